Context: an optimization exercise on an open-source flow, tuned for small area, a short achievable clock period and few clock cycles. The choices shown serve that exercise and are no tape-out recipe.
RTL that was checked went through simulation tests only; none was proved equivalent to the original.
Runs are listed by start time; runs that overlapped did not see each other's results, and the first one shown may already differ from the original design.
Some runs may be left out. An edit can pass the tests and still lose a function that they never use.
The RTL of runs 3 to 6, 9, 11, 12, 17 and 22 was laid out without a check of its function.
Power is estimated from default activity; no workload was simulated.

### flow/config.mk
export PLATFORM = sky130hd
export DESIGN_NAME = prf_frame_codec
export DESIGN_NICKNAME = prf_frame_codec
export VERILOG_FILES = /design/flow/design.v
export SDC_FILE = /design/flow/constraint.sdc
export NUM_CORES = 4
export LEC_CHECK = 0
export CAP_MARGIN = 20
export CORE_MARGIN = 2
export CORE_UTILIZATION = 40
export SLEW_MARGIN = 20
### flow/design.v
module prf_crc_byte (
    input  wire [31:0] crc_in,
    input  wire [7:0]  data,
    output reg  [31:0] crc_out
);
    localparam [31:0] POLY = 32'h04C11DB7;
    integer i;
    always @(*) begin
        crc_out = crc_in ^ {data, 24'h000000};
        for (i = 0; i < 8; i = i + 1) begin
            if (crc_out[31])
                crc_out = {crc_out[30:0], 1'b0} ^ POLY;
            else
                crc_out = {crc_out[30:0], 1'b0};
        end
    end
endmodule
module prf_frame_codec (
    input  wire        clk,
    input  wire        rst,
    input  wire        in_valid,
    output wire        in_ready,
    input  wire [1:0]  in_op,
    input  wire [4:0]  in_kind,
    input  wire [31:0] in_data,
    input  wire [2:0]  in_nbytes,
    input  wire        in_last,
    output reg         rsp_valid,
    input  wire        rsp_ready,
    output reg  [1:0]  rsp_status,
    output reg  [31:0] rsp_crc,
    output reg  [31:0] rsp_rcv,
    output reg  [15:0] rsp_expected,
    output reg  [15:0] rsp_actual
);
    localparam [1:0] OP_CRC32  = 2'd1;
    localparam [1:0] OP_ENCODE = 2'd2;
    localparam [1:0] OP_DECODE = 2'd3;
    localparam [1:0] ST_OK       = 2'd0;
    localparam [1:0] ST_SIZE     = 2'd1;
    localparam [1:0] ST_CHECKSUM = 2'd2;
    localparam [1:0] S_ACCEPT = 2'd0;   
    localparam [1:0] S_BYTES  = 2'd1;   
    localparam [1:0] S_RESP   = 2'd2;   
    reg [1:0]  state;
    reg        first;        
    reg [1:0]  op;
    reg [4:0]  kind;
    reg [31:0] beat;
    reg [2:0]  beat_n;
    reg        beat_last;
    reg [1:0]  lane;
    reg [15:0] count;        
    reg [31:0] crc;
    reg [31:0] rcv;
    reg [4:0] rec_size;
    always @(*) begin
        case (kind)
            5'd0:  rec_size = 5'd12;   
            5'd1:  rec_size = 5'd11;   
            5'd2:  rec_size = 5'd14;   
            5'd3:  rec_size = 5'd13;   
            5'd4:  rec_size = 5'd11;   
            5'd5:  rec_size = 5'd10;   
            5'd6:  rec_size = 5'd10;   
            5'd7:  rec_size = 5'd9;    
            5'd8:  rec_size = 5'd8;    
            5'd9:  rec_size = 5'd6;    
            5'd10: rec_size = 5'd6;    
            5'd11: rec_size = 5'd7;    
            5'd12: rec_size = 5'd12;   
            5'd13: rec_size = 5'd8;    
            5'd14: rec_size = 5'd5;    
            5'd15: rec_size = 5'd8;    
            5'd16: rec_size = 5'd5;    
            5'd17: rec_size = 5'd16;   
            5'd18: rec_size = 5'd8;    
            default: rec_size = 5'd4;
        endcase
    end
    wire [15:0] size_full = {11'd0, rec_size};
    wire [15:0] size_body = size_full - 16'd4;
    reg [7:0] cur_byte;
    always @(*) begin
        case (lane)
            2'd0: cur_byte = beat[7:0];
            2'd1: cur_byte = beat[15:8];
            2'd2: cur_byte = beat[23:16];
            default: cur_byte = beat[31:24];
        endcase
    end
    wire [31:0] crc_next;
    prf_crc_byte u_crc (.crc_in(crc), .data(cur_byte), .crc_out(crc_next));
    wire        in_body   = (op != OP_DECODE) || (count < size_body);
    wire        in_trail  = (op == OP_DECODE) && (count >= size_body) && (count < size_full);
    wire [15:0] trail_pos = count - size_body;
    wire last_lane = ({1'b0, lane} + 3'd1 >= beat_n);
    assign in_ready = (state == S_ACCEPT);
    always @(posedge clk) begin
        if (rst) begin
            state     <= S_ACCEPT;
            first     <= 1'b1;
            rsp_valid <= 1'b0;
        end else begin
            case (state)
                S_ACCEPT: begin
                    if (in_valid) begin
                        beat      <= in_data;
                        beat_n    <= in_nbytes;
                        beat_last <= in_last;
                        lane      <= 2'd0;
                        if (first) begin
                            op    <= in_op;
                            kind  <= in_kind;
                            count <= 16'd0;
                            crc   <= 32'hFFFFFFFF;
                            rcv   <= 32'd0;
                        end
                        first <= in_last;
                        if (in_nbytes != 3'd0)
                            state <= S_BYTES;
                        else if (in_last)
                            state <= S_RESP;
                    end
                end
                S_BYTES: begin
                    if (in_body)
                        crc <= crc_next;
                    if (in_trail)
                        case (trail_pos[1:0])
                            2'd0: rcv[7:0]   <= cur_byte;
                            2'd1: rcv[15:8]  <= cur_byte;
                            2'd2: rcv[23:16] <= cur_byte;
                            default: rcv[31:24] <= cur_byte;
                        endcase
                    count <= count + 16'd1;
                    lane  <= lane + 2'd1;
                    if (last_lane)
                        state <= beat_last ? S_RESP : S_ACCEPT;
                end
                default: begin   
                    if (!rsp_valid) begin
                        rsp_valid    <= 1'b1;
                        rsp_crc      <= crc;
                        rsp_rcv      <= rcv;
                        rsp_actual   <= count;
                        rsp_expected <= (op == OP_DECODE) ? size_full : size_body;
                        if (op == OP_ENCODE && count != size_body)
                            rsp_status <= ST_SIZE;
                        else if (op == OP_DECODE && count != size_full)
                            rsp_status <= ST_SIZE;
                        else if (op == OP_DECODE && crc != rcv)
                            rsp_status <= ST_CHECKSUM;
                        else
                            rsp_status <= ST_OK;
                    end else if (rsp_ready) begin
                        rsp_valid <= 1'b0;
                        state     <= S_ACCEPT;
                    end
                end
            endcase
        end
    end
endmodule
### flow/run.sh
#!/bin/bash
# synth_recipe.tcl (not shown) runs the flow's synth.tcl, then flattens the netlist and writes it again
# the make line also repeats each setting of config.mk as NAME=value (left out here)
make -C /OpenROAD-flow-scripts/flow DESIGN_CONFIG=/design/flow/config.mk WORK_HOME=/design/flow/orfs CLKGATE_MAP_FILE= SYNTH_SCRIPT=/design/flow/synth_recipe.tcl finish
### flow/constraint.sdc
create_clock -name core_clock -period 10.0 [get_ports {clk}]
set_input_delay 2.0000 -clock core_clock [delete_from_list [all_inputs] [get_ports {clk}]]
set_output_delay 2.0000 -clock core_clock [all_outputs]
set_load 0.01 [all_outputs]
==> results.txt, run 1 <==
Logic synthesis:
- Yosys mapped a number of flops with a built-in enable equal to between 200 and 250.
- The average cell area after synthesis is 14.9 sq um.
- The primary flip-flop cell chosen by synthesis mapping is sky130_fd_sc_hd__edfxtp_1.
- Summed over all instances, the cell type with the most area after synthesis is sky130_fd_sc_hd__edfxtp_1.
- The cell area after synthesis is 9660 sq um.
- The fraction of registers with async set or reset after synthesis is 0%.
- The cell count after synthesis came out at between 600 and 700.
- The count of state elements after synthesis is 222.
- The share of synthesized area occupied by flip-flops and latches is roughly 70%.
- By area the synthesized netlist is led by sky130_fd_sc_hd__edfxtp_1 66%, sky130_fd_sc_hd__xor2_1 5.5%, sky130_fd_sc_hd__ha_1 4.4%.
- The count of synthesis-stage warnings from yosys is 2.
- The top cell type by area accounts for between 60 and 70% of the synthesized area.
- The synthesized netlist contains 45 unique library cells.

Routing:
- For this block, the initial DRC count from the detailed router was 349.
- For this block, the via count after detailed routing is about 5600.
- The total length of routed wires is between 20000 and 25000 microns.
- For this run, design rule violations remaining after detail routing come to 0.
- The number of vias per cell after detailed routing is a little under 5.
- The average wire per cell in the routed design is between 15 and 20 microns.
- The number of nets with antenna violations after routing is 0.
- The number of detailed-routing iterations run before antenna repair is 8.

Critical path:
- The slack of the worst reg-to-reg path is 6420 ps.
- Traced cell by cell, the critical path runs through clkdlybuf4s50_1, or4_1, inv_2, mux2i_1, inv_1, ha_1, nor2_1, a21oi_1, a21oi_1, o22ai_1.
- STA puts the critical path data arrival time at 5290 ps.
- The source of the worst register-to-register timing path is rec_size[2].
- The worst register-to-register path ends at rcv[12].
- The cell with the largest stage delay on the worst path is sky130_fd_sc_hd__or4_1.
- The largest stage delay on the critical path is about 770 ps.
- By startpoint and endpoint, the worst setup path is classified as input port to flip-flop.
- The dominant cell type by count on the critical path is sky130_fd_sc_hd__a21oi_1.
- The critical path contains buffers and inverters numbering 3 combined.
- Grouping stages by cell kind, the critical path spends the most delay in buffers and inverters.
- Data on the critical path is required at its endpoint by 10380 ps.
- The count of cells along the worst register-to-register path is 10.
- The count of cell instances traversed by the critical path is 10.
- The largest driver fanout on the critical path is 12.
- The worst setup path is captured at a flip-flop.
- The kind of start point of the critical path is an input port.

Layout:
- The number of fillers in the final layout is about 2000.
- The final core utilization is around 52%.
- The net count of the finished layout is between 800 and 900.
- The sequential standard cell area is around 6600 sq um.
- The share of cells above drive strength 1 is approximately 8.1%.
- The area of the multi-input gates is ~2900 sq um.
- The area growth from synthesis to layout is 27.4%.
- The count of antenna diodes in the layout is 0.

Power:
- Total power for the finished layout comes to slightly above 0.003 W.
- The total power divided by cell area is between 200 and 250 nW/um^2.
- The static leakage power is around 4.3 nW.
- The maximum vdd drop is 0.121 mV.

Global route:
- After global routing the overflow that remains totals 0.
- The wire length of the first global-routing pass is 32500 microns.
- For this run, the total global-route usage over all layers was measured as 16.2%.
- Entering global routing, the biggest net connects 68 pins.
- The initial antenna violation count is 0.
- The via count of the first global-routing pass came to 5683.

CTS:
- TritonCTS built the clock tree.
- The maximum level of the CTS H-tree is 1.
- The clock passes through at most 3 buffers.
- The post-CTS setup buffer count is 0.
- The tree built by TritonCTS fans out to between 200 and 250 sinks.
- The cell sitting at the root of the clock tree is a sky130_fd_sc_hd__clkbuf_16.
- The clock reaches the later pin of the worst-skew pair after between 500 and 600 ps.
- After clock tree synthesis, the clock-pin slew on the worst setup and hold paths is about 60 ps.
- The number of buffers added to fix hold violations after cts is 0.
- The number of buffers added by the clock tree synthesis step is 24.
- Post-CTS repair changed the size of 0 cells.

STA:
- The final number of setup-violating endpoints is 0.
- The headroom to the max-slew limit is between 20% and 30%.
- Between clock sinks in the finished design, the worst skew comes to around 19 ps.
- For the pin with the worst max-slew slack, the measured transition is 1050 ps.
- The final worst setup slack is 5090 ps.
- Setup repair after global routing left no endpoint under its margin.
- The number of pins exceeding their max-slew limit in the final report is 0.
- The final critical path takes up approximately half of the cycle.
- The hold violation count in the final report is 0.
- The post-route minimum period is 4910 ps.
- The maximum clock rate is 0.204 GHz.
- The setup TNS after final layout is 0 ps.

Hold path:
- The worst hold-check path type is flip-flop to flip-flop.
- The worst hold path terminates at rsp_rcv[23].
- The worst min-delay path startpoint is rcv[23].
- The worst hold path passes through 0 cells.

Floorplanning:
- The total core area is roughly 24000 sq um.
- The initial core utilization is 40.9%.
- From left edge to right edge, the die measures 159 microns.
- The die outline area is roughly 25000 sq um.
- In this run the count of I/O pins placed on the die edge is roughly 150.
- After floorplanning, the core was divided into 56 placement rows.
- The floorplan step set the die height to approximately 160 microns.

Placed design:
- The count of buffers added on input and output ports is 146.
- The congestion estimate from routability-driven global placement came to between 0.8 and 0.9.
- The placed wire-length estimate after detailed placement is about 15000 microns.
- Before CTS, the worst setup slack after placement is 4700 ps.

Run status:
- The run finished with no timing, DRC or antenna violations.

Job:
- The number of maximum-capacitance violations is 0.
-- layout make-up --
| cell class | instances | share of cell area, % |
|---|---|---|
| Clock inverter | 14 | 1.63 |
| Multi-Input combinational cell | 374 | 23.5 |
| Clock buffer | 30 | 5.14 |
| Sequential cell | 222 | 53.4 |
| Tap cell | 319 | 3.24 |
| Timing Repair Buffer | 151 | 12.2 |
| Inverter | 28 | 0.854 |
-- flip-flops by register name (all words and copies together), names as in the netlist, 3 cells and up --
name / count
beat: 32
beat_n: 3
count: 16
crc: 32
kind: 5
rcv: 32
rec_size: 5
rsp_actual: 16
rsp_crc: 32
rsp_expected: 6
rsp_rcv: 32
-- cell families (layout without fill, tap and decap cells) --
group                    after synthesis  after routing  synth area share (%)
multiplexers                          15             15                  1.68
buffers and inverters                 53            223                  2.63
AO/OA/AOI/OAI                         55             55                  3.91
flip-flops                           222            222                  68.1
adder cells (fa/ha/maj)               35             35                  4.61
XOR/XNOR                             114            114                  11.5
AND/OR/NAND/NOR                      155            155                  7.60
-- synth_stat cells, types with 2 or more instances --
library cell               count
sky130_fd_sc_hd__nor4_1       12
sky130_fd_sc_hd__o22ai_1       2
sky130_fd_sc_hd__nand2b_1      5
sky130_fd_sc_hd__and3_1        5
sky130_fd_sc_hd__xnor2_2      10
sky130_fd_sc_hd__xor2_1       61
sky130_fd_sc_hd__nor2_1       36
sky130_fd_sc_hd__mux2i_1      14
sky130_fd_sc_hd__buf_2         2
sky130_fd_sc_hd__buf_6         2
sky130_fd_sc_hd__nand2_1      50
sky130_fd_sc_hd__edfxtp_1    213
sky130_fd_sc_hd__a222oi_1      8
sky130_fd_sc_hd__ha_1         34
sky130_fd_sc_hd__a21oi_1      16
sky130_fd_sc_hd__a21o_1        5
sky130_fd_sc_hd__nor2b_1       3
sky130_fd_sc_hd__o21ai_0      11
sky130_fd_sc_hd__nor3_1        9
sky130_fd_sc_hd__nand3_1      10
sky130_fd_sc_hd__inv_1        27
sky130_fd_sc_hd__or3_1         3
sky130_fd_sc_hd__nand4_1       6
sky130_fd_sc_hd__dfxtp_1       9
sky130_fd_sc_hd__buf_4        10
sky130_fd_sc_hd__clkbuf_1     11
sky130_fd_sc_hd__o41ai_1       4
sky130_fd_sc_hd__xnor2_1      41
sky130_fd_sc_hd__and2_1       13
sky130_fd_sc_hd__o211a_1       2
-- metal layers --
layer / GRT usage, % / routed length [microns]
met1: 22.5 / 9560
met2: 26.6 / 9840
met3: 2.76 / 1020
met4: 4.05 / 407
met5: 0 / 0
-- metrics by stage --
stage | instances | hold slack (ps) | cell area [sq um]
2_1_floorplan | 649 | 412 | 9660
5_1_grt | 1138 | 512 | 12300
6_report | 1138 | 496 | 12300
4_1_cts | 1138 | 499 | 12300
3_5_place_dp | 1094 | 466 | 11400
3_3_place_gp | 1094 | 478 | 11400
-- worst max path at each step --
stage | start | endpoint | slack, ps
after floorplan | rst | rsp_actual[0] | 730
after global placement | rst | rec_size[0] | 4990
after detailed placement | rst | rec_size[0] | 4700
after CTS | rst | rec_size[0] | 5240
after global routing | rst | rec_size[0] | 4970
final | rst | rec_size[0] | 5090
-- report_power, final --
group | switching [W] | internal, W
clock | 0.000361 | 0.000559
sequential | 0.0000881 | 0.00117
combinational | 0.000469 | 0.000382
-- cells in the final DEF (no fill, tap or decap), drive strengths merged, types with 16 or more instances in the layout --
master and n:
clkdlybuf4s50 146, nor2 36, a21oi 16, edfxtp 213, xnor2 52, inv 30, xor2 61, clkbuf 30
ha 34, nand2 50
Testbench counts, summed over its fixed seeds: cycles 63,600.
==> run 2: changes to the inputs <==
==> flow/design.v (replaced) <==
module prf_crc_mul32 (
    input  wire [31:0] u,
    output wire [31:0] y
);
    assign y[0] = u[0] ^ u[6] ^ u[9] ^ u[10] ^ u[12] ^ u[16] ^ u[24] ^ u[25] ^ u[26] ^ u[28] ^ u[29] ^ u[30] ^ u[31];
    assign y[1] = u[0] ^ u[1] ^ u[6] ^ u[7] ^ u[9] ^ u[11] ^ u[12] ^ u[13] ^ u[16] ^ u[17] ^ u[24] ^ u[27] ^ u[28];
    assign y[2] = u[0] ^ u[1] ^ u[2] ^ u[6] ^ u[7] ^ u[8] ^ u[9] ^ u[13] ^ u[14] ^ u[16] ^ u[17] ^ u[18] ^ u[24] ^ u[26] ^ u[30] ^ u[31];
    assign y[3] = u[1] ^ u[2] ^ u[3] ^ u[7] ^ u[8] ^ u[9] ^ u[10] ^ u[14] ^ u[15] ^ u[17] ^ u[18] ^ u[19] ^ u[25] ^ u[27] ^ u[31];
    assign y[4] = u[0] ^ u[2] ^ u[3] ^ u[4] ^ u[6] ^ u[8] ^ u[11] ^ u[12] ^ u[15] ^ u[18] ^ u[19] ^ u[20] ^ u[24] ^ u[25] ^ u[29] ^ u[30] ^ u[31];
    assign y[5] = u[0] ^ u[1] ^ u[3] ^ u[4] ^ u[5] ^ u[6] ^ u[7] ^ u[10] ^ u[13] ^ u[19] ^ u[20] ^ u[21] ^ u[24] ^ u[28] ^ u[29];
    assign y[6] = u[1] ^ u[2] ^ u[4] ^ u[5] ^ u[6] ^ u[7] ^ u[8] ^ u[11] ^ u[14] ^ u[20] ^ u[21] ^ u[22] ^ u[25] ^ u[29] ^ u[30];
    assign y[7] = u[0] ^ u[2] ^ u[3] ^ u[5] ^ u[7] ^ u[8] ^ u[10] ^ u[15] ^ u[16] ^ u[21] ^ u[22] ^ u[23] ^ u[24] ^ u[25] ^ u[28] ^ u[29];
    assign y[8] = u[0] ^ u[1] ^ u[3] ^ u[4] ^ u[8] ^ u[10] ^ u[11] ^ u[12] ^ u[17] ^ u[22] ^ u[23] ^ u[28] ^ u[31];
    assign y[9] = u[1] ^ u[2] ^ u[4] ^ u[5] ^ u[9] ^ u[11] ^ u[12] ^ u[13] ^ u[18] ^ u[23] ^ u[24] ^ u[29];
    assign y[10] = u[0] ^ u[2] ^ u[3] ^ u[5] ^ u[9] ^ u[13] ^ u[14] ^ u[16] ^ u[19] ^ u[26] ^ u[28] ^ u[29] ^ u[31];
    assign y[11] = u[0] ^ u[1] ^ u[3] ^ u[4] ^ u[9] ^ u[12] ^ u[14] ^ u[15] ^ u[16] ^ u[17] ^ u[20] ^ u[24] ^ u[25] ^ u[26] ^ u[27] ^ u[28] ^ u[31];
    assign y[12] = u[0] ^ u[1] ^ u[2] ^ u[4] ^ u[5] ^ u[6] ^ u[9] ^ u[12] ^ u[13] ^ u[15] ^ u[17] ^ u[18] ^ u[21] ^ u[24] ^ u[27] ^ u[30] ^ u[31];
    assign y[13] = u[1] ^ u[2] ^ u[3] ^ u[5] ^ u[6] ^ u[7] ^ u[10] ^ u[13] ^ u[14] ^ u[16] ^ u[18] ^ u[19] ^ u[22] ^ u[25] ^ u[28] ^ u[31];
    assign y[14] = u[2] ^ u[3] ^ u[4] ^ u[6] ^ u[7] ^ u[8] ^ u[11] ^ u[14] ^ u[15] ^ u[17] ^ u[19] ^ u[20] ^ u[23] ^ u[26] ^ u[29];
    assign y[15] = u[3] ^ u[4] ^ u[5] ^ u[7] ^ u[8] ^ u[9] ^ u[12] ^ u[15] ^ u[16] ^ u[18] ^ u[20] ^ u[21] ^ u[24] ^ u[27] ^ u[30];
    assign y[16] = u[0] ^ u[4] ^ u[5] ^ u[8] ^ u[12] ^ u[13] ^ u[17] ^ u[19] ^ u[21] ^ u[22] ^ u[24] ^ u[26] ^ u[29] ^ u[30];
    assign y[17] = u[1] ^ u[5] ^ u[6] ^ u[9] ^ u[13] ^ u[14] ^ u[18] ^ u[20] ^ u[22] ^ u[23] ^ u[25] ^ u[27] ^ u[30] ^ u[31];
    assign y[18] = u[2] ^ u[6] ^ u[7] ^ u[10] ^ u[14] ^ u[15] ^ u[19] ^ u[21] ^ u[23] ^ u[24] ^ u[26] ^ u[28] ^ u[31];
    assign y[19] = u[3] ^ u[7] ^ u[8] ^ u[11] ^ u[15] ^ u[16] ^ u[20] ^ u[22] ^ u[24] ^ u[25] ^ u[27] ^ u[29];
    assign y[20] = u[4] ^ u[8] ^ u[9] ^ u[12] ^ u[16] ^ u[17] ^ u[21] ^ u[23] ^ u[25] ^ u[26] ^ u[28] ^ u[30];
    assign y[21] = u[5] ^ u[9] ^ u[10] ^ u[13] ^ u[17] ^ u[18] ^ u[22] ^ u[24] ^ u[26] ^ u[27] ^ u[29] ^ u[31];
    assign y[22] = u[0] ^ u[9] ^ u[11] ^ u[12] ^ u[14] ^ u[16] ^ u[18] ^ u[19] ^ u[23] ^ u[24] ^ u[26] ^ u[27] ^ u[29] ^ u[31];
    assign y[23] = u[0] ^ u[1] ^ u[6] ^ u[9] ^ u[13] ^ u[15] ^ u[16] ^ u[17] ^ u[19] ^ u[20] ^ u[26] ^ u[27] ^ u[29] ^ u[31];
    assign y[24] = u[1] ^ u[2] ^ u[7] ^ u[10] ^ u[14] ^ u[16] ^ u[17] ^ u[18] ^ u[20] ^ u[21] ^ u[27] ^ u[28] ^ u[30];
    assign y[25] = u[2] ^ u[3] ^ u[8] ^ u[11] ^ u[15] ^ u[17] ^ u[18] ^ u[19] ^ u[21] ^ u[22] ^ u[28] ^ u[29] ^ u[31];
    assign y[26] = u[0] ^ u[3] ^ u[4] ^ u[6] ^ u[10] ^ u[18] ^ u[19] ^ u[20] ^ u[22] ^ u[23] ^ u[24] ^ u[25] ^ u[26] ^ u[28] ^ u[31];
    assign y[27] = u[1] ^ u[4] ^ u[5] ^ u[7] ^ u[11] ^ u[19] ^ u[20] ^ u[21] ^ u[23] ^ u[24] ^ u[25] ^ u[26] ^ u[27] ^ u[29];
    assign y[28] = u[2] ^ u[5] ^ u[6] ^ u[8] ^ u[12] ^ u[20] ^ u[21] ^ u[22] ^ u[24] ^ u[25] ^ u[26] ^ u[27] ^ u[28] ^ u[30];
    assign y[29] = u[3] ^ u[6] ^ u[7] ^ u[9] ^ u[13] ^ u[21] ^ u[22] ^ u[23] ^ u[25] ^ u[26] ^ u[27] ^ u[28] ^ u[29] ^ u[31];
    assign y[30] = u[4] ^ u[7] ^ u[8] ^ u[10] ^ u[14] ^ u[22] ^ u[23] ^ u[24] ^ u[26] ^ u[27] ^ u[28] ^ u[29] ^ u[30];
    assign y[31] = u[5] ^ u[8] ^ u[9] ^ u[11] ^ u[15] ^ u[23] ^ u[24] ^ u[25] ^ u[27] ^ u[28] ^ u[29] ^ u[30] ^ u[31];
endmodule
module prf_frame_codec (
    input  wire        clk,
    input  wire        rst,
    input  wire        in_valid,
    output wire        in_ready,
    input  wire [1:0]  in_op,
    input  wire [4:0]  in_kind,
    input  wire [31:0] in_data,
    input  wire [2:0]  in_nbytes,
    input  wire        in_last,
    output reg         rsp_valid,
    input  wire        rsp_ready,
    output reg  [1:0]  rsp_status,
    output wire [31:0] rsp_crc,
    output wire [31:0] rsp_rcv,
    output wire [15:0] rsp_expected,
    output wire [15:0] rsp_actual
);
    localparam [1:0] OP_CRC32  = 2'd1;
    localparam [1:0] OP_DECODE = 2'd3;
    localparam [1:0] ST_OK       = 2'd0;
    localparam [1:0] ST_SIZE     = 2'd1;
    localparam [1:0] ST_CHECKSUM = 2'd2;
    reg        sk_v;
    reg [31:0] sk_data;
    reg [2:0]  sk_nb;
    reg        sk_last;
    reg [1:0]  sk_op;
    reg [4:0]  sk_kind;
    assign in_ready = !sk_v;
    wire take = in_valid && !sk_v;
    wire [31:0] s_data = sk_v ? sk_data : in_data;
    wire [2:0]  s_nb   = sk_v ? sk_nb   : in_nbytes;
    wire        s_last = sk_v ? sk_last : in_last;
    wire [1:0]  s_op   = sk_v ? sk_op   : in_op;
    wire [4:0]  s_kind = sk_v ? sk_kind : in_kind;
    reg        q_v;
    reg [31:0] q_data;
    reg [2:0]  q_nb;
    reg        q_last;
    reg        q_first;
    reg [4:0]  q_k;         
    reg        first_n;     
    reg [3:0]  left;        
    reg        tx_chk;      
    reg        tx_dec;      
    reg [4:0]  tx_exp;      
    reg [4:0] s_size;
    always @(*) begin
        case (s_kind)
            5'd0:  s_size = 5'd12;
            5'd1:  s_size = 5'd11;
            5'd2:  s_size = 5'd14;
            5'd3:  s_size = 5'd13;
            5'd4:  s_size = 5'd11;
            5'd5:  s_size = 5'd10;
            5'd6:  s_size = 5'd10;
            5'd7:  s_size = 5'd9;
            5'd8:  s_size = 5'd8;
            5'd9:  s_size = 5'd6;
            5'd10: s_size = 5'd6;
            5'd11: s_size = 5'd7;
            5'd12: s_size = 5'd12;
            5'd13: s_size = 5'd8;
            5'd14: s_size = 5'd5;
            5'd15: s_size = 5'd8;
            5'd16: s_size = 5'd5;
            5'd17: s_size = 5'd16;
            5'd18: s_size = 5'd8;
            default: s_size = 5'd4;
        endcase
    end
    wire [4:0] s_body = s_size - 5'd4;
    wire       s_dec  = first_n ? (s_op == OP_DECODE) : tx_dec;
    wire [3:0] s_left = first_n ? s_body[3:0] : left;
    wire [2:0] s_take = (s_left >= 4'd4) ? 3'd4 : s_left[2:0];    
    wire [2:0] s_k    = s_dec ? s_take : s_nb;
    reg [31:0] crc;
    reg [31:0] rcv;
    reg [15:0] count;
    reg [4:0]  r_exp;
    wire proc = q_v && (!rsp_valid || rsp_ready);
    wire move = !q_v || proc;      
    wire [31:0] c  = q_first ? 32'hFFFFFFFF : crc;
    wire [31:0] w  = c ^ {q_data[7:0], q_data[15:8], q_data[23:16], q_data[31:24]};
    wire [31:0] u  = ({32{q_k[4]}} & w)
                   | ({32{q_k[3]}} & {8'd0,  w[31:8]})
                   | ({32{q_k[2]}} & {16'd0, w[31:16]})
                   | ({32{q_k[1]}} & {24'd0, w[31:24]});
    wire [31:0] sh = ({32{q_k[3]}} & {c[7:0],  24'd0})
                   | ({32{q_k[2]}} & {c[15:0], 16'd0})
                   | ({32{q_k[1]}} & {c[23:0], 8'd0})
                   | ({32{q_k[0]}} & c);
    wire [31:0] m;
    prf_crc_mul32 u_mul (.u(u), .y(m));
    wire [31:0] crc_next = sh ^ m;
    reg [31:0] rcv_next;
    always @(*) begin
        case (q_nb)
            3'd1:    rcv_next = {q_data[7:0],  rcv[31:8]};
            3'd2:    rcv_next = {q_data[15:0], rcv[31:16]};
            3'd3:    rcv_next = {q_data[23:0], rcv[31:24]};
            3'd0:    rcv_next = rcv;
            default: rcv_next = q_data;
        endcase
    end
    wire [15:0] count_next = (q_first ? 16'd0 : count) + {13'd0, q_nb};
    wire        size_bad   = tx_chk && (count_next != {11'd0, tx_exp});
    wire        sum_bad    = tx_dec && (crc != rcv_next);
    assign rsp_crc      = crc;
    assign rsp_rcv      = rcv;
    assign rsp_actual   = count;
    assign rsp_expected = {11'd0, r_exp};
    always @(posedge clk) begin
        if (rst) begin
            sk_v      <= 1'b0;
            q_v       <= 1'b0;
            first_n   <= 1'b1;
            rsp_valid <= 1'b0;
        end else begin
            if (move)
                sk_v <= 1'b0;
            else if (take)
                sk_v <= 1'b1;
            if (move)
                q_v <= sk_v || take;
            if (move && (sk_v || take))
                first_n <= s_last;
            if (proc)
                rsp_valid <= q_last;
            else if (rsp_ready)
                rsp_valid <= 1'b0;
        end
    end
    always @(posedge clk) begin
        if (!move && take) begin
            sk_data <= in_data;
            sk_nb   <= in_nbytes;
            sk_last <= in_last;
            sk_op   <= in_op;
            sk_kind <= in_kind;
        end
        if (move && (sk_v || take)) begin
            q_data  <= s_data;
            q_nb    <= s_nb;
            q_last  <= s_last;
            q_first <= first_n;
            q_k     <= {s_k == 3'd4, s_k == 3'd3, s_k == 3'd2, s_k == 3'd1, s_k == 3'd0};
            left    <= s_left - {1'b0, s_take};
            if (first_n) begin
                tx_chk <= (s_op != OP_CRC32);
                tx_dec <= (s_op == OP_DECODE);
                tx_exp <= (s_op == OP_DECODE) ? s_size : s_body;
            end
        end
        if (proc) begin
            crc   <= crc_next;
            rcv   <= rcv_next;
            count <= count_next;
            if (q_last) begin
                r_exp      <= tx_exp;
                rsp_status <= size_bad ? ST_SIZE : (sum_bad ? ST_CHECKSUM : ST_OK);
            end
        end
    end
endmodule
==> run 2 against run 1 <==
  * Clock power down 25%
  * Worst hold slack gained 11 ps
  * Register-to-register slack lost 590 ps
  * Non-clock buffer count unchanged
  * First-iteration DRC count rose to 2.8 times the previous value
  * Core utilization decreased by 4.3 points
  * Worst setup slack improved by 50 ps
  * Synthesized area up 38%
  * Wire length rose by 82%
  * Die area grew 37%
==> results.txt, run 2 <==
STA:
- The number of pins exceeding their max-slew limit in the final report is 0.
- The worst path needs about 5000 ps of the cycle, external delays included.
- The headroom to the max-slew limit is 27.7%.
- The hold violation count in the final report was 0.
- The final worst setup slack is 5140 ps.
- At the pin with the least slew margin, the transition time is 1080 ps.
- The worst clock skew on the final layout is between 20 and 25 ps.
- The final critical path takes up between 40 and 50% of the cycle.
- The maximum clock rate is around 0.2 GHz.
- The final number of setup-violating endpoints is 0.
- Setup repair after global routing left no endpoint under its margin.
- Setup total negative slack on the finished layout was measured at 0 ps.

CTS:
- CTS built an H-tree with a depth of 4.
- The deepest clock path buffer count is 2.
- The tree is rooted in a sky130_fd_sc_hd__clkbuf_16.
- The clock tree from TritonCTS is built.
- The post-CTS setup buffer count is 0.
- The number of buffers added to fix hold violations after cts is 0.
- The number of sinks handled by clock tree synthesis is roughly 190.
- Clock latency on the worst-skew pair, taken at its later pin, is between 400 and 500 ps.
- The number of clock buffers added by TritonCTS is 17.
- Gates resized during post-CTS repair numbered 0.
- The clock-pin slew of the registers on the worst-case setup and hold paths is around 80 ps.

Global route:
- Entering global routing, the biggest net connects between 70 and 80 pins.
- The wire length of the first global-routing pass is 56800 microns.
- Summed over all layers, the global routing overflow is 0.
- The initial antenna violation count is 0.
- The via count of the first global-routing pass is 9043.
- Global routing used 21.5% of the available tracks.

Critical path:
- The endpoint kind of the worst setup timing path is a flip-flop.
- The kind of start point of the critical path is an input port.
- The critical path is of the input port to flip-flop type.
- For this run, the slowest stage of the critical path takes about 450 ps.
- The cell with the largest stage delay on the worst path is sky130_fd_sc_hd__clkdlybuf4s50_1.
- The number of buffers and inverters on the critical path is 3.
- For the worst setup path, the data required time is roughly 10000 ps.
- Data on the critical path arrives at its endpoint at a little over 5000 ps.
- Broken down by cell family, the worst path's largest delay share belongs to simple AND/OR/NAND/NOR gates.
- Traced cell by cell, the critical path runs through clkdlybuf4s50_1, mux2i_1, inv_1, ha_1, or3_1, nand2_1, ha_1, inv_1, mux2i_1, nor2b_1, a31oi_1, a311oi_1.
- Along the worst path, the maximum fanout reaches 7.

Placed design:
- The final estimated routing congestion in global placement is roughly 0.9.
- After detailed placement, the design holds a cell count of approximately 1600.
- The placement-stage cell area is 15000 sq um.
- The count of input and output buffers is roughly 140.
- At the placement stage, the worst setup path has a slack of 4710 ps.
- Summed over all nets, the half-perimeter wirelength after detailed placement is about 28000 microns.

Job:
- The tool flagged a number of max-cap violations equal to 0.

Logic synthesis:
- The biggest area contributor in the post-synthesis netlist is sky130_fd_sc_hd__edfxtp_1.
- The share of synthesized area occupied by flip-flops and latches is 41.9%.
- The number of library cell types mapped by synthesis is 71.
- By count the netlist is led by 183 x sky130_fd_sc_hd__edfxtp_1, 170 x sky130_fd_sc_hd__xnor2_1, 94 x sky130_fd_sc_hd__xor2_1.
- The share of the synthesized area in the top cell type is 41.3%.
- The count of state elements after synthesis is between 150 and 200.
- The cell area after synthesis is ~13000 sq um.
- For this run, the number of Yosys warnings is 1.
- In the post-synthesis netlist, the cell with the most instances is sky130_fd_sc_hd__edfxtp_1.
- A synthesized cell averages between 10 and 15 sq um.
- The number of standard cells after synthesis is 1116.
- By area the synthesized netlist is led by sky130_fd_sc_hd__edfxtp_1 41%, sky130_fd_sc_hd__xnor2_1 11%, sky130_fd_sc_hd__xor2_1 6.2%.
- The primary flip-flop cell chosen by synthesis mapping is sky130_fd_sc_hd__edfxtp_1.
- Of all flip-flops after synthesis, the portion carrying an async set or reset was 0%.
- Yosys mapped a number of flops with a built-in enable equal to between 150 and 200.

Power:
- For this design the ratio of total power to cell area is roughly 260 nW/um^2.
- IR analysis of the VDD net gives a maximum drop of ~0.14 mV.
- The total power draw is 0.00411 W.
- For this design the static power due to leakage is about 5.4 nW.

Routing:
- The detail route stage leaves a number of antenna-violating nets equal to 0.
- The number of remaining DRC errors is 0.
- The number of detailed-routing iterations run before antenna repair is 6.
- The via total after detailed routing is between 9000 and 10000.
- After detailed routing, the average wire length per cell comes to approximately 23 microns.
- The total length of routed wires is about 38000 microns.
- The iteration-0 DRC count of the detailed router is roughly 1000.
- Using the TritonRoute via totals, the vias-per-cell ratio works out to 5.60.

Layout:
- The repair_antennas step left the layout with diodes totalling 0.
- Once layout is done, the placed cells without fillers occupy approximately 16000 sq um.
- Counting the fill cells in the layout gives a little under 3000.
- The number of standard cells in the final layout excluding fillers is approximately 1700.
- The library cells used most frequently in the layout, excluding fill and tap cells, are 183 x sky130_fd_sc_hd__edfxtp_1, 170 x sky130_fd_sc_hd__xnor2_1, 135 x sky130_fd_sc_hd__clkdlybuf4s50_1.
- The share of cells above drive strength 1 is roughly 14%.
- The final layout contains 1278 nets.
- The most frequent standard cell in the layout excluding fill and tap cells is sky130_fd_sc_hd__edfxtp_1.
- From synthesis to final layout, the design area changed by 17.2%.

Floorplanning:
- The width of the die is 186 microns.
- The die outline area is between 30000 and 40000 sq um.
- The initial core utilization is around two fifths.
- The floorplan step set the die height to 186 microns.
- Row generation in the floorplan step produced 66 rows.
- The core region is ~33000 sq um.
- The number of top-level pins is 147.

Run status:
- The flow ran to the end and the layout has no timing, DRC or antenna violations.

Hold path:
- The min-delay analysis places its worst path in the category flip-flop to flip-flop.
run 2: cell types whose count changed after synthesis, moves of 24 or more:
cell / previous run / this run
sky130_fd_sc_hd__clkbuf_1: 11 / 39
sky130_fd_sc_hd__edfxtp_1: 213 / 183
sky130_fd_sc_hd__ha_1: 34 / 10
sky130_fd_sc_hd__mux2_2: 0 / 66
sky130_fd_sc_hd__mux4_2: 0 / 28
sky130_fd_sc_hd__o21ai_0: 11 / 69
sky130_fd_sc_hd__or3_1: 3 / 31
sky130_fd_sc_hd__xnor2_1: 41 / 170
sky130_fd_sc_hd__xnor3_1: 0 / 26
sky130_fd_sc_hd__xor2_1: 61 / 94
run 2: metrics by stage:
step | utilization [%] | hold slack, ps
after floorplan | - | 406
after global placement | 46.0 | 493
after detailed placement | 46.0 | 477
after CTS | 47.8 | 507
after global routing | 47.8 | 522
final | 47.8 | 507
run 2: report_power, final:
part	internal [W]	switching [W]	total [W]	leakage, nW
Sequential	0.00110	0.000232	0.00133	1.76
Combinational	0.00108	0.00102	0.00209	3.40
Clock	0.000334	0.000351	0.000685	0.282
Total	0.00251	0.00160	0.00411	5.44
run 2: worst register-to-register path: stages (launching register included):
cell and delay, ps:
sky130_fd_sc_hd__edfxtp_1 320, sky130_fd_sc_hd__buf_4 390, sky130_fd_sc_hd__buf_4 580, sky130_fd_sc_hd__o21ai_0 350, sky130_fd_sc_hd__and2_1 400, sky130_fd_sc_hd__a221oi_4 570
sky130_fd_sc_hd__xor2_1 500, sky130_fd_sc_hd__xnor3_1 510, sky130_fd_sc_hd__xnor2_1 140, sky130_fd_sc_hd__xnor2_1 130
run 2: area by class of cell:
cell class / instances / area (sq um) / area share (%)
Clock inverter: 15 / 150 / 0.963
Clock buffer: 17 / 425 / 2.73
Sequential cell: 187 / 5580 / 35.8
Tap cell: 442 / 553 / 3.55
Multi-Input combinational cell: 851 / 7370 / 47.3
Inverter: 12 / 45.0 / 0.289
Timing Repair Buffer: 151 / 1470 / 9.44
run 2: kinds of logic (layout without fill, tap and decap cells):
| group | Yosys count | in the layout | synth area share [%] |
|---|---|---|---|
| compound gates | 158 | 158 | 8.57 |
| xor+xnor | 302 | 302 | 23.3 |
| fa+ha+maj | 11 | 11 | 1.09 |
| buf+inv | 88 | 195 | 3.15 |
| flops | 187 | 187 | 41.9 |
| mux | 110 | 110 | 11.5 |
| other cells | 1 | 11 | 0.0282 |
| simple gates | 259 | 259 | 10.4 |
run 2: path summary, 6_finish.rpt:
check | startpoint | to | slack (ps) | depth (start not counted)
worst min register to register | tx_exp[2] | r_exp[2] | 510 | 0
worst max-delay path | in_kind[0] | q_k[0] | 5140 | 12
worst min-delay path | tx_exp[2] | r_exp[2] | 510 | 0
worst max register to register | q_first | crc[31] | 5830 | 9
run 2: layer usage:
layer	vias to the layer above	global-route usage, %	wire (microns)
li1	4295	-	-
met1	4627	28.7	16000
met2	376	34.4	18000
met3	80	4.36	2790
met4	0	8.12	1160
met5	-	0	0
Testbench counts for the RTL of run 2, summed over its fixed seeds: cycles 12,333.
==> run 3: changes to the inputs <==
--- a/flow/design.v
+++ b/flow/design.v
@@ -84,33 +84,37 @@
     reg [4:0]  tx_exp;      
     reg [4:0] s_size;
+    reg [4:0] s_k0;
+    reg [3:0] s_rest;
     always @(*) begin
         case (s_kind)
-            5'd0:  s_size = 5'd12;
-            5'd1:  s_size = 5'd11;
-            5'd2:  s_size = 5'd14;
-            5'd3:  s_size = 5'd13;
-            5'd4:  s_size = 5'd11;
-            5'd5:  s_size = 5'd10;
-            5'd6:  s_size = 5'd10;
-            5'd7:  s_size = 5'd9;
-            5'd8:  s_size = 5'd8;
-            5'd9:  s_size = 5'd6;
-            5'd10: s_size = 5'd6;
-            5'd11: s_size = 5'd7;
-            5'd12: s_size = 5'd12;
-            5'd13: s_size = 5'd8;
-            5'd14: s_size = 5'd5;
-            5'd15: s_size = 5'd8;
-            5'd16: s_size = 5'd5;
-            5'd17: s_size = 5'd16;
-            5'd18: s_size = 5'd8;
-            default: s_size = 5'd4;
+            5'd0:  begin s_size = 5'd12; s_k0 = 5'b10000; s_rest = 4'd4; end
+            5'd1:  begin s_size = 5'd11; s_k0 = 5'b10000; s_rest = 4'd3; end
+            5'd2:  begin s_size = 5'd14; s_k0 = 5'b10000; s_rest = 4'd6; end
+            5'd3:  begin s_size = 5'd13; s_k0 = 5'b10000; s_rest = 4'd5; end
+            5'd4:  begin s_size = 5'd11; s_k0 = 5'b10000; s_rest = 4'd3; end
+            5'd5:  begin s_size = 5'd10; s_k0 = 5'b10000; s_rest = 4'd2; end
+            5'd6:  begin s_size = 5'd10; s_k0 = 5'b10000; s_rest = 4'd2; end
+            5'd7:  begin s_size = 5'd9;  s_k0 = 5'b10000; s_rest = 4'd1; end
+            5'd8:  begin s_size = 5'd8;  s_k0 = 5'b10000; s_rest = 4'd0; end
+            5'd9:  begin s_size = 5'd6;  s_k0 = 5'b00100; s_rest = 4'd0; end
+            5'd10: begin s_size = 5'd6;  s_k0 = 5'b00100; s_rest = 4'd0; end
+            5'd11: begin s_size = 5'd7;  s_k0 = 5'b01000; s_rest = 4'd0; end
+            5'd12: begin s_size = 5'd12; s_k0 = 5'b10000; s_rest = 4'd4; end
+            5'd13: begin s_size = 5'd8;  s_k0 = 5'b10000; s_rest = 4'd0; end
+            5'd14: begin s_size = 5'd5;  s_k0 = 5'b00010; s_rest = 4'd0; end
+            5'd15: begin s_size = 5'd8;  s_k0 = 5'b10000; s_rest = 4'd0; end
+            5'd16: begin s_size = 5'd5;  s_k0 = 5'b00010; s_rest = 4'd0; end
+            5'd17: begin s_size = 5'd16; s_k0 = 5'b10000; s_rest = 4'd8; end
+            5'd18: begin s_size = 5'd8;  s_k0 = 5'b10000; s_rest = 4'd0; end
+            default: begin s_size = 5'd4; s_k0 = 5'b00001; s_rest = 4'd0; end
         endcase
     end
-    wire [4:0] s_body = s_size - 5'd4;
-    wire       s_dec  = first_n ? (s_op == OP_DECODE) : tx_dec;
-    wire [3:0] s_left = first_n ? s_body[3:0] : left;
-    wire [2:0] s_take = (s_left >= 4'd4) ? 3'd4 : s_left[2:0];    
-    wire [2:0] s_k    = s_dec ? s_take : s_nb;
+    wire [4:0] s_nb1h = {s_nb == 3'd4, s_nb == 3'd3, s_nb == 3'd2, s_nb == 3'd1, s_nb == 3'd0};
+    wire       left_ge4 = left[3] || left[2];
+    wire [4:0] left1h  = {left_ge4, !left_ge4 && left[1:0] == 2'd3, !left_ge4 && left[1:0] == 2'd2,
+                          !left_ge4 && left[1:0] == 2'd1, !left_ge4 && left[1:0] == 2'd0};
+    wire [4:0] s_k = first_n ? ((s_op == OP_DECODE) ? s_k0 : s_nb1h)
+                             : (tx_dec ? left1h : s_nb1h);
+    wire [3:0] s_left = first_n ? s_rest : (left_ge4 ? left - 4'd4 : 4'd0);
     reg [31:0] crc;
     reg [31:0] rcv;
@@ -142,5 +146,6 @@
         endcase
     end
-    wire [15:0] count_next = (q_first ? 16'd0 : count) + {13'd0, q_nb};
+    wire [13:0] count_hi   = q_first ? 14'd0 : count[15:2];
+    wire [15:0] count_next = {count_hi + {13'd0, q_nb[2]}, q_nb[1:0]};
     wire        size_bad   = tx_chk && (count_next != {11'd0, tx_exp});
     wire        sum_bad    = tx_dec && (crc != rcv_next);
@@ -183,10 +188,10 @@
             q_last  <= s_last;
             q_first <= first_n;
-            q_k     <= {s_k == 3'd4, s_k == 3'd3, s_k == 3'd2, s_k == 3'd1, s_k == 3'd0};
-            left    <= s_left - {1'b0, s_take};
+            q_k     <= s_k;
+            left    <= s_left;
             if (first_n) begin
                 tx_chk <= (s_op != OP_CRC32);
                 tx_dec <= (s_op == OP_DECODE);
-                tx_exp <= (s_op == OP_DECODE) ? s_size : s_body;
+                tx_exp <= (s_op == OP_DECODE) ? s_size : s_size - 5'd4;
             end
         end
==> run 3 against run 2 <==
  * Register-to-register slack better by 40 ps
  * Synthesized cell count fell by 0.54%
  * Clock power grew 4.7%
  * Wire length up 3.0%
  * Sequential share of layout area barely moved
  * Worst hold slack lost 22 ps
  * Sequential power hardly changed
  * Clock skew down 2.1 ps
  * Largest power group unchanged
==> results.txt, run 3 <==
Critical path:
- Data on the critical path is required at its endpoint by between 10000 and 15000 ps.
- The critical path goes through buf_4, buf_4, nor3_1, nor2_2, a22o_1, xor2_1, xnor2_1, xnor3_1, xnor2_1.
- Data on the critical path arrives at its endpoint at approximately 4300 ps.
- The number of buffers and inverters on the critical path is 2.
- The worst setup path is launched from a flip-flop.
- The endpoint kind of the worst setup timing path is a flip-flop.
- The worst setup path startpoint is q_first.
- The startpoint-to-endpoint class of the critical path is flip-flop to flip-flop.
- In this design, the largest share of critical-path delay is due to XOR/XNOR gates.
- The largest stage delay on the critical path is 630 ps.
- The largest driver fanout on the critical path is 74.
- The source of the worst register-to-register timing path is q_first.
- The cell with the largest stage delay on the worst path is sky130_fd_sc_hd__buf_4.

Logic synthesis:
- The post-synthesis cell type with the largest combined area is sky130_fd_sc_hd__edfxtp_1.
- Sequential cells were found to cover between 40% and 50% of the synthesized design area.
- The count of synthesis-stage warnings from yosys is 1.
- The cell area after synthesis is around 13000 sq um.
- Sorting the synthesized cells by how often they occur yields 183 x sky130_fd_sc_hd__edfxtp_1, 179 x sky130_fd_sc_hd__xnor2_1, 105 x sky130_fd_sc_hd__xor2_1.
- Dividing the synthesized area by the synthesized cell count gives around 12 sq um.
- Counting flops and latches in the post-synthesis netlist gives around 190.
- For this run, the leading register cell type out of synthesis is sky130_fd_sc_hd__edfxtp_1.
- The number of library cell types mapped by synthesis is 67.
- The synthesized design contains ~180 enable-type register cells.
- By area the synthesized netlist is led by sky130_fd_sc_hd__edfxtp_1 42%, sky130_fd_sc_hd__xnor2_1 12%, sky130_fd_sc_hd__xor2_1 6.9%.
- For this run, asynchronously set or reset flops after synthesis account for 0%.
- Summed over its instances, the top area cell type makes up around two fifths of the synthesized netlist area.
- The number of standard cells after synthesis is 1110.
- The most instantiated library cell after synthesis is sky130_fd_sc_hd__edfxtp_1.

STA:
- The hold violation count in the final report is 0.
- The post-route minimum period is between 4000 and 5000 ps.
- Setup violations remaining at the end of the flow were counted as 0.
- The final worst setup slack is approximately 6000 ps.
- At the pin with the least slew margin, the transition time is 853 ps.
- The number of pins exceeding their max-slew limit in the final report is 0.
- The worst pin sits at a relative slew slack of a little over two fifths.
- Static timing analysis puts the maximum clock frequency at roughly 0.24 GHz.
- The clock arrives with 18.7 ps of skew.
- The final period utilization is between 40% and 50%.
- Setup repair after global routing left no endpoint under its margin.
- Adding up every negative setup slack in the final design gives 0 ps.

Floorplanning:
- The die is 186 microns wide.
- The core region is 32500 sq um.
- The floorplan step defined a die boundary enclosing 34600 sq um.
- The initial core utilization is 40.7%.
- The floorplan step set the die height to 186 microns.
- The floorplan has 66 rows.
- approximately 150 I/O pins were placed.

CTS:
- CTS placed an instance of sky130_fd_sc_hd__clkbuf_16 at the clock tree root.
- The maximum level of the CTS H-tree is 4.
- Buffers added to address setup during post-CTS repair amount to 0.
- In this run, CTS created clock tree buffers numbering 17.
- After clock tree synthesis, the clock-pin slew on the worst setup and hold paths is approximately 80 ps.
- The clock drives 187 sinks.
- The deepest clock path buffer count is 2.
- The count of cells resized by post-cts repair is 0.
- Buffers inserted to repair hold after CTS numbered 0.
- The source-to-sink clock delay at the later pin of the worst-skew pair is about 450 ps.
- The clock tree from TritonCTS is built.

Global route:
- The initial antenna violation count is 0.
- After global routing the overflow that remains totals 0.
- The via count of the first global-routing pass came to 9246.
- The pin count of the biggest net entering global routing is approximately 80.
- The global-route usage over all layers is between 20% and 30%.
- The first global-routing pass estimated a little under 60000 microns of wire.

Layout:
- Of the cells placed in the final design, the portion with a size suffix greater than 1 is 15.4%.
- Leaving out fill and tap cells, the most frequent cells in the layout are 183 x sky130_fd_sc_hd__edfxtp_1, 179 x sky130_fd_sc_hd__xnor2_1, 135 x sky130_fd_sc_hd__clkdlybuf4s50_1.
- The net count of the finished layout is 1270.
- The number of antenna diodes in the final layout is 0.
- Summing all non-filler instances in the final layout gives an area of about 16000 sq um.
- The final core utilization is 47.9%.
- The most frequent standard cell in the layout excluding fill and tap cells is sky130_fd_sc_hd__edfxtp_1.
- The area growth from synthesis to layout is 17.6%.

Routing:
- For this run, the detailed router's first-pass iteration total came to 6.
- The number of nets with antenna violations after routing is 0.
- Dividing the detail-routed wire length by the instance count gives 23.4 microns.
- The final route contains ~9500 vias.
- For this block, the initial DRC count from the detailed router was 1014.
- Dividing the detail-routed via count by the number of cells gives 5.68.
- Summed over all layers, the routed wires come to 39100 microns.
- The number of remaining DRC errors is 0.

Placed design:
- The placement-stage cell area is roughly 15000 sq um.
- The worst slack at placement is between 5000 and 6000 ps.
- Input and output buffers added on the ports amount to approximately 140.
- The final estimated routing congestion in global placement is approximately 0.9.
- The placed wire-length estimate after detailed placement is between 20000 and 30000 microns.

Power:
- Sequential cells account for between 30 and 40% of the total power.
- Per report_power, the clock group accounts for about 17% of the total.
- The static leakage power is roughly 5.2 nW.
- The share of total power dissipated in combinational logic is slightly above 50%.
- The fraction of power spent switching nets is roughly two fifths.
- The maximum vdd drop is approximately 0.12 mV.
- For this design the ratio of total power to cell area is 269 nW/um^2.
- Summed over all nets, the switching power comes to between 0.0015 and 0.002 W.
- Cell internal power was estimated by the tool at about 0.0025 W.

Hold path:
- The startpoint identified for the worst hold timing path is tx_exp[3].
- The worst hold-check path type is flip-flop to flip-flop.

Run status:
- The run finished with no timing, DRC or antenna violations.

Job:
- Max-cap violations in this run came to 0.
[run 3: cell count changes after synthesis, sizes merged, moves of 6 or more]
cell and change:
o21a +9, mux2i -7, nand2 -23, o31ai -6
buf +12, nand4 -6, xnor2 +13, nor3 +9
xor2 +10, nor2b -8, a211oi +14, clkbuf -12
xnor3 -13, and2 -10
[run 3: layout make-up]
cell class	count	area (sq um)
Sequential cell	187	5580
Tap cell	442	553
Clock buffer	17	425
Fill cell	2976	17000
Timing Repair Buffer	151	1480
Clock inverter	15	194
Inverter	10	37.5
Multi-Input combinational cell	847	7310
[run 3: worst paths after layout]
kind               to  depth (start not counted)  slack (ps)
max           crc[11]                          9        5870
min          r_exp[3]                          0         480
max reg2reg   crc[11]                          9        5870
min reg2reg  r_exp[3]                          0         480
[run 3: metrics by stage]
stage          power (W)  std cells  hold slack, ps
3_5_place_dp     0.00346       1636             471
6_report         0.00419       1669             484
2_1_floorplan    0.00281       1120             406
5_1_grt          0.00440       1669             512
3_3_place_gp     0.00345       1636             480
4_1_cts          0.00419       1668             487
[run 3: kinds of logic (layout without fill, tap and decap cells)]
| logic type | after synthesis | count (layout) | synth area share (%) |
|---|---|---|---|
| adders and majority gates | 9 | 9 | 0.850 |
| muxes | 110 | 110 | 12.0 |
| buffers and inverters | 86 | 193 | 3.16 |
| DFF | 187 | 187 | 42.1 |
| other | 1 | 11 | 0.0283 |
| and+or+nand+nor | 224 | 224 | 9.09 |
| AOI/OAI and AO/OA | 182 | 182 | 9.97 |
| xor gates and xnor gates | 311 | 311 | 22.8 |
[run 3: layer usage]
| layer | wire length (microns) | GRT usage, % |
|---|---|---|
| met2 | 18000 | 36.4 |
| met1 | 17400 | 33.0 |
| met3 | 2880 | 3.48 |
| met5 | 0 | 0 |
| met4 | 858 | 7.21 |
[run 3: power groups by stage]
| stage | clock [W] | sequential [W] | combinational [W] |
|---|---|---|---|
| finish | 0.000717 | 0.00135 | 0.00212 |
| global route | 0.000760 | 0.00135 | 0.00229 |
| CTS | 0.000731 | 0.00134 | 0.00212 |
| detailed placement | 0 | 0.00136 | 0.00211 |
| global placement | 0 | 0.00135 | 0.00210 |
| floorplan | 0 | 0.00127 | 0.00155 |
==> run 4: changes to the inputs <==
--- a/flow/config.mk
+++ b/flow/config.mk
@@ -6,4 +6,5 @@
 export NUM_CORES = 4
 export LEC_CHECK = 0
+export ABC_AREA = 1
 export CAP_MARGIN = 20
 export CORE_MARGIN = 2
==> run 4 against run 3 <==
  * Final cell count up 74%
  * Sequential power down 16%
  * Clock power up 3.5%
  * Core utilization down 0.79 points
  * First-iteration DRC count up 67%
  * Worst hold slack better by 28 ps
  * Register-to-register slack better by 160 ps
  * Clock skew down 2.5 ps
  * Clock-buffer cell count up 2
  * Synthesized cell count up 100%
==> results.txt, run 4 <==
Run status:
- The run finished with no timing, DRC or antenna violations.

Power:
- The analysis attributes to cell leakage a power of 8.57 nW.
- Dividing total power by cell area gives a power density of approximately 200 nW/um^2.
- The combinational group share of total power is approximately half.
- The internal power of the cells totals approximately 0.002 W.
- Of the total power, the share spent switching nets is 45.4%.
- The share of total power dissipated in the clock network is between 20% and 30%.
- The share of power burned in registers is 30.9%.
- Across the VDD grid, the largest voltage drop is roughly 0.15 mV.
- The power spent charging and discharging nets is 0.00167 W.

Critical path:
- STA classifies the critical path endpoint as a flip-flop.
- The kind of cell with the highest combined delay on the critical path is compound AO/OA/AOI/OAI gates.
- The source of the worst register-to-register timing path is q_first.
- The kind of start point of the critical path is an input port.
- For the worst setup path, the data required time is roughly 10000 ps.
- The slowest stage of the critical path belongs to the cell sky130_fd_sc_hd__o21ai_0.
- The largest stage delay on the critical path is between 500 and 600 ps.
- The setup check on the worst reg-to-reg path leaves a slack of a little over 6000 ps.
- The count of cells along the worst register-to-register path is 14.
- Of all nets on the critical path, the largest fanout is 5.
- STA puts the critical path data arrival time at 4290 ps.
- The dominant cell type by count on the critical path is sky130_fd_sc_hd__ha_1.
- The number of buffers and inverters on the critical path is 2.
- In this run the critical register-to-register path is captured at crc[7].
- The signal on the critical path passes through clkdlybuf4s50_1, o21ai_0, ha_1, inv_1, o21a_1, o31ai_1, ha_1, nand2_1, xor2_1.
- The startpoint-to-endpoint class of the critical path is input port to flip-flop.

Logic synthesis:
- In this run the biggest area consumer among cell types represents 34.6% of the synthesized area.
- Synthesis inferred 187 register bits.
- The number of standard cells after synthesis is roughly 2300.
- Ranked by instance count, the synthesized netlist is headed by 906 x sky130_fd_sc_hd__nand2_1, 261 x sky130_fd_sc_hd__inv_1, 201 x sky130_fd_sc_hd__nand3_1.
- For this run, the number of Yosys warnings is 1.
- The post-synthesis share of cell area spent on xor and xnor gates is 11.8%.
- After Yosys synthesis, full adders, half adders and majority gates account for 0.709% of the synthesized area.
- Yosys mapped a number of flops with a built-in enable equal to roughly 180.
- In this run the cell area of the synthesized design comes to 15900 sq um.
- Of the synthesized area, sequential elements account for around a third.
- After synthesis, the largest family of logic cells by area is simple AND/OR/NAND/NOR gates.
- The post-synthesis cell type with the largest combined area is sky130_fd_sc_hd__edfxtp_1.
- By area the synthesized netlist is led by sky130_fd_sc_hd__edfxtp_1 35%, sky130_fd_sc_hd__nand2_1 21%, sky130_fd_sc_hd__xor2_1 6.7%.
- The synthesized netlist devotes ~5.9% of its cell area to compound gates.
- The number of library cell types mapped by synthesis is 56.
- The primary flip-flop cell chosen by synthesis mapping is sky130_fd_sc_hd__edfxtp_1.
- The fraction of registers with async set or reset after synthesis is 0%.
- The most instantiated library cell after synthesis is sky130_fd_sc_hd__nand2_1.
- The average cell area after synthesis is around 7 sq um.
- Multiplexer cells account for 0.126% of the synthesized area.
- After Yosys synthesis, and, or, nand and nor cells account for between 30% and 40% of the synthesized area.

CTS:
- In this run the number of H-tree levels came out at 4.
- In this run, CTS created clock tree buffers numbering 17.
- The count of cells resized by post-cts repair is 0.
- The clock passes through at most 2 buffers.
- The clock-pin slew of the registers on the worst-case setup and hold paths is roughly 80 ps.
- At the later pin of the worst-skew pair, clock insertion delay measures 470 ps.
- TritonCTS built the clock tree.
- Buffers inserted to repair hold after CTS numbered 0.
- The post-CTS setup buffer count is 0.
- The number of sinks handled by clock tree synthesis is between 150 and 200.
- Clock tree synthesis selected as its root buffer the cell sky130_fd_sc_hd__clkbuf_16.

Routing:
- The highest metal layer carrying signal wires in the routed design is met4.
- After detailed routing, the total wire length is 59100 microns.
- The first TritonRoute pass finished after 6 iterations.
- The wire length the detailed router placed on met1 is between 20000 and 30000 microns.
- For this run, design rule violations remaining after detail routing come to 0.
- The average wire per cell in the routed design is 20.4 microns.
- The met3 wirelength from detailed routing is between 4000 and 5000 microns.
- The detailed route wirelength on metal2 is ~26000 microns.
- The count of nets left with antenna violations once routing finished came out at 0.
- Using the TritonRoute via totals, the vias-per-cell ratio works out to around 5.4.
- After the first detailed-routing iteration, the DRC count stood at 1698.
- The routed layout has approximately 16000 vias.

STA:
- The post-route minimum period is 4080 ps.
- The number of pins exceeding their max-slew limit in the final report came to 0.
- The final number of setup-violating endpoints is 0.
- The maximum clock rate is around 0.25 GHz.
- Setup repair after global routing left no endpoint under its margin.
- The final worst setup slack is approximately 5900 ps.
- For the pin with the worst max-slew slack, the measured transition is ~1200 ps.
- The hold violation count in the final report is 0.
- For the final routed database, the setup TNS stands at 0 ps.
- The headroom to the max-slew limit is 22.3%.
- The final period utilization is roughly two fifths.
- The worst clock skew on the final layout is 16.2 ps.

Global route:
- Entering global routing, the biggest net connects 65 pins.
- The global-route usage over all layers is between 20 and 30%.
- The via count of the first global-routing pass came to 14300.
- The initial antenna violation count came to 0.
- Summed over all layers, the global routing overflow is 0.
- The wire length of the first global-routing pass is 87800 microns.

Floorplanning:
- The die outline area is 41300 sq um.
- After floorplanning, the core was divided into 72 placement rows.
- The overall die height is ~200 microns.
- The width of the die is 203 microns.
- The initial core utilization is between 40% and 50%.
- In this run the count of I/O pins placed on the die edge is ~150.
- The floorplan step defined a core boundary enclosing approximately 40000 sq um.

Layout:
- The repair_antennas step left the layout with diodes totalling 0.
- The sequential standard cell area is ~5600 sq um.
- Leaving out fill and tap cells, the most frequent cell in the layout is sky130_fd_sc_hd__nand2_1.
- The share of cells above drive strength 1 is under 10%.
- Relative to the synthesized area, the layout overhead comes to 15.4%.
- The number of fillers in the final layout is around 4000.
- The cell area after layout is around 18000 sq um.
- Leaving out fill and tap cells, the most frequent cells in the layout are 906 x sky130_fd_sc_hd__nand2_1, 260 x sky130_fd_sc_hd__inv_1, 201 x sky130_fd_sc_hd__nand3_1.
- The net count of the finished layout is 2421.
- The area of the multi-input gates is 8920 sq um.

Placed design:
- At the placement stage, the worst setup path has a slack of roughly 5500 ps.
- After legalization and detailed placement, the total HPWL measured 45900 microns.
- Buffers placed on the I/O ports in this run total about 140.
- The placement-stage cell area is ~18000 sq um.
- The final estimated routing congestion in global placement is approximately 0.97.

Job:
- Across the run, the number of max-cap violations was 0.

Hold path:
- The worst hold-check path type is flip-flop to flip-flop.
- The cell count of the worst hold path is 2.
- The path with the worst hold slack has its endpoint at q_data[16].
- The worst min-delay path startpoint is sk_data[16].
-- run 4: cell families after synthesis --
family / Yosys count
XOR/XNOR: 197
multiplexers: 2
flip-flops: 187
adder cells (fa/ha/maj): 9
AO/OA/AOI/OAI: 158
other: 1
AND/OR/NAND/NOR: 1351
buffers and inverters: 353
-- run 4: layout make-up --
class | count | area share (%)
timing repair buffer | 151 | 8.10
tap | 518 | 3.54
inverter | 280 | 5.74
clock buffer | 19 | 2.42
clock inverter | 13 | 1.09
sequential | 187 | 30.4
multi-input combinational | 1728 | 48.7
-- run 4: worst max path at each step --
stage	start	endpoint	slack (ps)	depth (start not counted)
after floorplan	rsp_ready	count[0]	3990	4
after global placement	in_kind[3]	tx_exp[3]	5400	9
after detailed placement	in_kind[1]	tx_exp[4]	5470	9
after CTS	in_kind[1]	tx_exp[4]	5960	9
after global routing	in_kind[1]	tx_exp[4]	5750	9
final	in_kind[1]	tx_exp[4]	5920	9
-- run 4: worst reg2reg max path: stages, from the launching register on --
cell and delay (ps):
sky130_fd_sc_hd__edfxtp_1 340, sky130_fd_sc_hd__buf_4 680, sky130_fd_sc_hd__inv_2 570, sky130_fd_sc_hd__nand2_1 200, sky130_fd_sc_hd__nand2_1 90, sky130_fd_sc_hd__nand3_1 80
sky130_fd_sc_hd__nand2_1 70, sky130_fd_sc_hd__nor2_2 720, sky130_fd_sc_hd__xor2_2 250, sky130_fd_sc_hd__nand2_1 80, sky130_fd_sc_hd__nand2_1 250, sky130_fd_sc_hd__xor2_1 190
sky130_fd_sc_hd__nand3_1 80, sky130_fd_sc_hd__nand2_1 100, sky130_fd_sc_hd__inv_1 60
-- run 4: per-stage QoR --
step	hold WS, ps	util (%)	std cells	power (W)
floorplan	445	-	2268	0.00230
global placement	479	45.3	2863	0.00289
detailed placement	484	45.4	2864	0.00291
CTS	511	47.1	2896	0.00366
global route	533	47.1	2896	0.00391
finish	512	47.1	2896	0.00367
-- run 4: power groups by stage --
stage | logic, W | clock network [W] | registers (W)
4_1_cts | 0.00178 | 0.000753 | 0.00113
2_1_floorplan | 0.00120 | 0 | 0.00110
5_1_grt | 0.00199 | 0.000781 | 0.00114
3_3_place_gp | 0.00175 | 0 | 0.00114
6_report | 0.00180 | 0.000742 | 0.00113
3_5_place_dp | 0.00177 | 0 | 0.00115
-- run 4: metal layers --
layer	up-vias	track usage, %
li1	7410	-
met1	7361	40.0
met2	727	44.4
met3	121	4.75
met4	0	10.8
met5	-	0
==> run 5: changes to the inputs <==
==> flow/flow/run.sh (new file) <==
#!/bin/bash
# Layout: the standard ORFS flow (standard.sh), with plain buffers on the
# ports and timing repair aimed below the clock period.
set -euo pipefail
source flow/settings.sh
bash standard.sh "${EXTRA[@]}" finish > make_finish.log 2>&1
==> flow/flow/settings.sh (new file) <==
EXTRA=(
  "BUFFER_PORTS_ARGS=-buffer_cell sky130_fd_sc_hd__buf_2"
  "SETUP_SLACK_MARGIN=6.5"
)
==> flow/standard.sh (new file) <==
#!/bin/bash
# synth_recipe.tcl (not shown) runs the flow's synth.tcl, then flattens the netlist and writes it again
# the make line also repeats each setting of config.mk as NAME=value (left out here)
make -C /OpenROAD-flow-scripts/flow DESIGN_CONFIG=/design/flow/config.mk WORK_HOME=/design/flow/orfs CLKGATE_MAP_FILE= SYNTH_SCRIPT=/design/flow/synth_recipe.tcl "${@:-finish}"
--- a/flow/config.mk
+++ b/flow/config.mk
@@ -6,5 +6,4 @@
 export NUM_CORES = 4
 export LEC_CHECK = 0
-export ABC_AREA = 1
 export CAP_MARGIN = 20
 export CORE_MARGIN = 2
removed: flow/run.sh
==> run 5 against run 4 <==
  * Global-route usage down 5.8 points
  * Clock power down 5.5%
  * Flip-flop and latch count unchanged
  * First-iteration DRC count down 51%
  * Die area down 16%
  * Core utilization down 0.33 points
  * Sequential share of layout area up 6.2 points
  * Critical path depth unchanged
  * Combinational power up 16%
  * Synthesized cell count down 51%
==> results.txt, run 5 <==
STA:
- Setup violations remaining at the end of the flow were counted as 0.
- Setup repair after global routing could not meet its margin everywhere.
- The hold violation count in the final report is 0.
- The number of pins exceeding their max-slew limit in the final report is 0.
- The slew at the pin with the worst max-slew slack is 832 ps.
- The worst clock skew on the final layout is about 15 ps.
- Counting I/O delays and the setup requirement, the final critical path takes 3450 ps.
- The headroom to the max-slew limit is around 45%.
- Setup total negative slack on the finished layout was measured at 0 ps.
- The worst path uses about 35% of the clock period.
- The maximum clock rate is between 0.2 and 0.3 GHz.
- Hold is met by around 480 ps.

Floorplanning:
- The initial core utilization is between 40% and 50%.
- The floorplan step defined a die boundary enclosing between 30000 and 40000 sq um.
- The total core area is about 33000 sq um.
- The site row count is 66.
- The overall die height is 186 microns.
- In this run the horizontal extent of the chip is approximately 190 microns.
- The number of top-level pins is about 150.

Critical path:
- The endpoint kind of the worst setup timing path is a flip-flop.
- The startpoint-to-endpoint class of the critical path is flip-flop to flip-flop.
- The kind of start point of the critical path is a flip-flop.
- Counting stages on the worst path, the most repeated cell is sky130_fd_sc_hd__xnor2_1.
- The required time of the worst setup path is a little over 10000 ps.
- The largest driver fanout on the critical path is 72.
- The largest stage delay on the critical path is between 500 and 600 ps.
- Walking the worst path, the cells encountered are buf_6, buf_12, o21a_1, nor2_2, a22o_1, xor2_1, xnor2_1, xnor3_1, xnor2_1.
- The arrival time reported for the critical path endpoint is 3640 ps.
- The cell with the largest stage delay on the worst path is sky130_fd_sc_hd__a22o_1.

Job:
- The number of maximum-capacitance violations is 0.

Global route:
- The initial antenna violation count is 0.
- The global routing met3 resource utilization is between 5 and 6%.
- The first global-routing pass estimated a little under 60000 microns of wire.
- Global routing consumed, over all layers together, 22.8% of the routing resources.
- The via count of the first global-routing pass was between 9000 and 10000.
- The global routing usage on met2 is about a third.
- The remaining global-route overflow is 0.
- The pin count of the biggest net entering global routing is 80.
- In the global route stage, met1 resource usage came out at 32.1%.
- met2 is the most crowded layer.

Logic synthesis:
- The adder-cell share of the synthesized area is less than 1%.
- The average cell area after synthesis is 11.9 sq um.
- The fraction of registers with async set or reset after synthesis is 0%.
- For this run, the number of Yosys warnings is 1.
- The simple-gate share of the synthesized area is 9.09%.
- The cell area after synthesis is 13200 sq um.
- The top cell type by area accounts for 41.5% of the synthesized area.
- Yosys attributes the largest share of cell area to sky130_fd_sc_hd__edfxtp_1 42%, sky130_fd_sc_hd__xnor2_1 12%, sky130_fd_sc_hd__xor2_1 6.9%.
- By area, the combinational part of the netlist is dominated by XOR/XNOR gates.
- After synthesis, the most frequently instantiated cells are 183 x sky130_fd_sc_hd__edfxtp_1, 179 x sky130_fd_sc_hd__xnor2_1, 105 x sky130_fd_sc_hd__xor2_1.
- Counting distinct cell types in the post-synthesis netlist gives 67.
- The share of cell area taken by muxes after synthesis is a little under an eighth.
- Among all flip-flop cells after synthesis, the most frequent one is sky130_fd_sc_hd__edfxtp_1.
- Of the total synthesized cell area, the portion taken by XOR and XNOR cells is about 23%.
- The complex-gate fraction of the synthesized area is roughly 10%.
- In the post-synthesis netlist, the cell with the most instances is sky130_fd_sc_hd__edfxtp_1.
- Sequential cells were found to cover 42.1% of the synthesized design area.
- The biggest area contributor in the post-synthesis netlist is sky130_fd_sc_hd__edfxtp_1.
- Counting flops and latches in the post-synthesis netlist gives between 150 and 200.
- The number of standard cells after synthesis is 1110.
- Counting flops with a built-in enable in the synthesized netlist gives around 180.

Routing:
- The number of vias per cell after detailed routing is roughly 5.7.
- The number of detailed-routing iterations run before antenna repair is 7.
- The number of nets with antenna violations after routing is 0.
- The via total after detailed routing is approximately 9500.
- For this run, design rule violations remaining after detail routing come to 0.
- The average wire per cell in the routed design is around 23 microns.
- Summed over all layers, the routed wires come to about 39000 microns.
- The iteration-0 DRC count of the detailed router is around 830.

CTS:
- In this run the clock root is driven by a sky130_fd_sc_hd__clkbuf_16.
- The tree built by TritonCTS fans out to 187 sinks.
- The number of buffers added by the clock tree synthesis step is 17.
- The clock tree from TritonCTS is built.
- The deepest clock path buffer count is 2.
- In this run the number of H-tree levels came out at 4.
- The source-to-sink clock delay at the later pin of the worst-skew pair is approximately 460 ps.
- The clock-pin slew of the registers on the worst-case setup and hold paths is 80 ps.

Layout:
- 0 antenna diodes ended up in the layout.
- At the end of the flow, the number of nets in the layout was around 1300.
- After filler insertion, the fill cell instance count of the layout stands at a little over 3000.
- The library cells used most frequently in the layout, excluding fill and tap cells, are 183 x sky130_fd_sc_hd__edfxtp_1, 173 x sky130_fd_sc_hd__xnor2_1, 135 x sky130_fd_sc_hd__buf_2.
- At the end of the flow the core is filled with cells to between 40% and 50%.
- The area growth from synthesis to layout is 14.8%.
- The library cell used most frequently in the layout, excluding fill and tap cells, is sky130_fd_sc_hd__edfxtp_1.
- The share of cells above drive strength 1 is 29.6%.

Placed design:
- The wire-length estimate of the detail-placed layout is ~29000 microns.
- The final estimated routing congestion in global placement is 0.927.
- During placement, the flow inserted port buffers numbering between 100 and 150.

Run status:
- The flow ran to the end and the layout has no timing, DRC or antenna violations.

Power:
- Across the VDD grid, the largest voltage drop is 0.134 mV.
- The total power divided by cell area is 273 nW/um^2.
- The static leakage power is between 5 and 6 nW.

Hold path:
- The worst hold-check path type is flip-flop to flip-flop.
## run 5: layout make-up
| class | count | area [sq um] | area share, % |
|---|---|---|---|
| tap | 442 | 553 | 3.64 |
| clock inverter | 15 | 173 | 1.14 |
| inverter | 10 | 37.5 | 0.247 |
| sequential | 187 | 5580 | 36.7 |
| multi-input combinational | 847 | 7560 | 49.7 |
| timing repair buffer | 159 | 880 | 5.79 |
| clock buffer | 17 | 425 | 2.80 |
## run 5: per-stage QoR
stage / cell area [sq um] / instances / power, W / worst slack, ps
after floorplan: 13400 / 1120 / 0.00282 / 5990
after global placement: 14300 / 1636 / 0.00335 / 5970
after detailed placement: 14300 / 1636 / 0.00338 / 6010
after CTS: 15100 / 1676 / 0.00412 / 6450
after global routing: 15200 / 1677 / 0.00435 / 6440
final: 15200 / 1677 / 0.00415 / 6550
## run 5: repair_timing
action                                  in CTS  in global routing
resized for setup                           16                 19
endpoints found under the setup margin      33                 32
gates cloned                                 0                  0
setup buffers                                8                  1
hold buffers                                 0                  0
pin swaps                                    4                  1
## run 5: logic make-up (layout without fill, tap and decap cells)
kind of cell / Yosys count / in the layout
buffers and inverters: 86 / 201
adder cells (fa/ha/maj): 9 / 9
other: 1 / 11
flip-flops: 187 / 187
AND/OR/NAND/NOR: 224 / 224
AO/OA/AOI/OAI: 182 / 182
multiplexers: 110 / 110
XOR/XNOR: 311 / 311
## run 5: worst max-delay path, delay by kind of cell (launching register included)
family	cells	cell delay (ps)
AND/OR/NAND/NOR	1	350
AO/OA/AOI/OAI	2	790
XOR/XNOR	4	1190
buffers and inverters	2	440
flip-flops	1	380
## run 5: power by group
group	total, W	switching, W	internal, W
sequential	0.00135	0.000256	0.00110
clock	0.000701	0.000342	0.000359
combinational	0.00209	0.00108	0.00101
total	0.00415	0.00168	0.00247
## run 5: path summary, 6_finish.rpt
check / slack [ps] / cells after the start / start / to
hold reg to reg: 480 / 0 / tx_exp[0] / r_exp[0]
setup reg to reg: 6550 / 9 / q_first / crc[6]
hold / removal: 480 / 0 / tx_exp[0] / r_exp[0]
setup / recovery: 6550 / 9 / q_first / crc[6]
## run 5: metal layers
layer  wire length (microns)  vias up
li1                        -     4317
met1                   17000     4687
met2                   17200      442
met3                    3340       60
met4                    1020        0
met5                       0        -
==> run 6: changes to the inputs <==
==> flow/flow/settings.sh (replaced) <==
EXTRA=(
  "BUFFER_PORTS_ARGS=-buffer_cell sky130_fd_sc_hd__buf_2"
  "SETUP_SLACK_MARGIN=7.2"
)
==> run 6 against run 5 <==
  * Combinational power is 61% higher
  * Final cell count is 14% higher
  * Still clean
  * Wire length is 24% higher
  * Critical endpoint is now tx_exp[3]
==> results.txt, run 6 <==
STA:
- The headroom to the max-slew limit is approximately half.
- The final period utilization is between 30% and 40%.
- The number of pins exceeding their max-slew limit in the final report is 0.
- For the pin with the worst max-slew slack, the measured transition is about 780 ps.
- Summed over all failing endpoints, the final setup total negative slack is 0 ps.
- The hold violation count in the final report is 0.
- The worst clock skew on the final layout is 18.3 ps.
- Setup violations remaining at the end of the flow were counted as 0.
- Subtracting the final worst setup slack from the clock period gives ~3100 ps.
- Setup repair after global routing could not meet its margin everywhere.
- The worst hold margin is 480 ps.
- Derived from the worst setup path, the maximum achievable clock frequency is between 0.3 and 0.4 GHz.

Routing:
- The total length of routed wires is around 48000 microns.
- The average wire per cell in the routed design is between 20 and 30 microns.
- The number of vias per cell after detailed routing is around 5.8.
- The top routing layer in use is met5.
- The number of remaining DRC errors is 0.
- Wire segments on met3 add up to 4710 microns in the final route.
- The wire length the detailed router placed on met1 is 19500 microns.
- The detailed route wirelength on metal2 is 21300 microns.
- The number of nets with antenna violations after routing is 0.
- The via total after detailed routing is around 11000.
- The iteration-0 DRC count of the detailed router is 1542.
- Before antenna repair, the detailed router went through 6 iterations.

Layout:
- The repair_antennas step left the layout with diodes totalling 0.
- After filler insertion, the fill cell instance count of the layout stands at ~2600.
- After the last flow step, the layout net total stands at 1510.
- The most frequent standard cell in the layout excluding fill and tap cells is sky130_fd_sc_hd__buf_4.
- The share of cells above drive strength 1 is 50.8%.
- The finished cells cover 19200 sq um.
- The sequential standard cell area is 5580 sq um.
- The area growth from synthesis to layout is 45.3%.
- The area of the multi-input gates is about 9000 sq um.
- Leaving out fill and tap cells, the most frequent cells in the layout are 185 x sky130_fd_sc_hd__buf_4, 183 x sky130_fd_sc_hd__edfxtp_1, 114 x sky130_fd_sc_hd__buf_2.
- The number of standard cells in the final layout excluding fillers is roughly 1900.

Placed design:
- The count of input and output buffers is 135.
- The placed wire-length estimate after detailed placement is ~30000 microns.
- Once placement finished, the instance area stood at 14500 sq um.
- The total instance count after detailed placement is approximately 1600.
- The final estimated routing congestion in global placement is slightly below 1.

CTS:
- The clock-pin slew of the registers on the worst-case setup and hold paths is ~70 ps.
- The longest clock path from root to sink contains 2 buffers.
- CTS placed an instance of sky130_fd_sc_hd__clkbuf_16 at the clock tree root.
- The number of buffers added by the clock tree synthesis step is 17.
- The maximum level of the CTS H-tree is 4.
- TritonCTS built the clock tree.
- The source-to-sink clock delay at the later pin of the worst-skew pair is about 460 ps.
- The clock net in this run drives a total of roughly 190 sinks.

Power:
- Power spread over the standard cell area amounts to around 270 nW/um^2.
- The analysis attributes to cell leakage a power of 7.26 nW.
- The maximum vdd drop is 0.183 mV.

Global route:
- In the global route stage, overall resource usage came out at about a quarter.
- The first global-routing pass estimated ~67000 microns of wire.
- Entering global routing, the biggest net connects 52 pins.
- The initial antenna violation count is 1.
- The remaining global-route overflow is 0.
- The via count of the first global-routing pass is 10500.

Floorplanning:
- The number of top-level pins is between 100 and 150.
- The width of the die is 186 microns.
- The total core area is roughly 33000 sq um.
- The floorplan has between 60 and 70 rows.
- In this run the vertical extent of the chip is between 150 and 200 microns.
- The initial utilization of the core area, before any placement, comes to between 40% and 50%.
- The die outline area is roughly 35000 sq um.

Logic synthesis:
- In this run the biggest area consumer among cell types represents approximately 42% of the synthesized area.
- The cell area after synthesis is ~13000 sq um.
- Yosys mapped the design onto 67 distinct sky130hd cell types.
- Among all flip-flop cells after synthesis, the most frequent one is sky130_fd_sc_hd__edfxtp_1.
- The count of synthesis-stage warnings from yosys is 1.
- Summed over all instances, the cell type with the most area after synthesis is sky130_fd_sc_hd__edfxtp_1.
- The count of state elements after synthesis is 187.
- Yosys mapped a number of flops with a built-in enable equal to 183.
- A synthesized cell averages roughly 12 sq um.
- In the synthesized netlist the async set-or-reset flop fraction comes to 0%.
- Counting instances in the post-synthesis netlist gives the leading cell types as 183 x sky130_fd_sc_hd__edfxtp_1, 179 x sky130_fd_sc_hd__xnor2_1, 105 x sky130_fd_sc_hd__xor2_1.
- The most instantiated library cell after synthesis is sky130_fd_sc_hd__edfxtp_1.
- The share of the Yosys chip area taken by registers is a little over two fifths.
- By area the synthesized netlist is led by sky130_fd_sc_hd__edfxtp_1 42%, sky130_fd_sc_hd__xnor2_1 12%, sky130_fd_sc_hd__xor2_1 6.9%.
- Synthesis produced a netlist whose cell count is 1110.

Critical path:
- The startpoint-to-endpoint class of the critical path is input port to flip-flop.
- The largest driver fanout on the critical path is 5.
- The count of cells along the worst register-to-register path is 11.
- The kind of start point of the critical path is an input port.
- Data on the critical path is required at its endpoint by 10200 ps.
- Data arrives at the worst endpoint at about 3400 ps.
- The worst setup path is captured at a flip-flop.

Run status:
- The run finished with no timing, DRC or antenna violations.

Job:
- The number of maximum-capacitance violations is 0.

Hold path:
- The worst hold path passes through 0 cells.
- The worst hold-check path type is flip-flop to flip-flop.
-- run 6: cell counts after synthesis --
Identical to the previous run, type by type.
-- run 6: cell type report --
| type | count | area share, % |
|---|---|---|
| Clock buffer | 19 | 2.25 |
| Clock inverter | 12 | 0.976 |
| Inverter | 10 | 0.234 |
| Multi-Input combinational cell | 847 | 46.8 |
| Sequential cell | 187 | 29.0 |
| Tap cell | 442 | 2.88 |
| Timing Repair Buffer | 391 | 17.9 |
-- run 6: worst paths after layout --
| kind | to | startpoint | slack (ps) |
|---|---|---|---|
| setup / recovery | tx_exp[3] | in_kind[0] | 6850 |
| hold / removal | r_exp[0] | tx_exp[0] | 480 |
| setup reg to reg | crc[27] | q_first | 6870 |
| hold reg to reg | r_exp[0] | tx_exp[0] | 480 |
-- run 6: logic make-up (layout without fill, tap and decap cells) --
| group | after synthesis | in the layout | share of synthesized area, % |
|---|---|---|---|
| XOR/XNOR | 311 | 311 | 22.8 |
| flip-flops | 187 | 187 | 42.1 |
| other | 1 | 11 | 0.0283 |
| adder cells (fa/ha/maj) | 9 | 9 | 0.850 |
| AND/OR/NAND/NOR | 224 | 224 | 9.09 |
| buffers and inverters | 86 | 432 | 3.16 |
| AO/OA/AOI/OAI | 182 | 182 | 9.97 |
| multiplexers | 110 | 110 | 12.0 |
-- run 6: report_power, final --
part / leakage [nW] / internal, W / switching [W]
logic: 5.20 / 0.00168 / 0.00169
clock network: 0.301 / 0.000422 / 0.000321
registers: 1.76 / 0.00109 / 0.0000715
-- run 6: critical path, cell delays in order --
cell and delay (ps):
sky130_fd_sc_hd__buf_6 100, sky130_fd_sc_hd__mux2i_4 190, sky130_fd_sc_hd__inv_4 70, sky130_fd_sc_hd__ha_4 160, sky130_fd_sc_hd__mux2i_1 180, sky130_fd_sc_hd__o21ai_2 70
sky130_fd_sc_hd__a22o_1 230, sky130_fd_sc_hd__ha_1 280, sky130_fd_sc_hd__mux2i_1 70
-- run 6: stage by stage --
stage          total power [W]  setup WS (ps)  utilization (%)
6_report               0.00528           6850             59.1
2_1_floorplan          0.00283           5990                -
4_1_cts                0.00476           6870             55.2
3_5_place_dp           0.00341           5930             44.7
3_3_place_gp           0.00339           5820             44.6
5_1_grt                0.00546           6800             59.1
-- run 6: what timing repair did --
item                                    4_1_cts  5_1_grt
hold buffers                                  0        0
gates resized for setup                     198      105
cloned                                       12        2
endpoints found under the setup margin      237      186
pin swaps                                   101       69
setup buffers                               161       67
-- run 6: routing by layer --
| layer | GRT usage, % | up-vias |
|---|---|---|
| met3 | 7.73 | 147 |
| met2 | 40.4 | 613 |
| met5 | 0 | - |
| met4 | 9.23 | 2 |
| met1 | 36.5 | 5527 |
| li1 | - | 4786 |
==> run 7: changes to the inputs <==
--- a/flow/design.v
+++ b/flow/design.v
@@ -65,6 +65,7 @@
     reg [1:0]  sk_op;
     reg [4:0]  sk_kind;
-    assign in_ready = !sk_v;
-    wire take = in_valid && !sk_v;
+    reg in_rdy;             
+    assign in_ready = in_rdy;
+    wire take = in_valid && in_rdy;
     wire [31:0] s_data = sk_v ? sk_data : in_data;
     wire [2:0]  s_nb   = sk_v ? sk_nb   : in_nbytes;
@@ -78,4 +79,6 @@
     reg        q_first;
     reg [4:0]  q_k;         
+    reg [4:0]  q_kc;        
+    reg [4:0]  q_kf;        
     reg        first_n;     
     reg [3:0]  left;        
@@ -123,14 +126,23 @@
     wire proc = q_v && (!rsp_valid || rsp_ready);
     wire move = !q_v || proc;      
-    wire [31:0] c  = q_first ? 32'hFFFFFFFF : crc;
-    wire [31:0] w  = c ^ {q_data[7:0], q_data[15:8], q_data[23:16], q_data[31:24]};
-    wire [31:0] u  = ({32{q_k[4]}} & w)
-                   | ({32{q_k[3]}} & {8'd0,  w[31:8]})
-                   | ({32{q_k[2]}} & {16'd0, w[31:16]})
-                   | ({32{q_k[1]}} & {24'd0, w[31:24]});
-    wire [31:0] sh = ({32{q_k[3]}} & {c[7:0],  24'd0})
-                   | ({32{q_k[2]}} & {c[15:0], 16'd0})
-                   | ({32{q_k[1]}} & {c[23:0], 8'd0})
-                   | ({32{q_k[0]}} & c);
+    wire [31:0] bd = {q_data[7:0], q_data[15:8], q_data[23:16], q_data[31:24]};
+    wire [31:0] ud = ({32{q_k[4]}} & bd)
+                   | ({32{q_k[3]}} & {8'd0,  bd[31:8]})
+                   | ({32{q_k[2]}} & {16'd0, bd[31:16]})
+                   | ({32{q_k[1]}} & {24'd0, bd[31:24]});
+    wire [31:0] uc = ({32{q_kc[4]}} & crc)
+                   | ({32{q_kc[3]}} & {8'd0,  crc[31:8]})
+                   | ({32{q_kc[2]}} & {16'd0, crc[31:16]})
+                   | ({32{q_kc[1]}} & {24'd0, crc[31:24]});
+    wire [31:0] u  = uc ^ ud;
+    wire [31:0] sh = ({32{q_kc[3]}} & {crc[7:0],  24'd0})
+                   | ({32{q_kc[2]}} & {crc[15:0], 16'd0})
+                   | ({32{q_kc[1]}} & {crc[23:0], 8'd0})
+                   | ({32{q_kc[0]}} & crc)
+                   | ({32{q_kf[0]}} & 32'hFFFFFFFF)
+                   | ({32{q_kf[1]}} & 32'h4E08BFB4)
+                   | ({32{q_kf[2]}} & 32'h00B7647D)
+                   | ({32{q_kf[3]}} & 32'hB7647D00)
+                   | ({32{q_kf[4]}} & 32'hC704DD7B);
     wire [31:0] m;
     prf_crc_mul32 u_mul (.u(u), .y(m));
@@ -157,12 +169,16 @@
         if (rst) begin
             sk_v      <= 1'b0;
+            in_rdy    <= 1'b1;
             q_v       <= 1'b0;
             first_n   <= 1'b1;
             rsp_valid <= 1'b0;
         end else begin
-            if (move)
-                sk_v <= 1'b0;
-            else if (take)
-                sk_v <= 1'b1;
+            if (move) begin
+                sk_v   <= 1'b0;
+                in_rdy <= 1'b1;
+            end else if (take) begin
+                sk_v   <= 1'b1;
+                in_rdy <= 1'b0;
+            end
             if (move)
                 q_v <= sk_v || take;
@@ -176,5 +192,5 @@
     end
     always @(posedge clk) begin
-        if (!move && take) begin
+        if (in_rdy) begin
             sk_data <= in_data;
             sk_nb   <= in_nbytes;
@@ -189,4 +205,6 @@
             q_first <= first_n;
             q_k     <= s_k;
+            q_kc    <= first_n ? 5'd0 : s_k;
+            q_kf    <= first_n ? s_k : 5'd0;
             left    <= s_left;
             if (first_n) begin
==> run 7 against run 6 <==
  * Maximum frequency fell by 2.2%
  * Largest cell class unchanged
  * Final cell count fell by 4.0%
  * Clock skew fell by 2.5 ps
==> results.txt, run 7 <==
Run status:
- The run finished with no timing, DRC or antenna violations.

Logic synthesis:
- The number of library cell types mapped by synthesis is 52.
- The count of synthesis-stage warnings from yosys is 1.
- After synthesis, the share of flip-flops with an asynchronous set or reset is 0%.
- The average cell area after synthesis is ~13 sq um.
- By area the synthesized netlist is led by sky130_fd_sc_hd__edfxtp_1 44%, sky130_fd_sc_hd__xnor2_1 13%, sky130_fd_sc_hd__xor2_1 7.5%.
- Synthesis produced a little over 1000 cells.
- The number of flops mapped to enable cells by yosys is roughly 190.
- The share of synthesized area in the top cell type comes to 44.3%.
- The most instantiated library cell after synthesis is sky130_fd_sc_hd__xnor2_1.
- Ranked by instance count, the synthesized netlist is headed by 199 x sky130_fd_sc_hd__xnor2_1, 192 x sky130_fd_sc_hd__edfxtp_1, 111 x sky130_fd_sc_hd__xor2_1.
- Synthesis inferred approximately 200 register bits.
- sky130_fd_sc_hd__edfxtp_1 takes more of the synthesized area than any other cell.
- The most used flip-flop cell after synthesis is sky130_fd_sc_hd__edfxtp_1.
- The cell area after synthesis is approximately 13000 sq um.
- Of the synthesized area, sequential elements account for about 45%.

STA:
- The worst hold margin is a little under 500 ps.
- The routed design could run at a clock period as short as between 3000 and 4000 ps.
- For the pin with the worst max-slew slack, the measured transition is about 860 ps.
- For this run, the top clock speed supported by timing is about 0.31 GHz.
- The final number of setup-violating endpoints is 0.
- Setup repair after global routing could not meet its margin everywhere.
- Summed over all failing endpoints, the final setup total negative slack is 0 ps.
- The worst clock skew on the final layout is between 15 and 20 ps.
- The final period utilization is between 30% and 40%.
- The headroom to the max-slew limit is between 40% and 50%.
- The hold violation count in the final report is 0.
- The final worst setup slack is just under 7000 ps.
- The number of pins exceeding their max-slew limit in the final report was 0.

Floorplanning:
- The total core area is around 32000 sq um.
- The die covers about 34000 sq um.
- The die is roughly 180 microns tall.
- The initial utilization of the core area, before any placement, comes to 40.3%.
- 147 I/O pins were placed.
- The floorplan step set the die width to around 180 microns.
- The floorplan has 66 rows.

Routing:
- The iteration-0 DRC count of the detailed router is approximately 1100.
- The number of nets with antenna violations after routing is 0.
- The number of remaining DRC errors is 0.
- The total length of routed wires is approximately 45000 microns.
- The average wire per cell in the routed design is approximately 24 microns.
- The via total after detailed routing is just over 10000.
- The first detailed-routing pass ran for 7 iterations.
- Dividing the detail-routed via count by the number of cells gives approximately 5.7.

Layout:
- The top cell types in the final layout, fill and taps aside, are 201 x sky130_fd_sc_hd__buf_4, 192 x sky130_fd_sc_hd__edfxtp_1, 149 x sky130_fd_sc_hd__xnor2_1.
- The number of standard cells in the final layout excluding fillers is 1832.
- Of the cells placed in the final design, the portion with a size suffix greater than 1 is 49.6%.
- Leaving out fill and tap cells, the most frequent cell in the layout is sky130_fd_sc_hd__buf_4.
- The repair_antennas step left the layout with diodes totalling 0.
- The area growth from synthesis to layout is 41.4%.
- After routing the design area is 18400 sq um.
- At the end of the flow, the number of nets in the layout was between 1000 and 1500.

Critical path:
- Walking the worst path, the cells encountered are buf_2.
- The startpoint-to-endpoint class of the critical path is flip-flop to output pin.
- The worst setup path is launched from a flip-flop.
- The largest driver fanout on the critical path is 2.
- Among all stages on the critical path, the largest delay is contributed by sky130_fd_sc_hd__edfxtp_1.
- STA puts the critical path data required time at 8000 ps.
- The critical path starts at crc[21].
- Together, buffers and inverters on the worst path number 1.
- The kind of cell with the highest combined delay along the critical path is flip-flops.
- For the worst setup path, the data arrival time is around 1200 ps.
- STA classifies the critical path endpoint as an output pin.
- The startpoint identified for the worst register-to-register timing path is crc[30].
- The largest stage delay on the critical path is roughly 550 ps.

Placed design:
- The placed wire-length estimate after detailed placement is between 20000 and 30000 microns.
- In this run the cell area measured after placement is roughly 14000 sq um.
- At the end of routability-driven placement, the weighted congestion stood at approximately 0.95.
- Port buffering added around 140 buffers.
- The total instance count after detailed placement is about 1600.
- Prior to clock tree synthesis, the placed netlist has a worst setup slack of 6180 ps.

Global route:
- The remaining global-route overflow is 0.
- Entering global routing, the biggest net connects 49 pins.
- The via count of the first global-routing pass came to 10100.
- The initial antenna violation count was 0.
- The wire length of the first global-routing pass is 63300 microns.
- For this run, the total global-route usage over all layers was measured as 25.4%.

CTS:
- TritonCTS built the clock tree.
- CTS built an H-tree with a depth of 4.
- The number of buffers added by the clock tree synthesis step is 17.
- No sink is reached through more buffers than the 2 on the longest clock path.
- Clock-pin slew was measured on the worst setup and hold paths at ~80 ps.
- The number of sinks handled by clock tree synthesis is 197.
- The source-to-sink clock delay at the later pin of the worst-skew pair is between 400 and 500 ps.
- In this run the clock root is driven by a sky130_fd_sc_hd__clkbuf_16.

Power:
- Dividing total power by cell area gives a power density of about 390 nW/um^2.
- IR analysis of the VDD net gives a maximum drop of 0.268 mV.
- The static leakage power is between 6 and 7 nW.

Hold path:
- The min-delay analysis places its worst path in the category flip-flop to flip-flop.
- The worst min-delay path startpoint is tx_exp[1].

Job:
- The tool flagged a number of max-cap violations equal to 0.
[run 7: changes by cell type in the layout (fill, tap and decap cells not counted), sizes merged, moves of 17 or more]
cell	delta
or3	-25
a22oi	+25
buf	-18
and3	-23
o21ai	-59
xnor2	+17
[run 7: timing repair]
item,4_1_cts,5_1_grt
setup buffers,133,86
pin swaps,29,58
hold endpoints to repair,0,0
endpoints found under the setup margin,267,145
cloned,5,3
hold buffers,0,0
gates resized for setup,110,108
[run 7: cell type report]
| class | count | area (sq um) |
|---|---|---|
| Tap cell | 442 | 553 |
| Fill cell | 2591 | 13900 |
| Timing Repair Buffer | 376 | 3010 |
| Multi-Input combinational cell | 773 | 8290 |
| Clock inverter | 14 | 189 |
| Inverter | 12 | 47.5 |
| Sequential cell | 197 | 5870 |
| Clock buffer | 18 | 439 |
[run 7: cell families (layout without fill, tap and decap cells)]
logic type      count (synthesis)  in the layout  synth area share [%]
xor+xnor                      336            336                  24.5
flops                         197            197                  45.1
simple gates                  160            160                  6.01
compound gates                147            148                  8.91
mux                           109            109                  12.1
buf+inv                        67            420                  2.43
fa+ha+maj                       9              9                 0.865
other cells                     1             11                0.0288
[run 7: per-layer routing]
layer	part of all wire, %	GRT usage [%]	vias to the layer above	wire length (microns)
li1	-	-	4517	-
met1	38	31.5	5173	16900
met2	49	42.9	548	21700
met3	8.5	5.87	154	3770
met4	4.9	10.3	0	2180
met5	0	0	-	0
[run 7: path summary, 6_finish.rpt]
path                  to  slack, ps  cells after the start
max          rsp_crc[21]       6780                      1
min             r_exp[1]        480                      0
max reg2reg      crc[10]       7020                      8
min reg2reg     r_exp[1]        480                      0
[run 7: power by group]
part | leakage (nW) | internal [W] | switching [W]
Combinational | 4.72 | 0.00256 | 0.00253
Clock | 0.296 | 0.000388 | 0.000349
Sequential | 1.93 | 0.00130 | 0.0000951
[run 7: metrics by stage]
stage	power (W)	utilization, %
CTS	0.00640	52.3
detailed placement	0.00516	44.4
global placement	0.00516	44.3
global route	0.00755	57.0
floorplan	0.00430	-
finish	0.00722	57.0
Testbench counts for the RTL of run 7, summed over its fixed seeds: cycles 12,333.
==> run 8: changes to the inputs <==
==> flow/flow/settings.sh (replaced) <==
EXTRA=(
  "BUFFER_PORTS_ARGS=-buffer_cell sky130_fd_sc_hd__buf_2"
  "SETUP_SLACK_MARGIN=6.5"
  "TNS_END_PERCENT=0"
)
==> run 8 against run 7 <==
  * Via count fell by 12%
  * First-iteration DRC count shrank 11%
  * Synthesized cell count stayed put
  * Die area is the same
  * Design area decreased by 19%
  * Sequential power is 13% higher
  * Global-route usage decreased by 3.3 points
  * Critical path depth is 9 higher
  * Wire length is 16% lower
  * Clock-buffer cell count decreased by 1
  * Combinational power decreased by 29%
  * Critical endpoint is now tx_exp[4]
==> results.txt, run 8 <==
Routing:
- The total length of routed wires is ~37000 microns.
- Dividing the detail-routed wire length by the instance count gives approximately 23 microns.
- The count of nets left with antenna violations once routing finished came out at 0.
- The number of vias per cell after detailed routing is 5.65.
- The via total after detailed routing is just over 9000.
- The iteration-0 DRC count of the detailed router is around 1000.
- The number of remaining DRC errors is 0.
- The first TritonRoute pass finished after 9 iterations.

Power:
- The maximum vdd drop is approximately 0.22 mV.
- In this run the power density over the cells is slightly below 400 nW/um^2.
- The internal power summed over all cells is 0.00341 W.
- The static leakage power is roughly 5.3 nW.
- Power comes to 0.00591 W.
- In this run the power spent charging and discharging nets is ~0.0025 W.
- The share of power burned in registers is a little over a quarter.
- Per report_power, the clock group accounts for 11.7% of the total.
- The fraction of power spent switching nets is 42.3%.
- The combinational group share of total power is ~61%.

Global route:
- After global routing the overflow that remains totals 0.
- The initial antenna violation count is 1.
- The pin count of the biggest net entering global routing is 66.
- The via count of the first global-routing pass is around 9000.
- Across every metal layer, demand over resource in global routing totals between 20% and 30%.
- The first global-routing pass estimated about 56000 microns of wire.

Layout:
- At the end of the flow, the number of nets in the layout was 1217.
- The area growth from synthesis to layout is 14.4%.
- The most frequent standard cell in the layout excluding fill and tap cells is sky130_fd_sc_hd__xnor2_1.
- The area of the multi-input gates is about 6900 sq um.
- The sequential standard cell area is approximately 5900 sq um.
- The top cell types in the final layout, fill and taps aside, are 198 x sky130_fd_sc_hd__xnor2_1, 192 x sky130_fd_sc_hd__edfxtp_1, 135 x sky130_fd_sc_hd__buf_2.
- Once layout is done, the placed cells without fillers occupy 14900 sq um.
- 0 antenna diodes ended up in the layout.
- After filler insertion, the fill cell instance count of the layout stands at approximately 3000.
- The share of cells above drive strength 1 is between 20% and 30%.

Critical path:
- Of all nets on the critical path, the largest fanout is 6.
- The kind of cell with the highest combined delay on the critical path is multiplexers.
- The startpoint-to-endpoint class of the critical path is input port to flip-flop.
- Among the stages of the critical path, the cell type that occurs most often is sky130_fd_sc_hd__ha_1.
- The required time of the worst setup path is between 10000 and 15000 ps.
- The arrival time reported for the critical path endpoint is around 3700 ps.
- Tracing the worst setup path back leads to its startpoint at in_kind[0].
- The kind of start point of the critical path is an input port.
- The worst register-to-register path begins at q_k[3].
- The critical path goes through buf_2, mux2i_2, inv_1, ha_1, mux2i_1, o21ai_0, a22o_1, ha_1, nand2_1, xor2_1.
- The number of buffers and inverters on the critical path is 2.
- On the critical path, the stage with the largest delay is an instance of sky130_fd_sc_hd__mux2i_2.
- The endpoint kind of the worst setup timing path is a flip-flop.
- The largest stage delay on the critical path is approximately 300 ps.
- In this run the register-to-register setup slack is 6490 ps.

STA:
- The worst clock skew on the final layout is 15.4 ps.
- The number of pins exceeding their max-slew limit in the final report is 0.
- At the pin with the least slew margin, the transition time is between 1000 and 1500 ps.
- The hold violation count in the final report is 0.
- The setup TNS after final layout is 0 ps.
- The worst path uses a little over a third of the clock period.
- Setup repair after global routing could not meet its margin everywhere.
- In this run the tightest slew margin relative to its limit is between 20% and 30%.
- Setup violations remaining at the end of the flow were counted as 0.
- Derived from the worst setup path, the maximum achievable clock frequency is approximately 0.28 GHz.
- The post-route minimum period is about 3500 ps.

Logic synthesis:
- By area the synthesized netlist is led by sky130_fd_sc_hd__edfxtp_1 44%, sky130_fd_sc_hd__xnor2_1 13%, sky130_fd_sc_hd__xor2_1 7.5%.
- The number of library cell types mapped by synthesis is 52.
- The number of standard cells after synthesis is approximately 1000.
- The biggest area contributor in the post-synthesis netlist is sky130_fd_sc_hd__edfxtp_1.
- The synthesized netlist occupies a cell area of between 10000 and 15000 sq um.
- The share of the synthesized area in the top cell type is 44.3%.
- Among all flip-flop cells after synthesis, the most frequent one is sky130_fd_sc_hd__edfxtp_1.
- By count the netlist is led by 199 x sky130_fd_sc_hd__xnor2_1, 192 x sky130_fd_sc_hd__edfxtp_1, 111 x sky130_fd_sc_hd__xor2_1.
- For this run, the number of Yosys warnings is 1.
- For this run, asynchronously set or reset flops after synthesis account for 0%.
- The count of state elements after synthesis is between 150 and 200.
- The number of flops mapped to enable cells by yosys is approximately 190.
- The average cell area after synthesis is about 13 sq um.
- For this run, the register share of the synthesized area comes to a little under half.
- Among all cell types in the netlist, the one instantiated most often is sky130_fd_sc_hd__xnor2_1.

CTS:
- The clock tree from TritonCTS is built.
- In this run the number of H-tree levels came out at 4.
- The cell chosen for the clock root is sky130_fd_sc_hd__clkbuf_16.
- For this design, the sink count on the clock tree is 197.
- The number of hold buffers added after CTS was 0.
- The clock-pin slew of the registers on the worst-case setup and hold paths is 80 ps.
- The source-to-sink clock delay at the later pin of the worst-skew pair is ~460 ps.
- The deepest clock path buffer count is 2.
- TritonCTS created 17 clock buffers.

Placed design:
- The placement-stage cell area is 14100 sq um.
- The wire-length estimate of the detail-placed layout is between 20000 and 30000 microns.
- The count of buffers added on input and output ports is ~140.
- The final estimated routing congestion in global placement is 0.944.

Floorplanning:
- After floorplanning, the core was divided into between 60 and 70 placement rows.
- The total core area is 32300 sq um.
- For this configuration, the core starts out at a cell density of 40.3%.
- The floorplan step set the die height to 184 microns.
- The floorplan step defined a die boundary enclosing 34000 sq um.
- The width of the die is between 150 and 200 microns.
- The number of top-level pins is about 150.

Job:
- The tool flagged a number of max-cap violations equal to 0.

Hold path:
- In this run the most critical hold path is launched from tx_exp[0].
- The worst hold-check path type is flip-flop to flip-flop.

Run status:
- The flow ran to the end and the layout has no timing, DRC or antenna violations.
==> run 8: cell count changes in the layout (fill, tap and decap cells not counted), moves of 13 or more <==
cell and delta:
sky130_fd_sc_hd__xor2_2 -17, sky130_fd_sc_hd__xor2_1 +33, sky130_fd_sc_hd__buf_6 -35, sky130_fd_sc_hd__buf_12 -13
sky130_fd_sc_hd__buf_2 +20, sky130_fd_sc_hd__buf_4 -180, sky130_fd_sc_hd__xor2_4 -16, sky130_fd_sc_hd__xnor2_1 +49
sky130_fd_sc_hd__xnor2_2 -37
==> run 8: power by group through the flow <==
| stage | clock, W | sequential [W] | combinational (W) |
|---|---|---|---|
| floorplan | 0 | 0.00149 | 0.00280 |
| detailed placement | 0 | 0.00160 | 0.00353 |
| global route | 0.000741 | 0.00159 | 0.00390 |
| finish | 0.000694 | 0.00158 | 0.00363 |
| CTS | 0.000707 | 0.00158 | 0.00357 |
| global placement | 0 | 0.00160 | 0.00351 |
==> run 8: worst paths after layout <==
kind	to	cells after the start
max	tx_exp[4]	10
min	r_exp[0]	0
max reg2reg	crc[12]	8
min reg2reg	r_exp[0]	0
==> run 8: final cells by class <==
cell class              count  area share, %
repair buffers            161           6.00
clock buffers              17           2.86
multi-input cells         772           46.6
inverters                  12          0.303
clock inverters            14           1.11
well taps                 442           3.72
flip-flops and latches    197           39.4
==> run 8: worst register-to-register path, delay by kind of cell (launching register included) <==
kind,cells,cell delay [ps]
XOR/XNOR,5,1690
AO/OA/AOI/OAI,2,630
buffers and inverters,1,270
flip-flops,1,650
==> run 8: cells by family (layout without fill, tap and decap cells) <==
| logic type | after synthesis | after routing | synth area share, % |
|---|---|---|---|
| simple gates | 160 | 160 | 6.01 |
| compound gates | 147 | 147 | 8.91 |
| fa+ha+maj | 9 | 9 | 0.865 |
| xor+xnor | 336 | 336 | 24.5 |
| flops | 197 | 197 | 45.1 |
| buf+inv | 67 | 204 | 2.43 |
| mux | 109 | 109 | 12.1 |
| other cells | 1 | 11 | 0.0288 |
==> run 8: repair_timing <==
item,CTS,global route
gates resized for setup,2,6
gates cloned,0,0
hold endpoints to repair,0,0
pin swaps,0,2
setup buffers,2,11
endpoints found under the setup margin,24,30
==> run 8: metrics by stage <==
stage	worst slack, ps	std cells	hold WS [ps]	util, %
floorplan	5990	1036	424	-
CTS	6380	1603	496	45.7
global placement	5890	1570	467	43.7
finish	6480	1615	504	46.1
global route	6380	1615	517	46.1
detailed placement	5860	1570	469	43.7
==> run 8: metal layers <==
metal	up-vias	GRT usage, %	wire length, microns
met5	-	0.148	0
met4	0	7.30	818
met3	58	4.51	2760
met2	461	36.7	18100
met1	4522	29.1	15700
li1	4079	-	-
==> run 9: changes to the inputs <==
--- a/flow/design.v
+++ b/flow/design.v
@@ -59,4 +59,5 @@
     localparam [1:0] ST_SIZE     = 2'd1;
     localparam [1:0] ST_CHECKSUM = 2'd2;
+    reg        in_rdy;      
     reg        sk_v;
     reg [31:0] sk_data;
@@ -65,5 +66,4 @@
     reg [1:0]  sk_op;
     reg [4:0]  sk_kind;
-    reg in_rdy;             
     assign in_ready = in_rdy;
     wire take = in_valid && in_rdy;
@@ -98,16 +98,16 @@
             5'd5:  begin s_size = 5'd10; s_k0 = 5'b10000; s_rest = 4'd2; end
             5'd6:  begin s_size = 5'd10; s_k0 = 5'b10000; s_rest = 4'd2; end
-            5'd7:  begin s_size = 5'd9;  s_k0 = 5'b10000; s_rest = 4'd1; end
-            5'd8:  begin s_size = 5'd8;  s_k0 = 5'b10000; s_rest = 4'd0; end
-            5'd9:  begin s_size = 5'd6;  s_k0 = 5'b00100; s_rest = 4'd0; end
-            5'd10: begin s_size = 5'd6;  s_k0 = 5'b00100; s_rest = 4'd0; end
-            5'd11: begin s_size = 5'd7;  s_k0 = 5'b01000; s_rest = 4'd0; end
+            5'd7:  begin s_size = 5'd9; s_k0 = 5'b10000; s_rest = 4'd1; end
+            5'd8:  begin s_size = 5'd8; s_k0 = 5'b10000; s_rest = 4'd0; end
+            5'd9:  begin s_size = 5'd6; s_k0 = 5'b00100; s_rest = 4'd0; end
+            5'd10: begin s_size = 5'd6; s_k0 = 5'b00100; s_rest = 4'd0; end
+            5'd11: begin s_size = 5'd7; s_k0 = 5'b01000; s_rest = 4'd0; end
             5'd12: begin s_size = 5'd12; s_k0 = 5'b10000; s_rest = 4'd4; end
-            5'd13: begin s_size = 5'd8;  s_k0 = 5'b10000; s_rest = 4'd0; end
-            5'd14: begin s_size = 5'd5;  s_k0 = 5'b00010; s_rest = 4'd0; end
-            5'd15: begin s_size = 5'd8;  s_k0 = 5'b10000; s_rest = 4'd0; end
-            5'd16: begin s_size = 5'd5;  s_k0 = 5'b00010; s_rest = 4'd0; end
+            5'd13: begin s_size = 5'd8; s_k0 = 5'b10000; s_rest = 4'd0; end
+            5'd14: begin s_size = 5'd5; s_k0 = 5'b00010; s_rest = 4'd0; end
+            5'd15: begin s_size = 5'd8; s_k0 = 5'b10000; s_rest = 4'd0; end
+            5'd16: begin s_size = 5'd5; s_k0 = 5'b00010; s_rest = 4'd0; end
             5'd17: begin s_size = 5'd16; s_k0 = 5'b10000; s_rest = 4'd8; end
-            5'd18: begin s_size = 5'd8;  s_k0 = 5'b10000; s_rest = 4'd0; end
+            5'd18: begin s_size = 5'd8; s_k0 = 5'b10000; s_rest = 4'd0; end
             default: begin s_size = 5'd4; s_k0 = 5'b00001; s_rest = 4'd0; end
         endcase
@@ -117,13 +117,13 @@
     wire [4:0] left1h  = {left_ge4, !left_ge4 && left[1:0] == 2'd3, !left_ge4 && left[1:0] == 2'd2,
                           !left_ge4 && left[1:0] == 2'd1, !left_ge4 && left[1:0] == 2'd0};
-    wire [4:0] s_k = first_n ? ((s_op == OP_DECODE) ? s_k0 : s_nb1h)
-                             : (tx_dec ? left1h : s_nb1h);
+    wire [4:0] s_kc = first_n ? 5'd0 : (tx_dec ? left1h : s_nb1h);
+    wire [4:0] s_kf = first_n ? ((s_op == OP_DECODE) ? s_k0 : s_nb1h) : 5'd0;
     wire [3:0] s_left = first_n ? s_rest : (left_ge4 ? left - 4'd4 : 4'd0);
     reg [31:0] crc;
-    reg [31:0] rcv;
+    reg [31:0] rcv;         
     reg [15:0] count;
-    reg [4:0]  r_exp;
     wire proc = q_v && (!rsp_valid || rsp_ready);
     wire move = !q_v || proc;      
+    wire load = move && (sk_v || take);
     wire [31:0] bd = {q_data[7:0], q_data[15:8], q_data[23:16], q_data[31:24]};
     wire [31:0] ud = ({32{q_k[4]}} & bd)
@@ -165,9 +165,9 @@
     assign rsp_rcv      = rcv;
     assign rsp_actual   = count;
-    assign rsp_expected = {11'd0, r_exp};
+    assign rsp_expected = {11'd0, rcv[4:0]};
     always @(posedge clk) begin
         if (rst) begin
+            in_rdy    <= 1'b1;
             sk_v      <= 1'b0;
-            in_rdy    <= 1'b1;
             q_v       <= 1'b0;
             first_n   <= 1'b1;
@@ -183,5 +183,5 @@
             if (move)
                 q_v <= sk_v || take;
-            if (move && (sk_v || take))
+            if (load)
                 first_n <= s_last;
             if (proc)
@@ -199,25 +199,28 @@
             sk_kind <= in_kind;
         end
-        if (move && (sk_v || take)) begin
+        if (move) begin
             q_data  <= s_data;
             q_nb    <= s_nb;
             q_last  <= s_last;
             q_first <= first_n;
-            q_k     <= s_k;
-            q_kc    <= first_n ? 5'd0 : s_k;
-            q_kf    <= first_n ? s_k : 5'd0;
+            q_k     <= s_kc | s_kf;
+            q_kc    <= s_kc;
+            q_kf    <= s_kf;
+        end
+        if (load) begin
             left    <= s_left;
             if (first_n) begin
-                tx_chk <= (s_op != OP_CRC32);
-                tx_dec <= (s_op == OP_DECODE);
-                tx_exp <= (s_op == OP_DECODE) ? s_size : s_size - 5'd4;
+                tx_chk  <= (s_op != OP_CRC32);
+                tx_dec  <= (s_op == OP_DECODE);
+                tx_exp  <= (s_op == OP_DECODE) ? s_size : s_size - 5'd4;
             end
         end
         if (proc) begin
             crc   <= crc_next;
+            count <= count_next;
             rcv   <= rcv_next;
-            count <= count_next;
             if (q_last) begin
-                r_exp      <= tx_exp;
+                if (size_bad)
+                    rcv[4:0] <= tx_exp;
                 rsp_status <= size_bad ? ST_SIZE : (sum_bad ? ST_CHECKSUM : ST_OK);
             end
==> run 9 against run 8 <==
  * Core utilization decreased by 0.59 points
  * Wire length rose by 7.2%
  * Still clean on timing, DRC and antenna
  * Sequential share of layout area down 1.7 points
==> results.txt, run 9 <==
Run status:
- The flow ran to the end and the layout has no timing, DRC or antenna violations.

Layout:
- Cells fill between 40 and 50% of the core in the end.
- The number of fillers in the final layout is slightly above 3000.
- The most frequent standard cell in the layout excluding fill and tap cells is sky130_fd_sc_hd__xnor2_1.
- The number of standard cells in the final layout excluding fillers is between 1500 and 2000.
- The top cell types in the final layout, fill and taps aside, are 200 x sky130_fd_sc_hd__xnor2_1, 187 x sky130_fd_sc_hd__edfxtp_1, 135 x sky130_fd_sc_hd__buf_2.
- The count of antenna diodes in the layout is 0.
- Summing all flip-flop and latch instances after layout gives 5720 sq um.
- The area of the multi-input gates is between 7000 and 8000 sq um.
- The share of cells above drive strength 1 is 29.4%.
- The net count of the finished layout is around 1200.
- The area growth from synthesis to layout is 13.0%.

Critical path:
- The critical path ends at crc[14].
- The signal on the critical path passes through buf_6, a22oi_1, xnor2_1, xnor2_1, xnor2_1, xnor2_1, xnor2_1, xnor2_1.
- On the worst path, the slowest cell contributes a delay of ~800 ps.
- For the worst flop-to-flop path, the logic depth is 8.
- STA classifies the critical path startpoint as a flip-flop.
- Among the stages of the critical path, the cell type that occurs most often is sky130_fd_sc_hd__xnor2_1.
- The endpoint kind of the worst setup timing path is a flip-flop.
- Data on the critical path arrives at its endpoint at between 3000 and 4000 ps.
- The slack of the worst reg-to-reg path is around 6400 ps.
- The largest driver fanout on the critical path is 13.
- The worst setup path startpoint is q_k[3].
- STA puts the critical path data required time at between 10000 and 15000 ps.
- The endpoint of the most critical register-to-register path is crc[14].
- The cell family contributing the most delay on the critical path is XOR/XNOR gates.
- The number of buffers and inverters on the critical path is 1.
- In this run the number of cells on the critical path is 8.
- On the critical path, the stage with the largest delay is an instance of sky130_fd_sc_hd__xnor2_1.
- In this run the critical register-to-register path is launched from q_k[3].
- The startpoint-to-endpoint class of the critical path is flip-flop to flip-flop.

Logic synthesis:
- Yosys attributes the largest share of cell area to sky130_fd_sc_hd__edfxtp_1 42%, sky130_fd_sc_hd__xnor2_1 13%, sky130_fd_sc_hd__xor2_1 6.6%.
- The number of flops mapped to enable cells by yosys is around 190.
- The share of the synthesized area in the top cell type is 41.9%.
- The most instantiated library cell after synthesis is sky130_fd_sc_hd__xnor2_1.
- After synthesis, the most frequently instantiated cells are 200 x sky130_fd_sc_hd__xnor2_1, 187 x sky130_fd_sc_hd__edfxtp_1, 101 x sky130_fd_sc_hd__xor2_1.
- The average cell area after synthesis is ~13 sq um.
- Among all flip-flop cells after synthesis, the most frequent one is sky130_fd_sc_hd__edfxtp_1.
- The number of library cell types mapped by synthesis is 60.
- The largest total area in the synthesized netlist belongs to sky130_fd_sc_hd__edfxtp_1.
- Summing the areas of all compound-gate instances in the mapped netlist gives under 10% of the synthesized area.
- The dominant combinational cell family by area after synthesis is XOR/XNOR gates.
- In the synthesized netlist, the number of instances is 1057.
- The count of synthesis-stage warnings from yosys is 1.
- Of the post-synthesis cell area, the part taken by muxes is between 10% and 20%.
- The cell area after synthesis is ~13000 sq um.
- Of the total synthesized cell area, the portion taken by AND, OR, NAND and NOR gates is approximately 6%.
- After synthesis, flip-flops and latches occupy 42.7% of the total area.
- Of the total synthesized cell area, the portion taken by XOR and XNOR cells is 25.4%.
- Of the total synthesized cell area, the portion taken by full adders, half adders and majority gates is less than 1%.
- The synthesized design contains 192 register bits.
- For this run, asynchronously set or reset flops after synthesis account for 0%.

Global route:
- The wire length of the first global-routing pass is about 59000 microns.
- The remaining global-route overflow is 0.
- The via count of the first global-routing pass is 9189.
- The global-route usage over all layers is 22.8%.
- The initial antenna violation count came to 0.
- Entering global routing, the biggest net connects 65 pins.

Power:
- The maximum vdd drop is roughly 0.13 mV.
- The total power divided by cell area is ~280 nW/um^2.
- The analysis attributes to cell leakage a power of roughly 5.4 nW.

STA:
- The setup TNS after final layout is 0 ps.
- The post-route minimum period is between 3000 and 4000 ps.
- At the pin with the least slew margin, the transition time is roughly 1000 ps.
- The maximum clock rate is between 0.2 and 0.3 GHz.
- Setup repair after global routing could not meet its margin everywhere.
- The number of pins exceeding their max-slew limit in the final report is 0.
- Measured against its own limit, the worst slew margin works out to between 30% and 40%.
- After layout, the worst setup slack is about 6400 ps.
- The hold violation count in the final report is 0.
- The final number of setup-violating endpoints is 0.
- The worst clock skew on the final layout is 17.3 ps.
- The final period utilization is between 30% and 40%.

Floorplanning:
- The site row count is 67.
- The number of top-level pins is 147.
- The floorplan step defined a die boundary enclosing about 35000 sq um.
- The width of the die is around 190 microns.
- The region available for standard cell placement spans between 30000 and 40000 sq um.
- The initial utilization of the core area, before any placement, comes to around two fifths.
- The die is approximately 190 microns tall.

Hold path:
- The cell count of the worst hold path is 1.
- The worst hold path belongs to the class flip-flop to flip-flop.

Routing:
- The detail route stage leaves a number of antenna-violating nets equal to 0.
- The number of vias per cell after detailed routing is between 5 and 6.
- Wires add up to around 40000 microns.
- In the routed design, unresolved DRC markers number 0.
- The average wire per cell in the routed design is approximately 24 microns.
- The iteration-0 DRC count of the detailed router is roughly 1100.
- The number of detailed-routing iterations run before antenna repair is 9.
- The via total after detailed routing is about 9400.

Placed design:
- The final estimated routing congestion in global placement is 0.933.
- At the placement stage, the worst setup path has a slack of about 5900 ps.
- After detailed placement, the design holds a cell count of 1605.
- The count of input and output buffers is between 100 and 150.
- The placed wire-length estimate after detailed placement is slightly below 30000 microns.

CTS:
- The number of buffers added to fix hold violations after cts is 0.
- Clock tree synthesis inserted a total of 17 buffers.
- The maximum level of the CTS H-tree is 4.
- The tree is rooted in a sky130_fd_sc_hd__clkbuf_16.
- The number of sinks handled by clock tree synthesis is 192.
- The source-to-sink clock delay at the later pin of the worst-skew pair is between 400 and 500 ps.
- The clock tree from TritonCTS is built.
- The deepest clock path buffer count is 2.
- Clock-pin slew was measured on the worst setup and hold paths at around 80 ps.

Job:
- The number of maximum-capacitance violations is 0.
## run 9: metrics by stage
step           total power, W  hold WS, ps  cell area (sq um)
4_1_cts               0.00424          546              15100
5_1_grt               0.00445          568              15100
6_report              0.00423          552              15100
3_3_place_gp          0.00349          528              14500
2_1_floorplan         0.00291          421              13500
3_5_place_dp          0.00349          531              14500
## run 9: area by class of cell
type | count | area share (%)
Clock inverter | 15 | 1.31
Multi-Input combinational cell | 798 | 48.5
Inverter | 16 | 0.397
Sequential cell | 192 | 37.8
Tap cell | 448 | 3.70
Clock buffer | 17 | 2.81
Timing Repair Buffer | 155 | 5.53
## run 9: cell families after synthesis
group / Yosys count
DFF: 192
and+or+nand+nor: 166
xor gates and xnor gates: 343
muxes: 115
adders and majority gates: 9
AOI/OAI and AO/OA: 154
other: 1
buffers and inverters: 77
## run 9: per-layer routing
metal,track usage [%],vias to the layer above,wire length (microns)
met1,31.1,4669,17300
met3,5.78,77,3310
met4,8.52,2,1190
li1,-,4157,-
met2,34.9,467,18200
met5,1.37,-,69
## run 9: how the worst min path moves through the flow
stage	start	end	slack, ps
6_report	sk_data[2]	q_data[2]	550
5_1_grt	sk_data[21]	q_data[21]	570
4_1_cts	sk_data[21]	q_data[21]	550
3_5_place_dp	sk_data[9]	q_data[9]	530
3_3_place_gp	sk_data[12]	q_data[12]	530
2_1_floorplan	q_nb[0]	count[0]	420
## run 9: power by group
group	switching (W)	total, W	internal, W
clock	0.000381	0.000729	0.000348
sequential	0.000295	0.00144	0.00114
combinational	0.00107	0.00207	0.00100
total	0.00175	0.00423	0.00249
## run 9: worst reg2reg max path, cell delays in order (launching register included)
cell	delay, ps
sky130_fd_sc_hd__edfxtp_1	780
sky130_fd_sc_hd__buf_6	260
sky130_fd_sc_hd__a22oi_1	100
sky130_fd_sc_hd__xnor2_1	800
sky130_fd_sc_hd__xnor2_1	330
sky130_fd_sc_hd__xnor2_1	410
sky130_fd_sc_hd__xnor2_1	150
sky130_fd_sc_hd__xnor2_1	360
sky130_fd_sc_hd__xnor2_1	110
## run 9: repair_timing
item / CTS / global route
resized for setup: 2 / 4
setup buffers: 0 / 4
setup endpoints to repair: 5 / 21
hold endpoints to repair: 0 / 0
==> run 10: changes to the inputs <==
==> flow/design.v: back to that of run 7 <==
==> flow/flow/settings.sh (replaced) <==
EXTRA=(
  "BUFFER_PORTS_ARGS=-buffer_cell sky130_fd_sc_hd__buf_2"
  "SETUP_SLACK_MARGIN=6.9"
  "TNS_END_PERCENT=0"
)
==> run 10 against run 9 <==
  * Maximum frequency is 6.6% higher
  * Critical path depth is 7 lower
  * Sequential power is 8% higher
  * Die area is 2.8% lower
  * Still clean
  * Largest power group unchanged
  * First-iteration DRC count is 15% lower
  * Register-to-register slack better by 350 ps
  * Synthesized area is 2.9% lower
  * Critical endpoint is now rsp_crc[6]
  * Design area is 0.13% lower
==> results.txt, run 10 <==
Run status:
- The run finished with no timing, DRC or antenna violations.

Layout:
- After the last flow step, the layout net total stands at about 1200.
- The filler cells instantiated in the layout total 2938.
- The most frequent standard cell in the layout excluding fill and tap cells is sky130_fd_sc_hd__xnor2_1.
- Compared with the post-synthesis result, the final layout area differs by 16.3%.
- The post-route netlist has between 30% and 40% of its cells at a drive strength greater than 1.
- The finished layout holds between 1500 and 2000 standard cells, fillers aside.
- For this run, the share of the core covered by cells in the final layout is 46.8%.
- Leaving out fill and tap cells, the most frequent cells in the layout are 194 x sky130_fd_sc_hd__xnor2_1, 192 x sky130_fd_sc_hd__edfxtp_1, 135 x sky130_fd_sc_hd__buf_2.

Floorplanning:
- The site row count is 66.
- The core region is approximately 32000 sq um.
- The number of top-level pins is 147.
- Measured along the x axis, the die boundary spans about 180 microns.
- The die outline area is around 34000 sq um.
- The initial core utilization is between 40% and 50%.
- The die is approximately 180 microns tall.

CTS:
- No sink is reached through more buffers than the 2 on the longest clock path.
- The cell chosen for the clock root is sky130_fd_sc_hd__clkbuf_16.
- The number of buffers added to fix hold violations after cts is 0.
- CTS built an H-tree with a depth of 4.
- TritonCTS built the clock tree.
- Clock-pin slew was measured on the worst setup and hold paths at 80 ps.
- The number of buffers added by the clock tree synthesis step is 17.
- At the later pin of the worst-skew pair, clock insertion delay measures around 470 ps.
- Clock tree synthesis found a total of ~200 sinks.

Global route:
- The via count of the first global-routing pass is just over 9000.
- The initial antenna violation count came to 2.
- For this run, the total global-route usage over all layers was measured as a little under a quarter.
- Entering global routing, the biggest net connects 66 pins.
- The total overflow left after global routing is 0.
- The wire length of the first global-routing pass is 56600 microns.

STA:
- Setup violations remaining at the end of the flow were counted as 0.
- The number of pins exceeding their max-slew limit in the final report was 0.
- The final critical path takes up about a third of the cycle.
- At the pin with the least slew margin, the transition time is around 1000 ps.
- The routed design could run at a clock period as short as 3340 ps.
- The headroom to the max-slew limit is between 30 and 40%.
- Across all setup checks in the final design, the least slack found is between 6000 and 7000 ps.
- Setup repair after global routing could not meet its margin everywhere.
- On the final layout, the worst clock skew is 16.4 ps.
- Timing would allow up to approximately 0.30 GHz.
- The hold violation count in the final report is 0.
- The setup TNS after final layout is 0 ps.
- The worst hold margin is 507 ps.

Critical path:
- At the worst endpoint, the arrival time is between 1000 and 1500 ps.
- The kind of cell with the highest combined delay on the critical path is flip-flops.
- Among all stages on the critical path, the largest delay is contributed by sky130_fd_sc_hd__edfxtp_1.
- The largest driver fanout on the critical path is 7.
- The largest stage delay on the critical path is 660 ps.
- Walking the worst path, the cells encountered are buf_2.
- The source of the worst register-to-register timing path is q_kc[3].
- Together, buffers and inverters on the worst path number 1.
- The setup path with the least slack is of type flip-flop to output pin.
- STA classifies the critical path startpoint as a flip-flop.
- The required time of the worst setup path is 8000 ps.
- STA classifies the critical path endpoint as an output pin.
- The worst setup path startpoint is crc[6].

Routing:
- The total length of routed wires is approximately 38000 microns.
- Summing over every cut layer, the via total after detailed routing is 9221.
- After the first detailed-routing iteration, the DRC count stood at around 920.
- The number of remaining DRC errors is 0.
- In the routed layout, each cell is associated on average with a via count of approximately 5.7.
- After detailed routing, the average wire length per cell comes to between 20 and 25 microns.
- The number of nets with antenna violations after routing is 0.
- The first TritonRoute pass finished after 10 iterations.

Logic synthesis:
- By area the synthesized netlist is led by sky130_fd_sc_hd__edfxtp_1 44%, sky130_fd_sc_hd__xnor2_1 13%, sky130_fd_sc_hd__xor2_1 7.5%.
- Yosys instantiated no cell more often than sky130_fd_sc_hd__xnor2_1.
- The cell area after synthesis is 13000 sq um.
- The share of the synthesized area in the top cell type is between 40% and 50%.
- sky130_fd_sc_hd__edfxtp_1 takes more of the synthesized area than any other cell.
- The share of synthesized area occupied by flip-flops and latches is between 40% and 50%.
- The commonest cells after synthesis are 199 x sky130_fd_sc_hd__xnor2_1, 192 x sky130_fd_sc_hd__edfxtp_1, 111 x sky130_fd_sc_hd__xor2_1.
- The number of library cell types mapped by synthesis is between 50 and 60.
- The cell count after synthesis came out at roughly 1000.
- The count of synthesis-stage warnings from yosys is 1.
- The average cell area after synthesis is between 10 and 15 sq um.
- After synthesis, the share of flip-flops with an asynchronous set or reset is 0%.
- The count of state elements after synthesis is approximately 200.
- The primary flip-flop cell chosen by synthesis mapping is sky130_fd_sc_hd__edfxtp_1.
- The number of flops mapped to enable cells by yosys is between 150 and 200.

Placed design:
- Summed over all nets, the half-perimeter wirelength after detailed placement is roughly 27000 microns.
- The final estimated routing congestion in global placement is between 0.9 and 1.
- Timing analysis after detailed placement gives a worst setup slack of between 5000 and 6000 ps.
- Once placement completed, the tool counted placed cells totaling about 1600.
- The count of input and output buffers is ~140.

Job:
- The number of maximum-capacitance violations is 0.

Hold path:
- The startpoint identified for the worst hold timing path is tx_exp[0].
- The worst hold-check path type is flip-flop to flip-flop.

Power:
- The static leakage power is between 5 and 6 nW.
- The total power divided by cell area is 393 nW/um^2.
- Across the VDD grid, the largest voltage drop is around 0.22 mV.
-- run 10: changes by cell type after synthesis, sizes merged, moves of 5 or more --
cell    change
nand2       -9
nand3       +7
xnor2       -6
nand4       -5
mux2i       -9
buf         -6
edfxtp      +5
-- run 10: timing repair --
action / CTS / global route
endpoints found under the setup margin: 170 / 113
resized for setup: 20 / 7
setup buffers: 19 / 4
pin swaps: 5 / 1
-- run 10: cell families (layout without fill, tap and decap cells) --
kind of cell	after synthesis	count (layout)	share of synthesized area (%)
fa+ha+maj	9	9	0.865
mux	109	109	12.1
xor+xnor	336	336	24.5
simple gates	160	160	6.01
other cells	1	12	0.0288
compound gates	147	147	8.91
buf+inv	67	214	2.43
flops	197	197	45.1
-- run 10: metrics by stage --
stage | total power, W | instance area (sq um)
2_1_floorplan | 0.00429 | 13100
3_3_place_gp | 0.00511 | 14100
3_5_place_dp | 0.00513 | 14100
4_1_cts | 0.00592 | 15000
5_1_grt | 0.00627 | 15100
6_report | 0.00594 | 15100
-- run 10: final cells by class --
cell class,count,area (sq um),area share [%]
timing repair buffer,171,1020,6.73
tap,442,553,3.66
sequential,197,5870,38.8
inverter,12,45.0,0.298
clock inverter,14,165,1.09
antenna,1,2.50,0.0165
clock buffer,17,425,2.81
multi-input combinational,772,7050,46.6
-- run 10: power breakdown --
group | internal, W | total [W] | switching, W
Sequential | 0.00130 | 0.00156 | 0.000255
Combinational | 0.00179 | 0.00369 | 0.00190
Clock | 0.000334 | 0.000694 | 0.000360
Total | 0.00343 | 0.00594 | 0.00252
-- run 10: path summary, 6_finish.rpt --
kind	slack, ps	end	cells after the start
setup / recovery	6660	rsp_crc[6]	1
hold / removal	510	r_exp[0]	0
setup reg to reg	6790	crc[24]	8
hold reg to reg	510	r_exp[0]	0
-- run 10: routing by layer --
layer,GRT usage (%),part of all wire [%]
met1,29.7,42
met2,37.5,48
met3,4.19,7.4
met4,7.49,2.9
met5,0.148,0
Testbench counts for the RTL of run 10, summed over its fixed seeds: cycles 12,333.
==> run 11: changes to the inputs <==
--- a/flow/design.v
+++ b/flow/design.v
@@ -59,4 +59,5 @@
     localparam [1:0] ST_SIZE     = 2'd1;
     localparam [1:0] ST_CHECKSUM = 2'd2;
+    reg        in_rdy;      
     reg        sk_v;
     reg [31:0] sk_data;
@@ -65,5 +66,4 @@
     reg [1:0]  sk_op;
     reg [4:0]  sk_kind;
-    reg in_rdy;             
     assign in_ready = in_rdy;
     wire take = in_valid && in_rdy;
@@ -78,5 +78,4 @@
     reg        q_last;
     reg        q_first;
-    reg [4:0]  q_k;         
     reg [4:0]  q_kc;        
     reg [4:0]  q_kf;        
@@ -98,16 +97,16 @@
             5'd5:  begin s_size = 5'd10; s_k0 = 5'b10000; s_rest = 4'd2; end
             5'd6:  begin s_size = 5'd10; s_k0 = 5'b10000; s_rest = 4'd2; end
-            5'd7:  begin s_size = 5'd9;  s_k0 = 5'b10000; s_rest = 4'd1; end
-            5'd8:  begin s_size = 5'd8;  s_k0 = 5'b10000; s_rest = 4'd0; end
-            5'd9:  begin s_size = 5'd6;  s_k0 = 5'b00100; s_rest = 4'd0; end
-            5'd10: begin s_size = 5'd6;  s_k0 = 5'b00100; s_rest = 4'd0; end
-            5'd11: begin s_size = 5'd7;  s_k0 = 5'b01000; s_rest = 4'd0; end
+            5'd7:  begin s_size = 5'd9; s_k0 = 5'b10000; s_rest = 4'd1; end
+            5'd8:  begin s_size = 5'd8; s_k0 = 5'b10000; s_rest = 4'd0; end
+            5'd9:  begin s_size = 5'd6; s_k0 = 5'b00100; s_rest = 4'd0; end
+            5'd10: begin s_size = 5'd6; s_k0 = 5'b00100; s_rest = 4'd0; end
+            5'd11: begin s_size = 5'd7; s_k0 = 5'b01000; s_rest = 4'd0; end
             5'd12: begin s_size = 5'd12; s_k0 = 5'b10000; s_rest = 4'd4; end
-            5'd13: begin s_size = 5'd8;  s_k0 = 5'b10000; s_rest = 4'd0; end
-            5'd14: begin s_size = 5'd5;  s_k0 = 5'b00010; s_rest = 4'd0; end
-            5'd15: begin s_size = 5'd8;  s_k0 = 5'b10000; s_rest = 4'd0; end
-            5'd16: begin s_size = 5'd5;  s_k0 = 5'b00010; s_rest = 4'd0; end
+            5'd13: begin s_size = 5'd8; s_k0 = 5'b10000; s_rest = 4'd0; end
+            5'd14: begin s_size = 5'd5; s_k0 = 5'b00010; s_rest = 4'd0; end
+            5'd15: begin s_size = 5'd8; s_k0 = 5'b10000; s_rest = 4'd0; end
+            5'd16: begin s_size = 5'd5; s_k0 = 5'b00010; s_rest = 4'd0; end
             5'd17: begin s_size = 5'd16; s_k0 = 5'b10000; s_rest = 4'd8; end
-            5'd18: begin s_size = 5'd8;  s_k0 = 5'b10000; s_rest = 4'd0; end
+            5'd18: begin s_size = 5'd8; s_k0 = 5'b10000; s_rest = 4'd0; end
             default: begin s_size = 5'd4; s_k0 = 5'b00001; s_rest = 4'd0; end
         endcase
@@ -117,13 +116,14 @@
     wire [4:0] left1h  = {left_ge4, !left_ge4 && left[1:0] == 2'd3, !left_ge4 && left[1:0] == 2'd2,
                           !left_ge4 && left[1:0] == 2'd1, !left_ge4 && left[1:0] == 2'd0};
-    wire [4:0] s_k = first_n ? ((s_op == OP_DECODE) ? s_k0 : s_nb1h)
-                             : (tx_dec ? left1h : s_nb1h);
+    wire [4:0] s_kc = first_n ? 5'd0 : (tx_dec ? left1h : s_nb1h);
+    wire [4:0] s_kf = first_n ? ((s_op == OP_DECODE) ? s_k0 : s_nb1h) : 5'd0;
     wire [3:0] s_left = first_n ? s_rest : (left_ge4 ? left - 4'd4 : 4'd0);
     reg [31:0] crc;
-    reg [31:0] rcv;
+    reg [31:0] rcv;         
     reg [15:0] count;
-    reg [4:0]  r_exp;
     wire proc = q_v && (!rsp_valid || rsp_ready);
     wire move = !q_v || proc;      
+    wire load = move && (sk_v || take);
+    wire [4:0]  q_k = q_kc | q_kf;
     wire [31:0] bd = {q_data[7:0], q_data[15:8], q_data[23:16], q_data[31:24]};
     wire [31:0] ud = ({32{q_k[4]}} & bd)
@@ -165,9 +165,9 @@
     assign rsp_rcv      = rcv;
     assign rsp_actual   = count;
-    assign rsp_expected = {11'd0, r_exp};
+    assign rsp_expected = {11'd0, rcv[4:0]};
     always @(posedge clk) begin
         if (rst) begin
+            in_rdy    <= 1'b1;
             sk_v      <= 1'b0;
-            in_rdy    <= 1'b1;
             q_v       <= 1'b0;
             first_n   <= 1'b1;
@@ -183,5 +183,5 @@
             if (move)
                 q_v <= sk_v || take;
-            if (move && (sk_v || take))
+            if (load)
                 first_n <= s_last;
             if (proc)
@@ -199,25 +199,27 @@
             sk_kind <= in_kind;
         end
-        if (move && (sk_v || take)) begin
+        if (move) begin
             q_data  <= s_data;
             q_nb    <= s_nb;
             q_last  <= s_last;
             q_first <= first_n;
-            q_k     <= s_k;
-            q_kc    <= first_n ? 5'd0 : s_k;
-            q_kf    <= first_n ? s_k : 5'd0;
+            q_kc    <= s_kc;
+            q_kf    <= s_kf;
+        end
+        if (load) begin
             left    <= s_left;
             if (first_n) begin
-                tx_chk <= (s_op != OP_CRC32);
-                tx_dec <= (s_op == OP_DECODE);
-                tx_exp <= (s_op == OP_DECODE) ? s_size : s_size - 5'd4;
+                tx_chk  <= (s_op != OP_CRC32);
+                tx_dec  <= (s_op == OP_DECODE);
+                tx_exp  <= (s_op == OP_DECODE) ? s_size : s_size - 5'd4;
             end
         end
         if (proc) begin
             crc   <= crc_next;
+            count <= count_next;
             rcv   <= rcv_next;
-            count <= count_next;
             if (q_last) begin
-                r_exp      <= tx_exp;
+                if (size_bad)
+                    rcv[4:0] <= tx_exp;
                 rsp_status <= size_bad ? ST_SIZE : (sum_bad ? ST_CHECKSUM : ST_OK);
             end
==> flow/flow/settings.sh (replaced) <==
EXTRA=(
  "BUFFER_PORTS_ARGS=-buffer_cell sky130_fd_sc_hd__buf_2"
  "SETUP_SLACK_MARGIN=7.2"
  "TNS_END_PERCENT=0"
)
==> run 11 against run 10 <==
  * Worst hold slack better by 43 ps
  * Global-route usage is 2.5 points higher
  * Critical path type is now flip-flop to flip-flop
  * Largest power group unchanged
  * Worst setup slack improved by 120 ps
  * First-iteration DRC count up 45%
  * Critical endpoint is now crc[6]
  * Highest routed layer unchanged
  * Still clean
==> results.txt, run 11 <==
CTS:
- The clock tree from TritonCTS is built.
- The clock passes through at most 2 buffers.
- Counting the buffers created by CTS gives 17.
- The maximum level of the CTS H-tree is 4.
- The number of sinks handled by clock tree synthesis is ~190.
- At the later pin of the worst-skew pair, clock insertion delay measures between 400 and 500 ps.
- The cell chosen for the clock root is sky130_fd_sc_hd__clkbuf_16.
- Clock-pin slew was measured on the worst setup and hold paths at 80 ps.
- Buffers inserted to repair hold after CTS numbered 0.

Global route:
- The total overflow left after global routing is 0.
- The global-route usage over all layers is between 20 and 30%.
- The via count of the first global-routing pass is approximately 9900.
- Entering global routing, the biggest net connects 78 pins.
- The wire length of the first global-routing pass is around 65000 microns.
- The initial antenna violation count was 0.

Routing:
- The via total after detailed routing is between 10000 and 15000.
- The number of detailed-routing iterations run before antenna repair is 8.
- After detailed routing, the total wire length is approximately 44000 microns.
- Dividing the detail-routed via count by the number of cells gives between 5 and 6.
- For this run, design rule violations remaining after detail routing come to 0.
- In this run, the number of DRC markers left after iteration 0 of detailed routing was approximately 1300.
- The number of nets with antenna violations after routing is 0.
- After detailed routing, the average wire length per cell comes to around 25 microns.

STA:
- Clock skew on the completed layout was measured at between 10 and 15 ps.
- Setup slack on the critical path of the routed design comes to slightly below 7000 ps.
- The setup TNS after final layout is 0 ps.
- The maximum clock rate is around 0.31 GHz.
- The headroom to the max-slew limit is 47.7%.
- Setup violations remaining at the end of the flow were counted as 0.
- For the pin with the worst max-slew slack, the measured transition is ~780 ps.
- Setup repair after global routing could not meet its margin everywhere.
- The hold violation count in the final report came to 0.
- Of the available clock period, the critical path in the final layout requires about a third.
- For the finished layout, the period the worst path requires is 3220 ps.
- The number of pins exceeding their max-slew limit in the final report came to 0.

Logic synthesis:
- The cell count after synthesis came out at approximately 1100.
- The count of state elements after synthesis is around 190.
- The most used flip-flop cell after synthesis is sky130_fd_sc_hd__edfxtp_1.
- In the post-synthesis netlist, the biggest area contributors are sky130_fd_sc_hd__edfxtp_1 41%, sky130_fd_sc_hd__xnor2_1 8.1%, sky130_fd_sc_hd__xnor3_1 7.2%.
- The post-synthesis cell type with the largest combined area is sky130_fd_sc_hd__edfxtp_1.
- Of the post-synthesis cell area, the dominant cell type holds around two fifths.
- The most common cell in the synthesized netlist is sky130_fd_sc_hd__edfxtp_1.
- The count of synthesis-stage warnings from yosys is 1.
- In this run, distinct cell masters in the synthesized netlist total 62.
- The fraction of registers with async set or reset after synthesis is 0%.
- Counting instances in the post-synthesis netlist gives the leading cell types as 183 x sky130_fd_sc_hd__edfxtp_1, 124 x sky130_fd_sc_hd__xnor2_1, 98 x sky130_fd_sc_hd__xor2_1.
- After synthesis the cells add up to 13400 sq um.
- The share of synthesized area occupied by flip-flops and latches is a little over two fifths.
- In this run the mean area of a mapped cell was 12.3 sq um.
- Counting flops with a built-in enable in the synthesized netlist gives 183.

Critical path:
- The arrival time reported for the critical path endpoint is 3430 ps.
- The endpoint of the most critical register-to-register path is crc[6].
- Setup slack on the worst reg-to-reg path comes out at between 6000 and 7000 ps.
- The source of the worst register-to-register timing path is q_kc[3].
- The worst setup path is of the flip-flop to flip-flop kind.
- The count of cells along the worst register-to-register path is 9.
- The required time of the worst setup path is just over 10000 ps.
- The endpoint kind of the worst setup timing path is a flip-flop.
- The kind of start point of the critical path is a flip-flop.
- Along the worst path, the maximum fanout reaches 45.

Run status:
- The run finished with no timing, DRC or antenna violations.

Layout:
- The most frequent standard cell in the layout excluding fill and tap cells is sky130_fd_sc_hd__edfxtp_1.
- In the layout the commonest cells are 183 x sky130_fd_sc_hd__edfxtp_1, 134 x sky130_fd_sc_hd__buf_2, 110 x sky130_fd_sc_hd__xnor2_1.
- After routing the design area is around 17000 sq um.
- Cells with a size suffix above 1 make up a little under two fifths of the layout.
- After the flow finishes, the layout carries non-filler instances totaling between 1500 and 2000.
- 0 antenna diodes ended up in the layout.
- The number of fillers in the final layout is around 3000.
- The net count of the finished layout is 1348.
- The area growth from synthesis to layout is 23.9%.

Placed design:
- The placed wire-length estimate after detailed placement is 30000 microns.
- The final estimated routing congestion in global placement is a little over 0.9.
- Before CTS, the worst setup slack after placement is approximately 5800 ps.
- Buffers placed on the I/O ports in this run total ~140.
- The placement-stage cell area is between 10000 and 15000 sq um.
- The total instance count after detailed placement is ~1600.

Floorplanning:
- Once the floorplan was initialized, standard cells occupied roughly two fifths of the core.
- 147 I/O pins were placed.
- The total core area is around 33000 sq um.
- The die outline area is roughly 35000 sq um.
- The site row count is 67.
- The floorplan step set the die width to roughly 190 microns.
- The overall die height is between 150 and 200 microns.

Hold path:
- The hold-critical path endpoint is q_data[14].
- Counting instances, the worst hold path has a depth of 1.
- The startpoint identified for the worst hold timing path is sk_data[14].
- The worst hold-check path type is flip-flop to flip-flop.

Power:
- Summed over all cells, the static leakage comes to ~6.5 nW.
- For this design the ratio of total power to cell area is ~280 nW/um^2.
- IR analysis of the VDD net gives a maximum drop of roughly 0.14 mV.
- The design draws roughly 0.0047 W.

Job:
- The number of maximum-capacitance violations is 0.
-- run 11: worst max-delay path by stage --
| stage | depth (start not counted) | from | endpoint |
|---|---|---|---|
| CTS | 1 | rcv[29] | rsp_rcv[29] |
| detailed placement | 9 | in_kind[3] | tx_exp[4] |
| global placement | 9 | in_kind[3] | tx_exp[4] |
| floorplan | 3 | rsp_ready | rsp_status[0] |
| global route | 10 | in_kind[2] | tx_exp[4] |
| finish | 9 | q_kc[3] | crc[6] |
-- run 11: kinds of logic after synthesis --
family | count (synthesis) | synth area share [%]
fa+ha+maj | 9 | 0.839
flops | 188 | 41.7
xor+xnor | 283 | 24.0
buf+inv | 105 | 3.77
mux | 113 | 12.0
compound gates | 212 | 11.0
other cells | 1 | 0.0279
simple gates | 182 | 6.67
-- run 11: repair_timing --
action	4_1_cts	5_1_grt
resized for setup	94	18
endpoints found under the setup margin	228	232
cloned	2	2
setup buffers	97	9
pin swaps	20	6
endpoints found under the hold margin	0	0
-- run 11: layer usage --
metal,routed length (microns),track usage (%)
met2,19100,36.7
met4,2420,13.1
met3,4000,5.12
met5,0,0
met1,19000,35.1
-- run 11: area by class of cell --
type                       count  area, sq um  share of cell area (%)
inverter                      16         60.1                   0.361
tap                          448          561                    3.37
multi-input combinational    811         8020                    48.3
sequential                   188         5600                    33.7
clock inverter                14          180                    1.08
clock buffer                  17          425                    2.56
timing repair buffer         258         1770                    10.7
-- run 11: power breakdown --
part / switching, W / total [W] / leakage, nW / internal [W]
sequential: 0.0000892 / 0.00121 / 1.89 / 0.00112
clock: 0.000349 / 0.000707 / 0.291 / 0.000358
combinational: 0.00136 / 0.00279 / 4.31 / 0.00143
-- run 11: per-stage QoR --
step                hold slack, ps  utilization (%)
finish                         549             50.0
floorplan                      424                -
detailed placement             530             43.2
global route                   559             50.0
CTS                            553             49.4
global placement               529             43.2
-- run 11: critical path: stages, from the launching register on --
cell and delay [ps]:
sky130_fd_sc_hd__edfxtp_1 380, sky130_fd_sc_hd__buf_6 240, sky130_fd_sc_hd__or2_2 450, sky130_fd_sc_hd__a222oi_1 520, sky130_fd_sc_hd__xnor2_2 190, sky130_fd_sc_hd__buf_12 180
sky130_fd_sc_hd__xor2_2 250, sky130_fd_sc_hd__xor2_1 230, sky130_fd_sc_hd__xnor3_1 370, sky130_fd_sc_hd__xnor2_1 140
==> run 12: changes to the inputs <==
--- a/flow/design.v
+++ b/flow/design.v
@@ -86,28 +86,29 @@
     reg [4:0]  tx_exp;      
     reg [4:0] s_size;
+    reg [3:0] s_body;
     reg [4:0] s_k0;
     reg [3:0] s_rest;
     always @(*) begin
         case (s_kind)
-            5'd0:  begin s_size = 5'd12; s_k0 = 5'b10000; s_rest = 4'd4; end
-            5'd1:  begin s_size = 5'd11; s_k0 = 5'b10000; s_rest = 4'd3; end
-            5'd2:  begin s_size = 5'd14; s_k0 = 5'b10000; s_rest = 4'd6; end
-            5'd3:  begin s_size = 5'd13; s_k0 = 5'b10000; s_rest = 4'd5; end
-            5'd4:  begin s_size = 5'd11; s_k0 = 5'b10000; s_rest = 4'd3; end
-            5'd5:  begin s_size = 5'd10; s_k0 = 5'b10000; s_rest = 4'd2; end
-            5'd6:  begin s_size = 5'd10; s_k0 = 5'b10000; s_rest = 4'd2; end
-            5'd7:  begin s_size = 5'd9; s_k0 = 5'b10000; s_rest = 4'd1; end
-            5'd8:  begin s_size = 5'd8; s_k0 = 5'b10000; s_rest = 4'd0; end
-            5'd9:  begin s_size = 5'd6; s_k0 = 5'b00100; s_rest = 4'd0; end
-            5'd10: begin s_size = 5'd6; s_k0 = 5'b00100; s_rest = 4'd0; end
-            5'd11: begin s_size = 5'd7; s_k0 = 5'b01000; s_rest = 4'd0; end
-            5'd12: begin s_size = 5'd12; s_k0 = 5'b10000; s_rest = 4'd4; end
-            5'd13: begin s_size = 5'd8; s_k0 = 5'b10000; s_rest = 4'd0; end
-            5'd14: begin s_size = 5'd5; s_k0 = 5'b00010; s_rest = 4'd0; end
-            5'd15: begin s_size = 5'd8; s_k0 = 5'b10000; s_rest = 4'd0; end
-            5'd16: begin s_size = 5'd5; s_k0 = 5'b00010; s_rest = 4'd0; end
-            5'd17: begin s_size = 5'd16; s_k0 = 5'b10000; s_rest = 4'd8; end
-            5'd18: begin s_size = 5'd8; s_k0 = 5'b10000; s_rest = 4'd0; end
-            default: begin s_size = 5'd4; s_k0 = 5'b00001; s_rest = 4'd0; end
+            5'd0:  begin s_size = 5'd12; s_body = 4'd8; s_k0 = 5'b10000; s_rest = 4'd4; end
+            5'd1:  begin s_size = 5'd11; s_body = 4'd7; s_k0 = 5'b10000; s_rest = 4'd3; end
+            5'd2:  begin s_size = 5'd14; s_body = 4'd10; s_k0 = 5'b10000; s_rest = 4'd6; end
+            5'd3:  begin s_size = 5'd13; s_body = 4'd9; s_k0 = 5'b10000; s_rest = 4'd5; end
+            5'd4:  begin s_size = 5'd11; s_body = 4'd7; s_k0 = 5'b10000; s_rest = 4'd3; end
+            5'd5:  begin s_size = 5'd10; s_body = 4'd6; s_k0 = 5'b10000; s_rest = 4'd2; end
+            5'd6:  begin s_size = 5'd10; s_body = 4'd6; s_k0 = 5'b10000; s_rest = 4'd2; end
+            5'd7:  begin s_size = 5'd9; s_body = 4'd5; s_k0 = 5'b10000; s_rest = 4'd1; end
+            5'd8:  begin s_size = 5'd8; s_body = 4'd4; s_k0 = 5'b10000; s_rest = 4'd0; end
+            5'd9:  begin s_size = 5'd6; s_body = 4'd2; s_k0 = 5'b00100; s_rest = 4'd0; end
+            5'd10: begin s_size = 5'd6; s_body = 4'd2; s_k0 = 5'b00100; s_rest = 4'd0; end
+            5'd11: begin s_size = 5'd7; s_body = 4'd3; s_k0 = 5'b01000; s_rest = 4'd0; end
+            5'd12: begin s_size = 5'd12; s_body = 4'd8; s_k0 = 5'b10000; s_rest = 4'd4; end
+            5'd13: begin s_size = 5'd8; s_body = 4'd4; s_k0 = 5'b10000; s_rest = 4'd0; end
+            5'd14: begin s_size = 5'd5; s_body = 4'd1; s_k0 = 5'b00010; s_rest = 4'd0; end
+            5'd15: begin s_size = 5'd8; s_body = 4'd4; s_k0 = 5'b10000; s_rest = 4'd0; end
+            5'd16: begin s_size = 5'd5; s_body = 4'd1; s_k0 = 5'b00010; s_rest = 4'd0; end
+            5'd17: begin s_size = 5'd16; s_body = 4'd12; s_k0 = 5'b10000; s_rest = 4'd8; end
+            5'd18: begin s_size = 5'd8; s_body = 4'd4; s_k0 = 5'b10000; s_rest = 4'd0; end
+            default: begin s_size = 5'd4; s_body = 4'd0; s_k0 = 5'b00001; s_rest = 4'd0; end
         endcase
     end
@@ -212,5 +213,5 @@
                 tx_chk  <= (s_op != OP_CRC32);
                 tx_dec  <= (s_op == OP_DECODE);
-                tx_exp  <= (s_op == OP_DECODE) ? s_size : s_size - 5'd4;
+                tx_exp  <= (s_op == OP_DECODE) ? s_size : {1'b0, s_body};
             end
         end
==> flow/flow/settings.sh (replaced) <==
EXTRA=(
  "BUFFER_PORTS_ARGS=-buffer_cell sky130_fd_sc_hd__buf_2"
  "SETUP_SLACK_MARGIN=6.9"
  "TNS_END_PERCENT=0"
)
==> run 12 against run 11 <==
  * Still clean
  * Via count grew 1.3%
  * Flip-flop and latch count unchanged
  * Maximum frequency fell by 4.6%
  * Final cell count grew 2.3%
  * Global-route usage down 0.84 points
  * Synthesized area decreased by 0.13%
  * Register-to-register slack worse by 120 ps
  * Critical path depth is 8 lower
  * Worst hold slack gained 0.58 ps
  * Critical path type is now flip-flop to output pin
  * Critical endpoint is now rsp_crc[26]
  * Largest power group unchanged
  * Highest routed layer unchanged
==> results.txt, run 12 <==
Run status:
- The flow ran to the end and the layout has no timing, DRC or antenna violations.

Global route:
- Entering global routing, the biggest net connects 82 pins.
- The first global-routing pass estimated 63600 microns of wire.
- The via count of the first global-routing pass was about 9800.
- The initial antenna violation count came to 0.
- The remaining global-route overflow is 0.
- In the global route stage, overall resource usage came out at about a quarter.

STA:
- The worst clock skew on the final layout is 13.8 ps.
- Adding up every negative setup slack in the final design gives 0 ps.
- The final number of setup-violating endpoints is 0.
- The worst pin sits at a relative slew slack of between 40 and 50%.
- Setup repair after global routing could not meet its margin everywhere.
- The smallest clock period supported by the final layout is computed as approximately 3400 ps.
- The hold violation count in the final report is 0.
- Based on the critical path, the design can be clocked at up to 0.296 GHz.
- The number of pins exceeding their max-slew limit in the final report is 0.
- In the finished design, the share of the clock period the worst path needs comes to about 34%.
- At the pin with the least slew margin, the transition time is 890 ps.

Layout:
- The sequential standard cell area is between 5000 and 6000 sq um.
- At the end of the flow the core is filled with cells to approximately 47%.
- The net count of the finished layout is ~1400.
- From synthesis to final layout, the design area changed by 16.4%.
- The top cell types in the final layout, fill and taps aside, are 183 x sky130_fd_sc_hd__edfxtp_1, 162 x sky130_fd_sc_hd__xnor2_1, 135 x sky130_fd_sc_hd__buf_2.
- Counting the fill cells in the layout gives about 3100.
- Leaving out fill and tap cells, the most frequent cell in the layout is sky130_fd_sc_hd__edfxtp_1.
- The area of the multi-input gates is a little under 8000 sq um.
- The share of cells above drive strength 1 is between 20% and 30%.
- The count of antenna diodes in the layout is 0.

Routing:
- The iteration-0 DRC count of the detailed router is 1513.
- In the routed design, unresolved DRC markers number 0.
- The total length of routed wires is between 40000 and 50000 microns.
- After detailed routing, the average wire length per cell comes to 23.9 microns.
- The number of nets with antenna violations after routing is 0.
- The routed layout has 10400 vias.
- After detailed routing, the number of vias per cell comes to between 5 and 6.
- The first TritonRoute pass finished after 8 iterations.

Critical path:
- The kind of cell with the highest combined delay on the critical path is flip-flops.
- The most critical setup path has its endpoint at rsp_crc[26].
- STA classifies the critical path startpoint as a flip-flop.
- The largest stage delay on the critical path is 690 ps.
- In this run the worst setup path begins at crc[26].
- Of all nets on the critical path, the largest fanout is 10.
- Walking the worst path, the cells encountered are buf_2.
- The count of cells along the worst register-to-register path is 8.
- The startpoint-to-endpoint class of the critical path is flip-flop to output pin.
- For the worst setup path, the data required time is approximately 8000 ps.
- The source of the worst register-to-register timing path is q_kc[1].
- The count of cell instances traversed by the critical path is 1.
- The endpoint kind of the worst setup timing path is an output pin.
- The number of buffers and inverters on the critical path is 1.
- For this design, the slowest cell found on the critical path is sky130_fd_sc_hd__edfxtp_1.
- The arrival time reported for the critical path endpoint is around 1400 ps.
- Setup slack on the worst reg-to-reg path comes out at between 6000 and 7000 ps.
- The endpoint of the most critical register-to-register path is crc[4].

Power:
- For this design the ratio of total power to cell area is between 200 and 300 nW/um^2.
- The static leakage power is ~6 nW.
- The maximum vdd drop is around 0.14 mV.

Logic synthesis:
- The number of library cell types mapped by synthesis is 61.
- The average cell area after synthesis is approximately 11 sq um.
- The cell area after synthesis is roughly 13000 sq um.
- The share of the Yosys chip area taken by registers is between 40% and 50%.
- The fraction of registers with async set or reset after synthesis is 0%.
- sky130_fd_sc_hd__edfxtp_1 is the most common cell in the netlist.
- The share of the synthesized area in the top cell type is between 40 and 50%.
- The number of flops mapped to enable cells by yosys is between 150 and 200.
- The commonest cells after synthesis are 183 x sky130_fd_sc_hd__edfxtp_1, 169 x sky130_fd_sc_hd__xnor2_1, 89 x sky130_fd_sc_hd__nand2_1.
- The biggest area contributor in the post-synthesis netlist is sky130_fd_sc_hd__edfxtp_1.
- The number of standard cells after synthesis is 1215.
- For this run, the number of Yosys warnings is 1.
- The most used flip-flop cell after synthesis is sky130_fd_sc_hd__edfxtp_1.
- The count of state elements after synthesis is between 150 and 200.
- Sorting the synthesized cells by area gives the leading types as sky130_fd_sc_hd__edfxtp_1 41%, sky130_fd_sc_hd__xnor2_1 11%, sky130_fd_sc_hd__xnor3_1 5.7%.

CTS:
- The clock-pin slew of the registers on the worst-case setup and hold paths is roughly 80 ps.
- The cell chosen for the clock root is sky130_fd_sc_hd__clkbuf_16.
- No sink is reached through more buffers than the 2 on the longest clock path.
- At the later pin of the worst-skew pair, clock insertion delay measures around 460 ps.
- The number of buffers added to fix hold violations after cts is 0.
- The H-tree generated during clock tree synthesis spans 4 levels.
- The number of buffers added by the clock tree synthesis step is 17.
- The clock drives 188 sinks.
- TritonCTS built the clock tree.

Placed design:
- Detailed placement finished with a half-perimeter wire length of 31000 microns.
- Routability-driven placement finished with a final weighted congestion of 0.981.
- During placement, the flow inserted port buffers numbering roughly 140.

Floorplanning:
- The overall die height is 187 microns.
- The site row count is 67.
- The floorplan step defined a die boundary enclosing between 30000 and 40000 sq um.
- The width of the die is 187 microns.
- During I/O placement, the number of pins put on the boundary was between 100 and 150.
- Once the floorplan was initialized, standard cells occupied between 40% and 50% of the core.
- In this run the standard cell core region covers about 33000 sq um.

Hold path:
- The worst hold-check path type is flip-flop to flip-flop.

Job:
- The tool flagged a number of max-cap violations equal to 0.
==> run 12: area by class of cell <==
cell class / instances / area share, %
repair buffers: 177 / 6.55
flip-flops and latches: 188 / 35.9
multi-input cells: 928 / 49.3
clock buffers: 17 / 2.73
inverters: 20 / 0.481
clock inverters: 15 / 1.44
well taps: 448 / 3.59
==> run 12: metrics by stage <==
step | power, W | hold slack, ps | instance area (sq um) | setup WS [ps] | std cells
floorplan | 0.00299 | 424 | 13500 | 6140 | 1225
global placement | 0.00360 | 528 | 14400 | 6110 | 1737
detailed placement | 0.00359 | 535 | 14400 | 6140 | 1737
CTS | 0.00438 | 555 | 15200 | 6580 | 1776
global route | 0.00467 | 570 | 15600 | 6580 | 1793
finish | 0.00447 | 550 | 15600 | 6620 | 1793
==> run 12: logic make-up (layout without fill, tap and decap cells) <==
kind of cell	after synthesis	after routing	synth area share (%)
xor+xnor	298	298	23.7
compound gates	261	261	13.2
simple gates	254	254	9.17
flops	188	188	41.7
buf+inv	109	229	3.76
mux	97	97	7.81
fa+ha+maj	7	7	0.653
other cells	1	11	0.0280
==> run 12: worst register-to-register path, stage by stage, from the launching register on <==
cell and delay, ps:
sky130_fd_sc_hd__edfxtp_1 370, sky130_fd_sc_hd__buf_4 290, sky130_fd_sc_hd__a22o_1 280, sky130_fd_sc_hd__a221oi_1 570, sky130_fd_sc_hd__xnor2_4 260, sky130_fd_sc_hd__xor2_2 380
sky130_fd_sc_hd__xor2_2 360, sky130_fd_sc_hd__xnor3_1 420, sky130_fd_sc_hd__xnor2_1 140
==> run 12: repair_timing <==
action,4_1_cts,5_1_grt
resized for setup,25,36
endpoints found under the setup margin,116,114
setup buffers,7,17
pin swaps,1,5
==> run 12: worst min-delay path by stage <==
| stage | startpoint | to | slack (ps) | cells after the start |
|---|---|---|---|---|
| after floorplan | q_nb[0] | count[0] | 420 | 0 |
| after global placement | sk_data[26] | q_data[26] | 530 | 1 |
| after detailed placement | sk_data[1] | q_data[1] | 540 | 1 |
| after CTS | sk_data[1] | q_data[1] | 550 | 1 |
| after global routing | sk_data[12] | q_data[12] | 570 | 1 |
| final | sk_data[18] | q_data[18] | 550 | 1 |
==> run 12: per-layer routing <==
layer | track usage [%] | wire length [microns] | vias up
met5 | 0 | 0 | -
met2 | 34.8 | 18300 | 595
met3 | 5.29 | 4090 | 115
li1 | - | - | 4671
met4 | 9.83 | 1610 | 0
met1 | 35.3 | 19000 | 5032
==> run 12: power by group <==
group	internal [W]	switching [W]	total, W
clock network	0.000388	0.000357	0.000746
registers	0.00113	0.000299	0.00142
logic	0.00119	0.00112	0.00230
total	0.00270	0.00177	0.00447
==> run 13: changes to the inputs <==
--- a/flow/design.v
+++ b/flow/design.v
@@ -59,5 +59,4 @@
     localparam [1:0] ST_SIZE     = 2'd1;
     localparam [1:0] ST_CHECKSUM = 2'd2;
-    reg        in_rdy;      
     reg        sk_v;
     reg [31:0] sk_data;
@@ -66,4 +65,5 @@
     reg [1:0]  sk_op;
     reg [4:0]  sk_kind;
+    reg in_rdy;             
     assign in_ready = in_rdy;
     wire take = in_valid && in_rdy;
@@ -78,4 +78,5 @@
     reg        q_last;
     reg        q_first;
+    reg [4:0]  q_k;         
     reg [4:0]  q_kc;        
     reg [4:0]  q_kf;        
@@ -86,29 +87,29 @@
     reg [4:0]  tx_exp;      
     reg [4:0] s_size;
-    reg [3:0] s_body;
+    reg [4:0] s_bsz;
     reg [4:0] s_k0;
     reg [3:0] s_rest;
     always @(*) begin
         case (s_kind)
-            5'd0:  begin s_size = 5'd12; s_body = 4'd8; s_k0 = 5'b10000; s_rest = 4'd4; end
-            5'd1:  begin s_size = 5'd11; s_body = 4'd7; s_k0 = 5'b10000; s_rest = 4'd3; end
-            5'd2:  begin s_size = 5'd14; s_body = 4'd10; s_k0 = 5'b10000; s_rest = 4'd6; end
-            5'd3:  begin s_size = 5'd13; s_body = 4'd9; s_k0 = 5'b10000; s_rest = 4'd5; end
-            5'd4:  begin s_size = 5'd11; s_body = 4'd7; s_k0 = 5'b10000; s_rest = 4'd3; end
-            5'd5:  begin s_size = 5'd10; s_body = 4'd6; s_k0 = 5'b10000; s_rest = 4'd2; end
-            5'd6:  begin s_size = 5'd10; s_body = 4'd6; s_k0 = 5'b10000; s_rest = 4'd2; end
-            5'd7:  begin s_size = 5'd9; s_body = 4'd5; s_k0 = 5'b10000; s_rest = 4'd1; end
-            5'd8:  begin s_size = 5'd8; s_body = 4'd4; s_k0 = 5'b10000; s_rest = 4'd0; end
-            5'd9:  begin s_size = 5'd6; s_body = 4'd2; s_k0 = 5'b00100; s_rest = 4'd0; end
-            5'd10: begin s_size = 5'd6; s_body = 4'd2; s_k0 = 5'b00100; s_rest = 4'd0; end
-            5'd11: begin s_size = 5'd7; s_body = 4'd3; s_k0 = 5'b01000; s_rest = 4'd0; end
-            5'd12: begin s_size = 5'd12; s_body = 4'd8; s_k0 = 5'b10000; s_rest = 4'd4; end
-            5'd13: begin s_size = 5'd8; s_body = 4'd4; s_k0 = 5'b10000; s_rest = 4'd0; end
-            5'd14: begin s_size = 5'd5; s_body = 4'd1; s_k0 = 5'b00010; s_rest = 4'd0; end
-            5'd15: begin s_size = 5'd8; s_body = 4'd4; s_k0 = 5'b10000; s_rest = 4'd0; end
-            5'd16: begin s_size = 5'd5; s_body = 4'd1; s_k0 = 5'b00010; s_rest = 4'd0; end
-            5'd17: begin s_size = 5'd16; s_body = 4'd12; s_k0 = 5'b10000; s_rest = 4'd8; end
-            5'd18: begin s_size = 5'd8; s_body = 4'd4; s_k0 = 5'b10000; s_rest = 4'd0; end
-            default: begin s_size = 5'd4; s_body = 4'd0; s_k0 = 5'b00001; s_rest = 4'd0; end
+            5'd0:  begin s_size = 5'd12; s_bsz = 5'd8; s_k0 = 5'b10000; s_rest = 4'd4; end
+            5'd1:  begin s_size = 5'd11; s_bsz = 5'd7; s_k0 = 5'b10000; s_rest = 4'd3; end
+            5'd2:  begin s_size = 5'd14; s_bsz = 5'd10; s_k0 = 5'b10000; s_rest = 4'd6; end
+            5'd3:  begin s_size = 5'd13; s_bsz = 5'd9; s_k0 = 5'b10000; s_rest = 4'd5; end
+            5'd4:  begin s_size = 5'd11; s_bsz = 5'd7; s_k0 = 5'b10000; s_rest = 4'd3; end
+            5'd5:  begin s_size = 5'd10; s_bsz = 5'd6; s_k0 = 5'b10000; s_rest = 4'd2; end
+            5'd6:  begin s_size = 5'd10; s_bsz = 5'd6; s_k0 = 5'b10000; s_rest = 4'd2; end
+            5'd7:  begin s_size = 5'd9; s_bsz = 5'd5;  s_k0 = 5'b10000; s_rest = 4'd1; end
+            5'd8:  begin s_size = 5'd8; s_bsz = 5'd4;  s_k0 = 5'b10000; s_rest = 4'd0; end
+            5'd9:  begin s_size = 5'd6; s_bsz = 5'd2;  s_k0 = 5'b00100; s_rest = 4'd0; end
+            5'd10: begin s_size = 5'd6; s_bsz = 5'd2;  s_k0 = 5'b00100; s_rest = 4'd0; end
+            5'd11: begin s_size = 5'd7; s_bsz = 5'd3;  s_k0 = 5'b01000; s_rest = 4'd0; end
+            5'd12: begin s_size = 5'd12; s_bsz = 5'd8; s_k0 = 5'b10000; s_rest = 4'd4; end
+            5'd13: begin s_size = 5'd8; s_bsz = 5'd4;  s_k0 = 5'b10000; s_rest = 4'd0; end
+            5'd14: begin s_size = 5'd5; s_bsz = 5'd1;  s_k0 = 5'b00010; s_rest = 4'd0; end
+            5'd15: begin s_size = 5'd8; s_bsz = 5'd4;  s_k0 = 5'b10000; s_rest = 4'd0; end
+            5'd16: begin s_size = 5'd5; s_bsz = 5'd1;  s_k0 = 5'b00010; s_rest = 4'd0; end
+            5'd17: begin s_size = 5'd16; s_bsz = 5'd12; s_k0 = 5'b10000; s_rest = 4'd8; end
+            5'd18: begin s_size = 5'd8; s_bsz = 5'd4;  s_k0 = 5'b10000; s_rest = 4'd0; end
+            default: begin s_size = 5'd4; s_bsz = 5'd0; s_k0 = 5'b00001; s_rest = 4'd0; end
         endcase
     end
@@ -117,14 +118,13 @@
     wire [4:0] left1h  = {left_ge4, !left_ge4 && left[1:0] == 2'd3, !left_ge4 && left[1:0] == 2'd2,
                           !left_ge4 && left[1:0] == 2'd1, !left_ge4 && left[1:0] == 2'd0};
-    wire [4:0] s_kc = first_n ? 5'd0 : (tx_dec ? left1h : s_nb1h);
-    wire [4:0] s_kf = first_n ? ((s_op == OP_DECODE) ? s_k0 : s_nb1h) : 5'd0;
+    wire [4:0] s_k = first_n ? ((s_op == OP_DECODE) ? s_k0 : s_nb1h)
+                             : (tx_dec ? left1h : s_nb1h);
     wire [3:0] s_left = first_n ? s_rest : (left_ge4 ? left - 4'd4 : 4'd0);
     reg [31:0] crc;
-    reg [31:0] rcv;         
+    reg [31:0] rcv;
     reg [15:0] count;
+    reg [4:0]  r_exp;
     wire proc = q_v && (!rsp_valid || rsp_ready);
     wire move = !q_v || proc;      
-    wire load = move && (sk_v || take);
-    wire [4:0]  q_k = q_kc | q_kf;
     wire [31:0] bd = {q_data[7:0], q_data[15:8], q_data[23:16], q_data[31:24]};
     wire [31:0] ud = ({32{q_k[4]}} & bd)
@@ -166,9 +166,9 @@
     assign rsp_rcv      = rcv;
     assign rsp_actual   = count;
-    assign rsp_expected = {11'd0, rcv[4:0]};
+    assign rsp_expected = {11'd0, r_exp};
     always @(posedge clk) begin
         if (rst) begin
+            sk_v      <= 1'b0;
             in_rdy    <= 1'b1;
-            sk_v      <= 1'b0;
             q_v       <= 1'b0;
             first_n   <= 1'b1;
@@ -184,5 +184,5 @@
             if (move)
                 q_v <= sk_v || take;
-            if (load)
+            if (move && (sk_v || take))
                 first_n <= s_last;
             if (proc)
@@ -200,27 +200,25 @@
             sk_kind <= in_kind;
         end
-        if (move) begin
+        if (move && (sk_v || take)) begin
             q_data  <= s_data;
             q_nb    <= s_nb;
             q_last  <= s_last;
             q_first <= first_n;
-            q_kc    <= s_kc;
-            q_kf    <= s_kf;
-        end
-        if (load) begin
+            q_k     <= s_k;
+            q_kc    <= first_n ? 5'd0 : s_k;
+            q_kf    <= first_n ? s_k : 5'd0;
             left    <= s_left;
             if (first_n) begin
-                tx_chk  <= (s_op != OP_CRC32);
-                tx_dec  <= (s_op == OP_DECODE);
-                tx_exp  <= (s_op == OP_DECODE) ? s_size : {1'b0, s_body};
+                tx_chk <= (s_op != OP_CRC32);
+                tx_dec <= (s_op == OP_DECODE);
+                tx_exp <= (s_op == OP_DECODE) ? s_size : s_bsz;
             end
         end
         if (proc) begin
             crc   <= crc_next;
+            rcv   <= rcv_next;
             count <= count_next;
-            rcv   <= rcv_next;
             if (q_last) begin
-                if (size_bad)
-                    rcv[4:0] <= tx_exp;
+                r_exp      <= tx_exp;
                 rsp_status <= size_bad ? ST_SIZE : (sum_bad ? ST_CHECKSUM : ST_OK);
             end
==> flow/flow/settings.sh (replaced) <==
EXTRA=(
  "BUFFER_PORTS_ARGS=-buffer_cell sky130_fd_sc_hd__buf_2"
  "SETUP_SLACK_MARGIN=6.9"
  "TNS_END_PERCENT=0"
  "CTS_CLUSTER_SIZE=40"
  "CTS_CLUSTER_DIAMETER=100"
)
==> run 13 against run 12 <==
  * Synthesized area fell by 4.2%
  * Total power is 32% higher
  * Wire length fell by 17%
  * Maximum frequency up 2.6%
  * Via count is 13% lower
  * Die area decreased by 4.1%
  * Worst hold slack got worse by 75 ps
  * Sequential share of layout area increased by 3.3 points
  * Flip-flop and latch count is 9 higher
  * Combinational power grew 58%
  * Critical path type unchanged
  * Critical endpoint is now rsp_crc[30]
  * Highest routed layer unchanged
==> results.txt, run 13 <==
STA:
- Measured against its own limit, the worst slew margin works out to between 20% and 30%.
- For the pin with the worst max-slew slack, the measured transition is 1090 ps.
- The tightest hold path in the finished design has a slack of about 480 ps.
- The final number of setup-violating endpoints is 0.
- Setup slack closes at roughly 6700 ps.
- The worst clock skew on the final layout is 8.56 ps.
- Setup repair after global routing could not meet its margin everywhere.
- The number of pins exceeding their max-slew limit in the final report came to 0.
- For the finished layout, the period the worst path requires is roughly 3300 ps.
- The setup TNS after final layout is 0 ps.
- The maximum clock rate is 0.304 GHz.
- The hold violation count in the final report was 0.
- The final period utilization is around 33%.

Global route:
- The pin count of the biggest net entering global routing is 58.
- For this run the aggregate overflow at the end of global routing stands at 0.
- For this run, the total global-route usage over all layers was measured as roughly a fifth.
- The via count of the first global-routing pass is between 8000 and 9000.
- The initial antenna violation count is 0.
- The wire length of the first global-routing pass is about 53000 microns.

Routing:
- In the final routing, the length of wire on met1 measures roughly 16000 microns.
- After detailed routing, the average wire length per cell comes to about 22 microns.
- The routed design has approximately 36000 microns of wire.
- The top routing layer in use is met4.
- The iteration-0 DRC count of the detailed router is 954.
- Before antenna repair, the detailed router went through 8 iterations.
- The met3 wirelength from detailed routing is about 2700 microns.
- The via total after detailed routing is ~9000.
- In the routed layout, each cell is associated on average with a via count of 5.68.
- For this run, design rule violations remaining after detail routing come to 0.
- The routed design uses 15800 microns of met2 wire.
- The count of nets left with antenna violations once routing finished came out at 0.

Power:
- The maximum vdd drop is between 0.2 and 0.25 mV.
- The fraction of power spent switching nets is about two fifths.
- Cell internal power was estimated by the tool at ~0.0035 W.
- The completed layout was analyzed and its total power is about 0.0059 W.
- Per report_power, the combinational group accounts for 61.6% of the total.
- In this run the power density over the cells is 394 nW/um^2.
- Registers are responsible for 26.2% of the overall power.
- The relative contribution of the clock network to total power is roughly an eighth.
- The power spent charging and discharging nets is about 0.0024 W.
- Summed over all cells, the static leakage comes to 5.27 nW.

Layout:
- From synthesis to final layout, the design area changed by 16.5%.
- The share of cells above drive strength 1 is approximately 29%.
- Leaving out fill and tap cells, the most frequent cells in the layout are 204 x sky130_fd_sc_hd__xnor2_1, 192 x sky130_fd_sc_hd__edfxtp_1, 135 x sky130_fd_sc_hd__buf_2.
- For this run, the post-layout net count is roughly 1200.
- The most frequent standard cell in the layout excluding fill and tap cells is sky130_fd_sc_hd__xnor2_1.
- The cell area after layout is 15000 sq um.
- The count of antenna diodes in the layout is 0.

Logic synthesis:
- sky130_fd_sc_hd__xnor2_1 is the most common cell in the netlist.
- Ranked by total cell area, the synthesized netlist is headed by sky130_fd_sc_hd__edfxtp_1 45%, sky130_fd_sc_hd__xnor2_1 14%, sky130_fd_sc_hd__xor2_1 8.0%.
- The cell area after synthesis is 12800 sq um.
- The cell count after synthesis came out at around 1000.
- The number of library cell types mapped by synthesis is 52.
- The share of synthesized area occupied by flip-flops and latches is between 40 and 50%.
- The count of state elements after synthesis is approximately 200.
- The count of synthesis-stage warnings from yosys is 1.
- Each instance of the synthesized netlist takes up on average 12.5 sq um.
- After synthesis, the most frequently instantiated cells are 209 x sky130_fd_sc_hd__xnor2_1, 192 x sky130_fd_sc_hd__edfxtp_1, 117 x sky130_fd_sc_hd__xor2_1.
- In the synthesized netlist the dominant register cell turns out to be sky130_fd_sc_hd__edfxtp_1.
- Of the post-synthesis cell area, the dominant cell type holds 44.9%.
- The post-synthesis cell type with the largest combined area is sky130_fd_sc_hd__edfxtp_1.
- Counting flops with a built-in enable in the synthesized netlist gives roughly 190.
- For this run, asynchronously set or reset flops after synthesis account for 0%.

Floorplanning:
- The initial core utilization is approximately 40%.
- The width of the die is approximately 180 microns.
- The number of top-level pins is about 150.
- The die outline area is 33600 sq um.
- The floorplan step set the die height to 183 microns.
- After floorplanning, the core was divided into 65 placement rows.
- The total core area is ~32000 sq um.

Critical path:
- The kind of cell with the highest combined delay on the critical path is flip-flops.
- For this design, the slowest cell found on the critical path is sky130_fd_sc_hd__edfxtp_1.
- The startpoint-to-endpoint class of the critical path is flip-flop to output pin.
- Of all nets on the critical path, the largest fanout is 7.
- The signal on the critical path passes through buf_2.
- At the worst endpoint, the arrival time is between 1000 and 1500 ps.
- The kind of start point of the critical path is a flip-flop.
- The number of buffers and inverters on the critical path is 1.
- The endpoint kind of the worst setup timing path is an output pin.
- The largest stage delay on the critical path is 640 ps.
- At the worst endpoint, the required time is 8000 ps.

CTS:
- Clock-pin slew was measured on the worst setup and hold paths at ~80 ps.
- The source-to-sink clock delay at the later pin of the worst-skew pair is approximately 440 ps.
- The number of buffers added by the clock tree synthesis step is 17.
- The number of buffers added to fix hold violations after cts is 0.
- Clock tree synthesis found a total of roughly 200 sinks.
- The tree is rooted in a sky130_fd_sc_hd__clkbuf_16.
- The longest clock path from root to sink contains 2 buffers.
- In this run the number of H-tree levels came out at 4.
- The clock tree from TritonCTS is built.

Placed design:
- Routability-driven placement finished with a final weighted congestion of 0.947.
- During placement, the flow inserted port buffers numbering around 140.
- Once detailed placement completed, the half-perimeter wirelength came to approximately 27000 microns.
- The worst slack at placement is approximately 6000 ps.
- Once placement finished, the instance area stood at 14000 sq um.

Job:
- The number of maximum-capacitance violations is 0.

Hold path:
- The worst hold-check path type is flip-flop to flip-flop.

Run status:
- The run finished with no timing, DRC or antenna violations.
-- run 13: repair_timing --
action,in CTS,in global routing
hold endpoints to repair,0,0
resized for setup,16,16
setup endpoints to repair,148,114
setup buffers,6,15
pin swaps,2,4
-- run 13: cells by family (layout without fill, tap and decap cells) --
kind of cell,Yosys count,count (layout),synth area share (%)
compound gates,147,147,9.03
buf+inv,66,216,2.46
xor+xnor,338,338,23.9
flops,197,197,45.7
simple gates,167,167,6.19
mux,106,106,12.0
other cells,1,11,0.0292
fa+ha+maj,7,7,0.682
-- run 13: area by class of cell --
cell class | count | area, sq um
Tap cell | 402 | 503
Fill cell | 2920 | 16600
Multi-Input combinational cell | 776 | 6920
Inverter | 9 | 33.8
Timing Repair Buffer | 175 | 1020
Sequential cell | 197 | 5870
Clock inverter | 15 | 189
Clock buffer | 17 | 425
-- run 13: through the flow --
stage               util [%]  instances
CTS                     46.6       1576
global placement        44.2       1538
global route            47.4       1591
floorplan                  -       1039
finish                  47.4       1591
detailed placement      44.2       1538
-- run 13: per-layer routing --
layer,track usage (%),up-vias
li1,-,4096
met1,31.0,4474
met2,31.4,394
met3,3.95,65
met4,8.19,0
met5,0,-
-- run 13: worst paths after layout --
check / cells past startpoint / start / to / slack [ps]
setup reg to reg: 8 / q_k[4] / crc[8] / 6730
hold / removal: 0 / tx_exp[1] / r_exp[1] / 480
hold reg to reg: 0 / tx_exp[1] / r_exp[1] / 480
setup / recovery: 1 / crc[30] / rsp_crc[30] / 6710
-- run 13: power groups by stage --
stage                     clock (W)  sequential (W)  combinational [W]
after floorplan                   0         0.00149            0.00276
after global placement            0         0.00157            0.00349
after detailed placement          0         0.00157            0.00350
after CTS                  0.000736         0.00154            0.00356
after global routing       0.000766         0.00156            0.00391
final                      0.000717         0.00155            0.00363
Testbench counts for the RTL of run 13, summed over its fixed seeds: cycles 12,333.
==> run 14: changes to the inputs <==
==> flow/flow/settings.sh (replaced) <==
EXTRA=(
  "BUFFER_PORTS_ARGS=-buffer_cell sky130_fd_sc_hd__buf_2"
  "SETUP_SLACK_MARGIN=6.9"
  "TNS_END_PERCENT=0"
  "CTS_BUF_LIST=sky130_fd_sc_hd__clkbuf_8"
)
==> run 14 against run 13 <==
  * Die area is the same
  * Maximum frequency shrank 2.3%
  * Wire length shrank 0.11%
  * Global-route usage shrank 0.11 points
  * Combinational power shrank 1%
  * Total power shrank 3.6%
  * Worst hold slack gained 5.5 ps
  * Still clean on timing, DRC and antenna
  * Design area shrank 2.5%
  * Worst setup slack lost 77 ps
==> results.txt, run 14 <==
Run status:
- The flow ran to the end and the layout has no timing, DRC or antenna violations.

Layout:
- At the end of the flow the core is filled with cells to approximately 46%.
- The cell area after layout is 14600 sq um.
- In the final design database the tool counted 1220 nets.
- The area of the multi-input gates is between 6000 and 7000 sq um.
- The sequential standard cell area is just under 6000 sq um.
- 0 antenna diodes ended up in the layout.
- The area growth from synthesis to layout is 13.6%.
- The number of fillers in the final layout is about 3000.
- In the final layout, the share of cells above drive strength 1 is between 20% and 30%.
- The number of standard cells in the final layout excluding fillers is roughly 1600.
- The top cell types in the final layout, fill and taps aside, are 206 x sky130_fd_sc_hd__xnor2_1, 192 x sky130_fd_sc_hd__edfxtp_1, 135 x sky130_fd_sc_hd__buf_2.
- The library cell used most frequently in the layout, excluding fill and tap cells, is sky130_fd_sc_hd__xnor2_1.

Critical path:
- Together, buffers and inverters on the worst path number 1.
- In this run the worst path has a maximum fanout of 13.
- The cell with the largest stage delay on the worst path is sky130_fd_sc_hd__edfxtp_1.
- In this run the critical register-to-register path is launched from q_k[3].
- The kind of cell with the highest combined delay on the critical path is XOR/XNOR gates.
- The worst setup path is of the flip-flop to flip-flop kind.
- The critical path goes through buf_4, a221oi_1, xor2_1, xor2_1, xnor2_1, xor2_1, xnor2_1.
- The kind of start point of the critical path is a flip-flop.
- In this run the register-to-register setup slack is 6630 ps.
- In this design, the stage delay of the slowest critical-path cell is around 630 ps.
- The number of cells on the worst reg-to-reg path is 7.
- The endpoint of the most critical register-to-register path is crc[8].
- The critical path starts at q_k[3].
- The critical path crosses 7 cells after its start point.
- The arrival time reported for the critical path endpoint is 3590 ps.
- The worst setup path is captured at a flip-flop.
- Among the stages of the critical path, the cell type that occurs most often is sky130_fd_sc_hd__xor2_1.
- The required time of the worst setup path is a little over 10000 ps.
- In this run the worst setup path terminates at crc[8].

Power:
- The total power divided by cell area is a little under 400 nW/um^2.
- The static leakage power is between 5 and 6 nW.
- The maximum vdd drop is approximately 0.23 mV.

Floorplanning:
- During I/O placement, the number of pins put on the boundary was 147.
- For this configuration, the core starts out at a cell density of between 40% and 50%.
- The floorplan has between 60 and 70 rows.
- The die outline area is 33600 sq um.
- The overall die height is around 180 microns.
- The core region is between 30000 and 40000 sq um.
- The width of the die is between 150 and 200 microns.

Routing:
- The total length of routed wires is 35600 microns.
- For this block, the initial DRC count from the detailed router was 958.
- The via total after detailed routing is ~8900.
- Before antenna repair, the detailed router went through 6 iterations.
- The number of vias per cell after detailed routing is between 5 and 6.
- After detailed routing, the number of remaining DRC violations is 0.
- Once detail routing completed, the nets flagged for antenna violations numbered 0.
- After detailed routing, the average wire length per cell comes to ~23 microns.

Global route:
- The pin count of the biggest net entering global routing is 58.
- The via count of the first global-routing pass is ~8400.
- The initial antenna violation count is 0.
- The first global-routing pass estimated about 53000 microns of wire.
- The remaining global-route overflow is 0.
- The global-route usage over all layers is about a fifth.

Placed design:
- Detailed placement finished with a half-perimeter wire length of ~27000 microns.
- At the end of routability-driven placement, the weighted congestion stood at between 0.9 and 1.
- The count of input and output buffers is about 140.
- After detailed placement, the design holds a cell count of roughly 1500.
- The placement-stage cell area is between 10000 and 15000 sq um.

STA:
- Setup violations remaining at the end of the flow were counted as 0.
- The final period utilization is 33.7%.
- The post-route minimum period is between 3000 and 4000 ps.
- The number of pins exceeding their max-slew limit in the final report is 0.
- Setup repair after global routing could not meet its margin everywhere.
- The worst clock skew on the final layout is 16.9 ps.
- The hold violation count in the final report is 0.
- The worst hold margin is approximately 480 ps.
- Headroom to the max-slew limit came out at 28.3%.
- The setup TNS after final layout is 0 ps.
- The slew at the pin with the worst max-slew slack is 1070 ps.
- Static timing analysis puts the maximum clock frequency at 0.297 GHz.

CTS:
- The clock drives 197 sinks.
- Hold repair after CTS inserted 0 buffers.
- Counting along the longest clock path gives a buffer depth of 2.
- The clock tree from TritonCTS is built.
- The cell chosen for the clock root is sky130_fd_sc_hd__clkbuf_8.
- The maximum level of the CTS H-tree is 4.
- The number of buffers added by the clock tree synthesis step is 17.
- The source-to-sink clock delay at the later pin of the worst-skew pair is 490 ps.
- After clock tree synthesis, the clock-pin slew on the worst setup and hold paths is around 100 ps.

Logic synthesis:
- Summing every instance area after synthesis gives about 13000 sq um.
- The number of standard cells after synthesis is 1029.
- The number of library cell types mapped by synthesis is 52.
- A synthesized cell averages between 10 and 15 sq um.
- The share of the Yosys chip area taken by registers is a little under half.
- Of the total synthesized cell area, the portion taken by full adders, half adders and majority gates is 0.682%.
- For this run, the number of Yosys warnings is 1.
- The count of state elements after synthesis is ~200.
- The post-synthesis cell type with the largest combined area is sky130_fd_sc_hd__edfxtp_1.
- The number of flops mapped to enable cells by yosys is roughly 190.
- The dominant combinational cell family by area after synthesis is XOR/XNOR gates.
- Counting instances in the post-synthesis netlist gives the leading cell types as 209 x sky130_fd_sc_hd__xnor2_1, 192 x sky130_fd_sc_hd__edfxtp_1, 117 x sky130_fd_sc_hd__xor2_1.
- The fraction of registers with async set or reset after synthesis is 0%.
- The post-synthesis share of cell area spent on xor and xnor gates is a little under a quarter.
- The synthesized netlist devotes ~9% of its cell area to compound gates.
- After Yosys synthesis, and, or, nand and nor cells account for 6.19% of the synthesized area.
- The share of cell area taken by muxes after synthesis is 12.0%.
- Yosys attributes the largest share of cell area to sky130_fd_sc_hd__edfxtp_1 45%, sky130_fd_sc_hd__xnor2_1 14%, sky130_fd_sc_hd__xor2_1 8.0%.
- For this run, the leading register cell type out of synthesis is sky130_fd_sc_hd__edfxtp_1.
- The share of the synthesized area in the top cell type is between 40% and 50%.
- By instance count, the leading cell after synthesis is sky130_fd_sc_hd__xnor2_1.

Hold path:
- The tightest min-delay check is of the flip-flop to flip-flop type.

Job:
- The number of maximum-capacitance violations is 0.
## run 14: cell counts after synthesis
No cell type changed its count.
## run 14: logic make-up (layout without fill, tap and decap cells)
family | after synthesis | in the layout
DFF | 197 | 197
adders and majority gates | 7 | 7
and+or+nand+nor | 167 | 167
xor gates and xnor gates | 338 | 338
buffers and inverters | 66 | 206
other | 1 | 11
muxes | 106 | 106
AOI/OAI and AO/OA | 147 | 147
## run 14: per-stage QoR
step / setup slack [ps] / total power [W]
after floorplan: 5990 / 0.00425
after global placement: 5900 / 0.00506
after detailed placement: 5850 / 0.00507
after CTS: 6600 / 0.00564
after global routing: 6620 / 0.00602
final: 6630 / 0.00568
## run 14: area by class of cell
| type | instances | share of cell area, % |
|---|---|---|
| Clock inverter | 15 | 1.29 |
| Multi-Input combinational cell | 776 | 47.0 |
| Inverter | 9 | 0.231 |
| Clock buffer | 17 | 1.60 |
| Timing Repair Buffer | 165 | 6.22 |
| Sequential cell | 197 | 40.2 |
| Tap cell | 402 | 3.45 |
## run 14: timing repair
action | 4_1_cts | 5_1_grt
endpoints found under the setup margin | 169 | 135
pin swaps | 0 | 2
setup buffers | 1 | 10
resized for setup | 6 | 15
## run 14: worst min-delay path by stage
| stage | slack (ps) | from | endpoint | depth (start not counted) |
|---|---|---|---|---|
| floorplan | 420 | q_nb[0] | count[0] | 0 |
| CTS | 490 | tx_exp[1] | r_exp[1] | 0 |
| global placement | 460 | tx_exp[0] | r_exp[0] | 0 |
| detailed placement | 460 | tx_exp[1] | r_exp[1] | 0 |
| finish | 480 | tx_exp[1] | r_exp[1] | 0 |
| global route | 500 | tx_exp[0] | r_exp[0] | 0 |
## run 14: routing by layer
layer	part of all wire (%)	global-route usage, %	routed length (microns)
met5	0	0	0
met4	2.9	8.29	1030
met3	7.3	4.01	2580
met2	44	31.0	15700
met1	46	30.9	16200
## run 14: power breakdown
group          switching, W  internal, W
logic               0.00183      0.00175
registers          0.000245      0.00130
clock network      0.000316     0.000234
total               0.00239      0.00329
==> run 15: changes to the inputs <==
==> flow/flow/settings.sh (replaced) <==
EXTRA=(
  "BUFFER_PORTS_ARGS=-buffer_cell sky130_fd_sc_hd__buf_2"
  "SETUP_SLACK_MARGIN=6.7"
  "TNS_END_PERCENT=0"
)
==> run 15 against run 14 <==
  * Clock-buffer cell count stayed put
  * Non-clock buffer count is 9 lower
  * Final cell count is 0.57% lower
  * Sequential power hardly changed
  * Die area stayed put
  * Wire length is 0.32% lower
  * Clock power is 31% higher
  * Worst setup slack worse by 79 ps
  * Design area is 0.36% higher
  * Largest power group unchanged
==> results.txt, run 15 <==
Run status:
- The run finished with no timing, DRC or antenna violations.

Logic synthesis:
- For this run, the register share of the synthesized area comes to 45.7%.
- The share of synthesized area in the top cell type comes to between 40% and 50%.
- In this run, distinct cell masters in the synthesized netlist total 52.
- In the synthesized netlist the async set-or-reset flop fraction comes to 0%.
- The count of state elements after synthesis is a little under 200.
- The number of flops mapped to enable cells by yosys is 192.
- The post-synthesis cell type with the largest combined area is sky130_fd_sc_hd__edfxtp_1.
- In the post-synthesis netlist, the cell with the most instances is sky130_fd_sc_hd__xnor2_1.
- The count of synthesis-stage warnings from yosys is 1.
- The primary flip-flop cell chosen by synthesis mapping is sky130_fd_sc_hd__edfxtp_1.
- Synthesis produced between 1000 and 1500 cells.
- Counting instances in the post-synthesis netlist gives the leading cell types as 209 x sky130_fd_sc_hd__xnor2_1, 192 x sky130_fd_sc_hd__edfxtp_1, 117 x sky130_fd_sc_hd__xor2_1.
- After synthesis, the cell types taking the most area are sky130_fd_sc_hd__edfxtp_1 45%, sky130_fd_sc_hd__xnor2_1 14%, sky130_fd_sc_hd__xor2_1 8.0%.
- The synthesized netlist occupies a cell area of 12800 sq um.
- The average cell area after synthesis is about 12 sq um.

Floorplanning:
- The width of the die is between 150 and 200 microns.
- The number of top-level pins is ~150.
- The overall die height is approximately 180 microns.
- The initial core utilization is 40.7%.
- The floorplan has 65 rows.
- The die covers around 34000 sq um.
- The total core area is approximately 32000 sq um.

Layout:
- The area growth from synthesis to layout is 14.0%.
- The count of antenna diodes in the layout is 0.
- The library cells used most frequently in the layout, excluding fill and tap cells, are 207 x sky130_fd_sc_hd__xnor2_1, 192 x sky130_fd_sc_hd__edfxtp_1, 135 x sky130_fd_sc_hd__buf_2.
- The number of standard cells in the final layout excluding fillers is about 1600.
- After the last flow step, the layout net total stands at 1211.
- The library cell used most frequently in the layout, excluding fill and tap cells, is sky130_fd_sc_hd__xnor2_1.
- Of the cells placed in the final design, the portion with a size suffix greater than 1 is 27.1%.

STA:
- The slew at the pin with the worst max-slew slack is roughly 1100 ps.
- The setup TNS after final layout is 0 ps.
- The hold violation count in the final report is 0.
- The post-route minimum period is ~3500 ps.
- The final period utilization is 34.5%.
- The headroom to the max-slew limit is approximately 25%.
- Hold is met by between 400 and 500 ps.
- The number of pins exceeding their max-slew limit in the final report is 0.
- The worst clock skew on the final layout is approximately 10 ps.
- Setup repair after global routing could not meet its margin everywhere.
- The maximum clock rate is ~0.29 GHz.
- Setup violations remaining at the end of the flow were counted as 0.

Critical path:
- The endpoint of the most critical register-to-register path is crc[4].
- Data on the critical path is required at its endpoint by 10190 ps.
- The worst setup path is of the flip-flop to flip-flop kind.
- The count of cells along the worst register-to-register path is 7.
- The arrival time reported for the critical path endpoint is approximately 3600 ps.
- The endpoint kind of the worst setup timing path is a flip-flop.
- Along the worst path, the maximum fanout reaches 32.
- The source of the worst register-to-register timing path is q_k[4].
- The kind of start point of the critical path is a flip-flop.
- The slack of the worst reg-to-reg path is approximately 6500 ps.

CTS:
- For this design, the CTS-stage hold fixing added 0 buffers.
- The deepest clock path buffer count is 2.
- The H-tree was split into 4 levels.
- The cell chosen for the clock root is sky130_fd_sc_hd__clkbuf_16.
- The clock-pin slew of the registers on the worst-case setup and hold paths is approximately 80 ps.
- TritonCTS created 17 clock buffers.
- The source-to-sink clock delay at the later pin of the worst-skew pair is 440 ps.
- TritonCTS built the clock tree.
- The number of sinks handled by clock tree synthesis is between 150 and 200.

Routing:
- Before antenna repair, the detailed router went through 7 iterations.
- The total length of routed wires is approximately 35000 microns.
- The via total after detailed routing is a little under 9000.
- The number of remaining DRC errors is 0.
- For this block, the initial DRC count from the detailed router was roughly 1000.
- In the routed layout, each cell is associated on average with a via count of between 5 and 6.
- Dividing the detail-routed wire length by the instance count gives about 23 microns.
- Once detail routing completed, the nets flagged for antenna violations numbered 0.

Power:
- The maximum vdd drop is 0.214 mV.
- The total power draw is about 0.0058 W.
- In this run, the combinational gates consume 60.7% of the power.
- Summed over all cells, the static leakage comes to just over 5 nW.
- The internal power summed over all cells is approximately 0.0034 W.
- Of the total power, the clock network draws between 10% and 20%.
- The total power divided by cell area is about 400 nW/um^2.
- The fraction of power spent switching nets is roughly two fifths.
- Sequential cells burn between 20 and 30% of the power.
- For this design the total switching power over the nets is ~0.0024 W.

Global route:
- Entering global routing, the biggest net connects between 50 and 60 pins.
- The via count of the first global-routing pass is between 8000 and 9000.
- The global-route usage over all layers is roughly a fifth.
- The wire length of the first global-routing pass is about 53000 microns.
- The initial antenna violation count is 0.
- The remaining global-route overflow is 0.

Placed design:
- At the end of routability-driven placement, the weighted congestion stood at approximately 0.95.
- The count of input and output buffers is roughly 140.
- In this run, placement finished with an instance count of around 1500.
- The placed wire-length estimate after detailed placement is approximately 27000 microns.

Hold path:
- The worst hold path terminates at r_exp[1].
- The worst hold path begins at tx_exp[1].
- The worst hold-check path type is flip-flop to flip-flop.
- The worst hold path passes through 0 cells.

Job:
- The number of maximum-capacitance violations is 0.
[run 15: cell counts after synthesis]
No cell type changed its count.
[run 15: cell families after synthesis]
logic type	count (synthesis)	synth area share, %
other	1	0.0292
adder cells (fa/ha/maj)	7	0.682
AO/OA/AOI/OAI	147	9.03
flip-flops	197	45.7
multiplexers	106	12.0
buffers and inverters	66	2.46
XOR/XNOR	338	23.9
AND/OR/NAND/NOR	167	6.19
[run 15: timing repair]
| item | 4_1_cts | 5_1_grt |
|---|---|---|
| endpoints found under the setup margin | 27 | 53 |
| pin swaps | 1 | 0 |
| setup buffers | 2 | 0 |
| gates resized for setup | 10 | 1 |
[run 15: final cells by class]
class,instances,area (sq um)
Multi-Input combinational cell,776,6790
Sequential cell,197,5870
Timing Repair Buffer,156,841
Fill cell,2945,16900
Clock buffer,17,425
Tap cell,402,503
Inverter,9,33.8
Clock inverter,15,189
[run 15: routing by layer]
metal	vias to the layer above	global-route usage (%)	share of wire (%)	routed length [microns]
met3	59	3.81	7.1	2520
met4	0	8.16	3.2	1120
li1	4061	-	-	-
met2	389	31.0	44	15600
met5	-	0	0	0
met1	4434	31.0	46	16200
[run 15: worst max path at each step]
stage          depth (start not counted)       from  slack, ps             to
2_1_floorplan                          3  rsp_ready       5990       r_exp[0]
3_3_place_gp                           6  rsp_ready       5900       r_exp[1]
3_5_place_dp                           6  rsp_ready       5850  rsp_status[1]
4_1_cts                                7     q_k[3]       6640        crc[12]
5_1_grt                                8     q_k[3]       6440         crc[4]
6_report                               7     q_k[4]       6550         crc[4]
[run 15: critical path, cell delays in order, from the launching register on]
cell                       delay, ps
sky130_fd_sc_hd__edfxtp_1        330
sky130_fd_sc_hd__buf_4           320
sky130_fd_sc_hd__nand2_1         130
sky130_fd_sc_hd__xor2_1          800
sky130_fd_sc_hd__xor2_1          760
sky130_fd_sc_hd__xnor2_1         310
sky130_fd_sc_hd__xnor3_1         410
sky130_fd_sc_hd__xnor2_1         130
[run 15: power by group through the flow]
| stage | Clock (W) | Combinational, W | Sequential [W] |
|---|---|---|---|
| after floorplan | 0 | 0.00276 | 0.00149 |
| after global placement | 0 | 0.00349 | 0.00157 |
| after detailed placement | 0 | 0.00350 | 0.00157 |
| after CTS | 0.000736 | 0.00353 | 0.00155 |
| after global routing | 0.000767 | 0.00380 | 0.00158 |
| final | 0.000719 | 0.00353 | 0.00157 |
[run 15: through the flow]
step | setup WS, ps | utilization (%) | cell area [sq um]
3_3_place_gp | 5900 | 44.2 | 14000
5_1_grt | 6440 | 46.4 | 14600
4_1_cts | 6640 | 46.4 | 14600
6_report | 6550 | 46.4 | 14600
3_5_place_dp | 5850 | 44.2 | 14000
2_1_floorplan | 5990 | - | 12900
==> run 16: changes to the inputs <==
==> flow/flow/settings.sh (replaced) <==
EXTRA=(
  "BUFFER_PORTS_ARGS=-buffer_cell sky130_fd_sc_hd__buf_2"
  "SETUP_SLACK_MARGIN=6.9"
  "TNS_END_PERCENT=0"
)
==> run 16 against run 15 <==
  * Clock skew shrank 1.9 ps
  * Non-clock buffer count increased by 19
  * Worst setup slack better by 160 ps
  * Highest routed layer unchanged
  * Still clean
  * First-iteration DRC count is 4.1% lower
  * Die area stayed put
  * Wire length grew 0.43%
  * Synthesized cell count is the same
  * Via count rose by 0.96%
  * Sequential share of layout area down 0.84 points
  * Largest power group unchanged
  * Largest cell class unchanged
  * Maximum frequency grew 4.8%
  * Core utilization is 1.0 points higher
==> results.txt, run 16 <==
Run status:
- The flow ran to the end and the layout has no timing, DRC or antenna violations.

Logic synthesis:
- The number of flops mapped to enable cells by yosys is roughly 190.
- The average cell area after synthesis is 12.5 sq um.
- By area, the combinational part of the netlist is dominated by XOR/XNOR gates.
- Yosys attributes the largest share of cell area to sky130_fd_sc_hd__edfxtp_1 45%, sky130_fd_sc_hd__xnor2_1 14%, sky130_fd_sc_hd__xor2_1 8.0%.
- The fraction of registers with async set or reset after synthesis is 0%.
- The complex-gate fraction of the synthesized area is a little under a tenth.
- For this run, the number of Yosys warnings is 1.
- The count of state elements after synthesis is 197.
- The share of cell area taken by muxes after synthesis is 12.0%.
- Synthesis instantiated 52 different standard cells from the library.
- Summed over all instances, the cell type with the most area after synthesis is sky130_fd_sc_hd__edfxtp_1.
- Summing the sequential cell areas from Yosys gives 45.7% of the chip area.
- Summing the areas of all fa, ha and maj instances in the mapped netlist gives less than 1% of the synthesized area.
- The cell area after synthesis is about 13000 sq um.
- The post-synthesis share of cell area spent on xor and xnor gates is a little under a quarter.
- By count the netlist is led by 209 x sky130_fd_sc_hd__xnor2_1, 192 x sky130_fd_sc_hd__edfxtp_1, 117 x sky130_fd_sc_hd__xor2_1.
- Of the post-synthesis cell area, the dominant cell type holds between 40 and 50%.
- The most instantiated library cell after synthesis is sky130_fd_sc_hd__xnor2_1.
- The synthesized netlist devotes under 10% of its cell area to simple gates.
- Among all flip-flop cells after synthesis, the most frequent one is sky130_fd_sc_hd__edfxtp_1.
- The number of standard cells after synthesis is roughly 1000.

CTS:
- The source-to-sink clock delay at the later pin of the worst-skew pair is 440 ps.
- The number of buffers added by the clock tree synthesis step is 17.
- The maximum level of the CTS H-tree is 4.
- In this run the clock root is driven by a sky130_fd_sc_hd__clkbuf_16.
- Clock-pin slew was measured on the worst setup and hold paths at ~80 ps.
- The number of buffers added to fix hold violations after cts is 0.
- TritonCTS built the clock tree.
- The clock passes through at most 2 buffers.
- The number of sinks handled by clock tree synthesis is just under 200.

Routing:
- The met3 wirelength from detailed routing is between 2000 and 3000 microns.
- The number of remaining DRC errors is 0.
- Dividing the detail-routed wire length by the instance count gives about 22 microns.
- After the first detailed-routing iteration, the DRC count stood at around 950.
- The total length of routed wires is ~36000 microns.
- The detailed route wirelength on metal2 is around 16000 microns.
- The number of nets with antenna violations after routing is 0.
- In this run the top signal layer used is met4.
- After detailed routing, the wire length on met1 is about 16000 microns.
- After detailed routing, the number of vias per cell comes to 5.68.
- The via total after detailed routing is between 9000 and 10000.
- The first TritonRoute pass finished after 8 iterations.

STA:
- At the pin with the least slew margin, the transition time is between 1000 and 1500 ps.
- Measured against its own limit, the worst slew margin works out to about 27%.
- The post-route minimum period is 3290 ps.
- The number of pins exceeding their max-slew limit in the final report was 0.
- Derived from the worst setup path, the maximum achievable clock frequency is a little over 0.3 GHz.
- Setup repair after global routing could not meet its margin everywhere.
- The worst clock skew on the final layout is about 8.6 ps.
- Setup violations remaining at the end of the flow were counted as 0.
- The hold violation count in the final report is 0.
- The final critical path takes up about a third of the cycle.
- The setup TNS after final layout is 0 ps.

Layout:
- The area of the multi-input gates is 6920 sq um.
- The number of fillers in the final layout is roughly 2900.
- Leaving out fill and tap cells, the most frequent cells in the layout are 204 x sky130_fd_sc_hd__xnor2_1, 192 x sky130_fd_sc_hd__edfxtp_1, 135 x sky130_fd_sc_hd__buf_2.
- After the last flow step, the layout net total stands at about 1200.
- The area growth from synthesis to layout is 16.5%.
- Of the cells placed in the final design, the portion with a size suffix greater than 1 is between 20 and 30%.
- The library cell used most frequently in the layout, excluding fill and tap cells, is sky130_fd_sc_hd__xnor2_1.
- The sequential standard cell area is about 5900 sq um.
- The count of antenna diodes in the layout is 0.

Critical path:
- The kind of start point of the critical path is a flip-flop.
- The largest individual stage delay along the critical path comes from the cell sky130_fd_sc_hd__edfxtp_1.
- The largest stage delay on the critical path is ~640 ps.
- The number of buffers and inverters on the critical path is 1.
- Traced cell by cell, the critical path runs through buf_2.
- In this run the worst path has a maximum fanout of 7.
- At the worst endpoint, the required time is approximately 8000 ps.
- The arrival time reported for the critical path endpoint is approximately 1300 ps.
- The kind of cell with the highest combined delay on the critical path is flip-flops.
- The worst setup path is captured at an output pin.
- The worst setup path is of the flip-flop to output pin kind.

Placed design:
- The placed wire-length estimate after detailed placement is between 20000 and 30000 microns.
- At the end of routability-driven placement, the weighted congestion stood at 0.947.
- The count of input and output buffers is roughly 140.

Floorplanning:
- The core region is ~32000 sq um.
- The initial core utilization is roughly 41%.
- ~150 I/O pins were placed.
- The width of the die is roughly 180 microns.
- From bottom edge to top edge, the die measures 183 microns.
- The floorplan has 65 rows.
- The die outline area is approximately 34000 sq um.

Hold path:
- The path class of the tightest hold or removal check is flip-flop to flip-flop.

Global route:
- The wire length of the first global-routing pass is ~53000 microns.
- Entering global routing, the biggest net connects just under 60 pins.
- The remaining global-route overflow is 0.
- The via count of the first global-routing pass is 8493.
- Global routing consumed, over all layers together, a little over a fifth of the routing resources.
- The initial antenna violation count is 0.

Job:
- The number of maximum-capacitance violations is 0.

Power:
- The total power divided by cell area is 394 nW/um^2.
- Power comes to between 0.005 and 0.006 W.
- The static leakage power is approximately 5.3 nW.
- The maximum vdd drop is around 0.24 mV.
## run 16: cell count changes in the layout (fill, tap and decap cells not counted), moves of 2 or more
cell | previous run | this run
sky130_fd_sc_hd__xor2_2 | 10 | 16
sky130_fd_sc_hd__xnor2_1 | 207 | 204
sky130_fd_sc_hd__buf_4 | 19 | 35
sky130_fd_sc_hd__buf_12 | 0 | 3
sky130_fd_sc_hd__xnor2_2 | 3 | 6
sky130_fd_sc_hd__xor2_1 | 114 | 108
sky130_fd_sc_hd__mux2i_2 | 3 | 1
sky130_fd_sc_hd__mux2i_4 | 0 | 4
sky130_fd_sc_hd__mux2i_1 | 5 | 3
## run 16: worst paths after layout
| check | cells past startpoint | from | endpoint | slack [ps] |
|---|---|---|---|---|
| min reg2reg | 0 | tx_exp[1] | r_exp[1] | 480 |
| min | 0 | tx_exp[1] | r_exp[1] | 480 |
| max | 1 | crc[30] | rsp_crc[30] | 6710 |
| max reg2reg | 8 | q_k[4] | crc[8] | 6730 |
## run 16: kinds of logic (layout without fill, tap and decap cells)
| kind of cell | Yosys count | after routing |
|---|---|---|
| and+or+nand+nor | 167 | 167 |
| adders and majority gates | 7 | 7 |
| muxes | 106 | 106 |
| DFF | 197 | 197 |
| other | 1 | 11 |
| AOI/OAI and AO/OA | 147 | 147 |
| buffers and inverters | 66 | 216 |
| xor gates and xnor gates | 338 | 338 |
## run 16: per-layer routing
layer	GRT usage, %	up-vias
li1	-	4096
met1	31.0	4474
met2	31.4	394
met3	3.95	65
met4	8.19	0
met5	0	-
## run 16: where the power goes
part,internal (W),switching [W],leakage [nW]
clock network,0.000381,0.000336,0.299
registers,0.00130,0.000243,1.93
logic,0.00179,0.00184,3.05
## run 16: area by class of cell
cell class                      count  share of cell area, %
Inverter                            9                  0.226
Clock inverter                     15                   1.26
Clock buffer                       17                   2.84
Tap cell                          402                   3.36
Timing Repair Buffer              175                   6.82
Sequential cell                   197                   39.2
Multi-Input combinational cell    776                   46.3
## run 16: stage by stage
| step | hold slack (ps) | area [sq um] | util [%] | cells | setup WS, ps |
|---|---|---|---|---|---|
| floorplan | 424 | 12900 | - | 1039 | 5990 |
| global placement | 457 | 14000 | 44.2 | 1538 | 5900 |
| detailed placement | 460 | 14000 | 44.2 | 1538 | 5850 |
| CTS | 478 | 14700 | 46.6 | 1576 | 6670 |
| global route | 487 | 15000 | 47.4 | 1591 | 6670 |
| finish | 476 | 15000 | 47.4 | 1591 | 6710 |
## run 16: repair_timing
| action | 4_1_cts | 5_1_grt |
|---|---|---|
| setup buffers | 6 | 15 |
| pin swaps | 2 | 4 |
| resized for setup | 16 | 16 |
| setup endpoints to repair | 148 | 114 |
==> run 17: changes to the inputs <==
--- a/flow/design.v
+++ b/flow/design.v
@@ -124,5 +124,4 @@
     reg [31:0] rcv;
     reg [15:0] count;
-    reg [4:0]  r_exp;
     wire proc = q_v && (!rsp_valid || rsp_ready);
     wire move = !q_v || proc;      
@@ -166,5 +165,5 @@
     assign rsp_rcv      = rcv;
     assign rsp_actual   = count;
-    assign rsp_expected = {11'd0, r_exp};
+    assign rsp_expected = {11'd0, rcv[4:0]};
     always @(posedge clk) begin
         if (rst) begin
@@ -220,5 +219,6 @@
             count <= count_next;
             if (q_last) begin
-                r_exp      <= tx_exp;
+                if (size_bad)
+                    rcv[4:0] <= tx_exp;
                 rsp_status <= size_bad ? ST_SIZE : (sum_bad ? ST_CHECKSUM : ST_OK);
             end
==> run 17 against run 16 <==
  * Sequential share of layout area fell by 1.1 points
  * Synthesized area up 0.80%
  * Clock-buffer cell count did not move
  * Synthesized cell count grew 1.9%
  * Critical path depth stayed put
  * Non-clock buffer count rose by 1
  * Maximum frequency is 2.1% lower
  * Via count increased by 5.2%
  * Total power grew 2.0%
  * Flip-flop and latch count fell by 5
  * Highest routed layer unchanged
==> results.txt, run 17 <==
Global route:
- The global-route usage over all layers is around 25%.
- The wire length of the first global-routing pass is about 61000 microns.
- The pin count of the biggest net entering global routing is 82.
- The total overflow left after global routing is 0.
- The via count of the first global-routing pass is approximately 9000.
- The initial antenna violation count is 0.

Logic synthesis:
- The most instantiated library cell after synthesis is sky130_fd_sc_hd__xnor2_1.
- The synthesized design contains roughly 190 enable-type register cells.
- The share of synthesized area occupied by flip-flops and latches is between 40 and 50%.
- The number of standard cells after synthesis is 1049.
- The cell area after synthesis is about 13000 sq um.
- Yosys attributes the largest share of cell area to sky130_fd_sc_hd__edfxtp_1 43%, sky130_fd_sc_hd__xnor2_1 14%, sky130_fd_sc_hd__xor2_1 7.4%.
- The commonest cells after synthesis are 203 x sky130_fd_sc_hd__xnor2_1, 187 x sky130_fd_sc_hd__edfxtp_1, 109 x sky130_fd_sc_hd__xor2_1.
- After synthesis, the mean cell area works out to around 12 sq um.
- The primary flip-flop cell chosen by synthesis mapping is sky130_fd_sc_hd__edfxtp_1.
- The fraction of registers with async set or reset after synthesis is 0%.
- The count of state elements after synthesis is 192.
- The number of library cell types mapped by synthesis is 56.
- The largest total area in the synthesized netlist belongs to sky130_fd_sc_hd__edfxtp_1.
- After synthesis, the largest area contributor takes up between 40% and 50% of total cell area.
- The count of synthesis-stage warnings from yosys is 1.

Power:
- The analysis attributes to cell leakage a power of 5.38 nW.
- Dividing total power by cell area gives a power density of approximately 400 nW/um^2.
- The maximum vdd drop is roughly 0.23 mV.

Critical path:
- The slack of the worst reg-to-reg path is between 6000 and 7000 ps.
- In this run the worst path has a maximum fanout of 7.
- The signal on the critical path passes through buf_2.
- The required time of the worst setup path is approximately 8000 ps.
- The number of buffers and inverters on the critical path is 1.
- The arrival time reported for the critical path endpoint is roughly 1400 ps.
- The kind of cell with the highest combined delay along the critical path is flip-flops.
- The worst setup path is of the flip-flop to output pin kind.
- The kind of start point of the critical path is a flip-flop.
- The worst setup path startpoint is crc[3].
- The count of cells along the worst register-to-register path is 8.
- STA classifies the critical path endpoint as an output pin.
- In this run the critical register-to-register path is launched from q_k[4].
- For this run, the slowest stage of the critical path takes 690 ps.
- The worst register-to-register path ends at crc[14].
- In this run the number of cells on the critical path is 1.
- The endpoint of the most critical setup path is rsp_crc[3].
- For this design, the slowest cell found on the critical path is sky130_fd_sc_hd__edfxtp_1.

CTS:
- The H-tree generated during clock tree synthesis spans 4 levels.
- For this design, the sink count on the clock tree is 192.
- The deepest clock path buffer count is 2.
- The number of buffers added to fix hold violations after cts is 0.
- The source-to-sink clock delay at the later pin of the worst-skew pair is approximately 460 ps.
- The number of buffers added by the clock tree synthesis step is 17.
- The cell chosen for the clock root is sky130_fd_sc_hd__clkbuf_16.
- TritonCTS built the clock tree.
- The clock-pin slew of the registers on the worst-case setup and hold paths is ~70 ps.

Placed design:
- The count of input and output buffers is 135.
- The number of placed instances, taps included, is about 1600.
- The placement-stage cell area is about 14000 sq um.
- The placed wire-length estimate after detailed placement is 29900 microns.
- Routability-driven placement finished with a final weighted congestion of roughly 0.96.

Run status:
- The flow ran to the end and the layout has no timing, DRC or antenna violations.

STA:
- The final number of setup-violating endpoints is 0.
- Derived from the worst setup path, the maximum achievable clock frequency is between 0.2 and 0.3 GHz.
- For the pin with the worst max-slew slack, the measured transition is approximately 1000 ps.
- The worst pin sits at a relative slew slack of a little under a third.
- Setup repair after global routing could not meet its margin everywhere.
- The final period utilization is 33.6%.
- The number of pins exceeding their max-slew limit in the final report was 0.
- On the final layout, the worst hold slack is around 550 ps.
- Summed over all failing endpoints, the final setup total negative slack is 0 ps.
- The worst clock skew on the final layout is 13.5 ps.
- The post-route minimum period is ~3400 ps.
- The hold violation count in the final report is 0.

Routing:
- The number of vias per cell after detailed routing is around 6.
- Summed over all nets, wire length on met3 after detailed routing comes to roughly 4000 microns.
- The number of detailed-routing iterations run before antenna repair is 7.
- The top routing layer in use is met4.
- The via total after detailed routing is 9497.
- The average wire per cell in the routed design is 25.7 microns.
- The detailed route wirelength on metal2 is between 15000 and 20000 microns.
- After detailed routing, the wire length on met1 is about 18000 microns.
- The final layout contains routed wiring with a total length of between 40000 and 50000 microns.
- The number of nets with antenna violations after routing is 0.
- The number of remaining DRC errors is 0.
- In this run, the number of DRC markers left after iteration 0 of detailed routing was around 1300.

Layout:
- The net count of the finished layout is between 1000 and 1500.
- Leaving out fill and tap cells, the most frequent cell in the layout is sky130_fd_sc_hd__xnor2_1.
- The count of cells in the finished layout, fillers not included, comes to 1609.
- The count of antenna diodes in the layout is 0.
- Once layout is done, the placed cells without fillers occupy around 15000 sq um.
- The top cell types in the final layout, fill and taps aside, are 195 x sky130_fd_sc_hd__xnor2_1, 187 x sky130_fd_sc_hd__edfxtp_1, 135 x sky130_fd_sc_hd__buf_2.
- The share of cells above drive strength 1 is 29.0%.
- The sequential standard cell area is about 5700 sq um.
- Relative to the synthesized area, the layout overhead comes to 15.8%.
- The number of fillers in the final layout is 2922.
- Summing all multi-input logic gate instances after layout gives around 7100 sq um.

Floorplanning:
- The initial core utilization is between 40% and 50%.
- The site row count is 65.
- The floorplan step set the die height to ~180 microns.
- The number of top-level pins is 147.
- The width of the die is approximately 180 microns.
- The total core area is about 32000 sq um.
- The floorplan step defined a die boundary enclosing between 30000 and 40000 sq um.

Job:
- The number of maximum-capacitance violations is 0.

Hold path:
- The worst hold path belongs to the class flip-flop to flip-flop.
==> run 17: changes by cell type in the layout (fill, tap and decap cells not counted), sizes merged, moves of 5 or more <==
| cell | change |
|---|---|
| a21oi | +6 |
| nor4 | +7 |
| mux2i | +10 |
| and2 | -5 |
| edfxtp | -5 |
| inv | +7 |
==> run 17: worst min-delay path by stage <==
stage | start | endpoint | slack (ps) | cells past startpoint
after floorplan | q_nb[0] | count[0] | 420 | 0
after global placement | sk_data[18] | q_data[18] | 530 | 1
after detailed placement | sk_data[7] | q_data[7] | 530 | 1
after CTS | sk_data[16] | q_data[16] | 550 | 1
after global routing | sk_data[16] | q_data[16] | 560 | 1
final | sk_data[15] | q_data[15] | 550 | 1
==> run 17: logic make-up after synthesis <==
| logic type | after synthesis | share of synthesized area (%) |
|---|---|---|
| adder cells (fa/ha/maj) | 7 | 0.676 |
| AND/OR/NAND/NOR | 172 | 6.41 |
| AO/OA/AOI/OAI | 152 | 9.07 |
| XOR/XNOR | 335 | 24.4 |
| buffers and inverters | 78 | 2.95 |
| other | 1 | 0.0290 |
| flip-flops | 192 | 44.1 |
| multiplexers | 112 | 12.3 |
==> run 17: per-stage QoR <==
stage	total power (W)	setup WS [ps]	utilization [%]
6_report	0.00601	6640	47.3
5_1_grt	0.00632	6610	47.3
4_1_cts	0.00595	6630	46.5
3_5_place_dp	0.00519	6120	44.2
3_3_place_gp	0.00516	6140	44.2
2_1_floorplan	0.00431	6130	-
==> run 17: report_power, final <==
| group | internal [W] | switching [W] |
|---|---|---|
| sequential | 0.00128 | 0.000284 |
| combinational | 0.00186 | 0.00188 |
| clock | 0.000377 | 0.000335 |
| total | 0.00351 | 0.00250 |
==> run 17: final cells by class <==
type,instances,share of cell area (%)
clock buffer,17,2.84
tap,402,3.35
inverter,18,0.451
timing repair buffer,176,6.73
multi-input combinational,789,47.3
clock inverter,15,1.19
sequential,192,38.1
==> run 17: layer usage <==
layer,vias up,track usage [%]
li1,4172,-
met1,4725,34.7
met2,503,37.1
met3,97,5.90
met4,0,9.66
met5,-,0
==> run 17: repair_timing <==
action / in CTS / in global routing
endpoints found under the setup margin: 152 / 134
resized for setup: 9 / 18
setup buffers: 8 / 15
pin swaps: 2 / 2
endpoints found under the hold margin: 0 / 0
==> run 18: changes to the inputs <==
--- a/flow/design.v
+++ b/flow/design.v
@@ -124,4 +124,5 @@
     reg [31:0] rcv;
     reg [15:0] count;
+    reg [4:0]  r_exp;
     wire proc = q_v && (!rsp_valid || rsp_ready);
     wire move = !q_v || proc;      
@@ -165,5 +166,5 @@
     assign rsp_rcv      = rcv;
     assign rsp_actual   = count;
-    assign rsp_expected = {11'd0, rcv[4:0]};
+    assign rsp_expected = {11'd0, r_exp};
     always @(posedge clk) begin
         if (rst) begin
@@ -219,6 +220,5 @@
             count <= count_next;
             if (q_last) begin
-                if (size_bad)
-                    rcv[4:0] <= tx_exp;
+                r_exp      <= tx_exp;
                 rsp_status <= size_bad ? ST_SIZE : (sum_bad ? ST_CHECKSUM : ST_OK);
             end
==> flow/flow/settings.sh (replaced) <==
EXTRA=(
  "BUFFER_PORTS_ARGS=-buffer_cell sky130_fd_sc_hd__buf_2"
  "SETUP_SLACK_MARGIN=7.05"
  "TNS_END_PERCENT=0"
)
==> run 18 against run 17 <==
  * Synthesized cell count down 1.9%
  * Design area up 3.7%
  * Total power up 0.85%
  * Largest cell class unchanged
  * Flip-flop and latch count up 5
  * Still clean
==> results.txt, run 18 <==
Run status:
- The flow ran to the end and the layout has no timing, DRC or antenna violations.

Floorplanning:
- In this run the standard cell core region covers about 32000 sq um.
- The floorplan step set the die width to about 180 microns.
- The die outline area is ~34000 sq um.
- The number of top-level pins is about 150.
- The site row count is 65.
- The overall die height is approximately 180 microns.
- The initial core utilization is 40.7%.

Power:
- The analysis attributes to cell leakage a power of around 5.6 nW.
- Combinational logic burns between 60% and 70% of the power.
- VDD sags by at most approximately 0.22 mV.
- Dividing total power by cell area gives a power density of 390 nW/um^2.
- The fraction of power spent switching nets is 40.9%.
- The relative contribution of the clock network to total power is about an eighth.
- The internal power of the cells totals 0.00358 W.
- Per report_power, the sequential group accounts for 22.6% of the total.
- The power spent charging and discharging nets is 0.00248 W.

CTS:
- TritonCTS created 17 clock buffers.
- Clock latency on the worst-skew pair, taken at its later pin, is 440 ps.
- CTS placed an instance of sky130_fd_sc_hd__clkbuf_16 at the clock tree root.
- The number of buffers added to fix hold violations after cts is 0.
- The clock passes through at most 2 buffers.
- The number of sinks handled by clock tree synthesis is 197.
- The maximum level of the CTS H-tree is 4.
- TritonCTS built the clock tree.
- The clock-pin slew of the registers on the worst-case setup and hold paths is 70 ps.

Logic synthesis:
- The share of the Yosys chip area taken by registers is 45.7%.
- After synthesis the netlist holds a flip-flop and latch count of approximately 200.
- For this run, asynchronously set or reset flops after synthesis account for 0%.
- The number of library cell types mapped by synthesis is between 50 and 60.
- The synthesized netlist occupies a cell area of between 10000 and 15000 sq um.
- The number of standard cells after synthesis is roughly 1000.
- The primary flip-flop cell chosen by synthesis mapping is sky130_fd_sc_hd__edfxtp_1.
- The most instantiated library cell after synthesis is sky130_fd_sc_hd__xnor2_1.
- By area the synthesized netlist is led by sky130_fd_sc_hd__edfxtp_1 45%, sky130_fd_sc_hd__xnor2_1 14%, sky130_fd_sc_hd__xor2_1 8.0%.
- The average instance in the mapped netlist occupies about 12 sq um.
- The share of the synthesized area in the top cell type is between 40 and 50%.
- The count of synthesis-stage warnings from yosys is 1.
- The biggest area contributor in the post-synthesis netlist is sky130_fd_sc_hd__edfxtp_1.
- The number of flops mapped to enable cells by yosys is between 150 and 200.
- Counting instances in the post-synthesis netlist gives the leading cell types as 209 x sky130_fd_sc_hd__xnor2_1, 192 x sky130_fd_sc_hd__edfxtp_1, 117 x sky130_fd_sc_hd__xor2_1.

Global route:
- The initial antenna violation count came to 0.
- met2 is the most crowded layer.
- The pin count of the biggest net entering global routing is just under 60.
- The first global-routing pass estimated between 50000 and 60000 microns of wire.
- Global routing used a little over a fifth of the available tracks.
- Global routing consumed, on the met3 layer, 4.31% of the routing resources.
- For this run the aggregate overflow at the end of global routing stands at 0.
- The met1 demand-to-capacity share in global routing is 31.5%.
- The global routing usage on met2 is between 30% and 40%.
- The via count of the first global-routing pass is 8852.

Job:
- Max-cap violations in this run came to 0.

Routing:
- The number of vias per cell after detailed routing is 5.68.
- The average wire per cell in the routed design is ~22 microns.
- The number of remaining DRC errors is 0.
- The via total after detailed routing is between 9000 and 10000.
- The number of nets with antenna violations after routing is 0.
- The iteration-0 DRC count of the detailed router is 1047.
- The first TritonRoute pass finished after 9 iterations.
- The total length of routed wires is ~37000 microns.

STA:
- Summed over all failing endpoints, the final setup total negative slack is 0 ps.
- Setup repair after global routing could not meet its margin everywhere.
- Counting I/O delays and the setup requirement, the final critical path takes 3120 ps.
- Setup violations remaining at the end of the flow were counted as 0.
- The maximum clock rate is 0.321 GHz.
- The number of pins exceeding their max-slew limit in the final report is 0.
- The worst hold margin is ~480 ps.
- Between clock sinks in the finished design, the worst skew comes to 8.22 ps.
- Dividing the final minimum period by the clock period gives a little under a third.
- For the pin with the worst max-slew slack, the measured transition is 905 ps.
- The hold violation count in the final report is 0.
- The final worst setup slack is slightly below 7000 ps.
- The headroom to the max-slew limit is 39.2%.

Placed design:
- The count of input and output buffers is around 140.
- The placement-stage cell area is 14000 sq um.
- Routability-driven placement finished with a final weighted congestion of ~0.95.
- The worst slack at placement is ~5900 ps.
- The HPWL after detailed placement is roughly 27000 microns.

Layout:
- The cell area after layout is 15500 sq um.
- The final core utilization is about half.
- The most frequent standard cell in the layout excluding fill and tap cells is sky130_fd_sc_hd__xnor2_1.
- The repair_antennas step left the layout with diodes totalling 0.
- For this run, the post-layout net count is roughly 1300.
- The share of cells above drive strength 1 is about a third.
- The area growth from synthesis to layout is 21.0%.
- Leaving out fill and tap cells, the most frequent cells in the layout are 195 x sky130_fd_sc_hd__xnor2_1, 192 x sky130_fd_sc_hd__edfxtp_1, 132 x sky130_fd_sc_hd__buf_2.

Critical path:
- The startpoint-to-endpoint class of the critical path is input port to flip-flop.
- The largest stage delay on the critical path is approximately 290 ps.
- The arrival time reported for the critical path endpoint is 3310 ps.
- The required time of the worst setup path is slightly above 10000 ps.
- The endpoint kind of the worst setup timing path is a flip-flop.
- Of all nets on the critical path, the largest fanout is 9.
- The cell with the largest stage delay on the worst path is sky130_fd_sc_hd__mux2i_4.
- STA classifies the critical path startpoint as an input port.
- The dominant cell type by count on the critical path is sky130_fd_sc_hd__nor2_1.
- The critical path goes through buf_2, mux2i_4, nor2_1, a32oi_2, nor2_1, o21a_1, or2_4.

Hold path:
- In this run the worst hold path is classified as flip-flop to flip-flop.
## run 18: cell count changes after synthesis, moves of 5 or more
cell and delta:
sky130_fd_sc_hd__inv_1 -9, sky130_fd_sc_hd__xor2_2 -5, sky130_fd_sc_hd__xnor2_1 +6, sky130_fd_sc_hd__buf_1 +6, sky130_fd_sc_hd__and2_1 +5, sky130_fd_sc_hd__nor4_1 -7
sky130_fd_sc_hd__xor2_1 +8, sky130_fd_sc_hd__edfxtp_1 +5, sky130_fd_sc_hd__mux2i_1 -10, sky130_fd_sc_hd__a21oi_1 -6
## run 18: worst paths after layout
kind | startpoint | to | slack, ps | depth (start not counted)
max reg2reg | q_k[2] | crc[8] | 6940 | 7
min reg2reg | tx_exp[1] | r_exp[1] | 480 | 0
min | tx_exp[1] | r_exp[1] | 480 | 0
max | in_kind[3] | q_k[1] | 6880 | 7
## run 18: cells by family after synthesis
logic type                 share of synthesized area, %
AOI/OAI and AO/OA                                  9.03
xor gates and xnor gates                           23.9
adders and majority gates                         0.682
buffers and inverters                              2.46
DFF                                                45.7
muxes                                              12.0
other                                            0.0292
and+or+nand+nor                                    6.19
## run 18: layout make-up
class | count | area [sq um]
well taps | 402 | 503
clock buffers | 17 | 425
flip-flops and latches | 197 | 5870
clock inverters | 15 | 189
repair buffers | 227 | 1430
inverters | 9 | 33.8
multi-input cells | 776 | 7090
fillers | 2883 | 16000
## run 18: power by group through the flow
stage / Sequential, W / Clock, W / Combinational (W)
floorplan: 0.00149 / 0 / 0.00276
global placement: 0.00157 / 0 / 0.00349
detailed placement: 0.00157 / 0 / 0.00350
global route: 0.00139 / 0.000767 / 0.00426
CTS: 0.00137 / 0.000736 / 0.00389
finish: 0.00137 / 0.000720 / 0.00397
## run 18: stage by stage
stage | total power (W) | instances
after global routing | 0.00641 | 1643
after CTS | 0.00599 | 1630
after detailed placement | 0.00507 | 1538
after floorplan | 0.00425 | 1039
final | 0.00606 | 1643
after global placement | 0.00506 | 1538
## run 18: per-layer routing
layer  vias to the layer above  share of wire (%)
li1                       4201                  -
met1                      4638                 45
met2                       417                 44
met3                        84                7.3
met4                         0                3.5
met5                         -                  0
## run 18: what timing repair did
item / in CTS / in global routing
pin swaps: 6 / 8
endpoints found under the setup margin: 200 / 152
setup buffers: 60 / 13
resized for setup: 39 / 39
## run 18: critical path: cells and delay by family
family / cells / cell delay [ps]
AND/OR/NAND/NOR: 3 / 460
multiplexers: 1 / 290
AO/OA/AOI/OAI: 2 / 430
buffers and inverters: 1 / 120
Testbench counts for the RTL of run 18, summed over its fixed seeds: cycles 12,333.
==> run 19: changes to the inputs <==
==> flow/flow/settings.sh (replaced) <==
EXTRA=(
  "BUFFER_PORTS_ARGS=-buffer_cell sky130_fd_sc_hd__buf_2"
  "SETUP_SLACK_MARGIN=7.2"
  "TNS_END_PERCENT=0"
)
==> run 19 against run 18 <==
  * Still clean
  * Critical path depth is the same
  * Register-to-register slack about the same
  * Synthesized area unchanged
  * Worst setup slack stayed put
==> results.txt, run 19 <==
Critical path:
- In this run the worst setup path begins at in_kind[3].
- At the worst endpoint, the required time is slightly above 10000 ps.
- In this design, the stage delay of the slowest critical-path cell is between 200 and 300 ps.
- The largest individual stage delay along the critical path comes from the cell sky130_fd_sc_hd__mux2i_4.
- Data on the critical path arrives at its endpoint at 3310 ps.
- Across all register-to-register paths, the minimum setup slack is between 6000 and 7000 ps.
- Counting buffers and inverters, the worst setup path is 7 cells deep.
- The endpoint identified for the worst register-to-register timing path is crc[8].
- Traced cell by cell, the critical path runs through buf_2, mux2i_4, nor2_1, a32oi_2, nor2_1, o21a_1, or2_4.
- The kind of start point of the critical path is an input port.
- The endpoint of the most critical setup path is q_k[1].
- Counting stages on the worst path, the most repeated cell is sky130_fd_sc_hd__nor2_1.
- The worst setup path is captured at a flip-flop.
- For the worst flop-to-flop path, the logic depth is 7.
- Of all nets on the critical path, the largest fanout is 9.
- The startpoint-to-endpoint class of the critical path is input port to flip-flop.
- The number of buffers and inverters on the critical path is 1.
- The startpoint identified for the worst register-to-register timing path is q_k[2].
- Among cell families on the critical path, the largest total delay comes from simple AND/OR/NAND/NOR gates.

Layout:
- The sequential standard cell area is between 5000 and 6000 sq um.
- The top cell types in the final layout, fill and taps aside, are 195 x sky130_fd_sc_hd__xnor2_1, 192 x sky130_fd_sc_hd__edfxtp_1, 132 x sky130_fd_sc_hd__buf_2.
- The number of antenna diodes in the final layout is 0.
- The multi-input combinational cells in the finished layout cover a total of slightly above 7000 sq um.
- The area growth from synthesis to layout is 21.0%.
- The final core utilization is between 40% and 50%.
- After the flow finishes, the layout carries non-filler instances totaling around 1600.
- The net count of the finished layout is 1282.
- After routing the design area is about 16000 sq um.
- The most frequent standard cell in the layout excluding fill and tap cells is sky130_fd_sc_hd__xnor2_1.
- The post-route netlist has 34.5% of its cells at a drive strength greater than 1.
- The filler cells instantiated in the layout total 2883.

Global route:
- The via count of the first global-routing pass came to between 8000 and 9000.
- Global routing consumed, on the met3 layer, under 10% of the routing resources.
- For this run, global-route usage on met1 was measured as around a third.
- The pin count of the biggest net entering global routing is between 50 and 60.
- Global routing used between 20% and 30% of the available tracks.
- The initial antenna violation count is 0.
- The remaining global-route overflow is 0.
- The global-route layer with the greatest usage is met2.
- The wire length of the first global-routing pass is around 55000 microns.
- The global routing usage on met2 is between 30% and 40%.

Floorplanning:
- The initialized floorplan defines 65 standard-cell rows.
- The width of the die is around 180 microns.
- The initial core utilization is 40.7%.
- The number of top-level pins is ~150.
- After floorplanning, the core was sized to cover 31600 sq um.
- The die covers roughly 34000 sq um.
- The die is roughly 180 microns tall.

Power:
- In this run the power spent charging and discharging nets is 0.00248 W.
- For this design the ratio of total power to cell area is between 300 and 400 nW/um^2.
- The maximum vdd drop is roughly 0.22 mV.
- The share of power burned in registers is a little under a quarter.
- Per report_power, the clock group accounts for between 10% and 20% of the total.
- The internal power summed over all cells is 0.00358 W.
- The combinational group share of total power is between 60% and 70%.
- The static leakage power is approximately 5.6 nW.
- Of the total power, the share spent switching nets is 40.9%.

Routing:
- The number of detailed-routing iterations run before antenna repair is 9.
- The number of remaining DRC errors is 0.
- The via total after detailed routing is 9340.
- The detail route stage leaves a number of antenna-violating nets equal to 0.
- For this block, the initial DRC count from the detailed router was between 1000 and 1500.
- The number of vias per cell after detailed routing is roughly 5.7.
- After detailed routing, the total wire length is 36700 microns.
- The average wire per cell in the routed design is between 20 and 25 microns.

Logic synthesis:
- The number of flops mapped to enable cells by yosys is between 150 and 200.
- In this run, synthesis produced a sequential element count of around 200.
- The average cell area after synthesis is between 10 and 15 sq um.
- The fraction of registers with async set or reset after synthesis is 0%.
- The count of synthesis-stage warnings from yosys is 1.
- sky130_fd_sc_hd__edfxtp_1 takes more of the synthesized area than any other cell.
- For this run, the register share of the synthesized area comes to between 40% and 50%.
- The primary flip-flop cell chosen by synthesis mapping is sky130_fd_sc_hd__edfxtp_1.
- The most instantiated library cell after synthesis is sky130_fd_sc_hd__xnor2_1.
- Synthesis produced about 1000 cells.
- Yosys mapped the design onto 52 distinct sky130hd cell types.
- The synthesized design devotes to its leading area cell type ~45% of total area.
- After synthesis the cells add up to around 13000 sq um.
- Yosys attributes the largest share of cell area to sky130_fd_sc_hd__edfxtp_1 45%, sky130_fd_sc_hd__xnor2_1 14%, sky130_fd_sc_hd__xor2_1 8.0%.
- After synthesis, the most frequently instantiated cells are 209 x sky130_fd_sc_hd__xnor2_1, 192 x sky130_fd_sc_hd__edfxtp_1, 117 x sky130_fd_sc_hd__xor2_1.

Placed design:
- The worst slack at placement is between 5000 and 6000 ps.
- In this run the cell area measured after placement is ~14000 sq um.
- The HPWL after detailed placement is about 27000 microns.
- Once placement completed, the tool counted placed cells totaling 1538.
- The count of buffers added on input and output ports is between 100 and 150.
- Routability-driven placement finished with a final weighted congestion of approximately 0.95.

Job:
- Across the run, the number of max-cap violations was 0.

STA:
- Setup violations remaining at the end of the flow were counted as 0.
- Setup repair after global routing could not meet its margin everywhere.
- The headroom to the max-slew limit is between 30 and 40%.
- For the pin with the worst max-slew slack, the measured transition is 905 ps.
- The maximum clock rate is about 0.32 GHz.
- Setup slack on the critical path of the routed design comes to a little under 7000 ps.
- In the finished design, the share of the clock period the worst path needs comes to about 31%.
- The worst path needs ~3100 ps of the cycle, external delays included.
- The hold violation count in the final report is 0.
- The number of pins exceeding their max-slew limit in the final report is 0.
- In the final timing run, aggregate negative setup slack is 0 ps.
- The worst clock skew on the final layout is approximately 8 ps.

CTS:
- The number of buffers added by the clock tree synthesis step is 17.
- Counting along the longest clock path gives a buffer depth of 2.
- The later pin in the worst-skew pair is clocked with a latency of about 440 ps.
- The clock-pin slew of the registers on the worst-case setup and hold paths is around 70 ps.
- The number of buffers added to fix hold violations after cts is 0.
- The number of sinks handled by clock tree synthesis is about 200.
- TritonCTS built the clock tree.
- The H-tree generated during clock tree synthesis spans 4 levels.
- The cell chosen for the clock root is sky130_fd_sc_hd__clkbuf_16.

Hold path:
- The cell count of the worst hold path is 0.
- The worst hold-check path type is flip-flop to flip-flop.

Run status:
- The flow ran to the end and the layout has no timing, DRC or antenna violations.
[run 19: cell counts in the layout (fill, tap and decap cells not counted)]
Identical to the previous run, type by type.
[run 19: routing by layer]
metal  share of wire, %  routed length (microns)
met5                  0                        0
met4                3.5                     1290
met1                 45                    16500
met2                 44                    16200
met3                7.3                     2700
[run 19: logic make-up after synthesis]
| logic type | synth area share (%) |
|---|---|
| other | 0.0292 |
| flip-flops | 45.7 |
| multiplexers | 12.0 |
| XOR/XNOR | 23.9 |
| AO/OA/AOI/OAI | 9.03 |
| buffers and inverters | 2.46 |
| AND/OR/NAND/NOR | 6.19 |
| adder cells (fa/ha/maj) | 0.682 |
[run 19: how the worst min path moves through the flow]
stage                          from        to  slack [ps]
after detailed placement  tx_exp[1]  r_exp[1]         460
after floorplan             q_nb[0]  count[0]         420
after global placement    tx_exp[0]  r_exp[0]         460
after global routing      tx_exp[0]  r_exp[0]         490
after CTS                 tx_exp[1]  r_exp[1]         480
final                     tx_exp[1]  r_exp[1]         480
[run 19: area by class of cell]
type / instances / area share [%]
inverter: 9 / 0.217
multi-input combinational: 776 / 45.6
timing repair buffer: 227 / 9.19
clock inverter: 15 / 1.22
sequential: 197 / 37.8
clock buffer: 17 / 2.74
tap: 402 / 3.24
[run 19: per-stage QoR]
step / power (W) / hold WS [ps]
after floorplan: 0.00425 / 424
after global placement: 0.00506 / 457
after detailed placement: 0.00507 / 460
after CTS: 0.00599 / 478
after global routing: 0.00641 / 487
final: 0.00606 / 475
[run 19: repair_timing]
action,4_1_cts,5_1_grt
resized for setup,39,39
setup endpoints to repair,259,163
hold endpoints to repair,0,0
setup buffers,60,13
pin swaps,6,8
[run 19: power groups by stage]
stage / clock, W / sequential (W) / combinational [W]
2_1_floorplan: 0 / 0.00149 / 0.00276
3_3_place_gp: 0 / 0.00157 / 0.00349
3_5_place_dp: 0 / 0.00157 / 0.00350
4_1_cts: 0.000736 / 0.00137 / 0.00389
5_1_grt: 0.000767 / 0.00139 / 0.00426
6_report: 0.000720 / 0.00137 / 0.00397
==> run 20: changes to the inputs <==
==> flow/flow/settings.sh (replaced) <==
EXTRA=(
  "BUFFER_PORTS_ARGS=-buffer_cell sky130_fd_sc_hd__buf_1"
  "SETUP_SLACK_MARGIN=7.05"
  "TNS_END_PERCENT=0"
)
==> run 20 against run 19 <==
  * Clock-buffer cell count did not move
  * Global-route usage barely moved
  * First-iteration DRC count fell by 8.4%
  * Worst hold slack improved by 3.6 ps
  * Largest cell class unchanged
  * Wire length rose by 0.38%
  * Non-clock buffer count rose by 15
  * Combinational power barely moved
==> results.txt, run 20 <==
STA:
- The hold violation count in the final report was 0.
- The setup TNS after final layout is 0 ps.
- The number of pins exceeding their max-slew limit in the final report is 0.
- For the pin with the worst max-slew slack, the measured transition is a little under 1000 ps.
- The maximum clock rate is about 0.32 GHz.
- The final number of setup-violating endpoints is 0.
- The headroom to the max-slew limit is between 30% and 40%.
- The worst path uses ~31% of the clock period.
- Setup repair after global routing could not meet its margin everywhere.
- The worst clock skew on the final layout is 9.14 ps.
- The post-route minimum period is 3110 ps.

Critical path:
- In this run the worst setup path terminates at q_k[2].
- The kind of cell with the highest combined delay on the critical path is simple AND/OR/NAND/NOR gates.
- STA classifies the critical path startpoint as an input port.
- Walking the worst path, the cells encountered are buf_2, mux2i_4, buf_4, ha_4, nand4_1, o31ai_1, and2_1, or2_2.
- The worst register-to-register path begins at q_kc[4].
- The cell with the largest stage delay on the worst path is sky130_fd_sc_hd__or2_2.
- The endpoint of the most critical register-to-register path is crc[11].
- The number of buffers and inverters on the critical path is 2.
- The startpoint-to-endpoint class of the critical path is input port to flip-flop.
- Data on the critical path is required at its endpoint by 10190 ps.
- For flop-to-flop paths, the worst setup slack is around 7000 ps.
- The count of cells along the worst register-to-register path is 8.
- The arrival time reported for the critical path endpoint is between 3000 and 4000 ps.
- The endpoint kind of the worst setup timing path is a flip-flop.
- Of all nets on the critical path, the largest fanout is 5.
- The critical path starts at in_kind[1].
- The largest stage delay on the critical path is 270 ps.
- In this run the number of cells on the critical path is 8.

Layout:
- The cell area after layout is roughly 16000 sq um.
- Of the cells placed in the final design, the portion with a size suffix greater than 1 is ~25%.
- The count of antenna diodes in the layout is 0.
- The library cells used most frequently in the layout, excluding fill and tap cells, are 194 x sky130_fd_sc_hd__xnor2_1, 192 x sky130_fd_sc_hd__edfxtp_1, 131 x sky130_fd_sc_hd__buf_1.
- The sequential standard cell area is 5870 sq um.
- From synthesis to final layout, the design area changed by 20.9%.
- The net count of the finished layout is 1297.
- The most frequent standard cell in the layout excluding fill and tap cells is sky130_fd_sc_hd__xnor2_1.
- The area of the multi-input gates is 7150 sq um.
- Fill cells in the final layout number 2863.

CTS:
- In this run the deepest clock path goes through 2 buffers.
- The maximum level of the CTS H-tree is 4.
- The tree built by TritonCTS fans out to 197 sinks.
- The source-to-sink clock delay at the later pin of the worst-skew pair is between 400 and 500 ps.
- The clock tree from TritonCTS is built.
- The cell chosen for the clock root is sky130_fd_sc_hd__clkbuf_16.
- The number of clock buffers added by TritonCTS is 17.
- After clock tree synthesis, the clock-pin slew on the worst setup and hold paths is 70 ps.

Logic synthesis:
- Synthesis produced a netlist whose cell count is just over 1000.
- Of the post-synthesis cell area, the dominant cell type holds 44.9%.
- The count of synthesis-stage warnings from yosys is 1.
- The number of library cell types mapped by synthesis is 52.
- In the synthesized netlist the async set-or-reset flop fraction comes to 0%.
- The largest total area in the synthesized netlist belongs to sky130_fd_sc_hd__edfxtp_1.
- The average instance in the mapped netlist occupies 12.5 sq um.
- Yosys mapped a number of flops with a built-in enable equal to 192.
- The synthesized design contains about 200 register bits.
- The cell area after synthesis is roughly 13000 sq um.
- Summing the sequential cell areas from Yosys gives a little under half of the chip area.
- After synthesis, the most frequently instantiated cells are 209 x sky130_fd_sc_hd__xnor2_1, 192 x sky130_fd_sc_hd__edfxtp_1, 117 x sky130_fd_sc_hd__xor2_1.
- The most common cell in the synthesized netlist is sky130_fd_sc_hd__xnor2_1.
- The primary flip-flop cell chosen by synthesis mapping is sky130_fd_sc_hd__edfxtp_1.
- Sorting the synthesized cells by area gives the leading types as sky130_fd_sc_hd__edfxtp_1 45%, sky130_fd_sc_hd__xnor2_1 14%, sky130_fd_sc_hd__xor2_1 8.0%.

Routing:
- The first detailed-routing pass took 6 iterations.
- The routed design has 36800 microns of wire.
- The number of nets with antenna violations after routing is 0.
- For this run, design rule violations remaining after detail routing come to 0.
- For this block, the via count after detailed routing is ~9300.
- Dividing the detail-routed wire length by the instance count gives between 20 and 25 microns.
- The iteration-0 DRC count of the detailed router is between 900 and 1000.
- The number of vias per cell after detailed routing is 5.59.

Job:
- The number of maximum-capacitance violations is 0.

Global route:
- The pin count of the biggest net entering global routing is 58.
- In the global route stage, overall resource usage came out at between 20% and 30%.
- The remaining global-route overflow is 0.
- The wire length of the first global-routing pass is 55000 microns.
- The initial antenna violation count is 0.
- The via count of the first global-routing pass is about 9000.

Power:
- In this run the power spent charging and discharging nets is 0.00249 W.
- Combinational logic is responsible for roughly two thirds of the overall power.
- The analysis attributes to cell leakage a power of ~5.3 nW.
- The share of power burned in registers is 22.7%.
- The internal power summed over all cells is 0.00357 W.
- The relative contribution of the clock network to total power is 11.4%.
- Across the VDD grid, the largest voltage drop is approximately 0.22 mV.
- Net switching is around 40% of the power.
- The total power divided by cell area is about 400 nW/um^2.

Placed design:
- Buffers placed on the I/O ports in this run total 135.
- The congestion estimate from routability-driven global placement came to 0.944.
- The placed wire-length estimate after detailed placement is roughly 27000 microns.
- After detailed placement, the total cell area comes to approximately 14000 sq um.

Floorplanning:
- The overall die height is about 180 microns.
- The die outline area is around 34000 sq um.
- The number of top-level pins is approximately 150.
- The die is about 180 microns wide.
- The site row count is 65.
- The total core area is about 32000 sq um.
- Once the floorplan was initialized, standard cells occupied 40.7% of the core.

Hold path:
- The worst hold path belongs to the class flip-flop to flip-flop.

Run status:
- The flow ran to the end and the layout has no timing, DRC or antenna violations.
==> run 20: stage by stage <==
step | power, W | setup slack [ps] | instances | util, % | hold WS, ps
3_5_place_dp | 0.00507 | 5820 | 1540 | 43.7 | 462
4_1_cts | 0.00599 | 6860 | 1634 | 48.0 | 482
3_3_place_gp | 0.00506 | 5870 | 1540 | 43.7 | 456
5_1_grt | 0.00643 | 6820 | 1658 | 49.2 | 487
6_report | 0.00605 | 6890 | 1658 | 49.2 | 479
2_1_floorplan | 0.00425 | 5990 | 1039 | - | 424
==> run 20: power groups by stage <==
stage	Clock, W	Combinational (W)	Sequential, W
CTS	0.000710	0.00391	0.00138
global placement	0	0.00348	0.00158
global route	0.000742	0.00429	0.00139
detailed placement	0	0.00349	0.00158
finish	0.000693	0.00399	0.00137
floorplan	0	0.00276	0.00149
==> run 20: layer usage <==
metal / share of wire (%) / wire length, microns / vias to the layer above / GRT usage (%)
met5: 0 / 0 / - / 0
met1: 45 / 16700 / 4537 / 32.2
met2: 44 / 16200 / 438 / 31.7
met4: 3.3 / 1210 / 0 / 8.45
li1: - / - / 4219 / -
met3: 7.6 / 2800 / 69 / 4.07
==> run 20: area by class of cell <==
class,instances,area share (%)
Clock inverter,15,1.05
Timing Repair Buffer,242,8.99
Inverter,9,0.217
Tap cell,402,3.24
Multi-Input combinational cell,776,46.0
Clock buffer,17,2.74
Sequential cell,197,37.8
==> run 20: timing repair <==
item / CTS / global route
setup buffers: 62 / 24
endpoints found under the setup margin: 199 / 155
resized for setup: 41 / 39
hold endpoints to repair: 0 / 0
hold buffers: 0 / 0
cloned: 0 / 0
pin swaps: 5 / 6
==> run 20: cells by family (layout without fill, tap and decap cells) <==
| logic type | after synthesis | after routing | share of synthesized area, % |
|---|---|---|---|
| XOR/XNOR | 338 | 338 | 23.9 |
| flip-flops | 197 | 197 | 45.7 |
| AND/OR/NAND/NOR | 167 | 167 | 6.19 |
| AO/OA/AOI/OAI | 147 | 147 | 9.03 |
| multiplexers | 106 | 106 | 12.0 |
| buffers and inverters | 66 | 283 | 2.46 |
| adder cells (fa/ha/maj) | 7 | 7 | 0.682 |
| other | 1 | 11 | 0.0292 |
==> run 20: worst min-delay path by stage <==
| stage | start | to | slack, ps | depth (start not counted) |
|---|---|---|---|---|
| floorplan | q_nb[0] | count[0] | 420 | 0 |
| global placement | tx_exp[0] | r_exp[0] | 460 | 0 |
| detailed placement | tx_exp[0] | r_exp[0] | 460 | 0 |
| CTS | tx_exp[2] | r_exp[2] | 480 | 0 |
| global route | tx_exp[0] | r_exp[0] | 490 | 0 |
| finish | tx_exp[0] | r_exp[0] | 480 | 0 |
==> run 20: worst reg2reg max path: stages (launching register included) <==
cell and delay (ps):
sky130_fd_sc_hd__edfxtp_1 320, sky130_fd_sc_hd__buf_4 320, sky130_fd_sc_hd__nand2_1 130, sky130_fd_sc_hd__xor2_1 630, sky130_fd_sc_hd__xor2_1 560, sky130_fd_sc_hd__xnor2_1 320
sky130_fd_sc_hd__xnor2_1 220, sky130_fd_sc_hd__xnor2_1 160, sky130_fd_sc_hd__xnor2_1 130
==> run 21: changes to the inputs <==
==> flow/flow/settings.sh (replaced) <==
EXTRA=(
  "BUFFER_PORTS_ARGS=-buffer_cell sky130_fd_sc_hd__buf_1"
  "SETUP_SLACK_MARGIN=6.9"
  "TNS_END_PERCENT=0"
)
==> run 21 against run 20 <==
  * Flip-flop and latch count unchanged
  * Sequential share of layout area rose by 1.8 points
  * Core utilization decreased by 2.2 points
  * Highest routed layer unchanged
  * Maximum frequency fell by 5.2%
  * Total power shrank 2.5%
  * Critical path type is now flip-flop to output pin
  * Global-route usage is 0.46 points lower
==> results.txt, run 21 <==
Critical path:
- The arrival time reported for the critical path endpoint is 1280 ps.
- The worst setup path is of the flip-flop to output pin kind.
- The largest stage delay on the critical path is 640 ps.
- STA puts the critical path data required time at around 8000 ps.
- Following the worst setup path forward leads to its endpoint at rsp_crc[18].
- The endpoint kind of the worst setup timing path is an output pin.
- In this run the number of cells on the critical path is 1.
- The count of cells along the worst register-to-register path is 8.
- The number of buffers and inverters on the critical path is 1.
- The endpoint of the most critical register-to-register path is crc[6].
- The worst setup path startpoint is crc[18].
- The largest individual stage delay along the critical path comes from the cell sky130_fd_sc_hd__edfxtp_1.
- Of all nets on the critical path, the largest fanout is 7.
- Walking the worst path, the cells encountered are buf_1.
- On the critical path the largest part of the delay comes from flip-flops.
- The worst register-to-register path has a setup slack of 6780 ps.
- The worst register-to-register path begins at q_k[3].
- The kind of start point of the critical path is a flip-flop.

CTS:
- The H-tree was split into 4 levels.
- The source-to-sink clock delay at the later pin of the worst-skew pair is between 400 and 500 ps.
- Clock tree synthesis inserted a total of 17 buffers.
- The clock-pin slew of the registers on the worst-case setup and hold paths is around 80 ps.
- The cell chosen for the clock root is sky130_fd_sc_hd__clkbuf_16.
- The deepest clock path buffer count is 2.
- In this run, post-CTS hold repair placed 0 buffers.
- The number of sinks handled by clock tree synthesis is ~200.
- TritonCTS built the clock tree.

Placed design:
- The total instance count after detailed placement is roughly 1500.
- The placed wire-length estimate after detailed placement is approximately 27000 microns.
- Timing analysis after detailed placement gives a worst setup slack of a little under 6000 ps.
- In this run the tool buffered the top-level ports with between 100 and 150 buffer cells.
- The final estimated routing congestion in global placement is roughly 0.94.

STA:
- Of the available clock period, the critical path in the final layout requires 32.8%.
- For this run, the top clock speed supported by timing is a little over 0.3 GHz.
- Setup violations remaining at the end of the flow were counted as 0.
- In the final timing run, aggregate negative setup slack is 0 ps.
- The slew at the pin with the worst max-slew slack is ~1000 ps.
- Setup repair after global routing could not meet its margin everywhere.
- Once routing completed, OpenROAD measured the worst setup slack at about 6700 ps.
- After layout, the minimum clock period comes to roughly 3300 ps.
- The number of pins exceeding their max-slew limit in the final report is 0.
- The headroom to the max-slew limit is 30.6%.
- The worst clock skew on the final layout is between 9 and 10 ps.
- The hold violation count in the final report is 0.

Hold path:
- In this run the worst hold path is classified as flip-flop to flip-flop.

Power:
- The total power draw is ~0.0059 W.
- In this run the power density over the cells is 398 nW/um^2.
- The static leakage power is just under 5 nW.
- The maximum vdd drop is 0.220 mV.

Global route:
- The first global-routing pass estimated around 54000 microns of wire.
- The pin count of the biggest net entering global routing is just under 60.
- Global routing consumed, over all layers together, 21.3% of the routing resources.
- The remaining global-route overflow is 0.
- The via count of the first global-routing pass is between 8000 and 9000.
- The initial antenna violation count came to 0.

Layout:
- The sequential standard cell area is between 5000 and 6000 sq um.
- The share of cells above drive strength 1 is around a fifth.
- Counting the fill cells in the layout gives 2899.
- The most frequent standard cell in the layout excluding fill and tap cells is sky130_fd_sc_hd__xnor2_1.
- The area growth from synthesis to layout is 15.4%.
- In the layout the commonest cells are 198 x sky130_fd_sc_hd__xnor2_1, 192 x sky130_fd_sc_hd__edfxtp_1, 135 x sky130_fd_sc_hd__buf_1.
- The area of the multi-input gates is 6950 sq um.
- The number of antenna diodes in the final layout is 0.
- The number of standard cells in the final layout excluding fillers is approximately 1600.
- The final core utilization is between 40% and 50%.
- The net count of the finished layout is around 1200.

Routing:
- For this block, the initial DRC count from the detailed router was 980.
- The count of nets left with antenna violations once routing finished came out at 0.
- The average wire per cell in the routed design is about 22 microns.
- The via total after detailed routing is 8984.
- The number of remaining DRC errors is 0.
- The number of detailed-routing iterations run before antenna repair is 6.
- The total length of routed wires is 35800 microns.
- Using the TritonRoute via totals, the vias-per-cell ratio works out to 5.64.

Logic synthesis:
- The synthesized design contains 192 enable-type register cells.
- In the post-synthesis netlist, the biggest area contributors are sky130_fd_sc_hd__edfxtp_1 45%, sky130_fd_sc_hd__xnor2_1 14%, sky130_fd_sc_hd__xor2_1 8.0%.
- The share of the synthesized area in the top cell type is 44.9%.
- The cell area after synthesis is 12800 sq um.
- sky130_fd_sc_hd__xnor2_1 is the most common cell in the netlist.
- A synthesized cell averages approximately 12 sq um.
- The number of library cell types mapped by synthesis is 52.
- The primary flip-flop cell chosen by synthesis mapping is sky130_fd_sc_hd__edfxtp_1.
- Summing the sequential cell areas from Yosys gives a little under half of the chip area.
- The fraction of registers with async set or reset after synthesis is 0%.
- The post-synthesis cell type with the largest combined area is sky130_fd_sc_hd__edfxtp_1.
- Counting every instance in the synthesized netlist gives slightly above 1000.
- After synthesis, the most frequently instantiated cells are 209 x sky130_fd_sc_hd__xnor2_1, 192 x sky130_fd_sc_hd__edfxtp_1, 117 x sky130_fd_sc_hd__xor2_1.
- The count of state elements after synthesis is between 150 and 200.
- The count of synthesis-stage warnings from yosys is 1.

Floorplanning:
- The initial core utilization is about two fifths.
- The site row count is 65.
- The total core area is roughly 32000 sq um.
- The die covers 33600 sq um.
- Pin placement for this block handled 147 I/O pins.
- The die is about 180 microns tall.
- The width of the die is between 150 and 200 microns.

Job:
- Max-cap violations in this run came to 0.

Run status:
- The run finished with no timing, DRC or antenna violations.
run 21: how the worst min path moves through the flow:
stage	from	endpoint	slack, ps	cells after the start
2_1_floorplan	q_nb[0]	count[0]	420	0
3_3_place_gp	tx_exp[0]	r_exp[0]	460	0
3_5_place_dp	tx_exp[0]	r_exp[0]	460	0
4_1_cts	tx_exp[2]	r_exp[2]	480	0
5_1_grt	tx_exp[0]	r_exp[0]	490	0
6_report	tx_exp[0]	r_exp[0]	480	0
run 21: final cells by class:
type	count	share of cell area (%)
clock buffer	17	2.87
clock inverter	15	1.10
inverter	9	0.228
multi-input combinational	776	46.9
sequential	197	39.6
tap	402	3.39
timing repair buffer	178	5.97
run 21: per-layer routing:
layer	GRT usage (%)	share of wire, %	vias to the layer above
met2	30.7	44	456
met4	8.13	3.0	0
met5	0	0	-
met3	4.29	7.9	68
li1	-	-	4102
met1	31.7	45	4358
run 21: timing repair:
| action | in CTS | in global routing |
|---|---|---|
| setup buffers | 6 | 16 |
| endpoints found under the setup margin | 141 | 113 |
| gates resized for setup | 18 | 20 |
| pin swaps | 2 | 1 |
| hold endpoints to repair | 0 | 0 |
run 21: through the flow:
| step | hold WS, ps | instance area (sq um) |
|---|---|---|
| after floorplan | 424 | 12900 |
| after global placement | 456 | 13800 |
| after detailed placement | 462 | 13800 |
| after CTS | 482 | 14600 |
| after global routing | 489 | 14800 |
| final | 482 | 14800 |
run 21: cell families after synthesis:
kind of cell	share of synthesized area, %
XOR/XNOR	23.9
flip-flops	45.7
AND/OR/NAND/NOR	6.19
AO/OA/AOI/OAI	9.03
multiplexers	12.0
buffers and inverters	2.46
adder cells (fa/ha/maj)	0.682
other	0.0292
run 21: power by group:
group / switching, W / internal [W] / leakage, nW
registers: 0.000253 / 0.00130 / 1.93
logic: 0.00186 / 0.00180 / 2.73
clock network: 0.000338 / 0.000355 / 0.286
total: 0.00245 / 0.00345 / 4.94
==> run 22: changes to the inputs <==
--- a/flow/design.v
+++ b/flow/design.v
@@ -122,7 +122,6 @@
     wire [3:0] s_left = first_n ? s_rest : (left_ge4 ? left - 4'd4 : 4'd0);
     reg [31:0] crc;
-    reg [31:0] rcv;
+    reg [31:0] rcv;         
     reg [15:0] count;
-    reg [4:0]  r_exp;
     wire proc = q_v && (!rsp_valid || rsp_ready);
     wire move = !q_v || proc;      
@@ -166,5 +165,5 @@
     assign rsp_rcv      = rcv;
     assign rsp_actual   = count;
-    assign rsp_expected = {11'd0, r_exp};
+    assign rsp_expected = {11'd0, rcv[4:0]};
     always @(posedge clk) begin
         if (rst) begin
@@ -220,5 +219,6 @@
             count <= count_next;
             if (q_last) begin
-                r_exp      <= tx_exp;
+                if (size_bad)
+                    rcv[4:0] <= tx_exp;
                 rsp_status <= size_bad ? ST_SIZE : (sum_bad ? ST_CHECKSUM : ST_OK);
             end
==> run 22 against run 21 <==
  * Die area up 0.78%
  * Worst setup slack got worse by 130 ps
  * Clock power rose by 6.9%
  * Largest cell class unchanged
  * Largest power group unchanged
==> results.txt, run 22 <==
Critical path:
- The cell that appears most often on the critical path is sky130_fd_sc_hd__xnor2_1.
- The kind of cell with the highest combined delay on the critical path is XOR/XNOR gates.
- The source of the worst register-to-register timing path is q_k[3].
- The count of cells along the worst register-to-register path is 7.
- For the worst setup path, the data arrival time is between 3000 and 4000 ps.
- The setup path with the least slack is of type flip-flop to flip-flop.
- The signal on the critical path passes through buf_4, a22oi_1, xnor2_1, xnor2_1, xnor2_1, xnor2_1, xnor2_1.
- The endpoint of the most critical setup path is crc[20].
- The worst setup path startpoint is q_k[3].
- The largest individual stage delay along the critical path comes from the cell sky130_fd_sc_hd__xnor2_1.
- The slack of the worst reg-to-reg path is about 6600 ps.
- In this run the critical register-to-register path is captured at crc[20].
- The largest driver fanout on the critical path is 13.
- STA classifies the critical path startpoint as a flip-flop.
- Data on the critical path is required at its endpoint by roughly 10000 ps.
- The largest stage delay on the critical path is 830 ps.
- The number of buffers and inverters on the critical path is 1.
- In this run the number of cells on the critical path is 7.
- The endpoint kind of the worst setup timing path is a flip-flop.

Layout:
- The finished cells cover between 10000 and 15000 sq um.
- Leaving out fill and tap cells, the most frequent cell in the layout is sky130_fd_sc_hd__xnor2_1.
- The area growth from synthesis to layout is 14.4%.
- The share of cells above drive strength 1 is around 17%.
- The net count of the finished layout is 1242.
- 0 antenna diodes ended up in the layout.
- In the layout the commonest cells are 195 x sky130_fd_sc_hd__xnor2_1, 187 x sky130_fd_sc_hd__edfxtp_1, 135 x sky130_fd_sc_hd__buf_1.
- The final core utilization is roughly 47%.

STA:
- Static timing analysis puts the maximum clock frequency at just under 0.3 GHz.
- The final period utilization is roughly 34%.
- The worst path needs approximately 3400 ps of the cycle, external delays included.
- Setup violations remaining at the end of the flow were counted as 0.
- The slew at the pin with the worst max-slew slack is ~1000 ps.
- The worst clock skew on the final layout is 17.3 ps.
- Setup repair after global routing could not meet its margin everywhere.
- The hold violation count in the final report is 0.
- Headroom to the max-slew limit came out at ~30%.
- After routing, the total negative slack on setup checks comes to 0 ps.
- The number of pins exceeding their max-slew limit in the final report was 0.

Power:
- Of the total power, registers draw 25.9%.
- Combinational cells account for roughly 62% of the total power.
- The clock network accounts for about 12% of the total power.
- Summed over all cells, the static leakage comes to 4.99 nW.
- Dividing total power by cell area gives a power density of 409 nW/um^2.
- The internal portion of the total power is approximately 0.0035 W.
- The total power draw is between 0.006 and 0.007 W.
- Summed over all nets, the switching power comes to 0.00252 W.
- The worst-case IR drop observed on VDD is 0.222 mV.
- Of the total power, the share spent switching nets is between 40% and 50%.

Logic synthesis:
- Averaged over all synthesized cells, the footprint is about 12 sq um.
- The commonest cells after synthesis are 203 x sky130_fd_sc_hd__xnor2_1, 187 x sky130_fd_sc_hd__edfxtp_1, 109 x sky130_fd_sc_hd__xor2_1.
- The adder-cell share of the synthesized area is less than 1%.
- The synthesized design contains 192 register bits.
- Of all flip-flops after synthesis, the portion carrying an async set or reset was 0%.
- The share of synthesized area occupied by flip-flops and latches is between 40% and 50%.
- The dominant combinational cell family by area after synthesis is XOR/XNOR gates.
- The most instantiated library cell after synthesis is sky130_fd_sc_hd__xnor2_1.
- Yosys mapped the design onto 56 distinct sky130hd cell types.
- The most used flip-flop cell after synthesis is sky130_fd_sc_hd__edfxtp_1.
- Summing the areas of all and, or, nand and nor instances in the mapped netlist gives under 10% of the synthesized area.
- After synthesis the cells add up to between 10000 and 15000 sq um.
- The count of synthesis-stage warnings from yosys is 1.
- Synthesis handed over a netlist of about 1000 instances.
- The complex-gate fraction of the synthesized area is 9.07%.
- Of the post-synthesis cell area, the dominant cell type holds between 40 and 50%.
- In the synthesized netlist, mux cells make up between 10% and 20% of the area.
- After Yosys synthesis, XOR and XNOR cells account for 24.4% of the synthesized area.
- The post-synthesis cell type with the largest combined area is sky130_fd_sc_hd__edfxtp_1.
- Yosys mapped a number of flops with a built-in enable equal to approximately 190.
- After synthesis, the cell types taking the most area are sky130_fd_sc_hd__edfxtp_1 43%, sky130_fd_sc_hd__xnor2_1 14%, sky130_fd_sc_hd__xor2_1 7.4%.

Floorplanning:
- The floorplan has 65 rows.
- The floorplan step defined a die boundary enclosing about 34000 sq um.
- The total core area is around 32000 sq um.
- The die is between 150 and 200 microns tall.
- The initial core utilization is approximately two fifths.
- approximately 150 I/O pins were placed.
- The width of the die is about 180 microns.

CTS:
- The number of buffers added by the clock tree synthesis step is 17.
- The later pin in the worst-skew pair is clocked with a latency of around 450 ps.
- The cell chosen for the clock root is sky130_fd_sc_hd__clkbuf_16.
- The deepest clock path buffer count is 2.
- The H-tree generated during clock tree synthesis spans 4 levels.
- The clock net in this run drives a total of about 190 sinks.
- TritonCTS built the clock tree.
- Clock-pin slew was measured on the worst setup and hold paths at ~70 ps.

Routing:
- Using the TritonRoute via totals, the vias-per-cell ratio works out to approximately 5.9.
- The via total after detailed routing is 9478.
- The first detailed-routing pass took 6 iterations.
- The number of remaining DRC errors is 0.
- In this run the remaining antenna-violating nets after routing total 0.
- The total length of routed wires is ~40000 microns.
- The detailed router finished its first iteration with ~1200 violations.
- The average wire per cell in the routed design is around 25 microns.

Global route:
- The wire length of the first global-routing pass is ~59000 microns.
- The initial antenna violation count is 0.
- In the global route stage, overall resource usage came out at a little under a quarter.
- The pin count of the biggest net entering global routing is 82.
- The remaining global-route overflow is 0.
- The via count of the first global-routing pass came to 9000.

Placed design:
- The placed wire-length estimate after detailed placement is just under 30000 microns.
- The count of input and output buffers is about 140.
- The placement-stage cell area is around 14000 sq um.
- The final estimated routing congestion in global placement is 0.946.

Hold path:
- The worst hold-check path type is flip-flop to flip-flop.

Job:
- The number of maximum-capacitance violations is 0.

Run status:
- The run finished with no timing, DRC or antenna violations.
## run 22: cell families (layout without fill, tap and decap cells)
group	Yosys count	after routing
adder cells (fa/ha/maj)	7	7
multiplexers	112	112
other	1	11
buffers and inverters	78	220
AND/OR/NAND/NOR	172	172
XOR/XNOR	335	335
AO/OA/AOI/OAI	152	152
flip-flops	192	192
## run 22: routing by layer
layer	vias to the layer above	GRT usage [%]	wire [microns]
li1	4148	-	-
met1	4721	33.8	17300
met2	522	35.4	17800
met3	87	5.76	3880
met4	0	8.22	1330
met5	-	0	0
## run 22: cell type report
| cell class | count | area (sq um) |
|---|---|---|
| sequential | 192 | 5720 |
| clock inverter | 13 | 199 |
| timing repair buffer | 170 | 806 |
| fill | 2913 | 16900 |
| clock buffer | 19 | 433 |
| tap | 402 | 503 |
| multi-input combinational | 789 | 7090 |
| inverter | 18 | 67.6 |
## run 22: worst min-delay path by stage
stage	slack, ps	cells after the start	end	from
CTS	450	0	count[0]	q_nb[0]
finish	450	0	count[0]	q_nb[0]
floorplan	420	0	count[0]	q_nb[0]
global route	460	0	count[0]	q_nb[0]
global placement	430	0	count[0]	q_nb[0]
detailed placement	450	0	count[0]	q_nb[0]
## run 22: per-stage QoR
stage	worst slack [ps]	std cells	hold slack, ps
finish	6590	1603	452
global route	6620	1603	462
CTS	6630	1586	454
detailed placement	6170	1551	447
global placement	6220	1551	431
floorplan	6130	1059	424
## run 22: worst register-to-register path: cells and delay by family (launching register included)
kind | cells | cell delay, ps
AO/OA/AOI/OAI | 1 | 120
XOR/XNOR | 5 | 1980
flip-flops | 1 | 720
buffers and inverters | 1 | 330
## run 22: power by group through the flow
stage / registers, W / clock network, W / logic [W]
CTS: 0.00155 / 0.000754 / 0.00362
floorplan: 0.00146 / 0 / 0.00285
global route: 0.00156 / 0.000784 / 0.00400
detailed placement: 0.00158 / 0 / 0.00357
finish: 0.00157 / 0.000741 / 0.00375
global placement: 0.00158 / 0 / 0.00357
## run 22: timing repair
action                                  4_1_cts  5_1_grt
resized for setup                             7       17
setup buffers                                 3       16
pin swaps                                     0        5
hold endpoints to repair                      0        0
endpoints found under the setup margin      172      124
hold buffers                                  0        0
==> run 23: changes to the inputs <==
--- a/flow/design.v
+++ b/flow/design.v
@@ -122,6 +122,7 @@
     wire [3:0] s_left = first_n ? s_rest : (left_ge4 ? left - 4'd4 : 4'd0);
     reg [31:0] crc;
-    reg [31:0] rcv;         
+    reg [31:0] rcv;
     reg [15:0] count;
+    reg [4:0]  r_exp;
     wire proc = q_v && (!rsp_valid || rsp_ready);
     wire move = !q_v || proc;      
@@ -165,5 +166,5 @@
     assign rsp_rcv      = rcv;
     assign rsp_actual   = count;
-    assign rsp_expected = {11'd0, rcv[4:0]};
+    assign rsp_expected = {11'd0, r_exp};
     always @(posedge clk) begin
         if (rst) begin
@@ -219,6 +220,5 @@
             count <= count_next;
             if (q_last) begin
-                if (size_bad)
-                    rcv[4:0] <= tx_exp;
+                r_exp      <= tx_exp;
                 rsp_status <= size_bad ? ST_SIZE : (sum_bad ? ST_CHECKSUM : ST_OK);
             end
==> flow/flow/settings.sh (replaced) <==
EXTRA=(
  "BUFFER_PORTS_ARGS=-buffer_cell sky130_fd_sc_hd__buf_1"
  "SETUP_SLACK_MARGIN=7.05"
  "TNS_END_PERCENT=0"
  "CTS_BUF_LIST=sky130_fd_sc_hd__clkbuf_8"
)
==> run 23 against run 22 <==
  * Die area down 0.78%
  * Worst setup slack improved by 260 ps
  * Clock skew is 2.4 ps lower
  * Total power shrank 3.3%
  * Critical path depth increased by 1
  * Sequential power is 13% lower
  * Largest power group unchanged
==> results.txt, run 23 <==
Layout:
- The share of cells above drive strength 1 is 23.2%.
- Excluding fillers, the count of instances in the completed layout stands at ~1600.
- After routing the design area is 15200 sq um.
- In the final layout, flip-flops and latches occupy 5870 sq um.
- The repair_antennas step left the layout with diodes totalling 0.
- The library cells used most frequently in the layout, excluding fill and tap cells, are 198 x sky130_fd_sc_hd__xnor2_1, 192 x sky130_fd_sc_hd__edfxtp_1, 131 x sky130_fd_sc_hd__buf_1.
- Compared with the post-synthesis result, the final layout area differs by 17.9%.
- The most frequent standard cell in the layout excluding fill and tap cells is sky130_fd_sc_hd__xnor2_1.
- For this run, the post-layout net count is approximately 1300.
- The layout has 2907 filler cells.
- The area of the multi-input gates is just over 7000 sq um.

Critical path:
- On the critical path the largest part of the delay comes from compound AO/OA/AOI/OAI gates.
- For the worst flop-to-flop path, the logic depth is 8.
- The endpoint of the most critical register-to-register path is crc[11].
- The signal on the critical path passes through clkbuf_2, mux2i_4, inv_1, ha_1, a32oi_2, nor2_1, o21a_1, or2_2.
- The largest single stage delay on the critical path is ~260 ps.
- The slowest stage of the critical path is the sky130_fd_sc_hd__or2_2 cell.
- The arrival time reported for the critical path endpoint is roughly 3400 ps.
- The worst setup path is captured at a flip-flop.
- The startpoint-to-endpoint class of the critical path is input port to flip-flop.
- In this run the critical register-to-register path is launched from q_kc[4].
- The number of buffers and inverters on the critical path is 2.
- The largest driver fanout on the critical path is 4.
- In this run the register-to-register setup slack is roughly 7000 ps.
- STA classifies the critical path startpoint as an input port.
- The required time of the worst setup path is just over 10000 ps.

Logic synthesis:
- The cell area after synthesis is 12800 sq um.
- In the synthesized netlist the dominant register cell turns out to be sky130_fd_sc_hd__edfxtp_1.
- In this run, synthesis produced a sequential element count of around 200.
- sky130_fd_sc_hd__xnor2_1 is the most common cell in the netlist.
- Sequential cells were found to cover a little under half of the synthesized design area.
- The average cell area after synthesis is about 12 sq um.
- The synthesized netlist contains 52 unique library cells.
- The number of standard cells after synthesis is between 1000 and 1500.
- The number of flops mapped to enable cells by yosys is between 150 and 200.
- In the post-synthesis netlist, the biggest area contributors are sky130_fd_sc_hd__edfxtp_1 45%, sky130_fd_sc_hd__xnor2_1 14%, sky130_fd_sc_hd__xor2_1 8.0%.
- The count of synthesis-stage warnings from yosys is 1.
- Of all cell types, the one taking the most synthesized area is sky130_fd_sc_hd__edfxtp_1.
- The fraction of registers with async set or reset after synthesis is 0%.
- After synthesis, the most frequently instantiated cells are 209 x sky130_fd_sc_hd__xnor2_1, 192 x sky130_fd_sc_hd__edfxtp_1, 117 x sky130_fd_sc_hd__xor2_1.
- In this run the biggest area consumer among cell types represents between 40% and 50% of the synthesized area.

Power:
- The fraction of power spent switching nets is between 40% and 50%.
- Sequential cells account for between 20% and 30% of the total power.
- The clock network burns between 8 and 9% of the power.
- The analysis attributes to net switching a power of 0.00246 W.
- Combinational cells account for 67.6% of the total power.
- The total power divided by cell area is roughly 390 nW/um^2.
- The internal power summed over all cells is 0.00339 W.
- VDD sags by at most 0.216 mV.
- For this design the static power due to leakage is between 5 and 6 nW.

Floorplanning:
- The initialized floorplan defines between 60 and 70 standard-cell rows.
- about 150 I/O pins were placed.
- The overall die height is around 180 microns.
- The die outline area is about 34000 sq um.
- The width of the die is 183 microns.
- After floorplanning, the core was sized to cover between 30000 and 40000 sq um.
- The initial utilization of the core area, before any placement, comes to between 40 and 50%.

Placed design:
- Port buffering added between 100 and 150 buffers.
- The total instance count after detailed placement is 1540.
- The placed wire-length estimate after detailed placement is ~27000 microns.
- The final estimated routing congestion in global placement is 0.944.
- Once placement finished, the instance area stood at 13800 sq um.

CTS:
- The number of buffers added to fix hold violations after cts is 0.
- Buffers inserted during clock tree synthesis total 17.
- The source-to-sink clock delay at the later pin of the worst-skew pair is ~500 ps.
- The clock tree from TritonCTS is built.
- The clock net in this run drives a total of about 200 sinks.
- The deepest clock path buffer count is 2.
- In this run the clock root is driven by a sky130_fd_sc_hd__clkbuf_8.
- CTS built an H-tree with a depth of 4.
- The clock-pin slew of the registers on the worst-case setup and hold paths is ~100 ps.

Hold path:
- The worst hold-check path type is flip-flop to flip-flop.
- The cell count of the worst hold path is 0.
- The hold-critical path endpoint is r_exp[0].
- The worst min-delay path startpoint is tx_exp[0].

STA:
- The maximum clock rate is ~0.32 GHz.
- The slew at the pin with the worst max-slew slack is between 1000 and 1500 ps.
- The setup TNS after final layout is 0 ps.
- Setup violations remaining at the end of the flow were counted as 0.
- The number of pins exceeding their max-slew limit in the final report is 0.
- The post-route minimum period is between 3000 and 4000 ps.
- The headroom to the max-slew limit is 29.8%.
- Between clock sinks in the finished design, the worst skew comes to 14.9 ps.
- Of the available clock period, the critical path in the final layout requires 31.5%.
- The hold violation count in the final report is 0.
- Setup repair after global routing could not meet its margin everywhere.

Routing:
- The number of nets with antenna violations after routing is 0.
- The total length of routed wires is about 36000 microns.
- Dividing the detail-routed wire length by the instance count gives about 22 microns.
- The number of detailed-routing iterations run before antenna repair is 6.
- Using the TritonRoute via totals, the vias-per-cell ratio works out to roughly 5.6.
- Detailed routing inserted a total of roughly 9200 vias.
- For this run, design rule violations remaining after detail routing come to 0.
- The first routing iteration left 987 violations.

Run status:
- The run finished with no timing, DRC or antenna violations.

Global route:
- The pin count of the biggest net entering global routing is 58.
- Global routing consumed, over all layers together, a little over a fifth of the routing resources.
- The remaining global-route overflow is 0.
- The via count of the first global-routing pass is 8890.
- The initial antenna violation count is 0.
- The wire length of the first global-routing pass is 54700 microns.

Job:
- The number of maximum-capacitance violations is 0.
## run 23: final cells by class
type | count | share of cell area [%]
Clock buffer | 17 | 1.54
Clock inverter | 15 | 1.07
Inverter | 9 | 0.223
Multi-Input combinational cell | 776 | 46.5
Sequential cell | 197 | 38.7
Tap cell | 402 | 3.32
Timing Repair Buffer | 231 | 8.60
## run 23: logic make-up after synthesis
| family | synth area share (%) |
|---|---|
| compound gates | 9.03 |
| simple gates | 6.19 |
| buf+inv | 2.46 |
| xor+xnor | 23.9 |
| flops | 45.7 |
| other cells | 0.0292 |
| mux | 12.0 |
| fa+ha+maj | 0.682 |
## run 23: power by group through the flow
| stage | sequential (W) | clock (W) | combinational, W |
|---|---|---|---|
| 6_report | 0.00137 | 0.000523 | 0.00396 |
| 3_5_place_dp | 0.00158 | 0 | 0.00349 |
| 2_1_floorplan | 0.00149 | 0 | 0.00276 |
| 4_1_cts | 0.00138 | 0.000539 | 0.00387 |
| 5_1_grt | 0.00139 | 0.000572 | 0.00425 |
| 3_3_place_gp | 0.00158 | 0 | 0.00348 |
## run 23: how the worst max path moves through the flow
stage	from	endpoint	slack, ps	cells past startpoint
finish	in_kind[1]	q_k[1]	6850	8
global route	q_kc[3]	crc[27]	6750	9
CTS	rcv[30]	rsp_rcv[30]	6840	1
detailed placement	rsp_ready	rsp_status[0]	5820	6
global placement	rsp_ready	rsp_status[1]	5870	6
floorplan	rsp_ready	r_exp[0]	5990	3
## run 23: layer usage
metal	GRT usage, %	part of all wire (%)	vias up
met5	0	0	-
met4	8.22	2.8	0
met3	4.07	7.6	62
met2	31.7	44	421
met1	31.9	46	4529
li1	-	-	4208
## run 23: what timing repair did
action                                  4_1_cts  5_1_grt
gates resized for setup                      36       24
endpoints found under the setup margin      198      150
setup buffers                                50       25
pin swaps                                     5        1
## run 23: metrics by stage
stage	setup slack, ps	util, %	total power, W	hold WS (ps)
global route	6750	48.0	0.00622	501
CTS	6840	47.0	0.00578	490
finish	6850	48.0	0.00585	483
floorplan	5990	-	0.00425	424
detailed placement	5820	43.7	0.00507	462
global placement	5870	43.7	0.00506	456
Testbench counts for the RTL of run 23, summed over its fixed seeds: cycles 12,333.
==> run 24: changes to the inputs <==
==> flow/flow/settings.sh (replaced) <==
EXTRA=(
  "BUFFER_PORTS_ARGS=-buffer_cell sky130_fd_sc_hd__buf_1"
  "SETUP_SLACK_MARGIN=6.9"
  "TNS_END_PERCENT=0"
  "CTS_BUF_LIST=sky130_fd_sc_hd__clkbuf_8"
)
==> run 24 against run 23 <==
  * Still clean
  * Final cell count decreased by 2.6%
  * Register-to-register slack worse by 140 ps
  * Worst hold slack better by 3.2 ps
  * Maximum frequency fell by 5.0%
  * Clock power is essentially flat
  * Combinational power decreased by 7.1%
  * Non-clock buffer count is 43 lower
  * Total power decreased by 2.4%
  * Via count decreased by 2.2%
  * Flip-flop and latch count stayed put
  * First-iteration DRC count decreased by 6.8%
  * Critical endpoint is now rsp_crc[23]
  * Largest power group unchanged
==> results.txt, run 24 <==
Floorplanning:
- The width of the die is ~180 microns.
- The total core area is roughly 32000 sq um.
- 147 I/O pins were placed.
- The site row count is 65.
- The floorplan step defined a die boundary enclosing 33600 sq um.
- The overall die height is about 180 microns.
- For this configuration, the core starts out at a cell density of about 41%.

STA:
- The worst hold margin is 486 ps.
- Setup violations remaining at the end of the flow were counted as 0.
- The headroom to the max-slew limit is a little under a third.
- For the pin with the worst max-slew slack, the measured transition is slightly above 1000 ps.
- The final worst setup slack is 6680 ps.
- Of the available clock period, the critical path in the final layout requires 33.2%.
- Summed over all failing endpoints, the final setup total negative slack is 0 ps.
- Setup repair after global routing could not meet its margin everywhere.
- For this run, the top clock speed supported by timing is roughly 0.30 GHz.
- The hold violation count in the final report came to 0.
- On the final layout, the worst clock skew is 16.0 ps.
- The routed design could run at a clock period as short as 3320 ps.
- The number of pins exceeding their max-slew limit in the final report is 0.

Hold path:
- The worst hold-check path type is flip-flop to flip-flop.

Critical path:
- For the worst setup path, the data arrival time is around 1300 ps.
- Walking the worst path, the cells encountered are buf_1.
- The largest stage delay on the critical path is around 630 ps.
- The kind of cell with the highest combined delay on the critical path is flip-flops.
- Among all stages on the critical path, the largest delay is contributed by sky130_fd_sc_hd__edfxtp_1.
- The startpoint-to-endpoint class of the critical path is flip-flop to output pin.
- The worst setup path is captured at an output pin.
- The required time of the worst setup path is approximately 8000 ps.
- The largest driver fanout on the critical path is 7.
- The number of buffers and inverters on the critical path is 1.
- The worst setup path is launched from a flip-flop.

Routing:
- The number of detailed-routing iterations run before antenna repair is 6.
- After detailed routing, the number of remaining DRC violations is 0.
- The iteration-0 DRC count of the detailed router is 920.
- The number of nets with antenna violations after routing is 0.
- Dividing the detail-routed wire length by the instance count gives 22.4 microns.
- Across all layers, the routed design uses 9019 vias.
- The total length of routed wires is 35900 microns.
- The number of vias per cell after detailed routing is roughly 5.6.

Placed design:
- The wire-length estimate of the detail-placed layout is ~27000 microns.
- The count of input and output buffers is 135.
- Prior to clock tree synthesis, the placed netlist has a worst setup slack of 5820 ps.
- The final estimated routing congestion in global placement is approximately 0.94.

Power:
- In this run the power density over the cells is approximately 390 nW/um^2.
- The static leakage power is 4.87 nW.
- Across the VDD grid, the largest voltage drop is 0.218 mV.

Logic synthesis:
- For this run, the number of Yosys warnings is 1.
- The fraction of registers with async set or reset after synthesis is 0%.
- The number of standard cells after synthesis is 1029.
- The synthesized netlist contains between 50 and 60 unique library cells.
- The most instantiated library cell after synthesis is sky130_fd_sc_hd__xnor2_1.
- The commonest cells after synthesis are 209 x sky130_fd_sc_hd__xnor2_1, 192 x sky130_fd_sc_hd__edfxtp_1, 117 x sky130_fd_sc_hd__xor2_1.
- The share of the synthesized area in the top cell type is around 45%.
- A synthesized cell averages around 12 sq um.
- The count of state elements after synthesis is 197.
- Among all flip-flop cells after synthesis, the most frequent one is sky130_fd_sc_hd__edfxtp_1.
- Yosys mapped a number of flops with a built-in enable equal to between 150 and 200.
- Of all cell types, the one taking the most synthesized area is sky130_fd_sc_hd__edfxtp_1.
- The share of synthesized area occupied by flip-flops and latches is 45.7%.
- Ranked by total cell area, the synthesized netlist is headed by sky130_fd_sc_hd__edfxtp_1 45%, sky130_fd_sc_hd__xnor2_1 14%, sky130_fd_sc_hd__xor2_1 8.0%.
- The cell area after synthesis is approximately 13000 sq um.

CTS:
- The maximum level of the CTS H-tree is 4.
- TritonCTS built the clock tree.
- The source-to-sink clock delay at the later pin of the worst-skew pair is between 400 and 500 ps.
- The cell chosen for the clock root is sky130_fd_sc_hd__clkbuf_8.
- TritonCTS created 17 clock buffers.
- The number of sinks handled by clock tree synthesis is ~200.
- The clock-pin slew of the registers on the worst-case setup and hold paths is 110 ps.
- The number of hold buffers added after CTS was 0.
- The clock passes through at most 2 buffers.

Run status:
- The flow ran to the end and the layout has no timing, DRC or antenna violations.

Layout:
- The number of fillers in the final layout is a little under 3000.
- The area growth from synthesis to layout is 13.9%.
- Leaving out fill and tap cells, the most frequent cells in the layout are 202 x sky130_fd_sc_hd__xnor2_1, 192 x sky130_fd_sc_hd__edfxtp_1, 135 x sky130_fd_sc_hd__buf_1.
- Measured on the finished design, the core utilization comes to 46.4%.
- The count of antenna diodes in the layout is 0.
- The share of cells above drive strength 1 is 18.7%.
- For this run, the post-layout net count is roughly 1200.
- The library cell used most frequently in the layout, excluding fill and tap cells, is sky130_fd_sc_hd__xnor2_1.

Global route:
- The first global-routing pass estimated 53700 microns of wire.
- The remaining global-route overflow is 0.
- The pin count of the biggest net entering global routing is 58.
- The initial antenna violation count is 0.
- The via count of the first global-routing pass was roughly 8700.
- Global routing consumed, over all layers together, 21.3% of the routing resources.

Job:
- Max-cap violations in this run came to 0.
[run 24: where the power goes]
| group | switching, W | total [W] | internal (W) |
|---|---|---|---|
| registers | 0.000208 | 0.00151 | 0.00130 |
| logic | 0.00189 | 0.00368 | 0.00179 |
| clock network | 0.000315 | 0.000523 | 0.000208 |
| total | 0.00241 | 0.00571 | 0.00330 |
[run 24: repair_timing]
action | 4_1_cts | 5_1_grt
endpoints found under the setup margin | 170 | 139
pin swaps | 1 | 2
setup buffers | 4 | 28
hold endpoints to repair | 0 | 0
resized for setup | 10 | 17
[run 24: layer usage]
layer  wire length, microns  track usage (%)
met2                  15700             31.0
met3                   2690             4.05
met1                  16400             31.4
met4                   1080             8.19
met5                      0                0
[run 24: final cells by class]
type	instances	area, sq um	share of cell area [%]
Multi-Input combinational cell	776	6890	47.1
Clock inverter	15	163	1.11
Timing Repair Buffer	188	945	6.45
Sequential cell	197	5870	40.1
Tap cell	402	503	3.44
Clock buffer	17	234	1.60
Inverter	9	33.8	0.231
[run 24: cells by family after synthesis]
family | share of synthesized area [%]
AO/OA/AOI/OAI | 9.03
XOR/XNOR | 23.9
multiplexers | 12.0
adder cells (fa/ha/maj) | 0.682
buffers and inverters | 2.46
other | 0.0292
flip-flops | 45.7
AND/OR/NAND/NOR | 6.19
[run 24: through the flow]
| stage | instances | instance area, sq um | total power (W) |
|---|---|---|---|
| 2_1_floorplan | 1039 | 12900 | 0.00425 |
| 3_3_place_gp | 1540 | 13800 | 0.00506 |
| 3_5_place_dp | 1540 | 13800 | 0.00507 |
| 4_1_cts | 1576 | 14300 | 0.00563 |
| 5_1_grt | 1604 | 14600 | 0.00607 |
| 6_report | 1604 | 14600 | 0.00571 |
[run 24: worst paths after layout]
| kind | cells past startpoint | slack, ps | startpoint | end |
|---|---|---|---|---|
| worst max-delay path | 1 | 6680 | crc[23] | rsp_crc[23] |
| worst min-delay path | 0 | 490 | tx_exp[0] | r_exp[0] |
| worst max register to register | 8 | 6790 | q_nb[1] | rsp_status[1] |
| worst min register to register | 0 | 490 | tx_exp[0] | r_exp[0] |
==> run 25: changes to the inputs <==
==> flow/flow/settings.sh (replaced) <==
EXTRA=(
  "BUFFER_PORTS_ARGS=-buffer_cell sky130_fd_sc_hd__buf_1"
  "SETUP_SLACK_MARGIN=7.05"
  "TNS_END_PERCENT=0"
  "CTS_BUF_LIST=sky130_fd_sc_hd__clkbuf_8"
  "CORE_UTILIZATION=55"
)
--- a/flow/config.mk
+++ b/flow/config.mk
@@ -8,4 +8,4 @@
 export CAP_MARGIN = 20
 export CORE_MARGIN = 2
-export CORE_UTILIZATION = 40
+export CORE_UTILIZATION = 55
 export SLEW_MARGIN = 20
==> run 25 against run 24 <==
  * Still clean on timing, DRC and antenna
  * Final cell count shrank 1.9%
  * Wire length shrank 1.3%
  * Design area grew 3.3%
  * Synthesized cell count is the same
  * Register-to-register slack gained 80 ps
  * Clock power shrank 4.0%
  * Flip-flop and latch count is the same
  * Total power grew 1.1%
  * Clock-buffer cell count is the same
  * Core utilization grew 20 points
  * Global-route usage grew 8.2 points
  * Largest cell class unchanged
==> results.txt, run 25 <==
Run status:
- The flow ran to the end and the layout has no timing, DRC or antenna violations.

Logic synthesis:
- The synthesized design contains 197 register bits.
- Sequential elements use 45.7% of the synthesized area.
- The synthesized design contains ~190 enable-type register cells.
- The synthesized netlist occupies a cell area of 12800 sq um.
- In the post-synthesis netlist, the cell with the most instances is sky130_fd_sc_hd__xnor2_1.
- The primary flip-flop cell chosen by synthesis mapping is sky130_fd_sc_hd__edfxtp_1.
- Sorting the synthesized cells by how often they occur yields 209 x sky130_fd_sc_hd__xnor2_1, 192 x sky130_fd_sc_hd__edfxtp_1, 117 x sky130_fd_sc_hd__xor2_1.
- The number of library cell types mapped by synthesis is 52.
- After synthesis, the largest area contributor takes up between 40 and 50% of total cell area.
- The number of standard cells after synthesis is 1029.
- By area the synthesized netlist is led by sky130_fd_sc_hd__edfxtp_1 45%, sky130_fd_sc_hd__xnor2_1 14%, sky130_fd_sc_hd__xor2_1 8.0%.
- The count of synthesis-stage warnings from yosys is 1.
- sky130_fd_sc_hd__edfxtp_1 takes more of the synthesized area than any other cell.
- In the synthesized netlist the async set-or-reset flop fraction comes to 0%.
- A synthesized cell averages about 12 sq um.

CTS:
- Buffers inserted to repair hold after CTS numbered 0.
- At the later pin of the worst-skew pair, clock insertion delay measures ~480 ps.
- The deepest clock path buffer count is 2.
- The root buffer cell chosen for the clock tree is sky130_fd_sc_hd__clkbuf_8.
- The maximum level of the CTS H-tree is 4.
- The clock tree from TritonCTS is built.
- The number of buffers added by the clock tree synthesis step is 17.
- The clock-pin slew of the registers on the worst-case setup and hold paths is 110 ps.
- The number of sinks handled by clock tree synthesis is 197.

Placed design:
- The final estimated routing congestion in global placement is approximately 0.98.
- The count of input and output buffers is ~140.
- The worst slack at placement is just under 6000 ps.
- After legalization and detailed placement, the total HPWL measured roughly 25000 microns.

Critical path:
- The endpoint kind of the worst setup timing path is a flip-flop.
- STA classifies the critical path startpoint as a flip-flop.
- At the worst endpoint, the arrival time is around 3400 ps.
- By startpoint and endpoint, the worst setup path is classified as flip-flop to flip-flop.
- For the worst setup path, the data required time is slightly above 10000 ps.
- In this run the worst path has a maximum fanout of 6.

Floorplanning:
- The initial core utilization is a little under three fifths.
- The die outline area is about 25000 sq um.
- The total core area is approximately 23000 sq um.
- around 150 I/O pins were placed.
- The width of the die is about 160 microns.
- In this run the vertical extent of the chip is 157 microns.
- The site row count is 55.

Layout:
- Relative to the synthesized area, the layout overhead comes to 17.7%.
- The post-route netlist has approximately a quarter of its cells at a drive strength greater than 1.
- In the layout the commonest cells are 199 x sky130_fd_sc_hd__xnor2_1, 192 x sky130_fd_sc_hd__edfxtp_1, 132 x sky130_fd_sc_hd__buf_1.
- The library cell used most frequently in the layout, excluding fill and tap cells, is sky130_fd_sc_hd__xnor2_1.
- The net count of the finished layout is about 1300.
- The final core utilization is around 66%.
- 0 antenna diodes ended up in the layout.

Global route:
- The global-route usage over all layers is 29.5%.
- Entering global routing, the biggest net connects 58 pins.
- The initial antenna violation count was 0.
- The via count of the first global-routing pass is 8900.
- The first global-routing pass estimated between 50000 and 60000 microns of wire.
- For this run the aggregate overflow at the end of global routing stands at 0.

Power:
- The static leakage power is 5.19 nW.
- Net switching is 41.7% of the power.
- Per report_power, the combinational group accounts for between 60 and 70% of the total.
- The total power divided by cell area is between 300 and 400 nW/um^2.
- The internal power summed over all cells is approximately 0.0034 W.
- The relative contribution of the clock network to total power is around 8.7%.
- Across the VDD grid, the largest voltage drop is 0.297 mV.
- Registers are responsible for a little under a quarter of the overall power.
- The total power draw is 0.00578 W.
- The power spent charging and discharging nets is ~0.0024 W.

Routing:
- The number of vias per cell after detailed routing is 5.92.
- The iteration-0 DRC count of the detailed router is 1111.
- The number of remaining DRC errors is 0.
- Wires add up to about 35000 microns.
- The routed layout has 9312 vias.
- After detailed routing, the average wire length per cell comes to between 20 and 25 microns.
- The first detailed-routing pass took 6 iterations.
- The number of nets with antenna violations after routing is 0.

STA:
- The final period utilization is between 30% and 40%.
- The worst clock skew on the final layout is approximately 19 ps.
- The setup TNS after final layout is 0 ps.
- The number of pins exceeding their max-slew limit in the final report came to 0.
- Based on the critical path, the design can be clocked at up to approximately 0.32 GHz.
- The headroom to the max-slew limit is about a third.
- The post-route minimum period is 3130 ps.
- For the pin with the worst max-slew slack, the measured transition is around 1000 ps.
- The final worst setup slack is ~6900 ps.
- The hold violation count in the final report is 0.
- Setup violations remaining at the end of the flow were counted as 0.
- On the final layout, the worst hold slack is 482 ps.
- Setup repair after global routing could not meet its margin everywhere.

Hold path:
- The worst hold-check path type is flip-flop to flip-flop.

Job:
- Across the run, the number of max-cap violations was 0.
==> run 25: cell types whose count changed in the layout (fill, tap and decap cells not counted), sizes merged <==
cell and delta:
clkinvlp -1, buf +56, clkbuf +2, bufinv -1, clkinv +2
==> run 25: cell type report <==
class / count / area [sq um]
well taps: 313 / 392
clock inverters: 15 / 140
clock buffers: 17 / 234
inverters: 9 / 33.8
fillers: 1828 / 7660
multi-input cells: 776 / 7050
repair buffers: 246 / 1400
flip-flops and latches: 197 / 5870
==> run 25: layer usage <==
| metal | share of wire (%) | routed length, microns | vias to the layer above | global-route usage [%] |
|---|---|---|---|---|
| li1 | - | - | 4236 | - |
| met1 | 44 | 15700 | 4517 | 43.3 |
| met2 | 44 | 15500 | 478 | 43.7 |
| met3 | 7.9 | 2810 | 81 | 5.23 |
| met4 | 3.8 | 1340 | 0 | 11.1 |
| met5 | 0 | 0 | - | 0 |
==> run 25: worst max-delay path: stages, from the launching register on <==
cell                       delay, ps
sky130_fd_sc_hd__edfxtp_1        550
sky130_fd_sc_hd__a22o_1          290
sky130_fd_sc_hd__a221oi_1        460
sky130_fd_sc_hd__xor2_2          440
sky130_fd_sc_hd__xor2_1          330
sky130_fd_sc_hd__xnor2_1         240
sky130_fd_sc_hd__xor2_1          440
sky130_fd_sc_hd__xnor2_1         130
==> run 25: stage by stage <==
step / instances / instance area (sq um)
after global routing: 1573 / 15100
after floorplan: 1039 / 12900
final: 1573 / 15100
after detailed placement: 1450 / 13700
after CTS: 1550 / 14800
after global placement: 1450 / 13700
==> run 25: repair_timing <==
action                     4_1_cts  5_1_grt
resized for setup               36       22
setup endpoints to repair      199      197
cloned                           0        0
setup buffers                   68       23
pin swaps                        5        6
==> run 25: cells by family (layout without fill, tap and decap cells) <==
| family | count (synthesis) | after routing | synth area share (%) |
|---|---|---|---|
| AOI/OAI and AO/OA | 147 | 147 | 9.03 |
| xor gates and xnor gates | 338 | 338 | 23.9 |
| adders and majority gates | 7 | 7 | 0.682 |
| buffers and inverters | 66 | 287 | 2.46 |
| DFF | 197 | 197 | 45.7 |
| muxes | 106 | 106 | 12.0 |
| other | 1 | 11 | 0.0292 |
| and+or+nand+nor | 167 | 167 | 6.19 |
==> run 25: power groups by stage <==
stage / registers (W) / logic (W) / clock network (W)
2_1_floorplan: 0.00149 / 0.00276 / 0
6_report: 0.00137 / 0.00390 / 0.000502
4_1_cts: 0.00137 / 0.00383 / 0.000515
3_3_place_gp: 0.00157 / 0.00340 / 0
5_1_grt: 0.00139 / 0.00417 / 0.000541
3_5_place_dp: 0.00157 / 0.00344 / 0
==> run 25: final timing paths <==
check / from / to / slack [ps] / cells past startpoint
max reg2reg: q_k[2] / crc[11] / 6870 / 7
min: tx_exp[0] / r_exp[0] / 480 / 0
min reg2reg: tx_exp[0] / r_exp[0] / 480 / 0
max: q_k[2] / crc[11] / 6870 / 7

static timing again, ports no longer ideal:
In the flow no input, the clock included, has a driving cell. The finished layouts below were timed again as built, in two steps. Step 1 (the two cells are an assumption about what drives the block):
set clk [get_ports {clk}]
set_driving_cell -lib_cell sky130_fd_sc_hd__clkbuf_16 $clk
set_driving_cell -lib_cell sky130_fd_sc_hd__buf_2 [delete_from_list [all_inputs] $clk]
Step 2 adds t to the input delays and takes it off the output delays; t is the mean of the earliest and latest rising clock arrival at the registers after step 1. Input paths then give back, and output paths get back, about the clock's delay inside the block. Slacks: no drivers / after step 1 / after step 2; pairs: no drivers / after step 1.
run | shift t [ns] | slack for setup (ns) | hold slack, ns | latest minus earliest clock arrival (ns)
run 1 | 0.556 | 5.093 / 5.116 / 4.559 | 0.496 / 0.496 / 0.496 | 0.020 / 0.021
run 2 | 0.482 | 5.142 / 5.172 / 4.690 | 0.507 / 0.507 / 0.507 | 0.021 / 0.021
run 3 | 0.497 | 5.874 / 5.874 / 5.663 | 0.484 / 0.484 / 0.484 | 0.019 / 0.018
run 4 | 0.508 | 5.923 / 5.947 / 5.439 | 0.512 / 0.512 / 0.512 | 0.018 / 0.018
run 5 | 0.506 | 6.549 / 6.549 / 6.156 | 0.480 / 0.480 / 0.480 | 0.014 / 0.015
run 6 | 0.504 | 6.851 / 6.854 / 6.362 | 0.480 / 0.480 / 0.480 | 0.018 / 0.018
run 7 | 0.500 | 6.779 / 6.729 / 6.332 | 0.482 / 0.482 / 0.482 | 0.016 / 0.015
run 8 | 0.506 | 6.483 / 6.487 / 6.007 | 0.504 / 0.504 / 0.504 | 0.017 / 0.017
run 9 | 0.503 | 6.441 / 6.441 / 6.159 | 0.552 / 0.552 / 0.552 | 0.018 / 0.018
run 10 | 0.507 | 6.662 / 6.613 / 6.187 | 0.507 / 0.507 / 0.507 | 0.016 / 0.016
run 11 | 0.508 | 6.778 / 6.778 / 6.355 | 0.549 / 0.549 / 0.549 | 0.013 / 0.012
run 12 | 0.507 | 6.621 / 6.566 / 6.359 | 0.550 / 0.550 / 0.550 | 0.015 / 0.014
run 13 | 0.485 | 6.706 / 6.656 / 6.307 | 0.475 / 0.476 / 0.476 | 0.009 / 0.009
run 14 | 0.522 | 6.629 / 6.618 / 6.210 | 0.481 / 0.481 / 0.481 | 0.017 / 0.017
run 15 | 0.485 | 6.550 / 6.550 / 6.127 | 0.475 / 0.475 / 0.475 | 0.010 / 0.010
run 16 | 0.485 | 6.706 / 6.656 / 6.307 | 0.475 / 0.476 / 0.476 | 0.009 / 0.009
run 17 | 0.498 | 6.636 / 6.589 / 6.324 | 0.551 / 0.551 / 0.551 | 0.013 / 0.014
run 18 | 0.486 | 6.885 / 6.850 / 6.429 | 0.475 / 0.475 / 0.475 | 0.009 / 0.009
run 19 | 0.486 | 6.885 / 6.850 / 6.429 | 0.475 / 0.475 / 0.475 | 0.009 / 0.009
run 20 | 0.491 | 6.889 / 6.852 / 6.418 | 0.479 / 0.479 / 0.479 | 0.011 / 0.012
run 21 | 0.488 | 6.720 / 6.669 / 6.274 | 0.482 / 0.482 / 0.482 | 0.011 / 0.011
run 22 | 0.488 | 6.590 / 6.590 / 6.314 | 0.452 / 0.452 / 0.452 | 0.018 / 0.018
run 23 | 0.523 | 6.849 / 6.814 / 6.350 | 0.483 / 0.483 / 0.483 | 0.018 / 0.018
run 24 | 0.526 | 6.683 / 6.635 / 6.263 | 0.486 / 0.486 / 0.486 | 0.019 / 0.019
run 25 | 0.515 | 6.866 / 6.839 / 6.408 | 0.482 / 0.482 / 0.482 | 0.019 / 0.020
After both steps every run listed still meets setup and hold. For run 1, which loses most, drivers alone change the setup slack by +0.023 ns; drivers and shift together by -0.534 ns.
